From an optimization exercise on the open Yosys and OpenROAD flow, aimed at small area, a short achievable clock period and few clock cycles per item; shortcuts taken in it are not production practice. Only simulation tests tie the RTL to the original design; equivalence was not proved. The runs stand in the order in which they began. Some may have run side by side, so a run need not build on the results above it, and the first need not be the original design. Some runs may be left out. An edit can pass the tests and still lose a function that they never use. Power figures rest on the tool's default switching activity, not on a simulated workload.

### config.mk
export PLATFORM = sky130hd
export DESIGN_NAME = icu_quant
export DESIGN_NICKNAME = icu_quant
export VERILOG_FILES = /design/flow/design.v
export SDC_FILE = /design/flow/constraint.sdc
export NUM_CORES = 4
export LEC_CHECK = 0
export CAP_MARGIN = 20
export CORE_MARGIN = 2
export CORE_UTILIZATION = 40
export SLEW_MARGIN = 20
### constraint.sdc
create_clock -name core_clock -period 22.0 [get_ports {clk}]
set_input_delay 4.4000 -clock core_clock [delete_from_list [all_inputs] [get_ports {clk}]]
set_output_delay 4.4000 -clock core_clock [all_outputs]
set_load 0.01 [all_outputs]
### design.v
module icu_fwd (
    input  wire [7:0] r,
    input  wire [7:0] g,
    input  wire [7:0] b,
    output wire [7:0] y,
    output wire [7:0] cb,
    output wire [7:0] cr
);
    wire [17:0] ny  = 18'd16000  + 18'd257 * r + 18'd504 * g + 18'd98 * b;
    wire [17:0] ncb = 18'd128000 - 18'd148 * r - 18'd291 * g + 18'd439 * b;
    wire [17:0] ncr = 18'd128000 + 18'd439 * r - 18'd368 * g - 18'd71 * b;
    wire [17:0] qy  = ny  / 18'd1000;
    wire [17:0] qcb = ncb / 18'd1000;
    wire [17:0] qcr = ncr / 18'd1000;
    assign y  = qy[7:0];
    assign cb = qcb[7:0];
    assign cr = qcr[7:0];
endmodule
module icu_clip1000 (
    input  wire signed [21:0] n,
    output wire        [7:0]  q
);
    wire [21:0] quo = $unsigned(n) / 22'd1000;
    assign q = n[21]          ? 8'd0   :
               (quo > 22'd255) ? 8'd255 : quo[7:0];
endmodule
module icu_inv (
    input  wire [7:0] y,
    input  wire [7:0] cb,
    input  wire [7:0] cr,
    output wire [7:0] r,
    output wire [7:0] g,
    output wire [7:0] b
);
    wire signed [21:0] dy  = $signed({14'd0, y})  - 22'sd16;
    wire signed [21:0] dcb = $signed({14'd0, cb}) - 22'sd128;
    wire signed [21:0] dcr = $signed({14'd0, cr}) - 22'sd128;
    wire signed [21:0] nr = 22'sd1164 * dy + 22'sd1596 * dcr;
    wire signed [21:0] ng = 22'sd1164 * dy - 22'sd392 * dcb - 22'sd813 * dcr;
    wire signed [21:0] nb = 22'sd1164 * dy + 22'sd2017 * dcb;
    icu_clip1000 u_cr (.n(nr), .q(r));
    icu_clip1000 u_cg (.n(ng), .q(g));
    icu_clip1000 u_cb (.n(nb), .q(b));
endmodule
module icu_norm (
    input  wire [19:0] n,
    output wire [7:0]  q
);
    wire [19:0] quo = n / 20'd2178;
    assign q = (quo > 20'd255) ? 8'd255 : quo[7:0];
endmodule
module icu_quant (
    input  wire        clk,
    input  wire        rst,
    input  wire        in_valid,
    output wire        in_ready,
    input  wire [23:0] in_rgb,
    output reg         out_valid,
    input  wire        out_ready,
    output reg  [23:0] out_lo,
    output reg  [23:0] out_hi,
    output reg  [7:0]  out_avg
);
    localparam [2:0] S_LOAD = 3'd0,
                     S_PROC = 3'd1,
                     S_QDIV = 3'd2,
                     S_CONV = 3'd3,
                     S_OUT  = 3'd4;
    reg [2:0] state;
    reg [3:0] cnt;
    reg [23:0] smp [0:15];
    reg [7:0]  bri [0:15];
    reg [19:0] lo_y, lo_cb, lo_cr;
    reg [19:0] hi_y, hi_cb, hi_cr;
    reg [11:0] bsum;
    reg [7:0]  qlo_y, qlo_cb, qlo_cr;
    reg [7:0]  qhi_y, qhi_cb, qhi_cr;
    assign in_ready = (state == S_LOAD);
    wire [7:0] in_y, in_cb_unused, in_cr_unused;
    icu_fwd u_fwd_in (
        .r(in_rgb[23:16]), .g(in_rgb[15:8]), .b(in_rgb[7:0]),
        .y(in_y), .cb(in_cb_unused), .cr(in_cr_unused)
    );
    wire [23:0] cur_rgb = smp[cnt];
    wire [7:0]  cur_b   = bri[cnt];
    reg [4:0] rank;
    integer j;
    always @(*) begin
        rank = 5'd0;
        for (j = 0; j < 16; j = j + 1)
            if ((bri[j] < cur_b) || (bri[j] == cur_b && j < cnt))
                rank = rank + 5'd1;
    end
    wire       is_hi = rank[3];
    wire [2:0] widx  = is_hi ? (3'd7 - rank[2:0]) : rank[2:0];
    reg [9:0] weight;
    always @(*) begin
        case (widx)
            3'd0: weight = 10'd840;
            3'd1: weight = 10'd420;
            3'd2: weight = 10'd280;
            3'd3: weight = 10'd210;
            3'd4: weight = 10'd168;
            3'd5: weight = 10'd140;
            3'd6: weight = 10'd120;
            default: weight = 10'd105;
        endcase
    end
    wire [7:0] cur_y, cur_cb, cur_cr;
    icu_fwd u_fwd_cur (
        .r(cur_rgb[23:16]), .g(cur_rgb[15:8]), .b(cur_rgb[7:0]),
        .y(cur_y), .cb(cur_cb), .cr(cur_cr)
    );
    wire [19:0] wy  = weight * cur_y;
    wire [19:0] wcb = weight * cur_cb;
    wire [19:0] wcr = weight * cur_cr;
    wire [7:0] nlo_y, nlo_cb, nlo_cr, nhi_y, nhi_cb, nhi_cr;
    icu_norm u_n0 (.n(lo_y),  .q(nlo_y));
    icu_norm u_n1 (.n(lo_cb), .q(nlo_cb));
    icu_norm u_n2 (.n(lo_cr), .q(nlo_cr));
    icu_norm u_n3 (.n(hi_y),  .q(nhi_y));
    icu_norm u_n4 (.n(hi_cb), .q(nhi_cb));
    icu_norm u_n5 (.n(hi_cr), .q(nhi_cr));
    wire [7:0] lo_r, lo_g, lo_b, hi_r, hi_g, hi_b;
    icu_inv u_inv_lo (.y(qlo_y), .cb(qlo_cb), .cr(qlo_cr), .r(lo_r), .g(lo_g), .b(lo_b));
    icu_inv u_inv_hi (.y(qhi_y), .cb(qhi_cb), .cr(qhi_cr), .r(hi_r), .g(hi_g), .b(hi_b));
    always @(posedge clk) begin
        if (rst) begin
            state     <= S_LOAD;
            cnt       <= 4'd0;
            out_valid <= 1'b0;
        end else begin
            case (state)
                S_LOAD: if (in_valid) begin
                    smp[cnt] <= in_rgb;
                    bri[cnt] <= in_y;
                    cnt      <= cnt + 4'd1;
                    if (cnt == 4'd15) begin
                        state <= S_PROC;
                        lo_y  <= 20'd0; lo_cb <= 20'd0; lo_cr <= 20'd0;
                        hi_y  <= 20'd0; hi_cb <= 20'd0; hi_cr <= 20'd0;
                        bsum  <= 12'd0;
                    end
                end
                S_PROC: begin
                    bsum <= bsum + {4'd0, cur_b};
                    if (is_hi) begin
                        hi_y  <= hi_y  + wy;
                        hi_cb <= hi_cb + wcb;
                        hi_cr <= hi_cr + wcr;
                    end else begin
                        lo_y  <= lo_y  + wy;
                        lo_cb <= lo_cb + wcb;
                        lo_cr <= lo_cr + wcr;
                    end
                    cnt <= cnt + 4'd1;
                    if (cnt == 4'd15)
                        state <= S_QDIV;
                end
                S_QDIV: begin
                    qlo_y  <= nlo_y;
                    qlo_cb <= nlo_cb;
                    qlo_cr <= nlo_cr;
                    qhi_y  <= nhi_y;
                    qhi_cb <= nhi_cb;
                    qhi_cr <= nhi_cr;
                    state  <= S_CONV;
                end
                S_CONV: begin
                    out_lo    <= {lo_r, lo_g, lo_b};
                    out_hi    <= {hi_r, hi_g, hi_b};
                    out_avg   <= bsum[11:4];
                    out_valid <= 1'b1;
                    state     <= S_OUT;
                end
                default: begin  
                    if (out_ready) begin
                        out_valid <= 1'b0;
                        state     <= S_LOAD;
                    end
                end
            endcase
        end
    end
endmodule
### run.sh
#!/bin/bash
# synth_recipe.tcl (not shown) runs the flow's synth.tcl, then flattens the netlist and writes it again
# the make line also repeats each setting of config.mk as NAME=value (left out here)
make -C /OpenROAD-flow-scripts/flow DESIGN_CONFIG=/design/flow/config.mk WORK_HOME=/design/flow/orfs CLKGATE_MAP_FILE= SYNTH_SCRIPT=/design/flow/synth_recipe.tcl finish
==> summary.txt, run 1 <==
- Status: no timing/DRC/antenna violations
- Via count: 93.45k
- All-layer global routing usage: 20.12%
- Asr flop ratio synth: 0%
- Core area: 282300 um2
- FP Rows: 195
- Routed len/inst: 18.05 um
- Final setup viols: 0
- 1st-iter DRT viols: 6732
- Synth Instances: 12.74k
- Fraction of layout cells with a size suffix above 1: 6.846%
- Clock Pin Slew Worst Setup and Hold Paths: 60 ps
- Max_cap viols: 0
- Compound-Gate Fraction of Synth Area: 20.09%
- Post-synthesis simple-gate area fraction: 14.88%
- Tmin final: 20470 ps
- Yosys top cell area share: 19.79%
- Routability congestion estimate: 0.8985
- Syn Area/Cell: 8.911 um2
- Sum Neg Setup Slack: 0 ps
- Clock Skew: 60.32 ps
- XOR/XNOR Fraction of Synth Area: 7.713%
- Number of enable flip-flop cells after synthesis: 748
- Initial antenna violation count: 4
- Chip width: 536.7 um
- Clock Path Buffers: 4
- DP HPWL: 233400 um
- Kind of critical path: reg2reg
- Number of port buffers: 85
- Arr. time, crit path: 21000 ps
- Grt total ovfl: 0
- Total CTS buffers: 97
- Post-CTS Hold Buffers: 0
- Commonest cells in the netlist: inv_1, ha_1, nor2_1
- H-tree Lvls: 3
- Synth Cell Area: 113500 um2
- Adder-cell share of the synthesized area: 25.74%
- WP data required: 22530 ps
- Yosys top cell by area: edfxtp_1
- Main area contributors after synthesis: edfxtp_1, ha_1, fa_1, xnor2_1, inv_1
- Sequential area share after synthesis: 20.00%
- Startpoint Class: register
- Worst Hold Class: reg2reg
- Die Height: 536.7 um
- Hold Path Origin: bsum[6]$_SDFFCE_PN0P_
- CTS tree: built
- Clk sinks: 760
- DP Cell Count: 16.35k
- Largest net degree at the start of global routing: 62
- Non-Filler Instances: 16.53k
- Final ANT Viol Nets: 0
- Largest family of logic cells by synthesized area: adder cells
- Crit Path Max Fanout: 42
- Final Hold Vio Count: 0
- Drt drc: 0
- Fin crit share: 93.04%
- Worst slew pin tran: 1128 ps
- Normalized max-slew margin: 24.28%
- Nets: 14.69k
- Top FF cell, synth: edfxtp_1
- Post-synthesis mux area share: 5.492%
- CTS root buf: clkbuf_16
- Initial Utilization: 40.21%
- Vias per cell: 5.654
- Synth-to-Final Area Change: 7.488%
- Post-Route WL: 298300 um
- Vias in the first global route: 87.96k
- Yosys warnings: 1
- Fin. max-slew vios: 0
- Critical-path top delay cell: mux4_2
- FMAX: 0.04885 GHz
- First-pass GRT wire length: 477300 um
- Crit-path max cell delay: 660 ps
- Die area: 288100 um2
- Ports: 86
- Critical Path Sink Type: register
- Flops & latches, synth: 760
- Most frequent CP cell: a21oi_1
- Syn_nets: 14.72k
- Worst skew pair latency: 830 ps
- Distinct cells, synth: 152
- First-pass DRT Iterations: 6
- RSZ-0062 raised after global routing: false
- Most frequent cell after synthesis: inv_1
[area by class of cell]
| class | instances | area, um2 |
|---|---|---|
| Sequential cell | 760 | 22710 |
| Tap cell | 3743 | 4683 |
| Clock buffer | 114 | 2542 |
| Fill cell | 27690 | 160300 |
| Timing Repair Buffer | 193 | 1728 |
| Inverter | 1485 | 5574 |
| Antenna cell | 1 | 2.502 |
| Clock inverter | 59 | 525.5 |
| Multi-Input combinational cell | 10170 | 84250 |
[cells by family (layout without fill, tap and decap cells)]
group | Yosys count | count (layout)
compound gates | 3301 | 3301
xor+xnor | 983 | 983
fa+ha+maj | 2010 | 2010
buf+inv | 1808 | 1851
flops | 760 | 760
mux | 409 | 409
other cells | 0 | 1
simple gates | 3468 | 3468
[metrics by stage]
stage	worst slack, ps	hold slack, ps	cell area, um2	utilization (%)
finish	1531	484.9	122000	43.23
global route	54.82	498.9	122000	43.23
CTS	439.3	488.0	121800	43.16
detailed placement	509.6	460.9	118800	42.07
global placement	1135	469.7	118800	42.07
floorplan	2032	433.4	113500	-
[critical path: cells and delay by family (launching register included)]
kind	cells	cell delay, ps
fa+ha+maj	14	5950
compound gates	33	6520
mux	5	1990
flops	1	450
buf+inv	12	1870
xor+xnor	5	1120
simple gates	11	2210
[state kept, by name, indices dropped and copies added, names as in the netlist, named ones only]
signal,cells
lo_cr,20
hi_cb,20
qlo_cb,8
qhi_cr,8
hi_y,20
qhi_y,8
state,3
out_avg,8
hi_cr,20
bri,128
qhi_cb,8
out_hi,24
smp,384
lo_cb,20
lo_y,20
cnt,4
bsum,12
out_valid,1
out_lo,24
qlo_y,8
qlo_cr,8
[worst paths after layout]
| path | endpoint | slack [ps] | cells after the start |
|---|---|---|---|
| worst max-delay path | lo_cb[18]$_SDFFCE_PN0P_ | 1530 | 80 |
| worst min-delay path | out_avg[2]$_DFFE_PP_ | 480 | 0 |
| worst max register to register | lo_cb[18]$_SDFFCE_PN0P_ | 1530 | 80 |
| worst min register to register | out_avg[2]$_DFFE_PP_ | 480 | 0 |
[cells in the final DEF, fill, tap and decap left out, types with 98 or more instances in the layout]
cell / n
nand4_1: 102
nor3_1: 299
a211oi_1: 108
fa_1: 562
nand2_1: 878
buf_4: 102
nand3_1: 278
inv_1: 1483
nor2_1: 904
a21oi_1: 868
a31oi_1: 138
a21o_1: 217
mux4_2: 162
clkbuf_16: 99
nand2b_1: 134
or3_1: 107
mux2i_1: 161
o211ai_1: 120
and3_1: 98
o21a_1: 120
xor2_1: 228
o21bai_1: 212
o21ai_0: 472
edfxtp_1: 748
and2_1: 137
nor2b_1: 106
ha_1: 1389
or2_2: 108
xnor2_1: 735
[metal layers]
layer,track usage [%],up-vias,part of all wire (%)
li1,-,46260,-
met1,28.37,44820,47
met2,33.20,2098,46
met3,2.160,265,4.8
met4,4.149,8,1.9
met5,0,-,0.020
[repair_timing]
action | CTS | global route
setup endpoints to repair | 0 | 38
gates resized for setup | 0 | 30
setup buffers | 0 | 1
Testbench counts, summed over its fixed seeds: cycles 13,440, items 384.
Power of run 1 is left out: the tool's default activity adds up to more than one toggle a clock period on the data nets, which glitch-free logic cannot reach.
==> run 2, diff against run 1 <==
==> design.v (replaced) <==
module icu_div1000 (
    input  wire [17:0] s,
    output wire [8:0]  q
);
    wire [7:0]  a  = s[17:10];
    wire [12:0] t  = {3'd0, s[9:0]} + {1'b0, a, 4'd0} + {2'b0, a, 3'd0};
    wire [2:0]  a2 = t[12:10];
    wire [10:0] u  = {1'b0, t[9:0]} + {4'd0, a2, 4'd0} + {5'd0, a2, 3'd0};
    wire        c  = (u >= 11'd1000);
    assign q = {1'b0, a} + {6'd0, a2} + {8'd0, c};
endmodule
module icu_fwd_num (
    input  wire [7:0]  r,
    input  wire [7:0]  g,
    input  wire [7:0]  b,
    output wire [17:0] ny,
    output wire [17:0] ncb,
    output wire [17:0] ncr
);
    assign ny  = 18'd16000  + 18'd257 * r + 18'd504 * g + 18'd98 * b;
    assign ncb = 18'd128000 - 18'd148 * r - 18'd291 * g + 18'd439 * b;
    assign ncr = 18'd128000 + 18'd439 * r - 18'd368 * g - 18'd71 * b;
endmodule
module icu_inv_ch (
    input  wire [1:0] sel,
    input  wire [7:0] y,
    input  wire [7:0] cb,
    input  wire [7:0] cr,
    output wire [7:0] q
);
    wire signed [21:0] dy  = $signed({14'd0, y})  - 22'sd16;
    wire signed [21:0] dcb = $signed({14'd0, cb}) - 22'sd128;
    wire signed [21:0] dcr = $signed({14'd0, cr}) - 22'sd128;
    reg  signed [21:0] n;
    always @(*) begin
        case (sel)
            2'd0:    n = 22'sd1164 * dy + 22'sd1596 * dcr;
            2'd1:    n = 22'sd1164 * dy - 22'sd392 * dcb - 22'sd813 * dcr;
            default: n = 22'sd1164 * dy + 22'sd2017 * dcb;
        endcase
    end
    wire [8:0] qd;
    icu_div1000 u_d (.s(n[17:0]), .q(qd));
    assign q = n[21] ? 8'd0 : ((n[20:18] != 3'd0) || qd[8]) ? 8'd255 : qd[7:0];
endmodule
module icu_quant (
    input  wire        clk,
    input  wire        rst,
    input  wire        in_valid,
    output wire        in_ready,
    input  wire [23:0] in_rgb,
    output reg         out_valid,
    input  wire        out_ready,
    output reg  [23:0] out_lo,
    output reg  [23:0] out_hi,
    output reg  [7:0]  out_avg
);
    localparam integer LOOK = 11;    
    integer i;
    genvar  gi;
    reg        rdy;
    assign in_ready = rdy;
    wire acc_now = in_valid && rdy && !rst;
    reg [23:0] in_q;
    reg        v0;
    reg [17:0] s_y, s_cb, s_cr;
    reg        v1;
    reg [7:0]  w_y, w_cb, w_cr;
    reg        v2;
    wire [17:0] ny, ncb, ncr;
    icu_fwd_num u_fwd (
        .r(in_q[23:16]), .g(in_q[15:8]), .b(in_q[7:0]),
        .ny(ny), .ncb(ncb), .ncr(ncr)
    );
    wire [8:0] qy, qcb, qcr;
    icu_div1000 u_dy  (.s(s_y),  .q(qy));
    icu_div1000 u_dcb (.s(s_cb), .q(qcb));
    icu_div1000 u_dcr (.s(s_cr), .q(qcr));
    always @(posedge clk) begin
        in_q <= in_rgb;
        s_y  <= ny;
        s_cb <= ncb;
        s_cr <= ncr;
        w_y  <= qy[7:0];
        w_cb <= qcb[7:0];
        w_cr <= qcr[7:0];
        if (rst) begin
            v0 <= 1'b0;
            v1 <= 1'b0;
            v2 <= 1'b0;
        end else begin
            v0 <= acc_now;
            v1 <= v0;
            v2 <= v1;
        end
    end
    reg [7:0]  ry  [0:15];
    reg [7:0]  rcb [0:15];
    reg [7:0]  rcr [0:15];
    reg [3:0]  rk  [0:15];
    reg [15:0] rv;               
    reg [15:0] rt;               
    reg        cur_tag;          
    reg [3:0]  w_cnt;            
    reg        proc_active;
    reg [3:0]  pcnt;
    wire        wr = v2;
    wire [15:0] cur;
    wire [15:0] lt;
    generate
        for (gi = 0; gi < 16; gi = gi + 1) begin : g_cmp
            assign cur[gi] = rv[gi] && (rt[gi] == cur_tag);
            assign lt[gi]  = (w_y < ry[gi]);
        end
    endgenerate
    wire [15:0] inc = {16{wr}} & cur & lt;
    reg [4:0] nrank;
    always @(*) begin
        nrank = 5'd0;
        for (i = 0; i < 16; i = i + 1)
            nrank = nrank + {4'd0, cur[i] & ~lt[i]};
    end
    wire full15 = rv[15] && (rt[15] != cur_tag);
    wire proc15 = proc_active && full15;
    wire complete_now = wr && (w_cnt == 4'd15);
    always @(posedge clk) begin
        for (i = 1; i < 16; i = i + 1) begin
            ry[i]  <= ry[i-1];
            rcb[i] <= rcb[i-1];
            rcr[i] <= rcr[i-1];
            rk[i]  <= rk[i-1] + {3'd0, inc[i-1]};
        end
        if (wr) begin
            ry[0]  <= w_y;
            rcb[0] <= w_cb;
            rcr[0] <= w_cr;
            rk[0]  <= nrank[3:0];
        end else begin
            ry[0]  <= ry[15];
            rcb[0] <= rcb[15];
            rcr[0] <= rcr[15];
            rk[0]  <= rk[15];
        end
        rt <= {rt[14:0], wr ? cur_tag : rt[15]};
        if (rst) begin
            rv      <= 16'd0;
            cur_tag <= 1'b0;
            w_cnt   <= 4'd0;
        end else begin
            rv      <= {rv[14:0], wr | (rv[15] & ~proc15)};
            cur_tag <= cur_tag ^ complete_now;
            w_cnt   <= w_cnt + {3'd0, wr};
        end
    end
    reg        full_pending;
    reg        p_win;
    reg        acc_done;
    reg        f_busy;
    wire       acc_busy = proc_active | p_win | acc_done;
    wire       f_free   = !f_busy;
    wire       start_ok = f_free | !acc_busy;
    wire       start_now = (full_pending | complete_now) &
                           (!proc_active | (pcnt == 4'd15)) & start_ok;
    always @(posedge clk) begin
        if (rst) begin
            proc_active  <= 1'b0;
            pcnt         <= 4'd0;
            full_pending <= 1'b0;
        end else begin
            if (start_now) begin
                proc_active <= 1'b1;
                pcnt        <= 4'd0;
            end else if (proc_active) begin
                pcnt <= pcnt + 4'd1;
                if (pcnt == 4'd15)
                    proc_active <= 1'b0;
            end
            if (start_now)
                full_pending <= 1'b0;
            else if (complete_now)
                full_pending <= 1'b1;
        end
    end
    wire la_free = !rv[LOOK];
    wire la_cur  = rv[LOOK] && (rt[LOOK] == cur_tag);
    wire la_full = rv[LOOK] && (rt[LOOK] != cur_tag);
    wire [4:0] inflight = {1'b0, w_cnt} + {4'd0, v2} + {4'd0, v1} + {4'd0, v0} + {4'd0, acc_now};
    wire complete_soon = inflight[4];
    wire rdy_next = la_free | (la_full & proc_active) | (la_cur & complete_soon & f_free);
    always @(posedge clk) begin
        if (rst) rdy <= 1'b0;
        else     rdy <= rdy_next;
    end
    wire [3:0] rk15  = rk[15];
    wire       is_hi = rk15[3];
    wire [2:0] widx  = is_hi ? ~rk15[2:0] : rk15[2:0];
    reg  [9:0] weight;
    always @(*) begin
        case (widx)
            3'd0: weight = 10'd840;
            3'd1: weight = 10'd420;
            3'd2: weight = 10'd280;
            3'd3: weight = 10'd210;
            3'd4: weight = 10'd168;
            3'd5: weight = 10'd140;
            3'd6: weight = 10'd120;
            default: weight = 10'd105;
        endcase
    end
    reg [17:0] p_y, p_cb, p_cr;
    reg [7:0]  p_b;
    reg        p_hi, p_v, p_first, p_last;
    always @(posedge clk) begin
        p_y  <= weight * ry[15];
        p_cb <= weight * rcb[15];
        p_cr <= weight * rcr[15];
        p_b  <= ry[15];
        p_hi <= is_hi;
        if (rst) begin
            p_v     <= 1'b0;
            p_first <= 1'b0;
            p_last  <= 1'b0;
            p_win   <= 1'b0;
        end else begin
            p_v     <= proc15;
            p_first <= proc_active && (pcnt == 4'd0);
            p_last  <= proc_active && (pcnt == 4'd15);
            p_win   <= proc_active;
        end
    end
    reg [19:0] lo_y, lo_cb, lo_cr;
    reg [19:0] hi_y, hi_cb, hi_cr;
    reg [11:0] bsum;
    always @(posedge clk) begin
        if (p_first) begin
            lo_y  <= (p_v && !p_hi) ? {2'd0, p_y}  : 20'd0;
            lo_cb <= (p_v && !p_hi) ? {2'd0, p_cb} : 20'd0;
            lo_cr <= (p_v && !p_hi) ? {2'd0, p_cr} : 20'd0;
            hi_y  <= (p_v &&  p_hi) ? {2'd0, p_y}  : 20'd0;
            hi_cb <= (p_v &&  p_hi) ? {2'd0, p_cb} : 20'd0;
            hi_cr <= (p_v &&  p_hi) ? {2'd0, p_cr} : 20'd0;
            bsum  <= p_v ? {4'd0, p_b} : 12'd0;
        end else if (p_v) begin
            if (p_hi) begin
                hi_y  <= hi_y  + {2'd0, p_y};
                hi_cb <= hi_cb + {2'd0, p_cb};
                hi_cr <= hi_cr + {2'd0, p_cr};
            end else begin
                lo_y  <= lo_y  + {2'd0, p_y};
                lo_cb <= lo_cb + {2'd0, p_cb};
                lo_cr <= lo_cr + {2'd0, p_cr};
            end
            bsum <= bsum + {4'd0, p_b};
        end
    end
    reg [19:0] f0, f1, f2, f3, f4, f5;
    reg [7:0]  f_avg;
    reg [3:0]  fcnt;
    reg        q_busy;
    wire       xfer   = acc_done && f_free;
    wire       f_done = f_busy && fcnt[3];
    wire       f_move = f_done && !q_busy;
    function [19:0] dstep;
        input [19:0] r;
        reg   [11:0] h;
        reg          ge;
        begin
            h  = r[19:8];
            ge = (h >= 12'd1089);
            if (ge) h = h - 12'd1089;
            dstep = {h[10:0], r[7:0], ge};
        end
    endfunction
    always @(posedge clk) begin
        if (xfer) begin
            f0 <= lo_y;  f1 <= lo_cb; f2 <= lo_cr;
            f3 <= hi_y;  f4 <= hi_cb; f5 <= hi_cr;
            f_avg <= bsum[11:4];
            fcnt  <= 4'd0;
        end else if (f_busy && !fcnt[3]) begin
            f0 <= dstep(f0); f1 <= dstep(f1); f2 <= dstep(f2);
            f3 <= dstep(f3); f4 <= dstep(f4); f5 <= dstep(f5);
            fcnt <= fcnt + 4'd1;
        end
        if (rst) begin
            acc_done <= 1'b0;
            f_busy   <= 1'b0;
        end else begin
            if (p_last)    acc_done <= 1'b1;
            else if (xfer) acc_done <= 1'b0;
            if (xfer)        f_busy <= 1'b1;
            else if (f_move) f_busy <= 1'b0;
        end
    end
    reg [7:0] qlo_y, qlo_cb, qlo_cr, qhi_y, qhi_cb, qhi_cr, q_avg;
    reg [2:0] ch;
    wire      ph_run  = q_busy && !out_valid;
    wire      ph_half = (ch >= 3'd3);
    wire [1:0] ph_sel = ph_half ? (ch[1:0] - 2'd3) : ch[1:0];
    wire [7:0] inv_q;
    icu_inv_ch u_inv (
        .sel(ph_sel),
        .y (ph_half ? qhi_y  : qlo_y),
        .cb(ph_half ? qhi_cb : qlo_cb),
        .cr(ph_half ? qhi_cr : qlo_cr),
        .q (inv_q)
    );
    always @(posedge clk) begin
        if (f_move) begin
            qlo_y <= f0[7:0]; qlo_cb <= f1[7:0]; qlo_cr <= f2[7:0];
            qhi_y <= f3[7:0]; qhi_cb <= f4[7:0]; qhi_cr <= f5[7:0];
            q_avg <= f_avg;
        end
        if (ph_run) begin
            case (ch)
                3'd0: out_lo[23:16] <= inv_q;
                3'd1: out_lo[15:8]  <= inv_q;
                3'd2: out_lo[7:0]   <= inv_q;
                3'd3: out_hi[23:16] <= inv_q;
                3'd4: out_hi[15:8]  <= inv_q;
                default: begin
                    out_hi[7:0] <= inv_q;
                    out_avg     <= q_avg;
                end
            endcase
        end
        if (rst) begin
            q_busy    <= 1'b0;
            ch        <= 3'd0;
            out_valid <= 1'b0;
        end else begin
            if (f_move)
                q_busy <= 1'b1;
            else if (ph_run && ch == 3'd5)
                q_busy <= 1'b0;
            if (ph_run)
                ch <= (ch == 3'd5) ? 3'd0 : ch + 3'd1;
            if (out_valid && out_ready)
                out_valid <= 1'b0;
            else if (ph_run && ch == 3'd5)
                out_valid <= 1'b1;
        end
    end
endmodule
==> run 2 against run 1 <==
  * Die area is 37% lower
  * Area after synthesis is 37% lower
  * Count of clock-buffer cells in the layout is 39 higher
  * Clock skew is 15 ps lower
  * Non-clock buffer count is 75 lower
  * Core utilization is 1.2 points higher
  * Register-to-register slack better by 5400 ps
  * Critical endpoint is now out_lo[15]$_DFFE_PP_
==> summary.txt, run 2 <==
- Clock Skew: 45.64 ps
- RSZ-0062 raised after global routing: false
- Initial Utilization: 40.22%
- Grt total ovfl: 0
- Largest family of logic cells by synthesized area: adder cells
- Number of port buffers: 85
- FP Rows: 155
- Crit-path leading delay family: adder cells
- Routability congestion estimate: 0.9090
- Max_cap viols: 0
- First-pass GRT wire length: 255900 um
- Synth Instances: 6976
- Vias per cell: 4.975
- Tmin final: 15080 ps
- Clk sinks: 1038
- Postcts setup bufs: 0
- Maximum VDD drop: 417.0 uV
- Syn_nets: 8564
- Post-cts resize count: 0
- Synth Cell Area: 71690 um2
- Total CTS buffers: 112
- Flops & latches, synth: 1038
- H-tree Lvls: 3
- Most frequent CP cell: ha_1
- XOR/XNOR Fraction of Synth Area: 5.847%
- DP HPWL: 121000 um
- WP data required: 22430 ps
- Chip width: 427.3 um
- Post-synthesis mux area share: 1.011%
- Critical-path top delay cell: mux2i_1
- Sw Ratio: 39.20%
- FMAX: 0.06633 GHz
- Core area: 178200 um2
- Drt drc: 0
- Final ANT Viol Nets: 0
- Post-Route WL: 155000 um
- Startpoint Class: register
- Fin. max-slew vios: 0
- CTS root buf: clkbuf_16
- Commonest cells in the netlist: ha_1, inv_1, dfxtp_1
- WP buf/inv: 8
- Number of enable flip-flop cells after synthesis: 372
- Status: no timing/DRC/antenna violations
- Final setup viols: 0
- Power Density: 118.8 nW/um2
- Crit Path Max Fanout: 26
- Most frequent cells in the layout: ha_1, inv_1, dfxtp_1, nand2_1, fa_1
- Area post-placement: 75290 um2
- Worst slew pin tran: 966.7 ps
- Asr flop ratio synth: 0%
- Distinct cells, synth: 97
- Worst skew pair latency: 750 ps
- Die area: 182600 um2
- Total power: 9.399 mW
- All-layer global routing usage: 17.28%
- Yosys top cell by area: ha_1
- Final Instance Area: 79100 um2
- Placement Setup Slack: 6758 ps
- Final Hold Vio Count: 0
- Kind of critical path: reg2reg
- Fin crit share: 68.53%
- Most frequent cell after synthesis: ha_1
- Arr. time, crit path: 15510 ps
- Synth-to-Final Area Change: 10.35%
- Sequential area share after synthesis: 34.18%
- Commonest non-fill, non-tap cell in the layout: ha_1
- First-pass DRT Iterations: 5
- Leakage power: 37.78 nW
- Syn Area/Cell: 10.28 um2
- Initial antenna violation count: 2
- Post-synthesis simple-gate area fraction: 10.02%
- 1st-iter DRT viols: 2352
- Combinational share of power: 54.5%
- Largest net degree at the start of global routing: 171
- Adder-cell share of the synthesized area: 32.17%
- Compound-Gate Fraction of Synth Area: 10.50%
- Sum Neg Setup Slack: 0 ps
- Yosys top cell area share: 19.08%
- CTS tree: built
- Util after Layout: 44.38%
- Seq pwr share: 25.3%
- Clock Path Buffers: 3
- Clk pwr share: 20.2%
- Fillers: 16.73k
- Critical Path Sink Type: register
- Fraction of layout cells with a size suffix above 1: 4.564%
- Top FF cell, synth: dfxtp_1
- Via count: 47.37k
- Routed len/inst: 16.28 um
- Worst setup margin: 6923 ps
- Worst Hold Class: reg2reg
- Crit-path max cell delay: 620 ps
- NetSw: 3.684 mW
- Clock Pin Slew Worst Setup and Hold Paths: 60 ps
- Post-CTS Hold Buffers: 0
- Yosys warnings: 6
- Nets: 8658
- Normalized max-slew margin: 35.55%
- Die Height: 427.3 um
- Top Registers: rcb (128), rcr (128), ry (128)
- Vias in the first global route: 48.65k
- Ports: 86
- Internal: 5.714 mW
- Main area contributors after synthesis: ha_1, dfxtp_1, edfxtp_1, fa_1, inv_1
[run 2: cell count changes after synthesis, sizes merged, moves of 157 or more]
| cell | before | now |
|---|---|---|
| nor2 | 928 | 290 |
| xnor2 | 742 | 313 |
| nand2 | 881 | 549 |
| dfxtp | 12 | 666 |
| o21bai | 213 | 56 |
| ha | 1389 | 1093 |
| o21ai | 536 | 240 |
| edfxtp | 748 | 372 |
| nand3 | 282 | 75 |
| a21oi | 877 | 280 |
| inv | 1484 | 1057 |
| mux4 | 162 | 0 |
| nor3 | 305 | 82 |
[run 2: kinds of logic (layout without fill, tap and decap cells)]
family | Yosys count | in the layout
muxes | 67 | 67
DFF | 1038 | 1038
buffers and inverters | 1195 | 1384
AOI/OAI and AO/OA | 1144 | 1144
adders and majority gates | 1564 | 1564
other | 0 | 1
xor gates and xnor gates | 477 | 477
and+or+nand+nor | 1491 | 1491
[run 2: layer usage]
metal | GRT usage [%] | share of wire [%] | up-vias
li1 | - | - | 23670
met1 | 22.81 | 46 | 22820
met2 | 30.09 | 49 | 693
met3 | 1.912 | 3.2 | 192
met4 | 4.261 | 2.1 | 0
met5 | 0 | 0 | -
[run 2: area by class of cell]
cell class | count | area, um2 | share of cell area [%]
antenna | 1 | 2.502 | 0.003163
clock inverter | 56 | 519.2 | 0.6564
timing repair buffer | 118 | 1109 | 1.401
multi-input combinational | 4743 | 42760 | 54.06
clock buffer | 153 | 3288 | 4.157
inverter | 1057 | 3970 | 5.019
tap | 2355 | 2947 | 3.725
sequential | 1038 | 24510 | 30.98
[run 2: power by group through the flow]
stage / Combinational, mW / Clock (mW) / Sequential (mW)
2_1_floorplan: 4.18 / 0 / 2.34
3_3_place_gp: 5.04 / 0 / 2.42
3_5_place_dp: 5.13 / 0 / 2.42
4_1_cts: 5.20 / 1.96 / 2.38
5_1_grt: 5.96 / 2.03 / 2.40
6_report: 5.12 / 1.90 / 2.37
[run 2: metrics by stage]
step           instances  hold slack [ps]
6_report            9521            282.7
5_1_grt             9521            290.0
4_1_cts             9520            281.9
3_5_place_dp        9311            312.1
3_3_place_gp        9310            310.2
2_1_floorplan       6976            309.6
[run 2: path summary, 6_finish.rpt]
kind / slack [ps] / from / endpoint / cells after the start
min reg2reg: 280 / rcr[10][0]$_DFF_P_ / rcr[11][0]$_DFF_P_ / 0
min: 280 / rcr[10][0]$_DFF_P_ / rcr[11][0]$_DFF_P_ / 0
max: 6920 / ch[2]$_SDFFE_PP0P_ / out_lo[15]$_DFFE_PP_ / 54
max reg2reg: 6920 / ch[2]$_SDFFE_PP0P_ / out_lo[15]$_DFFE_PP_ / 54
[run 2: worst reg2reg max path: cells and delay by family (launching register included)]
family	cells	cell delay, ps
DFF	1	510
xor gates and xnor gates	6	1270
AOI/OAI and AO/OA	18	4030
and+or+nand+nor	3	450
buffers and inverters	8	940
adders and majority gates	18	6970
muxes	1	640
Testbench counts for the RTL of run 2, summed over its fixed seeds: cycles 6,440, items 384.
==> run 3, diff against run 2 <==
==> design.v (replaced) <==
module icu_fwd (
    input  wire [7:0]  r,
    input  wire [7:0]  g,
    input  wire [7:0]  b,
    output wire [14:0] xy,
    output wire [14:0] xcb,
    output wire [14:0] xcr
);
    wire n1 = r[5] ^ ~g[2];
    wire n2 = r[5] & ~g[2];
    wire n3 = r[6] ^ ~g[3];
    wire n4 = r[6] & ~g[3];
    wire n5 = r[7] ^ ~g[4] ^ b[6];
    wire n6 = (r[7] & ~g[4]) | (b[6] & (r[7] ^ ~g[4]));
    wire n7 = ~b[2] ^ b[0];
    wire n8 = ~b[2] & b[0];
    wire n9 = r[0] ^ ~g[5] ^ b[7];
    wire n10 = (r[0] & ~g[5]) | (b[7] & (r[0] ^ ~g[5]));
    wire n11 = ~b[3] ^ b[1];
    wire n12 = ~b[3] & b[1];
    wire n13 = r[1] ^ ~g[6] ^ g[0];
    wire n14 = (r[1] & ~g[6]) | (g[0] & (r[1] ^ ~g[6]));
    wire n15 = ~(~b[4] ^ b[2]);
    wire n16 = ~b[4] | b[2];
    wire n17 = r[2] ^ ~g[7] ^ g[1];
    wire n18 = (r[2] & ~g[7]) | (g[1] & (r[2] ^ ~g[7]));
    wire n19 = ~(~b[5] ^ b[3]);
    wire n20 = ~b[5] | b[3];
    wire n21 = r[3] ^ g[2] ^ ~b[6];
    wire n22 = (r[3] & g[2]) | (~b[6] & (r[3] ^ g[2]));
    wire n23 = r[4] ^ g[3] ^ ~b[7];
    wire n24 = (r[4] & g[3]) | (~b[7] & (r[4] ^ g[3]));
    wire n25 = r[3] ^ ~g[0];
    wire n26 = r[3] & ~g[0];
    wire n27 = r[4] ^ ~g[1];
    wire n28 = r[4] & ~g[1];
    wire n29 = n1 ^ b[4] ^ ~b[0];
    wire n30 = (n1 & b[4]) | (~b[0] & (n1 ^ b[4]));
    wire n31 = n2 ^ n3 ^ b[5];
    wire n32 = (n2 & n3) | (b[5] & (n2 ^ n3));
    wire n33 = n4 ^ n5 ^ n7;
    wire n34 = (n4 & n5) | (n7 & (n4 ^ n5));
    wire n35 = n6 ^ n8 ^ n9;
    wire n36 = (n6 & n8) | (n9 & (n6 ^ n8));
    wire n37 = n10 ^ n12 ^ n13;
    wire n38 = (n10 & n12) | (n13 & (n10 ^ n12));
    wire n39 = n14 ^ n16 ^ n17;
    wire n40 = (n14 & n16) | (n17 & (n14 ^ n16));
    wire n41 = n18 ^ n20 ^ n21;
    wire n42 = (n18 & n20) | (n21 & (n18 ^ n20));
    wire n43 = n22 ^ n23 ^ b[5];
    wire n44 = (n22 & n23) | (b[5] & (n22 ^ n23));
    wire n45 = n24 ^ r[5] ^ g[4];
    wire n46 = (n24 & r[5]) | (g[4] & (n24 ^ r[5]));
    wire n47 = r[6] ^ g[5];
    wire n48 = r[6] & g[5];
    wire n49 = n25 ^ b[2];
    wire n50 = n25 & b[2];
    wire n51 = n26 ^ n27 ^ b[3];
    wire n52 = (n26 & n27) | (b[3] & (n26 ^ n27));
    wire n53 = ~(n28 ^ n29);
    wire n54 = n28 | n29;
    wire n55 = n30 ^ n31 ^ ~b[1];
    wire n56 = (n30 & n31) | (~b[1] & (n30 ^ n31));
    wire n57 = ~(n32 ^ n33);
    wire n58 = n32 | n33;
    wire n59 = n34 ^ n35 ^ n11;
    wire n60 = (n34 & n35) | (n11 & (n34 ^ n35));
    wire n61 = n36 ^ n37 ^ n15;
    wire n62 = (n36 & n37) | (n15 & (n36 ^ n37));
    wire n63 = n38 ^ n39 ^ n19;
    wire n64 = (n38 & n39) | (n19 & (n38 ^ n39));
    wire n65 = n40 ^ n41 ^ b[4];
    wire n66 = (n40 & n41) | (b[4] & (n40 ^ n41));
    wire n67 = ~(n42 ^ n43);
    wire n68 = n42 | n43;
    wire n69 = n44 ^ n45 ^ b[6];
    wire n70 = (n44 & n45) | (b[6] & (n44 ^ n45));
    wire n71 = n46 ^ n47 ^ b[7];
    wire n72 = (n46 & n47) | (b[7] & (n46 ^ n47));
    wire n73 = n48 ^ r[7] ^ g[6];
    wire n74 = (n48 & r[7]) | (g[6] & (n48 ^ r[7]));
    wire n75 = r[1] ^ b[0];
    wire n76 = r[1] & b[0];
    wire n77 = r[2] ^ b[1] ^ n76;
    wire n78 = (r[2] & b[1]) | (n76 & (r[2] ^ b[1]));
    wire n79 = ~(n49 ^ n78);
    wire n80 = n49 | n78;
    wire n81 = n50 ^ n51 ^ n80;
    wire n82 = (n50 & n51) | (n80 & (n50 ^ n51));
    wire n83 = n52 ^ n53 ^ n82;
    wire n84 = (n52 & n53) | (n82 & (n52 ^ n53));
    wire n85 = n54 ^ n55 ^ n84;
    wire n86 = (n54 & n55) | (n84 & (n54 ^ n55));
    wire n87 = n56 ^ n57;
    wire n88 = n56 & n57;
    wire n89 = n58 ^ n59 ^ n88;
    wire n90 = (n58 & n59) | (n88 & (n58 ^ n59));
    wire n91 = n60 ^ n61 ^ n90;
    wire n92 = (n60 & n61) | (n90 & (n60 ^ n61));
    wire n93 = n62 ^ n63 ^ n92;
    wire n94 = (n62 & n63) | (n92 & (n62 ^ n63));
    wire n95 = n64 ^ n65 ^ n94;
    wire n96 = (n64 & n65) | (n94 & (n64 ^ n65));
    wire n97 = n66 ^ n67 ^ n96;
    wire n98 = (n66 & n67) | (n96 & (n66 ^ n67));
    wire n99 = ~(n56 ^ n57);
    wire n100 = n56 | n57;
    wire n101 = n58 ^ n59 ^ n100;
    wire n102 = (n58 & n59) | (n100 & (n58 ^ n59));
    wire n103 = n60 ^ n61 ^ n102;
    wire n104 = (n60 & n61) | (n102 & (n60 ^ n61));
    wire n105 = n62 ^ n63 ^ n104;
    wire n106 = (n62 & n63) | (n104 & (n62 ^ n63));
    wire n107 = n64 ^ n65 ^ n106;
    wire n108 = (n64 & n65) | (n106 & (n64 ^ n65));
    wire n109 = n66 ^ n67 ^ n108;
    wire n110 = (n66 & n67) | (n108 & (n66 ^ n67));
    wire n111 = n86 ? n99 : n87;
    wire n112 = n86 ? n101 : n89;
    wire n113 = n86 ? n103 : n91;
    wire n114 = n86 ? n105 : n93;
    wire n115 = n86 ? n107 : n95;
    wire n116 = n86 ? n109 : n97;
    wire n117 = n86 ? n110 : n98;
    wire n118 = n68 ^ n69;
    wire n119 = n68 & n69;
    wire n120 = n70 ^ n71 ^ n119;
    wire n121 = (n70 & n71) | (n119 & (n70 ^ n71));
    wire n122 = n72 ^ n73 ^ n121;
    wire n123 = (n72 & n73) | (n121 & (n72 ^ n73));
    wire n124 = n74 ^ g[7] ^ n123;
    wire n125 = (n74 & g[7]) | (n123 & (n74 ^ g[7]));
    wire n126 = ~(n68 ^ n69);
    wire n127 = n68 | n69;
    wire n128 = n70 ^ n71 ^ n127;
    wire n129 = (n70 & n71) | (n127 & (n70 ^ n71));
    wire n130 = n72 ^ n73 ^ n129;
    wire n131 = (n72 & n73) | (n129 & (n72 ^ n73));
    wire n132 = n74 ^ g[7] ^ n131;
    wire n133 = (n74 & g[7]) | (n131 & (n74 ^ g[7]));
    wire n134 = n117 ? n126 : n118;
    wire n135 = n117 ? n128 : n120;
    wire n136 = n117 ? n130 : n122;
    wire n137 = n117 ? n132 : n124;
    wire n138 = n117 ? n133 : n125;
    wire n139 = ~r[3] ^ ~r[1];
    wire n140 = ~r[3] & ~r[1];
    wire n141 = ~r[4] ^ ~r[2] ^ g[6];
    wire n142 = (~r[4] & ~r[2]) | (g[6] & (~r[4] ^ ~r[2]));
    wire n143 = ~g[4] ^ ~g[1];
    wire n144 = ~g[4] & ~g[1];
    wire n145 = ~r[5] ^ ~r[3] ^ ~r[0];
    wire n146 = (~r[5] & ~r[3]) | (~r[0] & (~r[5] ^ ~r[3]));
    wire n147 = g[7] ^ ~g[5] ^ ~g[2];
    wire n148 = (g[7] & ~g[5]) | (~g[2] & (g[7] ^ ~g[5]));
    wire n149 = ~b[7] ^ ~b[4];
    wire n150 = ~b[7] & ~b[4];
    wire n151 = ~r[6] ^ ~r[4] ^ ~r[1];
    wire n152 = (~r[6] & ~r[4]) | (~r[1] & (~r[6] ^ ~r[4]));
    wire n153 = ~g[6] ^ ~g[3] ^ ~g[0];
    wire n154 = (~g[6] & ~g[3]) | (~g[0] & (~g[6] ^ ~g[3]));
    wire n155 = ~(~b[5] ^ ~b[2]);
    wire n156 = ~b[5] | ~b[2];
    wire n157 = ~r[7] ^ ~r[5] ^ ~r[2];
    wire n158 = (~r[7] & ~r[5]) | (~r[2] & (~r[7] ^ ~r[5]));
    wire n159 = ~g[7] ^ ~g[4] ^ ~g[1];
    wire n160 = (~g[7] & ~g[4]) | (~g[1] & (~g[7] ^ ~g[4]));
    wire n161 = ~b[6] ^ ~b[3] ^ b[0];
    wire n162 = (~b[6] & ~b[3]) | (b[0] & (~b[6] ^ ~b[3]));
    wire n163 = ~r[6] ^ ~r[3] ^ ~g[5];
    wire n164 = (~r[6] & ~r[3]) | (~g[5] & (~r[6] ^ ~r[3]));
    wire n165 = ~g[2] ^ ~b[7] ^ ~b[4];
    wire n166 = (~g[2] & ~b[7]) | (~b[4] & (~g[2] ^ ~b[7]));
    wire n167 = ~b[1];
    wire n168 = ~r[7] ^ ~r[4] ^ ~g[6];
    wire n169 = (~r[7] & ~r[4]) | (~g[6] & (~r[7] ^ ~r[4]));
    wire n170 = ~g[3] ^ ~b[5];
    wire n171 = ~g[3] & ~b[5];
    wire n172 = ~r[5] ^ ~g[7] ^ ~g[4];
    wire n173 = (~r[5] & ~g[7]) | (~g[4] & (~r[5] ^ ~g[7]));
    wire n174 = ~r[1] ^ g[3];
    wire n175 = ~r[1] & g[3];
    wire n176 = ~r[2] ^ ~r[0] ^ g[4];
    wire n177 = (~r[2] & ~r[0]) | (g[4] & (~r[2] ^ ~r[0]));
    wire n178 = ~g[2] ^ ~b[4];
    wire n179 = ~g[2] & ~b[4];
    wire n180 = n139 ^ g[5] ^ ~g[3];
    wire n181 = (n139 & g[5]) | (~g[3] & (n139 ^ g[5]));
    wire n182 = ~g[0] ^ ~b[5] ^ ~b[2];
    wire n183 = (~g[0] & ~b[5]) | (~b[2] & (~g[0] ^ ~b[5]));
    wire n184 = n140 ^ n141 ^ n143;
    wire n185 = (n140 & n141) | (n143 & (n140 ^ n141));
    wire n186 = ~b[6] ^ ~b[3] ^ ~b[0];
    wire n187 = (~b[6] & ~b[3]) | (~b[0] & (~b[6] ^ ~b[3]));
    wire n188 = n142 ^ n144 ^ n145;
    wire n189 = (n142 & n144) | (n145 & (n142 ^ n144));
    wire n190 = n147 ^ n149 ^ ~b[1];
    wire n191 = (n147 & n149) | (~b[1] & (n147 ^ n149));
    wire n192 = n146 ^ n148 ^ n150;
    wire n193 = (n146 & n148) | (n150 & (n146 ^ n148));
    wire n194 = n151 ^ n153 ^ n155;
    wire n195 = (n151 & n153) | (n155 & (n151 ^ n153));
    wire n196 = n152 ^ n154 ^ n156;
    wire n197 = (n152 & n154) | (n156 & (n152 ^ n154));
    wire n198 = n157 ^ n159 ^ n161;
    wire n199 = (n157 & n159) | (n161 & (n157 ^ n159));
    wire n200 = n158 ^ n160 ^ n162;
    wire n201 = (n158 & n160) | (n162 & (n158 ^ n160));
    wire n202 = n163 ^ n165 ^ n167;
    wire n203 = (n163 & n165) | (n167 & (n163 ^ n165));
    wire n204 = n164 ^ n166 ^ b[1];
    wire n205 = (n164 & n166) | (b[1] & (n164 ^ n166));
    wire n206 = n168 ^ n170 ^ b[2];
    wire n207 = (n168 & n170) | (b[2] & (n168 ^ n170));
    wire n208 = n169 ^ n171 ^ n172;
    wire n209 = (n169 & n171) | (n172 & (n169 ^ n171));
    wire n210 = ~(~b[6] ^ b[3]);
    wire n211 = ~b[6] | b[3];
    wire n212 = n173 ^ ~r[6] ^ ~g[5];
    wire n213 = (n173 & ~r[6]) | (~g[5] & (n173 ^ ~r[6]));
    wire n214 = ~(~b[7] ^ b[4]);
    wire n215 = ~b[7] | b[4];
    wire n216 = ~r[7] ^ ~g[6] ^ b[5];
    wire n217 = (~r[7] & ~g[6]) | (b[5] & (~r[7] ^ ~g[6]));
    wire n218 = ~r[0] ^ g[2];
    wire n219 = ~r[0] & g[2];
    wire n220 = n174 ^ ~g[1] ^ ~b[3];
    wire n221 = (n174 & ~g[1]) | (~b[3] & (n174 ^ ~g[1]));
    wire n222 = n175 ^ n176 ^ n178;
    wire n223 = (n175 & n176) | (n178 & (n175 ^ n176));
    wire n224 = n177 ^ n179 ^ n180;
    wire n225 = (n177 & n179) | (n180 & (n177 ^ n179));
    wire n226 = n181 ^ n183 ^ n184;
    wire n227 = (n181 & n183) | (n184 & (n181 ^ n183));
    wire n228 = n185 ^ n187 ^ n188;
    wire n229 = (n185 & n187) | (n188 & (n185 ^ n187));
    wire n230 = n189 ^ n191 ^ n192;
    wire n231 = (n189 & n191) | (n192 & (n189 ^ n191));
    wire n232 = n193 ^ n195 ^ n196;
    wire n233 = (n193 & n195) | (n196 & (n193 ^ n195));
    wire n234 = n197 ^ n199 ^ n200;
    wire n235 = (n197 & n199) | (n200 & (n197 ^ n199));
    wire n236 = n201 ^ n203 ^ n204;
    wire n237 = (n201 & n203) | (n204 & (n201 ^ n203));
    wire n238 = n205 ^ n207 ^ n208;
    wire n239 = (n205 & n207) | (n208 & (n205 ^ n207));
    wire n240 = n209 ^ n211 ^ n212;
    wire n241 = (n209 & n211) | (n212 & (n209 ^ n211));
    wire n242 = n213 ^ n215 ^ n216;
    wire n243 = (n213 & n215) | (n216 & (n213 ^ n215));
    wire n244 = n217 ^ ~g[7] ^ b[6];
    wire n245 = (n217 & ~g[7]) | (b[6] & (n217 ^ ~g[7]));
    wire n246 = g[0] ^ ~b[0];
    wire n247 = g[0] & ~b[0];
    wire n248 = g[1] ^ ~b[1];
    wire n249 = g[1] & ~b[1];
    wire n250 = n218 ^ ~g[0] ^ ~b[2];
    wire n251 = (n218 & ~g[0]) | (~b[2] & (n218 ^ ~g[0]));
    wire n252 = n219 ^ n220 ^ ~b[0];
    wire n253 = (n219 & n220) | (~b[0] & (n219 ^ n220));
    wire n254 = n221 ^ n222 ^ ~b[1];
    wire n255 = (n221 & n222) | (~b[1] & (n221 ^ n222));
    wire n256 = n223 ^ n224 ^ n182;
    wire n257 = (n223 & n224) | (n182 & (n223 ^ n224));
    wire n258 = n225 ^ n226 ^ n186;
    wire n259 = (n225 & n226) | (n186 & (n225 ^ n226));
    wire n260 = n227 ^ n228 ^ n190;
    wire n261 = (n227 & n228) | (n190 & (n227 ^ n228));
    wire n262 = n229 ^ n230 ^ n194;
    wire n263 = (n229 & n230) | (n194 & (n229 ^ n230));
    wire n264 = n231 ^ n232 ^ n198;
    wire n265 = (n231 & n232) | (n198 & (n231 ^ n232));
    wire n266 = n233 ^ n234 ^ n202;
    wire n267 = (n233 & n234) | (n202 & (n233 ^ n234));
    wire n268 = n235 ^ n236 ^ n206;
    wire n269 = (n235 & n236) | (n206 & (n235 ^ n236));
    wire n270 = n237 ^ n238 ^ n210;
    wire n271 = (n237 & n238) | (n210 & (n237 ^ n238));
    wire n272 = n239 ^ n240 ^ n214;
    wire n273 = (n239 & n240) | (n214 & (n239 ^ n240));
    wire n274 = ~(n241 ^ n242);
    wire n275 = n241 | n242;
    wire n276 = ~(n243 ^ n244);
    wire n277 = n243 | n244;
    wire n278 = ~(n245 ^ b[7]);
    wire n279 = n245 | b[7];
    wire n280 = ~n246;
    wire n281 = n247 ^ n248 ^ n246;
    wire n282 = (n247 & n248) | (n246 & (n247 ^ n248));
    wire n283 = n249 ^ n250 ^ n282;
    wire n284 = (n249 & n250) | (n282 & (n249 ^ n250));
    wire n285 = n251 ^ n252 ^ n284;
    wire n286 = (n251 & n252) | (n284 & (n251 ^ n252));
    wire n287 = n253 ^ n254 ^ n286;
    wire n288 = (n253 & n254) | (n286 & (n253 ^ n254));
    wire n289 = n255 ^ n256 ^ n288;
    wire n290 = (n255 & n256) | (n288 & (n255 ^ n256));
    wire n291 = n257 ^ n258 ^ n290;
    wire n292 = (n257 & n258) | (n290 & (n257 ^ n258));
    wire n293 = n259 ^ n260;
    wire n294 = n259 & n260;
    wire n295 = n261 ^ n262 ^ n294;
    wire n296 = (n261 & n262) | (n294 & (n261 ^ n262));
    wire n297 = n263 ^ n264 ^ n296;
    wire n298 = (n263 & n264) | (n296 & (n263 ^ n264));
    wire n299 = n265 ^ n266 ^ n298;
    wire n300 = (n265 & n266) | (n298 & (n265 ^ n266));
    wire n301 = n267 ^ n268 ^ n300;
    wire n302 = (n267 & n268) | (n300 & (n267 ^ n268));
    wire n303 = n269 ^ n270 ^ n302;
    wire n304 = (n269 & n270) | (n302 & (n269 ^ n270));
    wire n305 = ~(n259 ^ n260);
    wire n306 = n259 | n260;
    wire n307 = n261 ^ n262 ^ n306;
    wire n308 = (n261 & n262) | (n306 & (n261 ^ n262));
    wire n309 = n263 ^ n264 ^ n308;
    wire n310 = (n263 & n264) | (n308 & (n263 ^ n264));
    wire n311 = n265 ^ n266 ^ n310;
    wire n312 = (n265 & n266) | (n310 & (n265 ^ n266));
    wire n313 = n267 ^ n268 ^ n312;
    wire n314 = (n267 & n268) | (n312 & (n267 ^ n268));
    wire n315 = n269 ^ n270 ^ n314;
    wire n316 = (n269 & n270) | (n314 & (n269 ^ n270));
    wire n317 = n292 ? n305 : n293;
    wire n318 = n292 ? n307 : n295;
    wire n319 = n292 ? n309 : n297;
    wire n320 = n292 ? n311 : n299;
    wire n321 = n292 ? n313 : n301;
    wire n322 = n292 ? n315 : n303;
    wire n323 = n292 ? n316 : n304;
    wire n324 = n271 ^ n272;
    wire n325 = n271 & n272;
    wire n326 = n273 ^ n274 ^ n325;
    wire n327 = (n273 & n274) | (n325 & (n273 ^ n274));
    wire n328 = n275 ^ n276 ^ n327;
    wire n329 = (n275 & n276) | (n327 & (n275 ^ n276));
    wire n330 = n277 ^ n278 ^ n329;
    wire n331 = (n277 & n278) | (n329 & (n277 ^ n278));
    wire n332 = ~(n279 ^ n331);
    wire n333 = n279 | n331;
    wire n334 = ~(n271 ^ n272);
    wire n335 = n271 | n272;
    wire n336 = n273 ^ n274 ^ n335;
    wire n337 = (n273 & n274) | (n335 & (n273 ^ n274));
    wire n338 = n275 ^ n276 ^ n337;
    wire n339 = (n275 & n276) | (n337 & (n275 ^ n276));
    wire n340 = n277 ^ n278 ^ n339;
    wire n341 = (n277 & n278) | (n339 & (n277 ^ n278));
    wire n342 = ~(n279 ^ n341);
    wire n343 = n279 | n341;
    wire n344 = n323 ? n334 : n324;
    wire n345 = n323 ? n336 : n326;
    wire n346 = n323 ? n338 : n328;
    wire n347 = n323 ? n340 : n330;
    wire n348 = n323 ? n342 : n332;
    wire n349 = n323 ? n343 : n333;
    wire n350 = ~r[6] ^ ~r[3];
    wire n351 = ~r[6] & ~r[3];
    wire n352 = ~r[7] ^ ~r[4] ^ ~r[1];
    wire n353 = (~r[7] & ~r[4]) | (~r[1] & (~r[7] ^ ~r[4]));
    wire n354 = g[3] ^ g[0] ^ b[7];
    wire n355 = (g[3] & g[0]) | (b[7] & (g[3] ^ g[0]));
    wire n356 = ~r[5] ^ ~r[2] ^ g[4];
    wire n357 = (~r[5] & ~r[2]) | (g[4] & (~r[5] ^ ~r[2]));
    wire n358 = g[1] ^ ~b[5];
    wire n359 = g[1] & ~b[5];
    wire n360 = ~r[6] ^ ~r[3] ^ r[0];
    wire n361 = (~r[6] & ~r[3]) | (r[0] & (~r[6] ^ ~r[3]));
    wire n362 = g[5] ^ g[2] ^ ~g[0];
    wire n363 = (g[5] & g[2]) | (~g[0] & (g[5] ^ g[2]));
    wire n364 = ~r[7] ^ ~r[4] ^ r[1];
    wire n365 = (~r[7] & ~r[4]) | (r[1] & (~r[7] ^ ~r[4]));
    wire n366 = g[6] ^ g[3] ^ ~g[1];
    wire n367 = (g[6] & g[3]) | (~g[1] & (g[6] ^ g[3]));
    wire n368 = ~b[7] ^ ~b[4];
    wire n369 = ~b[7] & ~b[4];
    wire n370 = ~r[5] ^ r[2] ^ g[7];
    wire n371 = (~r[5] & r[2]) | (g[7] & (~r[5] ^ r[2]));
    wire n372 = g[4] ^ ~g[2];
    wire n373 = g[4] & ~g[2];
    wire n374 = ~r[6] ^ r[3];
    wire n375 = ~r[6] & r[3];
    wire n376 = ~r[7] ^ r[4];
    wire n377 = ~r[7] & r[4];
    wire n378 = ~r[4] ^ ~r[1] ^ g[0];
    wire n379 = (~r[4] & ~r[1]) | (g[0] & (~r[4] ^ ~r[1]));
    wire n380 = ~r[5] ^ ~r[2] ^ g[1];
    wire n381 = (~r[5] & ~r[2]) | (g[1] & (~r[5] ^ ~r[2]));
    wire n382 = n350 ^ ~r[0] ^ g[2];
    wire n383 = (n350 & ~r[0]) | (g[2] & (n350 ^ ~r[0]));
    wire n384 = b[6] ^ ~b[3];
    wire n385 = b[6] & ~b[3];
    wire n386 = n351 ^ n352 ^ n354;
    wire n387 = (n351 & n352) | (n354 & (n351 ^ n352));
    wire n388 = ~(~b[4] ^ ~b[1]);
    wire n389 = ~b[4] | ~b[1];
    wire n390 = n353 ^ n355 ^ n356;
    wire n391 = (n353 & n355) | (n356 & (n353 ^ n355));
    wire n392 = ~(n358 ^ ~b[2]);
    wire n393 = n358 | ~b[2];
    wire n394 = n357 ^ n359 ^ n360;
    wire n395 = (n357 & n359) | (n360 & (n357 ^ n359));
    wire n396 = n362 ^ ~b[6] ^ ~b[3];
    wire n397 = (n362 & ~b[6]) | (~b[3] & (n362 ^ ~b[6]));
    wire n398 = n361 ^ n363 ^ n364;
    wire n399 = (n361 & n363) | (n364 & (n361 ^ n363));
    wire n400 = ~(n366 ^ n368);
    wire n401 = n366 | n368;
    wire n402 = n365 ^ n367 ^ n369;
    wire n403 = (n365 & n367) | (n369 & (n365 ^ n367));
    wire n404 = n370 ^ n372 ^ ~b[5];
    wire n405 = (n370 & n372) | (~b[5] & (n370 ^ n372));
    wire n406 = n371 ^ n373 ^ n374;
    wire n407 = (n371 & n373) | (n374 & (n371 ^ n373));
    wire n408 = g[5] ^ ~g[3] ^ ~b[6];
    wire n409 = (g[5] & ~g[3]) | (~b[6] & (g[5] ^ ~g[3]));
    wire n410 = n375 ^ n376 ^ g[6];
    wire n411 = (n375 & n376) | (g[6] & (n375 ^ n376));
    wire n412 = ~(~g[4] ^ ~b[7]);
    wire n413 = ~g[4] | ~b[7];
    wire n414 = n377 ^ r[5] ^ g[7];
    wire n415 = (n377 & r[5]) | (g[7] & (n377 ^ r[5]));
    wire n416 = ~~g[5];
    wire n417 = ~r[3] ^ ~r[0];
    wire n418 = ~r[3] & ~r[0];
    wire n419 = n378 ^ b[4] ^ ~b[1];
    wire n420 = (n378 & b[4]) | (~b[1] & (n378 ^ b[4]));
    wire n421 = n379 ^ n380 ^ b[5];
    wire n422 = (n379 & n380) | (b[5] & (n379 ^ n380));
    wire n423 = n381 ^ n382 ^ n384;
    wire n424 = (n381 & n382) | (n384 & (n381 ^ n382));
    wire n425 = n383 ^ n385 ^ n386;
    wire n426 = (n383 & n385) | (n386 & (n383 ^ n385));
    wire n427 = n387 ^ n389 ^ n390;
    wire n428 = (n387 & n389) | (n390 & (n387 ^ n389));
    wire n429 = n391 ^ n393 ^ n394;
    wire n430 = (n391 & n393) | (n394 & (n391 ^ n393));
    wire n431 = n395 ^ n397 ^ n398;
    wire n432 = (n395 & n397) | (n398 & (n395 ^ n397));
    wire n433 = n399 ^ n401 ^ n402;
    wire n434 = (n399 & n401) | (n402 & (n399 ^ n401));
    wire n435 = n403 ^ n405 ^ n406;
    wire n436 = (n403 & n405) | (n406 & (n403 ^ n405));
    wire n437 = n407 ^ n409 ^ n410;
    wire n438 = (n407 & n409) | (n410 & (n407 ^ n409));
    wire n439 = n411 ^ n413 ^ n414;
    wire n440 = (n411 & n413) | (n414 & (n411 ^ n413));
    wire n441 = n415 ^ ~g[5] ^ r[6];
    wire n442 = (n415 & ~g[5]) | (r[6] & (n415 ^ ~g[5]));
    wire n443 = r[7] ^ ~g[7];
    wire n444 = r[7] & ~g[7];
    wire n445 = ~r[0] ^ b[0];
    wire n446 = ~r[0] & b[0];
    wire n447 = ~r[1] ^ b[1];
    wire n448 = ~r[1] & b[1];
    wire n449 = ~r[2] ^ b[2];
    wire n450 = ~r[2] & b[2];
    wire n451 = n417 ^ b[3] ^ ~b[0];
    wire n452 = (n417 & b[3]) | (~b[0] & (n417 ^ b[3]));
    wire n453 = ~(n418 ^ n419);
    wire n454 = n418 | n419;
    wire n455 = n420 ^ n421 ^ ~b[2];
    wire n456 = (n420 & n421) | (~b[2] & (n420 ^ n421));
    wire n457 = n422 ^ n423 ^ ~b[0];
    wire n458 = (n422 & n423) | (~b[0] & (n422 ^ n423));
    wire n459 = n424 ^ n425 ^ n388;
    wire n460 = (n424 & n425) | (n388 & (n424 ^ n425));
    wire n461 = n426 ^ n427 ^ n392;
    wire n462 = (n426 & n427) | (n392 & (n426 ^ n427));
    wire n463 = n428 ^ n429 ^ n396;
    wire n464 = (n428 & n429) | (n396 & (n428 ^ n429));
    wire n465 = n430 ^ n431 ^ n400;
    wire n466 = (n430 & n431) | (n400 & (n430 ^ n431));
    wire n467 = n432 ^ n433 ^ n404;
    wire n468 = (n432 & n433) | (n404 & (n432 ^ n433));
    wire n469 = n434 ^ n435 ^ n408;
    wire n470 = (n434 & n435) | (n408 & (n434 ^ n435));
    wire n471 = n436 ^ n437 ^ n412;
    wire n472 = (n436 & n437) | (n412 & (n436 ^ n437));
    wire n473 = n438 ^ n439 ^ n416;
    wire n474 = (n438 & n439) | (n416 & (n438 ^ n439));
    wire n475 = n440 ^ n441 ^ ~g[6];
    wire n476 = (n440 & n441) | (~g[6] & (n440 ^ n441));
    wire n477 = ~(n442 ^ n443);
    wire n478 = n442 | n443;
    wire n479 = ~n444;
    wire n480 = ~n445;
    wire n481 = n446 ^ n447 ^ n445;
    wire n482 = (n446 & n447) | (n445 & (n446 ^ n447));
    wire n483 = n448 ^ n449 ^ n482;
    wire n484 = (n448 & n449) | (n482 & (n448 ^ n449));
    wire n485 = n450 ^ n451 ^ n484;
    wire n486 = (n450 & n451) | (n484 & (n450 ^ n451));
    wire n487 = n452 ^ n453 ^ n486;
    wire n488 = (n452 & n453) | (n486 & (n452 ^ n453));
    wire n489 = n454 ^ n455 ^ n488;
    wire n490 = (n454 & n455) | (n488 & (n454 ^ n455));
    wire n491 = n456 ^ n457 ^ n490;
    wire n492 = (n456 & n457) | (n490 & (n456 ^ n457));
    wire n493 = n458 ^ n459;
    wire n494 = n458 & n459;
    wire n495 = n460 ^ n461 ^ n494;
    wire n496 = (n460 & n461) | (n494 & (n460 ^ n461));
    wire n497 = n462 ^ n463 ^ n496;
    wire n498 = (n462 & n463) | (n496 & (n462 ^ n463));
    wire n499 = n464 ^ n465 ^ n498;
    wire n500 = (n464 & n465) | (n498 & (n464 ^ n465));
    wire n501 = n466 ^ n467 ^ n500;
    wire n502 = (n466 & n467) | (n500 & (n466 ^ n467));
    wire n503 = n468 ^ n469 ^ n502;
    wire n504 = (n468 & n469) | (n502 & (n468 ^ n469));
    wire n505 = ~(n458 ^ n459);
    wire n506 = n458 | n459;
    wire n507 = n460 ^ n461 ^ n506;
    wire n508 = (n460 & n461) | (n506 & (n460 ^ n461));
    wire n509 = n462 ^ n463 ^ n508;
    wire n510 = (n462 & n463) | (n508 & (n462 ^ n463));
    wire n511 = n464 ^ n465 ^ n510;
    wire n512 = (n464 & n465) | (n510 & (n464 ^ n465));
    wire n513 = n466 ^ n467 ^ n512;
    wire n514 = (n466 & n467) | (n512 & (n466 ^ n467));
    wire n515 = n468 ^ n469 ^ n514;
    wire n516 = (n468 & n469) | (n514 & (n468 ^ n469));
    wire n517 = n492 ? n505 : n493;
    wire n518 = n492 ? n507 : n495;
    wire n519 = n492 ? n509 : n497;
    wire n520 = n492 ? n511 : n499;
    wire n521 = n492 ? n513 : n501;
    wire n522 = n492 ? n515 : n503;
    wire n523 = n492 ? n516 : n504;
    wire n524 = n470 ^ n471;
    wire n525 = n470 & n471;
    wire n526 = n472 ^ n473 ^ n525;
    wire n527 = (n472 & n473) | (n525 & (n472 ^ n473));
    wire n528 = n474 ^ n475 ^ n527;
    wire n529 = (n474 & n475) | (n527 & (n474 ^ n475));
    wire n530 = n476 ^ n477 ^ n529;
    wire n531 = (n476 & n477) | (n529 & (n476 ^ n477));
    wire n532 = n478 ^ n479 ^ n531;
    wire n533 = (n478 & n479) | (n531 & (n478 ^ n479));
    wire n534 = ~(n470 ^ n471);
    wire n535 = n470 | n471;
    wire n536 = n472 ^ n473 ^ n535;
    wire n537 = (n472 & n473) | (n535 & (n472 ^ n473));
    wire n538 = n474 ^ n475 ^ n537;
    wire n539 = (n474 & n475) | (n537 & (n474 ^ n475));
    wire n540 = n476 ^ n477 ^ n539;
    wire n541 = (n476 & n477) | (n539 & (n476 ^ n477));
    wire n542 = n478 ^ n479 ^ n541;
    wire n543 = (n478 & n479) | (n541 & (n478 ^ n479));
    wire n544 = n523 ? n534 : n524;
    wire n545 = n523 ? n536 : n526;
    wire n546 = n523 ? n538 : n528;
    wire n547 = n523 ? n540 : n530;
    wire n548 = n523 ? n542 : n532;
    wire n549 = n523 ? n543 : n533;
    assign xy = {n138, n137, n136, n135, n134, n116, n115, n114, n113, n112, n111, n85, n83, n81, n79};
    assign xcb = {n348, n347, n346, n345, n344, n322, n321, n320, n319, n318, n317, n291, n289, n287, n285};
    assign xcr = {n548, n547, n546, n545, n544, n522, n521, n520, n519, n518, n517, n491, n489, n487, n485};
endmodule
module icu_d125a (
    input  wire [14:0] x,
    output wire [7:0]  a,
    output wire [9:0]  t
);
    wire n1 = x[1] ^ x[8];
    wire n2 = x[1] & x[8];
    wire n3 = x[2] ^ x[9] ^ x[8];
    wire n4 = (x[2] & x[9]) | (x[8] & (x[2] ^ x[9]));
    wire n5 = x[3] ^ x[10] ^ x[9];
    wire n6 = (x[3] & x[10]) | (x[9] & (x[3] ^ x[10]));
    wire n7 = x[4] ^ x[11] ^ x[10];
    wire n8 = (x[4] & x[11]) | (x[10] & (x[4] ^ x[11]));
    wire n9 = x[5] ^ x[12] ^ x[11];
    wire n10 = (x[5] & x[12]) | (x[11] & (x[5] ^ x[12]));
    wire n11 = x[6] ^ x[13] ^ x[12];
    wire n12 = (x[6] & x[13]) | (x[12] & (x[6] ^ x[13]));
    wire n13 = x[14] ^ x[13];
    wire n14 = x[14] & x[13];
    wire n15 = x[0] ^ x[7];
    wire n16 = x[0] & x[7];
    wire n17 = n1 ^ x[7] ^ n16;
    wire n18 = (n1 & x[7]) | (n16 & (n1 ^ x[7]));
    wire n19 = n2 ^ n3 ^ n18;
    wire n20 = (n2 & n3) | (n18 & (n2 ^ n3));
    wire n21 = n4 ^ n5 ^ n20;
    wire n22 = (n4 & n5) | (n20 & (n4 ^ n5));
    wire n23 = n6 ^ n7 ^ n22;
    wire n24 = (n6 & n7) | (n22 & (n6 ^ n7));
    wire n25 = n8 ^ n9 ^ n24;
    wire n26 = (n8 & n9) | (n24 & (n8 ^ n9));
    wire n27 = n10 ^ n11 ^ n26;
    wire n28 = (n10 & n11) | (n26 & (n10 ^ n11));
    wire n29 = n12 ^ n13 ^ n28;
    wire n30 = (n12 & n13) | (n28 & (n12 ^ n13));
    wire n31 = n14 ^ x[14] ^ n30;
    wire n32 = (n14 & x[14]) | (n30 & (n14 ^ x[14]));
    assign a = x[14:7];
    assign t = {n32, n31, n29, n27, n25, n23, n21, n19, n17, n15};
endmodule
module icu_d125b (
    input  wire [7:0]  a,
    input  wire [9:0]  t,
    output wire [8:0]  q
);
    wire n1 = t[1] ^ t[8];
    wire n2 = t[1] & t[8];
    wire n3 = t[2] ^ t[9];
    wire n4 = t[2] & t[9];
    wire n5 = t[0] ^ t[7];
    wire n6 = t[0] & t[7];
    wire n7 = ~(n1 ^ t[7]);
    wire n8 = n1 | t[7];
    wire n9 = n2 ^ n3 ^ t[8];
    wire n10 = (n2 & n3) | (t[8] & (n2 ^ n3));
    wire n11 = n4 ^ t[3] ^ t[9];
    wire n12 = (n4 & t[3]) | (t[9] & (n4 ^ t[3]));
    wire n13 = ~n5;
    wire n14 = n6 ^ n7 ^ n5;
    wire n15 = (n6 & n7) | (n5 & (n6 ^ n7));
    wire n16 = n8 ^ n9 ^ n15;
    wire n17 = (n8 & n9) | (n15 & (n8 ^ n9));
    wire n18 = n10 ^ n11 ^ n17;
    wire n19 = (n10 & n11) | (n17 & (n10 ^ n11));
    wire n20 = n12 ^ t[4] ^ n19;
    wire n21 = (n12 & t[4]) | (n19 & (n12 ^ t[4]));
    wire n22 = t[5] ^ n21;
    wire n23 = t[5] & n21;
    wire n24 = t[6] ^ n23;
    wire n25 = t[6] & n23;
    wire n26 = ~n25;
    wire n27 = a[0] ^ t[7] ^ n25;
    wire n28 = (a[0] & t[7]) | (n25 & (a[0] ^ t[7]));
    wire n29 = a[1] ^ t[8] ^ n28;
    wire n30 = (a[1] & t[8]) | (n28 & (a[1] ^ t[8]));
    wire n31 = a[2] ^ t[9] ^ n30;
    wire n32 = (a[2] & t[9]) | (n30 & (a[2] ^ t[9]));
    wire n33 = a[3] ^ n32;
    wire n34 = a[3] & n32;
    wire n35 = a[4] ^ n34;
    wire n36 = a[4] & n34;
    wire n37 = a[5] ^ n36;
    wire n38 = a[5] & n36;
    wire n39 = a[6] ^ n38;
    wire n40 = a[6] & n38;
    wire n41 = a[7] ^ n40;
    wire n42 = a[7] & n40;
    assign q = {n42, n41, n39, n37, n35, n33, n31, n29, n27};
endmodule
module icu_lt8 (
    input  wire [7:0] a,
    input  wire [7:0] b,
    output wire lt
);
    wire n1 = a[0] | ~b[0];
    wire n2 = (a[1] & ~b[1]) | (n1 & (a[1] | ~b[1]));
    wire n3 = (a[2] & ~b[2]) | (n2 & (a[2] | ~b[2]));
    wire n4 = (a[3] & ~b[3]) | (n3 & (a[3] | ~b[3]));
    wire n5 = (a[4] & ~b[4]) | (n4 & (a[4] | ~b[4]));
    wire n6 = (a[5] & ~b[5]) | (n5 & (a[5] | ~b[5]));
    wire n7 = (a[6] & ~b[6]) | (n6 & (a[6] | ~b[6]));
    wire n8 = (a[7] & ~b[7]) | (n7 & (a[7] | ~b[7]));
    assign lt = ~n8;
endmodule
module icu_pop16 (
    input  wire [15:0] v,
    output wire [4:0] n
);
    wire n1 = v[0] ^ v[1] ^ v[2];
    wire n2 = (v[0] & v[1]) | (v[2] & (v[0] ^ v[1]));
    wire n3 = v[3] ^ v[4];
    wire n4 = v[3] & v[4];
    wire n5 = n1 ^ n3 ^ v[5];
    wire n6 = (n1 & n3) | (v[5] & (n1 ^ n3));
    wire n7 = v[6] ^ v[7] ^ v[8];
    wire n8 = (v[6] & v[7]) | (v[8] & (v[6] ^ v[7]));
    wire n9 = n5 ^ n7 ^ v[9];
    wire n10 = (n5 & n7) | (v[9] & (n5 ^ n7));
    wire n11 = v[10] ^ v[11];
    wire n12 = v[10] & v[11];
    wire n13 = n9 ^ n11 ^ v[12];
    wire n14 = (n9 & n11) | (v[12] & (n9 ^ n11));
    wire n15 = n10 ^ n12 ^ n6;
    wire n16 = (n10 & n12) | (n6 & (n10 ^ n12));
    wire n17 = n8 ^ n2;
    wire n18 = n8 & n2;
    wire n19 = n13 ^ v[13];
    wire n20 = n13 & v[13];
    wire n21 = n14 ^ n15 ^ n17;
    wire n22 = (n14 & n15) | (n17 & (n14 ^ n15));
    wire n23 = n19 ^ v[14];
    wire n24 = n19 & v[14];
    wire n25 = n20 ^ n21 ^ n4;
    wire n26 = (n20 & n21) | (n4 & (n20 ^ n21));
    wire n27 = n22 ^ n16 ^ n18;
    wire n28 = (n22 & n16) | (n18 & (n22 ^ n16));
    wire n29 = n23 ^ v[15];
    wire n30 = n23 & v[15];
    wire n31 = n24 ^ n25 ^ n30;
    wire n32 = (n24 & n25) | (n30 & (n24 ^ n25));
    wire n33 = n26 ^ n27 ^ n32;
    wire n34 = (n26 & n27) | (n32 & (n26 ^ n27));
    wire n35 = n28 ^ n34;
    wire n36 = n28 & n34;
    assign n = {n36, n35, n33, n31, n29};
endmodule
module icu_wmul (
    input  wire [7:0] c,
    input  wire [9:0] w,
    output wire [17:0] p
);
    wire n1 = c[0] & w[0];
    wire n2 = c[1] & w[0];
    wire n3 = c[2] & w[0];
    wire n4 = c[3] & w[0];
    wire n5 = c[4] & w[0];
    wire n6 = c[5] & w[0];
    wire n7 = c[6] & w[0];
    wire n8 = c[7] & w[0];
    wire n9 = c[0] & w[1];
    wire n10 = c[1] & w[1];
    wire n11 = c[2] & w[1];
    wire n12 = c[3] & w[1];
    wire n13 = c[4] & w[1];
    wire n14 = c[5] & w[1];
    wire n15 = c[6] & w[1];
    wire n16 = c[7] & w[1];
    wire n17 = c[0] & w[2];
    wire n18 = c[1] & w[2];
    wire n19 = c[2] & w[2];
    wire n20 = c[3] & w[2];
    wire n21 = c[4] & w[2];
    wire n22 = c[5] & w[2];
    wire n23 = c[6] & w[2];
    wire n24 = c[7] & w[2];
    wire n25 = c[0] & w[3];
    wire n26 = c[1] & w[3];
    wire n27 = c[2] & w[3];
    wire n28 = c[3] & w[3];
    wire n29 = c[4] & w[3];
    wire n30 = c[5] & w[3];
    wire n31 = c[6] & w[3];
    wire n32 = c[7] & w[3];
    wire n33 = c[0] & w[4];
    wire n34 = c[1] & w[4];
    wire n35 = c[2] & w[4];
    wire n36 = c[3] & w[4];
    wire n37 = c[4] & w[4];
    wire n38 = c[5] & w[4];
    wire n39 = c[6] & w[4];
    wire n40 = c[7] & w[4];
    wire n41 = c[0] & w[5];
    wire n42 = c[1] & w[5];
    wire n43 = c[2] & w[5];
    wire n44 = c[3] & w[5];
    wire n45 = c[4] & w[5];
    wire n46 = c[5] & w[5];
    wire n47 = c[6] & w[5];
    wire n48 = c[7] & w[5];
    wire n49 = c[0] & w[6];
    wire n50 = c[1] & w[6];
    wire n51 = c[2] & w[6];
    wire n52 = c[3] & w[6];
    wire n53 = c[4] & w[6];
    wire n54 = c[5] & w[6];
    wire n55 = c[6] & w[6];
    wire n56 = c[7] & w[6];
    wire n57 = c[0] & w[7];
    wire n58 = c[1] & w[7];
    wire n59 = c[2] & w[7];
    wire n60 = c[3] & w[7];
    wire n61 = c[4] & w[7];
    wire n62 = c[5] & w[7];
    wire n63 = c[6] & w[7];
    wire n64 = c[7] & w[7];
    wire n65 = c[0] & w[8];
    wire n66 = c[1] & w[8];
    wire n67 = c[2] & w[8];
    wire n68 = c[3] & w[8];
    wire n69 = c[4] & w[8];
    wire n70 = c[5] & w[8];
    wire n71 = c[6] & w[8];
    wire n72 = c[7] & w[8];
    wire n73 = c[0] & w[9];
    wire n74 = c[1] & w[9];
    wire n75 = c[2] & w[9];
    wire n76 = c[3] & w[9];
    wire n77 = c[4] & w[9];
    wire n78 = c[5] & w[9];
    wire n79 = c[6] & w[9];
    wire n80 = c[7] & w[9];
    wire n81 = n7 ^ n14;
    wire n82 = n7 & n14;
    wire n83 = n8 ^ n15 ^ n22;
    wire n84 = (n8 & n15) | (n22 & (n8 ^ n15));
    wire n85 = n29 ^ n36;
    wire n86 = n29 & n36;
    wire n87 = n16 ^ n23 ^ n30;
    wire n88 = (n16 & n23) | (n30 & (n16 ^ n23));
    wire n89 = n37 ^ n44 ^ n51;
    wire n90 = (n37 & n44) | (n51 & (n37 ^ n44));
    wire n91 = n24 ^ n31 ^ n38;
    wire n92 = (n24 & n31) | (n38 & (n24 ^ n31));
    wire n93 = n45 ^ n52 ^ n59;
    wire n94 = (n45 & n52) | (n59 & (n45 ^ n52));
    wire n95 = n32 ^ n39 ^ n46;
    wire n96 = (n32 & n39) | (n46 & (n32 ^ n39));
    wire n97 = n53 ^ n60;
    wire n98 = n53 & n60;
    wire n99 = n40 ^ n47 ^ n54;
    wire n100 = (n40 & n47) | (n54 & (n40 ^ n47));
    wire n101 = n5 ^ n12;
    wire n102 = n5 & n12;
    wire n103 = n6 ^ n13 ^ n20;
    wire n104 = (n6 & n13) | (n20 & (n6 ^ n13));
    wire n105 = n27 ^ n34;
    wire n106 = n27 & n34;
    wire n107 = n81 ^ n21 ^ n28;
    wire n108 = (n81 & n21) | (n28 & (n81 ^ n21));
    wire n109 = n35 ^ n42 ^ n49;
    wire n110 = (n35 & n42) | (n49 & (n35 ^ n42));
    wire n111 = n82 ^ n83 ^ n85;
    wire n112 = (n82 & n83) | (n85 & (n82 ^ n83));
    wire n113 = n43 ^ n50 ^ n57;
    wire n114 = (n43 & n50) | (n57 & (n43 ^ n50));
    wire n115 = n84 ^ n86 ^ n87;
    wire n116 = (n84 & n86) | (n87 & (n84 ^ n86));
    wire n117 = n89 ^ n58 ^ n65;
    wire n118 = (n89 & n58) | (n65 & (n89 ^ n58));
    wire n119 = n88 ^ n90 ^ n91;
    wire n120 = (n88 & n90) | (n91 & (n88 ^ n90));
    wire n121 = n93 ^ n66 ^ n73;
    wire n122 = (n93 & n66) | (n73 & (n93 ^ n66));
    wire n123 = n92 ^ n94 ^ n95;
    wire n124 = (n92 & n94) | (n95 & (n92 ^ n94));
    wire n125 = n97 ^ n67 ^ n74;
    wire n126 = (n97 & n67) | (n74 & (n97 ^ n67));
    wire n127 = n96 ^ n98 ^ n99;
    wire n128 = (n96 & n98) | (n99 & (n96 ^ n98));
    wire n129 = n61 ^ n68 ^ n75;
    wire n130 = (n61 & n68) | (n75 & (n61 ^ n68));
    wire n131 = n100 ^ n48 ^ n55;
    wire n132 = (n100 & n48) | (n55 & (n100 ^ n48));
    wire n133 = n62 ^ n69 ^ n76;
    wire n134 = (n62 & n69) | (n76 & (n62 ^ n69));
    wire n135 = n56 ^ n63 ^ n70;
    wire n136 = (n56 & n63) | (n70 & (n56 ^ n63));
    wire n137 = n4 ^ n11;
    wire n138 = n4 & n11;
    wire n139 = n101 ^ n19 ^ n26;
    wire n140 = (n101 & n19) | (n26 & (n101 ^ n19));
    wire n141 = n102 ^ n103 ^ n105;
    wire n142 = (n102 & n103) | (n105 & (n102 ^ n103));
    wire n143 = n104 ^ n106 ^ n107;
    wire n144 = (n104 & n106) | (n107 & (n104 ^ n106));
    wire n145 = n108 ^ n110 ^ n111;
    wire n146 = (n108 & n110) | (n111 & (n108 ^ n110));
    wire n147 = n112 ^ n114 ^ n115;
    wire n148 = (n112 & n114) | (n115 & (n112 ^ n114));
    wire n149 = n116 ^ n118 ^ n119;
    wire n150 = (n116 & n118) | (n119 & (n116 ^ n118));
    wire n151 = n120 ^ n122 ^ n123;
    wire n152 = (n120 & n122) | (n123 & (n120 ^ n122));
    wire n153 = n124 ^ n126 ^ n127;
    wire n154 = (n124 & n126) | (n127 & (n124 ^ n126));
    wire n155 = n128 ^ n130 ^ n131;
    wire n156 = (n128 & n130) | (n131 & (n128 ^ n130));
    wire n157 = n132 ^ n134 ^ n135;
    wire n158 = (n132 & n134) | (n135 & (n132 ^ n134));
    wire n159 = n136 ^ n64 ^ n71;
    wire n160 = (n136 & n64) | (n71 & (n136 ^ n64));
    wire n161 = n3 ^ n10;
    wire n162 = n3 & n10;
    wire n163 = n137 ^ n18 ^ n25;
    wire n164 = (n137 & n18) | (n25 & (n137 ^ n18));
    wire n165 = n138 ^ n139 ^ n33;
    wire n166 = (n138 & n139) | (n33 & (n138 ^ n139));
    wire n167 = n140 ^ n141 ^ n41;
    wire n168 = (n140 & n141) | (n41 & (n140 ^ n141));
    wire n169 = n142 ^ n143 ^ n109;
    wire n170 = (n142 & n143) | (n109 & (n142 ^ n143));
    wire n171 = n144 ^ n145 ^ n113;
    wire n172 = (n144 & n145) | (n113 & (n144 ^ n145));
    wire n173 = n146 ^ n147 ^ n117;
    wire n174 = (n146 & n147) | (n117 & (n146 ^ n147));
    wire n175 = n148 ^ n149 ^ n121;
    wire n176 = (n148 & n149) | (n121 & (n148 ^ n149));
    wire n177 = n150 ^ n151 ^ n125;
    wire n178 = (n150 & n151) | (n125 & (n150 ^ n151));
    wire n179 = n152 ^ n153 ^ n129;
    wire n180 = (n152 & n153) | (n129 & (n152 ^ n153));
    wire n181 = n154 ^ n155 ^ n133;
    wire n182 = (n154 & n155) | (n133 & (n154 ^ n155));
    wire n183 = n156 ^ n157 ^ n77;
    wire n184 = (n156 & n157) | (n77 & (n156 ^ n157));
    wire n185 = n158 ^ n159 ^ n78;
    wire n186 = (n158 & n159) | (n78 & (n158 ^ n159));
    wire n187 = n160 ^ n72 ^ n79;
    wire n188 = (n160 & n72) | (n79 & (n160 ^ n72));
    wire n189 = n2 ^ n9;
    wire n190 = n2 & n9;
    wire n191 = n161 ^ n17 ^ n190;
    wire n192 = (n161 & n17) | (n190 & (n161 ^ n17));
    wire n193 = n162 ^ n163 ^ n192;
    wire n194 = (n162 & n163) | (n192 & (n162 ^ n163));
    wire n195 = n164 ^ n165 ^ n194;
    wire n196 = (n164 & n165) | (n194 & (n164 ^ n165));
    wire n197 = n166 ^ n167 ^ n196;
    wire n198 = (n166 & n167) | (n196 & (n166 ^ n167));
    wire n199 = n168 ^ n169 ^ n198;
    wire n200 = (n168 & n169) | (n198 & (n168 ^ n169));
    wire n201 = n170 ^ n171;
    wire n202 = n170 & n171;
    wire n203 = n172 ^ n173 ^ n202;
    wire n204 = (n172 & n173) | (n202 & (n172 ^ n173));
    wire n205 = n174 ^ n175 ^ n204;
    wire n206 = (n174 & n175) | (n204 & (n174 ^ n175));
    wire n207 = n176 ^ n177 ^ n206;
    wire n208 = (n176 & n177) | (n206 & (n176 ^ n177));
    wire n209 = n178 ^ n179 ^ n208;
    wire n210 = (n178 & n179) | (n208 & (n178 ^ n179));
    wire n211 = n180 ^ n181 ^ n210;
    wire n212 = (n180 & n181) | (n210 & (n180 ^ n181));
    wire n213 = ~(n170 ^ n171);
    wire n214 = n170 | n171;
    wire n215 = n172 ^ n173 ^ n214;
    wire n216 = (n172 & n173) | (n214 & (n172 ^ n173));
    wire n217 = n174 ^ n175 ^ n216;
    wire n218 = (n174 & n175) | (n216 & (n174 ^ n175));
    wire n219 = n176 ^ n177 ^ n218;
    wire n220 = (n176 & n177) | (n218 & (n176 ^ n177));
    wire n221 = n178 ^ n179 ^ n220;
    wire n222 = (n178 & n179) | (n220 & (n178 ^ n179));
    wire n223 = n180 ^ n181 ^ n222;
    wire n224 = (n180 & n181) | (n222 & (n180 ^ n181));
    wire n225 = n200 ? n213 : n201;
    wire n226 = n200 ? n215 : n203;
    wire n227 = n200 ? n217 : n205;
    wire n228 = n200 ? n219 : n207;
    wire n229 = n200 ? n221 : n209;
    wire n230 = n200 ? n223 : n211;
    wire n231 = n200 ? n224 : n212;
    wire n232 = n182 ^ n183;
    wire n233 = n182 & n183;
    wire n234 = n184 ^ n185 ^ n233;
    wire n235 = (n184 & n185) | (n233 & (n184 ^ n185));
    wire n236 = n186 ^ n187 ^ n235;
    wire n237 = (n186 & n187) | (n235 & (n186 ^ n187));
    wire n238 = n188 ^ n80 ^ n237;
    wire n239 = (n188 & n80) | (n237 & (n188 ^ n80));
    wire n240 = ~(n182 ^ n183);
    wire n241 = n182 | n183;
    wire n242 = n184 ^ n185 ^ n241;
    wire n243 = (n184 & n185) | (n241 & (n184 ^ n185));
    wire n244 = n186 ^ n187 ^ n243;
    wire n245 = (n186 & n187) | (n243 & (n186 ^ n187));
    wire n246 = n188 ^ n80 ^ n245;
    wire n247 = (n188 & n80) | (n245 & (n188 ^ n80));
    wire n248 = n231 ? n240 : n232;
    wire n249 = n231 ? n242 : n234;
    wire n250 = n231 ? n244 : n236;
    wire n251 = n231 ? n246 : n238;
    wire n252 = n231 ? n247 : n239;
    assign p = {n252, n251, n250, n249, n248, n230, n229, n228, n227, n226, n225, n199, n197, n195, n193, n191, n189, n1};
endmodule
module icu_add20 (
    input  wire [19:0] a,
    input  wire [17:0] b,
    output wire [19:0] s
);
    wire n1 = a[0] ^ b[0];
    wire n2 = a[0] & b[0];
    wire n3 = a[1] ^ b[1] ^ n2;
    wire n4 = (a[1] & b[1]) | (n2 & (a[1] ^ b[1]));
    wire n5 = a[2] ^ b[2] ^ n4;
    wire n6 = (a[2] & b[2]) | (n4 & (a[2] ^ b[2]));
    wire n7 = a[3] ^ b[3] ^ n6;
    wire n8 = (a[3] & b[3]) | (n6 & (a[3] ^ b[3]));
    wire n9 = a[4] ^ b[4] ^ n8;
    wire n10 = (a[4] & b[4]) | (n8 & (a[4] ^ b[4]));
    wire n11 = a[5] ^ b[5] ^ n10;
    wire n12 = (a[5] & b[5]) | (n10 & (a[5] ^ b[5]));
    wire n13 = a[6] ^ b[6] ^ n12;
    wire n14 = (a[6] & b[6]) | (n12 & (a[6] ^ b[6]));
    wire n15 = a[7] ^ b[7];
    wire n16 = a[7] & b[7];
    wire n17 = a[8] ^ b[8] ^ n16;
    wire n18 = (a[8] & b[8]) | (n16 & (a[8] ^ b[8]));
    wire n19 = a[9] ^ b[9] ^ n18;
    wire n20 = (a[9] & b[9]) | (n18 & (a[9] ^ b[9]));
    wire n21 = a[10] ^ b[10] ^ n20;
    wire n22 = (a[10] & b[10]) | (n20 & (a[10] ^ b[10]));
    wire n23 = a[11] ^ b[11] ^ n22;
    wire n24 = (a[11] & b[11]) | (n22 & (a[11] ^ b[11]));
    wire n25 = a[12] ^ b[12] ^ n24;
    wire n26 = (a[12] & b[12]) | (n24 & (a[12] ^ b[12]));
    wire n27 = a[13] ^ b[13] ^ n26;
    wire n28 = (a[13] & b[13]) | (n26 & (a[13] ^ b[13]));
    wire n29 = ~(a[7] ^ b[7]);
    wire n30 = a[7] | b[7];
    wire n31 = a[8] ^ b[8] ^ n30;
    wire n32 = (a[8] & b[8]) | (n30 & (a[8] ^ b[8]));
    wire n33 = a[9] ^ b[9] ^ n32;
    wire n34 = (a[9] & b[9]) | (n32 & (a[9] ^ b[9]));
    wire n35 = a[10] ^ b[10] ^ n34;
    wire n36 = (a[10] & b[10]) | (n34 & (a[10] ^ b[10]));
    wire n37 = a[11] ^ b[11] ^ n36;
    wire n38 = (a[11] & b[11]) | (n36 & (a[11] ^ b[11]));
    wire n39 = a[12] ^ b[12] ^ n38;
    wire n40 = (a[12] & b[12]) | (n38 & (a[12] ^ b[12]));
    wire n41 = a[13] ^ b[13] ^ n40;
    wire n42 = (a[13] & b[13]) | (n40 & (a[13] ^ b[13]));
    wire n43 = n14 ? n29 : n15;
    wire n44 = n14 ? n31 : n17;
    wire n45 = n14 ? n33 : n19;
    wire n46 = n14 ? n35 : n21;
    wire n47 = n14 ? n37 : n23;
    wire n48 = n14 ? n39 : n25;
    wire n49 = n14 ? n41 : n27;
    wire n50 = n14 ? n42 : n28;
    wire n51 = a[14] ^ b[14];
    wire n52 = a[14] & b[14];
    wire n53 = a[15] ^ b[15] ^ n52;
    wire n54 = (a[15] & b[15]) | (n52 & (a[15] ^ b[15]));
    wire n55 = a[16] ^ b[16] ^ n54;
    wire n56 = (a[16] & b[16]) | (n54 & (a[16] ^ b[16]));
    wire n57 = a[17] ^ b[17] ^ n56;
    wire n58 = (a[17] & b[17]) | (n56 & (a[17] ^ b[17]));
    wire n59 = a[18] ^ n58;
    wire n60 = a[18] & n58;
    wire n61 = a[19] ^ n60;
    wire n62 = a[19] & n60;
    wire n63 = ~(a[14] ^ b[14]);
    wire n64 = a[14] | b[14];
    wire n65 = a[15] ^ b[15] ^ n64;
    wire n66 = (a[15] & b[15]) | (n64 & (a[15] ^ b[15]));
    wire n67 = a[16] ^ b[16] ^ n66;
    wire n68 = (a[16] & b[16]) | (n66 & (a[16] ^ b[16]));
    wire n69 = a[17] ^ b[17] ^ n68;
    wire n70 = (a[17] & b[17]) | (n68 & (a[17] ^ b[17]));
    wire n71 = a[18] ^ n70;
    wire n72 = a[18] & n70;
    wire n73 = a[19] ^ n72;
    wire n74 = a[19] & n72;
    wire n75 = n50 ? n63 : n51;
    wire n76 = n50 ? n65 : n53;
    wire n77 = n50 ? n67 : n55;
    wire n78 = n50 ? n69 : n57;
    wire n79 = n50 ? n71 : n59;
    wire n80 = n50 ? n73 : n61;
    wire n81 = n50 ? n74 : n62;
    assign s = {n80, n79, n78, n77, n76, n75, n49, n48, n47, n46, n45, n44, n43, n13, n11, n9, n7, n5, n3, n1};
endmodule
module icu_dstep (
    input  wire [19:0] r,
    output wire [19:0] o
);
    wire n1 = ~r[8];
    wire n2 = ~(r[9] ^ r[8]);
    wire n3 = r[9] | r[8];
    wire n4 = ~(r[10] ^ n3);
    wire n5 = r[10] | n3;
    wire n6 = ~(r[11] ^ n5);
    wire n7 = r[11] | n5;
    wire n8 = ~(r[12] ^ n7);
    wire n9 = r[12] | n7;
    wire n10 = ~(r[13] ^ n9);
    wire n11 = r[13] | n9;
    wire n12 = r[14] ^ n11;
    wire n13 = r[14] & n11;
    wire n14 = ~(r[15] ^ n13);
    wire n15 = r[15] | n13;
    wire n16 = ~(r[16] ^ n15);
    wire n17 = r[16] | n15;
    wire n18 = ~(r[17] ^ n17);
    wire n19 = r[17] | n17;
    wire n20 = r[18] ^ n19;
    wire n21 = r[18] & n19;
    wire n22 = ~(r[19] ^ n21);
    wire n23 = r[19] | n21;
    wire n24 = n23 ? n1 : r[8];
    wire n25 = n23 ? n2 : r[9];
    wire n26 = n23 ? n4 : r[10];
    wire n27 = n23 ? n6 : r[11];
    wire n28 = n23 ? n8 : r[12];
    wire n29 = n23 ? n10 : r[13];
    wire n30 = n23 ? n12 : r[14];
    wire n31 = n23 ? n14 : r[15];
    wire n32 = n23 ? n16 : r[16];
    wire n33 = n23 ? n18 : r[17];
    wire n34 = n23 ? n20 : r[18];
    assign o = {{n34, n33, n32, n31, n30, n29, n28, n27, n26, n25, n24}, r[7:0], n23};
endmodule
module icu_invn (
    input  wire [1:0] sel,
    input  wire [7:0] y,
    input  wire [7:0] cb,
    input  wire [7:0] cr,
    output wire [20:0] n
);
    wire s0 = (sel == 2'd0);
    wire s1 = (sel == 2'd1);
    wire s2 = (sel == 2'd2);
    wire n1 = cr[0] & s0;
    wire n2 = cr[1] & s0;
    wire n3 = cr[2] & s0;
    wire n4 = cr[3] & s0;
    wire n5 = cr[4] & s0;
    wire n6 = cr[5] & s0;
    wire n7 = cr[6] & s0;
    wire n8 = cr[7] & s0;
    wire n9 = ~n1;
    wire n10 = ~n2;
    wire n11 = ~n3;
    wire n12 = ~n4;
    wire n13 = ~n5;
    wire n14 = ~n6;
    wire n15 = ~n7;
    wire n16 = ~n8;
    wire n17 = cr[0] & s0;
    wire n18 = cr[1] & s0;
    wire n19 = cr[2] & s0;
    wire n20 = cr[3] & s0;
    wire n21 = cr[4] & s0;
    wire n22 = cr[5] & s0;
    wire n23 = cr[6] & s0;
    wire n24 = cr[7] & s0;
    wire n25 = cr[0] & s0;
    wire n26 = cr[1] & s0;
    wire n27 = cr[2] & s0;
    wire n28 = cr[3] & s0;
    wire n29 = cr[4] & s0;
    wire n30 = cr[5] & s0;
    wire n31 = cr[6] & s0;
    wire n32 = cr[7] & s0;
    wire n33 = ~n25;
    wire n34 = ~n26;
    wire n35 = ~n27;
    wire n36 = ~n28;
    wire n37 = ~n29;
    wire n38 = ~n30;
    wire n39 = ~n31;
    wire n40 = ~n32;
    wire n41 = cr[0] & s0;
    wire n42 = cr[1] & s0;
    wire n43 = cr[2] & s0;
    wire n44 = cr[3] & s0;
    wire n45 = cr[4] & s0;
    wire n46 = cr[5] & s0;
    wire n47 = cr[6] & s0;
    wire n48 = cr[7] & s0;
    wire n49 = cb[0] & s1;
    wire n50 = cb[1] & s1;
    wire n51 = cb[2] & s1;
    wire n52 = cb[3] & s1;
    wire n53 = cb[4] & s1;
    wire n54 = cb[5] & s1;
    wire n55 = cb[6] & s1;
    wire n56 = cb[7] & s1;
    wire n57 = ~n49;
    wire n58 = ~n50;
    wire n59 = ~n51;
    wire n60 = ~n52;
    wire n61 = ~n53;
    wire n62 = ~n54;
    wire n63 = ~n55;
    wire n64 = ~n56;
    wire n65 = cb[0] & s1;
    wire n66 = cb[1] & s1;
    wire n67 = cb[2] & s1;
    wire n68 = cb[3] & s1;
    wire n69 = cb[4] & s1;
    wire n70 = cb[5] & s1;
    wire n71 = cb[6] & s1;
    wire n72 = cb[7] & s1;
    wire n73 = cb[0] & s1;
    wire n74 = cb[1] & s1;
    wire n75 = cb[2] & s1;
    wire n76 = cb[3] & s1;
    wire n77 = cb[4] & s1;
    wire n78 = cb[5] & s1;
    wire n79 = cb[6] & s1;
    wire n80 = cb[7] & s1;
    wire n81 = ~n73;
    wire n82 = ~n74;
    wire n83 = ~n75;
    wire n84 = ~n76;
    wire n85 = ~n77;
    wire n86 = ~n78;
    wire n87 = ~n79;
    wire n88 = ~n80;
    wire n89 = cr[0] & s1;
    wire n90 = cr[1] & s1;
    wire n91 = cr[2] & s1;
    wire n92 = cr[3] & s1;
    wire n93 = cr[4] & s1;
    wire n94 = cr[5] & s1;
    wire n95 = cr[6] & s1;
    wire n96 = cr[7] & s1;
    wire n97 = ~n89;
    wire n98 = ~n90;
    wire n99 = ~n91;
    wire n100 = ~n92;
    wire n101 = ~n93;
    wire n102 = ~n94;
    wire n103 = ~n95;
    wire n104 = ~n96;
    wire n105 = cr[0] & s1;
    wire n106 = cr[1] & s1;
    wire n107 = cr[2] & s1;
    wire n108 = cr[3] & s1;
    wire n109 = cr[4] & s1;
    wire n110 = cr[5] & s1;
    wire n111 = cr[6] & s1;
    wire n112 = cr[7] & s1;
    wire n113 = cr[0] & s1;
    wire n114 = cr[1] & s1;
    wire n115 = cr[2] & s1;
    wire n116 = cr[3] & s1;
    wire n117 = cr[4] & s1;
    wire n118 = cr[5] & s1;
    wire n119 = cr[6] & s1;
    wire n120 = cr[7] & s1;
    wire n121 = cr[0] & s1;
    wire n122 = cr[1] & s1;
    wire n123 = cr[2] & s1;
    wire n124 = cr[3] & s1;
    wire n125 = cr[4] & s1;
    wire n126 = cr[5] & s1;
    wire n127 = cr[6] & s1;
    wire n128 = cr[7] & s1;
    wire n129 = ~n121;
    wire n130 = ~n122;
    wire n131 = ~n123;
    wire n132 = ~n124;
    wire n133 = ~n125;
    wire n134 = ~n126;
    wire n135 = ~n127;
    wire n136 = ~n128;
    wire n137 = cr[0] & s1;
    wire n138 = cr[1] & s1;
    wire n139 = cr[2] & s1;
    wire n140 = cr[3] & s1;
    wire n141 = cr[4] & s1;
    wire n142 = cr[5] & s1;
    wire n143 = cr[6] & s1;
    wire n144 = cr[7] & s1;
    wire n145 = cr[0] & s1;
    wire n146 = cr[1] & s1;
    wire n147 = cr[2] & s1;
    wire n148 = cr[3] & s1;
    wire n149 = cr[4] & s1;
    wire n150 = cr[5] & s1;
    wire n151 = cr[6] & s1;
    wire n152 = cr[7] & s1;
    wire n153 = ~n145;
    wire n154 = ~n146;
    wire n155 = ~n147;
    wire n156 = ~n148;
    wire n157 = ~n149;
    wire n158 = ~n150;
    wire n159 = ~n151;
    wire n160 = ~n152;
    wire n161 = cb[0] & s2;
    wire n162 = cb[1] & s2;
    wire n163 = cb[2] & s2;
    wire n164 = cb[3] & s2;
    wire n165 = cb[4] & s2;
    wire n166 = cb[5] & s2;
    wire n167 = cb[6] & s2;
    wire n168 = cb[7] & s2;
    wire n169 = cb[0] & s2;
    wire n170 = cb[1] & s2;
    wire n171 = cb[2] & s2;
    wire n172 = cb[3] & s2;
    wire n173 = cb[4] & s2;
    wire n174 = cb[5] & s2;
    wire n175 = cb[6] & s2;
    wire n176 = cb[7] & s2;
    wire n177 = ~n169;
    wire n178 = ~n170;
    wire n179 = ~n171;
    wire n180 = ~n172;
    wire n181 = ~n173;
    wire n182 = ~n174;
    wire n183 = ~n175;
    wire n184 = ~n176;
    wire n185 = cb[0] & s2;
    wire n186 = cb[1] & s2;
    wire n187 = cb[2] & s2;
    wire n188 = cb[3] & s2;
    wire n189 = cb[4] & s2;
    wire n190 = cb[5] & s2;
    wire n191 = cb[6] & s2;
    wire n192 = cb[7] & s2;
    wire n193 = s1 | s2;
    wire n194 = s0 | s1;
    wire n195 = s2;
    wire n196 = s2;
    wire n197 = s0;
    wire n198 = s0 | s1;
    wire n199 = s2;
    wire n200 = s0 | s2;
    wire n201 = s2;
    wire n202 = s1 | s2;
    wire n203 = s0;
    wire n204 = s0 | s2;
    wire n205 = s0 | s2;
    wire n206 = ~y[5] ^ y[3] ^ y[0];
    wire n207 = (~y[5] & y[3]) | (y[0] & (~y[5] ^ y[3]));
    wire n208 = ~y[6] ^ y[4] ^ y[1];
    wire n209 = (~y[6] & y[4]) | (y[1] & (~y[6] ^ y[4]));
    wire n210 = ~y[7] ^ y[5] ^ y[2];
    wire n211 = (~y[7] & y[5]) | (y[2] & (~y[7] ^ y[5]));
    wire n212 = n16 ^ n20 ^ n33;
    wire n213 = (n16 & n20) | (n33 & (n16 ^ n20));
    wire n214 = y[6] ^ y[3] ^ y[0];
    wire n215 = (y[6] & y[3]) | (y[0] & (y[6] ^ y[3]));
    wire n216 = n21 ^ n34 ^ n64;
    wire n217 = (n21 & n34) | (n64 & (n21 ^ n34));
    wire n218 = y[7] ^ y[4] ^ y[1];
    wire n219 = (y[7] & y[4]) | (y[1] & (y[7] ^ y[4]));
    wire n220 = n22 ^ n35 ^ n41;
    wire n221 = (n22 & n35) | (n41 & (n22 ^ n35));
    wire n222 = y[5] ^ y[2] ^ n23;
    wire n223 = (y[5] & y[2]) | (n23 & (y[5] ^ y[2]));
    wire n224 = n36 ^ n42;
    wire n225 = n36 & n42;
    wire n226 = ~y[3] ^ y[1];
    wire n227 = ~y[3] & y[1];
    wire n228 = ~y[4] ^ y[2] ^ n13;
    wire n229 = (~y[4] & y[2]) | (n13 & (~y[4] ^ y[2]));
    wire n230 = n17 ^ n60;
    wire n231 = n17 & n60;
    wire n232 = n206 ^ n14 ^ n18;
    wire n233 = (n206 & n14) | (n18 & (n206 ^ n14));
    wire n234 = n61 ^ n65 ^ n104;
    wire n235 = (n61 & n65) | (n104 & (n61 ^ n65));
    wire n236 = n110 ^ n116 ^ n130;
    wire n237 = (n110 & n116) | (n130 & (n110 ^ n116));
    wire n238 = n207 ^ n208 ^ n15;
    wire n239 = (n207 & n208) | (n15 & (n207 ^ n208));
    wire n240 = n19 ^ n62 ^ n66;
    wire n241 = (n19 & n62) | (n66 & (n19 ^ n62));
    wire n242 = n111 ^ n117 ^ n131;
    wire n243 = (n111 & n117) | (n131 & (n111 ^ n117));
    wire n244 = n137 ^ n180;
    wire n245 = n137 & n180;
    wire n246 = n209 ^ n210 ^ n212;
    wire n247 = (n209 & n210) | (n212 & (n209 ^ n210));
    wire n248 = n63 ^ n67 ^ n81;
    wire n249 = (n63 & n67) | (n81 & (n63 ^ n67));
    wire n250 = n112 ^ n118 ^ n132;
    wire n251 = (n112 & n118) | (n132 & (n112 ^ n118));
    wire n252 = n138 ^ n181 ^ n195;
    wire n253 = (n138 & n181) | (n195 & (n138 ^ n181));
    wire n254 = n211 ^ n213 ^ n214;
    wire n255 = (n211 & n213) | (n214 & (n211 ^ n213));
    wire n256 = n216 ^ n68 ^ n82;
    wire n257 = (n216 & n68) | (n82 & (n216 ^ n68));
    wire n258 = n119 ^ n133 ^ n139;
    wire n259 = (n119 & n133) | (n139 & (n119 ^ n133));
    wire n260 = n153 ^ n182 ^ n196;
    wire n261 = (n153 & n182) | (n196 & (n153 ^ n182));
    wire n262 = n215 ^ n217 ^ n218;
    wire n263 = (n215 & n217) | (n218 & (n215 ^ n217));
    wire n264 = n220 ^ n69 ^ n83;
    wire n265 = (n220 & n69) | (n83 & (n220 ^ n69));
    wire n266 = n120 ^ n134 ^ n140;
    wire n267 = (n120 & n134) | (n140 & (n120 ^ n134));
    wire n268 = n154 ^ n183 ^ n185;
    wire n269 = (n154 & n183) | (n185 & (n154 ^ n183));
    wire n270 = n219 ^ n221 ^ n222;
    wire n271 = (n219 & n221) | (n222 & (n219 ^ n221));
    wire n272 = n224 ^ n70 ^ n84;
    wire n273 = (n224 & n70) | (n84 & (n224 ^ n70));
    wire n274 = n135 ^ n141 ^ n155;
    wire n275 = (n135 & n141) | (n155 & (n135 ^ n141));
    wire n276 = n184 ^ n186 ^ n198;
    wire n277 = (n184 & n186) | (n198 & (n184 ^ n186));
    wire n278 = n223 ^ n225 ^ y[6];
    wire n279 = (n223 & n225) | (y[6] & (n223 ^ n225));
    wire n280 = y[3] ^ n24 ^ n37;
    wire n281 = (y[3] & n24) | (n37 & (y[3] ^ n24));
    wire n282 = n43 ^ n71 ^ n85;
    wire n283 = (n43 & n71) | (n85 & (n43 ^ n71));
    wire n284 = n136 ^ n142 ^ n156;
    wire n285 = (n136 & n142) | (n156 & (n136 ^ n142));
    wire n286 = y[7] ^ y[4] ^ n38;
    wire n287 = (y[7] & y[4]) | (n38 & (y[7] ^ y[4]));
    wire n288 = n44 ^ n72 ^ n86;
    wire n289 = (n44 & n72) | (n86 & (n44 ^ n72));
    wire n290 = n143 ^ n157;
    wire n291 = n143 & n157;
    wire n292 = y[5] ^ n39 ^ n45;
    wire n293 = (y[5] & n39) | (n45 & (y[5] ^ n39));
    wire n294 = n87 ^ n144;
    wire n295 = n87 & n144;
    wire n296 = y[6] ^ n40;
    wire n297 = y[6] & n40;
    wire n298 = ~y[2] ^ y[0] ^ n11;
    wire n299 = (~y[2] & y[0]) | (n11 & (~y[2] ^ y[0]));
    wire n300 = n58 ^ n101;
    wire n301 = n58 & n101;
    wire n302 = n226 ^ n12 ^ n59;
    wire n303 = (n226 & n12) | (n59 & (n226 ^ n12));
    wire n304 = n102 ^ n108 ^ n114;
    wire n305 = (n102 & n108) | (n114 & (n102 ^ n108));
    wire n306 = n166 ^ n177;
    wire n307 = n166 & n177;
    wire n308 = n227 ^ n228 ^ n230;
    wire n309 = (n227 & n228) | (n230 & (n227 ^ n228));
    wire n310 = n103 ^ n109 ^ n115;
    wire n311 = (n103 & n109) | (n115 & (n103 ^ n109));
    wire n312 = n129 ^ n167 ^ n178;
    wire n313 = (n129 & n167) | (n178 & (n129 ^ n167));
    wire n314 = n229 ^ n231 ^ n232;
    wire n315 = (n229 & n231) | (n232 & (n229 ^ n231));
    wire n316 = n234 ^ n236 ^ n168;
    wire n317 = (n234 & n236) | (n168 & (n234 ^ n236));
    wire n318 = ~(n179 ^ n193);
    wire n319 = n179 | n193;
    wire n320 = n233 ^ n235 ^ n237;
    wire n321 = (n233 & n235) | (n237 & (n233 ^ n235));
    wire n322 = n238 ^ n240 ^ n242;
    wire n323 = (n238 & n240) | (n242 & (n238 ^ n240));
    wire n324 = ~(n244 ^ n194);
    wire n325 = n244 | n194;
    wire n326 = n239 ^ n241 ^ n243;
    wire n327 = (n239 & n241) | (n243 & (n239 ^ n241));
    wire n328 = n245 ^ n246 ^ n248;
    wire n329 = (n245 & n246) | (n248 & (n245 ^ n246));
    wire n330 = ~(n250 ^ n252);
    wire n331 = n250 | n252;
    wire n332 = n247 ^ n249 ^ n251;
    wire n333 = (n247 & n249) | (n251 & (n247 ^ n249));
    wire n334 = n253 ^ n254 ^ n256;
    wire n335 = (n253 & n254) | (n256 & (n253 ^ n254));
    wire n336 = ~(n258 ^ n260);
    wire n337 = n258 | n260;
    wire n338 = n255 ^ n257 ^ n259;
    wire n339 = (n255 & n257) | (n259 & (n255 ^ n257));
    wire n340 = n261 ^ n262 ^ n264;
    wire n341 = (n261 & n262) | (n264 & (n261 ^ n262));
    wire n342 = n266 ^ n268 ^ n197;
    wire n343 = (n266 & n268) | (n197 & (n266 ^ n268));
    wire n344 = n263 ^ n265 ^ n267;
    wire n345 = (n263 & n265) | (n267 & (n263 ^ n265));
    wire n346 = n269 ^ n270 ^ n272;
    wire n347 = (n269 & n270) | (n272 & (n269 ^ n270));
    wire n348 = ~(n274 ^ n276);
    wire n349 = n274 | n276;
    wire n350 = n271 ^ n273 ^ n275;
    wire n351 = (n271 & n273) | (n275 & (n271 ^ n273));
    wire n352 = n277 ^ n278 ^ n280;
    wire n353 = (n277 & n278) | (n280 & (n277 ^ n278));
    wire n354 = n282 ^ n284 ^ n187;
    wire n355 = (n282 & n284) | (n187 & (n282 ^ n284));
    wire n356 = n279 ^ n281 ^ n283;
    wire n357 = (n279 & n281) | (n283 & (n279 ^ n281));
    wire n358 = n285 ^ n286 ^ n288;
    wire n359 = (n285 & n286) | (n288 & (n285 ^ n286));
    wire n360 = n290 ^ n188 ^ n199;
    wire n361 = (n290 & n188) | (n199 & (n290 ^ n188));
    wire n362 = n287 ^ n289 ^ n291;
    wire n363 = (n287 & n289) | (n291 & (n287 ^ n289));
    wire n364 = n292 ^ n294 ^ n158;
    wire n365 = (n292 & n294) | (n158 & (n292 ^ n294));
    wire n366 = ~(n189 ^ n200);
    wire n367 = n189 | n200;
    wire n368 = n293 ^ n295 ^ n296;
    wire n369 = (n293 & n295) | (n296 & (n293 ^ n295));
    wire n370 = n46 ^ n88 ^ n159;
    wire n371 = (n46 & n88) | (n159 & (n46 ^ n88));
    wire n372 = ~(n190 ^ n201);
    wire n373 = n190 | n201;
    wire n374 = n297 ^ y[7] ^ n47;
    wire n375 = (n297 & y[7]) | (n47 & (n297 ^ y[7]));
    wire n376 = n160 ^ n191 ^ n202;
    wire n377 = (n160 & n191) | (n202 & (n160 ^ n191));
    wire n378 = ~y[0] ^ n9;
    wire n379 = ~y[0] & n9;
    wire n380 = ~y[1] ^ n10 ^ n57;
    wire n381 = (~y[1] & n10) | (n57 & (~y[1] ^ n10));
    wire n382 = n100 ^ n106;
    wire n383 = n100 & n106;
    wire n384 = n298 ^ n300 ^ n107;
    wire n385 = (n298 & n300) | (n107 & (n298 ^ n300));
    wire n386 = ~(n113 ^ n165);
    wire n387 = n113 | n165;
    wire n388 = n299 ^ n301 ^ n302;
    wire n389 = (n299 & n301) | (n302 & (n299 ^ n301));
    wire n390 = ~(n304 ^ n306);
    wire n391 = n304 | n306;
    wire n392 = n303 ^ n305 ^ n307;
    wire n393 = (n303 & n305) | (n307 & (n303 ^ n305));
    wire n394 = n308 ^ n310 ^ n312;
    wire n395 = (n308 & n310) | (n312 & (n308 ^ n310));
    wire n396 = n309 ^ n311 ^ n313;
    wire n397 = (n309 & n311) | (n313 & (n309 ^ n311));
    wire n398 = n314 ^ n316 ^ n318;
    wire n399 = (n314 & n316) | (n318 & (n314 ^ n316));
    wire n400 = n315 ^ n317 ^ n319;
    wire n401 = (n315 & n317) | (n319 & (n315 ^ n317));
    wire n402 = n320 ^ n322 ^ n324;
    wire n403 = (n320 & n322) | (n324 & (n320 ^ n322));
    wire n404 = n321 ^ n323 ^ n325;
    wire n405 = (n321 & n323) | (n325 & (n321 ^ n323));
    wire n406 = n326 ^ n328 ^ n330;
    wire n407 = (n326 & n328) | (n330 & (n326 ^ n328));
    wire n408 = n327 ^ n329 ^ n331;
    wire n409 = (n327 & n329) | (n331 & (n327 ^ n329));
    wire n410 = n332 ^ n334 ^ n336;
    wire n411 = (n332 & n334) | (n336 & (n332 ^ n334));
    wire n412 = n333 ^ n335 ^ n337;
    wire n413 = (n333 & n335) | (n337 & (n333 ^ n335));
    wire n414 = n338 ^ n340 ^ n342;
    wire n415 = (n338 & n340) | (n342 & (n338 ^ n340));
    wire n416 = n339 ^ n341 ^ n343;
    wire n417 = (n339 & n341) | (n343 & (n339 ^ n341));
    wire n418 = n344 ^ n346 ^ n348;
    wire n419 = (n344 & n346) | (n348 & (n344 ^ n346));
    wire n420 = n345 ^ n347 ^ n349;
    wire n421 = (n345 & n347) | (n349 & (n345 ^ n347));
    wire n422 = n350 ^ n352 ^ n354;
    wire n423 = (n350 & n352) | (n354 & (n350 ^ n352));
    wire n424 = n351 ^ n353 ^ n355;
    wire n425 = (n351 & n353) | (n355 & (n351 ^ n353));
    wire n426 = n356 ^ n358 ^ n360;
    wire n427 = (n356 & n358) | (n360 & (n356 ^ n358));
    wire n428 = n357 ^ n359 ^ n361;
    wire n429 = (n357 & n359) | (n361 & (n357 ^ n359));
    wire n430 = n362 ^ n364 ^ n366;
    wire n431 = (n362 & n364) | (n366 & (n362 ^ n364));
    wire n432 = n363 ^ n365 ^ n367;
    wire n433 = (n363 & n365) | (n367 & (n363 ^ n365));
    wire n434 = n368 ^ n370 ^ n372;
    wire n435 = (n368 & n370) | (n372 & (n368 ^ n370));
    wire n436 = n369 ^ n371 ^ n373;
    wire n437 = (n369 & n371) | (n373 & (n369 ^ n371));
    wire n438 = ~(n374 ^ n376);
    wire n439 = n374 | n376;
    wire n440 = n375 ^ n377 ^ n48;
    wire n441 = (n375 & n377) | (n48 & (n375 ^ n377));
    wire n442 = ~(n192 ^ n203);
    wire n443 = n192 | n203;
    wire n444 = n378 ^ n99;
    wire n445 = n378 & n99;
    wire n446 = n379 ^ n380 ^ n382;
    wire n447 = (n379 & n380) | (n382 & (n379 ^ n380));
    wire n448 = n381 ^ n383 ^ n384;
    wire n449 = (n381 & n383) | (n384 & (n381 ^ n383));
    wire n450 = n385 ^ n387 ^ n388;
    wire n451 = (n385 & n387) | (n388 & (n385 ^ n387));
    wire n452 = n389 ^ n391 ^ n392;
    wire n453 = (n389 & n391) | (n392 & (n389 ^ n391));
    wire n454 = n393 ^ n395 ^ n396;
    wire n455 = (n393 & n395) | (n396 & (n393 ^ n395));
    wire n456 = n397 ^ n399 ^ n400;
    wire n457 = (n397 & n399) | (n400 & (n397 ^ n399));
    wire n458 = n401 ^ n403 ^ n404;
    wire n459 = (n401 & n403) | (n404 & (n401 ^ n403));
    wire n460 = n405 ^ n407 ^ n408;
    wire n461 = (n405 & n407) | (n408 & (n405 ^ n407));
    wire n462 = n409 ^ n411 ^ n412;
    wire n463 = (n409 & n411) | (n412 & (n409 ^ n411));
    wire n464 = n413 ^ n415 ^ n416;
    wire n465 = (n413 & n415) | (n416 & (n413 ^ n415));
    wire n466 = n417 ^ n419 ^ n420;
    wire n467 = (n417 & n419) | (n420 & (n417 ^ n419));
    wire n468 = n421 ^ n423 ^ n424;
    wire n469 = (n421 & n423) | (n424 & (n421 ^ n423));
    wire n470 = n425 ^ n427 ^ n428;
    wire n471 = (n425 & n427) | (n428 & (n425 ^ n427));
    wire n472 = n429 ^ n431 ^ n432;
    wire n473 = (n429 & n431) | (n432 & (n429 ^ n431));
    wire n474 = n433 ^ n435 ^ n436;
    wire n475 = (n433 & n435) | (n436 & (n433 ^ n435));
    wire n476 = n437 ^ n439 ^ n440;
    wire n477 = (n437 & n439) | (n440 & (n437 ^ n439));
    wire n478 = n441 ^ n443;
    wire n479 = n441 & n443;
    wire n480 = n97 ^ n161;
    wire n481 = n97 & n161;
    wire n482 = n98 ^ n162;
    wire n483 = n98 & n162;
    wire n484 = n444 ^ n105 ^ n163;
    wire n485 = (n444 & n105) | (n163 & (n444 ^ n105));
    wire n486 = n445 ^ n446 ^ n164;
    wire n487 = (n445 & n446) | (n164 & (n445 ^ n446));
    wire n488 = n447 ^ n448 ^ n386;
    wire n489 = (n447 & n448) | (n386 & (n447 ^ n448));
    wire n490 = n449 ^ n450 ^ n390;
    wire n491 = (n449 & n450) | (n390 & (n449 ^ n450));
    wire n492 = n451 ^ n452 ^ n394;
    wire n493 = (n451 & n452) | (n394 & (n451 ^ n452));
    wire n494 = n453 ^ n454 ^ n398;
    wire n495 = (n453 & n454) | (n398 & (n453 ^ n454));
    wire n496 = n455 ^ n456 ^ n402;
    wire n497 = (n455 & n456) | (n402 & (n455 ^ n456));
    wire n498 = n457 ^ n458 ^ n406;
    wire n499 = (n457 & n458) | (n406 & (n457 ^ n458));
    wire n500 = n459 ^ n460 ^ n410;
    wire n501 = (n459 & n460) | (n410 & (n459 ^ n460));
    wire n502 = n461 ^ n462 ^ n414;
    wire n503 = (n461 & n462) | (n414 & (n461 ^ n462));
    wire n504 = n463 ^ n464 ^ n418;
    wire n505 = (n463 & n464) | (n418 & (n463 ^ n464));
    wire n506 = n465 ^ n466 ^ n422;
    wire n507 = (n465 & n466) | (n422 & (n465 ^ n466));
    wire n508 = n467 ^ n468 ^ n426;
    wire n509 = (n467 & n468) | (n426 & (n467 ^ n468));
    wire n510 = n469 ^ n470 ^ n430;
    wire n511 = (n469 & n470) | (n430 & (n469 ^ n470));
    wire n512 = n471 ^ n472 ^ n434;
    wire n513 = (n471 & n472) | (n434 & (n471 ^ n472));
    wire n514 = n473 ^ n474 ^ n438;
    wire n515 = (n473 & n474) | (n438 & (n473 ^ n474));
    wire n516 = n475 ^ n476 ^ n442;
    wire n517 = (n475 & n476) | (n442 & (n475 ^ n476));
    wire n518 = n477 ^ n478 ^ n204;
    wire n519 = (n477 & n478) | (n204 & (n477 ^ n478));
    wire n520 = ~(n479 ^ n205);
    wire n521 = n479 | n205;
    wire n522 = ~n480;
    wire n523 = n481 ^ n482 ^ n480;
    wire n524 = (n481 & n482) | (n480 & (n481 ^ n482));
    wire n525 = n483 ^ n484 ^ n524;
    wire n526 = (n483 & n484) | (n524 & (n483 ^ n484));
    wire n527 = n485 ^ n486 ^ n526;
    wire n528 = (n485 & n486) | (n526 & (n485 ^ n486));
    wire n529 = n487 ^ n488 ^ n528;
    wire n530 = (n487 & n488) | (n528 & (n487 ^ n488));
    wire n531 = n489 ^ n490 ^ n530;
    wire n532 = (n489 & n490) | (n530 & (n489 ^ n490));
    wire n533 = n491 ^ n492 ^ n532;
    wire n534 = (n491 & n492) | (n532 & (n491 ^ n492));
    wire n535 = n493 ^ n494 ^ n534;
    wire n536 = (n493 & n494) | (n534 & (n493 ^ n494));
    wire n537 = n495 ^ n496;
    wire n538 = n495 & n496;
    wire n539 = n497 ^ n498 ^ n538;
    wire n540 = (n497 & n498) | (n538 & (n497 ^ n498));
    wire n541 = n499 ^ n500 ^ n540;
    wire n542 = (n499 & n500) | (n540 & (n499 ^ n500));
    wire n543 = n501 ^ n502 ^ n542;
    wire n544 = (n501 & n502) | (n542 & (n501 ^ n502));
    wire n545 = n503 ^ n504 ^ n544;
    wire n546 = (n503 & n504) | (n544 & (n503 ^ n504));
    wire n547 = n505 ^ n506 ^ n546;
    wire n548 = (n505 & n506) | (n546 & (n505 ^ n506));
    wire n549 = n507 ^ n508 ^ n548;
    wire n550 = (n507 & n508) | (n548 & (n507 ^ n508));
    wire n551 = ~(n495 ^ n496);
    wire n552 = n495 | n496;
    wire n553 = n497 ^ n498 ^ n552;
    wire n554 = (n497 & n498) | (n552 & (n497 ^ n498));
    wire n555 = n499 ^ n500 ^ n554;
    wire n556 = (n499 & n500) | (n554 & (n499 ^ n500));
    wire n557 = n501 ^ n502 ^ n556;
    wire n558 = (n501 & n502) | (n556 & (n501 ^ n502));
    wire n559 = n503 ^ n504 ^ n558;
    wire n560 = (n503 & n504) | (n558 & (n503 ^ n504));
    wire n561 = n505 ^ n506 ^ n560;
    wire n562 = (n505 & n506) | (n560 & (n505 ^ n506));
    wire n563 = n507 ^ n508 ^ n562;
    wire n564 = (n507 & n508) | (n562 & (n507 ^ n508));
    wire n565 = n536 ? n551 : n537;
    wire n566 = n536 ? n553 : n539;
    wire n567 = n536 ? n555 : n541;
    wire n568 = n536 ? n557 : n543;
    wire n569 = n536 ? n559 : n545;
    wire n570 = n536 ? n561 : n547;
    wire n571 = n536 ? n563 : n549;
    wire n572 = n536 ? n564 : n550;
    wire n573 = n509 ^ n510;
    wire n574 = n509 & n510;
    wire n575 = n511 ^ n512 ^ n574;
    wire n576 = (n511 & n512) | (n574 & (n511 ^ n512));
    wire n577 = n513 ^ n514 ^ n576;
    wire n578 = (n513 & n514) | (n576 & (n513 ^ n514));
    wire n579 = n515 ^ n516 ^ n578;
    wire n580 = (n515 & n516) | (n578 & (n515 ^ n516));
    wire n581 = n517 ^ n518 ^ n580;
    wire n582 = (n517 & n518) | (n580 & (n517 ^ n518));
    wire n583 = n519 ^ n520 ^ n582;
    wire n584 = (n519 & n520) | (n582 & (n519 ^ n520));
    wire n585 = ~(n509 ^ n510);
    wire n586 = n509 | n510;
    wire n587 = n511 ^ n512 ^ n586;
    wire n588 = (n511 & n512) | (n586 & (n511 ^ n512));
    wire n589 = n513 ^ n514 ^ n588;
    wire n590 = (n513 & n514) | (n588 & (n513 ^ n514));
    wire n591 = n515 ^ n516 ^ n590;
    wire n592 = (n515 & n516) | (n590 & (n515 ^ n516));
    wire n593 = n517 ^ n518 ^ n592;
    wire n594 = (n517 & n518) | (n592 & (n517 ^ n518));
    wire n595 = n519 ^ n520 ^ n594;
    wire n596 = (n519 & n520) | (n594 & (n519 ^ n520));
    wire n597 = n572 ? n585 : n573;
    wire n598 = n572 ? n587 : n575;
    wire n599 = n572 ? n589 : n577;
    wire n600 = n572 ? n591 : n579;
    wire n601 = n572 ? n593 : n581;
    wire n602 = n572 ? n595 : n583;
    wire n603 = n572 ? n596 : n584;
    assign n = {n602, n601, n600, n599, n598, n597, n571, n570, n569, n568, n567, n566, n565, n535, n533, n531, n529, n527, n525, n523, n522};
endmodule
module icu_quant (
    input  wire        clk,
    input  wire        rst,
    input  wire        in_valid,
    output wire        in_ready,
    input  wire [23:0] in_rgb,
    output reg         out_valid,
    input  wire        out_ready,
    output reg  [23:0] out_lo,
    output reg  [23:0] out_hi,
    output reg  [7:0]  out_avg
);
    localparam integer LOOK = 10;    
    integer i;
    genvar  gi;
    reg        rdy;
    assign in_ready = rdy;
    wire acc_now = in_valid && rdy && !rst;
    reg [23:0] in_q;
    reg        v0;
    reg [14:0] x_y, x_cb, x_cr;
    reg        v1;
    reg [7:0]  a_y, a_cb, a_cr;
    reg [9:0]  t_y, t_cb, t_cr;
    reg        v2;
    reg [7:0]  w_y, w_cb, w_cr;
    reg        v3;
    wire [14:0] fxy, fxcb, fxcr;
    icu_fwd u_fwd (
        .r(in_q[23:16]), .g(in_q[15:8]), .b(in_q[7:0]),
        .xy(fxy), .xcb(fxcb), .xcr(fxcr)
    );
    wire [7:0] da_y, da_cb, da_cr;
    wire [9:0] dt_y, dt_cb, dt_cr;
    icu_d125a u_day  (.x(x_y),  .a(da_y),  .t(dt_y));
    icu_d125a u_dacb (.x(x_cb), .a(da_cb), .t(dt_cb));
    icu_d125a u_dacr (.x(x_cr), .a(da_cr), .t(dt_cr));
    wire [8:0] qy, qcb, qcr;
    icu_d125b u_dby  (.a(a_y),  .t(t_y),  .q(qy));
    icu_d125b u_dbcb (.a(a_cb), .t(t_cb), .q(qcb));
    icu_d125b u_dbcr (.a(a_cr), .t(t_cr), .q(qcr));
    always @(posedge clk) begin
        in_q <= in_rgb;
        x_y  <= fxy;
        x_cb <= fxcb;
        x_cr <= fxcr;
        a_y  <= da_y;  t_y  <= dt_y;
        a_cb <= da_cb; t_cb <= dt_cb;
        a_cr <= da_cr; t_cr <= dt_cr;
        w_y  <= qy[7:0];
        w_cb <= qcb[7:0];
        w_cr <= qcr[7:0];
        if (rst) begin
            v0 <= 1'b0;
            v1 <= 1'b0;
            v2 <= 1'b0;
            v3 <= 1'b0;
        end else begin
            v0 <= acc_now;
            v1 <= v0;
            v2 <= v1;
            v3 <= v2;
        end
    end
    reg [7:0]  ry  [0:15];
    reg [7:0]  rcb [0:15];
    reg [7:0]  rcr [0:15];
    reg [3:0]  rk  [0:15];
    reg [15:0] rv;               
    reg [15:0] rt;               
    reg        cur_tag;          
    reg [3:0]  w_cnt;            
    reg        proc_active;
    reg [3:0]  pcnt;
    wire        wr = v3;
    wire [15:0] cur;
    wire [15:0] lt;
    generate
        for (gi = 0; gi < 16; gi = gi + 1) begin : g_cmp
            assign cur[gi] = rv[gi] && (rt[gi] == cur_tag);
            icu_lt8 u_lt (.a(w_y), .b(ry[gi]), .lt(lt[gi]));
        end
    endgenerate
    wire [15:0] inc = {16{wr}} & cur & lt;
    wire [4:0] nrank;
    icu_pop16 u_pop (.v(cur & ~lt), .n(nrank));
    wire full15 = rv[15] && (rt[15] != cur_tag);
    wire proc15 = proc_active && full15;
    wire complete_now = wr && (w_cnt == 4'd15);
    always @(posedge clk) begin
        for (i = 1; i < 16; i = i + 1) begin
            ry[i]  <= ry[i-1];
            rcb[i] <= rcb[i-1];
            rcr[i] <= rcr[i-1];
            rk[i]  <= rk[i-1] + {3'd0, inc[i-1]};
        end
        if (wr) begin
            ry[0]  <= w_y;
            rcb[0] <= w_cb;
            rcr[0] <= w_cr;
            rk[0]  <= nrank[3:0];
        end else begin
            ry[0]  <= ry[15];
            rcb[0] <= rcb[15];
            rcr[0] <= rcr[15];
            rk[0]  <= rk[15];
        end
        rt <= {rt[14:0], wr ? cur_tag : rt[15]};
        if (rst) begin
            rv      <= 16'd0;
            cur_tag <= 1'b0;
            w_cnt   <= 4'd0;
        end else begin
            rv      <= {rv[14:0], wr | (rv[15] & ~proc15)};
            cur_tag <= cur_tag ^ complete_now;
            w_cnt   <= w_cnt + {3'd0, wr};
        end
    end
    reg        full_pending;
    reg        p_win;
    reg        acc_done;
    reg        f_busy;
    wire       acc_busy = proc_active | p_win | acc_done;
    wire       f_free   = !f_busy;
    wire       start_ok = f_free | !acc_busy;
    wire       start_now = (full_pending | complete_now) &
                           (!proc_active | (pcnt == 4'd15)) & start_ok;
    always @(posedge clk) begin
        if (rst) begin
            proc_active  <= 1'b0;
            pcnt         <= 4'd0;
            full_pending <= 1'b0;
        end else begin
            if (start_now) begin
                proc_active <= 1'b1;
                pcnt        <= 4'd0;
            end else if (proc_active) begin
                pcnt <= pcnt + 4'd1;
                if (pcnt == 4'd15)
                    proc_active <= 1'b0;
            end
            if (start_now)
                full_pending <= 1'b0;
            else if (complete_now)
                full_pending <= 1'b1;
        end
    end
    wire la_free = !rv[LOOK];
    wire la_cur  = rv[LOOK] && (rt[LOOK] == cur_tag);
    wire la_full = rv[LOOK] && (rt[LOOK] != cur_tag);
    wire [4:0] inflight = {1'b0, w_cnt} + {4'd0, v3} + {4'd0, v2} + {4'd0, v1} + {4'd0, v0} + {4'd0, acc_now};
    wire complete_soon = inflight[4];
    wire rdy_next = la_free | (la_full & proc_active) | (la_cur & complete_soon & f_free);
    always @(posedge clk) begin
        if (rst) rdy <= 1'b0;
        else     rdy <= rdy_next;
    end
    wire [3:0] rk15  = rk[15];
    wire       is_hi = rk15[3];
    wire [2:0] widx  = is_hi ? ~rk15[2:0] : rk15[2:0];
    reg  [9:0] weight;
    always @(*) begin
        case (widx)
            3'd0: weight = 10'd840;
            3'd1: weight = 10'd420;
            3'd2: weight = 10'd280;
            3'd3: weight = 10'd210;
            3'd4: weight = 10'd168;
            3'd5: weight = 10'd140;
            3'd6: weight = 10'd120;
            default: weight = 10'd105;
        endcase
    end
    wire [17:0] m_y, m_cb, m_cr;
    icu_wmul u_my  (.c(ry[15]),  .w(weight), .p(m_y));
    icu_wmul u_mcb (.c(rcb[15]), .w(weight), .p(m_cb));
    icu_wmul u_mcr (.c(rcr[15]), .w(weight), .p(m_cr));
    reg [17:0] p_y, p_cb, p_cr;
    reg [7:0]  p_b;
    reg        p_hi, p_v, p_first, p_last;
    always @(posedge clk) begin
        p_y  <= m_y;
        p_cb <= m_cb;
        p_cr <= m_cr;
        p_b  <= ry[15];
        p_hi <= is_hi;
        if (rst) begin
            p_v     <= 1'b0;
            p_first <= 1'b0;
            p_last  <= 1'b0;
            p_win   <= 1'b0;
        end else begin
            p_v     <= proc15;
            p_first <= proc_active && (pcnt == 4'd0);
            p_last  <= proc_active && (pcnt == 4'd15);
            p_win   <= proc_active;
        end
    end
    reg [19:0] lo_y, lo_cb, lo_cr;
    reg [19:0] hi_y, hi_cb, hi_cr;
    reg [11:0] bsum;
    wire [19:0] sum_y, sum_cb, sum_cr;
    icu_add20 u_ay  (.a(p_first ? 20'd0 : (p_hi ? hi_y  : lo_y)),  .b(p_y),  .s(sum_y));
    icu_add20 u_acb (.a(p_first ? 20'd0 : (p_hi ? hi_cb : lo_cb)), .b(p_cb), .s(sum_cb));
    icu_add20 u_acr (.a(p_first ? 20'd0 : (p_hi ? hi_cr : lo_cr)), .b(p_cr), .s(sum_cr));
    wire [11:0] sum_b = (p_first ? 12'd0 : bsum) + {4'd0, p_b};
    always @(posedge clk) begin
        if (p_v && !p_hi) begin
            lo_y  <= sum_y;
            lo_cb <= sum_cb;
            lo_cr <= sum_cr;
        end else if (p_first) begin
            lo_y  <= 20'd0;
            lo_cb <= 20'd0;
            lo_cr <= 20'd0;
        end
        if (p_v && p_hi) begin
            hi_y  <= sum_y;
            hi_cb <= sum_cb;
            hi_cr <= sum_cr;
        end else if (p_first) begin
            hi_y  <= 20'd0;
            hi_cb <= 20'd0;
            hi_cr <= 20'd0;
        end
        if (p_v)
            bsum <= sum_b;
        else if (p_first)
            bsum <= 12'd0;
    end
    reg [19:0] f0, f1, f2, f3, f4, f5;
    reg [7:0]  f_avg;
    reg [2:0]  fcnt;
    reg        q_busy;
    wire       xfer   = acc_done && f_free;
    wire       f_last = f_busy && (fcnt == 3'd7);
    wire       f_move = f_last && !q_busy;
    wire       f_step = f_busy && (!f_last || !q_busy);
    wire [19:0] d0, d1, d2, d3, d4, d5;
    icu_dstep u_d0 (.r(f0), .o(d0));
    icu_dstep u_d1 (.r(f1), .o(d1));
    icu_dstep u_d2 (.r(f2), .o(d2));
    icu_dstep u_d3 (.r(f3), .o(d3));
    icu_dstep u_d4 (.r(f4), .o(d4));
    icu_dstep u_d5 (.r(f5), .o(d5));
    always @(posedge clk) begin
        if (xfer) begin
            f0 <= lo_y;  f1 <= lo_cb; f2 <= lo_cr;
            f3 <= hi_y;  f4 <= hi_cb; f5 <= hi_cr;
            f_avg <= bsum[11:4];
            fcnt  <= 3'd0;
        end else if (f_step && !f_last) begin
            f0 <= d0; f1 <= d1; f2 <= d2;
            f3 <= d3; f4 <= d4; f5 <= d5;
            fcnt <= fcnt + 3'd1;
        end
        if (rst) begin
            acc_done <= 1'b0;
            f_busy   <= 1'b0;
        end else begin
            if (p_last)    acc_done <= 1'b1;
            else if (xfer) acc_done <= 1'b0;
            if (xfer)        f_busy <= 1'b1;
            else if (f_move) f_busy <= 1'b0;
        end
    end
    reg [7:0] qlo_y, qlo_cb, qlo_cr, qhi_y, qhi_cb, qhi_cr, q_avg;
    reg [2:0] ch;
    wire      ph_run  = q_busy && !out_valid;
    wire      ph_half = (ch >= 3'd3);
    wire [1:0] ph_sel = ph_half ? (ch[1:0] - 2'd3) : ch[1:0];
    wire [20:0] inv_n;
    icu_invn u_invn (
        .sel(ph_sel),
        .y (ph_half ? qhi_y  : qlo_y),
        .cb(ph_half ? qhi_cb : qlo_cb),
        .cr(ph_half ? qhi_cr : qlo_cr),
        .n (inv_n)
    );
    reg [20:0] i1_n;
    reg [7:0]  i2_a;
    reg [9:0]  i2_t;
    reg        i2_neg, i2_sat;
    wire [7:0] ia;
    wire [9:0] it;
    icu_d125a u_ida (.x(i1_n[17:3]), .a(ia), .t(it));
    wire [8:0] iq;
    icu_d125b u_idb (.a(i2_a), .t(i2_t), .q(iq));
    wire [7:0] inv_q = i2_neg ? 8'd0 : i2_sat ? 8'd255 : iq[7:0];
    always @(posedge clk) begin
        if (f_move) begin
            qlo_y <= d0[7:0]; qlo_cb <= d1[7:0]; qlo_cr <= d2[7:0];
            qhi_y <= d3[7:0]; qhi_cb <= d4[7:0]; qhi_cr <= d5[7:0];
            q_avg <= f_avg;
        end
        i1_n   <= inv_n;
        i2_a   <= ia;
        i2_t   <= it;
        i2_neg <= i1_n[20];
        i2_sat <= (i1_n[19:18] != 2'd0) || (i1_n[17:3] >= 15'd32000);
        if (ph_run) begin
            case (ch)
                3'd2: out_lo[23:16] <= inv_q;
                3'd3: out_lo[15:8]  <= inv_q;
                3'd4: out_lo[7:0]   <= inv_q;
                3'd5: out_hi[23:16] <= inv_q;
                3'd6: out_hi[15:8]  <= inv_q;
                3'd7: begin
                    out_hi[7:0] <= inv_q;
                    out_avg     <= q_avg;
                end
                default: ;
            endcase
        end
        if (rst) begin
            q_busy    <= 1'b0;
            ch        <= 3'd0;
            out_valid <= 1'b0;
        end else begin
            if (f_move)
                q_busy <= 1'b1;
            else if (ph_run && ch == 3'd7)
                q_busy <= 1'b0;
            if (ph_run)
                ch <= ch + 3'd1;
            if (out_valid && out_ready)
                out_valid <= 1'b0;
            else if (ph_run && ch == 3'd7)
                out_valid <= 1'b1;
        end
    end
endmodule
==> run 3 against run 2 <==
  * Register-to-register slack improved by 4100 ps
  * Core utilization increased by 0.61 points
  * Die area decreased by 22%
  * Final area decreased by 21%
  * First-iteration DRC count decreased by 45%
  * Critical endpoint is now i1_n[20]$_DFF_P_
==> summary.txt, run 3 <==
- Kind of critical path: reg2reg
- Total CTS buffers: 115
- CTS tree: built
- Area post-placement: 58800 um2
- Initial antenna violation count: 3
- Number of port buffers: 85
- Post-cts resize count: 0
- Status: no timing/DRC/antenna violations
- All-layer global routing usage: 15.44%
- Largest net degree at the start of global routing: 82
- Clock Skew: 32.97 ps
- Fin. max-slew vios: 0
- Most frequent cells in the layout: dfxtp_1, inv_1, fa_1, edfxtp_1, ha_1
- Worst skew pair latency: 710 ps
- Most frequent cell after synthesis: dfxtp_1
- Startpoint Class: register
- Postcts setup bufs: 0
- Sum Neg Setup Slack: 0 ps
- Final Instance Area: 62630 um2
- Initial Utilization: 40.16%
- Synth Instances: 4642
- WP data required: 22640 ps
- Placement Setup Slack: 10910 ps
- FMAX: 0.09136 GHz
- Fin crit share: 49.75%
- Drt drc: 0
- Worst setup margin: 11050 ps
- Yosys top cell by area: dfxtp_1
- Commonest non-fill, non-tap cell in the layout: dfxtp_1
- Worst Hold Class: reg2reg
- Clock Path Buffers: 3
- Final Hold Vio Count: 0
- Grt total ovfl: 0
- Final setup viols: 0
- Fraction of layout cells with a size suffix above 1: 6.931%
- Flops & latches, synth: 1130
- Main area contributors after synthesis: dfxtp_1, fa_1, edfxtp_1, ha_1, inv_1
- Die area: 142800 um2
- Routability congestion estimate: 0.8763
- Post-CTS Hold Buffers: 0
- WHS: 298.1 ps
- Clock Pin Slew Worst Setup and Hold Paths: 60 ps
- Asr flop ratio synth: 0%
- RSZ-0062 raised after global routing: false
- Max_cap viols: 0
- 1st-iter DRT viols: 1298
- DP HPWL: 78260 um
- Worst slew pin tran: 1034 ps
- Crit Path Max Fanout: 26
- First-pass DRT Iterations: 5
- Critical Path Sink Type: register
- Sequential area share after synthesis: 46.91%
- Nets: 5701
- Top FF cell, synth: dfxtp_1
- Power Density: 87.43 nW/um2
- Vias in the first global route: 32.66k
- Via count: 30.71k
- Yosys top cell area share: 27.57%
- FP Rows: 137
- First-pass GRT wire length: 174300 um
- Commonest cells in the netlist: dfxtp_1, inv_1, fa_1
- Synth-to-Final Area Change: 12.03%
- Top Registers: rcb (128), rcr (128), ry (128)
- Util after Layout: 45.00%
- Die Height: 377.8 um
- Clk sinks: 1130
- Distinct cells, synth: 69
- Syn Area/Cell: 12.04 um2
- H-tree Lvls: 3
- Chip width: 377.8 um
- CTS root buf: clkbuf_16
- Leakage power: 27.46 nW
- Post-Route WL: 105800 um
- Syn_nets: 5618
- Crit-path max cell delay: 580 ps
- Final ANT Viol Nets: 0
- Ports: 86
- Core area: 139200 um2
- Normalized max-slew margin: 31.00%
- Number of enable flip-flop cells after synthesis: 360
- Arr. time, crit path: 11580 ps
- Synth Cell Area: 55900 um2
- Fillers: 12.84k
- Vias per cell: 4.585
- Tmin final: 10950 ps
- Critical-path top delay cell: fa_1
- Routed len/inst: 15.80 um
- Maximum VDD drop: 62.27 uV
- Yosys warnings: 9
- Most frequent CP cell: fa_1
==> run 3: cell types whose count changed after synthesis, moves of 68 or more <==
| cell | previous run | this run |
|---|---|---|
| a21o_1 | 167 | 19 |
| a21oi_1 | 278 | 124 |
| dfxtp_1 | 666 | 770 |
| fa_1 | 467 | 608 |
| ha_1 | 1093 | 340 |
| inv_1 | 1055 | 764 |
| mux2i_1 | 33 | 101 |
| nand2_1 | 549 | 310 |
| nor3_1 | 80 | 10 |
| o21ai_0 | 234 | 75 |
| xnor2_1 | 313 | 68 |
| xor2_1 | 163 | 37 |
==> run 3: power breakdown <==
group          switching, mW  internal [mW]  total (mW)
clock                  0.809           1.13        1.94
sequential             0.126           2.33        2.45
combinational          0.583          0.501        1.08
==> run 3: cell type report <==
cell class / count / area [um2] / share of cell area (%)
sequential: 1130 / 26230 / 41.88
multi-input combinational: 2587 / 26220 / 41.87
inverter: 772 / 2898 / 4.627
antenna: 2 / 5.005 / 0.007991
timing repair buffer: 119 / 1106 / 1.766
tap: 1876 / 2347 / 3.748
clock buffer: 152 / 3242 / 5.176
clock inverter: 59 / 580.6 / 0.9269
==> run 3: worst paths after layout <==
| check | cells after the start | slack [ps] | endpoint | start |
|---|---|---|---|---|
| hold / removal | 0 | 300 | rcb[3][6]$_DFF_P_ | rcb[2][6]$_DFF_P_ |
| setup reg to reg | 33 | 11050 | i1_n[20]$_DFF_P_ | ch[0]$_SDFFE_PP0P_ |
| hold reg to reg | 0 | 300 | rcb[3][6]$_DFF_P_ | rcb[2][6]$_DFF_P_ |
| setup / recovery | 33 | 11050 | i1_n[20]$_DFF_P_ | ch[0]$_SDFFE_PP0P_ |
==> run 3: worst max-delay path, delay by kind of cell, from the launching register on <==
family          cells  cell delay, ps
compound gates      1             220
xor+xnor            2             320
fa+ha+maj          21            8230
buf+inv             5             700
flops               1             400
mux                 3             650
simple gates        1             320
==> run 3: per-layer routing <==
layer | routed length [um] | global-route usage, % | vias up
met5 | 20 | 0 | -
met4 | 2629 | 4.240 | 2
met3 | 3850 | 2.509 | 162
met2 | 51170 | 26.30 | 441
met1 | 48130 | 20.34 | 15360
li1 | - | - | 14740
==> run 3: cells by family after synthesis <==
| kind of cell | count (synthesis) | synth area share (%) |
|---|---|---|
| AOI/OAI and AO/OA | 323 | 3.543 |
| adders and majority gates | 989 | 30.14 |
| and+or+nand+nor | 1035 | 8.993 |
| buffers and inverters | 925 | 6.278 |
| xor gates and xnor gates | 105 | 1.645 |
| DFF | 1130 | 46.91 |
| muxes | 135 | 2.493 |
==> run 3: through the flow <==
stage | cells | power, mW
floorplan | 4642 | 3.270
global placement | 6484 | 3.576
detailed placement | 6484 | 3.613
CTS | 6695 | 5.573
global route | 6695 | 5.850
finish | 6697 | 5.476
Testbench counts for the RTL of run 3, summed over its fixed seeds: cycles 6,456, items 384.
--- run 4: outline of the changes from run 3 ---
design.v: 2041 -> 1449 lines; modules unchanged: 3
  icu_fwd: edited, 561 -> 360 lines, shown in part
  icu_lt8: edited, 15 -> 17 lines
  icu_wmul: edited, 259 -> 197 lines
  icu_add20: edited, 88 -> 44 lines
  icu_dstep: edited, 40 -> 9 lines
  icu_invn: edited, 615 -> 328 lines
  icu_add21: new, 7 lines
  icu_quant: edited, 332 -> 356 lines
==> module icu_fwd as of run 4, first 51 of 360 lines <==
module icu_fwd (
    input  wire [7:0]  r,
    input  wire [7:0]  g,
    input  wire [7:0]  b,
    output wire [14:0] xy,
    output wire [14:0] xcb,
    output wire [14:0] xcr
);
    wire n1 = r[5] ^ ~g[2];
    wire n2 = r[5] & ~g[2];
    wire n3 = r[6] ^ ~g[3];
    wire n4 = r[6] & ~g[3];
    wire n5 = r[7] ^ ~g[4] ^ b[6];
    wire n6 = (r[7] & ~g[4]) | (b[6] & (r[7] ^ ~g[4]));
    wire n7 = ~b[2] ^ b[0];
    wire n8 = ~b[2] & b[0];
    wire n9 = r[0] ^ ~g[5] ^ b[7];
    wire n10 = (r[0] & ~g[5]) | (b[7] & (r[0] ^ ~g[5]));
    wire n11 = ~b[3] ^ b[1];
    wire n12 = ~b[3] & b[1];
    wire n13 = r[1] ^ ~g[6] ^ g[0];
    wire n14 = (r[1] & ~g[6]) | (g[0] & (r[1] ^ ~g[6]));
    wire n15 = ~(~b[4] ^ b[2]);
    wire n16 = ~b[4] | b[2];
    wire n17 = r[2] ^ ~g[7] ^ g[1];
    wire n18 = (r[2] & ~g[7]) | (g[1] & (r[2] ^ ~g[7]));
    wire n19 = ~(~b[5] ^ b[3]);
    wire n20 = ~b[5] | b[3];
    wire n21 = r[3] ^ g[2] ^ ~b[6];
    wire n22 = (r[3] & g[2]) | (~b[6] & (r[3] ^ g[2]));
    wire n23 = r[4] ^ g[3] ^ ~b[7];
    wire n24 = (r[4] & g[3]) | (~b[7] & (r[4] ^ g[3]));
    wire n25 = r[3] ^ ~g[0];
    wire n26 = r[3] & ~g[0];
    wire n27 = r[4] ^ ~g[1];
    wire n28 = r[4] & ~g[1];
    wire n29 = n1 ^ b[4] ^ ~b[0];
    wire n30 = (n1 & b[4]) | (~b[0] & (n1 ^ b[4]));
    wire n31 = n2 ^ n3 ^ b[5];
    wire n32 = (n2 & n3) | (b[5] & (n2 ^ n3));
    wire n33 = n4 ^ n5 ^ n7;
    wire n34 = (n4 & n5) | (n7 & (n4 ^ n5));
    wire n35 = n6 ^ n8 ^ n9;
    wire n36 = (n6 & n8) | (n9 & (n6 ^ n8));
    wire n37 = n10 ^ n12 ^ n13;
    wire n38 = (n10 & n12) | (n13 & (n10 ^ n12));
    wire n39 = n14 ^ n16 ^ n17;
    wire n40 = (n14 & n16) | (n17 & (n14 ^ n16));
    wire n41 = n18 ^ n20 ^ n21;
    wire n42 = (n18 & n20) | (n21 & (n18 ^ n20));
    wire n43 = n22 ^ n23 ^ b[5];
==> module icu_lt8 as of run 4 <==
module icu_lt8 (
    input  wire [7:0] a,
    input  wire [7:0] b,
    output wire lt
);
    wire n1 = a[0] | ~b[0];
    wire n2 = (a[1] & ~b[1]) | (n1 & (a[1] | ~b[1]));
    wire n3 = (a[2] & ~b[2]) | (n2 & (a[2] | ~b[2]));
    wire n4 = (a[3] & ~b[3]) | (n3 & (a[3] | ~b[3]));
    wire n5 = a[4] | ~b[4];
    wire n6 = (a[5] & ~b[5]) | (n5 & (a[5] | ~b[5]));
    wire n7 = (a[6] & ~b[6]) | (n6 & (a[6] | ~b[6]));
    wire n8 = (a[7] & ~b[7]) | (n7 & (a[7] | ~b[7]));
    wire n9 = a[7:4] == b[7:4];
    wire n10 = n8 & ~n9;
    assign lt = ~(n10 | (n9 & n4));
endmodule
==> module icu_wmul, changes in run 4 <==
@@ -2,5 +2,6 @@
     input  wire [7:0] c,
     input  wire [9:0] w,
-    output wire [17:0] p
+    output wire [17:0] ps,
+    output wire [17:0] pc
 );
     wire n1 = c[0] & w[0];
@@ -192,68 +193,5 @@
     wire n187 = n160 ^ n72 ^ n79;
     wire n188 = (n160 & n72) | (n79 & (n160 ^ n72));
-    wire n189 = n2 ^ n9;
-    wire n190 = n2 & n9;
-    wire n191 = n161 ^ n17 ^ n190;
-    wire n192 = (n161 & n17) | (n190 & (n161 ^ n17));
-    wire n193 = n162 ^ n163 ^ n192;
-    wire n194 = (n162 & n163) | (n192 & (n162 ^ n163));
-    wire n195 = n164 ^ n165 ^ n194;
-    wire n196 = (n164 & n165) | (n194 & (n164 ^ n165));
-    wire n197 = n166 ^ n167 ^ n196;
-    wire n198 = (n166 & n167) | (n196 & (n166 ^ n167));
-    wire n199 = n168 ^ n169 ^ n198;
-    wire n200 = (n168 & n169) | (n198 & (n168 ^ n169));
-    wire n201 = n170 ^ n171;
-    wire n202 = n170 & n171;
-    wire n203 = n172 ^ n173 ^ n202;
-    wire n204 = (n172 & n173) | (n202 & (n172 ^ n173));
-    wire n205 = n174 ^ n175 ^ n204;
-    wire n206 = (n174 & n175) | (n204 & (n174 ^ n175));
-    wire n207 = n176 ^ n177 ^ n206;
-    wire n208 = (n176 & n177) | (n206 & (n176 ^ n177));
-    wire n209 = n178 ^ n179 ^ n208;
-    wire n210 = (n178 & n179) | (n208 & (n178 ^ n179));
-    wire n211 = n180 ^ n181 ^ n210;
-    wire n212 = (n180 & n181) | (n210 & (n180 ^ n181));
-    wire n213 = ~(n170 ^ n171);
-    wire n214 = n170 | n171;
-    wire n215 = n172 ^ n173 ^ n214;
-    wire n216 = (n172 & n173) | (n214 & (n172 ^ n173));
-    wire n217 = n174 ^ n175 ^ n216;
-    wire n218 = (n174 & n175) | (n216 & (n174 ^ n175));
-    wire n219 = n176 ^ n177 ^ n218;
-    wire n220 = (n176 & n177) | (n218 & (n176 ^ n177));
-    wire n221 = n178 ^ n179 ^ n220;
-    wire n222 = (n178 & n179) | (n220 & (n178 ^ n179));
-    wire n223 = n180 ^ n181 ^ n222;
-    wire n224 = (n180 & n181) | (n222 & (n180 ^ n181));
-    wire n225 = n200 ? n213 : n201;
-    wire n226 = n200 ? n215 : n203;
-    wire n227 = n200 ? n217 : n205;
-    wire n228 = n200 ? n219 : n207;
-    wire n229 = n200 ? n221 : n209;
-    wire n230 = n200 ? n223 : n211;
-    wire n231 = n200 ? n224 : n212;
-    wire n232 = n182 ^ n183;
-    wire n233 = n182 & n183;
-    wire n234 = n184 ^ n185 ^ n233;
-    wire n235 = (n184 & n185) | (n233 & (n184 ^ n185));
-    wire n236 = n186 ^ n187 ^ n235;
-    wire n237 = (n186 & n187) | (n235 & (n186 ^ n187));
-    wire n238 = n188 ^ n80 ^ n237;
-    wire n239 = (n188 & n80) | (n237 & (n188 ^ n80));
-    wire n240 = ~(n182 ^ n183);
-    wire n241 = n182 | n183;
-    wire n242 = n184 ^ n185 ^ n241;
-    wire n243 = (n184 & n185) | (n241 & (n184 ^ n185));
-    wire n244 = n186 ^ n187 ^ n243;
-    wire n245 = (n186 & n187) | (n243 & (n186 ^ n187));
-    wire n246 = n188 ^ n80 ^ n245;
-    wire n247 = (n188 & n80) | (n245 & (n188 ^ n80));
-    wire n248 = n231 ? n240 : n232;
-    wire n249 = n231 ? n242 : n234;
-    wire n250 = n231 ? n244 : n236;
-    wire n251 = n231 ? n246 : n238;
-    wire n252 = n231 ? n247 : n239;
-    assign p = {n252, n251, n250, n249, n248, n230, n229, n228, n227, n226, n225, n199, n197, n195, n193, n191, n189, n1};
+    assign ps = {1'b0, n188, n186, n184, n182, n180, n178, n176, n174, n172, n170, n168, n166, n164, n162, n161, n2, n1};
+    assign pc = {1'b0, n80, n187, n185, n183, n181, n179, n177, n175, n173, n171, n169, n167, n165, n163, n17, n9, 1'b0};
 endmodule
==> module icu_add20 as of run 4 <==
module icu_add20 (
    input  wire [19:0] a,
    input  wire [17:0] bs,
    input  wire [17:0] bc,
    output wire [19:0] s
);
    wire n1 = a[0] ^ bs[0];
    wire n2 = a[0] & bs[0];
    wire n3 = a[1] ^ bs[1] ^ bc[1];
    wire n4 = (a[1] & bs[1]) | (bc[1] & (a[1] ^ bs[1]));
    wire n5 = a[2] ^ bs[2] ^ bc[2];
    wire n6 = (a[2] & bs[2]) | (bc[2] & (a[2] ^ bs[2]));
    wire n7 = a[3] ^ bs[3] ^ bc[3];
    wire n8 = (a[3] & bs[3]) | (bc[3] & (a[3] ^ bs[3]));
    wire n9 = a[4] ^ bs[4] ^ bc[4];
    wire n10 = (a[4] & bs[4]) | (bc[4] & (a[4] ^ bs[4]));
    wire n11 = a[5] ^ bs[5] ^ bc[5];
    wire n12 = (a[5] & bs[5]) | (bc[5] & (a[5] ^ bs[5]));
    wire n13 = a[6] ^ bs[6] ^ bc[6];
    wire n14 = (a[6] & bs[6]) | (bc[6] & (a[6] ^ bs[6]));
    wire n15 = a[7] ^ bs[7] ^ bc[7];
    wire n16 = (a[7] & bs[7]) | (bc[7] & (a[7] ^ bs[7]));
    wire n17 = a[8] ^ bs[8] ^ bc[8];
    wire n18 = (a[8] & bs[8]) | (bc[8] & (a[8] ^ bs[8]));
    wire n19 = a[9] ^ bs[9] ^ bc[9];
    wire n20 = (a[9] & bs[9]) | (bc[9] & (a[9] ^ bs[9]));
    wire n21 = a[10] ^ bs[10] ^ bc[10];
    wire n22 = (a[10] & bs[10]) | (bc[10] & (a[10] ^ bs[10]));
    wire n23 = a[11] ^ bs[11] ^ bc[11];
    wire n24 = (a[11] & bs[11]) | (bc[11] & (a[11] ^ bs[11]));
    wire n25 = a[12] ^ bs[12] ^ bc[12];
    wire n26 = (a[12] & bs[12]) | (bc[12] & (a[12] ^ bs[12]));
    wire n27 = a[13] ^ bs[13] ^ bc[13];
    wire n28 = (a[13] & bs[13]) | (bc[13] & (a[13] ^ bs[13]));
    wire n29 = a[14] ^ bs[14] ^ bc[14];
    wire n30 = (a[14] & bs[14]) | (bc[14] & (a[14] ^ bs[14]));
    wire n31 = a[15] ^ bs[15] ^ bc[15];
    wire n32 = (a[15] & bs[15]) | (bc[15] & (a[15] ^ bs[15]));
    wire n33 = a[16] ^ bs[16] ^ bc[16];
    wire n34 = (a[16] & bs[16]) | (bc[16] & (a[16] ^ bs[16]));
    wire n35 = a[17] ^ bs[17] ^ bc[17];
    wire n36 = (a[17] & bs[17]) | (bc[17] & (a[17] ^ bs[17]));
    assign s = {a[19], n36, n34, n32, n30, n28, n26, n24, n22, n20, n18, n16, n14, n12, n10, n8, n6, n4, n2, n1} + {1'b0, a[18], n35, n33, n31, n29, n27, n25, n23, n21, n19, n17, n15, n13, n11, n9, n7, n5, n3, bc[0]};
endmodule
==> module icu_dstep as of run 4 <==
module icu_dstep (
    input  wire [19:0] r,
    output wire [19:0] o
);
    wire [12:0] d = {1'b0, r[19:8]} + 13'd3007;
    wire ge = d[12];
    wire [10:0] h = ge ? d[10:0] : r[18:8];
    assign o = {h, r[7:0], ge};
endmodule
==> module icu_invn as of run 4 <==
module icu_invn (
    input  wire [1:0] sel,
    input  wire [7:0] y,
    input  wire [7:0] cb,
    input  wire [7:0] cr,
    output wire [20:0] ns,
    output wire [20:0] nc
);
    wire s0 = (sel == 2'd0);
    wire s1 = (sel == 2'd1);
    wire s2 = (sel == 2'd2);
    wire n1 = (cb[0] & s2);
    wire n2 = (cb[1] & s2);
    wire n3 = (~cr[0] & s0) | (cb[2] & s2);
    wire n4 = (~cr[1] & s0) | (~cb[0] & s1) | (cb[3] & s2);
    wire n5 = (~cr[2] & s0) | (~cb[1] & s1) | (cb[4] & s2);
    wire n6 = (~cr[3] & s0) | (~cb[2] & s1) | (cb[5] & s2);
    wire n7 = (~cr[4] & s0) | (~cb[3] & s1) | (cb[6] & s2);
    wire n8 = (~cr[5] & s0) | (~cb[4] & s1) | (cb[7] & s2);
    wire n9 = (~cr[6] & s0) | (~cb[5] & s1);
    wire n10 = (~cr[7] & s0) | (~cb[6] & s1);
    wire n11 = (~cb[7] & s1);
    wire n12 = (~cb[0] & s2);
    wire n13 = (cr[0] & s0) | (~cb[1] & s2);
    wire n14 = (cr[1] & s0) | (cb[0] & s1) | (~cb[2] & s2);
    wire n15 = (cr[2] & s0) | (cb[1] & s1) | (~cb[3] & s2);
    wire n16 = (cr[3] & s0) | (cb[2] & s1) | (~cb[4] & s2);
    wire n17 = (cr[4] & s0) | (cb[3] & s1) | (~cb[5] & s2);
    wire n18 = (cr[5] & s0) | (cb[4] & s1) | (~cb[6] & s2);
    wire n19 = (cr[6] & s0) | (cb[5] & s1) | (~cb[7] & s2);
    wire n20 = (cr[7] & s0) | (cb[6] & s1);
    wire n21 = (cb[7] & s1);
    wire n22 = (~cr[0] & s0) | (~cb[0] & s1);
    wire n23 = (~cr[1] & s0) | (~cb[1] & s1);
    wire n24 = (~cr[2] & s0) | (~cb[2] & s1) | (cb[0] & s2);
    wire n25 = (~cr[3] & s0) | (~cb[3] & s1) | (cb[1] & s2);
    wire n26 = (~cr[4] & s0) | (~cb[4] & s1) | (cb[2] & s2);
    wire n27 = (~cr[5] & s0) | (~cb[5] & s1) | (cb[3] & s2);
    wire n28 = (~cr[6] & s0) | (~cb[6] & s1) | (cb[4] & s2);
    wire n29 = (~cr[7] & s0) | (~cb[7] & s1) | (cb[5] & s2);
    wire n30 = (cb[6] & s2);
    wire n31 = (cb[7] & s2);
    wire n32 = (~cr[0] & s1);
    wire n33 = (~cr[1] & s1);
    wire n34 = (~cr[2] & s1);
    wire n35 = (~cr[3] & s1);
    wire n36 = (~cr[4] & s1);
    wire n37 = (~cr[5] & s1);
    wire n38 = (~cr[6] & s1);
    wire n39 = (~cr[7] & s1);
    wire n40 = (cr[0] & s0);
    wire n41 = (cr[1] & s0);
    wire n42 = (cr[2] & s0);
    wire n43 = (cr[3] & s0);
    wire n44 = (cr[4] & s0);
    wire n45 = (cr[5] & s0);
    wire n46 = (cr[6] & s0);
    wire n47 = (cr[7] & s0);
    wire n48 = (cr[0] & s1);
    wire n49 = (cr[1] & s1);
    wire n50 = (cr[2] & s1);
    wire n51 = (cr[3] & s1);
    wire n52 = (cr[4] & s1);
    wire n53 = (cr[5] & s1);
    wire n54 = (cr[6] & s1);
    wire n55 = (cr[7] & s1);
    wire n56 = (cr[0] & s1);
    wire n57 = (cr[1] & s1);
    wire n58 = (cr[2] & s1);
    wire n59 = (cr[3] & s1);
    wire n60 = (cr[4] & s1);
    wire n61 = (cr[5] & s1);
    wire n62 = (cr[6] & s1);
    wire n63 = (cr[7] & s1);
    wire n64 = (~cr[0] & s1);
    wire n65 = (~cr[1] & s1);
    wire n66 = (~cr[2] & s1);
    wire n67 = (~cr[3] & s1);
    wire n68 = (~cr[4] & s1);
    wire n69 = (~cr[5] & s1);
    wire n70 = (~cr[6] & s1);
    wire n71 = (~cr[7] & s1);
    wire n72 = (cr[0] & s1);
    wire n73 = (cr[1] & s1);
    wire n74 = (cr[2] & s1);
    wire n75 = (cr[3] & s1);
    wire n76 = (cr[4] & s1);
    wire n77 = (cr[5] & s1);
    wire n78 = (cr[6] & s1);
    wire n79 = (cr[7] & s1);
    wire n80 = (~cr[0] & s1);
    wire n81 = (~cr[1] & s1);
    wire n82 = (~cr[2] & s1);
    wire n83 = (~cr[3] & s1);
    wire n84 = (~cr[4] & s1);
    wire n85 = (~cr[5] & s1);
    wire n86 = (~cr[6] & s1);
    wire n87 = (~cr[7] & s1);
    wire n88 = s1;
    wire n89 = s0;
    wire n90 = s1;
    wire n91 = s2;
    wire n92 = s0 | s2;
    wire n93 = s2;
    wire n94 = s0 | s1;
    wire n95 = s1;
    wire n96 = s0;
    wire n97 = s2;
    wire n98 = s1;
    wire n99 = s1 | s2;
    wire n100 = ~y[5] ^ y[3];
    wire n101 = ~y[5] & y[3];
    wire n102 = ~y[6] ^ y[4] ^ y[1];
    wire n103 = (~y[6] & y[4]) | (y[1] & (~y[6] ^ y[4]));
    wire n104 = n9 ^ n15;
    wire n105 = n9 & n15;
    wire n106 = ~y[7] ^ y[5] ^ y[2];
    wire n107 = (~y[7] & y[5]) | (y[2] & (~y[7] ^ y[5]));
    wire n108 = n10 ^ n16 ^ n22;
    wire n109 = (n10 & n16) | (n22 & (n10 ^ n16));
    wire n110 = y[6] ^ y[3] ^ y[0];
    wire n111 = (y[6] & y[3]) | (y[0] & (y[6] ^ y[3]));
    wire n112 = n11 ^ n17 ^ n23;
    wire n113 = (n11 & n17) | (n23 & (n11 ^ n17));
    wire n114 = y[7] ^ y[4] ^ y[1];
    wire n115 = (y[7] & y[4]) | (y[1] & (y[7] ^ y[4]));
    wire n116 = n18 ^ n24 ^ n40;
    wire n117 = (n18 & n24) | (n40 & (n18 ^ n24));
    wire n118 = y[5] ^ y[2] ^ n19;
    wire n119 = (y[5] & y[2]) | (n19 & (y[5] ^ y[2]));
    wire n120 = y[6] ^ y[3];
    wire n121 = y[6] & y[3];
    wire n122 = ~y[3] ^ y[1] ^ n6;
    wire n123 = (~y[3] & y[1]) | (n6 & (~y[3] ^ y[1]));
    wire n124 = ~y[4] ^ y[2] ^ n7;
    wire n125 = (~y[4] & y[2]) | (n7 & (~y[4] ^ y[2]));
    wire n126 = n13 ^ n38 ^ n52;
    wire n127 = (n13 & n38) | (n52 & (n13 ^ n38));
    wire n128 = n100 ^ y[0] ^ n8;
    wire n129 = (n100 & y[0]) | (n8 & (n100 ^ y[0]));
    wire n130 = n14 ^ n39 ^ n53;
    wire n131 = (n14 & n39) | (n53 & (n14 ^ n39));
    wire n132 = n59 ^ n65;
    wire n133 = n59 & n65;
    wire n134 = n101 ^ n102 ^ n104;
    wire n135 = (n101 & n102) | (n104 & (n101 ^ n102));
    wire n136 = n54 ^ n60;
    wire n137 = n54 & n60;
    wire n138 = n66 ^ n72 ^ n94;
    wire n139 = (n66 & n72) | (n94 & (n66 ^ n72));
    wire n140 = n103 ^ n105 ^ n106;
    wire n141 = (n103 & n105) | (n106 & (n103 ^ n105));
    wire n142 = n108 ^ n55 ^ n61;
    wire n143 = (n108 & n55) | (n61 & (n108 ^ n55));
    wire n144 = ~(n67 ^ n73);
    wire n145 = n67 | n73;
    wire n146 = n107 ^ n109 ^ n110;
    wire n147 = (n107 & n109) | (n110 & (n107 ^ n109));
    wire n148 = n112 ^ n62;
    wire n149 = n112 & n62;
    wire n150 = n68 ^ n74 ^ n80;
    wire n151 = (n68 & n74) | (n80 & (n68 ^ n74));
    wire n152 = n111 ^ n113 ^ n114;
    wire n153 = (n111 & n113) | (n114 & (n111 ^ n113));
    wire n154 = n116 ^ n63 ^ n69;
    wire n155 = (n116 & n63) | (n69 & (n116 ^ n63));
    wire n156 = n75 ^ n81 ^ n95;
    wire n157 = (n75 & n81) | (n95 & (n75 ^ n81));
    wire n158 = n115 ^ n117 ^ n118;
    wire n159 = (n115 & n117) | (n118 & (n115 ^ n117));
    wire n160 = n25 ^ n41 ^ n70;
    wire n161 = (n25 & n41) | (n70 & (n25 ^ n41));
    wire n162 = n76 ^ n82 ^ n96;
    wire n163 = (n76 & n82) | (n96 & (n76 ^ n82));
    wire n164 = n119 ^ n120 ^ n20;
    wire n165 = (n119 & n120) | (n20 & (n119 ^ n120));
    wire n166 = n26 ^ n42 ^ n71;
    wire n167 = (n26 & n42) | (n71 & (n26 ^ n42));
    wire n168 = n77 ^ n83 ^ n97;
    wire n169 = (n77 & n83) | (n97 & (n77 ^ n83));
    wire n170 = n121 ^ y[7] ^ y[4];
    wire n171 = (n121 & y[7]) | (y[4] & (n121 ^ y[7]));
    wire n172 = n21 ^ n27 ^ n43;
    wire n173 = (n21 & n27) | (n43 & (n21 ^ n27));
    wire n174 = n78 ^ n84 ^ n98;
    wire n175 = (n78 & n84) | (n98 & (n78 ^ n84));
    wire n176 = y[5] ^ n28 ^ n44;
    wire n177 = (y[5] & n28) | (n44 & (y[5] ^ n28));
    wire n178 = n79 ^ n85;
    wire n179 = n79 & n85;
    wire n180 = y[6] ^ n29;
    wire n181 = y[6] & n29;
    wire n182 = ~y[0] ^ n3 ^ n34;
    wire n183 = (~y[0] & n3) | (n34 & (~y[0] ^ n3));
    wire n184 = ~y[1] ^ n4 ^ n35;
    wire n185 = (~y[1] & n4) | (n35 & (~y[1] ^ n4));
    wire n186 = ~y[2] ^ y[0] ^ n5;
    wire n187 = (~y[2] & y[0]) | (n5 & (~y[2] ^ y[0]));
    wire n188 = n36 ^ n50;
    wire n189 = n36 & n50;
    wire n190 = n122 ^ n12 ^ n37;
    wire n191 = (n122 & n12) | (n37 & (n122 ^ n12));
    wire n192 = n51 ^ n57 ^ n91;
    wire n193 = (n51 & n57) | (n91 & (n51 ^ n57));
    wire n194 = n123 ^ n124 ^ n126;
    wire n195 = (n123 & n124) | (n126 & (n123 ^ n124));
    wire n196 = n58 ^ n64 ^ n92;
    wire n197 = (n58 & n64) | (n92 & (n58 ^ n64));
    wire n198 = n125 ^ n127 ^ n128;
    wire n199 = (n125 & n127) | (n128 & (n125 ^ n127));
    wire n200 = n130 ^ n132 ^ n93;
    wire n201 = (n130 & n132) | (n93 & (n130 ^ n132));
    wire n202 = n129 ^ n131 ^ n133;
    wire n203 = (n129 & n131) | (n133 & (n129 ^ n131));
    wire n204 = n134 ^ n136 ^ n138;
    wire n205 = (n134 & n136) | (n138 & (n134 ^ n136));
    wire n206 = n135 ^ n137 ^ n139;
    wire n207 = (n135 & n137) | (n139 & (n135 ^ n137));
    wire n208 = n140 ^ n142 ^ n144;
    wire n209 = (n140 & n142) | (n144 & (n140 ^ n142));
    wire n210 = n141 ^ n143 ^ n145;
    wire n211 = (n141 & n143) | (n145 & (n141 ^ n143));
    wire n212 = n146 ^ n148 ^ n150;
    wire n213 = (n146 & n148) | (n150 & (n146 ^ n148));
    wire n214 = n147 ^ n149 ^ n151;
    wire n215 = (n147 & n149) | (n151 & (n147 ^ n149));
    wire n216 = n152 ^ n154 ^ n156;
    wire n217 = (n152 & n154) | (n156 & (n152 ^ n154));
    wire n218 = n153 ^ n155 ^ n157;
    wire n219 = (n153 & n155) | (n157 & (n153 ^ n155));
    wire n220 = n158 ^ n160 ^ n162;
    wire n221 = (n158 & n160) | (n162 & (n158 ^ n160));
    wire n222 = n159 ^ n161 ^ n163;
    wire n223 = (n159 & n161) | (n163 & (n159 ^ n161));
    wire n224 = n164 ^ n166 ^ n168;
    wire n225 = (n164 & n166) | (n168 & (n164 ^ n166));
    wire n226 = n165 ^ n167 ^ n169;
    wire n227 = (n165 & n167) | (n169 & (n165 ^ n167));
    wire n228 = n170 ^ n172 ^ n174;
    wire n229 = (n170 & n172) | (n174 & (n170 ^ n172));
    wire n230 = n171 ^ n173 ^ n175;
    wire n231 = (n171 & n173) | (n175 & (n171 ^ n173));
    wire n232 = ~(n176 ^ n178);
    wire n233 = n176 | n178;
    wire n234 = n177 ^ n179 ^ n180;
    wire n235 = (n177 & n179) | (n180 & (n177 ^ n179));
    wire n236 = n45 ^ n86 ^ n99;
    wire n237 = (n45 & n86) | (n99 & (n45 ^ n86));
    wire n238 = n181 ^ y[7] ^ n30;
    wire n239 = (n181 & y[7]) | (n30 & (n181 ^ y[7]));
    wire n240 = ~(n46 ^ n87);
    wire n241 = n46 | n87;
    wire n242 = n182 ^ n48;
    wire n243 = n182 & n48;
    wire n244 = n183 ^ n184 ^ n49;
    wire n245 = (n183 & n184) | (n49 & (n183 ^ n184));
    wire n246 = n185 ^ n186 ^ n188;
    wire n247 = (n185 & n186) | (n188 & (n185 ^ n186));
    wire n248 = n187 ^ n189 ^ n190;
    wire n249 = (n187 & n189) | (n190 & (n187 ^ n189));
    wire n250 = n191 ^ n193 ^ n194;
    wire n251 = (n191 & n193) | (n194 & (n191 ^ n193));
    wire n252 = n195 ^ n197 ^ n198;
    wire n253 = (n195 & n197) | (n198 & (n195 ^ n197));
    wire n254 = n199 ^ n201 ^ n202;
    wire n255 = (n199 & n201) | (n202 & (n199 ^ n201));
    wire n256 = n203 ^ n205 ^ n206;
    wire n257 = (n203 & n205) | (n206 & (n203 ^ n205));
    wire n258 = n207 ^ n209 ^ n210;
    wire n259 = (n207 & n209) | (n210 & (n207 ^ n209));
    wire n260 = n211 ^ n213 ^ n214;
    wire n261 = (n211 & n213) | (n214 & (n211 ^ n213));
    wire n262 = n215 ^ n217 ^ n218;
    wire n263 = (n215 & n217) | (n218 & (n215 ^ n217));
    wire n264 = n219 ^ n221 ^ n222;
    wire n265 = (n219 & n221) | (n222 & (n219 ^ n221));
    wire n266 = n223 ^ n225 ^ n226;
    wire n267 = (n223 & n225) | (n226 & (n223 ^ n225));
    wire n268 = n227 ^ n229 ^ n230;
    wire n269 = (n227 & n229) | (n230 & (n227 ^ n229));
    wire n270 = n231 ^ n233 ^ n234;
    wire n271 = (n231 & n233) | (n234 & (n231 ^ n233));
    wire n272 = n235 ^ n237 ^ n238;
    wire n273 = (n235 & n237) | (n238 & (n235 ^ n237));
    wire n274 = n239 ^ n241 ^ n31;
    wire n275 = (n239 & n241) | (n31 & (n239 ^ n241));
    wire n276 = n1 ^ n32;
    wire n277 = n1 & n32;
    wire n278 = n2 ^ n33;
    wire n279 = n2 & n33;
    wire n280 = ~(n242 ^ n89);
    wire n281 = n242 | n89;
    wire n282 = n243 ^ n244 ^ n90;
    wire n283 = (n243 & n244) | (n90 & (n243 ^ n244));
    wire n284 = n245 ^ n246 ^ n56;
    wire n285 = (n245 & n246) | (n56 & (n245 ^ n246));
    wire n286 = n247 ^ n248 ^ n192;
    wire n287 = (n247 & n248) | (n192 & (n247 ^ n248));
    wire n288 = n249 ^ n250 ^ n196;
    wire n289 = (n249 & n250) | (n196 & (n249 ^ n250));
    wire n290 = n251 ^ n252 ^ n200;
    wire n291 = (n251 & n252) | (n200 & (n251 ^ n252));
    wire n292 = n253 ^ n254 ^ n204;
    wire n293 = (n253 & n254) | (n204 & (n253 ^ n254));
    wire n294 = n255 ^ n256 ^ n208;
    wire n295 = (n255 & n256) | (n208 & (n255 ^ n256));
    wire n296 = n257 ^ n258 ^ n212;
    wire n297 = (n257 & n258) | (n212 & (n257 ^ n258));
    wire n298 = n259 ^ n260 ^ n216;
    wire n299 = (n259 & n260) | (n216 & (n259 ^ n260));
    wire n300 = n261 ^ n262 ^ n220;
    wire n301 = (n261 & n262) | (n220 & (n261 ^ n262));
    wire n302 = n263 ^ n264 ^ n224;
    wire n303 = (n263 & n264) | (n224 & (n263 ^ n264));
    wire n304 = n265 ^ n266 ^ n228;
    wire n305 = (n265 & n266) | (n228 & (n265 ^ n266));
    wire n306 = n267 ^ n268 ^ n232;
    wire n307 = (n267 & n268) | (n232 & (n267 ^ n268));
    wire n308 = n269 ^ n270 ^ n236;
    wire n309 = (n269 & n270) | (n236 & (n269 ^ n270));
    wire n310 = n271 ^ n272 ^ n240;
    wire n311 = (n271 & n272) | (n240 & (n271 ^ n272));
    wire n312 = n273 ^ n274 ^ n47;
    wire n313 = (n273 & n274) | (n47 & (n273 ^ n274));
    wire n314 = ~n275;
    assign ns = {n275, n313, n311, n309, n307, n305, n303, n301, n299, n297, n295, n293, n291, n289, n287, n285, n283, n281, n279, n277, n276};
    assign nc = {1'b1, n314, n312, n310, n308, n306, n304, n302, n300, n298, n296, n294, n292, n290, n288, n286, n284, n282, n280, n278, n88};
endmodule
==> module icu_add21 as of run 4 <==
module icu_add21 (
    input  wire [20:0] a,
    input  wire [20:0] b,
    output wire [20:0] s
);
    assign s = a + b;
endmodule
==> module icu_quant, changes in run 4 <==
@@ -83,6 +83,12 @@
     endgenerate
     wire [15:0] inc = {16{wr}} & cur & lt;
-    wire [4:0] nrank;
-    icu_pop16 u_pop (.v(cur & ~lt), .n(nrank));
+    reg  [15:0] le_q;
+    reg         fresh0;
+    wire [4:0]  nrank;
+    icu_pop16 u_pop (.v(le_q), .n(nrank));
+    always @(posedge clk) begin
+        le_q   <= cur & ~lt;
+        fresh0 <= wr;
+    end
     wire full15 = rv[15] && (rt[15] != cur_tag);
     wire proc15 = proc_active && full15;
@@ -93,11 +99,13 @@
             rcb[i] <= rcb[i-1];
             rcr[i] <= rcr[i-1];
-            rk[i]  <= rk[i-1] + {3'd0, inc[i-1]};
         end
+        for (i = 2; i < 16; i = i + 1)
+            rk[i]  <= rk[i-1] + {3'd0, inc[i-1]};
+        rk[1] <= (fresh0 ? nrank[3:0] : rk[0]) + {3'd0, inc[0]};
         if (wr) begin
             ry[0]  <= w_y;
             rcb[0] <= w_cb;
             rcr[0] <= w_cr;
-            rk[0]  <= nrank[3:0];
+            rk[0]  <= 4'd0;
         end else begin
             ry[0]  <= ry[15];
@@ -149,6 +157,11 @@
     wire la_cur  = rv[LOOK] && (rt[LOOK] == cur_tag);
     wire la_full = rv[LOOK] && (rt[LOOK] != cur_tag);
-    wire [4:0] inflight = {1'b0, w_cnt} + {4'd0, v3} + {4'd0, v2} + {4'd0, v1} + {4'd0, v0} + {4'd0, acc_now};
-    wire complete_soon = inflight[4];
+    reg  [4:0] a_tot;
+    wire [4:0] a_tot_m = a_tot - {complete_now, 4'd0};
+    wire complete_soon = a_tot[4] | (acc_now & (a_tot[3:0] == 4'hf));
+    always @(posedge clk) begin
+        if (rst) a_tot <= 5'd0;
+        else     a_tot <= acc_now ? a_tot_m + 5'd1 : a_tot_m;
+    end
     wire rdy_next = la_free | (la_full & proc_active) | (la_cur & complete_soon & f_free);
     always @(posedge clk) begin
@@ -156,33 +169,39 @@
         else     rdy <= rdy_next;
     end
-    wire [3:0] rk15  = rk[15];
-    wire       is_hi = rk15[3];
-    wire [2:0] widx  = is_hi ? ~rk15[2:0] : rk15[2:0];
-    reg  [9:0] weight;
+    wire [3:0] nrk15 = rk[14] + {3'd0, inc[14]};
+    wire       nhi15 = nrk15[3];
+    wire [2:0] widx  = nhi15 ? ~nrk15[2:0] : nrk15[2:0];
+    reg  [9:0] wnext;
     always @(*) begin
         case (widx)
-            3'd0: weight = 10'd840;
-            3'd1: weight = 10'd420;
-            3'd2: weight = 10'd280;
-            3'd3: weight = 10'd210;
-            3'd4: weight = 10'd168;
-            3'd5: weight = 10'd140;
-            3'd6: weight = 10'd120;
-            default: weight = 10'd105;
+            3'd0: wnext = 10'd840;
+            3'd1: wnext = 10'd420;
+            3'd2: wnext = 10'd280;
+            3'd3: wnext = 10'd210;
+            3'd4: wnext = 10'd168;
+            3'd5: wnext = 10'd140;
+            3'd6: wnext = 10'd120;
+            default: wnext = 10'd105;
         endcase
     end
-    wire [17:0] m_y, m_cb, m_cr;
-    icu_wmul u_my  (.c(ry[15]),  .w(weight), .p(m_y));
-    icu_wmul u_mcb (.c(rcb[15]), .w(weight), .p(m_cb));
-    icu_wmul u_mcr (.c(rcr[15]), .w(weight), .p(m_cr));
-    reg [17:0] p_y, p_cb, p_cr;
+    reg [9:0] w15;
+    reg       hi15;
+    always @(posedge clk) begin
+        w15  <= wnext;
+        hi15 <= nhi15;
+    end
+    wire [17:0] ms_y, mc_y, ms_cb, mc_cb, ms_cr, mc_cr;
+    icu_wmul u_my  (.c(ry[15]),  .w(w15), .ps(ms_y),  .pc(mc_y));
+    icu_wmul u_mcb (.c(rcb[15]), .w(w15), .ps(ms_cb), .pc(mc_cb));
+    icu_wmul u_mcr (.c(rcr[15]), .w(w15), .ps(ms_cr), .pc(mc_cr));
+    reg [17:0] ps_y, pc_y, ps_cb, pc_cb, ps_cr, pc_cr;
     reg [7:0]  p_b;
     reg        p_hi, p_v, p_first, p_last;
     always @(posedge clk) begin
-        p_y  <= m_y;
-        p_cb <= m_cb;
-        p_cr <= m_cr;
+        ps_y  <= ms_y;  pc_y  <= mc_y;
+        ps_cb <= ms_cb; pc_cb <= mc_cb;
+        ps_cr <= ms_cr; pc_cr <= mc_cr;
         p_b  <= ry[15];
-        p_hi <= is_hi;
+        p_hi <= hi15;
         if (rst) begin
             p_v     <= 1'b0;
@@ -201,7 +220,7 @@
     reg [11:0] bsum;
     wire [19:0] sum_y, sum_cb, sum_cr;
-    icu_add20 u_ay  (.a(p_first ? 20'd0 : (p_hi ? hi_y  : lo_y)),  .b(p_y),  .s(sum_y));
-    icu_add20 u_acb (.a(p_first ? 20'd0 : (p_hi ? hi_cb : lo_cb)), .b(p_cb), .s(sum_cb));
-    icu_add20 u_acr (.a(p_first ? 20'd0 : (p_hi ? hi_cr : lo_cr)), .b(p_cr), .s(sum_cr));
+    icu_add20 u_ay  (.a(p_first ? 20'd0 : (p_hi ? hi_y  : lo_y)),  .bs(ps_y),  .bc(pc_y),  .s(sum_y));
+    icu_add20 u_acb (.a(p_first ? 20'd0 : (p_hi ? hi_cb : lo_cb)), .bs(ps_cb), .bc(pc_cb), .s(sum_cb));
+    icu_add20 u_acr (.a(p_first ? 20'd0 : (p_hi ? hi_cr : lo_cr)), .bs(ps_cr), .bc(pc_cr), .s(sum_cr));
     wire [11:0] sum_b = (p_first ? 12'd0 : bsum) + {4'd0, p_b};
     always @(posedge clk) begin
@@ -266,9 +285,9 @@
     end
     reg [7:0] qlo_y, qlo_cb, qlo_cr, qhi_y, qhi_cb, qhi_cr, q_avg;
-    reg [2:0] ch;
+    reg [3:0] ch;
     wire      ph_run  = q_busy && !out_valid;
-    wire      ph_half = (ch >= 3'd3);
+    wire      ph_half = (ch >= 4'd3);
     wire [1:0] ph_sel = ph_half ? (ch[1:0] - 2'd3) : ch[1:0];
-    wire [20:0] inv_n;
+    wire [20:0] inv_ns, inv_nc;
     icu_invn u_invn (
         .sel(ph_sel),
@@ -276,16 +295,19 @@
         .cb(ph_half ? qhi_cb : qlo_cb),
         .cr(ph_half ? qhi_cr : qlo_cr),
-        .n (inv_n)
+        .ns(inv_ns), .nc(inv_nc)
     );
-    reg [20:0] i1_n;
-    reg [7:0]  i2_a;
-    reg [9:0]  i2_t;
-    reg        i2_neg, i2_sat;
+    reg [20:0] i1_ns, i1_nc;
+    reg [20:0] i2_n;
+    reg [7:0]  i3_a;
+    reg [9:0]  i3_t;
+    reg        i3_neg, i3_sat;
+    wire [20:0] i1_n;
+    icu_add21 u_iadd (.a(i1_ns), .b(i1_nc), .s(i1_n));
     wire [7:0] ia;
     wire [9:0] it;
-    icu_d125a u_ida (.x(i1_n[17:3]), .a(ia), .t(it));
+    icu_d125a u_ida (.x(i2_n[17:3]), .a(ia), .t(it));
     wire [8:0] iq;
-    icu_d125b u_idb (.a(i2_a), .t(i2_t), .q(iq));
-    wire [7:0] inv_q = i2_neg ? 8'd0 : i2_sat ? 8'd255 : iq[7:0];
+    icu_d125b u_idb (.a(i3_a), .t(i3_t), .q(iq));
+    wire [7:0] inv_q = i3_neg ? 8'd0 : i3_sat ? 8'd255 : iq[7:0];
     always @(posedge clk) begin
         if (f_move) begin
@@ -294,17 +316,19 @@
             q_avg <= f_avg;
         end
-        i1_n   <= inv_n;
-        i2_a   <= ia;
-        i2_t   <= it;
-        i2_neg <= i1_n[20];
-        i2_sat <= (i1_n[19:18] != 2'd0) || (i1_n[17:3] >= 15'd32000);
+        i1_ns  <= inv_ns;
+        i1_nc  <= inv_nc;
+        i2_n   <= i1_n;
+        i3_a   <= ia;
+        i3_t   <= it;
+        i3_neg <= i2_n[20];
+        i3_sat <= (i2_n[19:18] != 2'd0) || (i2_n[17:3] >= 15'd32000);
         if (ph_run) begin
             case (ch)
-                3'd2: out_lo[23:16] <= inv_q;
-                3'd3: out_lo[15:8]  <= inv_q;
-                3'd4: out_lo[7:0]   <= inv_q;
-                3'd5: out_hi[23:16] <= inv_q;
-                3'd6: out_hi[15:8]  <= inv_q;
-                3'd7: begin
+                4'd3: out_lo[23:16] <= inv_q;
+                4'd4: out_lo[15:8]  <= inv_q;
+                4'd5: out_lo[7:0]   <= inv_q;
+                4'd6: out_hi[23:16] <= inv_q;
+                4'd7: out_hi[15:8]  <= inv_q;
+                4'd8: begin
                     out_hi[7:0] <= inv_q;
                     out_avg     <= q_avg;
@@ -315,16 +339,16 @@
         if (rst) begin
             q_busy    <= 1'b0;
-            ch        <= 3'd0;
+            ch        <= 4'd0;
             out_valid <= 1'b0;
         end else begin
             if (f_move)
                 q_busy <= 1'b1;
-            else if (ph_run && ch == 3'd7)
+            else if (ph_run && ch == 4'd8)
                 q_busy <= 1'b0;
             if (ph_run)
-                ch <= ch + 3'd1;
+                ch <= (ch == 4'd8) ? 4'd0 : ch + 4'd1;
             if (out_valid && out_ready)
                 out_valid <= 1'b0;
-            else if (ph_run && ch == 3'd7)
+            else if (ph_run && ch == 4'd8)
                 out_valid <= 1'b1;
         end
==> run 4 against run 3 <==
  * Final area is 7.7% higher
  * Setup slack improved by 4900 ps
  * Via count up 12%
  * Hold slack better by 13 ps
  * Sequential share of layout area up 0.55 points
  * Power increased by 15%
  * Wire length increased by 8.9%
  * Sequential power is 8.2% higher
  * Core utilization rose by 0.19 points
  * Critical endpoint is now out_valid
  * Largest cell class unchanged
==> summary.txt, run 4 <==
- Most frequent cell after synthesis: dfxtp_1
- Commonest cells in the netlist: dfxtp_1, inv_1, fa_1
- Clk sinks: 1249
- Initial antenna violation count: 1
- Clock Skew: 28.31 ps
- Post-cts resize count: 0
- Postcts setup bufs: 0
- Clock Pin Slew Worst Setup and Hold Paths: 70 ps
- Fillers: 13.61k
- FMAX: 0.1646 GHz
- Chip width: 391.0 um
- Seq pwr share: 42.1%
- Routed len/inst: 15.73 um
- DP HPWL: 85110 um
- Sum Neg Setup Slack: 0 ps
- Sequential area share after synthesis: 47.75%
- CTS root buf: clkbuf_16
- Compound-Gate Fraction of Synth Area: 4.945%
- 1st-iter DRT viols: 1866
- Top Registers: rcb (128), rcr (128), ry (128)
- # diodes: 0
- Multi-input gate area: 28390 um2
- Core area: 149200 um2
- NetSw: 1.798 mW
- Synth-to-Final Area Change: 12.56%
- Yosys top cell by area: dfxtp_1
- Kind of critical path: reg2out
- XOR/XNOR Fraction of Synth Area: 3.187%
- Ports: 86
- Final ANT Viol Nets: 0
- Nets: 6238
- First-pass GRT wire length: 189600 um
- Largest net degree at the start of global routing: 81
- Synth Cell Area: 59910 um2
- Post-Route WL: 115200 um
- Maximum VDD drop: 56.06 uV
- Fraction of layout cells with a size suffix above 1: 6.209%
- Flops & latches, synth: 1249
- Yosys top cell area share: 29.70%
- Clk pwr share: 35.8%
- Die Height: 391.0 um
- Drt drc: 0
- Initial Utilization: 40.15%
- Asr flop ratio synth: 0%
- Routability congestion estimate: 0.8951
- Fin crit share: 27.61%
- Fin. max-slew vios: 0
- Top FF cell, synth: dfxtp_1
- Status: no timing/DRC/antenna violations
- Number of enable flip-flop cells after synthesis: 360
- Worst skew pair latency: 760 ps
- Worst path cell trace: clkdlybuf4s50_1
- Normalized max-slew margin: 25.89%
- Most frequent cells in the layout: dfxtp_1, inv_1, fa_1, ha_1, nand2_1
- Main area contributors after synthesis: dfxtp_1, edfxtp_1, fa_1, ha_1, inv_1
- Tmin final: 6075 ps
- First-pass DRT Iterations: 5
- CTS tree: built
- Via count: 34.50k
- Post-synthesis mux area share: 2.235%
- Die area: 152900 um2
- WP buf/inv: 1
- Syn_nets: 6119
- Util after Layout: 45.19%
- Total CTS buffers: 133
- Vias in the first global route: 36.11k
- WP data required: 17600 ps
- Yosys warnings: 9
- Sw Ratio: 28.62%
- Synth Instances: 5157
- Leakage power: 29.38 nW
- Distinct cells, synth: 79
- Vias per cell: 4.712
- Max_cap viols: 0
- Internal: 4.485 mW
- Clock Path Buffers: 3
- Post-synthesis simple-gate area fraction: 10.48%
- Grt total ovfl: 0
- Critical-path top delay cell: clkdlybuf4s50_1
- Worst slew pin tran: 1110 ps
- Final Hold Vio Count: 0
- Post-CTS Hold Buffers: 0
- Final setup viols: 0
- Commonest non-fill, non-tap cell in the layout: dfxtp_1
- Crit Path Max Fanout: 4
- Startpoint Class: register
- Arr. time, crit path: 1670 ps
- Critical Path Sink Type: output pin
- Syn Area/Cell: 11.62 um2
- FF/Latch Area: 28610 um2
- Power Density: 93.17 nW/um2
- All-layer global routing usage: 15.50%
- FP Rows: 142
- RSZ-0062 raised after global routing: false
- Worst Hold Class: reg2reg
- Largest family of logic cells by synthesized area: adder cells
- Combinational share of power: 22.1%
- Crit-path max cell delay: 560 ps
- H-tree Lvls: 4
- Number of port buffers: 85
- Adder-cell share of the synthesized area: 26.44%
- Crit-path leading delay family: buffers and inverters
==> run 4: cell count changes after synthesis, sizes merged, moves of 41 or more <==
cell and delta:
xnor2 +52, inv -117, nand2 +98, dfxtp +119, o21ai +64, xor2 +61, nor2 +142, or2 -41
fa -120, ha +106
==> run 4: power groups by stage <==
stage / Clock, mW / Sequential [mW] / Combinational [mW]
after floorplan: 0 / 2.67 / 1.05
after global placement: 0 / 2.70 / 1.37
after detailed placement: 0 / 2.70 / 1.41
after CTS: 2.32 / 2.65 / 1.42
after global routing: 2.41 / 2.67 / 1.66
final: 2.25 / 2.65 / 1.39
==> run 4: final timing paths <==
path / from / slack, ps / cells after the start / end
min: rcb[14][4]$_DFF_P_ / 310 / 0 / rcb[15][4]$_DFF_P_
max: out_valid$_SDFFE_PP0P_ / 15930 / 1 / out_valid
max reg2reg: ch[0]$_SDFFE_PP0P_ / 16310 / 13 / i1_nc[13]$_DFF_P_
min reg2reg: rcb[14][4]$_DFF_P_ / 310 / 0 / rcb[15][4]$_DFF_P_
==> run 4: metrics by stage <==
step / area [um2] / setup slack [ps] / total power, mW / hold slack, ps / cells
finish: 67440 / 15930 / 6.284 / 310.7 / 7323
CTS: 67430 / 15840 / 6.396 / 304.0 / 7323
global route: 67440 / 15830 / 6.733 / 315.4 / 7323
global placement: 62980 / 15920 / 4.074 / 309.8 / 7085
detailed placement: 62980 / 15930 / 4.116 / 312.1 / 7085
floorplan: 59910 / 14740 / 3.720 / 309.6 / 5157
==> run 4: routing by layer <==
| layer | global-route usage (%) | up-vias | wire length, um |
|---|---|---|---|
| met4 | 5.349 | 2 | 3372 |
| met3 | 2.909 | 189 | 4947 |
| met2 | 25.87 | 591 | 54490 |
| met1 | 20.15 | 16700 | 52370 |
| li1 | - | 17020 | - |
| met5 | 0 | - | 13 |
==> run 4: logic make-up (layout without fill, tap and decap cells) <==
group	count (synthesis)	count (layout)
xor+xnor	218	218
flops	1249	1249
simple gates	1315	1315
mux	128	128
buf+inv	789	1011
compound gates	476	476
fa+ha+maj	982	982
==> run 4: area by class of cell <==
class	count	area share, %
multi-input cells	3119	42.10
flip-flops and latches	1249	42.43
clock inverters	58	0.9481
repair buffers	116	1.599
clock buffers	180	5.653
well taps	1944	3.607
inverters	657	3.661
Testbench counts for the RTL of run 4, summed over its fixed seeds: cycles 6,464, items 384.
==> run 5, diff against run 4 <==
--- a/design.v
+++ b/design.v
@@ -457,11 +457,9 @@
     wire n3 = (a[2] & ~b[2]) | (n2 & (a[2] | ~b[2]));
     wire n4 = (a[3] & ~b[3]) | (n3 & (a[3] | ~b[3]));
-    wire n5 = a[4] | ~b[4];
+    wire n5 = (a[4] & ~b[4]) | (n4 & (a[4] | ~b[4]));
     wire n6 = (a[5] & ~b[5]) | (n5 & (a[5] | ~b[5]));
     wire n7 = (a[6] & ~b[6]) | (n6 & (a[6] | ~b[6]));
     wire n8 = (a[7] & ~b[7]) | (n7 & (a[7] | ~b[7]));
-    wire n9 = a[7:4] == b[7:4];
-    wire n10 = n8 & ~n9;
-    assign lt = ~(n10 | (n9 & n4));
+    assign lt = ~n8;
 endmodule
 module icu_pop16 (
@@ -507,9 +505,9 @@
     assign n = {n36, n35, n33, n31, n29};
 endmodule
-module icu_wmul (
+module icu_mac (
+    input  wire [19:0] a,
     input  wire [7:0] c,
     input  wire [9:0] w,
-    output wire [17:0] ps,
-    output wire [17:0] pc
+    output wire [19:0] s
 );
     wire n1 = c[0] & w[0];
@@ -593,158 +591,145 @@
     wire n79 = c[6] & w[9];
     wire n80 = c[7] & w[9];
-    wire n81 = n7 ^ n14;
-    wire n82 = n7 & n14;
-    wire n83 = n8 ^ n15 ^ n22;
-    wire n84 = (n8 & n15) | (n22 & (n8 ^ n15));
-    wire n85 = n29 ^ n36;
-    wire n86 = n29 & n36;
-    wire n87 = n16 ^ n23 ^ n30;
-    wire n88 = (n16 & n23) | (n30 & (n16 ^ n23));
-    wire n89 = n37 ^ n44 ^ n51;
-    wire n90 = (n37 & n44) | (n51 & (n37 ^ n44));
-    wire n91 = n24 ^ n31 ^ n38;
-    wire n92 = (n24 & n31) | (n38 & (n24 ^ n31));
-    wire n93 = n45 ^ n52 ^ n59;
-    wire n94 = (n45 & n52) | (n59 & (n45 ^ n52));
-    wire n95 = n32 ^ n39 ^ n46;
-    wire n96 = (n32 & n39) | (n46 & (n32 ^ n39));
-    wire n97 = n53 ^ n60;
-    wire n98 = n53 & n60;
-    wire n99 = n40 ^ n47 ^ n54;
-    wire n100 = (n40 & n47) | (n54 & (n40 ^ n47));
-    wire n101 = n5 ^ n12;
-    wire n102 = n5 & n12;
-    wire n103 = n6 ^ n13 ^ n20;
-    wire n104 = (n6 & n13) | (n20 & (n6 ^ n13));
-    wire n105 = n27 ^ n34;
-    wire n106 = n27 & n34;
-    wire n107 = n81 ^ n21 ^ n28;
-    wire n108 = (n81 & n21) | (n28 & (n81 ^ n21));
-    wire n109 = n35 ^ n42 ^ n49;
-    wire n110 = (n35 & n42) | (n49 & (n35 ^ n42));
-    wire n111 = n82 ^ n83 ^ n85;
-    wire n112 = (n82 & n83) | (n85 & (n82 ^ n83));
-    wire n113 = n43 ^ n50 ^ n57;
-    wire n114 = (n43 & n50) | (n57 & (n43 ^ n50));
-    wire n115 = n84 ^ n86 ^ n87;
-    wire n116 = (n84 & n86) | (n87 & (n84 ^ n86));
-    wire n117 = n89 ^ n58 ^ n65;
-    wire n118 = (n89 & n58) | (n65 & (n89 ^ n58));
-    wire n119 = n88 ^ n90 ^ n91;
-    wire n120 = (n88 & n90) | (n91 & (n88 ^ n90));
-    wire n121 = n93 ^ n66 ^ n73;
-    wire n122 = (n93 & n66) | (n73 & (n93 ^ n66));
-    wire n123 = n92 ^ n94 ^ n95;
-    wire n124 = (n92 & n94) | (n95 & (n92 ^ n94));
-    wire n125 = n97 ^ n67 ^ n74;
-    wire n126 = (n97 & n67) | (n74 & (n97 ^ n67));
-    wire n127 = n96 ^ n98 ^ n99;
-    wire n128 = (n96 & n98) | (n99 & (n96 ^ n98));
-    wire n129 = n61 ^ n68 ^ n75;
-    wire n130 = (n61 & n68) | (n75 & (n61 ^ n68));
-    wire n131 = n100 ^ n48 ^ n55;
-    wire n132 = (n100 & n48) | (n55 & (n100 ^ n48));
-    wire n133 = n62 ^ n69 ^ n76;
-    wire n134 = (n62 & n69) | (n76 & (n62 ^ n69));
-    wire n135 = n56 ^ n63 ^ n70;
-    wire n136 = (n56 & n63) | (n70 & (n56 ^ n63));
-    wire n137 = n4 ^ n11;
-    wire n138 = n4 & n11;
-    wire n139 = n101 ^ n19 ^ n26;
-    wire n140 = (n101 & n19) | (n26 & (n101 ^ n19));
-    wire n141 = n102 ^ n103 ^ n105;
-    wire n142 = (n102 & n103) | (n105 & (n102 ^ n103));
-    wire n143 = n104 ^ n106 ^ n107;
-    wire n144 = (n104 & n106) | (n107 & (n104 ^ n106));
-    wire n145 = n108 ^ n110 ^ n111;
-    wire n146 = (n108 & n110) | (n111 & (n108 ^ n110));
-    wire n147 = n112 ^ n114 ^ n115;
-    wire n148 = (n112 & n114) | (n115 & (n112 ^ n114));
-    wire n149 = n116 ^ n118 ^ n119;
-    wire n150 = (n116 & n118) | (n119 & (n116 ^ n118));
-    wire n151 = n120 ^ n122 ^ n123;
-    wire n152 = (n120 & n122) | (n123 & (n120 ^ n122));
-    wire n153 = n124 ^ n126 ^ n127;
-    wire n154 = (n124 & n126) | (n127 & (n124 ^ n126));
-    wire n155 = n128 ^ n130 ^ n131;
-    wire n156 = (n128 & n130) | (n131 & (n128 ^ n130));
-    wire n157 = n132 ^ n134 ^ n135;
-    wire n158 = (n132 & n134) | (n135 & (n132 ^ n134));
-    wire n159 = n136 ^ n64 ^ n71;
-    wire n160 = (n136 & n64) | (n71 & (n136 ^ n64));
-    wire n161 = n3 ^ n10;
-    wire n162 = n3 & n10;
-    wire n163 = n137 ^ n18 ^ n25;
-    wire n164 = (n137 & n18) | (n25 & (n137 ^ n18));
-    wire n165 = n138 ^ n139 ^ n33;
-    wire n166 = (n138 & n139) | (n33 & (n138 ^ n139));
-    wire n167 = n140 ^ n141 ^ n41;
-    wire n168 = (n140 & n141) | (n41 & (n140 ^ n141));
-    wire n169 = n142 ^ n143 ^ n109;
-    wire n170 = (n142 & n143) | (n109 & (n142 ^ n143));
-    wire n171 = n144 ^ n145 ^ n113;
-    wire n172 = (n144 & n145) | (n113 & (n144 ^ n145));
-    wire n173 = n146 ^ n147 ^ n117;
-    wire n174 = (n146 & n147) | (n117 & (n146 ^ n147));
-    wire n175 = n148 ^ n149 ^ n121;
-    wire n176 = (n148 & n149) | (n121 & (n148 ^ n149));
-    wire n177 = n150 ^ n151 ^ n125;
-    wire n178 = (n150 & n151) | (n125 & (n150 ^ n151));
-    wire n179 = n152 ^ n153 ^ n129;
-    wire n180 = (n152 & n153) | (n129 & (n152 ^ n153));
-    wire n181 = n154 ^ n155 ^ n133;
-    wire n182 = (n154 & n155) | (n133 & (n154 ^ n155));
-    wire n183 = n156 ^ n157 ^ n77;
-    wire n184 = (n156 & n157) | (n77 & (n156 ^ n157));
-    wire n185 = n158 ^ n159 ^ n78;
-    wire n186 = (n158 & n159) | (n78 & (n158 ^ n159));
-    wire n187 = n160 ^ n72 ^ n79;
-    wire n188 = (n160 & n72) | (n79 & (n160 ^ n72));
-    assign ps = {1'b0, n188, n186, n184, n182, n180, n178, n176, n174, n172, n170, n168, n166, n164, n162, n161, n2, n1};
-    assign pc = {1'b0, n80, n187, n185, n183, n181, n179, n177, n175, n173, n171, n169, n167, n165, n163, n17, n9, 1'b0};
-endmodule
-module icu_add20 (
-    input  wire [19:0] a,
-    input  wire [17:0] bs,
-    input  wire [17:0] bc,
-    output wire [19:0] s
-);
-    wire n1 = a[0] ^ bs[0];
-    wire n2 = a[0] & bs[0];
-    wire n3 = a[1] ^ bs[1] ^ bc[1];
-    wire n4 = (a[1] & bs[1]) | (bc[1] & (a[1] ^ bs[1]));
-    wire n5 = a[2] ^ bs[2] ^ bc[2];
-    wire n6 = (a[2] & bs[2]) | (bc[2] & (a[2] ^ bs[2]));
-    wire n7 = a[3] ^ bs[3] ^ bc[3];
-    wire n8 = (a[3] & bs[3]) | (bc[3] & (a[3] ^ bs[3]));
-    wire n9 = a[4] ^ bs[4] ^ bc[4];
-    wire n10 = (a[4] & bs[4]) | (bc[4] & (a[4] ^ bs[4]));
-    wire n11 = a[5] ^ bs[5] ^ bc[5];
-    wire n12 = (a[5] & bs[5]) | (bc[5] & (a[5] ^ bs[5]));
-    wire n13 = a[6] ^ bs[6] ^ bc[6];
-    wire n14 = (a[6] & bs[6]) | (bc[6] & (a[6] ^ bs[6]));
-    wire n15 = a[7] ^ bs[7] ^ bc[7];
-    wire n16 = (a[7] & bs[7]) | (bc[7] & (a[7] ^ bs[7]));
-    wire n17 = a[8] ^ bs[8] ^ bc[8];
-    wire n18 = (a[8] & bs[8]) | (bc[8] & (a[8] ^ bs[8]));
-    wire n19 = a[9] ^ bs[9] ^ bc[9];
-    wire n20 = (a[9] & bs[9]) | (bc[9] & (a[9] ^ bs[9]));
-    wire n21 = a[10] ^ bs[10] ^ bc[10];
-    wire n22 = (a[10] & bs[10]) | (bc[10] & (a[10] ^ bs[10]));
-    wire n23 = a[11] ^ bs[11] ^ bc[11];
-    wire n24 = (a[11] & bs[11]) | (bc[11] & (a[11] ^ bs[11]));
-    wire n25 = a[12] ^ bs[12] ^ bc[12];
-    wire n26 = (a[12] & bs[12]) | (bc[12] & (a[12] ^ bs[12]));
-    wire n27 = a[13] ^ bs[13] ^ bc[13];
-    wire n28 = (a[13] & bs[13]) | (bc[13] & (a[13] ^ bs[13]));
-    wire n29 = a[14] ^ bs[14] ^ bc[14];
-    wire n30 = (a[14] & bs[14]) | (bc[14] & (a[14] ^ bs[14]));
-    wire n31 = a[15] ^ bs[15] ^ bc[15];
-    wire n32 = (a[15] & bs[15]) | (bc[15] & (a[15] ^ bs[15]));
-    wire n33 = a[16] ^ bs[16] ^ bc[16];
-    wire n34 = (a[16] & bs[16]) | (bc[16] & (a[16] ^ bs[16]));
-    wire n35 = a[17] ^ bs[17] ^ bc[17];
-    wire n36 = (a[17] & bs[17]) | (bc[17] & (a[17] ^ bs[17]));
-    assign s = {a[19], n36, n34, n32, n30, n28, n26, n24, n22, n20, n18, n16, n14, n12, n10, n8, n6, n4, n2, n1} + {1'b0, a[18], n35, n33, n31, n29, n27, n25, n23, n21, n19, n17, n15, n13, n11, n9, n7, n5, n3, bc[0]};
+    wire n81 = a[5] ^ n6;
+    wire n82 = a[5] & n6;
+    wire n83 = a[6] ^ n7 ^ n14;
+    wire n84 = (a[6] & n7) | (n14 & (a[6] ^ n7));
+    wire n85 = n21 ^ n28;
+    wire n86 = n21 & n28;
+    wire n87 = a[7] ^ n8 ^ n15;
+    wire n88 = (a[7] & n8) | (n15 & (a[7] ^ n8));
+    wire n89 = n22 ^ n29 ^ n36;
+    wire n90 = (n22 & n29) | (n36 & (n22 ^ n29));
+    wire n91 = n43 ^ n50;
+    wire n92 = n43 & n50;
+    wire n93 = a[8] ^ n16 ^ n23;
+    wire n94 = (a[8] & n16) | (n23 & (a[8] ^ n16));
+    wire n95 = n30 ^ n37 ^ n44;
+    wire n96 = (n30 & n37) | (n44 & (n30 ^ n37));
+    wire n97 = n51 ^ n58 ^ n65;
+    wire n98 = (n51 & n58) | (n65 & (n51 ^ n58));
+    wire n99 = a[9] ^ n24 ^ n31;
+    wire n100 = (a[9] & n24) | (n31 & (a[9] ^ n24));
+    wire n101 = n38 ^ n45 ^ n52;
+    wire n102 = (n38 & n45) | (n52 & (n38 ^ n45));
+    wire n103 = n59 ^ n66 ^ n73;
+    wire n104 = (n59 & n66) | (n73 & (n59 ^ n66));
+    wire n105 = a[10] ^ n32 ^ n39;
+    wire n106 = (a[10] & n32) | (n39 & (a[10] ^ n32));
+    wire n107 = n46 ^ n53 ^ n60;
+    wire n108 = (n46 & n53) | (n60 & (n46 ^ n53));
+    wire n109 = n67 ^ n74;
+    wire n110 = n67 & n74;
+    wire n111 = a[11] ^ n40 ^ n47;
+    wire n112 = (a[11] & n40) | (n47 & (a[11] ^ n40));
+    wire n113 = n54 ^ n61 ^ n68;
+    wire n114 = (n54 & n61) | (n68 & (n54 ^ n61));
+    wire n115 = a[12] ^ n48 ^ n55;
+    wire n116 = (a[12] & n48) | (n55 & (a[12] ^ n48));
+    wire n117 = a[3] ^ n4;
+    wire n118 = a[3] & n4;
+    wire n119 = a[4] ^ n5 ^ n12;
+    wire n120 = (a[4] & n5) | (n12 & (a[4] ^ n5));
+    wire n121 = n19 ^ n26;
+    wire n122 = n19 & n26;
+    wire n123 = n81 ^ n13 ^ n20;
+    wire n124 = (n81 & n13) | (n20 & (n81 ^ n13));
+    wire n125 = n27 ^ n34 ^ n41;
+    wire n126 = (n27 & n34) | (n41 & (n27 ^ n34));
+    wire n127 = n82 ^ n83 ^ n85;
+    wire n128 = (n82 & n83) | (n85 & (n82 ^ n83));
+    wire n129 = n35 ^ n42 ^ n49;
+    wire n130 = (n35 & n42) | (n49 & (n35 ^ n42));
+    wire n131 = n84 ^ n86 ^ n87;
+    wire n132 = (n84 & n86) | (n87 & (n84 ^ n86));
+    wire n133 = n89 ^ n91 ^ n57;
+    wire n134 = (n89 & n91) | (n57 & (n89 ^ n91));
+    wire n135 = n88 ^ n90 ^ n92;
+    wire n136 = (n88 & n90) | (n92 & (n88 ^ n90));
+    wire n137 = n93 ^ n95 ^ n97;
+    wire n138 = (n93 & n95) | (n97 & (n93 ^ n95));
+    wire n139 = n94 ^ n96 ^ n98;
+    wire n140 = (n94 & n96) | (n98 & (n94 ^ n96));
+    wire n141 = n99 ^ n101 ^ n103;
+    wire n142 = (n99 & n101) | (n103 & (n99 ^ n101));
+    wire n143 = n100 ^ n102 ^ n104;
+    wire n144 = (n100 & n102) | (n104 & (n100 ^ n102));
+    wire n145 = n105 ^ n107 ^ n109;
+    wire n146 = (n105 & n107) | (n109 & (n105 ^ n107));
+    wire n147 = n106 ^ n108 ^ n110;
+    wire n148 = (n106 & n108) | (n110 & (n106 ^ n108));
+    wire n149 = n111 ^ n113 ^ n75;
+    wire n150 = (n111 & n113) | (n75 & (n111 ^ n113));
+    wire n151 = n112 ^ n114 ^ n115;
+    wire n152 = (n112 & n114) | (n115 & (n112 ^ n114));
+    wire n153 = n62 ^ n69 ^ n76;
+    wire n154 = (n62 & n69) | (n76 & (n62 ^ n69));
+    wire n155 = n116 ^ a[13] ^ n56;
+    wire n156 = (n116 & a[13]) | (n56 & (n116 ^ a[13]));
+    wire n157 = n63 ^ n70 ^ n77;
+    wire n158 = (n63 & n70) | (n77 & (n63 ^ n70));
+    wire n159 = a[14] ^ n64 ^ n71;
+    wire n160 = (a[14] & n64) | (n71 & (a[14] ^ n64));
+    wire n161 = a[2] ^ n3;
+    wire n162 = a[2] & n3;
+    wire n163 = n117 ^ n11 ^ n18;
+    wire n164 = (n117 & n11) | (n18 & (n117 ^ n11));
+    wire n165 = n118 ^ n119 ^ n121;
+    wire n166 = (n118 & n119) | (n121 & (n118 ^ n119));
+    wire n167 = n120 ^ n122 ^ n123;
+    wire n168 = (n120 & n122) | (n123 & (n120 ^ n122));
+    wire n169 = n124 ^ n126 ^ n127;
+    wire n170 = (n124 & n126) | (n127 & (n124 ^ n126));
+    wire n171 = n128 ^ n130 ^ n131;
+    wire n172 = (n128 & n130) | (n131 & (n128 ^ n130));
+    wire n173 = n132 ^ n134 ^ n135;
+    wire n174 = (n132 & n134) | (n135 & (n132 ^ n134));
+    wire n175 = n136 ^ n138 ^ n139;
+    wire n176 = (n136 & n138) | (n139 & (n136 ^ n138));
+    wire n177 = n140 ^ n142 ^ n143;
+    wire n178 = (n140 & n142) | (n143 & (n140 ^ n142));
+    wire n179 = n144 ^ n146 ^ n147;
+    wire n180 = (n144 & n146) | (n147 & (n144 ^ n146));
+    wire n181 = n148 ^ n150 ^ n151;
+    wire n182 = (n148 & n150) | (n151 & (n148 ^ n150));
+    wire n183 = n152 ^ n154 ^ n155;
+    wire n184 = (n152 & n154) | (n155 & (n152 ^ n154));
+    wire n185 = n156 ^ n158 ^ n159;
+    wire n186 = (n156 & n158) | (n159 & (n156 ^ n158));
+    wire n187 = n160 ^ a[15] ^ n72;
+    wire n188 = (n160 & a[15]) | (n72 & (n160 ^ a[15]));
+    wire n189 = a[1] ^ n2;
+    wire n190 = a[1] & n2;
+    wire n191 = n161 ^ n10 ^ n17;
+    wire n192 = (n161 & n10) | (n17 & (n161 ^ n10));
+    wire n193 = n162 ^ n163 ^ n25;
+    wire n194 = (n162 & n163) | (n25 & (n162 ^ n163));
+    wire n195 = n164 ^ n165 ^ n33;
+    wire n196 = (n164 & n165) | (n33 & (n164 ^ n165));
+    wire n197 = n166 ^ n167 ^ n125;
+    wire n198 = (n166 & n167) | (n125 & (n166 ^ n167));
+    wire n199 = n168 ^ n169 ^ n129;
+    wire n200 = (n168 & n169) | (n129 & (n168 ^ n169));
+    wire n201 = n170 ^ n171 ^ n133;
+    wire n202 = (n170 & n171) | (n133 & (n170 ^ n171));
+    wire n203 = n172 ^ n173 ^ n137;
+    wire n204 = (n172 & n173) | (n137 & (n172 ^ n173));
+    wire n205 = n174 ^ n175 ^ n141;
+    wire n206 = (n174 & n175) | (n141 & (n174 ^ n175));
+    wire n207 = n176 ^ n177 ^ n145;
+    wire n208 = (n176 & n177) | (n145 & (n176 ^ n177));
+    wire n209 = n178 ^ n179 ^ n149;
+    wire n210 = (n178 & n179) | (n149 & (n178 ^ n179));
+    wire n211 = n180 ^ n181 ^ n153;
+    wire n212 = (n180 & n181) | (n153 & (n180 ^ n181));
+    wire n213 = n182 ^ n183 ^ n157;
+    wire n214 = (n182 & n183) | (n157 & (n182 ^ n183));
+    wire n215 = n184 ^ n185 ^ n78;
+    wire n216 = (n184 & n185) | (n78 & (n184 ^ n185));
+    wire n217 = n186 ^ n187 ^ n79;
+    wire n218 = (n186 & n187) | (n79 & (n186 ^ n187));
+    wire n219 = n188 ^ a[16] ^ n80;
+    wire n220 = (n188 & a[16]) | (n80 & (n188 ^ a[16]));
+    assign s = {a[19], a[18], n220, n218, n216, n214, n212, n210, n208, n206, n204, n202, n200, n198, n196, n194, n192, n190, n189, a[0]} + {1'b0, 1'b0, a[17], n219, n217, n215, n213, n211, n209, n207, n205, n203, n201, n199, n197, n195, n193, n191, n9, n1};
 endmodule
 module icu_dstep (
@@ -1219,8 +1204,7 @@
     end
     reg        full_pending;
-    reg        p_win;
     reg        acc_done;
     reg        f_busy;
-    wire       acc_busy = proc_active | p_win | acc_done;
+    wire       acc_busy = proc_active | acc_done;
     wire       f_free   = !f_busy;
     wire       start_ok = f_free | !acc_busy;
@@ -1284,59 +1268,36 @@
         hi15 <= nhi15;
     end
-    wire [17:0] ms_y, mc_y, ms_cb, mc_cb, ms_cr, mc_cr;
-    icu_wmul u_my  (.c(ry[15]),  .w(w15), .ps(ms_y),  .pc(mc_y));
-    icu_wmul u_mcb (.c(rcb[15]), .w(w15), .ps(ms_cb), .pc(mc_cb));
-    icu_wmul u_mcr (.c(rcr[15]), .w(w15), .ps(ms_cr), .pc(mc_cr));
-    reg [17:0] ps_y, pc_y, ps_cb, pc_cb, ps_cr, pc_cr;
-    reg [7:0]  p_b;
-    reg        p_hi, p_v, p_first, p_last;
-    always @(posedge clk) begin
-        ps_y  <= ms_y;  pc_y  <= mc_y;
-        ps_cb <= ms_cb; pc_cb <= mc_cb;
-        ps_cr <= ms_cr; pc_cr <= mc_cr;
-        p_b  <= ry[15];
-        p_hi <= hi15;
-        if (rst) begin
-            p_v     <= 1'b0;
-            p_first <= 1'b0;
-            p_last  <= 1'b0;
-            p_win   <= 1'b0;
-        end else begin
-            p_v     <= proc15;
-            p_first <= proc_active && (pcnt == 4'd0);
-            p_last  <= proc_active && (pcnt == 4'd15);
-            p_win   <= proc_active;
-        end
-    end
     reg [19:0] lo_y, lo_cb, lo_cr;
     reg [19:0] hi_y, hi_cb, hi_cr;
     reg [11:0] bsum;
+    wire        first = proc_active && (pcnt == 4'd0);
+    wire        last  = proc_active && (pcnt == 4'd15);
     wire [19:0] sum_y, sum_cb, sum_cr;
-    icu_add20 u_ay  (.a(p_first ? 20'd0 : (p_hi ? hi_y  : lo_y)),  .bs(ps_y),  .bc(pc_y),  .s(sum_y));
-    icu_add20 u_acb (.a(p_first ? 20'd0 : (p_hi ? hi_cb : lo_cb)), .bs(ps_cb), .bc(pc_cb), .s(sum_cb));
-    icu_add20 u_acr (.a(p_first ? 20'd0 : (p_hi ? hi_cr : lo_cr)), .bs(ps_cr), .bc(pc_cr), .s(sum_cr));
-    wire [11:0] sum_b = (p_first ? 12'd0 : bsum) + {4'd0, p_b};
+    icu_mac u_ay  (.a(first ? 20'd0 : (hi15 ? hi_y  : lo_y)),  .c(ry[15]),  .w(w15), .s(sum_y));
+    icu_mac u_acb (.a(first ? 20'd0 : (hi15 ? hi_cb : lo_cb)), .c(rcb[15]), .w(w15), .s(sum_cb));
+    icu_mac u_acr (.a(first ? 20'd0 : (hi15 ? hi_cr : lo_cr)), .c(rcr[15]), .w(w15), .s(sum_cr));
+    wire [11:0] sum_b = (first ? 12'd0 : bsum) + {4'd0, ry[15]};
     always @(posedge clk) begin
-        if (p_v && !p_hi) begin
+        if (proc15 && !hi15) begin
             lo_y  <= sum_y;
             lo_cb <= sum_cb;
             lo_cr <= sum_cr;
-        end else if (p_first) begin
+        end else if (first) begin
             lo_y  <= 20'd0;
             lo_cb <= 20'd0;
             lo_cr <= 20'd0;
         end
-        if (p_v && p_hi) begin
+        if (proc15 && hi15) begin
             hi_y  <= sum_y;
             hi_cb <= sum_cb;
             hi_cr <= sum_cr;
-        end else if (p_first) begin
+        end else if (first) begin
             hi_y  <= 20'd0;
             hi_cb <= 20'd0;
             hi_cr <= 20'd0;
         end
-        if (p_v)
+        if (proc15)
             bsum <= sum_b;
-        else if (p_first)
+        else if (first)
             bsum <= 12'd0;
     end
@@ -1371,5 +1332,5 @@
             f_busy   <= 1'b0;
         end else begin
-            if (p_last)    acc_done <= 1'b1;
+            if (last)      acc_done <= 1'b1;
             else if (xfer) acc_done <= 1'b0;
             if (xfer)        f_busy <= 1'b1;
==> run 5 against run 4 <==
  * Wire length down 0.87%
  * Critical path type is now reg2reg
  * Flip-flop and latch count down 112
  * Clock power decreased by 5%
  * Area after synthesis shrank 4.4%
  * Clock skew rose by 27 ps
  * Highest routed layer unchanged
  * Via count grew 0.19%
  * Critical endpoint is now hi_cr[19]$_SDFFCE_PN0P_
==> summary.txt, run 5 <==
- Most frequent cells in the layout: dfxtp_1, inv_1, nand2_1, fa_1, edfxtp_1
- Kind of critical path: reg2reg
- WP data required: 22480 ps
- Via count: 34.57k
- Synth-to-Final Area Change: 12.68%
- Fraction of layout cells with a size suffix above 1: 6.668%
- Total CTS buffers: 116
- Commonest non-fill, non-tap cell in the layout: dfxtp_1
- Top FF cell, synth: dfxtp_1
- Status: no timing/DRC/antenna violations
- Yosys warnings: 9
- Yosys top cell by area: dfxtp_1
- Yosys top cell area share: 27.15%
- Sequential area share after synthesis: 46.02%
- Top Registers: rcb (128), rcr (128), ry (128)
- Sum Neg Setup Slack: 0 ps
- FP Rows: 138
- Final Hold Vio Count: 0
- Final ANT Viol Nets: 0
- Arr. time, crit path: 6630 ps
- Postcts setup bufs: 0
- Syn_nets: 5999
- Hold Crit Depth: 0
- Post-cts resize count: 0
- Post-Route WL: 114200 um
- Syn Area/Cell: 11.13 um2
- Post-CTS Hold Buffers: 0
- CTS tree: built
- Synth Instances: 5149
- H-tree Lvls: 3
- Area post-placement: 60260 um2
- Synth Cell Area: 57290 um2
- First-pass DRT Iterations: 5
- Drt drc: 0
- # diodes: 0
- Final Instance Area: 64560 um2
- Flops & latches, synth: 1137
- Power Density: 92.83 nW/um2
- Clock Skew: 55.08 ps
- Worst slew pin tran: 1005 ps
- Critical Path Sink Type: register
- Clock Path Buffers: 3
- Ports: 86
- Worst setup margin: 15850 ps
- CTS root buf: clkbuf_16
- Vias per cell: 4.782
- Number of enable flip-flop cells after synthesis: 360
- Commonest cells in the netlist: dfxtp_1, inv_1, nand2_1
- Distinct cells, synth: 86
- Die area: 146300 um2
- FMAX: 0.1625 GHz
- Maximum VDD drop: 71.82 uV
- Normalized max-slew margin: 32.91%
- Core area: 141900 um2
- DP HPWL: 84240 um
- Reg2Reg Depth: 18
- Clock Pin Slew Worst Setup and Hold Paths: 60 ps
- Clk sinks: 1137
- Chip width: 382.5 um
- Vias in the first global route: 36.24k
- Grt total ovfl: 0
- Number of port buffers: 85
- Die Height: 382.5 um
- Main area contributors after synthesis: dfxtp_1, edfxtp_1, fa_1, ha_1, inv_1
- Final setup viols: 0
- Fin crit share: 27.96%
- Leakage power: 27.86 nW
- Asr flop ratio synth: 0%
- Largest net degree at the start of global routing: 79
- First-pass GRT wire length: 189700 um
- Routability congestion estimate: 0.8876
- Routed len/inst: 15.79 um
- Startpoint Class: register
- 1st-iter DRT viols: 1747
- RSZ-0062 raised after global routing: false
- Initial antenna violation count: 2
- Placement Setup Slack: 15700 ps
- Tmin final: 6152 ps
- Fin. max-slew vios: 0
- Initial Utilization: 40.37%
- Worst skew pair latency: 750 ps
- Crit Path Max Fanout: 48
- Max_cap viols: 0
- Nets: 6087
- Worst Hold Class: reg2reg
- Most frequent cell after synthesis: dfxtp_1
- All-layer global routing usage: 16.06%
- Fillers: 13.15k
[run 5: where the power goes]
part	leakage, nW	internal (mW)	switching [mW]
Clock	2.07	1.29	0.850
Combinational	16.2	0.633	0.780
Sequential	9.61	2.33	0.114
[run 5: layer usage]
metal / part of all wire (%) / routed length [um] / track usage, %
met5: 0.011 / 13 / 0
met4: 2.8 / 3229 / 5.300
met3: 3.9 / 4418 / 2.340
met2: 48 / 55130 / 27.44
met1: 45 / 51380 / 20.88
[run 5: cell type report]
cell class	instances	area, um2	share of cell area (%)
Timing Repair Buffer	123	1136	1.760
Multi-Input combinational cell	3115	27600	42.76
Tap cell	1890	2365	3.663
Clock buffer	154	3331	5.159
Clock inverter	66	955.9	1.481
Inverter	744	2796	4.332
Sequential cell	1137	26370	40.85
[run 5: cell families after synthesis]
group,share of synthesized area (%)
AND/OR/NAND/NOR,10.78
flip-flops,46.02
multiplexers,2.193
buffers and inverters,5.916
XOR/XNOR,3.516
AO/OA/AOI/OAI,6.163
adder cells (fa/ha/maj),25.41
[run 5: path summary, 6_finish.rpt]
path,from,end,slack (ps)
max,hi15$_DFF_P_,hi_cr[19]$_SDFFCE_PN0P_,15850
min,rcb[7][7]$_DFF_P_,rcb[8][7]$_DFF_P_,300
max reg2reg,hi15$_DFF_P_,hi_cr[19]$_SDFFCE_PN0P_,15850
min reg2reg,rcb[7][7]$_DFF_P_,rcb[8][7]$_DFF_P_,300
[run 5: through the flow]
step           std cells  hold slack, ps  power (mW)  util [%]
2_1_floorplan       5149           309.6       3.551         -
3_3_place_gp        7008           310.3       3.891     42.46
3_5_place_dp        7008           312.1       3.930     42.46
4_1_cts             7228           302.4       6.096     45.48
5_1_grt             7229           308.1       6.408     45.48
6_report            7229           301.0       5.993     45.48
[run 5: worst max-delay path: stages, from the launching register on]
cell and delay [ps]:
dfxtp_4 580, buf_4 690, mux2_2 300, nand2_1 70
fa_1 560, inv_1 50, fa_1 480, fa_1 500
inv_1 50, fa_1 500, inv_1 40, ha_1 370
a21o_1 180, a21o_1 170, a21o_1 170, a32oi_1 550
o32ai_1 250, xnor2_1 190, and2_1 160
Testbench counts for the RTL of run 5, summed over its fixed seeds: cycles 6,456, items 384.
==> run 6: too many edits to list; what changed since run 5 <==
design.v: 1410 -> 2041 lines; modules unchanged: 4
  icu_fwd: edited, 360 -> 759 lines, shown in part
  icu_gt8: new, 15 lines
  icu_mac: edited, 228 -> 284 lines
  icu_dstep: edited, 9 -> 40 lines
  icu_add21: edited, 7 -> 171 lines
  icu_quant: edited, 332 -> 313 lines
  removed: icu_lt8
==> module icu_fwd as of run 6, first 51 of 759 lines <==
module icu_fwd (
    input  wire [7:0]  r,
    input  wire [7:0]  g,
    input  wire [7:0]  b,
    output wire [14:0] xy,
    output wire [14:0] xcb,
    output wire [14:0] xcr
);
    wire n1 = r[5] ^ ~g[2];
    wire n2 = r[5] & ~g[2];
    wire n3 = r[6] ^ ~g[3];
    wire n4 = r[6] & ~g[3];
    wire n5 = r[7] ^ ~g[4] ^ b[6];
    wire n6 = (r[7] & ~g[4]) | (b[6] & (r[7] ^ ~g[4]));
    wire n7 = ~b[2] ^ b[0];
    wire n8 = ~b[2] & b[0];
    wire n9 = r[0] ^ ~g[5] ^ b[7];
    wire n10 = (r[0] & ~g[5]) | (b[7] & (r[0] ^ ~g[5]));
    wire n11 = ~b[3] ^ b[1];
    wire n12 = ~b[3] & b[1];
    wire n13 = r[1] ^ ~g[6] ^ g[0];
    wire n14 = (r[1] & ~g[6]) | (g[0] & (r[1] ^ ~g[6]));
    wire n15 = ~(~b[4] ^ b[2]);
    wire n16 = ~b[4] | b[2];
    wire n17 = r[2] ^ ~g[7] ^ g[1];
    wire n18 = (r[2] & ~g[7]) | (g[1] & (r[2] ^ ~g[7]));
    wire n19 = ~(~b[5] ^ b[3]);
    wire n20 = ~b[5] | b[3];
    wire n21 = r[3] ^ g[2] ^ ~b[6];
    wire n22 = (r[3] & g[2]) | (~b[6] & (r[3] ^ g[2]));
    wire n23 = r[4] ^ g[3] ^ ~b[7];
    wire n24 = (r[4] & g[3]) | (~b[7] & (r[4] ^ g[3]));
    wire n25 = r[3] ^ ~g[0];
    wire n26 = r[3] & ~g[0];
    wire n27 = r[4] ^ ~g[1];
    wire n28 = r[4] & ~g[1];
    wire n29 = n1 ^ b[4] ^ ~b[0];
    wire n30 = (n1 & b[4]) | (~b[0] & (n1 ^ b[4]));
    wire n31 = n2 ^ n3 ^ b[5];
    wire n32 = (n2 & n3) | (b[5] & (n2 ^ n3));
    wire n33 = n4 ^ n5 ^ n7;
    wire n34 = (n4 & n5) | (n7 & (n4 ^ n5));
    wire n35 = n6 ^ n8 ^ n9;
    wire n36 = (n6 & n8) | (n9 & (n6 ^ n8));
    wire n37 = n10 ^ n12 ^ n13;
    wire n38 = (n10 & n12) | (n13 & (n10 ^ n12));
    wire n39 = n14 ^ n16 ^ n17;
    wire n40 = (n14 & n16) | (n17 & (n14 ^ n16));
    wire n41 = n18 ^ n20 ^ n21;
    wire n42 = (n18 & n20) | (n21 & (n18 ^ n20));
    wire n43 = n22 ^ n23 ^ b[5];
==> module icu_gt8 as of run 6 <==
module icu_gt8 (
    input  wire [7:0] a,
    input  wire [7:0] nb,
    output wire gt
);
    wire n1 = a[0] & nb[0];
    wire n2 = (a[1] & nb[1]) | (n1 & (a[1] | nb[1]));
    wire n3 = (a[2] & nb[2]) | (n2 & (a[2] | nb[2]));
    wire n4 = (a[3] & nb[3]) | (n3 & (a[3] | nb[3]));
    wire n5 = (a[4] & nb[4]) | (n4 & (a[4] | nb[4]));
    wire n6 = (a[5] & nb[5]) | (n5 & (a[5] | nb[5]));
    wire n7 = (a[6] & nb[6]) | (n6 & (a[6] | nb[6]));
    wire n8 = (a[7] & nb[7]) | (n7 & (a[7] | nb[7]));
    assign gt = n8;
endmodule
==> module icu_mac as of run 6 <==
module icu_mac (
    input  wire [19:0] a,
    input  wire [7:0] c,
    input  wire [7:0] d,
    output wire [19:0] s
);
    wire n1 = d[7];
    wire n2 = d[3];
    wire n3 = d[1] | d[5];
    wire n4 = d[0] | d[2] | d[4] | d[6];
    wire n5 = (n1 & c[0]);
    wire n6 = (n1 & c[1]) | (n2 & c[0]);
    wire n7 = (n1 & c[2]) | (n2 & c[1]) | (n3 & c[0]);
    wire n8 = (n1 & c[3]) | (n2 & c[2]) | (n3 & c[1]) | (n4 & c[0]);
    wire n9 = (n1 & c[4]) | (n2 & c[3]) | (n3 & c[2]) | (n4 & c[1]);
    wire n10 = (n1 & c[5]) | (n2 & c[4]) | (n3 & c[3]) | (n4 & c[2]);
    wire n11 = (n1 & c[6]) | (n2 & c[5]) | (n3 & c[4]) | (n4 & c[3]);
    wire n12 = (n1 & c[7]) | (n2 & c[6]) | (n3 & c[5]) | (n4 & c[4]);
    wire n13 = (n2 & c[7]) | (n3 & c[6]) | (n4 & c[5]);
    wire n14 = (n3 & c[7]) | (n4 & c[6]);
    wire n15 = (n4 & c[7]);
    wire n16 = d[5] | d[7];
    wire n17 = d[2] | d[3] | d[6];
    wire n18 = d[1] | d[4];
    wire n19 = d[0];
    wire n20 = (n16 & c[0]);
    wire n21 = (n16 & c[1]) | (n17 & c[0]);
    wire n22 = (n16 & c[2]) | (n17 & c[1]) | (n18 & c[0]);
    wire n23 = (n16 & c[3]) | (n17 & c[2]) | (n18 & c[1]) | (n19 & c[0]);
    wire n24 = (n16 & c[4]) | (n17 & c[3]) | (n18 & c[2]) | (n19 & c[1]);
    wire n25 = (n16 & c[5]) | (n17 & c[4]) | (n18 & c[3]) | (n19 & c[2]);
    wire n26 = (n16 & c[6]) | (n17 & c[5]) | (n18 & c[4]) | (n19 & c[3]);
    wire n27 = (n16 & c[7]) | (n17 & c[6]) | (n18 & c[5]) | (n19 & c[4]);
    wire n28 = (n17 & c[7]) | (n18 & c[6]) | (n19 & c[5]);
    wire n29 = (n18 & c[7]) | (n19 & c[6]);
    wire n30 = (n19 & c[7]);
    wire n31 = d[6] | d[7];
    wire n32 = d[3];
    wire n33 = d[1] | d[4] | d[5];
    wire n34 = d[0] | d[2];
    wire n35 = (n31 & c[0]);
    wire n36 = (n31 & c[1]) | (n32 & c[0]);
    wire n37 = (n31 & c[2]) | (n32 & c[1]) | (n33 & c[0]);
    wire n38 = (n31 & c[3]) | (n32 & c[2]) | (n33 & c[1]) | (n34 & c[0]);
    wire n39 = (n31 & c[4]) | (n32 & c[3]) | (n33 & c[2]) | (n34 & c[1]);
    wire n40 = (n31 & c[5]) | (n32 & c[4]) | (n33 & c[3]) | (n34 & c[2]);
    wire n41 = (n31 & c[6]) | (n32 & c[5]) | (n33 & c[4]) | (n34 & c[3]);
    wire n42 = (n31 & c[7]) | (n32 & c[6]) | (n33 & c[5]) | (n34 & c[4]);
    wire n43 = (n32 & c[7]) | (n33 & c[6]) | (n34 & c[5]);
    wire n44 = (n33 & c[7]) | (n34 & c[6]);
    wire n45 = (n34 & c[7]);
    wire n46 = d[6] | d[7];
    wire n47 = d[3];
    wire n48 = d[1];
    wire n49 = d[0];
    wire n50 = (n46 & c[0]);
    wire n51 = (n46 & c[1]) | (n47 & c[0]);
    wire n52 = (n46 & c[2]) | (n47 & c[1]) | (n48 & c[0]);
    wire n53 = (n46 & c[3]) | (n47 & c[2]) | (n48 & c[1]) | (n49 & c[0]);
    wire n54 = (n46 & c[4]) | (n47 & c[3]) | (n48 & c[2]) | (n49 & c[1]);
    wire n55 = (n46 & c[5]) | (n47 & c[4]) | (n48 & c[3]) | (n49 & c[2]);
    wire n56 = (n46 & c[6]) | (n47 & c[5]) | (n48 & c[4]) | (n49 & c[3]);
    wire n57 = (n46 & c[7]) | (n47 & c[6]) | (n48 & c[5]) | (n49 & c[4]);
    wire n58 = (n47 & c[7]) | (n48 & c[6]) | (n49 & c[5]);
    wire n59 = (n48 & c[7]) | (n49 & c[6]);
    wire n60 = (n49 & c[7]);
    wire n61 = a[6] ^ n11;
    wire n62 = a[6] & n11;
    wire n63 = a[7] ^ n12 ^ n24;
    wire n64 = (a[7] & n12) | (n24 & (a[7] ^ n12));
    wire n65 = a[8] ^ n13 ^ n25;
    wire n66 = (a[8] & n13) | (n25 & (a[8] ^ n13));
    wire n67 = a[9] ^ n14 ^ n26;
    wire n68 = (a[9] & n14) | (n26 & (a[9] ^ n14));
    wire n69 = a[10] ^ n15 ^ n27;
    wire n70 = (a[10] & n15) | (n27 & (a[10] ^ n15));
    wire n71 = a[11] ^ n28;
    wire n72 = a[11] & n28;
    wire n73 = a[12] ^ n29;
    wire n74 = a[12] & n29;
    wire n75 = a[13] ^ n30;
    wire n76 = a[13] & n30;
    wire n77 = a[5] ^ n10;
    wire n78 = a[5] & n10;
    wire n79 = n61 ^ n23 ^ n36;
    wire n80 = (n61 & n23) | (n36 & (n61 ^ n23));
    wire n81 = n62 ^ n63 ^ n37;
    wire n82 = (n62 & n63) | (n37 & (n62 ^ n63));
    wire n83 = n64 ^ n65 ^ n38;
    wire n84 = (n64 & n65) | (n38 & (n64 ^ n65));
    wire n85 = n66 ^ n67 ^ n39;
    wire n86 = (n66 & n67) | (n39 & (n66 ^ n67));
    wire n87 = n68 ^ n69 ^ n40;
    wire n88 = (n68 & n69) | (n40 & (n68 ^ n69));
    wire n89 = n70 ^ n71 ^ n41;
    wire n90 = (n70 & n71) | (n41 & (n70 ^ n71));
    wire n91 = n72 ^ n73 ^ n42;
    wire n92 = (n72 & n73) | (n42 & (n72 ^ n73));
    wire n93 = n74 ^ n75 ^ n43;
    wire n94 = (n74 & n75) | (n43 & (n74 ^ n75));
    wire n95 = n76 ^ a[14] ^ n44;
    wire n96 = (n76 & a[14]) | (n44 & (n76 ^ a[14]));
    wire n97 = a[15] ^ n45;
    wire n98 = a[15] & n45;
    wire n99 = a[3] ^ n8;
    wire n100 = a[3] & n8;
    wire n101 = a[4] ^ n9 ^ n21;
    wire n102 = (a[4] & n9) | (n21 & (a[4] ^ n9));
    wire n103 = n77 ^ n22 ^ n35;
    wire n104 = (n77 & n22) | (n35 & (n77 ^ n22));
    wire n105 = n78 ^ n79 ^ n50;
    wire n106 = (n78 & n79) | (n50 & (n78 ^ n79));
    wire n107 = n80 ^ n81 ^ n51;
    wire n108 = (n80 & n81) | (n51 & (n80 ^ n81));
    wire n109 = n82 ^ n83 ^ n52;
    wire n110 = (n82 & n83) | (n52 & (n82 ^ n83));
    wire n111 = n84 ^ n85 ^ n53;
    wire n112 = (n84 & n85) | (n53 & (n84 ^ n85));
    wire n113 = n86 ^ n87 ^ n54;
    wire n114 = (n86 & n87) | (n54 & (n86 ^ n87));
    wire n115 = n88 ^ n89 ^ n55;
    wire n116 = (n88 & n89) | (n55 & (n88 ^ n89));
    wire n117 = n90 ^ n91 ^ n56;
    wire n118 = (n90 & n91) | (n56 & (n90 ^ n91));
    wire n119 = n92 ^ n93 ^ n57;
    wire n120 = (n92 & n93) | (n57 & (n92 ^ n93));
    wire n121 = n94 ^ n95 ^ n58;
    wire n122 = (n94 & n95) | (n58 & (n94 ^ n95));
    wire n123 = n96 ^ n97 ^ n59;
    wire n124 = (n96 & n97) | (n59 & (n96 ^ n97));
    wire n125 = n98 ^ a[16] ^ n60;
    wire n126 = (n98 & a[16]) | (n60 & (n98 ^ a[16]));
    wire n127 = a[0] ^ n5;
    wire n128 = a[0] & n5;
    wire n129 = a[1] ^ n6;
    wire n130 = a[1] & n6;
    wire n131 = a[2] ^ n7;
    wire n132 = a[2] & n7;
    wire n133 = n99 ^ n20;
    wire n134 = n99 & n20;
    wire n135 = n100 ^ n101;
    wire n136 = n100 & n101;
    wire n137 = n102 ^ n103;
    wire n138 = n102 & n103;
    wire n139 = n104 ^ n105;
    wire n140 = n104 & n105;
    wire n141 = n106 ^ n107;
    wire n142 = n106 & n107;
    wire n143 = n108 ^ n109;
    wire n144 = n108 & n109;
    wire n145 = n110 ^ n111;
    wire n146 = n110 & n111;
    wire n147 = n112 ^ n113;
    wire n148 = n112 & n113;
    wire n149 = n114 ^ n115;
    wire n150 = n114 & n115;
    wire n151 = n116 ^ n117;
    wire n152 = n116 & n117;
    wire n153 = n118 ^ n119;
    wire n154 = n118 & n119;
    wire n155 = n120 ^ n121;
    wire n156 = n120 & n121;
    wire n157 = n122 ^ n123;
    wire n158 = n122 & n123;
    wire n159 = n124 ^ n125;
    wire n160 = n124 & n125;
    wire n161 = n126 ^ a[17];
    wire n162 = n126 & a[17];
    wire n163 = n129 & n128;
    wire n164 = n130 | n163;
    wire n165 = n129 & n127;
    wire n166 = n133 & n132;
    wire n167 = n134 | n166;
    wire n168 = n133 & n131;
    wire n169 = n137 & n136;
    wire n170 = n138 | n169;
    wire n171 = n137 & n135;
    wire n172 = n141 & n140;
    wire n173 = n142 | n172;
    wire n174 = n141 & n139;
    wire n175 = n145 & n144;
    wire n176 = n146 | n175;
    wire n177 = n145 & n143;
    wire n178 = n149 & n148;
    wire n179 = n150 | n178;
    wire n180 = n149 & n147;
    wire n181 = n153 & n152;
    wire n182 = n154 | n181;
    wire n183 = n153 & n151;
    wire n184 = n157 & n156;
    wire n185 = n158 | n184;
    wire n186 = n157 & n155;
    wire n187 = n161 & n160;
    wire n188 = n162 | n187;
    wire n189 = n161 & n159;
    wire n190 = a[19] & a[18];
    wire n191 = n168 & n164;
    wire n192 = n167 | n191;
    wire n193 = n168 & n165;
    wire n194 = n174 & n170;
    wire n195 = n173 | n194;
    wire n196 = n174 & n171;
    wire n197 = n180 & n176;
    wire n198 = n179 | n197;
    wire n199 = n180 & n177;
    wire n200 = n186 & n182;
    wire n201 = n185 | n200;
    wire n202 = n186 & n183;
    wire n203 = n190 & n188;
    wire n204 = n190 & n189;
    wire n205 = n196 & n192;
    wire n206 = n195 | n205;
    wire n207 = n196 & n193;
    wire n208 = n202 & n198;
    wire n209 = n201 | n208;
    wire n210 = n202 & n199;
    wire n211 = n210 & n206;
    wire n212 = n209 | n211;
    wire n213 = n210 & n207;
    wire n214 = n199 & n206;
    wire n215 = n198 | n214;
    wire n216 = n199 & n207;
    wire n217 = n204 & n212;
    wire n218 = n203 | n217;
    wire n219 = n204 & n213;
    wire n220 = n171 & n192;
    wire n221 = n170 | n220;
    wire n222 = n171 & n193;
    wire n223 = n177 & n206;
    wire n224 = n176 | n223;
    wire n225 = n177 & n207;
    wire n226 = n183 & n215;
    wire n227 = n182 | n226;
    wire n228 = n183 & n216;
    wire n229 = n189 & n212;
    wire n230 = n188 | n229;
    wire n231 = n189 & n213;
    wire n232 = n131 & n164;
    wire n233 = n132 | n232;
    wire n234 = n131 & n165;
    wire n235 = n135 & n192;
    wire n236 = n136 | n235;
    wire n237 = n135 & n193;
    wire n238 = n139 & n221;
    wire n239 = n140 | n238;
    wire n240 = n139 & n222;
    wire n241 = n143 & n206;
    wire n242 = n144 | n241;
    wire n243 = n143 & n207;
    wire n244 = n147 & n224;
    wire n245 = n148 | n244;
    wire n246 = n147 & n225;
    wire n247 = n151 & n215;
    wire n248 = n152 | n247;
    wire n249 = n151 & n216;
    wire n250 = n155 & n227;
    wire n251 = n156 | n250;
    wire n252 = n155 & n228;
    wire n253 = n159 & n212;
    wire n254 = n160 | n253;
    wire n255 = n159 & n213;
    wire n256 = a[18] & n230;
    wire n257 = a[18] & n231;
    wire n258 = n129 ^ n128;
    wire n259 = n131 ^ n164;
    wire n260 = n133 ^ n233;
    wire n261 = n135 ^ n192;
    wire n262 = n137 ^ n236;
    wire n263 = n139 ^ n221;
    wire n264 = n141 ^ n239;
    wire n265 = n143 ^ n206;
    wire n266 = n145 ^ n242;
    wire n267 = n147 ^ n224;
    wire n268 = n149 ^ n245;
    wire n269 = n151 ^ n215;
    wire n270 = n153 ^ n248;
    wire n271 = n155 ^ n227;
    wire n272 = n157 ^ n251;
    wire n273 = n159 ^ n212;
    wire n274 = n161 ^ n254;
    wire n275 = a[18] ^ n230;
    wire n276 = a[19] ^ n256;
    assign s = {n276, n275, n274, n273, n272, n271, n270, n269, n268, n267, n266, n265, n264, n263, n262, n261, n260, n259, n258, n127};
endmodule
==> module icu_dstep as of run 6 <==
module icu_dstep (
    input  wire [19:0] r,
    output wire [19:0] o
);
    wire n1 = ~r[8];
    wire n2 = ~(r[9] ^ r[8]);
    wire n3 = r[9] | r[8];
    wire n4 = ~(r[10] ^ n3);
    wire n5 = r[10] | n3;
    wire n6 = ~(r[11] ^ n5);
    wire n7 = r[11] | n5;
    wire n8 = ~(r[12] ^ n7);
    wire n9 = r[12] | n7;
    wire n10 = ~(r[13] ^ n9);
    wire n11 = r[13] | n9;
    wire n12 = r[14] ^ n11;
    wire n13 = r[14] & n11;
    wire n14 = ~(r[15] ^ n13);
    wire n15 = r[15] | n13;
    wire n16 = ~(r[16] ^ n15);
    wire n17 = r[16] | n15;
    wire n18 = ~(r[17] ^ n17);
    wire n19 = r[17] | n17;
    wire n20 = r[18] ^ n19;
    wire n21 = r[18] & n19;
    wire n22 = ~(r[19] ^ n21);
    wire n23 = r[19] | n21;
    wire n24 = n23 ? n1 : r[8];
    wire n25 = n23 ? n2 : r[9];
    wire n26 = n23 ? n4 : r[10];
    wire n27 = n23 ? n6 : r[11];
    wire n28 = n23 ? n8 : r[12];
    wire n29 = n23 ? n10 : r[13];
    wire n30 = n23 ? n12 : r[14];
    wire n31 = n23 ? n14 : r[15];
    wire n32 = n23 ? n16 : r[16];
    wire n33 = n23 ? n18 : r[17];
    wire n34 = n23 ? n20 : r[18];
    assign o = {{n34, n33, n32, n31, n30, n29, n28, n27, n26, n25, n24}, r[7:0], n23};
endmodule
==> module icu_add21 as of run 6 <==
module icu_add21 (
    input  wire [20:0] a,
    input  wire [20:0] b,
    output wire [20:0] s
);
    wire n1 = a[0] ^ b[0];
    wire n2 = a[0] & b[0];
    wire n3 = a[1] ^ b[1];
    wire n4 = a[1] & b[1];
    wire n5 = a[2] ^ b[2];
    wire n6 = a[2] & b[2];
    wire n7 = a[3] ^ b[3];
    wire n8 = a[3] & b[3];
    wire n9 = a[4] ^ b[4];
    wire n10 = a[4] & b[4];
    wire n11 = a[5] ^ b[5];
    wire n12 = a[5] & b[5];
    wire n13 = a[6] ^ b[6];
    wire n14 = a[6] & b[6];
    wire n15 = a[7] ^ b[7];
    wire n16 = a[7] & b[7];
    wire n17 = a[8] ^ b[8];
    wire n18 = a[8] & b[8];
    wire n19 = a[9] ^ b[9];
    wire n20 = a[9] & b[9];
    wire n21 = a[10] ^ b[10];
    wire n22 = a[10] & b[10];
    wire n23 = a[11] ^ b[11];
    wire n24 = a[11] & b[11];
    wire n25 = a[12] ^ b[12];
    wire n26 = a[12] & b[12];
    wire n27 = a[13] ^ b[13];
    wire n28 = a[13] & b[13];
    wire n29 = a[14] ^ b[14];
    wire n30 = a[14] & b[14];
    wire n31 = a[15] ^ b[15];
    wire n32 = a[15] & b[15];
    wire n33 = a[16] ^ b[16];
    wire n34 = a[16] & b[16];
    wire n35 = a[17] ^ b[17];
    wire n36 = a[17] & b[17];
    wire n37 = a[18] ^ b[18];
    wire n38 = a[18] & b[18];
    wire n39 = a[19] ^ b[19];
    wire n40 = a[19] & b[19];
    wire n41 = a[20] ^ b[20];
    wire n42 = a[20] & b[20];
    wire n43 = n3 & n2;
    wire n44 = n4 | n43;
    wire n45 = n3 & n1;
    wire n46 = n7 & n6;
    wire n47 = n8 | n46;
    wire n48 = n7 & n5;
    wire n49 = n11 & n10;
    wire n50 = n12 | n49;
    wire n51 = n11 & n9;
    wire n52 = n15 & n14;
    wire n53 = n16 | n52;
    wire n54 = n15 & n13;
    wire n55 = n19 & n18;
    wire n56 = n20 | n55;
    wire n57 = n19 & n17;
    wire n58 = n23 & n22;
    wire n59 = n24 | n58;
    wire n60 = n23 & n21;
    wire n61 = n27 & n26;
    wire n62 = n28 | n61;
    wire n63 = n27 & n25;
    wire n64 = n31 & n30;
    wire n65 = n32 | n64;
    wire n66 = n31 & n29;
    wire n67 = n35 & n34;
    wire n68 = n36 | n67;
    wire n69 = n35 & n33;
    wire n70 = n39 & n38;
    wire n71 = n40 | n70;
    wire n72 = n39 & n37;
    wire n73 = n48 & n44;
    wire n74 = n47 | n73;
    wire n75 = n48 & n45;
    wire n76 = n54 & n50;
    wire n77 = n53 | n76;
    wire n78 = n54 & n51;
    wire n79 = n60 & n56;
    wire n80 = n59 | n79;
    wire n81 = n60 & n57;
    wire n82 = n66 & n62;
    wire n83 = n65 | n82;
    wire n84 = n66 & n63;
    wire n85 = n72 & n68;
    wire n86 = n71 | n85;
    wire n87 = n72 & n69;
    wire n88 = n78 & n74;
    wire n89 = n77 | n88;
    wire n90 = n78 & n75;
    wire n91 = n84 & n80;
    wire n92 = n83 | n91;
    wire n93 = n84 & n81;
    wire n94 = n93 & n89;
    wire n95 = n92 | n94;
    wire n96 = n93 & n90;
    wire n97 = n81 & n89;
    wire n98 = n80 | n97;
    wire n99 = n81 & n90;
    wire n100 = n87 & n95;
    wire n101 = n86 | n100;
    wire n102 = n87 & n96;
    wire n103 = n51 & n74;
    wire n104 = n50 | n103;
    wire n105 = n51 & n75;
    wire n106 = n57 & n89;
    wire n107 = n56 | n106;
    wire n108 = n57 & n90;
    wire n109 = n63 & n98;
    wire n110 = n62 | n109;
    wire n111 = n63 & n99;
    wire n112 = n69 & n95;
    wire n113 = n68 | n112;
    wire n114 = n69 & n96;
    wire n115 = n5 & n44;
    wire n116 = n6 | n115;
    wire n117 = n5 & n45;
    wire n118 = n9 & n74;
    wire n119 = n10 | n118;
    wire n120 = n9 & n75;
    wire n121 = n13 & n104;
    wire n122 = n14 | n121;
    wire n123 = n13 & n105;
    wire n124 = n17 & n89;
    wire n125 = n18 | n124;
    wire n126 = n17 & n90;
    wire n127 = n21 & n107;
    wire n128 = n22 | n127;
    wire n129 = n21 & n108;
    wire n130 = n25 & n98;
    wire n131 = n26 | n130;
    wire n132 = n25 & n99;
    wire n133 = n29 & n110;
    wire n134 = n30 | n133;
    wire n135 = n29 & n111;
    wire n136 = n33 & n95;
    wire n137 = n34 | n136;
    wire n138 = n33 & n96;
    wire n139 = n37 & n113;
    wire n140 = n38 | n139;
    wire n141 = n37 & n114;
    wire n142 = n41 & n101;
    wire n143 = n42 | n142;
    wire n144 = n41 & n102;
    wire n145 = n3 ^ n2;
    wire n146 = n5 ^ n44;
    wire n147 = n7 ^ n116;
    wire n148 = n9 ^ n74;
    wire n149 = n11 ^ n119;
    wire n150 = n13 ^ n104;
    wire n151 = n15 ^ n122;
    wire n152 = n17 ^ n89;
    wire n153 = n19 ^ n125;
    wire n154 = n21 ^ n107;
    wire n155 = n23 ^ n128;
    wire n156 = n25 ^ n98;
    wire n157 = n27 ^ n131;
    wire n158 = n29 ^ n110;
    wire n159 = n31 ^ n134;
    wire n160 = n33 ^ n95;
    wire n161 = n35 ^ n137;
    wire n162 = n37 ^ n113;
    wire n163 = n39 ^ n140;
    wire n164 = n41 ^ n101;
    assign s = {n164, n163, n162, n161, n160, n159, n158, n157, n156, n155, n154, n153, n152, n151, n150, n149, n148, n147, n146, n145, n1};
endmodule
==> module icu_quant, changes in run 6 <==
@@ -75,9 +75,10 @@
     wire        wr = v3;
     wire [15:0] cur;
-    wire [15:0] lt;
+    wire [15:0] lt;              
+    wire [7:0]  nw_y = ~w_y;
     generate
         for (gi = 0; gi < 16; gi = gi + 1) begin : g_cmp
             assign cur[gi] = rv[gi] && (rt[gi] == cur_tag);
-            icu_lt8 u_lt (.a(w_y), .b(ry[gi]), .lt(lt[gi]));
+            icu_gt8 u_lt (.a(ry[gi]), .nb(nw_y), .gt(lt[gi]));
         end
     endgenerate
@@ -129,6 +130,13 @@
     reg        f_busy;
     wire       acc_busy = proc_active | acc_done;
+    reg  [3:0] fcnt;             
+    reg  [3:0] ch;               
+    wire       ph_run = (ch != 4'd0) || (f_busy && fcnt[3] && !out_valid);
+    wire       f_rel  = ph_run && (ch == 4'd5);      
+    wire [4:0] need = 5'd16 - {1'b0, w_cnt};
+    wire       f_ok = f_free | (f_busy & fcnt[3] & (ch != 4'd0) & (ch <= 4'd5) &
+                                ({1'b0, ch} + need >= 5'd6));
     wire       f_free   = !f_busy;
-    wire       start_ok = f_free | !acc_busy;
+    wire       start_ok = f_free | f_rel | !acc_busy;
     wire       start_now = (full_pending | complete_now) &
                            (!proc_active | (pcnt == 4'd15)) & start_ok;
@@ -163,5 +171,5 @@
         else     a_tot <= acc_now ? a_tot_m + 5'd1 : a_tot_m;
     end
-    wire rdy_next = la_free | (la_full & proc_active) | (la_cur & complete_soon & f_free);
+    wire rdy_next = la_free | (la_full & proc_active) | (la_cur & complete_soon & f_ok);
     always @(posedge clk) begin
         if (rst) rdy <= 1'b0;
@@ -171,21 +179,8 @@
     wire       nhi15 = nrk15[3];
     wire [2:0] widx  = nhi15 ? ~nrk15[2:0] : nrk15[2:0];
-    reg  [9:0] wnext;
-    always @(*) begin
-        case (widx)
-            3'd0: wnext = 10'd840;
-            3'd1: wnext = 10'd420;
-            3'd2: wnext = 10'd280;
-            3'd3: wnext = 10'd210;
-            3'd4: wnext = 10'd168;
-            3'd5: wnext = 10'd140;
-            3'd6: wnext = 10'd120;
-            default: wnext = 10'd105;
-        endcase
-    end
-    reg [9:0] w15;
+    reg [7:0] d15;               
     reg       hi15;
     always @(posedge clk) begin
-        w15  <= wnext;
+        d15  <= 8'd1 << widx;
         hi15 <= nhi15;
     end
@@ -196,7 +191,7 @@
     wire        last  = proc_active && (pcnt == 4'd15);
     wire [19:0] sum_y, sum_cb, sum_cr;
-    icu_mac u_ay  (.a(first ? 20'd0 : (hi15 ? hi_y  : lo_y)),  .c(ry[15]),  .w(w15), .s(sum_y));
-    icu_mac u_acb (.a(first ? 20'd0 : (hi15 ? hi_cb : lo_cb)), .c(rcb[15]), .w(w15), .s(sum_cb));
-    icu_mac u_acr (.a(first ? 20'd0 : (hi15 ? hi_cr : lo_cr)), .c(rcr[15]), .w(w15), .s(sum_cr));
+    icu_mac u_ay  (.a(first ? 20'd0 : (hi15 ? hi_y  : lo_y)),  .c(ry[15]),  .d(d15), .s(sum_y));
+    icu_mac u_acb (.a(first ? 20'd0 : (hi15 ? hi_cb : lo_cb)), .c(rcb[15]), .d(d15), .s(sum_cb));
+    icu_mac u_acr (.a(first ? 20'd0 : (hi15 ? hi_cr : lo_cr)), .c(rcr[15]), .d(d15), .s(sum_cr));
     wire [11:0] sum_b = (first ? 12'd0 : bsum) + {4'd0, ry[15]};
     always @(posedge clk) begin
@@ -226,10 +221,6 @@
     reg [19:0] f0, f1, f2, f3, f4, f5;
     reg [7:0]  f_avg;
-    reg [2:0]  fcnt;
-    reg        q_busy;
-    wire       xfer   = acc_done && f_free;
-    wire       f_last = f_busy && (fcnt == 3'd7);
-    wire       f_move = f_last && !q_busy;
-    wire       f_step = f_busy && (!f_last || !q_busy);
+    wire       xfer    = acc_done && f_free;
+    wire       f_div   = f_busy && !fcnt[3];
     wire [19:0] d0, d1, d2, d3, d4, d5;
     icu_dstep u_d0 (.r(f0), .o(d0));
@@ -244,9 +235,9 @@
             f3 <= hi_y;  f4 <= hi_cb; f5 <= hi_cr;
             f_avg <= bsum[11:4];
-            fcnt  <= 3'd0;
-        end else if (f_step && !f_last) begin
+            fcnt  <= 4'd0;
+        end else if (f_div) begin
             f0 <= d0; f1 <= d1; f2 <= d2;
             f3 <= d3; f4 <= d4; f5 <= d5;
-            fcnt <= fcnt + 3'd1;
+            fcnt <= fcnt + 4'd1;
         end
         if (rst) begin
@@ -256,11 +247,8 @@
             if (last)      acc_done <= 1'b1;
             else if (xfer) acc_done <= 1'b0;
-            if (xfer)        f_busy <= 1'b1;
-            else if (f_move) f_busy <= 1'b0;
+            if (xfer)       f_busy <= 1'b1;
+            else if (f_rel) f_busy <= 1'b0;
         end
     end
-    reg [7:0] qlo_y, qlo_cb, qlo_cr, qhi_y, qhi_cb, qhi_cr, q_avg;
-    reg [3:0] ch;
-    wire      ph_run  = q_busy && !out_valid;
     wire      ph_half = (ch >= 4'd3);
     wire [1:0] ph_sel = ph_half ? (ch[1:0] - 2'd3) : ch[1:0];
@@ -268,7 +256,7 @@
     icu_invn u_invn (
         .sel(ph_sel),
-        .y (ph_half ? qhi_y  : qlo_y),
-        .cb(ph_half ? qhi_cb : qlo_cb),
-        .cr(ph_half ? qhi_cr : qlo_cr),
+        .y (ph_half ? f3[7:0] : f0[7:0]),
+        .cb(ph_half ? f4[7:0] : f1[7:0]),
+        .cr(ph_half ? f5[7:0] : f2[7:0]),
         .ns(inv_ns), .nc(inv_nc)
     );
@@ -278,4 +266,5 @@
     reg [9:0]  i3_t;
     reg        i3_neg, i3_sat;
+    reg [7:0]  i_avg;
     wire [20:0] i1_n;
     icu_add21 u_iadd (.a(i1_ns), .b(i1_nc), .s(i1_n));
@@ -287,9 +276,4 @@
     wire [7:0] inv_q = i3_neg ? 8'd0 : i3_sat ? 8'd255 : iq[7:0];
     always @(posedge clk) begin
-        if (f_move) begin
-            qlo_y <= d0[7:0]; qlo_cb <= d1[7:0]; qlo_cr <= d2[7:0];
-            qhi_y <= d3[7:0]; qhi_cb <= d4[7:0]; qhi_cr <= d5[7:0];
-            q_avg <= f_avg;
-        end
         i1_ns  <= inv_ns;
         i1_nc  <= inv_nc;
@@ -299,4 +283,6 @@
         i3_neg <= i2_n[20];
         i3_sat <= (i2_n[19:18] != 2'd0) || (i2_n[17:3] >= 15'd32000);
+        if (f_rel)
+            i_avg <= f_avg;
         if (ph_run) begin
             case (ch)
@@ -308,5 +294,5 @@
                 4'd8: begin
                     out_hi[7:0] <= inv_q;
-                    out_avg     <= q_avg;
+                    out_avg     <= i_avg;
                 end
                 default: ;
@@ -314,12 +300,7 @@
         end
         if (rst) begin
-            q_busy    <= 1'b0;
             ch        <= 4'd0;
             out_valid <= 1'b0;
         end else begin
-            if (f_move)
-                q_busy <= 1'b1;
-            else if (ph_run && ch == 4'd8)
-                q_busy <= 1'b0;
             if (ph_run)
                 ch <= (ch == 4'd8) ? 4'd0 : ch + 4'd1;
==> run 6 against run 5 <==
  * Still clean
  * Clock skew rose by 2.8 ps
  * Sequential power rose by 3%
  * Via count fell by 8.0%
  * Global-route usage rose by 0.24 points
  * Sequential share of layout area rose by 0.92 points
  * Critical path type unchanged
  * Largest power group unchanged
==> summary.txt, run 6 <==
- Drt drc: 0
- Post-synthesis mux area share: 2.622%
- Clock Skew: 57.88 ps
- WP buf/inv: 2
- Postcts setup bufs: 0
- Vias per cell: 4.891
- Adder-cell share of the synthesized area: 26.41%
- NetSw: 1.928 mW
- Initial Utilization: 40.34%
- Syn Area/Cell: 11.52 um2
- First-pass DRT Iterations: 11
- H-tree Lvls: 3
- Seq pwr share: 40.5%
- Clock Pin Slew Worst Setup and Hold Paths: 70 ps
- Tmin final: 6632 ps
- FP Rows: 133
- Worst skew pair latency: 740 ps
- Yosys warnings: 9
- # diodes: 0
- Routed len/inst: 16.62 um
- Clock Path Buffers: 3
- Die area: 135700 um2
- Reg2Reg Depth: 17
- Sequential area share after synthesis: 46.86%
- Max_cap viols: 0
- Startpoint Class: register
- Crit-path leading delay family: adder cells
- 1st-iter DRT viols: 2290
- Compound-Gate Fraction of Synth Area: 7.405%
- Nets: 5502
- All-layer global routing usage: 16.30%
- Worst R2R End: lo_cb[15]$_SDFFCE_PN0P_
- FF-to-FF setup slack: 15370 ps
- Critical Path Sink Type: register
- Internal: 4.256 mW
- RSZ-0062 raised after global routing: false
- Multi-input gate area: 25220 um2
- Yosys top cell by area: dfxtp_1
- Top Registers: rcb (128), rcr (128), ry (128)
- Main area contributors after synthesis: dfxtp_1, edfxtp_1, fa_1, ha_1, inv_1
- Fin. max-slew vios: 0
- Syn_nets: 5460
- Yosys top cell area share: 29.22%
- Leakage power: 26.03 nW
- Core area: 131600 um2
- XOR/XNOR Fraction of Synth Area: 2.293%
- Clk pwr share: 31.4%
- Largest family of logic cells by synthesized area: adder cells
- Top FF cell, synth: dfxtp_1
- Vias in the first global route: 32.96k
- CP startpoint: d15[0]$_SDFF_PP0_
- Post-Route WL: 108100 um
- Fraction of layout cells with a size suffix above 1: 7.540%
- Flops & latches, synth: 1087
- Number of enable flip-flop cells after synthesis: 312
- Routability congestion estimate: 0.8804
- Normalized max-slew margin: 28.92%
- Post-synthesis simple-gate area fraction: 8.671%
- Synth-to-Final Area Change: 12.21%
- Fillers: 12.04k
- FF/Latch Area: 24890 um2
- Hold path endpoint: rcb[15][4]$_DFF_P_
- Final ANT Viol Nets: 0
- Commonest cells in the netlist: dfxtp_1, inv_1, fa_1
- Hold Path Origin: rcb[14][4]$_DFF_P_
- Combinational share of power: 28.1%
- Power Density: 103.8 nW/um2
- CTS root buf: clkbuf_16
- Status: no timing/DRC/antenna violations
- Worst Hold Class: reg2reg
- WP data required: 22470 ps
- Die Height: 368.4 um
- Hold Crit Depth: 0
- Crit-path max cell delay: 840 ps
- Synth Cell Area: 53100 um2
- FMAX: 0.1508 GHz
- Maximum VDD drop: 72.36 uV
- Most frequent cell after synthesis: dfxtp_1
- Chip width: 368.4 um
- Crit Path Max Fanout: 46
- Synth Instances: 4611
- Distinct cells, synth: 74
- Grt total ovfl: 0
- Via count: 31.81k
- Sum Neg Setup Slack: 0 ps
- Clk sinks: 1087
- Post-cts resize count: 0
- Worst setup margin: 15370 ps
- Initial antenna violation count: 2
- Most frequent cells in the layout: dfxtp_1, inv_1, fa_1, ha_1, nand2_1
- DP HPWL: 78080 um
- CTS tree: built
- Most frequent CP cell: fa_1
- Critical-path top delay cell: or3_1
- Final Hold Vio Count: 0
- Placement Setup Slack: 15450 ps
- Commonest non-fill, non-tap cell in the layout: dfxtp_1
- Ports: 86
- Total CTS buffers: 112
- Worst slew pin tran: 1065 ps
- Post-CTS Hold Buffers: 0
- Asr flop ratio synth: 0%
- Kind of critical path: reg2reg
- Worst reg2reg path startpoint: d15[0]$_SDFF_PP0_
- Final setup viols: 0
- Fin crit share: 30.15%
- Worst path cell trace: buf_4 > or2_2 > or3_1 > a21boi_0 > fa_1 > fa_1 > fa_1 > inv_1 > ha_1 > nor2b_1 > a311oi_1 > o31a_1 > nand2b_1 > a31o_2 > fa_1 > xnor2_1 > nor2_1
- Largest net degree at the start of global routing: 101
- Sw Ratio: 31.18%
- Number of port buffers: 85
- Arr. time, crit path: 7100 ps
- First-pass GRT wire length: 177200 um
==> run 6: cell types whose count changed after synthesis, sizes merged, moves of 20 or more <==
cell / delta
ha: +52
a221oi: +24
inv: -121
clkbuf: +20
edfxtp: -48
nor3: -24
a21o: -21
fa: -53
nor2: -35
xnor2: -54
xor2: -37
a222oi: +56
and2: -77
nand2: -161
==> run 6: final cells by class <==
class / instances / area share, %
well taps: 1755 / 3.685
multi-input cells: 2717 / 42.33
clock inverters: 52 / 1.016
repair buffers: 112 / 1.760
inverters: 623 / 3.924
clock buffers: 157 / 5.516
flip-flops and latches: 1087 / 41.77
==> run 6: layer usage <==
layer  GRT usage, %  vias up  routed length (um)
met5              0        -                   0
met4          4.231        0                2338
met3          2.540      159                4736
met2          28.22      698               53070
met1          21.20    15590               47940
li1               -    15360                   -
==> run 6: cells by family after synthesis <==
family          Yosys count
fa+ha+maj               868
buf+inv                 807
xor+xnor                139
compound gates          574
flops                  1087
mux                     132
simple gates           1004
==> run 6: worst max path at each step <==
stage | to | slack, ps | cells after the start
6_report | lo_cb[15]$_SDFFCE_PN0P_ | 15370 | 17
5_1_grt | hi_cb[15]$_SDFFCE_PN0P_ | 15050 | 17
4_1_cts | lo_cb[15]$_SDFFCE_PN0P_ | 15380 | 17
3_5_place_dp | lo_cb[15]$_SDFFCE_PN0P_ | 15450 | 17
3_3_place_gp | hi_cb[15]$_SDFFCE_PN0P_ | 15570 | 17
2_1_floorplan | i1_nc[10]$_DFF_P_ | 16370 | 16
==> run 6: power groups by stage <==
stage	Combinational [mW]	Clock, mW	Sequential [mW]
floorplan	1.34	0	2.48
global placement	1.71	0	2.55
detailed placement	1.78	0	2.55
CTS	1.80	1.99	2.51
global route	2.08	2.07	2.54
finish	1.74	1.94	2.51
==> run 6: metrics by stage <==
step / utilization [%] / total power, mW / cells / cell area [um2] / hold WS, ps
detailed placement: 42.31 / 4.334 / 6294 / 55690 / 312.1
finish: 45.27 / 6.184 / 6503 / 59590 / 304.4
global placement: 42.31 / 4.262 / 6294 / 55690 / 309.8
global route: 45.27 / 6.689 / 6503 / 59590 / 309.3
CTS: 45.27 / 6.301 / 6503 / 59590 / 313.2
floorplan: - / 3.827 / 4611 / 53100 / 309.6
Testbench counts for the RTL of run 6, summed over its fixed seeds: cycles 6,456, items 384.
==> run 7, diff against run 6 <==
==> flow/run.sh (new file) <==
#!/bin/bash
# Standard layout, with the port buffers made by a regular buffer cell
# instead of the flow's default choice.
set -e
export BUFFER_PORTS_ARGS="-buffer_cell sky130_fd_sc_hd__buf_4"
bash standard.sh > standard.log 2>&1
==> standard.sh (new file) <==
#!/bin/bash
# synth_recipe.tcl (not shown) runs the flow's synth.tcl, then flattens the netlist and writes it again
# the make line also repeats each setting of config.mk as NAME=value (left out here)
make -C /OpenROAD-flow-scripts/flow DESIGN_CONFIG=/design/flow/config.mk WORK_HOME=/design/flow/orfs CLKGATE_MAP_FILE= SYNTH_SCRIPT=/design/flow/synth_recipe.tcl "${@:-finish}"
--- a/config.mk
+++ b/config.mk
@@ -8,4 +8,7 @@
 export CAP_MARGIN = 20
 export CORE_MARGIN = 2
-export CORE_UTILIZATION = 40
+export CORE_UTILIZATION = 55
+export CTS_BUF_LIST = sky130_fd_sc_hd__clkbuf_4 sky130_fd_sc_hd__clkbuf_8
+export CTS_CLUSTER_SIZE = 30
+export PLACE_DENSITY = 0.7
 export SLEW_MARGIN = 20
removed: run.sh
==> run 7 against run 6 <==
  * Still clean on timing, DRC and antenna
  * Clock power shrank 11%
  * Synthesized cell count is the same
  * Register-to-register slack gained 90 ps
  * Sequential power is essentially flat
  * Setup slack gained 94 ps
  * Cell count shrank 6.1%
  * Hold slack lost 7.0 ps
  * Core utilization grew 16 points
  * Maximum frequency grew 1.4%
  * Clock skew shrank 20 ps
  * Via count grew 1.6%
==> summary.txt, run 7 <==
- Status: no timing/DRC/antenna violations
- Kind of critical path: reg2reg
- Arr. time, crit path: 7100 ps
- Most frequent cell after synthesis: dfxtp_1
- 1st-iter DRT viols: 2360
- Yosys top cell area share: 29.22%
- Routability congestion estimate: 0.9189
- Final Instance Area: 58420 um2
- Die area: 99050 um2
- Grt total ovfl: 0
- Initial antenna violation count: 2
- Final Hold Vio Count: 0
- Commonest non-fill, non-tap cell in the layout: dfxtp_1
- Number of port buffers: 85
- Die Height: 314.7 um
- Vias in the first global route: 33.14k
- Syn_nets: 5460
- Initial Utilization: 55.73%
- Startpoint Class: register
- Synth Instances: 4611
- Clock Path Buffers: 3
- Asr flop ratio synth: 0%
- Tmin final: 6538 ps
- Synth-to-Final Area Change: 10.02%
- Clock Skew: 37.89 ps
- Leakage power: 26.11 nW
- Power Density: 101.8 nW/um2
- Commonest cells in the netlist: dfxtp_1, inv_1, fa_1
- All-layer global routing usage: 21.76%
- Final setup viols: 0
- First-pass DRT Iterations: 10
- Normalized max-slew margin: 30.68%
- DP Cell Count: 5805
- Post-CTS Hold Buffers: 0
- Synth Cell Area: 53100 um2
- Vias per cell: 5.292
- Fraction of layout cells with a size suffix above 1: 11.43%
- Post-cts resize count: 0
- Fin crit share: 29.72%
- Area post-placement: 54880 um2
- Total CTS buffers: 170
- FP Rows: 113
- Final ANT Viol Nets: 0
- Clk sinks: 1087
- DP HPWL: 74710 um
- Distinct cells, synth: 74
- Crit Path Max Fanout: 46
- CTS root buf: clkbuf_8
- Postcts setup bufs: 0
- Worst slew pin tran: 1040 ps
- Top Registers: rcb (128), rcr (128), ry (128)
- Largest net degree at the start of global routing: 91
- First-pass GRT wire length: 171400 um
- Worst skew pair latency: 840 ps
- Critical Path Sink Type: register
- FMAX: 0.1530 GHz
- Number of enable flip-flop cells after synthesis: 312
- Syn Area/Cell: 11.52 um2
- Maximum VDD drop: 101.2 uV
- Main area contributors after synthesis: dfxtp_1, edfxtp_1, fa_1, ha_1, inv_1
- Fillers: 7666
- Ports: 86
- Routed len/inst: 17.15 um
- Chip width: 314.7 um
- RSZ-0062 raised after global routing: false
- Non-Filler Instances: 6105
- Max_cap viols: 0
- Sum Neg Setup Slack: 0 ps
- Sequential area share after synthesis: 46.86%
- Most frequent cells in the layout: dfxtp_1, inv_1, fa_1, ha_1, nand2_1
- Fin. max-slew vios: 0
- Post-Route WL: 104700 um
- Via count: 32.31k
- Yosys warnings: 9
- Worst Hold Class: reg2reg
- Drt drc: 0
- Yosys top cell by area: dfxtp_1
- CTS tree: built
- Top FF cell, synth: dfxtp_1
- WP data required: 22560 ps
- Flops & latches, synth: 1087
- Core area: 95290 um2
- Clock Pin Slew Worst Setup and Hold Paths: 60 ps
- Nets: 5562
- H-tree Lvls: 4
[run 7: cell counts after synthesis]
Identical to the previous run, type by type.
[run 7: worst paths after layout]
check,from,endpoint,slack (ps),cells past startpoint
worst max-delay path,d15[0]$_SDFF_PP0_,hi_cb[15]$_SDFFCE_PN0P_,15460,17
worst min-delay path,rcr[13][4]$_DFF_P_,rcr[14][4]$_DFF_P_,300,0
worst min register to register,rcr[13][4]$_DFF_P_,rcr[14][4]$_DFF_P_,300,0
worst max register to register,d15[0]$_SDFF_PP0_,hi_cb[15]$_SDFFCE_PN0P_,15460,17
[run 7: cell type report]
type,instances,area [um2],area share [%]
diodes,1,2.502,0.004283
clock buffers,258,3169,5.425
clock inverters,40,359.1,0.6146
inverters,623,2338,4.003
multi-input cells,2717,25220,43.16
flip-flops and latches,1087,24890,42.61
well taps,1265,1583,2.709
repair buffers,114,863.3,1.478
[run 7: report_power, final]
part	leakage, nW	switching (mW)	total (mW)	internal, mW
logic	15.1	0.930	1.71	0.780
clock network	1.89	0.770	1.73	0.960
registers	9.17	0.172	2.51	2.33
total	26.1	1.87	5.95	4.07
[run 7: per-stage QoR]
step,util [%],hold WS [ps],total power [mW],setup WS (ps)
floorplan,-,309.6,3.827,16370
detailed placement,57.59,312.1,4.298,15550
global route,61.31,318.3,6.463,15180
finish,61.31,297.3,5.947,15460
global placement,57.59,310.2,4.218,15660
CTS,61.29,307.9,6.052,15540
[run 7: routing by layer]
layer	track usage, %	vias up	share of wire, %
li1	-	15480	-
met1	28.59	15670	44
met2	36.01	930	48
met3	4.164	219	5.7
met4	7.900	0	2.8
met5	0	-	0
[run 7: worst max-delay path, stage by stage (launching register included)]
cell      delay, ps
dfxtp_1         300
buf_4           430
or2_2           570
or3_1           810
a21boi_0        280
fa_1            590
fa_1            440
fa_1            500
inv_1            40
ha_1            310
nor2b_1         140
a311oi_1        550
o31a_1          280
nand2b_1        100
a31o_2          260
fa_1            370
xnor2_1         220
nor2_1           60
[run 7: cells by family after synthesis]
family | Yosys count | synth area share (%)
compound gates | 574 | 7.405
xor+xnor | 139 | 2.293
fa+ha+maj | 868 | 26.41
buf+inv | 807 | 5.737
flops | 1087 | 46.86
mux | 132 | 2.622
simple gates | 1004 | 8.671
==> run 8, diff against run 7 <==
--- a/design.v
+++ b/design.v
@@ -81,680 +81,281 @@
     wire n73 = n48 ^ r[7] ^ g[6];
     wire n74 = (n48 & r[7]) | (g[6] & (n48 ^ r[7]));
-    wire n75 = r[1] ^ b[0];
-    wire n76 = r[1] & b[0];
-    wire n77 = r[2] ^ b[1];
-    wire n78 = r[2] & b[1];
-    wire n79 = ~n49;
-    wire n80 = n50 ^ n51;
-    wire n81 = n50 & n51;
-    wire n82 = n52 ^ n53;
-    wire n83 = n52 & n53;
-    wire n84 = n54 ^ n55;
-    wire n85 = n54 & n55;
-    wire n86 = n56 ^ n57;
-    wire n87 = n56 & n57;
-    wire n88 = n58 ^ n59;
-    wire n89 = n58 & n59;
-    wire n90 = n60 ^ n61;
-    wire n91 = n60 & n61;
-    wire n92 = n62 ^ n63;
-    wire n93 = n62 & n63;
-    wire n94 = n64 ^ n65;
-    wire n95 = n64 & n65;
-    wire n96 = n66 ^ n67;
-    wire n97 = n66 & n67;
-    wire n98 = n68 ^ n69;
-    wire n99 = n68 & n69;
-    wire n100 = n70 ^ n71;
-    wire n101 = n70 & n71;
-    wire n102 = n72 ^ n73;
-    wire n103 = n72 & n73;
-    wire n104 = n74 ^ g[7];
-    wire n105 = n74 & g[7];
-    wire n106 = n75 & r[0];
-    wire n107 = n79 & n78;
-    wire n108 = n49 | n107;
-    wire n109 = n79 & n77;
-    wire n110 = n82 & n81;
-    wire n111 = n83 | n110;
-    wire n112 = n82 & n80;
-    wire n113 = n86 & n85;
-    wire n114 = n87 | n113;
-    wire n115 = n86 & n84;
-    wire n116 = n90 & n89;
-    wire n117 = n91 | n116;
-    wire n118 = n90 & n88;
-    wire n119 = n94 & n93;
-    wire n120 = n95 | n119;
-    wire n121 = n94 & n92;
-    wire n122 = n98 & n97;
-    wire n123 = n99 | n122;
-    wire n124 = n98 & n96;
-    wire n125 = n102 & n101;
-    wire n126 = n103 | n125;
-    wire n127 = n102 & n100;
-    wire n128 = n109 & n76;
-    wire n129 = n108 | n128;
-    wire n130 = n109 & n106;
-    wire n131 = n115 & n111;
-    wire n132 = n114 | n131;
-    wire n133 = n115 & n112;
-    wire n134 = n121 & n117;
-    wire n135 = n120 | n134;
-    wire n136 = n121 & n118;
-    wire n137 = n127 & n123;
-    wire n138 = n126 | n137;
-    wire n139 = n127 & n124;
-    wire n140 = n133 & n129;
-    wire n141 = n132 | n140;
-    wire n142 = n133 & n130;
-    wire n143 = n139 & n135;
-    wire n144 = n138 | n143;
-    wire n145 = n139 & n136;
-    wire n146 = n145 & n141;
-    wire n147 = n144 | n146;
-    wire n148 = n145 & n142;
-    wire n149 = n136 & n141;
-    wire n150 = n135 | n149;
-    wire n151 = n136 & n142;
-    wire n152 = n112 & n129;
-    wire n153 = n111 | n152;
-    wire n154 = n112 & n130;
-    wire n155 = n118 & n141;
-    wire n156 = n117 | n155;
-    wire n157 = n118 & n142;
-    wire n158 = n124 & n150;
-    wire n159 = n123 | n158;
-    wire n160 = n124 & n151;
-    wire n161 = n77 & n76;
-    wire n162 = n78 | n161;
-    wire n163 = n77 & n106;
-    wire n164 = n80 & n129;
-    wire n165 = n81 | n164;
-    wire n166 = n80 & n130;
-    wire n167 = n84 & n153;
-    wire n168 = n85 | n167;
-    wire n169 = n84 & n154;
-    wire n170 = n88 & n141;
-    wire n171 = n89 | n170;
-    wire n172 = n88 & n142;
-    wire n173 = n92 & n156;
-    wire n174 = n93 | n173;
-    wire n175 = n92 & n157;
-    wire n176 = n96 & n150;
-    wire n177 = n97 | n176;
-    wire n178 = n96 & n151;
-    wire n179 = n100 & n159;
-    wire n180 = n101 | n179;
-    wire n181 = n100 & n160;
-    wire n182 = n104 & n147;
-    wire n183 = n105 | n182;
-    wire n184 = n104 & n148;
-    wire n185 = n77 ^ n76;
-    wire n186 = n79 ^ n162;
-    wire n187 = n80 ^ n129;
-    wire n188 = n82 ^ n165;
-    wire n189 = n84 ^ n153;
-    wire n190 = n86 ^ n168;
-    wire n191 = n88 ^ n141;
-    wire n192 = n90 ^ n171;
-    wire n193 = n92 ^ n156;
-    wire n194 = n94 ^ n174;
-    wire n195 = n96 ^ n150;
-    wire n196 = n98 ^ n177;
-    wire n197 = n100 ^ n159;
-    wire n198 = n102 ^ n180;
-    wire n199 = n104 ^ n147;
-    wire n200 = ~r[3] ^ ~r[1];
-    wire n201 = ~r[3] & ~r[1];
-    wire n202 = ~r[4] ^ ~r[2] ^ g[6];
-    wire n203 = (~r[4] & ~r[2]) | (g[6] & (~r[4] ^ ~r[2]));
-    wire n204 = ~g[4] ^ ~g[1];
-    wire n205 = ~g[4] & ~g[1];
-    wire n206 = ~r[5] ^ ~r[3] ^ ~r[0];
-    wire n207 = (~r[5] & ~r[3]) | (~r[0] & (~r[5] ^ ~r[3]));
-    wire n208 = g[7] ^ ~g[5] ^ ~g[2];
-    wire n209 = (g[7] & ~g[5]) | (~g[2] & (g[7] ^ ~g[5]));
-    wire n210 = ~b[7] ^ ~b[4];
-    wire n211 = ~b[7] & ~b[4];
-    wire n212 = ~r[6] ^ ~r[4] ^ ~r[1];
-    wire n213 = (~r[6] & ~r[4]) | (~r[1] & (~r[6] ^ ~r[4]));
-    wire n214 = ~g[6] ^ ~g[3] ^ ~g[0];
-    wire n215 = (~g[6] & ~g[3]) | (~g[0] & (~g[6] ^ ~g[3]));
-    wire n216 = ~(~b[5] ^ ~b[2]);
-    wire n217 = ~b[5] | ~b[2];
-    wire n218 = ~r[7] ^ ~r[5] ^ ~r[2];
-    wire n219 = (~r[7] & ~r[5]) | (~r[2] & (~r[7] ^ ~r[5]));
-    wire n220 = ~g[7] ^ ~g[4] ^ ~g[1];
-    wire n221 = (~g[7] & ~g[4]) | (~g[1] & (~g[7] ^ ~g[4]));
-    wire n222 = ~b[6] ^ ~b[3] ^ b[0];
-    wire n223 = (~b[6] & ~b[3]) | (b[0] & (~b[6] ^ ~b[3]));
-    wire n224 = ~r[6] ^ ~r[3] ^ ~g[5];
-    wire n225 = (~r[6] & ~r[3]) | (~g[5] & (~r[6] ^ ~r[3]));
-    wire n226 = ~g[2] ^ ~b[7] ^ ~b[4];
-    wire n227 = (~g[2] & ~b[7]) | (~b[4] & (~g[2] ^ ~b[7]));
-    wire n228 = ~b[1];
-    wire n229 = ~r[7] ^ ~r[4] ^ ~g[6];
-    wire n230 = (~r[7] & ~r[4]) | (~g[6] & (~r[7] ^ ~r[4]));
-    wire n231 = ~g[3] ^ ~b[5];
-    wire n232 = ~g[3] & ~b[5];
-    wire n233 = ~r[5] ^ ~g[7] ^ ~g[4];
-    wire n234 = (~r[5] & ~g[7]) | (~g[4] & (~r[5] ^ ~g[7]));
-    wire n235 = ~r[1] ^ g[3];
-    wire n236 = ~r[1] & g[3];
-    wire n237 = ~r[2] ^ ~r[0] ^ g[4];
-    wire n238 = (~r[2] & ~r[0]) | (g[4] & (~r[2] ^ ~r[0]));
-    wire n239 = ~g[2] ^ ~b[4];
-    wire n240 = ~g[2] & ~b[4];
-    wire n241 = n200 ^ g[5] ^ ~g[3];
-    wire n242 = (n200 & g[5]) | (~g[3] & (n200 ^ g[5]));
-    wire n243 = ~g[0] ^ ~b[5] ^ ~b[2];
-    wire n244 = (~g[0] & ~b[5]) | (~b[2] & (~g[0] ^ ~b[5]));
-    wire n245 = n201 ^ n202 ^ n204;
-    wire n246 = (n201 & n202) | (n204 & (n201 ^ n202));
-    wire n247 = ~b[6] ^ ~b[3] ^ ~b[0];
-    wire n248 = (~b[6] & ~b[3]) | (~b[0] & (~b[6] ^ ~b[3]));
-    wire n249 = n203 ^ n205 ^ n206;
-    wire n250 = (n203 & n205) | (n206 & (n203 ^ n205));
-    wire n251 = n208 ^ n210 ^ ~b[1];
-    wire n252 = (n208 & n210) | (~b[1] & (n208 ^ n210));
-    wire n253 = n207 ^ n209 ^ n211;
-    wire n254 = (n207 & n209) | (n211 & (n207 ^ n209));
-    wire n255 = n212 ^ n214 ^ n216;
-    wire n256 = (n212 & n214) | (n216 & (n212 ^ n214));
-    wire n257 = n213 ^ n215 ^ n217;
-    wire n258 = (n213 & n215) | (n217 & (n213 ^ n215));
-    wire n259 = n218 ^ n220 ^ n222;
-    wire n260 = (n218 & n220) | (n222 & (n218 ^ n220));
-    wire n261 = n219 ^ n221 ^ n223;
-    wire n262 = (n219 & n221) | (n223 & (n219 ^ n221));
-    wire n263 = n224 ^ n226 ^ n228;
-    wire n264 = (n224 & n226) | (n228 & (n224 ^ n226));
-    wire n265 = n225 ^ n227 ^ b[1];
-    wire n266 = (n225 & n227) | (b[1] & (n225 ^ n227));
-    wire n267 = n229 ^ n231 ^ b[2];
-    wire n268 = (n229 & n231) | (b[2] & (n229 ^ n231));
-    wire n269 = n230 ^ n232 ^ n233;
-    wire n270 = (n230 & n232) | (n233 & (n230 ^ n232));
-    wire n271 = ~(~b[6] ^ b[3]);
-    wire n272 = ~b[6] | b[3];
-    wire n273 = n234 ^ ~r[6] ^ ~g[5];
-    wire n274 = (n234 & ~r[6]) | (~g[5] & (n234 ^ ~r[6]));
-    wire n275 = ~(~b[7] ^ b[4]);
-    wire n276 = ~b[7] | b[4];
-    wire n277 = ~r[7] ^ ~g[6] ^ b[5];
-    wire n278 = (~r[7] & ~g[6]) | (b[5] & (~r[7] ^ ~g[6]));
-    wire n279 = ~r[0] ^ g[2];
-    wire n280 = ~r[0] & g[2];
-    wire n281 = n235 ^ ~g[1] ^ ~b[3];
-    wire n282 = (n235 & ~g[1]) | (~b[3] & (n235 ^ ~g[1]));
-    wire n283 = n236 ^ n237 ^ n239;
-    wire n284 = (n236 & n237) | (n239 & (n236 ^ n237));
-    wire n285 = n238 ^ n240 ^ n241;
-    wire n286 = (n238 & n240) | (n241 & (n238 ^ n240));
-    wire n287 = n242 ^ n244 ^ n245;
-    wire n288 = (n242 & n244) | (n245 & (n242 ^ n244));
-    wire n289 = n246 ^ n248 ^ n249;
-    wire n290 = (n246 & n248) | (n249 & (n246 ^ n248));
-    wire n291 = n250 ^ n252 ^ n253;
-    wire n292 = (n250 & n252) | (n253 & (n250 ^ n252));
-    wire n293 = n254 ^ n256 ^ n257;
-    wire n294 = (n254 & n256) | (n257 & (n254 ^ n256));
-    wire n295 = n258 ^ n260 ^ n261;
-    wire n296 = (n258 & n260) | (n261 & (n258 ^ n260));
-    wire n297 = n262 ^ n264 ^ n265;
-    wire n298 = (n262 & n264) | (n265 & (n262 ^ n264));
-    wire n299 = n266 ^ n268 ^ n269;
-    wire n300 = (n266 & n268) | (n269 & (n266 ^ n268));
-    wire n301 = n270 ^ n272 ^ n273;
-    wire n302 = (n270 & n272) | (n273 & (n270 ^ n272));
-    wire n303 = n274 ^ n276 ^ n277;
-    wire n304 = (n274 & n276) | (n277 & (n274 ^ n276));
-    wire n305 = n278 ^ ~g[7] ^ b[6];
-    wire n306 = (n278 & ~g[7]) | (b[6] & (n278 ^ ~g[7]));
-    wire n307 = g[0] ^ ~b[0];
-    wire n308 = g[0] & ~b[0];
-    wire n309 = g[1] ^ ~b[1];
-    wire n310 = g[1] & ~b[1];
-    wire n311 = n279 ^ ~g[0] ^ ~b[2];
-    wire n312 = (n279 & ~g[0]) | (~b[2] & (n279 ^ ~g[0]));
-    wire n313 = n280 ^ n281 ^ ~b[0];
-    wire n314 = (n280 & n281) | (~b[0] & (n280 ^ n281));
-    wire n315 = n282 ^ n283 ^ ~b[1];
-    wire n316 = (n282 & n283) | (~b[1] & (n282 ^ n283));
-    wire n317 = n284 ^ n285 ^ n243;
-    wire n318 = (n284 & n285) | (n243 & (n284 ^ n285));
-    wire n319 = n286 ^ n287 ^ n247;
-    wire n320 = (n286 & n287) | (n247 & (n286 ^ n287));
-    wire n321 = n288 ^ n289 ^ n251;
-    wire n322 = (n288 & n289) | (n251 & (n288 ^ n289));
-    wire n323 = n290 ^ n291 ^ n255;
-    wire n324 = (n290 & n291) | (n255 & (n290 ^ n291));
-    wire n325 = n292 ^ n293 ^ n259;
-    wire n326 = (n292 & n293) | (n259 & (n292 ^ n293));
-    wire n327 = n294 ^ n295 ^ n263;
-    wire n328 = (n294 & n295) | (n263 & (n294 ^ n295));
-    wire n329 = n296 ^ n297 ^ n267;
-    wire n330 = (n296 & n297) | (n267 & (n296 ^ n297));
-    wire n331 = n298 ^ n299 ^ n271;
-    wire n332 = (n298 & n299) | (n271 & (n298 ^ n299));
-    wire n333 = n300 ^ n301 ^ n275;
-    wire n334 = (n300 & n301) | (n275 & (n300 ^ n301));
-    wire n335 = ~(n302 ^ n303);
-    wire n336 = n302 | n303;
-    wire n337 = ~(n304 ^ n305);
-    wire n338 = n304 | n305;
-    wire n339 = ~(n306 ^ b[7]);
-    wire n340 = n306 | b[7];
-    wire n341 = ~n307;
-    wire n342 = n308 ^ n309;
-    wire n343 = n308 & n309;
-    wire n344 = n310 ^ n311;
-    wire n345 = n310 & n311;
-    wire n346 = n312 ^ n313;
-    wire n347 = n312 & n313;
-    wire n348 = n314 ^ n315;
-    wire n349 = n314 & n315;
-    wire n350 = n316 ^ n317;
-    wire n351 = n316 & n317;
-    wire n352 = n318 ^ n319;
-    wire n353 = n318 & n319;
-    wire n354 = n320 ^ n321;
-    wire n355 = n320 & n321;
-    wire n356 = n322 ^ n323;
-    wire n357 = n322 & n323;
-    wire n358 = n324 ^ n325;
-    wire n359 = n324 & n325;
-    wire n360 = n326 ^ n327;
-    wire n361 = n326 & n327;
-    wire n362 = n328 ^ n329;
-    wire n363 = n328 & n329;
-    wire n364 = n330 ^ n331;
-    wire n365 = n330 & n331;
-    wire n366 = n332 ^ n333;
-    wire n367 = n332 & n333;
-    wire n368 = n334 ^ n335;
-    wire n369 = n334 & n335;
-    wire n370 = n336 ^ n337;
-    wire n371 = n336 & n337;
-    wire n372 = n338 ^ n339;
-    wire n373 = n338 & n339;
-    wire n374 = ~n340;
-    wire n375 = n342 & n307;
-    wire n376 = n343 | n375;
-    wire n377 = n342 & n341;
-    wire n378 = n346 & n345;
-    wire n379 = n347 | n378;
-    wire n380 = n346 & n344;
-    wire n381 = n350 & n349;
-    wire n382 = n351 | n381;
-    wire n383 = n350 & n348;
-    wire n384 = n354 & n353;
-    wire n385 = n355 | n384;
-    wire n386 = n354 & n352;
-    wire n387 = n358 & n357;
-    wire n388 = n359 | n387;
-    wire n389 = n358 & n356;
-    wire n390 = n362 & n361;
-    wire n391 = n363 | n390;
-    wire n392 = n362 & n360;
-    wire n393 = n366 & n365;
-    wire n394 = n367 | n393;
-    wire n395 = n366 & n364;
-    wire n396 = n370 & n369;
-    wire n397 = n371 | n396;
-    wire n398 = n370 & n368;
-    wire n399 = n374 & n373;
-    wire n400 = n340 | n399;
-    wire n401 = n374 & n372;
-    wire n402 = n380 & n376;
-    wire n403 = n379 | n402;
-    wire n404 = n380 & n377;
-    wire n405 = n386 & n382;
-    wire n406 = n385 | n405;
-    wire n407 = n386 & n383;
-    wire n408 = n392 & n388;
-    wire n409 = n391 | n408;
-    wire n410 = n392 & n389;
-    wire n411 = n398 & n394;
-    wire n412 = n397 | n411;
-    wire n413 = n398 & n395;
-    wire n414 = n407 & n403;
-    wire n415 = n406 | n414;
-    wire n416 = n407 & n404;
-    wire n417 = n413 & n409;
-    wire n418 = n412 | n417;
-    wire n419 = n413 & n410;
-    wire n420 = n419 & n415;
-    wire n421 = n418 | n420;
-    wire n422 = n419 & n416;
-    wire n423 = n410 & n415;
-    wire n424 = n409 | n423;
-    wire n425 = n410 & n416;
-    wire n426 = n383 & n403;
-    wire n427 = n382 | n426;
-    wire n428 = n383 & n404;
-    wire n429 = n389 & n415;
-    wire n430 = n388 | n429;
-    wire n431 = n389 & n416;
-    wire n432 = n395 & n424;
-    wire n433 = n394 | n432;
-    wire n434 = n395 & n425;
-    wire n435 = n401 & n421;
-    wire n436 = n400 | n435;
-    wire n437 = n401 & n422;
-    wire n438 = n344 & n376;
-    wire n439 = n345 | n438;
-    wire n440 = n344 & n377;
-    wire n441 = n348 & n403;
-    wire n442 = n349 | n441;
-    wire n443 = n348 & n404;
-    wire n444 = n352 & n427;
-    wire n445 = n353 | n444;
-    wire n446 = n352 & n428;
-    wire n447 = n356 & n415;
-    wire n448 = n357 | n447;
-    wire n449 = n356 & n416;
-    wire n450 = n360 & n430;
-    wire n451 = n361 | n450;
-    wire n452 = n360 & n431;
-    wire n453 = n364 & n424;
-    wire n454 = n365 | n453;
-    wire n455 = n364 & n425;
-    wire n456 = n368 & n433;
-    wire n457 = n369 | n456;
-    wire n458 = n368 & n434;
-    wire n459 = n372 & n421;
-    wire n460 = n373 | n459;
-    wire n461 = n372 & n422;
-    wire n462 = n342 ^ n307;
-    wire n463 = n344 ^ n376;
-    wire n464 = n346 ^ n439;
-    wire n465 = n348 ^ n403;
-    wire n466 = n350 ^ n442;
-    wire n467 = n352 ^ n427;
-    wire n468 = n354 ^ n445;
-    wire n469 = n356 ^ n415;
-    wire n470 = n358 ^ n448;
-    wire n471 = n360 ^ n430;
-    wire n472 = n362 ^ n451;
-    wire n473 = n364 ^ n424;
-    wire n474 = n366 ^ n454;
-    wire n475 = n368 ^ n433;
-    wire n476 = n370 ^ n457;
-    wire n477 = n372 ^ n421;
-    wire n478 = n374 ^ n460;
-    wire n479 = ~r[6] ^ ~r[3];
-    wire n480 = ~r[6] & ~r[3];
-    wire n481 = ~r[7] ^ ~r[4] ^ ~r[1];
-    wire n482 = (~r[7] & ~r[4]) | (~r[1] & (~r[7] ^ ~r[4]));
-    wire n483 = g[3] ^ g[0] ^ b[7];
-    wire n484 = (g[3] & g[0]) | (b[7] & (g[3] ^ g[0]));
-    wire n485 = ~r[5] ^ ~r[2] ^ g[4];
-    wire n486 = (~r[5] & ~r[2]) | (g[4] & (~r[5] ^ ~r[2]));
-    wire n487 = g[1] ^ ~b[5];
-    wire n488 = g[1] & ~b[5];
-    wire n489 = ~r[6] ^ ~r[3] ^ r[0];
-    wire n490 = (~r[6] & ~r[3]) | (r[0] & (~r[6] ^ ~r[3]));
-    wire n491 = g[5] ^ g[2] ^ ~g[0];
-    wire n492 = (g[5] & g[2]) | (~g[0] & (g[5] ^ g[2]));
-    wire n493 = ~r[7] ^ ~r[4] ^ r[1];
-    wire n494 = (~r[7] & ~r[4]) | (r[1] & (~r[7] ^ ~r[4]));
-    wire n495 = g[6] ^ g[3] ^ ~g[1];
-    wire n496 = (g[6] & g[3]) | (~g[1] & (g[6] ^ g[3]));
-    wire n497 = ~b[7] ^ ~b[4];
-    wire n498 = ~b[7] & ~b[4];
-    wire n499 = ~r[5] ^ r[2] ^ g[7];
-    wire n500 = (~r[5] & r[2]) | (g[7] & (~r[5] ^ r[2]));
-    wire n501 = g[4] ^ ~g[2];
-    wire n502 = g[4] & ~g[2];
-    wire n503 = ~r[6] ^ r[3];
-    wire n504 = ~r[6] & r[3];
-    wire n505 = ~r[7] ^ r[4];
-    wire n506 = ~r[7] & r[4];
-    wire n507 = ~r[4] ^ ~r[1] ^ g[0];
-    wire n508 = (~r[4] & ~r[1]) | (g[0] & (~r[4] ^ ~r[1]));
-    wire n509 = ~r[5] ^ ~r[2] ^ g[1];
-    wire n510 = (~r[5] & ~r[2]) | (g[1] & (~r[5] ^ ~r[2]));
-    wire n511 = n479 ^ ~r[0] ^ g[2];
-    wire n512 = (n479 & ~r[0]) | (g[2] & (n479 ^ ~r[0]));
-    wire n513 = b[6] ^ ~b[3];
-    wire n514 = b[6] & ~b[3];
-    wire n515 = n480 ^ n481 ^ n483;
-    wire n516 = (n480 & n481) | (n483 & (n480 ^ n481));
-    wire n517 = ~(~b[4] ^ ~b[1]);
-    wire n518 = ~b[4] | ~b[1];
-    wire n519 = n482 ^ n484 ^ n485;
-    wire n520 = (n482 & n484) | (n485 & (n482 ^ n484));
-    wire n521 = ~(n487 ^ ~b[2]);
-    wire n522 = n487 | ~b[2];
-    wire n523 = n486 ^ n488 ^ n489;
-    wire n524 = (n486 & n488) | (n489 & (n486 ^ n488));
-    wire n525 = n491 ^ ~b[6] ^ ~b[3];
-    wire n526 = (n491 & ~b[6]) | (~b[3] & (n491 ^ ~b[6]));
-    wire n527 = n490 ^ n492 ^ n493;
-    wire n528 = (n490 & n492) | (n493 & (n490 ^ n492));
-    wire n529 = ~(n495 ^ n497);
-    wire n530 = n495 | n497;
-    wire n531 = n494 ^ n496 ^ n498;
-    wire n532 = (n494 & n496) | (n498 & (n494 ^ n496));
-    wire n533 = n499 ^ n501 ^ ~b[5];
-    wire n534 = (n499 & n501) | (~b[5] & (n499 ^ n501));
-    wire n535 = n500 ^ n502 ^ n503;
-    wire n536 = (n500 & n502) | (n503 & (n500 ^ n502));
-    wire n537 = g[5] ^ ~g[3] ^ ~b[6];
-    wire n538 = (g[5] & ~g[3]) | (~b[6] & (g[5] ^ ~g[3]));
-    wire n539 = n504 ^ n505 ^ g[6];
-    wire n540 = (n504 & n505) | (g[6] & (n504 ^ n505));
-    wire n541 = ~(~g[4] ^ ~b[7]);
-    wire n542 = ~g[4] | ~b[7];
-    wire n543 = n506 ^ r[5] ^ g[7];
-    wire n544 = (n506 & r[5]) | (g[7] & (n506 ^ r[5]));
-    wire n545 = ~~g[5];
-    wire n546 = ~r[3] ^ ~r[0];
-    wire n547 = ~r[3] & ~r[0];
-    wire n548 = n507 ^ b[4] ^ ~b[1];
-    wire n549 = (n507 & b[4]) | (~b[1] & (n507 ^ b[4]));
-    wire n550 = n508 ^ n509 ^ b[5];
-    wire n551 = (n508 & n509) | (b[5] & (n508 ^ n509));
-    wire n552 = n510 ^ n511 ^ n513;
-    wire n553 = (n510 & n511) | (n513 & (n510 ^ n511));
-    wire n554 = n512 ^ n514 ^ n515;
-    wire n555 = (n512 & n514) | (n515 & (n512 ^ n514));
-    wire n556 = n516 ^ n518 ^ n519;
-    wire n557 = (n516 & n518) | (n519 & (n516 ^ n518));
-    wire n558 = n520 ^ n522 ^ n523;
-    wire n559 = (n520 & n522) | (n523 & (n520 ^ n522));
-    wire n560 = n524 ^ n526 ^ n527;
-    wire n561 = (n524 & n526) | (n527 & (n524 ^ n526));
-    wire n562 = n528 ^ n530 ^ n531;
-    wire n563 = (n528 & n530) | (n531 & (n528 ^ n530));
-    wire n564 = n532 ^ n534 ^ n535;
-    wire n565 = (n532 & n534) | (n535 & (n532 ^ n534));
-    wire n566 = n536 ^ n538 ^ n539;
-    wire n567 = (n536 & n538) | (n539 & (n536 ^ n538));
-    wire n568 = n540 ^ n542 ^ n543;
-    wire n569 = (n540 & n542) | (n543 & (n540 ^ n542));
-    wire n570 = n544 ^ ~g[5] ^ r[6];
-    wire n571 = (n544 & ~g[5]) | (r[6] & (n544 ^ ~g[5]));
-    wire n572 = r[7] ^ ~g[7];
-    wire n573 = r[7] & ~g[7];
-    wire n574 = ~r[0] ^ b[0];
-    wire n575 = ~r[0] & b[0];
-    wire n576 = ~r[1] ^ b[1];
-    wire n577 = ~r[1] & b[1];
-    wire n578 = ~r[2] ^ b[2];
-    wire n579 = ~r[2] & b[2];
-    wire n580 = n546 ^ b[3] ^ ~b[0];
-    wire n581 = (n546 & b[3]) | (~b[0] & (n546 ^ b[3]));
-    wire n582 = ~(n547 ^ n548);
-    wire n583 = n547 | n548;
-    wire n584 = n549 ^ n550 ^ ~b[2];
-    wire n585 = (n549 & n550) | (~b[2] & (n549 ^ n550));
-    wire n586 = n551 ^ n552 ^ ~b[0];
-    wire n587 = (n551 & n552) | (~b[0] & (n551 ^ n552));
-    wire n588 = n553 ^ n554 ^ n517;
-    wire n589 = (n553 & n554) | (n517 & (n553 ^ n554));
-    wire n590 = n555 ^ n556 ^ n521;
-    wire n591 = (n555 & n556) | (n521 & (n555 ^ n556));
-    wire n592 = n557 ^ n558 ^ n525;
-    wire n593 = (n557 & n558) | (n525 & (n557 ^ n558));
-    wire n594 = n559 ^ n560 ^ n529;
-    wire n595 = (n559 & n560) | (n529 & (n559 ^ n560));
-    wire n596 = n561 ^ n562 ^ n533;
-    wire n597 = (n561 & n562) | (n533 & (n561 ^ n562));
-    wire n598 = n563 ^ n564 ^ n537;
-    wire n599 = (n563 & n564) | (n537 & (n563 ^ n564));
-    wire n600 = n565 ^ n566 ^ n541;
-    wire n601 = (n565 & n566) | (n541 & (n565 ^ n566));
-    wire n602 = n567 ^ n568 ^ n545;
-    wire n603 = (n567 & n568) | (n545 & (n567 ^ n568));
-    wire n604 = n569 ^ n570 ^ ~g[6];
-    wire n605 = (n569 & n570) | (~g[6] & (n569 ^ n570));
-    wire n606 = ~(n571 ^ n572);
-    wire n607 = n571 | n572;
-    wire n608 = ~n573;
-    wire n609 = ~n574;
-    wire n610 = n575 ^ n576;
-    wire n611 = n575 & n576;
-    wire n612 = n577 ^ n578;
-    wire n613 = n577 & n578;
-    wire n614 = n579 ^ n580;
-    wire n615 = n579 & n580;
-    wire n616 = n581 ^ n582;
-    wire n617 = n581 & n582;
-    wire n618 = n583 ^ n584;
-    wire n619 = n583 & n584;
-    wire n620 = n585 ^ n586;
-    wire n621 = n585 & n586;
-    wire n622 = n587 ^ n588;
-    wire n623 = n587 & n588;
-    wire n624 = n589 ^ n590;
-    wire n625 = n589 & n590;
-    wire n626 = n591 ^ n592;
-    wire n627 = n591 & n592;
-    wire n628 = n593 ^ n594;
-    wire n629 = n593 & n594;
-    wire n630 = n595 ^ n596;
-    wire n631 = n595 & n596;
-    wire n632 = n597 ^ n598;
-    wire n633 = n597 & n598;
-    wire n634 = n599 ^ n600;
-    wire n635 = n599 & n600;
-    wire n636 = n601 ^ n602;
-    wire n637 = n601 & n602;
-    wire n638 = n603 ^ n604;
-    wire n639 = n603 & n604;
-    wire n640 = n605 ^ n606;
-    wire n641 = n605 & n606;
-    wire n642 = n607 ^ n608;
-    wire n643 = n607 & n608;
-    wire n644 = n610 & n574;
-    wire n645 = n611 | n644;
-    wire n646 = n610 & n609;
-    wire n647 = n614 & n613;
-    wire n648 = n615 | n647;
-    wire n649 = n614 & n612;
-    wire n650 = n618 & n617;
-    wire n651 = n619 | n650;
-    wire n652 = n618 & n616;
-    wire n653 = n622 & n621;
-    wire n654 = n623 | n653;
-    wire n655 = n622 & n620;
-    wire n656 = n626 & n625;
-    wire n657 = n627 | n656;
-    wire n658 = n626 & n624;
-    wire n659 = n630 & n629;
-    wire n660 = n631 | n659;
-    wire n661 = n630 & n628;
-    wire n662 = n634 & n633;
-    wire n663 = n635 | n662;
-    wire n664 = n634 & n632;
-    wire n665 = n638 & n637;
-    wire n666 = n639 | n665;
-    wire n667 = n638 & n636;
-    wire n668 = n642 & n641;
-    wire n669 = n643 | n668;
-    wire n670 = n642 & n640;
-    wire n671 = n649 & n645;
-    wire n672 = n648 | n671;
-    wire n673 = n649 & n646;
-    wire n674 = n655 & n651;
-    wire n675 = n654 | n674;
-    wire n676 = n655 & n652;
-    wire n677 = n661 & n657;
-    wire n678 = n660 | n677;
-    wire n679 = n661 & n658;
-    wire n680 = n667 & n663;
-    wire n681 = n666 | n680;
-    wire n682 = n667 & n664;
-    wire n683 = n676 & n672;
-    wire n684 = n675 | n683;
-    wire n685 = n676 & n673;
-    wire n686 = n682 & n678;
-    wire n687 = n681 | n686;
-    wire n688 = n682 & n679;
-    wire n689 = n688 & n684;
-    wire n690 = n687 | n689;
-    wire n691 = n688 & n685;
-    wire n692 = n679 & n684;
-    wire n693 = n678 | n692;
-    wire n694 = n679 & n685;
-    wire n695 = n652 & n672;
-    wire n696 = n651 | n695;
-    wire n697 = n652 & n673;
-    wire n698 = n658 & n684;
-    wire n699 = n657 | n698;
-    wire n700 = n658 & n685;
-    wire n701 = n664 & n693;
-    wire n702 = n663 | n701;
-    wire n703 = n664 & n694;
-    wire n704 = n670 & n690;
-    wire n705 = n669 | n704;
-    wire n706 = n670 & n691;
-    wire n707 = n612 & n645;
-    wire n708 = n613 | n707;
-    wire n709 = n612 & n646;
-    wire n710 = n616 & n672;
-    wire n711 = n617 | n710;
-    wire n712 = n616 & n673;
-    wire n713 = n620 & n696;
-    wire n714 = n621 | n713;
-    wire n715 = n620 & n697;
-    wire n716 = n624 & n684;
-    wire n717 = n625 | n716;
-    wire n718 = n624 & n685;
-    wire n719 = n628 & n699;
-    wire n720 = n629 | n719;
-    wire n721 = n628 & n700;
-    wire n722 = n632 & n693;
-    wire n723 = n633 | n722;
-    wire n724 = n632 & n694;
-    wire n725 = n636 & n702;
-    wire n726 = n637 | n725;
-    wire n727 = n636 & n703;
-    wire n728 = n640 & n690;
-    wire n729 = n641 | n728;
-    wire n730 = n640 & n691;
-    wire n731 = n610 ^ n574;
-    wire n732 = n612 ^ n645;
-    wire n733 = n614 ^ n708;
-    wire n734 = n616 ^ n672;
-    wire n735 = n618 ^ n711;
-    wire n736 = n620 ^ n696;
-    wire n737 = n622 ^ n714;
-    wire n738 = n624 ^ n684;
-    wire n739 = n626 ^ n717;
-    wire n740 = n628 ^ n699;
-    wire n741 = n630 ^ n720;
-    wire n742 = n632 ^ n693;
-    wire n743 = n634 ^ n723;
-    wire n744 = n636 ^ n702;
-    wire n745 = n638 ^ n726;
-    wire n746 = n640 ^ n690;
-    wire n747 = n642 ^ n729;
-    assign xy = {n183, n199, n198, n197, n196, n195, n194, n193, n192, n191, n190, n189, n188, n187, n186};
-    assign xcb = {n478, n477, n476, n475, n474, n473, n472, n471, n470, n469, n468, n467, n466, n465, n464};
-    assign xcr = {n747, n746, n745, n744, n743, n742, n741, n740, n739, n738, n737, n736, n735, n734, n733};
+    wire n75 = ~r[3] ^ ~r[1];
+    wire n76 = ~r[3] & ~r[1];
+    wire n77 = ~r[4] ^ ~r[2] ^ g[6];
+    wire n78 = (~r[4] & ~r[2]) | (g[6] & (~r[4] ^ ~r[2]));
+    wire n79 = ~g[4] ^ ~g[1];
+    wire n80 = ~g[4] & ~g[1];
+    wire n81 = ~r[5] ^ ~r[3] ^ ~r[0];
+    wire n82 = (~r[5] & ~r[3]) | (~r[0] & (~r[5] ^ ~r[3]));
+    wire n83 = g[7] ^ ~g[5] ^ ~g[2];
+    wire n84 = (g[7] & ~g[5]) | (~g[2] & (g[7] ^ ~g[5]));
+    wire n85 = ~b[7] ^ ~b[4];
+    wire n86 = ~b[7] & ~b[4];
+    wire n87 = ~r[6] ^ ~r[4] ^ ~r[1];
+    wire n88 = (~r[6] & ~r[4]) | (~r[1] & (~r[6] ^ ~r[4]));
+    wire n89 = ~g[6] ^ ~g[3] ^ ~g[0];
+    wire n90 = (~g[6] & ~g[3]) | (~g[0] & (~g[6] ^ ~g[3]));
+    wire n91 = ~(~b[5] ^ ~b[2]);
+    wire n92 = ~b[5] | ~b[2];
+    wire n93 = ~r[7] ^ ~r[5] ^ ~r[2];
+    wire n94 = (~r[7] & ~r[5]) | (~r[2] & (~r[7] ^ ~r[5]));
+    wire n95 = ~g[7] ^ ~g[4] ^ ~g[1];
+    wire n96 = (~g[7] & ~g[4]) | (~g[1] & (~g[7] ^ ~g[4]));
+    wire n97 = ~b[6] ^ ~b[3] ^ b[0];
+    wire n98 = (~b[6] & ~b[3]) | (b[0] & (~b[6] ^ ~b[3]));
+    wire n99 = ~r[6] ^ ~r[3] ^ ~g[5];
+    wire n100 = (~r[6] & ~r[3]) | (~g[5] & (~r[6] ^ ~r[3]));
+    wire n101 = ~g[2] ^ ~b[7] ^ ~b[4];
+    wire n102 = (~g[2] & ~b[7]) | (~b[4] & (~g[2] ^ ~b[7]));
+    wire n103 = ~b[1];
+    wire n104 = ~r[7] ^ ~r[4] ^ ~g[6];
+    wire n105 = (~r[7] & ~r[4]) | (~g[6] & (~r[7] ^ ~r[4]));
+    wire n106 = ~g[3] ^ ~b[5];
+    wire n107 = ~g[3] & ~b[5];
+    wire n108 = ~r[5] ^ ~g[7] ^ ~g[4];
+    wire n109 = (~r[5] & ~g[7]) | (~g[4] & (~r[5] ^ ~g[7]));
+    wire n110 = ~r[1] ^ g[3];
+    wire n111 = ~r[1] & g[3];
+    wire n112 = ~r[2] ^ ~r[0] ^ g[4];
+    wire n113 = (~r[2] & ~r[0]) | (g[4] & (~r[2] ^ ~r[0]));
+    wire n114 = ~g[2] ^ ~b[4];
+    wire n115 = ~g[2] & ~b[4];
+    wire n116 = n75 ^ g[5] ^ ~g[3];
+    wire n117 = (n75 & g[5]) | (~g[3] & (n75 ^ g[5]));
+    wire n118 = ~g[0] ^ ~b[5] ^ ~b[2];
+    wire n119 = (~g[0] & ~b[5]) | (~b[2] & (~g[0] ^ ~b[5]));
+    wire n120 = n76 ^ n77 ^ n79;
+    wire n121 = (n76 & n77) | (n79 & (n76 ^ n77));
+    wire n122 = ~b[6] ^ ~b[3] ^ ~b[0];
+    wire n123 = (~b[6] & ~b[3]) | (~b[0] & (~b[6] ^ ~b[3]));
+    wire n124 = n78 ^ n80 ^ n81;
+    wire n125 = (n78 & n80) | (n81 & (n78 ^ n80));
+    wire n126 = n83 ^ n85 ^ ~b[1];
+    wire n127 = (n83 & n85) | (~b[1] & (n83 ^ n85));
+    wire n128 = n82 ^ n84 ^ n86;
+    wire n129 = (n82 & n84) | (n86 & (n82 ^ n84));
+    wire n130 = n87 ^ n89 ^ n91;
+    wire n131 = (n87 & n89) | (n91 & (n87 ^ n89));
+    wire n132 = n88 ^ n90 ^ n92;
+    wire n133 = (n88 & n90) | (n92 & (n88 ^ n90));
+    wire n134 = n93 ^ n95 ^ n97;
+    wire n135 = (n93 & n95) | (n97 & (n93 ^ n95));
+    wire n136 = n94 ^ n96 ^ n98;
+    wire n137 = (n94 & n96) | (n98 & (n94 ^ n96));
+    wire n138 = n99 ^ n101 ^ n103;
+    wire n139 = (n99 & n101) | (n103 & (n99 ^ n101));
+    wire n140 = n100 ^ n102 ^ b[1];
+    wire n141 = (n100 & n102) | (b[1] & (n100 ^ n102));
+    wire n142 = n104 ^ n106 ^ b[2];
+    wire n143 = (n104 & n106) | (b[2] & (n104 ^ n106));
+    wire n144 = n105 ^ n107 ^ n108;
+    wire n145 = (n105 & n107) | (n108 & (n105 ^ n107));
+    wire n146 = ~(~b[6] ^ b[3]);
+    wire n147 = ~b[6] | b[3];
+    wire n148 = n109 ^ ~r[6] ^ ~g[5];
+    wire n149 = (n109 & ~r[6]) | (~g[5] & (n109 ^ ~r[6]));
+    wire n150 = ~(~b[7] ^ b[4]);
+    wire n151 = ~b[7] | b[4];
+    wire n152 = ~r[7] ^ ~g[6] ^ b[5];
+    wire n153 = (~r[7] & ~g[6]) | (b[5] & (~r[7] ^ ~g[6]));
+    wire n154 = ~r[0] ^ g[2];
+    wire n155 = ~r[0] & g[2];
+    wire n156 = n110 ^ ~g[1] ^ ~b[3];
+    wire n157 = (n110 & ~g[1]) | (~b[3] & (n110 ^ ~g[1]));
+    wire n158 = n111 ^ n112 ^ n114;
+    wire n159 = (n111 & n112) | (n114 & (n111 ^ n112));
+    wire n160 = n113 ^ n115 ^ n116;
+    wire n161 = (n113 & n115) | (n116 & (n113 ^ n115));
+    wire n162 = n117 ^ n119 ^ n120;
+    wire n163 = (n117 & n119) | (n120 & (n117 ^ n119));
+    wire n164 = n121 ^ n123 ^ n124;
+    wire n165 = (n121 & n123) | (n124 & (n121 ^ n123));
+    wire n166 = n125 ^ n127 ^ n128;
+    wire n167 = (n125 & n127) | (n128 & (n125 ^ n127));
+    wire n168 = n129 ^ n131 ^ n132;
+    wire n169 = (n129 & n131) | (n132 & (n129 ^ n131));
+    wire n170 = n133 ^ n135 ^ n136;
+    wire n171 = (n133 & n135) | (n136 & (n133 ^ n135));
+    wire n172 = n137 ^ n139 ^ n140;
+    wire n173 = (n137 & n139) | (n140 & (n137 ^ n139));
+    wire n174 = n141 ^ n143 ^ n144;
+    wire n175 = (n141 & n143) | (n144 & (n141 ^ n143));
+    wire n176 = n145 ^ n147 ^ n148;
+    wire n177 = (n145 & n147) | (n148 & (n145 ^ n147));
+    wire n178 = n149 ^ n151 ^ n152;
+    wire n179 = (n149 & n151) | (n152 & (n149 ^ n151));
+    wire n180 = n153 ^ ~g[7] ^ b[6];
+    wire n181 = (n153 & ~g[7]) | (b[6] & (n153 ^ ~g[7]));
+    wire n182 = g[0] ^ ~b[0];
+    wire n183 = g[0] & ~b[0];
+    wire n184 = g[1] ^ ~b[1];
+    wire n185 = g[1] & ~b[1];
+    wire n186 = n154 ^ ~g[0] ^ ~b[2];
+    wire n187 = (n154 & ~g[0]) | (~b[2] & (n154 ^ ~g[0]));
+    wire n188 = n155 ^ n156 ^ ~b[0];
+    wire n189 = (n155 & n156) | (~b[0] & (n155 ^ n156));
+    wire n190 = n157 ^ n158 ^ ~b[1];
+    wire n191 = (n157 & n158) | (~b[1] & (n157 ^ n158));
+    wire n192 = n159 ^ n160 ^ n118;
+    wire n193 = (n159 & n160) | (n118 & (n159 ^ n160));
+    wire n194 = n161 ^ n162 ^ n122;
+    wire n195 = (n161 & n162) | (n122 & (n161 ^ n162));
+    wire n196 = n163 ^ n164 ^ n126;
+    wire n197 = (n163 & n164) | (n126 & (n163 ^ n164));
+    wire n198 = n165 ^ n166 ^ n130;
+    wire n199 = (n165 & n166) | (n130 & (n165 ^ n166));
+    wire n200 = n167 ^ n168 ^ n134;
+    wire n201 = (n167 & n168) | (n134 & (n167 ^ n168));
+    wire n202 = n169 ^ n170 ^ n138;
+    wire n203 = (n169 & n170) | (n138 & (n169 ^ n170));
+    wire n204 = n171 ^ n172 ^ n142;
+    wire n205 = (n171 & n172) | (n142 & (n171 ^ n172));
+    wire n206 = n173 ^ n174 ^ n146;
+    wire n207 = (n173 & n174) | (n146 & (n173 ^ n174));
+    wire n208 = n175 ^ n176 ^ n150;
+    wire n209 = (n175 & n176) | (n150 & (n175 ^ n176));
+    wire n210 = ~(n177 ^ n178);
+    wire n211 = n177 | n178;
+    wire n212 = ~(n179 ^ n180);
+    wire n213 = n179 | n180;
+    wire n214 = ~(n181 ^ b[7]);
+    wire n215 = n181 | b[7];
+    wire n216 = ~r[6] ^ ~r[3];
+    wire n217 = ~r[6] & ~r[3];
+    wire n218 = ~r[7] ^ ~r[4] ^ ~r[1];
+    wire n219 = (~r[7] & ~r[4]) | (~r[1] & (~r[7] ^ ~r[4]));
+    wire n220 = g[3] ^ g[0] ^ b[7];
+    wire n221 = (g[3] & g[0]) | (b[7] & (g[3] ^ g[0]));
+    wire n222 = ~r[5] ^ ~r[2] ^ g[4];
+    wire n223 = (~r[5] & ~r[2]) | (g[4] & (~r[5] ^ ~r[2]));
+    wire n224 = g[1] ^ ~b[5];
+    wire n225 = g[1] & ~b[5];
+    wire n226 = ~r[6] ^ ~r[3] ^ r[0];
+    wire n227 = (~r[6] & ~r[3]) | (r[0] & (~r[6] ^ ~r[3]));
+    wire n228 = g[5] ^ g[2] ^ ~g[0];
+    wire n229 = (g[5] & g[2]) | (~g[0] & (g[5] ^ g[2]));
+    wire n230 = ~r[7] ^ ~r[4] ^ r[1];
+    wire n231 = (~r[7] & ~r[4]) | (r[1] & (~r[7] ^ ~r[4]));
+    wire n232 = g[6] ^ g[3] ^ ~g[1];
+    wire n233 = (g[6] & g[3]) | (~g[1] & (g[6] ^ g[3]));
+    wire n234 = ~b[7] ^ ~b[4];
+    wire n235 = ~b[7] & ~b[4];
+    wire n236 = ~r[5] ^ r[2] ^ g[7];
+    wire n237 = (~r[5] & r[2]) | (g[7] & (~r[5] ^ r[2]));
+    wire n238 = g[4] ^ ~g[2];
+    wire n239 = g[4] & ~g[2];
+    wire n240 = ~r[6] ^ r[3];
+    wire n241 = ~r[6] & r[3];
+    wire n242 = ~r[7] ^ r[4];
+    wire n243 = ~r[7] & r[4];
+    wire n244 = ~r[4] ^ ~r[1] ^ g[0];
+    wire n245 = (~r[4] & ~r[1]) | (g[0] & (~r[4] ^ ~r[1]));
+    wire n246 = ~r[5] ^ ~r[2] ^ g[1];
+    wire n247 = (~r[5] & ~r[2]) | (g[1] & (~r[5] ^ ~r[2]));
+    wire n248 = n216 ^ ~r[0] ^ g[2];
+    wire n249 = (n216 & ~r[0]) | (g[2] & (n216 ^ ~r[0]));
+    wire n250 = b[6] ^ ~b[3];
+    wire n251 = b[6] & ~b[3];
+    wire n252 = n217 ^ n218 ^ n220;
+    wire n253 = (n217 & n218) | (n220 & (n217 ^ n218));
+    wire n254 = ~(~b[4] ^ ~b[1]);
+    wire n255 = ~b[4] | ~b[1];
+    wire n256 = n219 ^ n221 ^ n222;
+    wire n257 = (n219 & n221) | (n222 & (n219 ^ n221));
+    wire n258 = ~(n224 ^ ~b[2]);
+    wire n259 = n224 | ~b[2];
+    wire n260 = n223 ^ n225 ^ n226;
+    wire n261 = (n223 & n225) | (n226 & (n223 ^ n225));
+    wire n262 = n228 ^ ~b[6] ^ ~b[3];
+    wire n263 = (n228 & ~b[6]) | (~b[3] & (n228 ^ ~b[6]));
+    wire n264 = n227 ^ n229 ^ n230;
+    wire n265 = (n227 & n229) | (n230 & (n227 ^ n229));
+    wire n266 = ~(n232 ^ n234);
+    wire n267 = n232 | n234;
+    wire n268 = n231 ^ n233 ^ n235;
+    wire n269 = (n231 & n233) | (n235 & (n231 ^ n233));
+    wire n270 = n236 ^ n238 ^ ~b[5];
+    wire n271 = (n236 & n238) | (~b[5] & (n236 ^ n238));
+    wire n272 = n237 ^ n239 ^ n240;
+    wire n273 = (n237 & n239) | (n240 & (n237 ^ n239));
+    wire n274 = g[5] ^ ~g[3] ^ ~b[6];
+    wire n275 = (g[5] & ~g[3]) | (~b[6] & (g[5] ^ ~g[3]));
+    wire n276 = n241 ^ n242 ^ g[6];
+    wire n277 = (n241 & n242) | (g[6] & (n241 ^ n242));
+    wire n278 = ~(~g[4] ^ ~b[7]);
+    wire n279 = ~g[4] | ~b[7];
+    wire n280 = n243 ^ r[5] ^ g[7];
+    wire n281 = (n243 & r[5]) | (g[7] & (n243 ^ r[5]));
+    wire n282 = ~~g[5];
+    wire n283 = ~r[3] ^ ~r[0];
+    wire n284 = ~r[3] & ~r[0];
+    wire n285 = n244 ^ b[4] ^ ~b[1];
+    wire n286 = (n244 & b[4]) | (~b[1] & (n244 ^ b[4]));
+    wire n287 = n245 ^ n246 ^ b[5];
+    wire n288 = (n245 & n246) | (b[5] & (n245 ^ n246));
+    wire n289 = n247 ^ n248 ^ n250;
+    wire n290 = (n247 & n248) | (n250 & (n247 ^ n248));
+    wire n291 = n249 ^ n251 ^ n252;
+    wire n292 = (n249 & n251) | (n252 & (n249 ^ n251));
+    wire n293 = n253 ^ n255 ^ n256;
+    wire n294 = (n253 & n255) | (n256 & (n253 ^ n255));
+    wire n295 = n257 ^ n259 ^ n260;
+    wire n296 = (n257 & n259) | (n260 & (n257 ^ n259));
+    wire n297 = n261 ^ n263 ^ n264;
+    wire n298 = (n261 & n263) | (n264 & (n261 ^ n263));
+    wire n299 = n265 ^ n267 ^ n268;
+    wire n300 = (n265 & n267) | (n268 & (n265 ^ n267));
+    wire n301 = n269 ^ n271 ^ n272;
+    wire n302 = (n269 & n271) | (n272 & (n269 ^ n271));
+    wire n303 = n273 ^ n275 ^ n276;
+    wire n304 = (n273 & n275) | (n276 & (n273 ^ n275));
+    wire n305 = n277 ^ n279 ^ n280;
+    wire n306 = (n277 & n279) | (n280 & (n277 ^ n279));
+    wire n307 = n281 ^ ~g[5] ^ r[6];
+    wire n308 = (n281 & ~g[5]) | (r[6] & (n281 ^ ~g[5]));
+    wire n309 = r[7] ^ ~g[7];
+    wire n310 = r[7] & ~g[7];
+    wire n311 = ~r[0] ^ b[0];
+    wire n312 = ~r[0] & b[0];
+    wire n313 = ~r[1] ^ b[1];
+    wire n314 = ~r[1] & b[1];
+    wire n315 = ~r[2] ^ b[2];
+    wire n316 = ~r[2] & b[2];
+    wire n317 = n283 ^ b[3] ^ ~b[0];
+    wire n318 = (n283 & b[3]) | (~b[0] & (n283 ^ b[3]));
+    wire n319 = ~(n284 ^ n285);
+    wire n320 = n284 | n285;
+    wire n321 = n286 ^ n287 ^ ~b[2];
+    wire n322 = (n286 & n287) | (~b[2] & (n286 ^ n287));
+    wire n323 = n288 ^ n289 ^ ~b[0];
+    wire n324 = (n288 & n289) | (~b[0] & (n288 ^ n289));
+    wire n325 = n290 ^ n291 ^ n254;
+    wire n326 = (n290 & n291) | (n254 & (n290 ^ n291));
+    wire n327 = n292 ^ n293 ^ n258;
+    wire n328 = (n292 & n293) | (n258 & (n292 ^ n293));
+    wire n329 = n294 ^ n295 ^ n262;
+    wire n330 = (n294 & n295) | (n262 & (n294 ^ n295));
+    wire n331 = n296 ^ n297 ^ n266;
+    wire n332 = (n296 & n297) | (n266 & (n296 ^ n297));
+    wire n333 = n298 ^ n299 ^ n270;
+    wire n334 = (n298 & n299) | (n270 & (n298 ^ n299));
+    wire n335 = n300 ^ n301 ^ n274;
+    wire n336 = (n300 & n301) | (n274 & (n300 ^ n301));
+    wire n337 = n302 ^ n303 ^ n278;
+    wire n338 = (n302 & n303) | (n278 & (n302 ^ n303));
+    wire n339 = n304 ^ n305 ^ n282;
+    wire n340 = (n304 & n305) | (n282 & (n304 ^ n305));
+    wire n341 = n306 ^ n307 ^ ~g[6];
+    wire n342 = (n306 & n307) | (~g[6] & (n306 ^ n307));
+    wire n343 = ~(n308 ^ n309);
+    wire n344 = n308 | n309;
+    wire n345 = ~n310;
+    wire [17:0] xy_s = {1'b0, n74, n72, n70, n68, n66, n64, n62, n60, n58, n56, n54, n52, n50, n49, r[2], r[1], r[0]} + {1'b0, g[7], n73, n71, n69, n67, n65, n63, n61, n59, n57, n55, n53, n51, 1'b1, b[1], b[0], 1'b0};
+    assign xy = xy_s[17:3];
+    wire [17:0] xcb_s = {n215, n213, n211, n209, n207, n205, n203, n201, n199, n197, n195, n193, n191, n189, n187, n185, n183, n182} + {1'b1, n214, n212, n210, n208, n206, n204, n202, n200, n198, n196, n194, n192, n190, n188, n186, n184, 1'b1};
+    assign xcb = xcb_s[17:3];
+    wire [17:0] xcr_s = {n344, n342, n340, n338, n336, n334, n332, n330, n328, n326, n324, n322, n320, n318, n316, n314, n312, n311} + {n345, n343, n341, n339, n337, n335, n333, n331, n329, n327, n325, n323, n321, n319, n317, n315, n313, 1'b1};
+    assign xcr = xcr_s[17:3];
 endmodule
 module icu_d125a (
@@ -970,78 +571,78 @@
     wire n59 = (n48 & c[7]) | (n49 & c[6]);
     wire n60 = (n49 & c[7]);
-    wire n61 = a[6] ^ n11;
-    wire n62 = a[6] & n11;
-    wire n63 = a[7] ^ n12 ^ n24;
-    wire n64 = (a[7] & n12) | (n24 & (a[7] ^ n12));
-    wire n65 = a[8] ^ n13 ^ n25;
-    wire n66 = (a[8] & n13) | (n25 & (a[8] ^ n13));
-    wire n67 = a[9] ^ n14 ^ n26;
-    wire n68 = (a[9] & n14) | (n26 & (a[9] ^ n14));
-    wire n69 = a[10] ^ n15 ^ n27;
-    wire n70 = (a[10] & n15) | (n27 & (a[10] ^ n15));
-    wire n71 = a[11] ^ n28;
-    wire n72 = a[11] & n28;
-    wire n73 = a[12] ^ n29;
-    wire n74 = a[12] & n29;
-    wire n75 = a[13] ^ n30;
-    wire n76 = a[13] & n30;
-    wire n77 = a[5] ^ n10;
-    wire n78 = a[5] & n10;
-    wire n79 = n61 ^ n23 ^ n36;
-    wire n80 = (n61 & n23) | (n36 & (n61 ^ n23));
-    wire n81 = n62 ^ n63 ^ n37;
-    wire n82 = (n62 & n63) | (n37 & (n62 ^ n63));
-    wire n83 = n64 ^ n65 ^ n38;
-    wire n84 = (n64 & n65) | (n38 & (n64 ^ n65));
-    wire n85 = n66 ^ n67 ^ n39;
-    wire n86 = (n66 & n67) | (n39 & (n66 ^ n67));
-    wire n87 = n68 ^ n69 ^ n40;
-    wire n88 = (n68 & n69) | (n40 & (n68 ^ n69));
-    wire n89 = n70 ^ n71 ^ n41;
-    wire n90 = (n70 & n71) | (n41 & (n70 ^ n71));
-    wire n91 = n72 ^ n73 ^ n42;
-    wire n92 = (n72 & n73) | (n42 & (n72 ^ n73));
-    wire n93 = n74 ^ n75 ^ n43;
-    wire n94 = (n74 & n75) | (n43 & (n74 ^ n75));
-    wire n95 = n76 ^ a[14] ^ n44;
-    wire n96 = (n76 & a[14]) | (n44 & (n76 ^ a[14]));
-    wire n97 = a[15] ^ n45;
-    wire n98 = a[15] & n45;
-    wire n99 = a[3] ^ n8;
-    wire n100 = a[3] & n8;
-    wire n101 = a[4] ^ n9 ^ n21;
-    wire n102 = (a[4] & n9) | (n21 & (a[4] ^ n9));
-    wire n103 = n77 ^ n22 ^ n35;
-    wire n104 = (n77 & n22) | (n35 & (n77 ^ n22));
-    wire n105 = n78 ^ n79 ^ n50;
-    wire n106 = (n78 & n79) | (n50 & (n78 ^ n79));
-    wire n107 = n80 ^ n81 ^ n51;
-    wire n108 = (n80 & n81) | (n51 & (n80 ^ n81));
-    wire n109 = n82 ^ n83 ^ n52;
-    wire n110 = (n82 & n83) | (n52 & (n82 ^ n83));
-    wire n111 = n84 ^ n85 ^ n53;
-    wire n112 = (n84 & n85) | (n53 & (n84 ^ n85));
-    wire n113 = n86 ^ n87 ^ n54;
-    wire n114 = (n86 & n87) | (n54 & (n86 ^ n87));
-    wire n115 = n88 ^ n89 ^ n55;
-    wire n116 = (n88 & n89) | (n55 & (n88 ^ n89));
-    wire n117 = n90 ^ n91 ^ n56;
-    wire n118 = (n90 & n91) | (n56 & (n90 ^ n91));
-    wire n119 = n92 ^ n93 ^ n57;
-    wire n120 = (n92 & n93) | (n57 & (n92 ^ n93));
-    wire n121 = n94 ^ n95 ^ n58;
-    wire n122 = (n94 & n95) | (n58 & (n94 ^ n95));
-    wire n123 = n96 ^ n97 ^ n59;
-    wire n124 = (n96 & n97) | (n59 & (n96 ^ n97));
-    wire n125 = n98 ^ a[16] ^ n60;
-    wire n126 = (n98 & a[16]) | (n60 & (n98 ^ a[16]));
-    wire n127 = a[0] ^ n5;
-    wire n128 = a[0] & n5;
-    wire n129 = a[1] ^ n6;
-    wire n130 = a[1] & n6;
-    wire n131 = a[2] ^ n7;
-    wire n132 = a[2] & n7;
-    wire n133 = n99 ^ n20;
-    wire n134 = n99 & n20;
+    wire n61 = n11 ^ n23;
+    wire n62 = n11 & n23;
+    wire n63 = n12 ^ n24 ^ n37;
+    wire n64 = (n12 & n24) | (n37 & (n12 ^ n24));
+    wire n65 = n13 ^ n25 ^ n38;
+    wire n66 = (n13 & n25) | (n38 & (n13 ^ n25));
+    wire n67 = n14 ^ n26 ^ n39;
+    wire n68 = (n14 & n26) | (n39 & (n14 ^ n26));
+    wire n69 = n15 ^ n27 ^ n40;
+    wire n70 = (n15 & n27) | (n40 & (n15 ^ n27));
+    wire n71 = n28 ^ n41;
+    wire n72 = n28 & n41;
+    wire n73 = n29 ^ n42;
+    wire n74 = n29 & n42;
+    wire n75 = n30 ^ n43;
+    wire n76 = n30 & n43;
+    wire n77 = n10 ^ n22;
+    wire n78 = n10 & n22;
+    wire n79 = n61 ^ n36 ^ n50;
+    wire n80 = (n61 & n36) | (n50 & (n61 ^ n36));
+    wire n81 = n62 ^ n63 ^ n51;
+    wire n82 = (n62 & n63) | (n51 & (n62 ^ n63));
+    wire n83 = n64 ^ n65 ^ n52;
+    wire n84 = (n64 & n65) | (n52 & (n64 ^ n65));
+    wire n85 = n66 ^ n67 ^ n53;
+    wire n86 = (n66 & n67) | (n53 & (n66 ^ n67));
+    wire n87 = n68 ^ n69 ^ n54;
+    wire n88 = (n68 & n69) | (n54 & (n68 ^ n69));
+    wire n89 = n70 ^ n71 ^ n55;
+    wire n90 = (n70 & n71) | (n55 & (n70 ^ n71));
+    wire n91 = n72 ^ n73 ^ n56;
+    wire n92 = (n72 & n73) | (n56 & (n72 ^ n73));
+    wire n93 = n74 ^ n75 ^ n57;
+    wire n94 = (n74 & n75) | (n57 & (n74 ^ n75));
+    wire n95 = n76 ^ n44 ^ n58;
+    wire n96 = (n76 & n44) | (n58 & (n76 ^ n44));
+    wire n97 = n45 ^ n59;
+    wire n98 = n45 & n59;
+    wire n99 = n8 ^ n20;
+    wire n100 = n8 & n20;
+    wire n101 = n9 ^ n21 ^ a[4];
+    wire n102 = (n9 & n21) | (a[4] & (n9 ^ n21));
+    wire n103 = n77 ^ n35 ^ a[5];
+    wire n104 = (n77 & n35) | (a[5] & (n77 ^ n35));
+    wire n105 = n78 ^ n79 ^ a[6];
+    wire n106 = (n78 & n79) | (a[6] & (n78 ^ n79));
+    wire n107 = n80 ^ n81 ^ a[7];
+    wire n108 = (n80 & n81) | (a[7] & (n80 ^ n81));
+    wire n109 = n82 ^ n83 ^ a[8];
+    wire n110 = (n82 & n83) | (a[8] & (n82 ^ n83));
+    wire n111 = n84 ^ n85 ^ a[9];
+    wire n112 = (n84 & n85) | (a[9] & (n84 ^ n85));
+    wire n113 = n86 ^ n87 ^ a[10];
+    wire n114 = (n86 & n87) | (a[10] & (n86 ^ n87));
+    wire n115 = n88 ^ n89 ^ a[11];
+    wire n116 = (n88 & n89) | (a[11] & (n88 ^ n89));
+    wire n117 = n90 ^ n91 ^ a[12];
+    wire n118 = (n90 & n91) | (a[12] & (n90 ^ n91));
+    wire n119 = n92 ^ n93 ^ a[13];
+    wire n120 = (n92 & n93) | (a[13] & (n92 ^ n93));
+    wire n121 = n94 ^ n95 ^ a[14];
+    wire n122 = (n94 & n95) | (a[14] & (n94 ^ n95));
+    wire n123 = n96 ^ n97 ^ a[15];
+    wire n124 = (n96 & n97) | (a[15] & (n96 ^ n97));
+    wire n125 = n98 ^ n60 ^ a[16];
+    wire n126 = (n98 & n60) | (a[16] & (n98 ^ n60));
+    wire n127 = n5 ^ a[0];
+    wire n128 = n5 & a[0];
+    wire n129 = n6 ^ a[1];
+    wire n130 = n6 & a[1];
+    wire n131 = n7 ^ a[2];
+    wire n132 = n7 & a[2];
+    wire n133 = n99 ^ a[3];
+    wire n134 = n99 & a[3];
     wire n135 = n100 ^ n101;
     wire n136 = n100 & n101;
@@ -1192,39 +793,8 @@
     output wire [19:0] o
 );
-    wire n1 = ~r[8];
-    wire n2 = ~(r[9] ^ r[8]);
-    wire n3 = r[9] | r[8];
-    wire n4 = ~(r[10] ^ n3);
-    wire n5 = r[10] | n3;
-    wire n6 = ~(r[11] ^ n5);
-    wire n7 = r[11] | n5;
-    wire n8 = ~(r[12] ^ n7);
-    wire n9 = r[12] | n7;
-    wire n10 = ~(r[13] ^ n9);
-    wire n11 = r[13] | n9;
-    wire n12 = r[14] ^ n11;
-    wire n13 = r[14] & n11;
-    wire n14 = ~(r[15] ^ n13);
-    wire n15 = r[15] | n13;
-    wire n16 = ~(r[16] ^ n15);
-    wire n17 = r[16] | n15;
-    wire n18 = ~(r[17] ^ n17);
-    wire n19 = r[17] | n17;
-    wire n20 = r[18] ^ n19;
-    wire n21 = r[18] & n19;
-    wire n22 = ~(r[19] ^ n21);
-    wire n23 = r[19] | n21;
-    wire n24 = n23 ? n1 : r[8];
-    wire n25 = n23 ? n2 : r[9];
-    wire n26 = n23 ? n4 : r[10];
-    wire n27 = n23 ? n6 : r[11];
-    wire n28 = n23 ? n8 : r[12];
-    wire n29 = n23 ? n10 : r[13];
-    wire n30 = n23 ? n12 : r[14];
-    wire n31 = n23 ? n14 : r[15];
-    wire n32 = n23 ? n16 : r[16];
-    wire n33 = n23 ? n18 : r[17];
-    wire n34 = n23 ? n20 : r[18];
-    assign o = {{n34, n33, n32, n31, n30, n29, n28, n27, n26, n25, n24}, r[7:0], n23};
+    wire [12:0] d = {1'b0, r[19:8]} + 13'd3007;
+    wire ge = d[12];
+    wire [10:0] h = ge ? d[10:0] : r[18:8];
+    assign o = {h, r[7:0], ge};
 endmodule
 module icu_invn (
@@ -1979,6 +1549,11 @@
         end
     end
-    wire      ph_half = (ch >= 4'd3);
-    wire [1:0] ph_sel = ph_half ? (ch[1:0] - 2'd3) : ch[1:0];
+    wire [3:0] ch_next = ph_run ? ((ch == 4'd8) ? 4'd0 : ch + 4'd1) : ch;
+    reg        ph_half;
+    reg  [1:0] ph_sel;
+    always @(posedge clk) begin
+        ph_half <= (ch_next >= 4'd3);
+        ph_sel  <= (ch_next >= 4'd3) ? (ch_next[1:0] - 2'd3) : ch_next[1:0];
+    end
     wire [20:0] inv_ns, inv_nc;
     icu_invn u_invn (
@@ -2031,6 +1606,5 @@
             out_valid <= 1'b0;
         end else begin
-            if (ph_run)
-                ch <= (ch == 4'd8) ? 4'd0 : ch + 4'd1;
+            ch <= ch_next;
             if (out_valid && out_ready)
                 out_valid <= 1'b0;
==> run.sh (new file) <==
#!/bin/bash
# synth_recipe.tcl (not shown) runs the flow's synth.tcl, then flattens the netlist and writes it again
# the make line also repeats each setting of config.mk as NAME=value (left out here)
make -C /OpenROAD-flow-scripts/flow DESIGN_CONFIG=/design/flow/config.mk WORK_HOME=/design/flow/orfs CLKGATE_MAP_FILE= SYNTH_SCRIPT=/design/flow/synth_recipe.tcl finish
--- a/config.mk
+++ b/config.mk
@@ -8,7 +8,4 @@
 export CAP_MARGIN = 20
 export CORE_MARGIN = 2
-export CORE_UTILIZATION = 55
-export CTS_BUF_LIST = sky130_fd_sc_hd__clkbuf_4 sky130_fd_sc_hd__clkbuf_8
-export CTS_CLUSTER_SIZE = 30
-export PLACE_DENSITY = 0.7
+export CORE_UTILIZATION = 40
 export SLEW_MARGIN = 20
removed: flow/run.sh
removed: standard.sh
==> run 8 against run 7 <==
  * Maximum frequency increased by 0.57%
  * Sequential power about the same
  * Core utilization shrank 16 points
  * Critical path type unchanged
  * Critical endpoint is now hi_cb[16]$_SDFFCE_PN0P_
  * Highest routed layer unchanged
==> summary.txt, run 8 <==
- Final Hold Vio Count: 0
- Leakage power: 25.26 nW
- H-tree Lvls: 3
- CTS tree: built
- Vias per cell: 4.915
- Synth Instances: 4572
- Worst skew pair latency: 740 ps
- Tmin final: 6501 ps
- Normalized max-slew margin: 30.95%
- Final ANT Viol Nets: 0
- Distinct cells, synth: 71
- Hold Path Origin: rcr[7][6]$_DFF_P_
- Top Registers: rcb (128), rcr (128), ry (128)
- NetSw: 2.351 mW
- Clock Path Buffers: 3
- Chip width: 367.2 um
- Core area: 131100 um2
- Postcts setup bufs: 0
- FP Rows: 133
- CTS root buf: clkbuf_16
- Worst R2R End: hi_cb[16]$_SDFFCE_PN0P_
- Max_cap viols: 0
- Asr flop ratio synth: 0%
- Sw Ratio: 33.79%
- Fin crit share: 29.55%
- Worst setup margin: 15500 ps
- Commonest non-fill, non-tap cell in the layout: dfxtp_1
- Status: no timing/DRC/antenna violations
- Seq pwr share: 36.4%
- Internal: 4.607 mW
- Initial antenna violation count: 2
- Synth Cell Area: 52760 um2
- Commonest cells in the netlist: dfxtp_1, inv_1, fa_1
- Power Density: 117.2 nW/um2
- Hold path endpoint: rcr[8][6]$_DFF_P_
- Placement Setup Slack: 15580 ps
- Startpoint Class: register
- Fillers: 12.13k
- Combinational share of power: 35.8%
- Yosys top cell by area: dfxtp_1
- Fraction of layout cells with a size suffix above 1: 6.829%
- Number of enable flip-flop cells after synthesis: 312
- Maximum VDD drop: 87.51 uV
- Clock Skew: 58.57 ps
- Clock Pin Slew Worst Setup and Hold Paths: 60 ps
- Ports: 86
- DP HPWL: 75650 um
- Vias in the first global route: 32.48k
- Number of port buffers: 85
- Post-cts resize count: 0
- Sequential area share after synthesis: 47.28%
- First-pass GRT wire length: 171800 um
- Most frequent cell after synthesis: dfxtp_1
- Die area: 134800 um2
- Kind of critical path: reg2reg
- Critical Path Sink Type: register
- Worst reg2reg path startpoint: d15[0]$_SDFF_PP0_
- Synth-to-Final Area Change: 12.52%
- FF-to-FF setup slack: 15500 ps
- Final Instance Area: 59370 um2
- Main area contributors after synthesis: dfxtp_1, edfxtp_1, fa_1, ha_1, inv_1
- Non-Filler Instances: 6485
- Worst slew pin tran: 1036 ps
- Die Height: 367.2 um
- Post-CTS Hold Buffers: 0
- Clk sinks: 1090
- Routed len/inst: 16.20 um
- First-pass DRT Iterations: 10
- Routability congestion estimate: 0.8686
- Area post-placement: 55490 um2
- Worst Hold Class: reg2reg
- DP Cell Count: 6279
- Final setup viols: 0
- Fin. max-slew vios: 0
- 1st-iter DRT viols: 2430
- # diodes: 0
- FMAX: 0.1538 GHz
- Crit Path Max Fanout: 46
- Initial Utilization: 40.24%
- All-layer global routing usage: 15.71%
- Drt drc: 0
- WP data required: 22440 ps
- Syn_nets: 5349
- Sum Neg Setup Slack: 0 ps
- Most frequent cells in the layout: dfxtp_1, inv_1, fa_1, nand2_1, ha_1
- Via count: 31.87k
- Yosys warnings: 9
- Nets: 5414
- Total CTS buffers: 111
- Arr. time, crit path: 6940 ps
- Grt total ovfl: 0
- Clk pwr share: 27.8%
- Post-Route WL: 105100 um
- Largest net degree at the start of global routing: 81
- Reg2Reg Depth: 17
- Flops & latches, synth: 1090
- Top FF cell, synth: dfxtp_1
- RSZ-0062 raised after global routing: false
- Hold Crit Depth: 0
- Syn Area/Cell: 11.54 um2
- Yosys top cell area share: 29.52%
==> run 8: logic make-up (layout without fill, tap and decap cells) <==
kind of cell               Yosys count  count (layout)  share of synthesized area [%]
xor gates and xnor gates           201             201                          3.336
adders and majority gates          807             807                          24.71
and+or+nand+nor                   1059            1059                          9.348
muxes                              125             125                          2.511
DFF                               1090            1090                          47.28
AOI/OAI and AO/OA                  577             577                          7.743
buffers and inverters              713             871                          5.079
==> run 8: per-layer routing <==
| metal | vias up | share of wire [%] | global-route usage [%] |
|---|---|---|---|
| met1 | 15660 | 45 | 20.84 |
| li1 | 15400 | - | - |
| met2 | 673 | 48 | 26.53 |
| met3 | 145 | 4.2 | 2.346 |
| met4 | 0 | 2.5 | 4.634 |
| met5 | - | 0 | 0 |
==> run 8: layout make-up <==
class,instances,area [um2],share of cell area [%]
Inverter,544,2044,3.444
Clock inverter,47,588.1,0.9905
Sequential cell,1090,24950,42.03
Clock buffer,159,3289,5.541
Tap cell,1755,2196,3.699
Multi-Input combinational cell,2769,25180,42.41
Timing Repair Buffer,121,1121,1.888
==> run 8: worst max path at each step <==
stage / startpoint / endpoint / slack, ps / cells past startpoint
after floorplan: f_busy$_SDFFE_PP0P_ / f0[0]$_DFFE_PP_ / 12350 / 2
after global placement: d15[0]$_SDFF_PP0_ / hi_cb[16]$_SDFFCE_PN0P_ / 15620 / 17
after detailed placement: d15[0]$_SDFF_PP0_ / hi_cb[16]$_SDFFCE_PN0P_ / 15580 / 17
after CTS: d15[0]$_SDFF_PP0_ / hi_cb[16]$_SDFFCE_PN0P_ / 15510 / 17
after global routing: d15[0]$_SDFF_PP0_ / hi_cb[16]$_SDFFCE_PN0P_ / 15110 / 17
final: d15[0]$_SDFF_PP0_ / hi_cb[16]$_SDFFCE_PN0P_ / 15500 / 17
==> run 8: stage by stage <==
stage	util, %	hold slack [ps]	total power, mW
global route	45.27	302.4	7.610
CTS	45.27	297.0	7.108
detailed placement	42.31	312.1	5.138
floorplan	-	309.6	4.455
finish	45.27	300.7	6.958
global placement	42.31	309.5	5.062
==> run 8: critical path, stage by stage (launching register included) <==
cell,delay (ps)
dfxtp_1,300
buf_4,260
or2_2,560
or3_1,790
a222oi_1,530
fa_1,490
fa_1,490
fa_1,580
inv_1,60
ha_1,290
nand2_1,60
o31ai_1,510
nand2_1,170
a21oi_1,290
nand3_1,150
nand2_1,110
fa_1,410
and3_1,170
==> run 8: power groups by stage <==
stage / registers (mW) / clock network, mW / logic, mW
2_1_floorplan: 2.53 / 0 / 1.93
4_1_cts: 2.54 / 1.99 / 2.58
3_3_place_gp: 2.58 / 0 / 2.48
5_1_grt: 2.57 / 2.06 / 2.98
6_report: 2.54 / 1.93 / 2.49
3_5_place_dp: 2.58 / 0 / 2.55
Testbench counts for the RTL of run 8, summed over its fixed seeds: cycles 6,456, items 384.
==> run 9, diff against run 8 <==
==> flow/run.sh (new file) <==
#!/bin/bash
# The standard layout (standard.sh, all steps), except that the
# port buffers are made with a regular buf_4 cell instead of the flow's
# default choice. The full output goes to standard.log in this folder.
set -e
export BUFFER_PORTS_ARGS="-buffer_cell sky130_fd_sc_hd__buf_4"
bash standard.sh > standard.log 2>&1
==> standard.sh (new file) <==
#!/bin/bash
# synth_recipe.tcl (not shown) runs the flow's synth.tcl, then flattens the netlist and writes it again
# the make line also repeats each setting of config.mk as NAME=value (left out here)
make -C /OpenROAD-flow-scripts/flow DESIGN_CONFIG=/design/flow/config.mk WORK_HOME=/design/flow/orfs CLKGATE_MAP_FILE= SYNTH_SCRIPT=/design/flow/synth_recipe.tcl "${@:-finish}"
removed: run.sh
==> run 9 against run 8 <==
  * Global-route usage is 0.15 points higher
  * Wire length is 0.43% higher
  * Final area is 0.56% lower
  * Critical endpoint unchanged
  * Largest power group unchanged
==> summary.txt, run 9 <==
- Status: no timing/DRC/antenna violations
- Multi-input gate area: 25170 um2
- Clock Path Buffers: 3
- Number of port buffers: 85
- Asr flop ratio synth: 0%
- Non-Filler Instances: 6484
- Worst R2R End: hi_cb[16]$_SDFFCE_PN0P_
- Core area: 131100 um2
- Nets: 5409
- First-pass DRT Iterations: 9
- Number of enable flip-flop cells after synthesis: 312
- Flops & latches, synth: 1090
- Initial antenna violation count: 0
- Kind of critical path: reg2reg
- Drt drc: 0
- Met2 wire len: 50620 um
- Synth-to-Final Area Change: 11.88%
- Hold path endpoint: rcb[1][4]$_DFF_P_
- Most frequent cells in the layout: dfxtp_1, inv_1, fa_1, nand2_1, ha_1
- Die area: 134800 um2
- Via count: 31.77k
- Largest net degree at the start of global routing: 77
- All-layer global routing usage: 15.86%
- Syn Area/Cell: 11.54 um2
- CTS root buf: clkbuf_16
- Worst skew pair latency: 740 ps
- Vias per cell: 4.900
- Hold Crit Depth: 0
- DP Cell Count: 6274
- RSZ-0062 raised after global routing: false
- Clk sinks: 1090
- Sum Neg Setup Slack: 0 ps
- 1st-iter DRT viols: 2172
- Yosys top cell by area: dfxtp_1
- Wl on met1: 48150 um
- Total CTS buffers: 111
- Syn_nets: 5349
- Yosys top cell area share: 29.52%
- Worst slew pin tran: 1025 ps
- Routability congestion estimate: 0.8511
- Sequential area share after synthesis: 47.28%
- Leakage power: 25.26 nW
- Commonest cells in the netlist: dfxtp_1, inv_1, fa_1
- Fin. max-slew vios: 0
- Synth Instances: 4572
- Normalized max-slew margin: 31.68%
- Crit Path Max Fanout: 46
- DP HPWL: 75560 um
- Fraction of layout cells with a size suffix above 1: 8.397%
- Post-Route WL: 105500 um
- Total power: 6.934 mW
- FP Rows: 133
- Die Height: 367.2 um
- Routed len/inst: 16.28 um
- Clock Skew: 57.82 ps
- Vias in the first global route: 32.48k
- Yosys warnings: 9
- Fin crit share: 29.26%
- Critical Path Sink Type: register
- Post-CTS Hold Buffers: 0
- Maximum VDD drop: 87.27 uV
- Top Registers: rcb (128), rcr (128), ry (128)
- Worst Hold Class: reg2reg
- Commonest non-fill, non-tap cell in the layout: dfxtp_1
- Fillers: 12.25k
- Max_cap viols: 0
- FF-to-FF setup slack: 15560 ps
- Final setup viols: 0
- Grt total ovfl: 0
- Tmin final: 6437 ps
- Top Layer Used: met4
- Initial Utilization: 40.24%
- Ports: 86
- Power Density: 117.5 nW/um2
- Clock Pin Slew Worst Setup and Hold Paths: 60 ps
- Reg2Reg Depth: 17
- CTS tree: built
- Distinct cells, synth: 71
- Hold Path Origin: rcb[0][4]$_DFF_P_
- Postcts setup bufs: 0
- H-tree Lvls: 3
- Chip width: 367.2 um
- WHS: 314.3 ps
- Final ANT Viol Nets: 0
- Synth Cell Area: 52760 um2
- Crit-path max cell delay: 780 ps
- First-pass GRT wire length: 173000 um
- Critical-path top delay cell: or3_1
- FF/Latch Area: 24950 um2
- FMAX: 0.1554 GHz
- Main area contributors after synthesis: dfxtp_1, edfxtp_1, fa_1, ha_1, inv_1
- Post-cts resize count: 0
- Arr. time, crit path: 6920 ps
- Top FF cell, synth: dfxtp_1
- Routed met3 length: 4199 um
- WP data required: 22480 ps
- Final Hold Vio Count: 0
- Most frequent CP cell: fa_1
- Worst reg2reg path startpoint: d15[0]$_SDFF_PP0_
- Most frequent cell after synthesis: dfxtp_1
- Startpoint Class: register
- Worst path cell trace: buf_4 > or2_2 > or3_1 > a222oi_1 > fa_1 > fa_1 > fa_1 > inv_1 > ha_1 > nand2_1 > o31ai_1 > nand2_1 > a21oi_1 > nand3_1 > nand2_1 > fa_1 > and3_1
run 9: cell counts after synthesis:
No cell type changed its count.
run 9: cell families (layout without fill, tap and decap cells):
group / count (synthesis) / in the layout / share of synthesized area, %
flip-flops: 1090 / 1090 / 47.28
AND/OR/NAND/NOR: 1059 / 1059 / 9.348
adder cells (fa/ha/maj): 807 / 807 / 24.71
buffers and inverters: 713 / 869 / 5.079
AO/OA/AOI/OAI: 577 / 577 / 7.743
XOR/XNOR: 201 / 201 / 3.336
multiplexers: 125 / 125 / 2.511
other: 0 / 1 / 0
run 9: area by class of cell:
type / instances / share of cell area [%]
Clock inverter: 55 / 0.9305
Sequential cell: 1090 / 42.27
Antenna cell: 1 / 0.004239
Clock buffer: 154 / 5.500
Inverter: 544 / 3.463
Timing Repair Buffer: 116 / 1.475
Tap cell: 1755 / 3.720
Multi-Input combinational cell: 2769 / 42.64
run 9: per-layer routing:
layer	up-vias	GRT usage, %
met2	652	26.55
met5	-	0
met3	165	2.547
met1	15560	21.30
met4	0	4.232
li1	15400	-
run 9: worst max-delay path by stage:
stage                             start                      end  slack [ps]  cells after the start
floorplan           f_busy$_SDFFE_PP0P_          f0[0]$_DFFE_PP_       12350                      2
global placement      d15[0]$_SDFF_PP0_  hi_cb[16]$_SDFFCE_PN0P_       15590                     17
detailed placement    d15[0]$_SDFF_PP0_  hi_cb[16]$_SDFFCE_PN0P_       15520                     17
CTS                   d15[0]$_SDFF_PP0_  hi_cb[16]$_SDFFCE_PN0P_       15590                     17
global route          d15[0]$_SDFF_PP0_   hi_y[19]$_SDFFCE_PN0P_       15180                     18
finish                d15[0]$_SDFF_PP0_  hi_cb[16]$_SDFFCE_PN0P_       15560                     17
run 9: worst max-delay path: cells and delay by family, from the launching register on:
family,cells,cell delay (ps)
compound gates,3,1370
fa+ha+maj,5,2250
buf+inv,2,330
flops,1,290
simple gates,7,2000
run 9: power by group:
group | internal, mW | leakage, nW | switching [mW]
Clock | 1.08 | 1.87 | 0.811
Sequential | 2.37 | 9.19 | 0.157
Combinational | 1.11 | 14.2 | 1.40
run 9: stage by stage:
| step | instance area [um2] | worst slack, ps | util [%] |
|---|---|---|---|
| floorplan | 52760 | 12350 | - |
| global placement | 55230 | 15590 | 42.12 |
| detailed placement | 55230 | 15520 | 42.12 |
| CTS | 59030 | 15590 | 45.02 |
| global route | 59030 | 15180 | 45.02 |
| finish | 59030 | 15560 | 45.02 |
==> run 10, diff against run 9 <==
==> flow/run.sh (replaced) <==
#!/bin/bash
# The standard layout (standard.sh, all steps), with the port
# buffers made with a regular buf_4 cell, and the timing repair steps
# aiming at a 5.5 ns period instead of only meeting the 22 ns clock.
# The full output goes to standard.log in this folder.
set -e
export BUFFER_PORTS_ARGS="-buffer_cell sky130_fd_sc_hd__buf_4"
export SETUP_SLACK_MARGIN=16.5
bash standard.sh > standard.log 2>&1
==> run 10 against run 9 <==
  * Wire length rose by 1.6%
  * Highest routed layer unchanged
  * Clock power barely moved
  * Setup slack improved by 690 ps
  * Synthesized cell count did not move
  * Still clean
  * Area after synthesis did not move
  * Largest power group unchanged
  * Final area rose by 0.87%
==> summary.txt, run 10 <==
- Routed len/inst: 16.53 um
- Most frequent cell after synthesis: dfxtp_1
- Startpoint Class: register
- Leakage power: 25.44 nW
- DP HPWL: 76010 um
- Commonest non-fill, non-tap cell in the layout: dfxtp_1
- Clock Path Buffers: 3
- Clock Skew: 19.84 ps
- Critical-path top delay cell: edfxtp_1
- Top FF cell, synth: dfxtp_1
- Die Height: 367.2 um
- Via count: 31.96k
- Post-CTS Hold Buffers: 0
- Core area: 131100 um2
- Util after Layout: 45.41%
- Critical Path Sink Type: output pin
- Final setup viols: 0
- Multi-input gate area: 25400 um2
- Worst path cell trace: buf_6
- Nets: 5423
- Normalized max-slew margin: 31.11%
- First-pass GRT wire length: 174800 um
- Synth-to-Final Area Change: 12.86%
- Number of enable flip-flop cells after synthesis: 312
- FMAX: 0.1740 GHz
- Tmin final: 5748 ps
- Number of port buffers: 85
- FF/Latch Area: 24960 um2
- Post-Route WL: 107300 um
- Yosys warnings: 9
- Clk sinks: 1090
- Sequential area share after synthesis: 47.28%
- Distinct cells, synth: 71
- Area post-placement: 55240 um2
- Ports: 86
- Largest net degree at the start of global routing: 84
- WP data required: 17600 ps
- Yosys top cell by area: dfxtp_1
- Worst setup margin: 16250 ps
- RSZ-0062 raised after global routing: true
- Max_cap viols: 0
- Sum Neg Setup Slack: 0 ps
- Synth Instances: 4572
- Top Registers: rcb (128), rcr (128), ry (128)
- Kind of critical path: reg2out
- Non-Filler Instances: 6490
- Arr. time, crit path: 1350 ps
- Final ANT Viol Nets: 0
- Final Instance Area: 59550 um2
- Status: no timing/DRC/antenna violations
- Worst slew pin tran: 1033 ps
- WP buf/inv: 1
- Total CTS buffers: 110
- Chip width: 367.2 um
- Crit Path Max Fanout: 1
- Synth Cell Area: 52760 um2
- Commonest cells in the netlist: dfxtp_1, inv_1, fa_1
- Flops & latches, synth: 1090
- Fraction of layout cells with a size suffix above 1: 9.294%
- Asr flop ratio synth: 0%
- Worst Hold Class: reg2reg
- 1st-iter DRT viols: 2310
- Vias in the first global route: 32.91k
- DP Cell Count: 6275
- Fin. max-slew vios: 0
- Crit-path leading delay family: flip-flops
- Vias per cell: 4.925
- Most frequent cells in the layout: dfxtp_1, inv_1, fa_1, nand2_1, ha_1
- Drt drc: 0
- Grt total ovfl: 0
- All-layer global routing usage: 16.06%
- Maximum VDD drop: 88.59 uV
- Yosys top cell area share: 29.52%
- Fin crit share: 26.13%
- FP Rows: 133
- Fillers: 12.06k
- Crit-path max cell delay: 480 ps
- Routability congestion estimate: 0.8571
- Clock Pin Slew Worst Setup and Hold Paths: 60 ps
- Initial Utilization: 40.24%
- Placement Setup Slack: 15490 ps
- H-tree Lvls: 3
- Initial antenna violation count: 0
- Syn Area/Cell: 11.54 um2
- CTS root buf: clkbuf_16
- Die area: 134800 um2
- Final Hold Vio Count: 0
- Main area contributors after synthesis: dfxtp_1, edfxtp_1, fa_1, ha_1, inv_1
- Syn_nets: 5349
- Power Density: 116.4 nW/um2
- First-pass DRT Iterations: 10
- Worst skew pair latency: 700 ps
- CTS tree: built
run 10: cell types whose count changed in the layout (fill, tap and decap cells not counted), sizes merged, moves of 3 or more:
cell / before / now
buf: 116 / 126
clkinvlp: 4 / 1
bufinv: 3 / 7
clkbuf: 154 / 160
clkinv: 41 / 28
run 10: power by group:
group	switching [mW]	total (mW)	internal, mW
registers	0.156	2.53	2.37
clock network	0.780	1.90	1.12
logic	1.39	2.50	1.11
run 10: per-stage QoR:
stage	total power [mW]	hold WS [ps]
2_1_floorplan	4.455	309.6
3_3_place_gp	5.072	309.7
3_5_place_dp	5.126	312.1
4_1_cts	7.067	311.9
5_1_grt	7.591	312.9
6_report	6.932	311.1
run 10: worst paths after layout:
path,cells after the start,endpoint,from,slack (ps)
worst max-delay path,1,out_avg[5],out_avg[5]$_DFFE_PP_,16250
worst min-delay path,0,rcr[3][0]$_DFF_P_,rcr[2][0]$_DFF_P_,310
worst max register to register,19,lo_y[19]$_SDFFCE_PN0P_,d15[0]$_SDFF_PP0_,16610
worst min register to register,0,rcr[3][0]$_DFF_P_,rcr[2][0]$_DFF_P_,310
run 10: cell families (layout without fill, tap and decap cells):
group                    after synthesis  in the layout  share of synthesized area (%)
AO/OA/AOI/OAI                        577            577                          7.743
XOR/XNOR                             201            201                          3.336
adder cells (fa/ha/maj)              807            807                          24.71
buffers and inverters                713            871                          5.079
flip-flops                          1090           1090                          47.28
multiplexers                         125            125                          2.511
other                                  0              1                              0
AND/OR/NAND/NOR                     1059           1063                          9.348
run 10: layout make-up:
cell class / instances / share of cell area (%)
Antenna cell: 1 / 0.004202
Clock buffer: 159 / 5.554
Clock inverter: 41 / 0.7459
Inverter: 544 / 3.433
Multi-Input combinational cell: 2773 / 42.65
Sequential cell: 1090 / 41.92
Tap cell: 1755 / 3.688
Timing Repair Buffer: 127 / 2.000
run 10: what timing repair did:
action / 4_1_cts / 5_1_grt
cloned: 2 / 3
setup buffers: 2 / 7
endpoints found under the hold margin: 0 / 0
pin swaps: 5 / 18
resized for setup: 61 / 44
setup endpoints to repair: 118 / 99
run 10: layer usage:
layer	share of wire, %	vias to the layer above	global-route usage, %
li1	-	15440	-
met5	0	-	0
met3	4.7	167	2.613
met4	2.4	0	4.516
met2	49	710	27.30
met1	44	15640	21.10
==> run 11, diff against run 10 <==
--- a/design.v
+++ b/design.v
@@ -505,144 +505,165 @@
     assign n = {n36, n35, n33, n31, n29};
 endmodule
+module icu_wsel (
+    input  wire [2:0] widx,
+    output wire [15:0] sel
+);
+    assign sel[0] = (widx == 3'd7);
+    assign sel[1] = (widx == 3'd3);
+    assign sel[2] = (widx == 3'd1) | (widx == 3'd5);
+    assign sel[3] = (widx == 3'd0) | (widx == 3'd2) | (widx == 3'd4) | (widx == 3'd6);
+    assign sel[4] = (widx == 3'd5) | (widx == 3'd7);
+    assign sel[5] = (widx == 3'd2) | (widx == 3'd3) | (widx == 3'd6);
+    assign sel[6] = (widx == 3'd1) | (widx == 3'd4);
+    assign sel[7] = (widx == 3'd0);
+    assign sel[8] = (widx == 3'd6) | (widx == 3'd7);
+    assign sel[9] = (widx == 3'd3);
+    assign sel[10] = (widx == 3'd1) | (widx == 3'd4) | (widx == 3'd5);
+    assign sel[11] = (widx == 3'd0) | (widx == 3'd2);
+    assign sel[12] = (widx == 3'd6) | (widx == 3'd7);
+    assign sel[13] = (widx == 3'd3);
+    assign sel[14] = (widx == 3'd1);
+    assign sel[15] = (widx == 3'd0);
+endmodule
 module icu_mac (
     input  wire [19:0] a,
     input  wire [7:0] c,
-    input  wire [7:0] d,
+    input  wire [15:0] sel,
     output wire [19:0] s
 );
-    wire n1 = d[7];
-    wire n2 = d[3];
-    wire n3 = d[1] | d[5];
-    wire n4 = d[0] | d[2] | d[4] | d[6];
-    wire n5 = (n1 & c[0]);
-    wire n6 = (n1 & c[1]) | (n2 & c[0]);
-    wire n7 = (n1 & c[2]) | (n2 & c[1]) | (n3 & c[0]);
-    wire n8 = (n1 & c[3]) | (n2 & c[2]) | (n3 & c[1]) | (n4 & c[0]);
-    wire n9 = (n1 & c[4]) | (n2 & c[3]) | (n3 & c[2]) | (n4 & c[1]);
-    wire n10 = (n1 & c[5]) | (n2 & c[4]) | (n3 & c[3]) | (n4 & c[2]);
-    wire n11 = (n1 & c[6]) | (n2 & c[5]) | (n3 & c[4]) | (n4 & c[3]);
-    wire n12 = (n1 & c[7]) | (n2 & c[6]) | (n3 & c[5]) | (n4 & c[4]);
-    wire n13 = (n2 & c[7]) | (n3 & c[6]) | (n4 & c[5]);
-    wire n14 = (n3 & c[7]) | (n4 & c[6]);
-    wire n15 = (n4 & c[7]);
-    wire n16 = d[5] | d[7];
-    wire n17 = d[2] | d[3] | d[6];
-    wire n18 = d[1] | d[4];
-    wire n19 = d[0];
-    wire n20 = (n16 & c[0]);
-    wire n21 = (n16 & c[1]) | (n17 & c[0]);
-    wire n22 = (n16 & c[2]) | (n17 & c[1]) | (n18 & c[0]);
-    wire n23 = (n16 & c[3]) | (n17 & c[2]) | (n18 & c[1]) | (n19 & c[0]);
-    wire n24 = (n16 & c[4]) | (n17 & c[3]) | (n18 & c[2]) | (n19 & c[1]);
-    wire n25 = (n16 & c[5]) | (n17 & c[4]) | (n18 & c[3]) | (n19 & c[2]);
-    wire n26 = (n16 & c[6]) | (n17 & c[5]) | (n18 & c[4]) | (n19 & c[3]);
-    wire n27 = (n16 & c[7]) | (n17 & c[6]) | (n18 & c[5]) | (n19 & c[4]);
-    wire n28 = (n17 & c[7]) | (n18 & c[6]) | (n19 & c[5]);
-    wire n29 = (n18 & c[7]) | (n19 & c[6]);
-    wire n30 = (n19 & c[7]);
-    wire n31 = d[6] | d[7];
-    wire n32 = d[3];
-    wire n33 = d[1] | d[4] | d[5];
-    wire n34 = d[0] | d[2];
-    wire n35 = (n31 & c[0]);
-    wire n36 = (n31 & c[1]) | (n32 & c[0]);
-    wire n37 = (n31 & c[2]) | (n32 & c[1]) | (n33 & c[0]);
-    wire n38 = (n31 & c[3]) | (n32 & c[2]) | (n33 & c[1]) | (n34 & c[0]);
-    wire n39 = (n31 & c[4]) | (n32 & c[3]) | (n33 & c[2]) | (n34 & c[1]);
-    wire n40 = (n31 & c[5]) | (n32 & c[4]) | (n33 & c[3]) | (n34 & c[2]);
-    wire n41 = (n31 & c[6]) | (n32 & c[5]) | (n33 & c[4]) | (n34 & c[3]);
-    wire n42 = (n31 & c[7]) | (n32 & c[6]) | (n33 & c[5]) | (n34 & c[4]);
-    wire n43 = (n32 & c[7]) | (n33 & c[6]) | (n34 & c[5]);
-    wire n44 = (n33 & c[7]) | (n34 & c[6]);
-    wire n45 = (n34 & c[7]);
-    wire n46 = d[6] | d[7];
-    wire n47 = d[3];
-    wire n48 = d[1];
-    wire n49 = d[0];
-    wire n50 = (n46 & c[0]);
-    wire n51 = (n46 & c[1]) | (n47 & c[0]);
-    wire n52 = (n46 & c[2]) | (n47 & c[1]) | (n48 & c[0]);
-    wire n53 = (n46 & c[3]) | (n47 & c[2]) | (n48 & c[1]) | (n49 & c[0]);
-    wire n54 = (n46 & c[4]) | (n47 & c[3]) | (n48 & c[2]) | (n49 & c[1]);
-    wire n55 = (n46 & c[5]) | (n47 & c[4]) | (n48 & c[3]) | (n49 & c[2]);
-    wire n56 = (n46 & c[6]) | (n47 & c[5]) | (n48 & c[4]) | (n49 & c[3]);
-    wire n57 = (n46 & c[7]) | (n47 & c[6]) | (n48 & c[5]) | (n49 & c[4]);
-    wire n58 = (n47 & c[7]) | (n48 & c[6]) | (n49 & c[5]);
-    wire n59 = (n48 & c[7]) | (n49 & c[6]);
-    wire n60 = (n49 & c[7]);
-    wire n61 = n11 ^ n23;
-    wire n62 = n11 & n23;
-    wire n63 = n12 ^ n24 ^ n37;
-    wire n64 = (n12 & n24) | (n37 & (n12 ^ n24));
-    wire n65 = n13 ^ n25 ^ n38;
-    wire n66 = (n13 & n25) | (n38 & (n13 ^ n25));
-    wire n67 = n14 ^ n26 ^ n39;
-    wire n68 = (n14 & n26) | (n39 & (n14 ^ n26));
-    wire n69 = n15 ^ n27 ^ n40;
-    wire n70 = (n15 & n27) | (n40 & (n15 ^ n27));
-    wire n71 = n28 ^ n41;
-    wire n72 = n28 & n41;
-    wire n73 = n29 ^ n42;
-    wire n74 = n29 & n42;
-    wire n75 = n30 ^ n43;
-    wire n76 = n30 & n43;
-    wire n77 = n10 ^ n22;
-    wire n78 = n10 & n22;
-    wire n79 = n61 ^ n36 ^ n50;
-    wire n80 = (n61 & n36) | (n50 & (n61 ^ n36));
-    wire n81 = n62 ^ n63 ^ n51;
-    wire n82 = (n62 & n63) | (n51 & (n62 ^ n63));
-    wire n83 = n64 ^ n65 ^ n52;
-    wire n84 = (n64 & n65) | (n52 & (n64 ^ n65));
-    wire n85 = n66 ^ n67 ^ n53;
-    wire n86 = (n66 & n67) | (n53 & (n66 ^ n67));
-    wire n87 = n68 ^ n69 ^ n54;
-    wire n88 = (n68 & n69) | (n54 & (n68 ^ n69));
-    wire n89 = n70 ^ n71 ^ n55;
-    wire n90 = (n70 & n71) | (n55 & (n70 ^ n71));
-    wire n91 = n72 ^ n73 ^ n56;
-    wire n92 = (n72 & n73) | (n56 & (n72 ^ n73));
-    wire n93 = n74 ^ n75 ^ n57;
-    wire n94 = (n74 & n75) | (n57 & (n74 ^ n75));
-    wire n95 = n76 ^ n44 ^ n58;
-    wire n96 = (n76 & n44) | (n58 & (n76 ^ n44));
-    wire n97 = n45 ^ n59;
-    wire n98 = n45 & n59;
-    wire n99 = n8 ^ n20;
-    wire n100 = n8 & n20;
-    wire n101 = n9 ^ n21 ^ a[4];
-    wire n102 = (n9 & n21) | (a[4] & (n9 ^ n21));
-    wire n103 = n77 ^ n35 ^ a[5];
-    wire n104 = (n77 & n35) | (a[5] & (n77 ^ n35));
-    wire n105 = n78 ^ n79 ^ a[6];
-    wire n106 = (n78 & n79) | (a[6] & (n78 ^ n79));
-    wire n107 = n80 ^ n81 ^ a[7];
-    wire n108 = (n80 & n81) | (a[7] & (n80 ^ n81));
-    wire n109 = n82 ^ n83 ^ a[8];
-    wire n110 = (n82 & n83) | (a[8] & (n82 ^ n83));
-    wire n111 = n84 ^ n85 ^ a[9];
-    wire n112 = (n84 & n85) | (a[9] & (n84 ^ n85));
-    wire n113 = n86 ^ n87 ^ a[10];
-    wire n114 = (n86 & n87) | (a[10] & (n86 ^ n87));
-    wire n115 = n88 ^ n89 ^ a[11];
-    wire n116 = (n88 & n89) | (a[11] & (n88 ^ n89));
-    wire n117 = n90 ^ n91 ^ a[12];
-    wire n118 = (n90 & n91) | (a[12] & (n90 ^ n91));
-    wire n119 = n92 ^ n93 ^ a[13];
-    wire n120 = (n92 & n93) | (a[13] & (n92 ^ n93));
-    wire n121 = n94 ^ n95 ^ a[14];
-    wire n122 = (n94 & n95) | (a[14] & (n94 ^ n95));
-    wire n123 = n96 ^ n97 ^ a[15];
-    wire n124 = (n96 & n97) | (a[15] & (n96 ^ n97));
-    wire n125 = n98 ^ n60 ^ a[16];
-    wire n126 = (n98 & n60) | (a[16] & (n98 ^ n60));
-    wire n127 = n5 ^ a[0];
-    wire n128 = n5 & a[0];
-    wire n129 = n6 ^ a[1];
-    wire n130 = n6 & a[1];
-    wire n131 = n7 ^ a[2];
-    wire n132 = n7 & a[2];
-    wire n133 = n99 ^ a[3];
-    wire n134 = n99 & a[3];
+    wire n1 = (sel[0] & c[0]);
+    wire n2 = (sel[0] & c[1]) | (sel[1] & c[0]);
+    wire n3 = (sel[0] & c[2]) | (sel[1] & c[1]) | (sel[2] & c[0]);
+    wire n4 = (sel[0] & c[3]) | (sel[1] & c[2]) | (sel[2] & c[1]) | (sel[3] & c[0]);
+    wire n5 = (sel[0] & c[4]) | (sel[1] & c[3]) | (sel[2] & c[2]) | (sel[3] & c[1]);
+    wire n6 = (sel[0] & c[5]) | (sel[1] & c[4]) | (sel[2] & c[3]) | (sel[3] & c[2]);
+    wire n7 = (sel[0] & c[6]) | (sel[1] & c[5]) | (sel[2] & c[4]) | (sel[3] & c[3]);
+    wire n8 = (sel[0] & c[7]) | (sel[1] & c[6]) | (sel[2] & c[5]) | (sel[3] & c[4]);
+    wire n9 = (sel[1] & c[7]) | (sel[2] & c[6]) | (sel[3] & c[5]);
+    wire n10 = (sel[2] & c[7]) | (sel[3] & c[6]);
+    wire n11 = (sel[3] & c[7]);
+    wire n12 = (sel[4] & c[0]);
+    wire n13 = (sel[4] & c[1]) | (sel[5] & c[0]);
+    wire n14 = (sel[4] & c[2]) | (sel[5] & c[1]) | (sel[6] & c[0]);
+    wire n15 = (sel[4] & c[3]) | (sel[5] & c[2]) | (sel[6] & c[1]) | (sel[7] & c[0]);
+    wire n16 = (sel[4] & c[4]) | (sel[5] & c[3]) | (sel[6] & c[2]) | (sel[7] & c[1]);
+    wire n17 = (sel[4] & c[5]) | (sel[5] & c[4]) | (sel[6] & c[3]) | (sel[7] & c[2]);
+    wire n18 = (sel[4] & c[6]) | (sel[5] & c[5]) | (sel[6] & c[4]) | (sel[7] & c[3]);
+    wire n19 = (sel[4] & c[7]) | (sel[5] & c[6]) | (sel[6] & c[5]) | (sel[7] & c[4]);
+    wire n20 = (sel[5] & c[7]) | (sel[6] & c[6]) | (sel[7] & c[5]);
+    wire n21 = (sel[6] & c[7]) | (sel[7] & c[6]);
+    wire n22 = (sel[7] & c[7]);
+    wire n23 = (sel[8] & c[0]);
+    wire n24 = (sel[8] & c[1]) | (sel[9] & c[0]);
+    wire n25 = (sel[8] & c[2]) | (sel[9] & c[1]) | (sel[10] & c[0]);
+    wire n26 = (sel[8] & c[3]) | (sel[9] & c[2]) | (sel[10] & c[1]) | (sel[11] & c[0]);
+    wire n27 = (sel[8] & c[4]) | (sel[9] & c[3]) | (sel[10] & c[2]) | (sel[11] & c[1]);
+    wire n28 = (sel[8] & c[5]) | (sel[9] & c[4]) | (sel[10] & c[3]) | (sel[11] & c[2]);
+    wire n29 = (sel[8] & c[6]) | (sel[9] & c[5]) | (sel[10] & c[4]) | (sel[11] & c[3]);
+    wire n30 = (sel[8] & c[7]) | (sel[9] & c[6]) | (sel[10] & c[5]) | (sel[11] & c[4]);
+    wire n31 = (sel[9] & c[7]) | (sel[10] & c[6]) | (sel[11] & c[5]);
+    wire n32 = (sel[10] & c[7]) | (sel[11] & c[6]);
+    wire n33 = (sel[11] & c[7]);
+    wire n34 = (sel[12] & c[0]);
+    wire n35 = (sel[12] & c[1]) | (sel[13] & c[0]);
+    wire n36 = (sel[12] & c[2]) | (sel[13] & c[1]) | (sel[14] & c[0]);
+    wire n37 = (sel[12] & c[3]) | (sel[13] & c[2]) | (sel[14] & c[1]) | (sel[15] & c[0]);
+    wire n38 = (sel[12] & c[4]) | (sel[13] & c[3]) | (sel[14] & c[2]) | (sel[15] & c[1]);
+    wire n39 = (sel[12] & c[5]) | (sel[13] & c[4]) | (sel[14] & c[3]) | (sel[15] & c[2]);
+    wire n40 = (sel[12] & c[6]) | (sel[13] & c[5]) | (sel[14] & c[4]) | (sel[15] & c[3]);
+    wire n41 = (sel[12] & c[7]) | (sel[13] & c[6]) | (sel[14] & c[5]) | (sel[15] & c[4]);
+    wire n42 = (sel[13] & c[7]) | (sel[14] & c[6]) | (sel[15] & c[5]);
+    wire n43 = (sel[14] & c[7]) | (sel[15] & c[6]);
+    wire n44 = (sel[15] & c[7]);
+    wire n45 = n7 ^ n15;
+    wire n46 = n7 & n15;
+    wire n47 = n8 ^ n16 ^ n25;
+    wire n48 = (n8 & n16) | (n25 & (n8 ^ n16));
+    wire n49 = n9 ^ n17 ^ n26;
+    wire n50 = (n9 & n17) | (n26 & (n9 ^ n17));
+    wire n51 = n10 ^ n18 ^ n27;
+    wire n52 = (n10 & n18) | (n27 & (n10 ^ n18));
+    wire n53 = n11 ^ n19 ^ n28;
+    wire n54 = (n11 & n19) | (n28 & (n11 ^ n19));
+    wire n55 = n20 ^ n29;
+    wire n56 = n20 & n29;
+    wire n57 = n21 ^ n30;
+    wire n58 = n21 & n30;
+    wire n59 = n22 ^ n31;
+    wire n60 = n22 & n31;
+    wire n61 = n6 ^ n14;
+    wire n62 = n6 & n14;
+    wire n63 = n45 ^ n24 ^ n34;
+    wire n64 = (n45 & n24) | (n34 & (n45 ^ n24));
+    wire n65 = n46 ^ n47 ^ n35;
+    wire n66 = (n46 & n47) | (n35 & (n46 ^ n47));
+    wire n67 = n48 ^ n49 ^ n36;
+    wire n68 = (n48 & n49) | (n36 & (n48 ^ n49));
+    wire n69 = n50 ^ n51 ^ n37;
+    wire n70 = (n50 & n51) | (n37 & (n50 ^ n51));
+    wire n71 = n52 ^ n53 ^ n38;
+    wire n72 = (n52 & n53) | (n38 & (n52 ^ n53));
+    wire n73 = n54 ^ n55 ^ n39;
+    wire n74 = (n54 & n55) | (n39 & (n54 ^ n55));
+    wire n75 = n56 ^ n57 ^ n40;
+    wire n76 = (n56 & n57) | (n40 & (n56 ^ n57));
+    wire n77 = n58 ^ n59 ^ n41;
+    wire n78 = (n58 & n59) | (n41 & (n58 ^ n59));
+    wire n79 = n60 ^ n32 ^ n42;
+    wire n80 = (n60 & n32) | (n42 & (n60 ^ n32));
+    wire n81 = n33 ^ n43;
+    wire n82 = n33 & n43;
+    wire n83 = n4 ^ n12;
+    wire n84 = n4 & n12;
+    wire n85 = n5 ^ n13 ^ a[4];
+    wire n86 = (n5 & n13) | (a[4] & (n5 ^ n13));
+    wire n87 = n61 ^ n23 ^ a[5];
+    wire n88 = (n61 & n23) | (a[5] & (n61 ^ n23));
+    wire n89 = n62 ^ n63 ^ a[6];
+    wire n90 = (n62 & n63) | (a[6] & (n62 ^ n63));
+    wire n91 = n64 ^ n65 ^ a[7];
+    wire n92 = (n64 & n65) | (a[7] & (n64 ^ n65));
+    wire n93 = n66 ^ n67 ^ a[8];
+    wire n94 = (n66 & n67) | (a[8] & (n66 ^ n67));
+    wire n95 = n68 ^ n69 ^ a[9];
+    wire n96 = (n68 & n69) | (a[9] & (n68 ^ n69));
+    wire n97 = n70 ^ n71 ^ a[10];
+    wire n98 = (n70 & n71) | (a[10] & (n70 ^ n71));
+    wire n99 = n72 ^ n73 ^ a[11];
+    wire n100 = (n72 & n73) | (a[11] & (n72 ^ n73));
+    wire n101 = n74 ^ n75 ^ a[12];
+    wire n102 = (n74 & n75) | (a[12] & (n74 ^ n75));
+    wire n103 = n76 ^ n77 ^ a[13];
+    wire n104 = (n76 & n77) | (a[13] & (n76 ^ n77));
+    wire n105 = n78 ^ n79 ^ a[14];
+    wire n106 = (n78 & n79) | (a[14] & (n78 ^ n79));
+    wire n107 = n80 ^ n81 ^ a[15];
+    wire n108 = (n80 & n81) | (a[15] & (n80 ^ n81));
+    wire n109 = n82 ^ n44 ^ a[16];
+    wire n110 = (n82 & n44) | (a[16] & (n82 ^ n44));
+    wire n111 = n1 ^ a[0];
+    wire n112 = n1 & a[0];
+    wire n113 = n2 ^ a[1];
+    wire n114 = n2 & a[1];
+    wire n115 = n3 ^ a[2];
+    wire n116 = n3 & a[2];
+    wire n117 = n83 ^ a[3];
+    wire n118 = n83 & a[3];
+    wire n119 = n84 ^ n85;
+    wire n120 = n84 & n85;
+    wire n121 = n86 ^ n87;
+    wire n122 = n86 & n87;
+    wire n123 = n88 ^ n89;
+    wire n124 = n88 & n89;
+    wire n125 = n90 ^ n91;
+    wire n126 = n90 & n91;
+    wire n127 = n92 ^ n93;
+    wire n128 = n92 & n93;
+    wire n129 = n94 ^ n95;
+    wire n130 = n94 & n95;
+    wire n131 = n96 ^ n97;
+    wire n132 = n96 & n97;
+    wire n133 = n98 ^ n99;
+    wire n134 = n98 & n99;
     wire n135 = n100 ^ n101;
     wire n136 = n100 & n101;
@@ -655,137 +676,121 @@
     wire n143 = n108 ^ n109;
     wire n144 = n108 & n109;
-    wire n145 = n110 ^ n111;
-    wire n146 = n110 & n111;
-    wire n147 = n112 ^ n113;
-    wire n148 = n112 & n113;
-    wire n149 = n114 ^ n115;
-    wire n150 = n114 & n115;
-    wire n151 = n116 ^ n117;
-    wire n152 = n116 & n117;
-    wire n153 = n118 ^ n119;
-    wire n154 = n118 & n119;
-    wire n155 = n120 ^ n121;
-    wire n156 = n120 & n121;
-    wire n157 = n122 ^ n123;
-    wire n158 = n122 & n123;
-    wire n159 = n124 ^ n125;
-    wire n160 = n124 & n125;
-    wire n161 = n126 ^ a[17];
-    wire n162 = n126 & a[17];
-    wire n163 = n129 & n128;
-    wire n164 = n130 | n163;
-    wire n165 = n129 & n127;
-    wire n166 = n133 & n132;
-    wire n167 = n134 | n166;
-    wire n168 = n133 & n131;
-    wire n169 = n137 & n136;
-    wire n170 = n138 | n169;
-    wire n171 = n137 & n135;
-    wire n172 = n141 & n140;
-    wire n173 = n142 | n172;
-    wire n174 = n141 & n139;
-    wire n175 = n145 & n144;
-    wire n176 = n146 | n175;
-    wire n177 = n145 & n143;
-    wire n178 = n149 & n148;
-    wire n179 = n150 | n178;
-    wire n180 = n149 & n147;
-    wire n181 = n153 & n152;
-    wire n182 = n154 | n181;
-    wire n183 = n153 & n151;
-    wire n184 = n157 & n156;
-    wire n185 = n158 | n184;
-    wire n186 = n157 & n155;
-    wire n187 = n161 & n160;
-    wire n188 = n162 | n187;
-    wire n189 = n161 & n159;
-    wire n190 = a[19] & a[18];
-    wire n191 = n168 & n164;
-    wire n192 = n167 | n191;
-    wire n193 = n168 & n165;
-    wire n194 = n174 & n170;
-    wire n195 = n173 | n194;
-    wire n196 = n174 & n171;
-    wire n197 = n180 & n176;
-    wire n198 = n179 | n197;
-    wire n199 = n180 & n177;
-    wire n200 = n186 & n182;
-    wire n201 = n185 | n200;
-    wire n202 = n186 & n183;
-    wire n203 = n190 & n188;
-    wire n204 = n190 & n189;
-    wire n205 = n196 & n192;
-    wire n206 = n195 | n205;
-    wire n207 = n196 & n193;
-    wire n208 = n202 & n198;
-    wire n209 = n201 | n208;
-    wire n210 = n202 & n199;
-    wire n211 = n210 & n206;
-    wire n212 = n209 | n211;
-    wire n213 = n210 & n207;
-    wire n214 = n199 & n206;
-    wire n215 = n198 | n214;
-    wire n216 = n199 & n207;
-    wire n217 = n204 & n212;
-    wire n218 = n203 | n217;
-    wire n219 = n204 & n213;
-    wire n220 = n171 & n192;
-    wire n221 = n170 | n220;
-    wire n222 = n171 & n193;
-    wire n223 = n177 & n206;
-    wire n224 = n176 | n223;
-    wire n225 = n177 & n207;
-    wire n226 = n183 & n215;
-    wire n227 = n182 | n226;
-    wire n228 = n183 & n216;
-    wire n229 = n189 & n212;
-    wire n230 = n188 | n229;
-    wire n231 = n189 & n213;
-    wire n232 = n131 & n164;
-    wire n233 = n132 | n232;
-    wire n234 = n131 & n165;
-    wire n235 = n135 & n192;
-    wire n236 = n136 | n235;
-    wire n237 = n135 & n193;
-    wire n238 = n139 & n221;
-    wire n239 = n140 | n238;
-    wire n240 = n139 & n222;
-    wire n241 = n143 & n206;
-    wire n242 = n144 | n241;
-    wire n243 = n143 & n207;
-    wire n244 = n147 & n224;
-    wire n245 = n148 | n244;
-    wire n246 = n147 & n225;
-    wire n247 = n151 & n215;
-    wire n248 = n152 | n247;
-    wire n249 = n151 & n216;
-    wire n250 = n155 & n227;
-    wire n251 = n156 | n250;
-    wire n252 = n155 & n228;
-    wire n253 = n159 & n212;
-    wire n254 = n160 | n253;
-    wire n255 = n159 & n213;
-    wire n256 = a[18] & n230;
-    wire n257 = a[18] & n231;
-    wire n258 = n129 ^ n128;
-    wire n259 = n131 ^ n164;
-    wire n260 = n133 ^ n233;
-    wire n261 = n135 ^ n192;
-    wire n262 = n137 ^ n236;
-    wire n263 = n139 ^ n221;
-    wire n264 = n141 ^ n239;
-    wire n265 = n143 ^ n206;
-    wire n266 = n145 ^ n242;
-    wire n267 = n147 ^ n224;
-    wire n268 = n149 ^ n245;
-    wire n269 = n151 ^ n215;
-    wire n270 = n153 ^ n248;
-    wire n271 = n155 ^ n227;
-    wire n272 = n157 ^ n251;
-    wire n273 = n159 ^ n212;
-    wire n274 = n161 ^ n254;
-    wire n275 = a[18] ^ n230;
-    wire n276 = a[19] ^ n256;
-    assign s = {n276, n275, n274, n273, n272, n271, n270, n269, n268, n267, n266, n265, n264, n263, n262, n261, n260, n259, n258, n127};
+    wire n145 = n110 ^ a[17];
+    wire n146 = n110 & a[17];
+    wire n147 = n113 & n112;
+    wire n148 = n114 | n147;
+    wire n149 = n113 & n111;
+    wire n150 = n117 & n116;
+    wire n151 = n118 | n150;
+    wire n152 = n117 & n115;
+    wire n153 = n121 & n120;
+    wire n154 = n122 | n153;
+    wire n155 = n121 & n119;
+    wire n156 = n125 & n124;
+    wire n157 = n126 | n156;
+    wire n158 = n125 & n123;
+    wire n159 = n129 & n128;
+    wire n160 = n130 | n159;
+    wire n161 = n129 & n127;
+    wire n162 = n133 & n132;
+    wire n163 = n134 | n162;
+    wire n164 = n133 & n131;
+    wire n165 = n137 & n136;
+    wire n166 = n138 | n165;
+    wire n167 = n137 & n135;
+    wire n168 = n141 & n140;
+    wire n169 = n142 | n168;
+    wire n170 = n141 & n139;
+    wire n171 = n145 & n144;
+    wire n172 = n146 | n171;
+    wire n173 = n145 & n143;
+    wire n174 = a[19] & a[18];
+    wire n175 = n152 & n148;
+    wire n176 = n151 | n175;
+    wire n177 = n152 & n149;
+    wire n178 = n158 & n154;
+    wire n179 = n157 | n178;
+    wire n180 = n158 & n155;
+    wire n181 = n164 & n160;
+    wire n182 = n163 | n181;
+    wire n183 = n164 & n161;
+    wire n184 = n170 & n166;
+    wire n185 = n169 | n184;
+    wire n186 = n170 & n167;
+    wire n187 = n174 & n172;
+    wire n188 = n174 & n173;
+    wire n189 = n180 & n176;
+    wire n190 = n179 | n189;
+    wire n191 = n180 & n177;
+    wire n192 = n186 & n182;
+    wire n193 = n185 | n192;
+    wire n194 = n186 & n183;
+    wire n195 = n194 & n190;
+    wire n196 = n193 | n195;
+    wire n197 = n194 & n191;
+    wire n198 = n183 & n190;
+    wire n199 = n182 | n198;
+    wire n200 = n183 & n191;
+    wire n201 = n188 & n196;
+    wire n202 = n187 | n201;
+    wire n203 = n188 & n197;
+    wire n204 = n155 & n176;
+    wire n205 = n154 | n204;
+    wire n206 = n155 & n177;
+    wire n207 = n161 & n190;
+    wire n208 = n160 | n207;
+    wire n209 = n161 & n191;
+    wire n210 = n167 & n199;
+    wire n211 = n166 | n210;
+    wire n212 = n167 & n200;
+    wire n213 = n173 & n196;
+    wire n214 = n172 | n213;
+    wire n215 = n173 & n197;
+    wire n216 = n115 & n148;
+    wire n217 = n116 | n216;
+    wire n218 = n115 & n149;
+    wire n219 = n119 & n176;
+    wire n220 = n120 | n219;
+    wire n221 = n119 & n177;
+    wire n222 = n123 & n205;
+    wire n223 = n124 | n222;
+    wire n224 = n123 & n206;
+    wire n225 = n127 & n190;
+    wire n226 = n128 | n225;
+    wire n227 = n127 & n191;
+    wire n228 = n131 & n208;
+    wire n229 = n132 | n228;
+    wire n230 = n131 & n209;
+    wire n231 = n135 & n199;
+    wire n232 = n136 | n231;
+    wire n233 = n135 & n200;
+    wire n234 = n139 & n211;
+    wire n235 = n140 | n234;
+    wire n236 = n139 & n212;
+    wire n237 = n143 & n196;
+    wire n238 = n144 | n237;
+    wire n239 = n143 & n197;
+    wire n240 = a[18] & n214;
+    wire n241 = a[18] & n215;
+    wire n242 = n113 ^ n112;
+    wire n243 = n115 ^ n148;
+    wire n244 = n117 ^ n217;
+    wire n245 = n119 ^ n176;
+    wire n246 = n121 ^ n220;
+    wire n247 = n123 ^ n205;
+    wire n248 = n125 ^ n223;
+    wire n249 = n127 ^ n190;
+    wire n250 = n129 ^ n226;
+    wire n251 = n131 ^ n208;
+    wire n252 = n133 ^ n229;
+    wire n253 = n135 ^ n199;
+    wire n254 = n137 ^ n232;
+    wire n255 = n139 ^ n211;
+    wire n256 = n141 ^ n235;
+    wire n257 = n143 ^ n196;
+    wire n258 = n145 ^ n238;
+    wire n259 = a[18] ^ n214;
+    wire n260 = a[19] ^ n240;
+    assign s = {n260, n259, n258, n257, n256, n255, n254, n253, n252, n251, n250, n249, n248, n247, n246, n245, n244, n243, n242, n111};
 endmodule
 module icu_dstep (
@@ -1371,4 +1376,5 @@
     reg        proc_active;
     reg [3:0]  pcnt;
+    reg        first;            
     wire        wr = v3;
     wire [15:0] cur;
@@ -1444,5 +1450,7 @@
             pcnt         <= 4'd0;
             full_pending <= 1'b0;
+            first        <= 1'b0;
         end else begin
+            first <= start_now;
             if (start_now) begin
                 proc_active <= 1'b1;
@@ -1464,32 +1472,32 @@
     reg  [4:0] a_tot;
     wire [4:0] a_tot_m = a_tot - {complete_now, 4'd0};
-    wire complete_soon = a_tot[4] | (acc_now & (a_tot[3:0] == 4'hf));
     always @(posedge clk) begin
         if (rst) a_tot <= 5'd0;
         else     a_tot <= acc_now ? a_tot_m + 5'd1 : a_tot_m;
     end
-    wire rdy_next = la_free | (la_full & proc_active) | (la_cur & complete_soon & f_ok);
+    wire rdy_p = la_free | (la_full & proc_active) | (la_cur & f_ok & a_tot[4]);
+    wire rdy_q = la_cur & f_ok & rdy & (a_tot[3:0] == 4'hf);
     always @(posedge clk) begin
-        if (rst) rdy <= 1'b0;
-        else     rdy <= rdy_next;
+        rdy <= !rst & (rdy_p | (rdy_q & in_valid));
     end
     wire [3:0] nrk15 = rk[14] + {3'd0, inc[14]};
     wire       nhi15 = nrk15[3];
     wire [2:0] widx  = nhi15 ? ~nrk15[2:0] : nrk15[2:0];
-    reg [7:0] d15;               
-    reg       hi15;
+    wire [15:0] wsel;
+    icu_wsel u_wsel (.widx(widx), .sel(wsel));
+    reg [15:0] sel15;            
+    reg        hi15;
     always @(posedge clk) begin
-        d15  <= 8'd1 << widx;
-        hi15 <= nhi15;
+        sel15 <= wsel;
+        hi15  <= nhi15;
     end
     reg [19:0] lo_y, lo_cb, lo_cr;
     reg [19:0] hi_y, hi_cb, hi_cr;
     reg [11:0] bsum;
-    wire        first = proc_active && (pcnt == 4'd0);
     wire        last  = proc_active && (pcnt == 4'd15);
     wire [19:0] sum_y, sum_cb, sum_cr;
-    icu_mac u_ay  (.a(first ? 20'd0 : (hi15 ? hi_y  : lo_y)),  .c(ry[15]),  .d(d15), .s(sum_y));
-    icu_mac u_acb (.a(first ? 20'd0 : (hi15 ? hi_cb : lo_cb)), .c(rcb[15]), .d(d15), .s(sum_cb));
-    icu_mac u_acr (.a(first ? 20'd0 : (hi15 ? hi_cr : lo_cr)), .c(rcr[15]), .d(d15), .s(sum_cr));
+    icu_mac u_ay  (.a(first ? 20'd0 : (hi15 ? hi_y  : lo_y)),  .c(ry[15]),  .sel(sel15), .s(sum_y));
+    icu_mac u_acb (.a(first ? 20'd0 : (hi15 ? hi_cb : lo_cb)), .c(rcb[15]), .sel(sel15), .s(sum_cb));
+    icu_mac u_acr (.a(first ? 20'd0 : (hi15 ? hi_cr : lo_cr)), .c(rcr[15]), .sel(sel15), .s(sum_cr));
     wire [11:0] sum_b = (first ? 12'd0 : bsum) + {4'd0, ry[15]};
     always @(posedge clk) begin
==> flow/run.sh (replaced) <==
#!/bin/bash
# The standard layout (standard.sh, all steps), with the port
# buffers made with a regular buf_4 cell and a clock tree built with
# larger sink clusters and no dummy loads.
# The full output goes to standard.log in this folder.
set -e
export BUFFER_PORTS_ARGS="-buffer_cell sky130_fd_sc_hd__buf_4"
export CTS_ARGS="-sink_clustering_enable -repair_clock_nets -dont_use_dummy_load -sink_clustering_size 25 -sink_clustering_max_diameter 100"
bash standard.sh > standard.log 2>&1
==> run 11 against run 10 <==
  * Power down 13%
  * Wire length down 5.0%
  * Sequential power about the same
  * Combinational power down 2%
  * Synthesized cell count up 0.26%
  * Via count down 3.0%
  * Die area up 0.21%
  * Count of clock-buffer cells in the layout down 106
  * Final area down 4.8%
  * Global-route usage down 0.90 points
  * Critical endpoint is now out_lo[17]
==> summary.txt, run 11 <==
- Status: no timing/DRC/antenna violations
- WP buf/inv: 1
- Crit-path leading delay family: flip-flops
- Most frequent cell after synthesis: dfxtp_1
- Largest net degree at the start of global routing: 98
- Distinct cells, synth: 70
- Area post-placement: 55380 um2
- Vias per cell: 4.887
- Fin. max-slew vios: 0
- WP data required: 17600 ps
- Worst path cell trace: buf_4
- Synth-to-Final Area Change: 7.239%
- Worst setup margin: 16420 ps
- Drt drc: 0
- Worst setup path end: out_lo[17]
- Critical Path Sink Type: output pin
- Yosys top cell by area: dfxtp_1
- Final ANT Viol Nets: 0
- Clock Path Buffers: 3
- Fraction of layout cells with a size suffix above 1: 5.794%
- Routability congestion estimate: 0.8774
- Placement Setup Slack: 16530 ps
- Power Density: 106.4 nW/um2
- Most frequent cells in the layout: dfxtp_1, inv_1, fa_1, nand2_1, ha_1
- Tmin final: 5582 ps
- Startpoint Class: register
- Via count: 31.01k
- Top FF cell, synth: dfxtp_1
- Die Height: 367.6 um
- Number of enable flip-flop cells after synthesis: 312
- Leakage power: 24.03 nW
- Post-CTS Hold Buffers: 0
- Nets: 5369
- Worst reg2reg path startpoint: sel15[13]$_DFF_P_
- CTS root buf: clkbuf_16
- All-layer global routing usage: 15.16%
- First-pass DRT Iterations: 8
- Core area: 131300 um2
- Kind of critical path: reg2out
- Crit Path Max Fanout: 1
- Clk sinks: 1095
- Flops & latches, synth: 1095
- # diodes: 0
- Post-cts resize count: 0
- Worst slew pin tran: 1095 ps
- RSZ-0062 raised after global routing: false
- Clock Skew: 52.80 ps
- Worst skew pair latency: 650 ps
- Initial antenna violation count: 0
- Arr. time, crit path: 1180 ps
- First-pass GRT wire length: 166600 um
- FF-to-FF setup slack: 16480 ps
- Syn_nets: 5360
- Final setup viols: 0
- H-tree Lvls: 2
- Critical-path top delay cell: edfxtp_1
- Postcts setup bufs: 0
- Yosys top cell area share: 29.65%
- Sequential area share after synthesis: 47.37%
- Ports: 86
- Grt total ovfl: 0
- Yosys warnings: 9
- 1st-iter DRT viols: 1813
- FP Rows: 133
- Main area contributors after synthesis: dfxtp_1, edfxtp_1, fa_1, ha_1, inv_1
- Total CTS buffers: 53
- Max_cap viols: 0
- Asr flop ratio synth: 0%
- Final Hold Vio Count: 0
- WHS: 279.3 ps
- FMAX: 0.1792 GHz
- Util after Layout: 43.19%
- Fin crit share: 25.37%
- Worst R2R End: hi_cr[19]$_SDFFCE_PN0P_
- Vias in the first global route: 31.58k
- Synth Cell Area: 52870 um2
- Top Registers: rcb (128), rcr (128), ry (128)
- Maximum VDD drop: 78.64 uV
- Synth Instances: 4584
- Post-Route WL: 101900 um
- Syn Area/Cell: 11.53 um2
- Worst Hold Class: reg2reg
- Commonest cells in the netlist: dfxtp_1, inv_1, fa_1
- Die area: 135100 um2
- Reg2Reg Depth: 18
- Fillers: 12.20k
- Final Instance Area: 56700 um2
- Number of port buffers: 85
- DP HPWL: 75270 um
- Initial Utilization: 40.27%
- Cell count along the critical path: 1
- CTS tree: built
- Commonest non-fill, non-tap cell in the layout: dfxtp_1
- Chip width: 367.6 um
- Clock Pin Slew Worst Setup and Hold Paths: 90 ps
- Routed len/inst: 16.05 um
- Sum Neg Setup Slack: 0 ps
- Crit-path max cell delay: 400 ps
- Normalized max-slew margin: 26.90%
- CP startpoint: out_lo[17]$_DFFE_PP_
run 11: cell count changes after synthesis, sizes merged, moves of 13 or more:
cell	change
mux2i	+20
a21oi	+19
a22oi	+34
a222oi	-43
a21boi	-13
mux2	-17
o22ai	-16
a221oi	+21
run 11: cell families after synthesis:
| logic type | after synthesis | share of synthesized area [%] |
|---|---|---|
| AOI/OAI and AO/OA | 599 | 7.972 |
| buffers and inverters | 704 | 5.000 |
| xor gates and xnor gates | 201 | 3.355 |
| and+or+nand+nor | 1060 | 9.323 |
| adders and majority gates | 797 | 24.46 |
| muxes | 128 | 2.523 |
| DFF | 1095 | 47.37 |
run 11: metrics by stage:
stage          total power, mW  cells
2_1_floorplan            4.443   4584
3_3_place_gp             5.061   6293
3_5_place_dp             5.121   6293
4_1_cts                  6.164   6346
5_1_grt                  6.674   6346
6_report                 6.032   6346
run 11: worst min-delay path by stage:
stage	startpoint	end	slack, ps	cells after the start
floorplan	i2_n[20]$_DFF_P_	i3_neg$_DFF_P_	310	0
global placement	rcr[8][6]$_DFF_P_	rcr[9][6]$_DFF_P_	310	0
detailed placement	rcb[10][2]$_DFF_P_	rcb[11][2]$_DFF_P_	310	0
CTS	rcr[2][6]$_DFF_P_	rcr[3][6]$_DFF_P_	280	0
global route	rcr[2][6]$_DFF_P_	rcr[3][6]$_DFF_P_	290	0
finish	rcr[2][6]$_DFF_P_	rcr[3][6]$_DFF_P_	280	0
run 11: area by class of cell:
cell class                      count  area (um2)  share of cell area [%]
Tap cell                         1755        2196                   3.873
Timing Repair Buffer              119       893.4                   1.576
Inverter                          539        2026                   3.573
Clock buffer                       53        1326                   2.339
Multi-Input combinational cell   2785       25210                   44.46
Sequential cell                  1095       25050                   44.18
run 11: per-layer routing:
layer  share of wire (%)  track usage [%]  vias to the layer above
met2                  47            25.50                      531
met3                 4.1            1.992                      122
met4                 2.0            3.413                        0
li1                    -                -                    15240
met5                   0                0                        -
met1                  46            20.78                    15110
run 11: worst register-to-register path: stages (launching register included):
cell,delay [ps]
dfxtp_1,310
buf_4,270
a22o_1,330
a221oi_1,290
fa_1,470
fa_1,500
inv_1,50
fa_1,450
ha_1,350
a2111oi_0,390
o21ai_0,320
a31oi_1,350
o21ai_0,210
nor2_1,130
o21bai_1,110
a31o_2,270
ha_1,220
xnor2_1,180
nor2_1,50
run 11: where the power goes:
group | total [mW] | internal (mW) | switching (mW)
registers | 2.55 | 2.38 | 0.170
clock network | 1.02 | 0.429 | 0.595
logic | 2.45 | 1.09 | 1.36
Testbench counts for the RTL of run 11, summed over its fixed seeds: cycles 6,456, items 384.
==> run 12, diff against run 11 <==
==> flow/run.sh (replaced) <==
#!/bin/bash
# The standard layout (standard.sh, all steps), with the port
# buffers made with a regular buf_4 cell, and the timing repair steps
# aiming at a 5.5 ns period instead of only meeting the 22 ns clock.
# The full output goes to standard.log in this folder.
set -e
export BUFFER_PORTS_ARGS="-buffer_cell sky130_fd_sc_hd__buf_4"
export SETUP_SLACK_MARGIN=16.5
bash standard.sh > standard.log 2>&1
==> run 12 against run 11 <==
  * Still clean
  * Via count grew 1.5%
  * Clock power grew 91%
  * Cell count grew 2.5%
  * Critical path type unchanged
  * Largest cell class unchanged
==> summary.txt, run 12 <==
- Vias in the first global route: 32.72k
- Syn_nets: 5360
- DP HPWL: 75600 um
- Largest net degree at the start of global routing: 96
- First-pass GRT wire length: 172200 um
- Placement Setup Slack: 16570 ps
- Die Height: 367.6 um
- DP Cell Count: 6292
- Most frequent cell after synthesis: dfxtp_1
- WP data required: 17600 ps
- Die area: 135100 um2
- Final Hold Vio Count: 0
- Startpoint Class: register
- Max_cap viols: 0
- Non-Filler Instances: 6503
- 1st-iter DRT viols: 1922
- All-layer global routing usage: 15.70%
- Commonest cells in the netlist: dfxtp_1, inv_1, fa_1
- Yosys warnings: 9
- Top FF cell, synth: dfxtp_1
- Grt total ovfl: 0
- Clock Skew: 36.32 ps
- Number of enable flip-flop cells after synthesis: 312
- Distinct cells, synth: 70
- Worst skew pair latency: 720 ps
- Clock Path Buffers: 3
- Drt drc: 0
- Synth Cell Area: 52870 um2
- Most frequent cells in the layout: dfxtp_1, inv_1, fa_1, nand2_1, ha_1
- Top Registers: rcb (128), rcr (128), ry (128)
- Ports: 86
- Final ANT Viol Nets: 0
- Via count: 31.48k
- Kind of critical path: reg2out
- Synth Instances: 4584
- Routed len/inst: 16.10 um
- Critical Path Sink Type: output pin
- Maximum VDD drop: 78.60 uV
- Fillers: 11.92k
- Crit-path max cell delay: 400 ps
- WHS: 296.7 ps
- H-tree Lvls: 3
- Worst setup margin: 16350 ps
- Multi-input gate area: 25240 um2
- Vias per cell: 4.841
- Yosys top cell by area: dfxtp_1
- Normalized max-slew margin: 28.21%
- First-pass DRT Iterations: 8
- Routability congestion estimate: 0.8862
- Worst Hold Class: reg2reg
- Final setup viols: 0
- Worst path cell trace: buf_6
- CTS tree: built
- Total CTS buffers: 112
- Fraction of layout cells with a size suffix above 1: 8.404%
- Worst slew pin tran: 1075 ps
- Main area contributors after synthesis: dfxtp_1, edfxtp_1, fa_1, ha_1, inv_1
- Power Density: 117.2 nW/um2
- # diodes: 0
- Sequential area share after synthesis: 47.37%
- Sum Neg Setup Slack: 0 ps
- Clock Pin Slew Worst Setup and Hold Paths: 70 ps
- FF/Latch Area: 25060 um2
- Arr. time, crit path: 1250 ps
- Initial antenna violation count: 0
- Status: no timing/DRC/antenna violations
- Commonest non-fill, non-tap cell in the layout: dfxtp_1
- Tmin final: 5653 ps
- Leakage power: 25.32 nW
- Yosys top cell area share: 29.65%
- FMAX: 0.1769 GHz
- Flops & latches, synth: 1095
- Syn Area/Cell: 11.53 um2
- Fin crit share: 25.69%
- Post-Route WL: 104700 um
- Nets: 5430
- Total power: 6.967 mW
- Number of port buffers: 85
- Core area: 131300 um2
- Asr flop ratio synth: 0%
- WP buf/inv: 1
- Chip width: 367.6 um
- Clk sinks: 1095
- FP Rows: 133
- CTS root buf: clkbuf_16
- Crit Path Max Fanout: 1
- Fin. max-slew vios: 0
- RSZ-0062 raised after global routing: true
- Critical-path top delay cell: edfxtp_1
- Synth-to-Final Area Change: 12.42%
- Crit-path leading delay family: flip-flops
- Initial Utilization: 40.27%
run 12: cell count changes in the layout (fill, tap and decap cells not counted), moves of 7 or more:
cell        before  now
clkinv_2         0   12
clkbuf_16       53  115
bufinv_16        0   11
buf_4          119   69
clkbuf_1         0   26
clkbuf_8         0   17
buf_6            0   52
clkinvlp_4       0    7
clkinv_1         3   10
run 12: power by group:
part / leakage [nW] / switching [mW] / internal [mW]
logic: 14.2 / 1.37 / 1.09
registers: 9.24 / 0.178 / 2.39
clock network: 1.86 / 0.796 / 1.15
run 12: final timing paths:
path	to	slack [ps]	cells past startpoint	start
max reg2reg	lo_y[17]$_SDFFCE_PN0P_	16860	17	sel15[7]$_DFF_P_
max	out_lo[5]	16350	1	out_lo[5]$_DFFE_PP_
min	rcb[3][5]$_DFF_P_	300	0	rcb[2][5]$_DFF_P_
min reg2reg	rcb[3][5]$_DFF_P_	300	0	rcb[2][5]$_DFF_P_
run 12: cell type report:
cell class                      count  share of cell area [%]
Sequential cell                  1095                   42.15
Tap cell                         1755                   3.694
Multi-Input combinational cell   2785                   42.45
Inverter                          539                   3.408
Clock buffer                      160                   5.416
Timing Repair Buffer              121                   1.857
Clock inverter                     48                   1.019
run 12: cells by family (layout without fill, tap and decap cells):
logic type / after synthesis / count (layout) / share of synthesized area (%)
simple gates: 1060 / 1060 / 9.323
flops: 1095 / 1095 / 47.37
xor+xnor: 201 / 201 / 3.355
mux: 128 / 128 / 2.523
buf+inv: 704 / 868 / 5.000
compound gates: 599 / 599 / 7.972
fa+ha+maj: 797 / 797 / 24.46
run 12: routing by layer:
metal / GRT usage, % / vias to the layer above / wire, um / share of wire (%)
met2: 26.01 / 578 / 49680 / 47
li1: - / 15450 / - / -
met3: 2.618 / 171 / 4044 / 3.9
met5: 0 / - / 0 / 0
met1: 21.18 / 15280 / 48420 / 46
met4: 4.351 / 0 / 2528 / 2.4
run 12: timing repair:
item                                    4_1_cts  5_1_grt
pin swaps                                     0        1
resized for setup                            40       23
endpoints found under the setup margin       58       85
hold buffers                                  0        0
setup buffers                                 1        2
endpoints found under the hold margin         0        0
gates cloned                                  0        0
run 12: through the flow:
| step | area, um2 | utilization (%) |
|---|---|---|
| 2_1_floorplan | 52880 | - |
| 3_3_place_gp | 55370 | 42.17 |
| 3_5_place_dp | 55370 | 42.17 |
| 4_1_cts | 59350 | 45.20 |
| 5_1_grt | 59440 | 45.27 |
| 6_report | 59440 | 45.27 |
==> run 13, diff against run 12 <==
==> flow/run.sh (replaced) <==
#!/bin/bash
# The standard layout (standard.sh, all steps), with three changes:
#  - the port buffers are made with a regular buf_4 cell instead of the
#    flow's default choice;
#  - the clock tree is built with larger sink clusters (up to 25 sinks,
#    100 um across) and without dummy loads;
#  - the timing repair steps aim at a 5.5 ns period instead of only
#    meeting the 22 ns clock (the constraints themselves are unchanged).
# The full output goes to standard.log in this folder.
set -e
export BUFFER_PORTS_ARGS="-buffer_cell sky130_fd_sc_hd__buf_4"
export CTS_ARGS="-sink_clustering_enable -repair_clock_nets -dont_use_dummy_load -sink_clustering_size 25 -sink_clustering_max_diameter 100"
export SETUP_SLACK_MARGIN=16.5
bash standard.sh > standard.log 2>&1
==> run 13 against run 12 <==
  * Still clean on timing, DRC and antenna
  * Global-route usage down 0.39 points
  * Die area is the same
  * Synthesized cell count unchanged
  * Clock skew is 44 ps higher
  * Non-clock buffer count stayed put
  * Critical path type unchanged
  * Largest cell class unchanged
  * Highest routed layer unchanged
==> summary.txt, run 13 <==
- Status: no timing/DRC/antenna violations
- Die Height: 367.6 um
- Area post-placement: 55370 um2
- Yosys top cell area share: 29.65%
- Critical Path Sink Type: output pin
- Yosys warnings: 9
- Crit-path max cell delay: 400 ps
- Worst path cell trace: buf_6
- Final setup viols: 0
- Final ANT Viol Nets: 0
- Ports: 86
- Max_cap viols: 0
- DP HPWL: 75600 um
- WHS: 302.7 ps
- Number of port buffers: 85
- Clk sinks: 1095
- Clock Path Buffers: 3
- Number of enable flip-flop cells after synthesis: 312
- Clock Pin Slew Worst Setup and Hold Paths: 90 ps
- RSZ-0062 raised after global routing: true
- Asr flop ratio synth: 0%
- Post-Route WL: 102400 um
- Core area: 131300 um2
- Crit Path Max Fanout: 1
- DP Cell Count: 6292
- Clock Skew: 80.76 ps
- Multi-input gate area: 25240 um2
- FMAX: 0.1785 GHz
- Grt total ovfl: 0
- Largest net degree at the start of global routing: 96
- Sequential area share after synthesis: 47.37%
- Fillers: 12.11k
- Sum Neg Setup Slack: 0 ps
- Nets: 5372
- Top FF cell, synth: dfxtp_1
- Main area contributors after synthesis: dfxtp_1, edfxtp_1, fa_1, ha_1, inv_1
- Syn_nets: 5360
- Critical-path top delay cell: edfxtp_1
- Commonest non-fill, non-tap cell in the layout: dfxtp_1
- Maximum VDD drop: 69.71 uV
- Final Instance Area: 56980 um2
- Synth Instances: 4584
- Fraction of layout cells with a size suffix above 1: 6.095%
- All-layer global routing usage: 15.31%
- Tmin final: 5602 ps
- Synth-to-Final Area Change: 7.759%
- Syn Area/Cell: 11.53 um2
- First-pass GRT wire length: 168600 um
- CTS root buf: clkbuf_16
- Top Registers: rcb (128), rcr (128), ry (128)
- Worst slew pin tran: 1088 ps
- Normalized max-slew margin: 27.38%
- Worst skew pair latency: 670 ps
- Initial antenna violation count: 1
- Total CTS buffers: 54
- Non-Filler Instances: 6349
- Synth Cell Area: 52870 um2
- Util after Layout: 43.40%
- Kind of critical path: reg2out
- Yosys top cell by area: dfxtp_1
- Most frequent cell after synthesis: dfxtp_1
- 1st-iter DRT viols: 1969
- Flops & latches, synth: 1095
- Vias per cell: 4.870
- First-pass DRT Iterations: 7
- FP Rows: 133
- # diodes: 0
- WP buf/inv: 1
- Power Density: 106.2 nW/um2
- Final Hold Vio Count: 0
- Fin crit share: 25.47%
- Leakage power: 24.13 nW
- Most frequent cells in the layout: dfxtp_1, inv_1, fa_1, nand2_1, ha_1
- Via count: 30.92k
- Arr. time, crit path: 1200 ps
- Crit-path leading delay family: flip-flops
- Worst Hold Class: reg2reg
- Routability congestion estimate: 0.8862
- Drt drc: 0
- Commonest cells in the netlist: dfxtp_1, inv_1, fa_1
- CTS tree: built
- Distinct cells, synth: 70
- Die area: 135100 um2
- WP data required: 17600 ps
- Initial Utilization: 40.27%
- Startpoint Class: register
- Routed len/inst: 16.13 um
- Post-CTS Hold Buffers: 0
- H-tree Lvls: 2
- Vias in the first global route: 31.86k
- Chip width: 367.6 um
- FF/Latch Area: 25060 um2
- Fin. max-slew vios: 0
[run 13: per-stage QoR]
step	total power, mW	worst slack, ps
floorplan	4.443	16730
global placement	5.062	16560
detailed placement	5.129	16570
CTS	6.181	16320
global route	6.695	16320
finish	6.051	16400
[run 13: cell families after synthesis]
group                      after synthesis  share of synthesized area (%)
DFF                                   1095                          47.37
and+or+nand+nor                       1060                          9.323
adders and majority gates              797                          24.46
buffers and inverters                  704                          5.000
AOI/OAI and AO/OA                      599                          7.972
xor gates and xnor gates               201                          3.355
muxes                                  128                          2.523
[run 13: layer usage]
metal	GRT usage, %	vias to the layer above	wire, um	share of wire (%)
met5	0	-	0	0
met4	3.334	0	2031	2.0
met3	1.988	123	3628	3.5
met2	25.79	506	48960	48
met1	21.01	15060	47820	47
li1	-	15230	-	-
[run 13: cell type report]
cell class              count  share of cell area (%)
flip-flops and latches   1095                   43.98
well taps                1755                   3.854
inverters                 539                   3.555
multi-input cells        2785                   44.30
repair buffers            121                   1.937
clock buffers              54                   2.372
[run 13: power breakdown]
group	leakage, nW	total, mW	internal (mW)	switching (mW)
clock network	0.665	1.04	0.437	0.605
registers	9.24	2.56	2.38	0.178
logic	14.2	2.45	1.09	1.36
total	24.1	6.05	3.91	2.14
[run 13: worst paths after layout]
path | startpoint | endpoint | slack, ps | cells after the start
setup / recovery | out_lo[17]$_DFFE_PP_ | out_lo[17] | 16400 | 1
hold reg to reg | rcb[12][3]$_DFF_P_ | rcb[13][3]$_DFF_P_ | 300 | 0
hold / removal | rcb[12][3]$_DFF_P_ | rcb[13][3]$_DFF_P_ | 300 | 0
setup reg to reg | ry[15][2]$_DFF_P_ | hi_y[17]$_SDFFCE_PN0P_ | 16850 | 16
[run 13: repair_timing]
action,CTS,global route
endpoints found under the setup margin,58,91
pin swaps,0,2
gates resized for setup,40,26
setup buffers,1,2
==> run 14, diff against run 13 <==
--- a/design.v
+++ b/design.v
@@ -1577,5 +1577,4 @@
     reg [9:0]  i3_t;
     reg        i3_neg, i3_sat;
-    reg [7:0]  i_avg;
     wire [20:0] i1_n;
     icu_add21 u_iadd (.a(i1_ns), .b(i1_nc), .s(i1_n));
@@ -1594,17 +1593,15 @@
         i3_neg <= i2_n[20];
         i3_sat <= (i2_n[19:18] != 2'd0) || (i2_n[17:3] >= 15'd32000);
-        if (f_rel)
-            i_avg <= f_avg;
         if (ph_run) begin
             case (ch)
                 4'd3: out_lo[23:16] <= inv_q;
                 4'd4: out_lo[15:8]  <= inv_q;
-                4'd5: out_lo[7:0]   <= inv_q;
+                4'd5: begin
+                    out_lo[7:0] <= inv_q;
+                    out_avg     <= f_avg;
+                end
                 4'd6: out_hi[23:16] <= inv_q;
                 4'd7: out_hi[15:8]  <= inv_q;
-                4'd8: begin
-                    out_hi[7:0] <= inv_q;
-                    out_avg     <= i_avg;
-                end
+                4'd8: out_hi[7:0]   <= inv_q;
                 default: ;
             endcase
==> run 14 against run 13 <==
  * Area after synthesis fell by 0.45%
  * Sequential share of layout area fell by 0.16 points
  * Combinational power barely moved
  * Clock power barely moved
  * Non-clock buffer count fell by 8
  * Highest routed layer unchanged
  * Critical endpoint is now out_avg[3]
==> summary.txt, run 14 <==
- Status: no timing/DRC/antenna violations
- RSZ-0062 raised after global routing: true
- Fin crit share: 25.53%
- CTS root buf: clkbuf_16
- Synth-to-Final Area Change: 7.633%
- Die Height: 366.7 um
- Core area: 131000 um2
- Worst setup margin: 16380 ps
- Seq pwr share: 42.3%
- Asr flop ratio synth: 0%
- Placement Setup Slack: 16500 ps
- Final Hold Vio Count: 0
- Sw Ratio: 35.33%
- FP Rows: 133
- Clk pwr share: 17.0%
- Total power: 6.002 mW
- Reg2Reg Depth: 17
- # diodes: 0
- Worst path cell trace: buf_6
- Commonest non-fill, non-tap cell in the layout: dfxtp_1
- Yosys warnings: 9
- Hold path endpoint: rcr[12][3]$_DFF_P_
- Synth Instances: 4576
- FF-to-FF setup slack: 16750 ps
- Power Density: 106.0 nW/um2
- Vias per cell: 4.898
- H-tree Lvls: 2
- Number of enable flip-flop cells after synthesis: 304
- Syn_nets: 5352
- First-pass DRT Iterations: 7
- Clock Path Buffers: 3
- FMAX: 0.1780 GHz
- Distinct cells, synth: 70
- Fraction of layout cells with a size suffix above 1: 5.965%
- Largest net degree at the start of global routing: 88
- Yosys top cell by area: dfxtp_1
- Critical-path top delay cell: edfxtp_1
- DP HPWL: 76310 um
- Drt drc: 0
- Leakage power: 24.01 nW
- Max_cap viols: 0
- Total CTS buffers: 53
- Tmin final: 5617 ps
- WP data required: 17600 ps
- Synth Cell Area: 52630 um2
- Most frequent cell after synthesis: dfxtp_1
- Worst Hold Class: reg2reg
- Hold Crit Depth: 0
- Crit-path max cell delay: 430 ps
- Final ANT Viol Nets: 0
- Post-Route WL: 103100 um
- WHS: 323.8 ps
- All-layer global routing usage: 15.43%
- Syn Area/Cell: 11.50 um2
- Critical Path Sink Type: output pin
- Nets: 5355
- Number of port buffers: 85
- Clock Pin Slew Worst Setup and Hold Paths: 100 ps
- Sum Neg Setup Slack: 0 ps
- Arr. time, crit path: 1220 ps
- Internal: 3.882 mW
- Kind of critical path: reg2out
- Hold Path Origin: rcr[11][3]$_DFF_P_
- Flops & latches, synth: 1087
- Fin. max-slew vios: 0
- Final setup viols: 0
- Via count: 31.02k
- Initial antenna violation count: 0
- First-pass GRT wire length: 169200 um
- Ports: 86
- Worst reg2reg path startpoint: rcb[15][1]$_DFF_P_
- Die area: 134500 um2
- Startpoint Class: register
- Crit-path leading delay family: flip-flops
- Maximum VDD drop: 96.71 uV
- Most frequent cells in the layout: dfxtp_1, inv_1, fa_1, nand2_1, ha_1
- Top FF cell, synth: dfxtp_1
- NetSw: 2.121 mW
- Normalized max-slew margin: 29.22%
- Clock Skew: 62.62 ps
- Crit Path Max Fanout: 1
- Routability congestion estimate: 0.8753
- Worst skew pair latency: 650 ps
- Worst slew pin tran: 1060 ps
- Clk sinks: 1087
- Initial Utilization: 40.19%
- Post-CTS Hold Buffers: 0
- 1st-iter DRT viols: 1916
- Top Registers: rcb (128), rcr (128), ry (128)
- Worst R2R End: hi_cb[19]$_SDFFCE_PN0P_
- Chip width: 366.7 um
- Routed len/inst: 16.28 um
- CTS tree: built
- WP buf/inv: 1
- Grt total ovfl: 0
- Main area contributors after synthesis: dfxtp_1, edfxtp_1, fa_1, ha_1, inv_1
- Combinational share of power: 40.7%
- Sequential area share after synthesis: 47.12%
- Vias in the first global route: 31.72k
- Commonest cells in the netlist: dfxtp_1, inv_1, fa_1
- Yosys top cell area share: 29.78%
## run 14: changes by cell type after synthesis, sizes merged
cell    previous run  this run
buf               21        22
clkbuf           144       143
edfxtp           312       304
## run 14: timing repair
item                       CTS  global route
pin swaps                    0             1
setup endpoints to repair   64            76
gates resized for setup     45            24
setup buffers                1             0
## run 14: layer usage
layer  track usage, %  part of all wire, %  up-vias
li1                 -                    -    15210
met1            21.37                   47    15200
met2            25.87                   48      496
met3            1.607                  3.3      112
met4            3.878                  2.1        0
met5                0                    0        -
## run 14: cell families after synthesis
logic type	after synthesis	share of synthesized area, %
DFF	1087	47.12
and+or+nand+nor	1060	9.366
adders and majority gates	797	24.57
buffers and inverters	704	5.023
AOI/OAI and AO/OA	599	8.009
xor gates and xnor gates	201	3.371
muxes	128	2.534
## run 14: stage by stage
step	cell area, um2	std cells	util (%)
finish	56650	6332	43.26
global route	56650	6332	43.26
CTS	56580	6332	43.20
detailed placement	55090	6278	42.06
global placement	55090	6278	42.06
floorplan	52640	4576	-
## run 14: area by class of cell
| class | count | area [um2] |
|---|---|---|
| fillers | 12260 | 74310 |
| flip-flops and latches | 1087 | 24820 |
| clock buffers | 53 | 1326 |
| multi-input cells | 2785 | 25230 |
| inverters | 539 | 2026 |
| repair buffers | 113 | 1051 |
| well taps | 1755 | 2196 |
## run 14: worst max-delay path by stage
stage,to,cells after the start,slack [ps],start
6_report,out_avg[3],1,16380,out_avg[3]$_DFFE_PP_
5_1_grt,out_avg[3],1,16310,out_avg[3]$_DFFE_PP_
4_1_cts,out_avg[1],1,16330,out_avg[1]$_DFFE_PP_
3_5_place_dp,hi_cr[19]$_SDFFCE_PN0P_,17,16500,sel15[6]$_DFF_P_
3_3_place_gp,hi_cr[19]$_SDFFCE_PN0P_,17,16530,sel15[6]$_DFF_P_
2_1_floorplan,a_tot[4]$_SDFF_PP0_,5,16730,in_valid
## run 14: power groups by stage
stage	Clock (mW)	Combinational, mW	Sequential [mW]
floorplan	0	1.91	2.52
global placement	0	2.46	2.59
detailed placement	0	2.52	2.59
CTS	1.07	2.53	2.55
global route	1.13	2.92	2.57
finish	1.02	2.44	2.54
Testbench counts for the RTL of run 14, summed over its fixed seeds: cycles 6,456, items 384.
==> run 15, diff against run 14 <==
--- a/config.mk
+++ b/config.mk
@@ -8,4 +8,5 @@
 export CAP_MARGIN = 20
 export CORE_MARGIN = 2
-export CORE_UTILIZATION = 40
+export CORE_UTILIZATION = 50
+export PLACE_DENSITY = 0.65
 export SLEW_MARGIN = 20
==> run 15 against run 14 <==
  * Setup slack about the same
  * Register-to-register slack better by 40 ps
  * Hold slack worse by 51 ps
  * Flip-flop and latch count unchanged
  * Wire length fell by 2.2%
  * Combinational power barely moved
==> summary.txt, run 15 <==
- Placement Setup Slack: 16500 ps
- First-pass GRT wire length: 164800 um
- Distinct cells, synth: 70
- Top Registers: rcb (128), rcr (128), ry (128)
- Die Height: 328.5 um
- Asr flop ratio synth: 0%
- Number of port buffers: 85
- # diodes: 0
- Maximum VDD drop: 124.9 uV
- Commonest cells in the netlist: dfxtp_1, inv_1, fa_1
- Number of enable flip-flop cells after synthesis: 304
- 1st-iter DRT viols: 1906
- Die area: 107900 um2
- Yosys top cell area share: 29.78%
- Ports: 86
- Chip width: 328.5 um
- Total CTS buffers: 51
- Sequential area share after synthesis: 47.12%
- Clock Skew: 84.60 ps
- Drt drc: 0
- Routed len/inst: 16.88 um
- Routability congestion estimate: 0.9037
- Most frequent cell after synthesis: dfxtp_1
- Initial antenna violation count: 0
- Leakage power: 24.01 nW
- Crit-path max cell delay: 400 ps
- Final setup viols: 0
- Startpoint Class: register
- Sum Neg Setup Slack: 0 ps
- Clock Pin Slew Worst Setup and Hold Paths: 100 ps
- Normalized max-slew margin: 29.01%
- Worst path cell trace: buf_4
- All-layer global routing usage: 18.98%
- Vias per cell: 5.206
- Core area: 104800 um2
- Synth-to-Final Area Change: 6.737%
- Vias in the first global route: 31.42k
- DP Cell Count: 5916
- Post-CTS Hold Buffers: 0
- Util after Layout: 53.60%
- Fraction of layout cells with a size suffix above 1: 6.026%
- FF-to-FF setup slack: 16790 ps
- Yosys top cell by area: dfxtp_1
- Worst slew pin tran: 1065 ps
- FMAX: 0.1780 GHz
- First-pass DRT Iterations: 6
- Fin. max-slew vios: 0
- CTS tree: built
- WP data required: 17600 ps
- Critical-path top delay cell: edfxtp_1
- Nets: 5358
- Fillers: 9128
- Crit-path leading delay family: flip-flops
- Flops & latches, synth: 1087
- Kind of critical path: reg2out
- Area post-placement: 54640 um2
- Crit Path Max Fanout: 1
- Synth Instances: 4576
- Syn_nets: 5352
- Syn Area/Cell: 11.50 um2
- Worst setup margin: 16380 ps
- CTS root buf: clkbuf_16
- DP HPWL: 74340 um
- WP buf/inv: 1
- Final Hold Vio Count: 0
- RSZ-0062 raised after global routing: true
- Final Instance Area: 56180 um2
- Main area contributors after synthesis: dfxtp_1, edfxtp_1, fa_1, ha_1, inv_1
- Worst Hold Class: reg2reg
- Critical Path Sink Type: output pin
- Power Density: 106.5 nW/um2
- Synth Cell Area: 52630 um2
- H-tree Lvls: 2
- Commonest non-fill, non-tap cell in the layout: dfxtp_1
- Grt total ovfl: 0
- FP Rows: 119
- Clock Path Buffers: 3
- Arr. time, crit path: 1220 ps
- Tmin final: 5618 ps
- Non-Filler Instances: 5971
- Initial Utilization: 50.21%
- Top FF cell, synth: dfxtp_1
- Worst skew pair latency: 670 ps
- Yosys warnings: 9
- Post-Route WL: 100800 um
- Fin crit share: 25.53%
- Max_cap viols: 0
- Most frequent cells in the layout: dfxtp_1, inv_1, fa_1, nand2_1, ha_1
- Clk sinks: 1087
- Status: no timing/DRC/antenna violations
- Largest net degree at the start of global routing: 101
- Via count: 31.08k
- Final ANT Viol Nets: 0
==> run 15: cell types whose count changed in the layout (fill, tap and decap cells not counted), moves of 2 or more <==
cell	delta
clkbuf_16	-2
a2111oi_1	+2
a31oi_2	+2
dfxtp_1	+2
buf_4	+10
a2111oi_0	-2
a31oi_1	-2
dfxtp_2	-2
buf_6	-5
==> run 15: timing repair <==
action                                  in CTS  in global routing
setup buffers                                2                  2
pin swaps                                    0                  1
endpoints found under the setup margin      70                 86
gates resized for setup                     43                 22
==> run 15: worst paths after layout <==
| check | endpoint | depth (start not counted) | from |
|---|---|---|---|
| setup / recovery | out_avg[3] | 1 | out_avg[3]$_DFFE_PP_ |
| hold / removal | rcb[11][5]$_DFF_P_ | 0 | rcb[10][5]$_DFF_P_ |
| setup reg to reg | hi_cb[19]$_SDFFCE_PN0P_ | 18 | sel15[13]$_DFF_P_ |
| hold reg to reg | rcb[11][5]$_DFF_P_ | 0 | rcb[10][5]$_DFF_P_ |
==> run 15: where the power goes <==
group	total [mW]	internal, mW	leakage [nW]	switching, mW
clock	1.00	0.414	0.628	0.590
sequential	2.54	2.37	9.17	0.170
combinational	2.44	1.09	14.2	1.35
total	5.98	3.87	24.0	2.11
==> run 15: cell type report <==
| cell class | instances | area [um2] | share of cell area, % |
|---|---|---|---|
| flip-flops and latches | 1087 | 24820 | 44.18 |
| repair buffers | 118 | 1070 | 1.904 |
| inverters | 539 | 2026 | 3.606 |
| clock buffers | 51 | 1276 | 2.272 |
| multi-input cells | 2785 | 25250 | 44.94 |
| well taps | 1391 | 1740 | 3.098 |
==> run 15: cells by family (layout without fill, tap and decap cells) <==
family / count (synthesis) / in the layout / share of synthesized area, %
compound gates: 599 / 599 / 8.009
xor+xnor: 201 / 201 / 3.371
fa+ha+maj: 797 / 797 / 24.57
buf+inv: 704 / 708 / 5.023
flops: 1087 / 1087 / 47.12
mux: 128 / 128 / 2.534
simple gates: 1060 / 1060 / 9.366
==> run 15: stage by stage <==
step	total power [mW]	hold slack (ps)
floorplan	4.426	309.6
CTS	6.104	273.4
detailed placement	5.091	312.1
global placement	5.027	309.6
finish	5.981	272.9
global route	6.592	273.8
==> run 15: routing by layer <==
metal  routed length, um  track usage [%]  vias up
li1                    -                -    15200
met1               45310            25.77    15190
met2               49330            32.36      571
met3                4089            2.605      126
met4                2064            4.278        0
met5                   0                0        -
==> run 16, diff against run 15 <==
--- a/design.v
+++ b/design.v
@@ -288,73 +288,72 @@
     wire n280 = n243 ^ r[5] ^ g[7];
     wire n281 = (n243 & r[5]) | (g[7] & (n243 ^ r[5]));
-    wire n282 = ~~g[5];
-    wire n283 = ~r[3] ^ ~r[0];
-    wire n284 = ~r[3] & ~r[0];
-    wire n285 = n244 ^ b[4] ^ ~b[1];
-    wire n286 = (n244 & b[4]) | (~b[1] & (n244 ^ b[4]));
-    wire n287 = n245 ^ n246 ^ b[5];
-    wire n288 = (n245 & n246) | (b[5] & (n245 ^ n246));
-    wire n289 = n247 ^ n248 ^ n250;
-    wire n290 = (n247 & n248) | (n250 & (n247 ^ n248));
-    wire n291 = n249 ^ n251 ^ n252;
-    wire n292 = (n249 & n251) | (n252 & (n249 ^ n251));
-    wire n293 = n253 ^ n255 ^ n256;
-    wire n294 = (n253 & n255) | (n256 & (n253 ^ n255));
-    wire n295 = n257 ^ n259 ^ n260;
-    wire n296 = (n257 & n259) | (n260 & (n257 ^ n259));
-    wire n297 = n261 ^ n263 ^ n264;
-    wire n298 = (n261 & n263) | (n264 & (n261 ^ n263));
-    wire n299 = n265 ^ n267 ^ n268;
-    wire n300 = (n265 & n267) | (n268 & (n265 ^ n267));
-    wire n301 = n269 ^ n271 ^ n272;
-    wire n302 = (n269 & n271) | (n272 & (n269 ^ n271));
-    wire n303 = n273 ^ n275 ^ n276;
-    wire n304 = (n273 & n275) | (n276 & (n273 ^ n275));
-    wire n305 = n277 ^ n279 ^ n280;
-    wire n306 = (n277 & n279) | (n280 & (n277 ^ n279));
-    wire n307 = n281 ^ ~g[5] ^ r[6];
-    wire n308 = (n281 & ~g[5]) | (r[6] & (n281 ^ ~g[5]));
-    wire n309 = r[7] ^ ~g[7];
-    wire n310 = r[7] & ~g[7];
-    wire n311 = ~r[0] ^ b[0];
-    wire n312 = ~r[0] & b[0];
-    wire n313 = ~r[1] ^ b[1];
-    wire n314 = ~r[1] & b[1];
-    wire n315 = ~r[2] ^ b[2];
-    wire n316 = ~r[2] & b[2];
-    wire n317 = n283 ^ b[3] ^ ~b[0];
-    wire n318 = (n283 & b[3]) | (~b[0] & (n283 ^ b[3]));
-    wire n319 = ~(n284 ^ n285);
-    wire n320 = n284 | n285;
-    wire n321 = n286 ^ n287 ^ ~b[2];
-    wire n322 = (n286 & n287) | (~b[2] & (n286 ^ n287));
-    wire n323 = n288 ^ n289 ^ ~b[0];
-    wire n324 = (n288 & n289) | (~b[0] & (n288 ^ n289));
-    wire n325 = n290 ^ n291 ^ n254;
-    wire n326 = (n290 & n291) | (n254 & (n290 ^ n291));
-    wire n327 = n292 ^ n293 ^ n258;
-    wire n328 = (n292 & n293) | (n258 & (n292 ^ n293));
-    wire n329 = n294 ^ n295 ^ n262;
-    wire n330 = (n294 & n295) | (n262 & (n294 ^ n295));
-    wire n331 = n296 ^ n297 ^ n266;
-    wire n332 = (n296 & n297) | (n266 & (n296 ^ n297));
-    wire n333 = n298 ^ n299 ^ n270;
-    wire n334 = (n298 & n299) | (n270 & (n298 ^ n299));
-    wire n335 = n300 ^ n301 ^ n274;
-    wire n336 = (n300 & n301) | (n274 & (n300 ^ n301));
-    wire n337 = n302 ^ n303 ^ n278;
-    wire n338 = (n302 & n303) | (n278 & (n302 ^ n303));
-    wire n339 = n304 ^ n305 ^ n282;
-    wire n340 = (n304 & n305) | (n282 & (n304 ^ n305));
-    wire n341 = n306 ^ n307 ^ ~g[6];
-    wire n342 = (n306 & n307) | (~g[6] & (n306 ^ n307));
-    wire n343 = ~(n308 ^ n309);
-    wire n344 = n308 | n309;
-    wire n345 = ~n310;
+    wire n282 = ~r[3] ^ ~r[0];
+    wire n283 = ~r[3] & ~r[0];
+    wire n284 = n244 ^ b[4] ^ ~b[1];
+    wire n285 = (n244 & b[4]) | (~b[1] & (n244 ^ b[4]));
+    wire n286 = n245 ^ n246 ^ b[5];
+    wire n287 = (n245 & n246) | (b[5] & (n245 ^ n246));
+    wire n288 = n247 ^ n248 ^ n250;
+    wire n289 = (n247 & n248) | (n250 & (n247 ^ n248));
+    wire n290 = n249 ^ n251 ^ n252;
+    wire n291 = (n249 & n251) | (n252 & (n249 ^ n251));
+    wire n292 = n253 ^ n255 ^ n256;
+    wire n293 = (n253 & n255) | (n256 & (n253 ^ n255));
+    wire n294 = n257 ^ n259 ^ n260;
+    wire n295 = (n257 & n259) | (n260 & (n257 ^ n259));
+    wire n296 = n261 ^ n263 ^ n264;
+    wire n297 = (n261 & n263) | (n264 & (n261 ^ n263));
+    wire n298 = n265 ^ n267 ^ n268;
+    wire n299 = (n265 & n267) | (n268 & (n265 ^ n267));
+    wire n300 = n269 ^ n271 ^ n272;
+    wire n301 = (n269 & n271) | (n272 & (n269 ^ n271));
+    wire n302 = n273 ^ n275 ^ n276;
+    wire n303 = (n273 & n275) | (n276 & (n273 ^ n275));
+    wire n304 = n277 ^ n279 ^ n280;
+    wire n305 = (n277 & n279) | (n280 & (n277 ^ n279));
+    wire n306 = n281 ^ ~g[5] ^ r[6];
+    wire n307 = (n281 & ~g[5]) | (r[6] & (n281 ^ ~g[5]));
+    wire n308 = r[7] ^ ~g[7];
+    wire n309 = r[7] & ~g[7];
+    wire n310 = ~r[0] ^ b[0];
+    wire n311 = ~r[0] & b[0];
+    wire n312 = ~r[1] ^ b[1];
+    wire n313 = ~r[1] & b[1];
+    wire n314 = ~r[2] ^ b[2];
+    wire n315 = ~r[2] & b[2];
+    wire n316 = n282 ^ b[3] ^ ~b[0];
+    wire n317 = (n282 & b[3]) | (~b[0] & (n282 ^ b[3]));
+    wire n318 = ~(n283 ^ n284);
+    wire n319 = n283 | n284;
+    wire n320 = n285 ^ n286 ^ ~b[2];
+    wire n321 = (n285 & n286) | (~b[2] & (n285 ^ n286));
+    wire n322 = n287 ^ n288 ^ ~b[0];
+    wire n323 = (n287 & n288) | (~b[0] & (n287 ^ n288));
+    wire n324 = n289 ^ n290 ^ n254;
+    wire n325 = (n289 & n290) | (n254 & (n289 ^ n290));
+    wire n326 = n291 ^ n292 ^ n258;
+    wire n327 = (n291 & n292) | (n258 & (n291 ^ n292));
+    wire n328 = n293 ^ n294 ^ n262;
+    wire n329 = (n293 & n294) | (n262 & (n293 ^ n294));
+    wire n330 = n295 ^ n296 ^ n266;
+    wire n331 = (n295 & n296) | (n266 & (n295 ^ n296));
+    wire n332 = n297 ^ n298 ^ n270;
+    wire n333 = (n297 & n298) | (n270 & (n297 ^ n298));
+    wire n334 = n299 ^ n300 ^ n274;
+    wire n335 = (n299 & n300) | (n274 & (n299 ^ n300));
+    wire n336 = n301 ^ n302 ^ n278;
+    wire n337 = (n301 & n302) | (n278 & (n301 ^ n302));
+    wire n338 = n303 ^ n304 ^ g[5];
+    wire n339 = (n303 & n304) | (g[5] & (n303 ^ n304));
+    wire n340 = n305 ^ n306 ^ ~g[6];
+    wire n341 = (n305 & n306) | (~g[6] & (n305 ^ n306));
+    wire n342 = ~(n307 ^ n308);
+    wire n343 = n307 | n308;
+    wire n344 = ~n309;
     wire [17:0] xy_s = {1'b0, n74, n72, n70, n68, n66, n64, n62, n60, n58, n56, n54, n52, n50, n49, r[2], r[1], r[0]} + {1'b0, g[7], n73, n71, n69, n67, n65, n63, n61, n59, n57, n55, n53, n51, 1'b1, b[1], b[0], 1'b0};
     assign xy = xy_s[17:3];
     wire [17:0] xcb_s = {n215, n213, n211, n209, n207, n205, n203, n201, n199, n197, n195, n193, n191, n189, n187, n185, n183, n182} + {1'b1, n214, n212, n210, n208, n206, n204, n202, n200, n198, n196, n194, n192, n190, n188, n186, n184, 1'b1};
     assign xcb = xcb_s[17:3];
-    wire [17:0] xcr_s = {n344, n342, n340, n338, n336, n334, n332, n330, n328, n326, n324, n322, n320, n318, n316, n314, n312, n311} + {n345, n343, n341, n339, n337, n335, n333, n331, n329, n327, n325, n323, n321, n319, n317, n315, n313, 1'b1};
+    wire [17:0] xcr_s = {n343, n341, n339, n337, n335, n333, n331, n329, n327, n325, n323, n321, n319, n317, n315, n313, n311, n310} + {n344, n342, n340, n338, n336, n334, n332, n330, n328, n326, n324, n322, n320, n318, n316, n314, n312, 1'b1};
     assign xcr = xcr_s[17:3];
 endmodule
==> run 16 against run 15 <==
  * Clock skew grew 14 ps
  * Critical path depth is the same
  * Clock power is essentially flat
  * Die area shrank 0.32%
  * Synthesized cell count shrank 0.79%
  * First-iteration DRC count shrank 1.2%
  * Hold slack lost 2.1 ps
==> summary.txt, run 16 <==
- Status: no timing/DRC/antenna violations
- Commonest cells in the netlist: dfxtp_1, inv_1, fa_1
- Drt drc: 0
- Normalized max-slew margin: 28.57%
- Top Registers: rcb (128), rcr (128), ry (128)
- Worst path cell trace: buf_6
- Worst Hold Class: reg2reg
- Hold Path Origin: rcb[2][3]$_DFF_P_
- Syn Area/Cell: 11.56 um2
- Yosys top cell area share: 29.88%
- Largest net degree at the start of global routing: 89
- Number of enable flip-flop cells after synthesis: 304
- Util after Layout: 54.04%
- Worst skew pair latency: 690 ps
- Multi-input gate area: 25150 um2
- Main area contributors after synthesis: dfxtp_1, edfxtp_1, fa_1, ha_1, inv_1
- Total power: 6.002 mW
- Startpoint Class: register
- Commonest non-fill, non-tap cell in the layout: dfxtp_1
- Synth Cell Area: 52460 um2
- Die area: 107500 um2
- Asr flop ratio synth: 0%
- Max_cap viols: 0
- Clock Path Buffers: 3
- Clk sinks: 1087
- # diodes: 0
- Critical-path top delay cell: edfxtp_1
- Hold Crit Depth: 0
- Yosys warnings: 9
- CTS tree: built
- Fraction of layout cells with a size suffix above 1: 7.047%
- FF/Latch Area: 24840 um2
- Maximum VDD drop: 105.0 uV
- Critical Path Sink Type: output pin
- Via count: 30.57k
- First-pass GRT wire length: 164600 um
- Clk pwr share: 16.8%
- Die Height: 327.9 um
- Worst R2R End: hi_y[17]$_SDFFCE_PN0P_
- Final setup viols: 0
- Reg2Reg Depth: 18
- Crit-path leading delay family: flip-flops
- Sw Ratio: 35.22%
- Sum Neg Setup Slack: 0 ps
- Tmin final: 5595 ps
- Synth Instances: 4540
- Final Hold Vio Count: 0
- Synth-to-Final Area Change: 6.909%
- Crit-path max cell delay: 420 ps
- Fin crit share: 25.43%
- Final ANT Viol Nets: 0
- Initial antenna violation count: 1
- Power Density: 107.0 nW/um2
- Flops & latches, synth: 1087
- Fin. max-slew vios: 0
- Syn_nets: 5316
- WP data required: 17600 ps
- 1st-iter DRT viols: 1884
- FP Rows: 118
- Routed len/inst: 16.88 um
- Yosys top cell by area: dfxtp_1
- Internal: 3.888 mW
- Final Instance Area: 56090 um2
- Worst reg2reg path startpoint: sel15[13]$_DFF_P_
- Grt total ovfl: 0
- Clock Skew: 98.64 ps
- CTS root buf: clkbuf_16
- Number of port buffers: 85
- Crit Path Max Fanout: 1
- Leakage power: 23.97 nW
- NetSw: 2.114 mW
- Chip width: 327.9 um
- Most frequent cells in the layout: dfxtp_1, inv_1, fa_1, nand2_1, ha_1
- Area post-placement: 54430 um2
- Hold path endpoint: rcb[3][3]$_DFF_P_
- Clock Pin Slew Worst Setup and Hold Paths: 90 ps
- First-pass DRT Iterations: 8
- All-layer global routing usage: 18.98%
- FF-to-FF setup slack: 16700 ps
- Vias in the first global route: 31.41k
- Top FF cell, synth: dfxtp_1
- Most frequent cell after synthesis: dfxtp_1
- H-tree Lvls: 2
- Initial Utilization: 50.55%
- Post-Route WL: 99960 um
- Worst slew pin tran: 1070 ps
- Nets: 5319
- Kind of critical path: reg2out
- Arr. time, crit path: 1200 ps
- Distinct cells, synth: 79
- Total CTS buffers: 52
- Ports: 86
- Combinational share of power: 41.1%
- Post-CTS Hold Buffers: 0
- Fillers: 8867
- RSZ-0062 raised after global routing: true
- DP HPWL: 73090 um
- Sequential area share after synthesis: 47.28%
- Core area: 103800 um2
- WP buf/inv: 1
- Vias per cell: 5.163
- FMAX: 0.1787 GHz
- Seq pwr share: 42.1%
- Routability congestion estimate: 0.8793
[run 16: cells by family after synthesis]
kind of cell	synth area share, %
xor gates and xnor gates	3.355
DFF	47.28
and+or+nand+nor	9.358
muxes	2.628
AOI/OAI and AO/OA	7.384
adders and majority gates	24.99
buffers and inverters	5.006
[run 16: layout make-up]
class	instances	area share, %
clock buffers	52	2.320
inverters	532	3.565
well taps	1380	3.078
flip-flops and latches	1087	44.29
repair buffers	113	1.916
multi-input cells	2757	44.83
[run 16: timing repair]
| action | 4_1_cts | 5_1_grt |
|---|---|---|
| pin swaps | 0 | 5 |
| gates resized for setup | 60 | 39 |
| setup endpoints to repair | 78 | 91 |
| setup buffers | 1 | 1 |
[run 16: worst reg2reg max path, cell delays in order, from the launching register on]
cell	delay (ps)
dfxtp_1	330
buf_12	180
a22o_1	260
a221oi_2	210
fa_1	470
fa_1	490
inv_1	50
fa_1	460
ha_1	340
a2111oi_2	310
o21ai_1	150
a31o_2	260
o311a_1	320
a311o_1	330
nor3_2	160
a21oi_1	80
fa_2	370
xnor2_2	150
nor2_1	60
[run 16: through the flow]
stage / setup slack (ps) / hold slack (ps) / std cells
floorplan: 16660 / 309.6 / 4540
global placement: 16160 / 309.6 / 5867
detailed placement: 16100 / 312.1 / 5867
CTS: 16350 / 272.9 / 5920
global route: 16340 / 267.9 / 5921
finish: 16400 / 270.8 / 5921
[run 16: worst max path at each step]
stage,startpoint,to,slack (ps),cells after the start
after floorplan,sel15[7]$_DFF_P_,hi_y[17]$_SDFFCE_PN0P_,16660,19
after global placement,sel15[6]$_DFF_P_,hi_y[17]$_SDFFCE_PN0P_,16160,17
after detailed placement,sel15[12]$_DFF_P_,hi_y[17]$_SDFFCE_PN0P_,16100,17
after CTS,out_avg[0]$_DFFE_PP_,out_avg[0],16350,1
after global routing,out_avg[0]$_DFFE_PP_,out_avg[0],16340,1
final,out_avg[0]$_DFFE_PP_,out_avg[0],16400,1
[run 16: routing by layer]
layer | global-route usage, % | vias up | part of all wire, %
li1 | - | 15000 | -
met1 | 25.98 | 14880 | 46
met2 | 31.98 | 565 | 48
met3 | 2.609 | 127 | 4.2
met4 | 4.547 | 0 | 2.1
met5 | 0 | - | 0
[run 16: power groups by stage]
stage               Clock [mW]  Sequential (mW)  Combinational [mW]
CTS                       1.05             2.53                2.55
detailed placement           0             2.58                2.53
finish                    1.01             2.53                2.46
global placement             0             2.57                2.45
floorplan                    0             2.52                1.92
global route              1.11             2.56                2.95
Testbench counts for the RTL of run 16, summed over its fixed seeds: cycles 6,456, items 384.

re-timing with driven ports:
The flow's constraints put no driver on any port. The routed layouts listed below were extracted and timed again, unchanged, in two steps. Step 1: set_driving_cell puts a clkbuf_16 on clk and a buf_2 on each other input, an assumption about the parent block. Step 2, shift: input delay + t, output delay - t, t = (earliest + latest rising clock arrival at the registers) / 2. This alone moves slack from input paths to output paths. a / b / c = no drivers / after step 1 / after step 2; a / b = the first two.
run | shift t [ns] | setup WS [ns] | latest minus earliest clock arrival (ns) | slew at the worst register clock pin (ns)
run 1 | 0.897 | 1.531 / 1.531 / 1.531 | 0.069 / 0.069 | 0.09 / 0.09
run 2 | 0.800 | 6.923 / 6.923 / 6.923 | 0.050 / 0.050 | 0.07 / 0.07
run 3 | 0.761 | 11.055 / 11.055 / 11.055 | 0.040 / 0.040 | 0.07 / 0.07
run 4 | 0.817 | 15.925 / 15.850 / 15.901 | 0.031 / 0.031 | 0.07 / 0.07
run 5 | 0.790 | 15.848 / 15.837 / 15.733 | 0.057 / 0.056 | 0.07 / 0.07
run 6 | 0.786 | 15.368 / 15.368 / 15.368 | 0.058 / 0.058 | 0.07 / 0.07
run 7 | 0.879 | 15.462 / 15.462 / 15.462 | 0.045 / 0.045 | 0.07 / 0.07
run 8 | 0.778 | 15.499 / 15.499 / 15.499 | 0.064 / 0.064 | 0.07 / 0.07
run 9 | 0.783 | 15.563 / 15.563 / 15.563 | 0.069 / 0.069 | 0.07 / 0.07
run 10 | 0.764 | 16.252 / 16.179 / 16.231 | 0.023 / 0.024 | 0.07 / 0.07
run 11 | 0.705 | 16.418 / 16.347 / 16.478 | 0.083 / 0.083 | 0.10 / 0.10
run 12 | 0.772 | 16.347 / 16.276 / 16.568 | 0.037 / 0.037 | 0.07 / 0.07
run 13 | 0.706 | 16.398 / 16.326 / 16.602 | 0.093 / 0.093 | 0.10 / 0.10
run 14 | 0.709 | 16.383 / 16.307 / 16.564 | 0.083 / 0.083 | 0.10 / 0.10
run 15 | 0.692 | 16.382 / 16.316 / 16.558 | 0.085 / 0.084 | 0.10 / 0.10
run 16 | 0.709 | 16.405 / 16.341 / 16.576 | 0.101 / 0.101 | 0.10 / 0.10
After both steps every run listed still meets setup and hold. For run 5, which loses most, drivers alone change the setup slack by -0.011 ns; drivers and shift together by -0.115 ns.
